Context: an optimization exercise on an open-source flow, tuned for small area, a short achievable clock period and few clock cycles per item. The choices shown serve that exercise and are no tape-out recipe.
At most, simulation tests tie the RTL to the original design; equivalence was not proved.
The runs stand in the order in which they began. Some may have run side by side, so a run need not build on the results above it, and the first need not be the original design.
Some runs may be left out. An edit can pass the tests and still lose a function that they never use.
Function not checked in run 1: the RTL went through the layout flow alone.

==> flow/design.v <==
module ghash_acc (
    input  wire         clk,
    input  wire         rst,         
    input  wire         in_valid,
    output wire         in_ready,
    input  wire [1:0]   in_op,
    input  wire [127:0] in_data,
    output wire [127:0] y,
    output wire         y_valid
);
    localparam [1:0] OP_ABSORB = 2'd0;
    localparam [127:0] R_POLY = {8'hE1, 120'd0};
    reg [127:0] h_q;      
    reg [127:0] y_q;      
    reg [127:0] x_q;      
    reg [127:0] w_q;      
    reg [6:0]   cnt_q;    
    reg         busy_q;
    wire accept = in_valid && in_ready;
    assign in_ready = !busy_q;
    assign y_valid  = !busy_q;
    assign y        = y_q;
    wire [127:0] w_next = w_q[0] ? ((w_q >> 1) ^ R_POLY) : (w_q >> 1);
    always @(posedge clk) begin
        if (rst) begin
            h_q    <= 128'd0;
            y_q    <= 128'd0;
            x_q    <= 128'd0;
            w_q    <= 128'd0;
            cnt_q  <= 7'd0;
            busy_q <= 1'b0;
        end else if (busy_q) begin
            if (x_q[127])
                y_q <= y_q ^ w_q;
            x_q   <= x_q << 1;
            w_q   <= w_next;
            cnt_q <= cnt_q + 7'd1;
            if (cnt_q == 7'd127)
                busy_q <= 1'b0;
        end else if (accept) begin
            if (in_op == OP_ABSORB) begin
                x_q    <= y_q ^ in_data;
                w_q    <= h_q;
                y_q    <= 128'd0;
                cnt_q  <= 7'd0;
                busy_q <= 1'b1;
            end else begin
                if (in_op[1])
                    h_q <= in_data;
                if (in_op[0])
                    y_q <= 128'd0;
            end
        end
    end
endmodule
==> flow/run.sh <==
#!/bin/bash
# synth_recipe.tcl (not shown) runs the flow's synth.tcl, then flattens the netlist and writes it again
# the make line also repeats each setting of config.mk as NAME=value (left out here)
make -C /OpenROAD-flow-scripts/flow DESIGN_CONFIG=/design/flow/config.mk WORK_HOME=/design/flow/orfs CLKGATE_MAP_FILE= SYNTH_SCRIPT=/design/flow/synth_recipe.tcl finish
==> flow/config.mk <==
export PLATFORM = sky130hd
export DESIGN_NAME = ghash_acc
export DESIGN_NICKNAME = ghash_acc
export VERILOG_FILES = /design/flow/design.v
export SDC_FILE = /design/flow/constraint.sdc
export NUM_CORES = 4
export LEC_CHECK = 0
export CAP_MARGIN = 20
export CORE_MARGIN = 2
export CORE_UTILIZATION = 40
export PLACE_DENSITY = 0.6
export SLEW_MARGIN = 20
==> flow/constraint.sdc <==
create_clock -name core_clock -period 5.0 [get_ports {clk}]
set_input_delay 1.0000 -clock core_clock [delete_from_list [all_inputs] [get_ports {clk}]]
set_output_delay 1.0000 -clock core_clock [all_outputs]
set_load 0.01 [all_outputs]
==> results of run 1 <==
## worst max-delay path, stage by stage, from the launching register on
cell                              delay [ps]
sky130_fd_sc_hd__dfxtp_4                 900
sky130_fd_sc_hd__inv_4                   200
sky130_fd_sc_hd__clkdlybuf4s50_1         550
## final cells by class
class / count / area, µm²
fillers: 5388 / 28700
multi-input cells: 1707 / 10400
flip-flops and latches: 520 / 10400
repair buffers: 292 / 3020
clock buffers: 92 / 1790
inverters: 256 / 963
well taps: 756 / 946
clock inverters: 9 / 98.8
diodes: 1 / 2.50
## per-layer routing
metal  up-vias  routed length [µm]  GRT usage
met5         -                   0          0
met4         0                2020     0.0769
met3       111                4690     0.0375
met2       757               33600      0.381
met1     10120               32100      0.320
li1       9991                   -          -
## registers in the layout (all words and copies together) (netlist names)
name / cells
h_q: 128
w_q: 128
x_q: 128
y_q: 128
cnt_q: 7
busy_q: 1
## stage by stage
step,hold WS (ps),util,cells,worst slack [ps],area (µm²)
CTS,457,0.490,3632,1680,27600
detailed placement,448,0.457,3531,1530,25800
global route,469,0.490,3633,1600,27700
floorplan,437,-,2743,2790,22800
finish,454,0.490,3633,1700,27700
global placement,442,0.457,3530,1600,25700
## cells by family after synthesis
logic type / Yosys count / synth area share
AND/OR/NAND/NOR: 924 / 0.190
AO/OA/AOI/OAI: 651 / 0.213
flip-flops: 520 / 0.456
buffers and inverters: 516 / 0.0906
XOR/XNOR: 131 / 0.0502
adder cells (fa/ha/maj): 1 / 0.000548
## worst max-delay path by stage
stage                      startpoint               endpoint  slack [ps]  cells past startpoint
floorplan                         rst  y_q[107]$_SDFFE_PP0P_        2790                      6
finish              busy_q$_SDFF_PP0_               in_ready        1700                      2
CTS                 busy_q$_SDFF_PP0_               in_ready        1680                      2
detailed placement           in_valid   x_q[19]$_SDFFE_PP0P_        1530                      5
global route        busy_q$_SDFF_PP0_               in_ready        1600                      2
global placement             in_valid  x_q[127]$_SDFFE_PP0P_        1600                      5
## placed cells by master, fill, tap and decap left out, types with 2 or more instances in the layout
master                            synthesis  routed
sky130_fd_sc_hd__clkbuf_1               186      12
sky130_fd_sc_hd__dfxtp_1                520     519
sky130_fd_sc_hd__nand4_1                  2       2
sky130_fd_sc_hd__nor3_1                 256     256
sky130_fd_sc_hd__o221a_1                100     100
sky130_fd_sc_hd__nand2b_1                 4       2
sky130_fd_sc_hd__buf_4                    1      17
sky130_fd_sc_hd__nand2_1                260     259
sky130_fd_sc_hd__bufinv_16                0       2
sky130_fd_sc_hd__inv_1                  255     255
sky130_fd_sc_hd__nand3_1                133     133
sky130_fd_sc_hd__and3b_4                  0       2
sky130_fd_sc_hd__xor2_1                 131     131
sky130_fd_sc_hd__buf_12                   0      13
sky130_fd_sc_hd__o311ai_0               128     128
sky130_fd_sc_hd__clkinv_2                 0       6
sky130_fd_sc_hd__nor2_1                 130     130
sky130_fd_sc_hd__nor4_1                 128     128
sky130_fd_sc_hd__o211ai_1               130     130
sky130_fd_sc_hd__nand2b_4                 0       2
sky130_fd_sc_hd__clkbuf_8                 0      23
sky130_fd_sc_hd__o221a_2                 27      27
sky130_fd_sc_hd__a21oi_1                261     260
sky130_fd_sc_hd__or3_1                    3       3
sky130_fd_sc_hd__clkbuf_16                0      57
sky130_fd_sc_hd__clkdlybuf4s50_1          0     261
==> run summary, run 1 <==
The area growth from synthesis to layout is 21.0%. The tools report the clock insertion delay at the later pin of the skew report as 610 ps. Cell accounting for the most synthesized area: sky130_fd_sc_hd__dfxtp_1.

The final weighted congestion in routability-driven placement was 0.782; the number of antenna violations at the first check in global routing was 1. Setup repair after global routing left no endpoint under its margin. Final routed DRC violation total: 0.

After detailed routing, the number of vias per cell comes to 5.77. The run finished with no timing, DRC or antenna violations. The tools report the number of failing hold endpoints at the final stage as 0. The endpoint of the worst register-to-register path is y_q[63]$_SDFFE_PP0P_. The mapped cell area is 22,800 µm², and the share of the clock period used by the worst path after layout is 0.659. The number of buffers inserted during clock tree synthesis is 56, and the worst-path maximum fanout is 74. Port buffering added 262 buffers. The run gives 0.405 as the initial standard-cell utilization of the core. The detailed-route wire length per cell works out to 19.9 µm. The startpoint identified for the worst register-to-register timing path is busy_q$_SDFF_PP0_.

After synthesis, the cell types taking the most area are sky130_fd_sc_hd__dfxtp_1 46%, sky130_fd_sc_hd__a21oi_1 5.7%, sky130_fd_sc_hd__nor3_1 5.6%. Top cell type's share of synthesized area: 0.456. In this run the post-CTS setup repair buffer count came out at 0.

The via count of the first global-routing pass came out at 19.9k. The net count after synthesis came out at 2,877. The clock net in this run drives a total of 520 sinks. For the area of the core, the log shows 56,400 µm².

The sequential element share of the synthesized area came out at 0.456. Data on the critical path arrives at its endpoint at 2300 ps. The top flip-flop cell by instance count after synthesis is sky130_fd_sc_hd__dfxtp_1. The worst setup path is captured at an output pin. The worst slew margin relative to its limit is 0.166, and the data required time at the worst endpoint is 4000 ps. The commonest cells after synthesis are 520 x sky130_fd_sc_hd__dfxtp_1, 261 x sky130_fd_sc_hd__a21oi_1, 260 x sky130_fd_sc_hd__nand2_1.

After layout, the minimum clock period comes to 3300 ps. The count of routing violations after the opening detailed-route iteration was 1,688; the die footprint was 59,000 µm². TritonCTS built the clock tree. Across the routed clock network, the largest skew measured is 13.5 ps.

At the end of the flow, the number of nets in the layout was 2,967. For this run the aggregate overflow at the end of global routing stands at 0. In this run, post-CTS repair resized a total of 0 instances. The hold-critical path depth was 2; the number of flops mapped to enable cells by yosys was 0. The number of cell instances on the worst register-to-register path came out at 4. The most common cell in the synthesized netlist is sky130_fd_sc_hd__dfxtp_1. For the number of hold-repair buffers added at the cts stage, the log shows 0. The worst setup path is of the register to output pin kind. The min-delay analysis places its worst path in the category register to register. The first detailed-routing pass ran for 7 iterations. For hold timing, the worst endpoint is h_q[63]$_SDFFE_PP0P_.

The number of synthesis warnings is 1, and the average cell area after synthesis is 8.33 µm². Clock-pin slew was measured on the worst setup and hold paths at 60 ps. Y dimension of the die: 243 µm. In this run the most critical hold path is launched from h_q[63]$_SDFFE_PP0P_. At the pin with the least slew margin, the transition time is 1250 ps. The synthesized design contains 520 register bits. In this run the deepest clock path goes through 3 buffers.

Derived from the worst setup path, the maximum achievable clock frequency is 303 MHz. The tools report the maximum level of the CTS H-tree as 2. The die is 243 µm wide. The max-slew violation count was 0; the worst setup slack for register-to-register paths was 2040 ps. The share of layout cells above drive strength 1 works out to 0.0556.

The final route contains 21.0k vias. The floorplan has 87 rows. The first-pass GRT wire length was 113 mm; the largest net degree at the start of global routing was 243. In this run the remaining antenna-violating nets after routing total 0. Setup violations remaining at the end of the flow were counted as 0.

For the number of top-level design ports, the log shows 263. The final layout contains routed wiring with a total length of 72.4 mm. Setup total negative slack on the finished layout was measured at 0 ps. The library cell used as clock root buffer is sky130_fd_sc_hd__clkbuf_16. Summed over all nets, the half-perimeter wirelength after detailed placement is 41.2 mm. The tools report the total routing resource utilization after global routing as 0.235. In the synthesized netlist, the number of instances is 2,743. Number of max-capacitance violations reported: 0. The share of async-settable or async-resettable flops after synthesis works out to 0. In this run, distinct cell masters in the synthesized netlist total 35. The worst setup path is launched from a register.
Power of run 1 is not shown: the default activity estimate is doubtful for this run.
==> run 2, diff against run 1 <==
==> flow/design.v (replaced) <==
module ghash_acc (
    input  wire         clk,
    input  wire         rst,         
    input  wire         in_valid,
    output wire         in_ready,
    input  wire [1:0]   in_op,
    input  wire [127:0] in_data,
    output wire [127:0] y,
    output wire         y_valid
);
    reg [127:0] h_q;      
    reg [127:0] x_q;      
    reg [127:0] z_q;      
    reg [2:0]   cnt_q;
    reg         busy_q;
    reg         hz_q;
    reg         yz_q;
    assign in_ready = !busy_q;
    assign y_valid  = !busy_q && !yz_q;
    assign y        = z_q;
    wire accept = in_valid && !busy_q;
    wire first  = (cnt_q == 3'd0);
    wire last   = (cnt_q == 3'd7);
    wire [127:0] ze = first ? 128'd0 : z_q;
    wire hw0 = (h_q[0] ^ h_q[121]);
    wire hw1 = (h_q[0] ^ h_q[126]);
    wire hw2 = (h_q[0] ^ h_q[127]);
    wire hw3 = (h_q[1] ^ h_q[122]);
    wire hw4 = ((h_q[0] ^ h_q[1]) ^ h_q[127]);
    wire hw5 = (h_q[0] ^ h_q[1]);
    wire hw6 = (h_q[2] ^ h_q[123]);
    wire hw7 = ((h_q[0] ^ h_q[1]) ^ h_q[2]);
    wire hw8 = (h_q[1] ^ h_q[2]);
    wire hw9 = (h_q[3] ^ h_q[124]);
    wire hw10 = ((h_q[1] ^ h_q[2]) ^ h_q[3]);
    wire hw11 = (h_q[2] ^ h_q[3]);
    wire hw12 = (h_q[4] ^ h_q[125]);
    wire hw13 = ((h_q[2] ^ h_q[3]) ^ h_q[4]);
    wire hw14 = (h_q[3] ^ h_q[4]);
    wire hw15 = ((h_q[0] ^ h_q[5]) ^ h_q[126]);
    wire hw16 = ((h_q[3] ^ h_q[4]) ^ h_q[5]);
    wire hw17 = (h_q[4] ^ h_q[5]);
    wire hw18 = ((h_q[0] ^ h_q[1]) ^ (h_q[6] ^ h_q[127]));
    wire hw19 = ((h_q[4] ^ h_q[5]) ^ h_q[6]);
    wire hw20 = (h_q[5] ^ h_q[6]);
    wire hw21 = ((h_q[0] ^ h_q[1]) ^ (h_q[2] ^ h_q[7]));
    wire hw22 = ((h_q[5] ^ h_q[6]) ^ h_q[7]);
    wire hw23 = (h_q[6] ^ h_q[7]);
    wire hw24 = ((h_q[1] ^ h_q[2]) ^ (h_q[3] ^ h_q[8]));
    wire hw25 = ((h_q[6] ^ h_q[7]) ^ h_q[8]);
    wire hw26 = (h_q[7] ^ h_q[8]);
    wire hw27 = ((h_q[2] ^ h_q[3]) ^ (h_q[4] ^ h_q[9]));
    wire hw28 = ((h_q[7] ^ h_q[8]) ^ h_q[9]);
    wire hw29 = (h_q[8] ^ h_q[9]);
    wire hw30 = ((h_q[3] ^ h_q[4]) ^ (h_q[5] ^ h_q[10]));
    wire hw31 = ((h_q[8] ^ h_q[9]) ^ h_q[10]);
    wire hw32 = (h_q[9] ^ h_q[10]);
    wire hw33 = ((h_q[4] ^ h_q[5]) ^ (h_q[6] ^ h_q[11]));
    wire hw34 = ((h_q[9] ^ h_q[10]) ^ h_q[11]);
    wire hw35 = (h_q[10] ^ h_q[11]);
    wire hw36 = ((h_q[5] ^ h_q[6]) ^ (h_q[7] ^ h_q[12]));
    wire hw37 = ((h_q[10] ^ h_q[11]) ^ h_q[12]);
    wire hw38 = (h_q[11] ^ h_q[12]);
    wire hw39 = ((h_q[6] ^ h_q[7]) ^ (h_q[8] ^ h_q[13]));
    wire hw40 = ((h_q[11] ^ h_q[12]) ^ h_q[13]);
    wire hw41 = (h_q[12] ^ h_q[13]);
    wire hw42 = ((h_q[7] ^ h_q[8]) ^ (h_q[9] ^ h_q[14]));
    wire hw43 = ((h_q[12] ^ h_q[13]) ^ h_q[14]);
    wire hw44 = (h_q[13] ^ h_q[14]);
    wire [127:0] zn;
    assign zn[0] = ((((((x_q[15] & h_q[0]) ^ (x_q[14] & h_q[1])) ^ ((x_q[13] & h_q[2]) ^ (x_q[12] & h_q[3]))) ^ (((x_q[11] & h_q[4]) ^ (x_q[10] & h_q[5])) ^ ((x_q[9] & h_q[6]) ^ (x_q[8] & h_q[7])))) ^ ((((x_q[7] & h_q[8]) ^ (x_q[6] & h_q[9])) ^ ((x_q[5] & h_q[10]) ^ (x_q[4] & h_q[11]))) ^ (((x_q[3] & h_q[12]) ^ (x_q[2] & h_q[13])) ^ ((x_q[1] & h_q[14]) ^ (x_q[0] & h_q[15]))))) ^ ze[16]);
    assign zn[1] = ((((((x_q[15] & h_q[1]) ^ (x_q[14] & h_q[2])) ^ ((x_q[13] & h_q[3]) ^ (x_q[12] & h_q[4]))) ^ (((x_q[11] & h_q[5]) ^ (x_q[10] & h_q[6])) ^ ((x_q[9] & h_q[7]) ^ (x_q[8] & h_q[8])))) ^ ((((x_q[7] & h_q[9]) ^ (x_q[6] & h_q[10])) ^ ((x_q[5] & h_q[11]) ^ (x_q[4] & h_q[12]))) ^ (((x_q[3] & h_q[13]) ^ (x_q[2] & h_q[14])) ^ ((x_q[1] & h_q[15]) ^ (x_q[0] & h_q[16]))))) ^ ze[17]);
    assign zn[2] = ((((((x_q[15] & h_q[2]) ^ (x_q[14] & h_q[3])) ^ ((x_q[13] & h_q[4]) ^ (x_q[12] & h_q[5]))) ^ (((x_q[11] & h_q[6]) ^ (x_q[10] & h_q[7])) ^ ((x_q[9] & h_q[8]) ^ (x_q[8] & h_q[9])))) ^ ((((x_q[7] & h_q[10]) ^ (x_q[6] & h_q[11])) ^ ((x_q[5] & h_q[12]) ^ (x_q[4] & h_q[13]))) ^ (((x_q[3] & h_q[14]) ^ (x_q[2] & h_q[15])) ^ ((x_q[1] & h_q[16]) ^ (x_q[0] & h_q[17]))))) ^ ze[18]);
    assign zn[3] = ((((((x_q[15] & h_q[3]) ^ (x_q[14] & h_q[4])) ^ ((x_q[13] & h_q[5]) ^ (x_q[12] & h_q[6]))) ^ (((x_q[11] & h_q[7]) ^ (x_q[10] & h_q[8])) ^ ((x_q[9] & h_q[9]) ^ (x_q[8] & h_q[10])))) ^ ((((x_q[7] & h_q[11]) ^ (x_q[6] & h_q[12])) ^ ((x_q[5] & h_q[13]) ^ (x_q[4] & h_q[14]))) ^ (((x_q[3] & h_q[15]) ^ (x_q[2] & h_q[16])) ^ ((x_q[1] & h_q[17]) ^ (x_q[0] & h_q[18]))))) ^ ze[19]);
    assign zn[4] = ((((((x_q[15] & h_q[4]) ^ (x_q[14] & h_q[5])) ^ ((x_q[13] & h_q[6]) ^ (x_q[12] & h_q[7]))) ^ (((x_q[11] & h_q[8]) ^ (x_q[10] & h_q[9])) ^ ((x_q[9] & h_q[10]) ^ (x_q[8] & h_q[11])))) ^ ((((x_q[7] & h_q[12]) ^ (x_q[6] & h_q[13])) ^ ((x_q[5] & h_q[14]) ^ (x_q[4] & h_q[15]))) ^ (((x_q[3] & h_q[16]) ^ (x_q[2] & h_q[17])) ^ ((x_q[1] & h_q[18]) ^ (x_q[0] & h_q[19]))))) ^ ze[20]);
    assign zn[5] = ((((((x_q[15] & h_q[5]) ^ (x_q[14] & h_q[6])) ^ ((x_q[13] & h_q[7]) ^ (x_q[12] & h_q[8]))) ^ (((x_q[11] & h_q[9]) ^ (x_q[10] & h_q[10])) ^ ((x_q[9] & h_q[11]) ^ (x_q[8] & h_q[12])))) ^ ((((x_q[7] & h_q[13]) ^ (x_q[6] & h_q[14])) ^ ((x_q[5] & h_q[15]) ^ (x_q[4] & h_q[16]))) ^ (((x_q[3] & h_q[17]) ^ (x_q[2] & h_q[18])) ^ ((x_q[1] & h_q[19]) ^ (x_q[0] & h_q[20]))))) ^ ze[21]);
    assign zn[6] = ((((((x_q[15] & h_q[6]) ^ (x_q[14] & h_q[7])) ^ ((x_q[13] & h_q[8]) ^ (x_q[12] & h_q[9]))) ^ (((x_q[11] & h_q[10]) ^ (x_q[10] & h_q[11])) ^ ((x_q[9] & h_q[12]) ^ (x_q[8] & h_q[13])))) ^ ((((x_q[7] & h_q[14]) ^ (x_q[6] & h_q[15])) ^ ((x_q[5] & h_q[16]) ^ (x_q[4] & h_q[17]))) ^ (((x_q[3] & h_q[18]) ^ (x_q[2] & h_q[19])) ^ ((x_q[1] & h_q[20]) ^ (x_q[0] & h_q[21]))))) ^ ze[22]);
    assign zn[7] = ((((((x_q[15] & h_q[7]) ^ (x_q[14] & h_q[8])) ^ ((x_q[13] & h_q[9]) ^ (x_q[12] & h_q[10]))) ^ (((x_q[11] & h_q[11]) ^ (x_q[10] & h_q[12])) ^ ((x_q[9] & h_q[13]) ^ (x_q[8] & h_q[14])))) ^ ((((x_q[7] & h_q[15]) ^ (x_q[6] & h_q[16])) ^ ((x_q[5] & h_q[17]) ^ (x_q[4] & h_q[18]))) ^ (((x_q[3] & h_q[19]) ^ (x_q[2] & h_q[20])) ^ ((x_q[1] & h_q[21]) ^ (x_q[0] & h_q[22]))))) ^ ze[23]);
    assign zn[8] = ((((((x_q[15] & h_q[8]) ^ (x_q[14] & h_q[9])) ^ ((x_q[13] & h_q[10]) ^ (x_q[12] & h_q[11]))) ^ (((x_q[11] & h_q[12]) ^ (x_q[10] & h_q[13])) ^ ((x_q[9] & h_q[14]) ^ (x_q[8] & h_q[15])))) ^ ((((x_q[7] & h_q[16]) ^ (x_q[6] & h_q[17])) ^ ((x_q[5] & h_q[18]) ^ (x_q[4] & h_q[19]))) ^ (((x_q[3] & h_q[20]) ^ (x_q[2] & h_q[21])) ^ ((x_q[1] & h_q[22]) ^ (x_q[0] & h_q[23]))))) ^ ze[24]);
    assign zn[9] = ((((((x_q[15] & h_q[9]) ^ (x_q[14] & h_q[10])) ^ ((x_q[13] & h_q[11]) ^ (x_q[12] & h_q[12]))) ^ (((x_q[11] & h_q[13]) ^ (x_q[10] & h_q[14])) ^ ((x_q[9] & h_q[15]) ^ (x_q[8] & h_q[16])))) ^ ((((x_q[7] & h_q[17]) ^ (x_q[6] & h_q[18])) ^ ((x_q[5] & h_q[19]) ^ (x_q[4] & h_q[20]))) ^ (((x_q[3] & h_q[21]) ^ (x_q[2] & h_q[22])) ^ ((x_q[1] & h_q[23]) ^ (x_q[0] & h_q[24]))))) ^ ze[25]);
    assign zn[10] = ((((((x_q[15] & h_q[10]) ^ (x_q[14] & h_q[11])) ^ ((x_q[13] & h_q[12]) ^ (x_q[12] & h_q[13]))) ^ (((x_q[11] & h_q[14]) ^ (x_q[10] & h_q[15])) ^ ((x_q[9] & h_q[16]) ^ (x_q[8] & h_q[17])))) ^ ((((x_q[7] & h_q[18]) ^ (x_q[6] & h_q[19])) ^ ((x_q[5] & h_q[20]) ^ (x_q[4] & h_q[21]))) ^ (((x_q[3] & h_q[22]) ^ (x_q[2] & h_q[23])) ^ ((x_q[1] & h_q[24]) ^ (x_q[0] & h_q[25]))))) ^ ze[26]);
    assign zn[11] = ((((((x_q[15] & h_q[11]) ^ (x_q[14] & h_q[12])) ^ ((x_q[13] & h_q[13]) ^ (x_q[12] & h_q[14]))) ^ (((x_q[11] & h_q[15]) ^ (x_q[10] & h_q[16])) ^ ((x_q[9] & h_q[17]) ^ (x_q[8] & h_q[18])))) ^ ((((x_q[7] & h_q[19]) ^ (x_q[6] & h_q[20])) ^ ((x_q[5] & h_q[21]) ^ (x_q[4] & h_q[22]))) ^ (((x_q[3] & h_q[23]) ^ (x_q[2] & h_q[24])) ^ ((x_q[1] & h_q[25]) ^ (x_q[0] & h_q[26]))))) ^ ze[27]);
    assign zn[12] = ((((((x_q[15] & h_q[12]) ^ (x_q[14] & h_q[13])) ^ ((x_q[13] & h_q[14]) ^ (x_q[12] & h_q[15]))) ^ (((x_q[11] & h_q[16]) ^ (x_q[10] & h_q[17])) ^ ((x_q[9] & h_q[18]) ^ (x_q[8] & h_q[19])))) ^ ((((x_q[7] & h_q[20]) ^ (x_q[6] & h_q[21])) ^ ((x_q[5] & h_q[22]) ^ (x_q[4] & h_q[23]))) ^ (((x_q[3] & h_q[24]) ^ (x_q[2] & h_q[25])) ^ ((x_q[1] & h_q[26]) ^ (x_q[0] & h_q[27]))))) ^ ze[28]);
    assign zn[13] = ((((((x_q[15] & h_q[13]) ^ (x_q[14] & h_q[14])) ^ ((x_q[13] & h_q[15]) ^ (x_q[12] & h_q[16]))) ^ (((x_q[11] & h_q[17]) ^ (x_q[10] & h_q[18])) ^ ((x_q[9] & h_q[19]) ^ (x_q[8] & h_q[20])))) ^ ((((x_q[7] & h_q[21]) ^ (x_q[6] & h_q[22])) ^ ((x_q[5] & h_q[23]) ^ (x_q[4] & h_q[24]))) ^ (((x_q[3] & h_q[25]) ^ (x_q[2] & h_q[26])) ^ ((x_q[1] & h_q[27]) ^ (x_q[0] & h_q[28]))))) ^ ze[29]);
    assign zn[14] = ((((((x_q[15] & h_q[14]) ^ (x_q[14] & h_q[15])) ^ ((x_q[13] & h_q[16]) ^ (x_q[12] & h_q[17]))) ^ (((x_q[11] & h_q[18]) ^ (x_q[10] & h_q[19])) ^ ((x_q[9] & h_q[20]) ^ (x_q[8] & h_q[21])))) ^ ((((x_q[7] & h_q[22]) ^ (x_q[6] & h_q[23])) ^ ((x_q[5] & h_q[24]) ^ (x_q[4] & h_q[25]))) ^ (((x_q[3] & h_q[26]) ^ (x_q[2] & h_q[27])) ^ ((x_q[1] & h_q[28]) ^ (x_q[0] & h_q[29]))))) ^ ze[30]);
    assign zn[15] = ((((((x_q[15] & h_q[15]) ^ (x_q[14] & h_q[16])) ^ ((x_q[13] & h_q[17]) ^ (x_q[12] & h_q[18]))) ^ (((x_q[11] & h_q[19]) ^ (x_q[10] & h_q[20])) ^ ((x_q[9] & h_q[21]) ^ (x_q[8] & h_q[22])))) ^ ((((x_q[7] & h_q[23]) ^ (x_q[6] & h_q[24])) ^ ((x_q[5] & h_q[25]) ^ (x_q[4] & h_q[26]))) ^ (((x_q[3] & h_q[27]) ^ (x_q[2] & h_q[28])) ^ ((x_q[1] & h_q[29]) ^ (x_q[0] & h_q[30]))))) ^ ze[31]);
    assign zn[16] = ((((((x_q[15] & h_q[16]) ^ (x_q[14] & h_q[17])) ^ ((x_q[13] & h_q[18]) ^ (x_q[12] & h_q[19]))) ^ (((x_q[11] & h_q[20]) ^ (x_q[10] & h_q[21])) ^ ((x_q[9] & h_q[22]) ^ (x_q[8] & h_q[23])))) ^ ((((x_q[7] & h_q[24]) ^ (x_q[6] & h_q[25])) ^ ((x_q[5] & h_q[26]) ^ (x_q[4] & h_q[27]))) ^ (((x_q[3] & h_q[28]) ^ (x_q[2] & h_q[29])) ^ ((x_q[1] & h_q[30]) ^ (x_q[0] & h_q[31]))))) ^ ze[32]);
    assign zn[17] = ((((((x_q[15] & h_q[17]) ^ (x_q[14] & h_q[18])) ^ ((x_q[13] & h_q[19]) ^ (x_q[12] & h_q[20]))) ^ (((x_q[11] & h_q[21]) ^ (x_q[10] & h_q[22])) ^ ((x_q[9] & h_q[23]) ^ (x_q[8] & h_q[24])))) ^ ((((x_q[7] & h_q[25]) ^ (x_q[6] & h_q[26])) ^ ((x_q[5] & h_q[27]) ^ (x_q[4] & h_q[28]))) ^ (((x_q[3] & h_q[29]) ^ (x_q[2] & h_q[30])) ^ ((x_q[1] & h_q[31]) ^ (x_q[0] & h_q[32]))))) ^ ze[33]);
    assign zn[18] = ((((((x_q[15] & h_q[18]) ^ (x_q[14] & h_q[19])) ^ ((x_q[13] & h_q[20]) ^ (x_q[12] & h_q[21]))) ^ (((x_q[11] & h_q[22]) ^ (x_q[10] & h_q[23])) ^ ((x_q[9] & h_q[24]) ^ (x_q[8] & h_q[25])))) ^ ((((x_q[7] & h_q[26]) ^ (x_q[6] & h_q[27])) ^ ((x_q[5] & h_q[28]) ^ (x_q[4] & h_q[29]))) ^ (((x_q[3] & h_q[30]) ^ (x_q[2] & h_q[31])) ^ ((x_q[1] & h_q[32]) ^ (x_q[0] & h_q[33]))))) ^ ze[34]);
    assign zn[19] = ((((((x_q[15] & h_q[19]) ^ (x_q[14] & h_q[20])) ^ ((x_q[13] & h_q[21]) ^ (x_q[12] & h_q[22]))) ^ (((x_q[11] & h_q[23]) ^ (x_q[10] & h_q[24])) ^ ((x_q[9] & h_q[25]) ^ (x_q[8] & h_q[26])))) ^ ((((x_q[7] & h_q[27]) ^ (x_q[6] & h_q[28])) ^ ((x_q[5] & h_q[29]) ^ (x_q[4] & h_q[30]))) ^ (((x_q[3] & h_q[31]) ^ (x_q[2] & h_q[32])) ^ ((x_q[1] & h_q[33]) ^ (x_q[0] & h_q[34]))))) ^ ze[35]);
    assign zn[20] = ((((((x_q[15] & h_q[20]) ^ (x_q[14] & h_q[21])) ^ ((x_q[13] & h_q[22]) ^ (x_q[12] & h_q[23]))) ^ (((x_q[11] & h_q[24]) ^ (x_q[10] & h_q[25])) ^ ((x_q[9] & h_q[26]) ^ (x_q[8] & h_q[27])))) ^ ((((x_q[7] & h_q[28]) ^ (x_q[6] & h_q[29])) ^ ((x_q[5] & h_q[30]) ^ (x_q[4] & h_q[31]))) ^ (((x_q[3] & h_q[32]) ^ (x_q[2] & h_q[33])) ^ ((x_q[1] & h_q[34]) ^ (x_q[0] & h_q[35]))))) ^ ze[36]);
    assign zn[21] = ((((((x_q[15] & h_q[21]) ^ (x_q[14] & h_q[22])) ^ ((x_q[13] & h_q[23]) ^ (x_q[12] & h_q[24]))) ^ (((x_q[11] & h_q[25]) ^ (x_q[10] & h_q[26])) ^ ((x_q[9] & h_q[27]) ^ (x_q[8] & h_q[28])))) ^ ((((x_q[7] & h_q[29]) ^ (x_q[6] & h_q[30])) ^ ((x_q[5] & h_q[31]) ^ (x_q[4] & h_q[32]))) ^ (((x_q[3] & h_q[33]) ^ (x_q[2] & h_q[34])) ^ ((x_q[1] & h_q[35]) ^ (x_q[0] & h_q[36]))))) ^ ze[37]);
    assign zn[22] = ((((((x_q[15] & h_q[22]) ^ (x_q[14] & h_q[23])) ^ ((x_q[13] & h_q[24]) ^ (x_q[12] & h_q[25]))) ^ (((x_q[11] & h_q[26]) ^ (x_q[10] & h_q[27])) ^ ((x_q[9] & h_q[28]) ^ (x_q[8] & h_q[29])))) ^ ((((x_q[7] & h_q[30]) ^ (x_q[6] & h_q[31])) ^ ((x_q[5] & h_q[32]) ^ (x_q[4] & h_q[33]))) ^ (((x_q[3] & h_q[34]) ^ (x_q[2] & h_q[35])) ^ ((x_q[1] & h_q[36]) ^ (x_q[0] & h_q[37]))))) ^ ze[38]);
    assign zn[23] = ((((((x_q[15] & h_q[23]) ^ (x_q[14] & h_q[24])) ^ ((x_q[13] & h_q[25]) ^ (x_q[12] & h_q[26]))) ^ (((x_q[11] & h_q[27]) ^ (x_q[10] & h_q[28])) ^ ((x_q[9] & h_q[29]) ^ (x_q[8] & h_q[30])))) ^ ((((x_q[7] & h_q[31]) ^ (x_q[6] & h_q[32])) ^ ((x_q[5] & h_q[33]) ^ (x_q[4] & h_q[34]))) ^ (((x_q[3] & h_q[35]) ^ (x_q[2] & h_q[36])) ^ ((x_q[1] & h_q[37]) ^ (x_q[0] & h_q[38]))))) ^ ze[39]);
    assign zn[24] = ((((((x_q[15] & h_q[24]) ^ (x_q[14] & h_q[25])) ^ ((x_q[13] & h_q[26]) ^ (x_q[12] & h_q[27]))) ^ (((x_q[11] & h_q[28]) ^ (x_q[10] & h_q[29])) ^ ((x_q[9] & h_q[30]) ^ (x_q[8] & h_q[31])))) ^ ((((x_q[7] & h_q[32]) ^ (x_q[6] & h_q[33])) ^ ((x_q[5] & h_q[34]) ^ (x_q[4] & h_q[35]))) ^ (((x_q[3] & h_q[36]) ^ (x_q[2] & h_q[37])) ^ ((x_q[1] & h_q[38]) ^ (x_q[0] & h_q[39]))))) ^ ze[40]);
    assign zn[25] = ((((((x_q[15] & h_q[25]) ^ (x_q[14] & h_q[26])) ^ ((x_q[13] & h_q[27]) ^ (x_q[12] & h_q[28]))) ^ (((x_q[11] & h_q[29]) ^ (x_q[10] & h_q[30])) ^ ((x_q[9] & h_q[31]) ^ (x_q[8] & h_q[32])))) ^ ((((x_q[7] & h_q[33]) ^ (x_q[6] & h_q[34])) ^ ((x_q[5] & h_q[35]) ^ (x_q[4] & h_q[36]))) ^ (((x_q[3] & h_q[37]) ^ (x_q[2] & h_q[38])) ^ ((x_q[1] & h_q[39]) ^ (x_q[0] & h_q[40]))))) ^ ze[41]);
    assign zn[26] = ((((((x_q[15] & h_q[26]) ^ (x_q[14] & h_q[27])) ^ ((x_q[13] & h_q[28]) ^ (x_q[12] & h_q[29]))) ^ (((x_q[11] & h_q[30]) ^ (x_q[10] & h_q[31])) ^ ((x_q[9] & h_q[32]) ^ (x_q[8] & h_q[33])))) ^ ((((x_q[7] & h_q[34]) ^ (x_q[6] & h_q[35])) ^ ((x_q[5] & h_q[36]) ^ (x_q[4] & h_q[37]))) ^ (((x_q[3] & h_q[38]) ^ (x_q[2] & h_q[39])) ^ ((x_q[1] & h_q[40]) ^ (x_q[0] & h_q[41]))))) ^ ze[42]);
    assign zn[27] = ((((((x_q[15] & h_q[27]) ^ (x_q[14] & h_q[28])) ^ ((x_q[13] & h_q[29]) ^ (x_q[12] & h_q[30]))) ^ (((x_q[11] & h_q[31]) ^ (x_q[10] & h_q[32])) ^ ((x_q[9] & h_q[33]) ^ (x_q[8] & h_q[34])))) ^ ((((x_q[7] & h_q[35]) ^ (x_q[6] & h_q[36])) ^ ((x_q[5] & h_q[37]) ^ (x_q[4] & h_q[38]))) ^ (((x_q[3] & h_q[39]) ^ (x_q[2] & h_q[40])) ^ ((x_q[1] & h_q[41]) ^ (x_q[0] & h_q[42]))))) ^ ze[43]);
    assign zn[28] = ((((((x_q[15] & h_q[28]) ^ (x_q[14] & h_q[29])) ^ ((x_q[13] & h_q[30]) ^ (x_q[12] & h_q[31]))) ^ (((x_q[11] & h_q[32]) ^ (x_q[10] & h_q[33])) ^ ((x_q[9] & h_q[34]) ^ (x_q[8] & h_q[35])))) ^ ((((x_q[7] & h_q[36]) ^ (x_q[6] & h_q[37])) ^ ((x_q[5] & h_q[38]) ^ (x_q[4] & h_q[39]))) ^ (((x_q[3] & h_q[40]) ^ (x_q[2] & h_q[41])) ^ ((x_q[1] & h_q[42]) ^ (x_q[0] & h_q[43]))))) ^ ze[44]);
    assign zn[29] = ((((((x_q[15] & h_q[29]) ^ (x_q[14] & h_q[30])) ^ ((x_q[13] & h_q[31]) ^ (x_q[12] & h_q[32]))) ^ (((x_q[11] & h_q[33]) ^ (x_q[10] & h_q[34])) ^ ((x_q[9] & h_q[35]) ^ (x_q[8] & h_q[36])))) ^ ((((x_q[7] & h_q[37]) ^ (x_q[6] & h_q[38])) ^ ((x_q[5] & h_q[39]) ^ (x_q[4] & h_q[40]))) ^ (((x_q[3] & h_q[41]) ^ (x_q[2] & h_q[42])) ^ ((x_q[1] & h_q[43]) ^ (x_q[0] & h_q[44]))))) ^ ze[45]);
    assign zn[30] = ((((((x_q[15] & h_q[30]) ^ (x_q[14] & h_q[31])) ^ ((x_q[13] & h_q[32]) ^ (x_q[12] & h_q[33]))) ^ (((x_q[11] & h_q[34]) ^ (x_q[10] & h_q[35])) ^ ((x_q[9] & h_q[36]) ^ (x_q[8] & h_q[37])))) ^ ((((x_q[7] & h_q[38]) ^ (x_q[6] & h_q[39])) ^ ((x_q[5] & h_q[40]) ^ (x_q[4] & h_q[41]))) ^ (((x_q[3] & h_q[42]) ^ (x_q[2] & h_q[43])) ^ ((x_q[1] & h_q[44]) ^ (x_q[0] & h_q[45]))))) ^ ze[46]);
    assign zn[31] = ((((((x_q[15] & h_q[31]) ^ (x_q[14] & h_q[32])) ^ ((x_q[13] & h_q[33]) ^ (x_q[12] & h_q[34]))) ^ (((x_q[11] & h_q[35]) ^ (x_q[10] & h_q[36])) ^ ((x_q[9] & h_q[37]) ^ (x_q[8] & h_q[38])))) ^ ((((x_q[7] & h_q[39]) ^ (x_q[6] & h_q[40])) ^ ((x_q[5] & h_q[41]) ^ (x_q[4] & h_q[42]))) ^ (((x_q[3] & h_q[43]) ^ (x_q[2] & h_q[44])) ^ ((x_q[1] & h_q[45]) ^ (x_q[0] & h_q[46]))))) ^ ze[47]);
    assign zn[32] = ((((((x_q[15] & h_q[32]) ^ (x_q[14] & h_q[33])) ^ ((x_q[13] & h_q[34]) ^ (x_q[12] & h_q[35]))) ^ (((x_q[11] & h_q[36]) ^ (x_q[10] & h_q[37])) ^ ((x_q[9] & h_q[38]) ^ (x_q[8] & h_q[39])))) ^ ((((x_q[7] & h_q[40]) ^ (x_q[6] & h_q[41])) ^ ((x_q[5] & h_q[42]) ^ (x_q[4] & h_q[43]))) ^ (((x_q[3] & h_q[44]) ^ (x_q[2] & h_q[45])) ^ ((x_q[1] & h_q[46]) ^ (x_q[0] & h_q[47]))))) ^ ze[48]);
    assign zn[33] = ((((((x_q[15] & h_q[33]) ^ (x_q[14] & h_q[34])) ^ ((x_q[13] & h_q[35]) ^ (x_q[12] & h_q[36]))) ^ (((x_q[11] & h_q[37]) ^ (x_q[10] & h_q[38])) ^ ((x_q[9] & h_q[39]) ^ (x_q[8] & h_q[40])))) ^ ((((x_q[7] & h_q[41]) ^ (x_q[6] & h_q[42])) ^ ((x_q[5] & h_q[43]) ^ (x_q[4] & h_q[44]))) ^ (((x_q[3] & h_q[45]) ^ (x_q[2] & h_q[46])) ^ ((x_q[1] & h_q[47]) ^ (x_q[0] & h_q[48]))))) ^ ze[49]);
    assign zn[34] = ((((((x_q[15] & h_q[34]) ^ (x_q[14] & h_q[35])) ^ ((x_q[13] & h_q[36]) ^ (x_q[12] & h_q[37]))) ^ (((x_q[11] & h_q[38]) ^ (x_q[10] & h_q[39])) ^ ((x_q[9] & h_q[40]) ^ (x_q[8] & h_q[41])))) ^ ((((x_q[7] & h_q[42]) ^ (x_q[6] & h_q[43])) ^ ((x_q[5] & h_q[44]) ^ (x_q[4] & h_q[45]))) ^ (((x_q[3] & h_q[46]) ^ (x_q[2] & h_q[47])) ^ ((x_q[1] & h_q[48]) ^ (x_q[0] & h_q[49]))))) ^ ze[50]);
    assign zn[35] = ((((((x_q[15] & h_q[35]) ^ (x_q[14] & h_q[36])) ^ ((x_q[13] & h_q[37]) ^ (x_q[12] & h_q[38]))) ^ (((x_q[11] & h_q[39]) ^ (x_q[10] & h_q[40])) ^ ((x_q[9] & h_q[41]) ^ (x_q[8] & h_q[42])))) ^ ((((x_q[7] & h_q[43]) ^ (x_q[6] & h_q[44])) ^ ((x_q[5] & h_q[45]) ^ (x_q[4] & h_q[46]))) ^ (((x_q[3] & h_q[47]) ^ (x_q[2] & h_q[48])) ^ ((x_q[1] & h_q[49]) ^ (x_q[0] & h_q[50]))))) ^ ze[51]);
    assign zn[36] = ((((((x_q[15] & h_q[36]) ^ (x_q[14] & h_q[37])) ^ ((x_q[13] & h_q[38]) ^ (x_q[12] & h_q[39]))) ^ (((x_q[11] & h_q[40]) ^ (x_q[10] & h_q[41])) ^ ((x_q[9] & h_q[42]) ^ (x_q[8] & h_q[43])))) ^ ((((x_q[7] & h_q[44]) ^ (x_q[6] & h_q[45])) ^ ((x_q[5] & h_q[46]) ^ (x_q[4] & h_q[47]))) ^ (((x_q[3] & h_q[48]) ^ (x_q[2] & h_q[49])) ^ ((x_q[1] & h_q[50]) ^ (x_q[0] & h_q[51]))))) ^ ze[52]);
    assign zn[37] = ((((((x_q[15] & h_q[37]) ^ (x_q[14] & h_q[38])) ^ ((x_q[13] & h_q[39]) ^ (x_q[12] & h_q[40]))) ^ (((x_q[11] & h_q[41]) ^ (x_q[10] & h_q[42])) ^ ((x_q[9] & h_q[43]) ^ (x_q[8] & h_q[44])))) ^ ((((x_q[7] & h_q[45]) ^ (x_q[6] & h_q[46])) ^ ((x_q[5] & h_q[47]) ^ (x_q[4] & h_q[48]))) ^ (((x_q[3] & h_q[49]) ^ (x_q[2] & h_q[50])) ^ ((x_q[1] & h_q[51]) ^ (x_q[0] & h_q[52]))))) ^ ze[53]);
    assign zn[38] = ((((((x_q[15] & h_q[38]) ^ (x_q[14] & h_q[39])) ^ ((x_q[13] & h_q[40]) ^ (x_q[12] & h_q[41]))) ^ (((x_q[11] & h_q[42]) ^ (x_q[10] & h_q[43])) ^ ((x_q[9] & h_q[44]) ^ (x_q[8] & h_q[45])))) ^ ((((x_q[7] & h_q[46]) ^ (x_q[6] & h_q[47])) ^ ((x_q[5] & h_q[48]) ^ (x_q[4] & h_q[49]))) ^ (((x_q[3] & h_q[50]) ^ (x_q[2] & h_q[51])) ^ ((x_q[1] & h_q[52]) ^ (x_q[0] & h_q[53]))))) ^ ze[54]);
    assign zn[39] = ((((((x_q[15] & h_q[39]) ^ (x_q[14] & h_q[40])) ^ ((x_q[13] & h_q[41]) ^ (x_q[12] & h_q[42]))) ^ (((x_q[11] & h_q[43]) ^ (x_q[10] & h_q[44])) ^ ((x_q[9] & h_q[45]) ^ (x_q[8] & h_q[46])))) ^ ((((x_q[7] & h_q[47]) ^ (x_q[6] & h_q[48])) ^ ((x_q[5] & h_q[49]) ^ (x_q[4] & h_q[50]))) ^ (((x_q[3] & h_q[51]) ^ (x_q[2] & h_q[52])) ^ ((x_q[1] & h_q[53]) ^ (x_q[0] & h_q[54]))))) ^ ze[55]);
    assign zn[40] = ((((((x_q[15] & h_q[40]) ^ (x_q[14] & h_q[41])) ^ ((x_q[13] & h_q[42]) ^ (x_q[12] & h_q[43]))) ^ (((x_q[11] & h_q[44]) ^ (x_q[10] & h_q[45])) ^ ((x_q[9] & h_q[46]) ^ (x_q[8] & h_q[47])))) ^ ((((x_q[7] & h_q[48]) ^ (x_q[6] & h_q[49])) ^ ((x_q[5] & h_q[50]) ^ (x_q[4] & h_q[51]))) ^ (((x_q[3] & h_q[52]) ^ (x_q[2] & h_q[53])) ^ ((x_q[1] & h_q[54]) ^ (x_q[0] & h_q[55]))))) ^ ze[56]);
    assign zn[41] = ((((((x_q[15] & h_q[41]) ^ (x_q[14] & h_q[42])) ^ ((x_q[13] & h_q[43]) ^ (x_q[12] & h_q[44]))) ^ (((x_q[11] & h_q[45]) ^ (x_q[10] & h_q[46])) ^ ((x_q[9] & h_q[47]) ^ (x_q[8] & h_q[48])))) ^ ((((x_q[7] & h_q[49]) ^ (x_q[6] & h_q[50])) ^ ((x_q[5] & h_q[51]) ^ (x_q[4] & h_q[52]))) ^ (((x_q[3] & h_q[53]) ^ (x_q[2] & h_q[54])) ^ ((x_q[1] & h_q[55]) ^ (x_q[0] & h_q[56]))))) ^ ze[57]);
    assign zn[42] = ((((((x_q[15] & h_q[42]) ^ (x_q[14] & h_q[43])) ^ ((x_q[13] & h_q[44]) ^ (x_q[12] & h_q[45]))) ^ (((x_q[11] & h_q[46]) ^ (x_q[10] & h_q[47])) ^ ((x_q[9] & h_q[48]) ^ (x_q[8] & h_q[49])))) ^ ((((x_q[7] & h_q[50]) ^ (x_q[6] & h_q[51])) ^ ((x_q[5] & h_q[52]) ^ (x_q[4] & h_q[53]))) ^ (((x_q[3] & h_q[54]) ^ (x_q[2] & h_q[55])) ^ ((x_q[1] & h_q[56]) ^ (x_q[0] & h_q[57]))))) ^ ze[58]);
    assign zn[43] = ((((((x_q[15] & h_q[43]) ^ (x_q[14] & h_q[44])) ^ ((x_q[13] & h_q[45]) ^ (x_q[12] & h_q[46]))) ^ (((x_q[11] & h_q[47]) ^ (x_q[10] & h_q[48])) ^ ((x_q[9] & h_q[49]) ^ (x_q[8] & h_q[50])))) ^ ((((x_q[7] & h_q[51]) ^ (x_q[6] & h_q[52])) ^ ((x_q[5] & h_q[53]) ^ (x_q[4] & h_q[54]))) ^ (((x_q[3] & h_q[55]) ^ (x_q[2] & h_q[56])) ^ ((x_q[1] & h_q[57]) ^ (x_q[0] & h_q[58]))))) ^ ze[59]);
    assign zn[44] = ((((((x_q[15] & h_q[44]) ^ (x_q[14] & h_q[45])) ^ ((x_q[13] & h_q[46]) ^ (x_q[12] & h_q[47]))) ^ (((x_q[11] & h_q[48]) ^ (x_q[10] & h_q[49])) ^ ((x_q[9] & h_q[50]) ^ (x_q[8] & h_q[51])))) ^ ((((x_q[7] & h_q[52]) ^ (x_q[6] & h_q[53])) ^ ((x_q[5] & h_q[54]) ^ (x_q[4] & h_q[55]))) ^ (((x_q[3] & h_q[56]) ^ (x_q[2] & h_q[57])) ^ ((x_q[1] & h_q[58]) ^ (x_q[0] & h_q[59]))))) ^ ze[60]);
    assign zn[45] = ((((((x_q[15] & h_q[45]) ^ (x_q[14] & h_q[46])) ^ ((x_q[13] & h_q[47]) ^ (x_q[12] & h_q[48]))) ^ (((x_q[11] & h_q[49]) ^ (x_q[10] & h_q[50])) ^ ((x_q[9] & h_q[51]) ^ (x_q[8] & h_q[52])))) ^ ((((x_q[7] & h_q[53]) ^ (x_q[6] & h_q[54])) ^ ((x_q[5] & h_q[55]) ^ (x_q[4] & h_q[56]))) ^ (((x_q[3] & h_q[57]) ^ (x_q[2] & h_q[58])) ^ ((x_q[1] & h_q[59]) ^ (x_q[0] & h_q[60]))))) ^ ze[61]);
    assign zn[46] = ((((((x_q[15] & h_q[46]) ^ (x_q[14] & h_q[47])) ^ ((x_q[13] & h_q[48]) ^ (x_q[12] & h_q[49]))) ^ (((x_q[11] & h_q[50]) ^ (x_q[10] & h_q[51])) ^ ((x_q[9] & h_q[52]) ^ (x_q[8] & h_q[53])))) ^ ((((x_q[7] & h_q[54]) ^ (x_q[6] & h_q[55])) ^ ((x_q[5] & h_q[56]) ^ (x_q[4] & h_q[57]))) ^ (((x_q[3] & h_q[58]) ^ (x_q[2] & h_q[59])) ^ ((x_q[1] & h_q[60]) ^ (x_q[0] & h_q[61]))))) ^ ze[62]);
    assign zn[47] = ((((((x_q[15] & h_q[47]) ^ (x_q[14] & h_q[48])) ^ ((x_q[13] & h_q[49]) ^ (x_q[12] & h_q[50]))) ^ (((x_q[11] & h_q[51]) ^ (x_q[10] & h_q[52])) ^ ((x_q[9] & h_q[53]) ^ (x_q[8] & h_q[54])))) ^ ((((x_q[7] & h_q[55]) ^ (x_q[6] & h_q[56])) ^ ((x_q[5] & h_q[57]) ^ (x_q[4] & h_q[58]))) ^ (((x_q[3] & h_q[59]) ^ (x_q[2] & h_q[60])) ^ ((x_q[1] & h_q[61]) ^ (x_q[0] & h_q[62]))))) ^ ze[63]);
    assign zn[48] = ((((((x_q[15] & h_q[48]) ^ (x_q[14] & h_q[49])) ^ ((x_q[13] & h_q[50]) ^ (x_q[12] & h_q[51]))) ^ (((x_q[11] & h_q[52]) ^ (x_q[10] & h_q[53])) ^ ((x_q[9] & h_q[54]) ^ (x_q[8] & h_q[55])))) ^ ((((x_q[7] & h_q[56]) ^ (x_q[6] & h_q[57])) ^ ((x_q[5] & h_q[58]) ^ (x_q[4] & h_q[59]))) ^ (((x_q[3] & h_q[60]) ^ (x_q[2] & h_q[61])) ^ ((x_q[1] & h_q[62]) ^ (x_q[0] & h_q[63]))))) ^ ze[64]);
    assign zn[49] = ((((((x_q[15] & h_q[49]) ^ (x_q[14] & h_q[50])) ^ ((x_q[13] & h_q[51]) ^ (x_q[12] & h_q[52]))) ^ (((x_q[11] & h_q[53]) ^ (x_q[10] & h_q[54])) ^ ((x_q[9] & h_q[55]) ^ (x_q[8] & h_q[56])))) ^ ((((x_q[7] & h_q[57]) ^ (x_q[6] & h_q[58])) ^ ((x_q[5] & h_q[59]) ^ (x_q[4] & h_q[60]))) ^ (((x_q[3] & h_q[61]) ^ (x_q[2] & h_q[62])) ^ ((x_q[1] & h_q[63]) ^ (x_q[0] & h_q[64]))))) ^ ze[65]);
    assign zn[50] = ((((((x_q[15] & h_q[50]) ^ (x_q[14] & h_q[51])) ^ ((x_q[13] & h_q[52]) ^ (x_q[12] & h_q[53]))) ^ (((x_q[11] & h_q[54]) ^ (x_q[10] & h_q[55])) ^ ((x_q[9] & h_q[56]) ^ (x_q[8] & h_q[57])))) ^ ((((x_q[7] & h_q[58]) ^ (x_q[6] & h_q[59])) ^ ((x_q[5] & h_q[60]) ^ (x_q[4] & h_q[61]))) ^ (((x_q[3] & h_q[62]) ^ (x_q[2] & h_q[63])) ^ ((x_q[1] & h_q[64]) ^ (x_q[0] & h_q[65]))))) ^ ze[66]);
    assign zn[51] = ((((((x_q[15] & h_q[51]) ^ (x_q[14] & h_q[52])) ^ ((x_q[13] & h_q[53]) ^ (x_q[12] & h_q[54]))) ^ (((x_q[11] & h_q[55]) ^ (x_q[10] & h_q[56])) ^ ((x_q[9] & h_q[57]) ^ (x_q[8] & h_q[58])))) ^ ((((x_q[7] & h_q[59]) ^ (x_q[6] & h_q[60])) ^ ((x_q[5] & h_q[61]) ^ (x_q[4] & h_q[62]))) ^ (((x_q[3] & h_q[63]) ^ (x_q[2] & h_q[64])) ^ ((x_q[1] & h_q[65]) ^ (x_q[0] & h_q[66]))))) ^ ze[67]);
    assign zn[52] = ((((((x_q[15] & h_q[52]) ^ (x_q[14] & h_q[53])) ^ ((x_q[13] & h_q[54]) ^ (x_q[12] & h_q[55]))) ^ (((x_q[11] & h_q[56]) ^ (x_q[10] & h_q[57])) ^ ((x_q[9] & h_q[58]) ^ (x_q[8] & h_q[59])))) ^ ((((x_q[7] & h_q[60]) ^ (x_q[6] & h_q[61])) ^ ((x_q[5] & h_q[62]) ^ (x_q[4] & h_q[63]))) ^ (((x_q[3] & h_q[64]) ^ (x_q[2] & h_q[65])) ^ ((x_q[1] & h_q[66]) ^ (x_q[0] & h_q[67]))))) ^ ze[68]);
    assign zn[53] = ((((((x_q[15] & h_q[53]) ^ (x_q[14] & h_q[54])) ^ ((x_q[13] & h_q[55]) ^ (x_q[12] & h_q[56]))) ^ (((x_q[11] & h_q[57]) ^ (x_q[10] & h_q[58])) ^ ((x_q[9] & h_q[59]) ^ (x_q[8] & h_q[60])))) ^ ((((x_q[7] & h_q[61]) ^ (x_q[6] & h_q[62])) ^ ((x_q[5] & h_q[63]) ^ (x_q[4] & h_q[64]))) ^ (((x_q[3] & h_q[65]) ^ (x_q[2] & h_q[66])) ^ ((x_q[1] & h_q[67]) ^ (x_q[0] & h_q[68]))))) ^ ze[69]);
    assign zn[54] = ((((((x_q[15] & h_q[54]) ^ (x_q[14] & h_q[55])) ^ ((x_q[13] & h_q[56]) ^ (x_q[12] & h_q[57]))) ^ (((x_q[11] & h_q[58]) ^ (x_q[10] & h_q[59])) ^ ((x_q[9] & h_q[60]) ^ (x_q[8] & h_q[61])))) ^ ((((x_q[7] & h_q[62]) ^ (x_q[6] & h_q[63])) ^ ((x_q[5] & h_q[64]) ^ (x_q[4] & h_q[65]))) ^ (((x_q[3] & h_q[66]) ^ (x_q[2] & h_q[67])) ^ ((x_q[1] & h_q[68]) ^ (x_q[0] & h_q[69]))))) ^ ze[70]);
    assign zn[55] = ((((((x_q[15] & h_q[55]) ^ (x_q[14] & h_q[56])) ^ ((x_q[13] & h_q[57]) ^ (x_q[12] & h_q[58]))) ^ (((x_q[11] & h_q[59]) ^ (x_q[10] & h_q[60])) ^ ((x_q[9] & h_q[61]) ^ (x_q[8] & h_q[62])))) ^ ((((x_q[7] & h_q[63]) ^ (x_q[6] & h_q[64])) ^ ((x_q[5] & h_q[65]) ^ (x_q[4] & h_q[66]))) ^ (((x_q[3] & h_q[67]) ^ (x_q[2] & h_q[68])) ^ ((x_q[1] & h_q[69]) ^ (x_q[0] & h_q[70]))))) ^ ze[71]);
    assign zn[56] = ((((((x_q[15] & h_q[56]) ^ (x_q[14] & h_q[57])) ^ ((x_q[13] & h_q[58]) ^ (x_q[12] & h_q[59]))) ^ (((x_q[11] & h_q[60]) ^ (x_q[10] & h_q[61])) ^ ((x_q[9] & h_q[62]) ^ (x_q[8] & h_q[63])))) ^ ((((x_q[7] & h_q[64]) ^ (x_q[6] & h_q[65])) ^ ((x_q[5] & h_q[66]) ^ (x_q[4] & h_q[67]))) ^ (((x_q[3] & h_q[68]) ^ (x_q[2] & h_q[69])) ^ ((x_q[1] & h_q[70]) ^ (x_q[0] & h_q[71]))))) ^ ze[72]);
    assign zn[57] = ((((((x_q[15] & h_q[57]) ^ (x_q[14] & h_q[58])) ^ ((x_q[13] & h_q[59]) ^ (x_q[12] & h_q[60]))) ^ (((x_q[11] & h_q[61]) ^ (x_q[10] & h_q[62])) ^ ((x_q[9] & h_q[63]) ^ (x_q[8] & h_q[64])))) ^ ((((x_q[7] & h_q[65]) ^ (x_q[6] & h_q[66])) ^ ((x_q[5] & h_q[67]) ^ (x_q[4] & h_q[68]))) ^ (((x_q[3] & h_q[69]) ^ (x_q[2] & h_q[70])) ^ ((x_q[1] & h_q[71]) ^ (x_q[0] & h_q[72]))))) ^ ze[73]);
    assign zn[58] = ((((((x_q[15] & h_q[58]) ^ (x_q[14] & h_q[59])) ^ ((x_q[13] & h_q[60]) ^ (x_q[12] & h_q[61]))) ^ (((x_q[11] & h_q[62]) ^ (x_q[10] & h_q[63])) ^ ((x_q[9] & h_q[64]) ^ (x_q[8] & h_q[65])))) ^ ((((x_q[7] & h_q[66]) ^ (x_q[6] & h_q[67])) ^ ((x_q[5] & h_q[68]) ^ (x_q[4] & h_q[69]))) ^ (((x_q[3] & h_q[70]) ^ (x_q[2] & h_q[71])) ^ ((x_q[1] & h_q[72]) ^ (x_q[0] & h_q[73]))))) ^ ze[74]);
    assign zn[59] = ((((((x_q[15] & h_q[59]) ^ (x_q[14] & h_q[60])) ^ ((x_q[13] & h_q[61]) ^ (x_q[12] & h_q[62]))) ^ (((x_q[11] & h_q[63]) ^ (x_q[10] & h_q[64])) ^ ((x_q[9] & h_q[65]) ^ (x_q[8] & h_q[66])))) ^ ((((x_q[7] & h_q[67]) ^ (x_q[6] & h_q[68])) ^ ((x_q[5] & h_q[69]) ^ (x_q[4] & h_q[70]))) ^ (((x_q[3] & h_q[71]) ^ (x_q[2] & h_q[72])) ^ ((x_q[1] & h_q[73]) ^ (x_q[0] & h_q[74]))))) ^ ze[75]);
    assign zn[60] = ((((((x_q[15] & h_q[60]) ^ (x_q[14] & h_q[61])) ^ ((x_q[13] & h_q[62]) ^ (x_q[12] & h_q[63]))) ^ (((x_q[11] & h_q[64]) ^ (x_q[10] & h_q[65])) ^ ((x_q[9] & h_q[66]) ^ (x_q[8] & h_q[67])))) ^ ((((x_q[7] & h_q[68]) ^ (x_q[6] & h_q[69])) ^ ((x_q[5] & h_q[70]) ^ (x_q[4] & h_q[71]))) ^ (((x_q[3] & h_q[72]) ^ (x_q[2] & h_q[73])) ^ ((x_q[1] & h_q[74]) ^ (x_q[0] & h_q[75]))))) ^ ze[76]);
    assign zn[61] = ((((((x_q[15] & h_q[61]) ^ (x_q[14] & h_q[62])) ^ ((x_q[13] & h_q[63]) ^ (x_q[12] & h_q[64]))) ^ (((x_q[11] & h_q[65]) ^ (x_q[10] & h_q[66])) ^ ((x_q[9] & h_q[67]) ^ (x_q[8] & h_q[68])))) ^ ((((x_q[7] & h_q[69]) ^ (x_q[6] & h_q[70])) ^ ((x_q[5] & h_q[71]) ^ (x_q[4] & h_q[72]))) ^ (((x_q[3] & h_q[73]) ^ (x_q[2] & h_q[74])) ^ ((x_q[1] & h_q[75]) ^ (x_q[0] & h_q[76]))))) ^ ze[77]);
    assign zn[62] = ((((((x_q[15] & h_q[62]) ^ (x_q[14] & h_q[63])) ^ ((x_q[13] & h_q[64]) ^ (x_q[12] & h_q[65]))) ^ (((x_q[11] & h_q[66]) ^ (x_q[10] & h_q[67])) ^ ((x_q[9] & h_q[68]) ^ (x_q[8] & h_q[69])))) ^ ((((x_q[7] & h_q[70]) ^ (x_q[6] & h_q[71])) ^ ((x_q[5] & h_q[72]) ^ (x_q[4] & h_q[73]))) ^ (((x_q[3] & h_q[74]) ^ (x_q[2] & h_q[75])) ^ ((x_q[1] & h_q[76]) ^ (x_q[0] & h_q[77]))))) ^ ze[78]);
    assign zn[63] = ((((((x_q[15] & h_q[63]) ^ (x_q[14] & h_q[64])) ^ ((x_q[13] & h_q[65]) ^ (x_q[12] & h_q[66]))) ^ (((x_q[11] & h_q[67]) ^ (x_q[10] & h_q[68])) ^ ((x_q[9] & h_q[69]) ^ (x_q[8] & h_q[70])))) ^ ((((x_q[7] & h_q[71]) ^ (x_q[6] & h_q[72])) ^ ((x_q[5] & h_q[73]) ^ (x_q[4] & h_q[74]))) ^ (((x_q[3] & h_q[75]) ^ (x_q[2] & h_q[76])) ^ ((x_q[1] & h_q[77]) ^ (x_q[0] & h_q[78]))))) ^ ze[79]);
    assign zn[64] = ((((((x_q[15] & h_q[64]) ^ (x_q[14] & h_q[65])) ^ ((x_q[13] & h_q[66]) ^ (x_q[12] & h_q[67]))) ^ (((x_q[11] & h_q[68]) ^ (x_q[10] & h_q[69])) ^ ((x_q[9] & h_q[70]) ^ (x_q[8] & h_q[71])))) ^ ((((x_q[7] & h_q[72]) ^ (x_q[6] & h_q[73])) ^ ((x_q[5] & h_q[74]) ^ (x_q[4] & h_q[75]))) ^ (((x_q[3] & h_q[76]) ^ (x_q[2] & h_q[77])) ^ ((x_q[1] & h_q[78]) ^ (x_q[0] & h_q[79]))))) ^ ze[80]);
    assign zn[65] = ((((((x_q[15] & h_q[65]) ^ (x_q[14] & h_q[66])) ^ ((x_q[13] & h_q[67]) ^ (x_q[12] & h_q[68]))) ^ (((x_q[11] & h_q[69]) ^ (x_q[10] & h_q[70])) ^ ((x_q[9] & h_q[71]) ^ (x_q[8] & h_q[72])))) ^ ((((x_q[7] & h_q[73]) ^ (x_q[6] & h_q[74])) ^ ((x_q[5] & h_q[75]) ^ (x_q[4] & h_q[76]))) ^ (((x_q[3] & h_q[77]) ^ (x_q[2] & h_q[78])) ^ ((x_q[1] & h_q[79]) ^ (x_q[0] & h_q[80]))))) ^ ze[81]);
    assign zn[66] = ((((((x_q[15] & h_q[66]) ^ (x_q[14] & h_q[67])) ^ ((x_q[13] & h_q[68]) ^ (x_q[12] & h_q[69]))) ^ (((x_q[11] & h_q[70]) ^ (x_q[10] & h_q[71])) ^ ((x_q[9] & h_q[72]) ^ (x_q[8] & h_q[73])))) ^ ((((x_q[7] & h_q[74]) ^ (x_q[6] & h_q[75])) ^ ((x_q[5] & h_q[76]) ^ (x_q[4] & h_q[77]))) ^ (((x_q[3] & h_q[78]) ^ (x_q[2] & h_q[79])) ^ ((x_q[1] & h_q[80]) ^ (x_q[0] & h_q[81]))))) ^ ze[82]);
    assign zn[67] = ((((((x_q[15] & h_q[67]) ^ (x_q[14] & h_q[68])) ^ ((x_q[13] & h_q[69]) ^ (x_q[12] & h_q[70]))) ^ (((x_q[11] & h_q[71]) ^ (x_q[10] & h_q[72])) ^ ((x_q[9] & h_q[73]) ^ (x_q[8] & h_q[74])))) ^ ((((x_q[7] & h_q[75]) ^ (x_q[6] & h_q[76])) ^ ((x_q[5] & h_q[77]) ^ (x_q[4] & h_q[78]))) ^ (((x_q[3] & h_q[79]) ^ (x_q[2] & h_q[80])) ^ ((x_q[1] & h_q[81]) ^ (x_q[0] & h_q[82]))))) ^ ze[83]);
    assign zn[68] = ((((((x_q[15] & h_q[68]) ^ (x_q[14] & h_q[69])) ^ ((x_q[13] & h_q[70]) ^ (x_q[12] & h_q[71]))) ^ (((x_q[11] & h_q[72]) ^ (x_q[10] & h_q[73])) ^ ((x_q[9] & h_q[74]) ^ (x_q[8] & h_q[75])))) ^ ((((x_q[7] & h_q[76]) ^ (x_q[6] & h_q[77])) ^ ((x_q[5] & h_q[78]) ^ (x_q[4] & h_q[79]))) ^ (((x_q[3] & h_q[80]) ^ (x_q[2] & h_q[81])) ^ ((x_q[1] & h_q[82]) ^ (x_q[0] & h_q[83]))))) ^ ze[84]);
    assign zn[69] = ((((((x_q[15] & h_q[69]) ^ (x_q[14] & h_q[70])) ^ ((x_q[13] & h_q[71]) ^ (x_q[12] & h_q[72]))) ^ (((x_q[11] & h_q[73]) ^ (x_q[10] & h_q[74])) ^ ((x_q[9] & h_q[75]) ^ (x_q[8] & h_q[76])))) ^ ((((x_q[7] & h_q[77]) ^ (x_q[6] & h_q[78])) ^ ((x_q[5] & h_q[79]) ^ (x_q[4] & h_q[80]))) ^ (((x_q[3] & h_q[81]) ^ (x_q[2] & h_q[82])) ^ ((x_q[1] & h_q[83]) ^ (x_q[0] & h_q[84]))))) ^ ze[85]);
    assign zn[70] = ((((((x_q[15] & h_q[70]) ^ (x_q[14] & h_q[71])) ^ ((x_q[13] & h_q[72]) ^ (x_q[12] & h_q[73]))) ^ (((x_q[11] & h_q[74]) ^ (x_q[10] & h_q[75])) ^ ((x_q[9] & h_q[76]) ^ (x_q[8] & h_q[77])))) ^ ((((x_q[7] & h_q[78]) ^ (x_q[6] & h_q[79])) ^ ((x_q[5] & h_q[80]) ^ (x_q[4] & h_q[81]))) ^ (((x_q[3] & h_q[82]) ^ (x_q[2] & h_q[83])) ^ ((x_q[1] & h_q[84]) ^ (x_q[0] & h_q[85]))))) ^ ze[86]);
    assign zn[71] = ((((((x_q[15] & h_q[71]) ^ (x_q[14] & h_q[72])) ^ ((x_q[13] & h_q[73]) ^ (x_q[12] & h_q[74]))) ^ (((x_q[11] & h_q[75]) ^ (x_q[10] & h_q[76])) ^ ((x_q[9] & h_q[77]) ^ (x_q[8] & h_q[78])))) ^ ((((x_q[7] & h_q[79]) ^ (x_q[6] & h_q[80])) ^ ((x_q[5] & h_q[81]) ^ (x_q[4] & h_q[82]))) ^ (((x_q[3] & h_q[83]) ^ (x_q[2] & h_q[84])) ^ ((x_q[1] & h_q[85]) ^ (x_q[0] & h_q[86]))))) ^ ze[87]);
    assign zn[72] = ((((((x_q[15] & h_q[72]) ^ (x_q[14] & h_q[73])) ^ ((x_q[13] & h_q[74]) ^ (x_q[12] & h_q[75]))) ^ (((x_q[11] & h_q[76]) ^ (x_q[10] & h_q[77])) ^ ((x_q[9] & h_q[78]) ^ (x_q[8] & h_q[79])))) ^ ((((x_q[7] & h_q[80]) ^ (x_q[6] & h_q[81])) ^ ((x_q[5] & h_q[82]) ^ (x_q[4] & h_q[83]))) ^ (((x_q[3] & h_q[84]) ^ (x_q[2] & h_q[85])) ^ ((x_q[1] & h_q[86]) ^ (x_q[0] & h_q[87]))))) ^ ze[88]);
    assign zn[73] = ((((((x_q[15] & h_q[73]) ^ (x_q[14] & h_q[74])) ^ ((x_q[13] & h_q[75]) ^ (x_q[12] & h_q[76]))) ^ (((x_q[11] & h_q[77]) ^ (x_q[10] & h_q[78])) ^ ((x_q[9] & h_q[79]) ^ (x_q[8] & h_q[80])))) ^ ((((x_q[7] & h_q[81]) ^ (x_q[6] & h_q[82])) ^ ((x_q[5] & h_q[83]) ^ (x_q[4] & h_q[84]))) ^ (((x_q[3] & h_q[85]) ^ (x_q[2] & h_q[86])) ^ ((x_q[1] & h_q[87]) ^ (x_q[0] & h_q[88]))))) ^ ze[89]);
    assign zn[74] = ((((((x_q[15] & h_q[74]) ^ (x_q[14] & h_q[75])) ^ ((x_q[13] & h_q[76]) ^ (x_q[12] & h_q[77]))) ^ (((x_q[11] & h_q[78]) ^ (x_q[10] & h_q[79])) ^ ((x_q[9] & h_q[80]) ^ (x_q[8] & h_q[81])))) ^ ((((x_q[7] & h_q[82]) ^ (x_q[6] & h_q[83])) ^ ((x_q[5] & h_q[84]) ^ (x_q[4] & h_q[85]))) ^ (((x_q[3] & h_q[86]) ^ (x_q[2] & h_q[87])) ^ ((x_q[1] & h_q[88]) ^ (x_q[0] & h_q[89]))))) ^ ze[90]);
    assign zn[75] = ((((((x_q[15] & h_q[75]) ^ (x_q[14] & h_q[76])) ^ ((x_q[13] & h_q[77]) ^ (x_q[12] & h_q[78]))) ^ (((x_q[11] & h_q[79]) ^ (x_q[10] & h_q[80])) ^ ((x_q[9] & h_q[81]) ^ (x_q[8] & h_q[82])))) ^ ((((x_q[7] & h_q[83]) ^ (x_q[6] & h_q[84])) ^ ((x_q[5] & h_q[85]) ^ (x_q[4] & h_q[86]))) ^ (((x_q[3] & h_q[87]) ^ (x_q[2] & h_q[88])) ^ ((x_q[1] & h_q[89]) ^ (x_q[0] & h_q[90]))))) ^ ze[91]);
    assign zn[76] = ((((((x_q[15] & h_q[76]) ^ (x_q[14] & h_q[77])) ^ ((x_q[13] & h_q[78]) ^ (x_q[12] & h_q[79]))) ^ (((x_q[11] & h_q[80]) ^ (x_q[10] & h_q[81])) ^ ((x_q[9] & h_q[82]) ^ (x_q[8] & h_q[83])))) ^ ((((x_q[7] & h_q[84]) ^ (x_q[6] & h_q[85])) ^ ((x_q[5] & h_q[86]) ^ (x_q[4] & h_q[87]))) ^ (((x_q[3] & h_q[88]) ^ (x_q[2] & h_q[89])) ^ ((x_q[1] & h_q[90]) ^ (x_q[0] & h_q[91]))))) ^ ze[92]);
    assign zn[77] = ((((((x_q[15] & h_q[77]) ^ (x_q[14] & h_q[78])) ^ ((x_q[13] & h_q[79]) ^ (x_q[12] & h_q[80]))) ^ (((x_q[11] & h_q[81]) ^ (x_q[10] & h_q[82])) ^ ((x_q[9] & h_q[83]) ^ (x_q[8] & h_q[84])))) ^ ((((x_q[7] & h_q[85]) ^ (x_q[6] & h_q[86])) ^ ((x_q[5] & h_q[87]) ^ (x_q[4] & h_q[88]))) ^ (((x_q[3] & h_q[89]) ^ (x_q[2] & h_q[90])) ^ ((x_q[1] & h_q[91]) ^ (x_q[0] & h_q[92]))))) ^ ze[93]);
    assign zn[78] = ((((((x_q[15] & h_q[78]) ^ (x_q[14] & h_q[79])) ^ ((x_q[13] & h_q[80]) ^ (x_q[12] & h_q[81]))) ^ (((x_q[11] & h_q[82]) ^ (x_q[10] & h_q[83])) ^ ((x_q[9] & h_q[84]) ^ (x_q[8] & h_q[85])))) ^ ((((x_q[7] & h_q[86]) ^ (x_q[6] & h_q[87])) ^ ((x_q[5] & h_q[88]) ^ (x_q[4] & h_q[89]))) ^ (((x_q[3] & h_q[90]) ^ (x_q[2] & h_q[91])) ^ ((x_q[1] & h_q[92]) ^ (x_q[0] & h_q[93]))))) ^ ze[94]);
    assign zn[79] = ((((((x_q[15] & h_q[79]) ^ (x_q[14] & h_q[80])) ^ ((x_q[13] & h_q[81]) ^ (x_q[12] & h_q[82]))) ^ (((x_q[11] & h_q[83]) ^ (x_q[10] & h_q[84])) ^ ((x_q[9] & h_q[85]) ^ (x_q[8] & h_q[86])))) ^ ((((x_q[7] & h_q[87]) ^ (x_q[6] & h_q[88])) ^ ((x_q[5] & h_q[89]) ^ (x_q[4] & h_q[90]))) ^ (((x_q[3] & h_q[91]) ^ (x_q[2] & h_q[92])) ^ ((x_q[1] & h_q[93]) ^ (x_q[0] & h_q[94]))))) ^ ze[95]);
    assign zn[80] = ((((((x_q[15] & h_q[80]) ^ (x_q[14] & h_q[81])) ^ ((x_q[13] & h_q[82]) ^ (x_q[12] & h_q[83]))) ^ (((x_q[11] & h_q[84]) ^ (x_q[10] & h_q[85])) ^ ((x_q[9] & h_q[86]) ^ (x_q[8] & h_q[87])))) ^ ((((x_q[7] & h_q[88]) ^ (x_q[6] & h_q[89])) ^ ((x_q[5] & h_q[90]) ^ (x_q[4] & h_q[91]))) ^ (((x_q[3] & h_q[92]) ^ (x_q[2] & h_q[93])) ^ ((x_q[1] & h_q[94]) ^ (x_q[0] & h_q[95]))))) ^ ze[96]);
    assign zn[81] = ((((((x_q[15] & h_q[81]) ^ (x_q[14] & h_q[82])) ^ ((x_q[13] & h_q[83]) ^ (x_q[12] & h_q[84]))) ^ (((x_q[11] & h_q[85]) ^ (x_q[10] & h_q[86])) ^ ((x_q[9] & h_q[87]) ^ (x_q[8] & h_q[88])))) ^ ((((x_q[7] & h_q[89]) ^ (x_q[6] & h_q[90])) ^ ((x_q[5] & h_q[91]) ^ (x_q[4] & h_q[92]))) ^ (((x_q[3] & h_q[93]) ^ (x_q[2] & h_q[94])) ^ ((x_q[1] & h_q[95]) ^ (x_q[0] & h_q[96]))))) ^ ze[97]);
    assign zn[82] = ((((((x_q[15] & h_q[82]) ^ (x_q[14] & h_q[83])) ^ ((x_q[13] & h_q[84]) ^ (x_q[12] & h_q[85]))) ^ (((x_q[11] & h_q[86]) ^ (x_q[10] & h_q[87])) ^ ((x_q[9] & h_q[88]) ^ (x_q[8] & h_q[89])))) ^ ((((x_q[7] & h_q[90]) ^ (x_q[6] & h_q[91])) ^ ((x_q[5] & h_q[92]) ^ (x_q[4] & h_q[93]))) ^ (((x_q[3] & h_q[94]) ^ (x_q[2] & h_q[95])) ^ ((x_q[1] & h_q[96]) ^ (x_q[0] & h_q[97]))))) ^ ze[98]);
    assign zn[83] = ((((((x_q[15] & h_q[83]) ^ (x_q[14] & h_q[84])) ^ ((x_q[13] & h_q[85]) ^ (x_q[12] & h_q[86]))) ^ (((x_q[11] & h_q[87]) ^ (x_q[10] & h_q[88])) ^ ((x_q[9] & h_q[89]) ^ (x_q[8] & h_q[90])))) ^ ((((x_q[7] & h_q[91]) ^ (x_q[6] & h_q[92])) ^ ((x_q[5] & h_q[93]) ^ (x_q[4] & h_q[94]))) ^ (((x_q[3] & h_q[95]) ^ (x_q[2] & h_q[96])) ^ ((x_q[1] & h_q[97]) ^ (x_q[0] & h_q[98]))))) ^ ze[99]);
    assign zn[84] = ((((((x_q[15] & h_q[84]) ^ (x_q[14] & h_q[85])) ^ ((x_q[13] & h_q[86]) ^ (x_q[12] & h_q[87]))) ^ (((x_q[11] & h_q[88]) ^ (x_q[10] & h_q[89])) ^ ((x_q[9] & h_q[90]) ^ (x_q[8] & h_q[91])))) ^ ((((x_q[7] & h_q[92]) ^ (x_q[6] & h_q[93])) ^ ((x_q[5] & h_q[94]) ^ (x_q[4] & h_q[95]))) ^ (((x_q[3] & h_q[96]) ^ (x_q[2] & h_q[97])) ^ ((x_q[1] & h_q[98]) ^ (x_q[0] & h_q[99]))))) ^ ze[100]);
    assign zn[85] = ((((((x_q[15] & h_q[85]) ^ (x_q[14] & h_q[86])) ^ ((x_q[13] & h_q[87]) ^ (x_q[12] & h_q[88]))) ^ (((x_q[11] & h_q[89]) ^ (x_q[10] & h_q[90])) ^ ((x_q[9] & h_q[91]) ^ (x_q[8] & h_q[92])))) ^ ((((x_q[7] & h_q[93]) ^ (x_q[6] & h_q[94])) ^ ((x_q[5] & h_q[95]) ^ (x_q[4] & h_q[96]))) ^ (((x_q[3] & h_q[97]) ^ (x_q[2] & h_q[98])) ^ ((x_q[1] & h_q[99]) ^ (x_q[0] & h_q[100]))))) ^ ze[101]);
    assign zn[86] = ((((((x_q[15] & h_q[86]) ^ (x_q[14] & h_q[87])) ^ ((x_q[13] & h_q[88]) ^ (x_q[12] & h_q[89]))) ^ (((x_q[11] & h_q[90]) ^ (x_q[10] & h_q[91])) ^ ((x_q[9] & h_q[92]) ^ (x_q[8] & h_q[93])))) ^ ((((x_q[7] & h_q[94]) ^ (x_q[6] & h_q[95])) ^ ((x_q[5] & h_q[96]) ^ (x_q[4] & h_q[97]))) ^ (((x_q[3] & h_q[98]) ^ (x_q[2] & h_q[99])) ^ ((x_q[1] & h_q[100]) ^ (x_q[0] & h_q[101]))))) ^ ze[102]);
    assign zn[87] = ((((((x_q[15] & h_q[87]) ^ (x_q[14] & h_q[88])) ^ ((x_q[13] & h_q[89]) ^ (x_q[12] & h_q[90]))) ^ (((x_q[11] & h_q[91]) ^ (x_q[10] & h_q[92])) ^ ((x_q[9] & h_q[93]) ^ (x_q[8] & h_q[94])))) ^ ((((x_q[7] & h_q[95]) ^ (x_q[6] & h_q[96])) ^ ((x_q[5] & h_q[97]) ^ (x_q[4] & h_q[98]))) ^ (((x_q[3] & h_q[99]) ^ (x_q[2] & h_q[100])) ^ ((x_q[1] & h_q[101]) ^ (x_q[0] & h_q[102]))))) ^ ze[103]);
    assign zn[88] = ((((((x_q[15] & h_q[88]) ^ (x_q[14] & h_q[89])) ^ ((x_q[13] & h_q[90]) ^ (x_q[12] & h_q[91]))) ^ (((x_q[11] & h_q[92]) ^ (x_q[10] & h_q[93])) ^ ((x_q[9] & h_q[94]) ^ (x_q[8] & h_q[95])))) ^ ((((x_q[7] & h_q[96]) ^ (x_q[6] & h_q[97])) ^ ((x_q[5] & h_q[98]) ^ (x_q[4] & h_q[99]))) ^ (((x_q[3] & h_q[100]) ^ (x_q[2] & h_q[101])) ^ ((x_q[1] & h_q[102]) ^ (x_q[0] & h_q[103]))))) ^ ze[104]);
    assign zn[89] = ((((((x_q[15] & h_q[89]) ^ (x_q[14] & h_q[90])) ^ ((x_q[13] & h_q[91]) ^ (x_q[12] & h_q[92]))) ^ (((x_q[11] & h_q[93]) ^ (x_q[10] & h_q[94])) ^ ((x_q[9] & h_q[95]) ^ (x_q[8] & h_q[96])))) ^ ((((x_q[7] & h_q[97]) ^ (x_q[6] & h_q[98])) ^ ((x_q[5] & h_q[99]) ^ (x_q[4] & h_q[100]))) ^ (((x_q[3] & h_q[101]) ^ (x_q[2] & h_q[102])) ^ ((x_q[1] & h_q[103]) ^ (x_q[0] & h_q[104]))))) ^ ze[105]);
    assign zn[90] = ((((((x_q[15] & h_q[90]) ^ (x_q[14] & h_q[91])) ^ ((x_q[13] & h_q[92]) ^ (x_q[12] & h_q[93]))) ^ (((x_q[11] & h_q[94]) ^ (x_q[10] & h_q[95])) ^ ((x_q[9] & h_q[96]) ^ (x_q[8] & h_q[97])))) ^ ((((x_q[7] & h_q[98]) ^ (x_q[6] & h_q[99])) ^ ((x_q[5] & h_q[100]) ^ (x_q[4] & h_q[101]))) ^ (((x_q[3] & h_q[102]) ^ (x_q[2] & h_q[103])) ^ ((x_q[1] & h_q[104]) ^ (x_q[0] & h_q[105]))))) ^ ze[106]);
    assign zn[91] = ((((((x_q[15] & h_q[91]) ^ (x_q[14] & h_q[92])) ^ ((x_q[13] & h_q[93]) ^ (x_q[12] & h_q[94]))) ^ (((x_q[11] & h_q[95]) ^ (x_q[10] & h_q[96])) ^ ((x_q[9] & h_q[97]) ^ (x_q[8] & h_q[98])))) ^ ((((x_q[7] & h_q[99]) ^ (x_q[6] & h_q[100])) ^ ((x_q[5] & h_q[101]) ^ (x_q[4] & h_q[102]))) ^ (((x_q[3] & h_q[103]) ^ (x_q[2] & h_q[104])) ^ ((x_q[1] & h_q[105]) ^ (x_q[0] & h_q[106]))))) ^ ze[107]);
    assign zn[92] = ((((((x_q[15] & h_q[92]) ^ (x_q[14] & h_q[93])) ^ ((x_q[13] & h_q[94]) ^ (x_q[12] & h_q[95]))) ^ (((x_q[11] & h_q[96]) ^ (x_q[10] & h_q[97])) ^ ((x_q[9] & h_q[98]) ^ (x_q[8] & h_q[99])))) ^ ((((x_q[7] & h_q[100]) ^ (x_q[6] & h_q[101])) ^ ((x_q[5] & h_q[102]) ^ (x_q[4] & h_q[103]))) ^ (((x_q[3] & h_q[104]) ^ (x_q[2] & h_q[105])) ^ ((x_q[1] & h_q[106]) ^ (x_q[0] & h_q[107]))))) ^ ze[108]);
    assign zn[93] = ((((((x_q[15] & h_q[93]) ^ (x_q[14] & h_q[94])) ^ ((x_q[13] & h_q[95]) ^ (x_q[12] & h_q[96]))) ^ (((x_q[11] & h_q[97]) ^ (x_q[10] & h_q[98])) ^ ((x_q[9] & h_q[99]) ^ (x_q[8] & h_q[100])))) ^ ((((x_q[7] & h_q[101]) ^ (x_q[6] & h_q[102])) ^ ((x_q[5] & h_q[103]) ^ (x_q[4] & h_q[104]))) ^ (((x_q[3] & h_q[105]) ^ (x_q[2] & h_q[106])) ^ ((x_q[1] & h_q[107]) ^ (x_q[0] & h_q[108]))))) ^ ze[109]);
    assign zn[94] = ((((((x_q[15] & h_q[94]) ^ (x_q[14] & h_q[95])) ^ ((x_q[13] & h_q[96]) ^ (x_q[12] & h_q[97]))) ^ (((x_q[11] & h_q[98]) ^ (x_q[10] & h_q[99])) ^ ((x_q[9] & h_q[100]) ^ (x_q[8] & h_q[101])))) ^ ((((x_q[7] & h_q[102]) ^ (x_q[6] & h_q[103])) ^ ((x_q[5] & h_q[104]) ^ (x_q[4] & h_q[105]))) ^ (((x_q[3] & h_q[106]) ^ (x_q[2] & h_q[107])) ^ ((x_q[1] & h_q[108]) ^ (x_q[0] & h_q[109]))))) ^ ze[110]);
    assign zn[95] = ((((((x_q[15] & h_q[95]) ^ (x_q[14] & h_q[96])) ^ ((x_q[13] & h_q[97]) ^ (x_q[12] & h_q[98]))) ^ (((x_q[11] & h_q[99]) ^ (x_q[10] & h_q[100])) ^ ((x_q[9] & h_q[101]) ^ (x_q[8] & h_q[102])))) ^ ((((x_q[7] & h_q[103]) ^ (x_q[6] & h_q[104])) ^ ((x_q[5] & h_q[105]) ^ (x_q[4] & h_q[106]))) ^ (((x_q[3] & h_q[107]) ^ (x_q[2] & h_q[108])) ^ ((x_q[1] & h_q[109]) ^ (x_q[0] & h_q[110]))))) ^ ze[111]);
    assign zn[96] = ((((((x_q[15] & h_q[96]) ^ (x_q[14] & h_q[97])) ^ ((x_q[13] & h_q[98]) ^ (x_q[12] & h_q[99]))) ^ (((x_q[11] & h_q[100]) ^ (x_q[10] & h_q[101])) ^ ((x_q[9] & h_q[102]) ^ (x_q[8] & h_q[103])))) ^ ((((x_q[7] & h_q[104]) ^ (x_q[6] & h_q[105])) ^ ((x_q[5] & h_q[106]) ^ (x_q[4] & h_q[107]))) ^ (((x_q[3] & h_q[108]) ^ (x_q[2] & h_q[109])) ^ ((x_q[1] & h_q[110]) ^ (x_q[0] & h_q[111]))))) ^ ze[112]);
    assign zn[97] = ((((((x_q[15] & h_q[97]) ^ (x_q[14] & h_q[98])) ^ ((x_q[13] & h_q[99]) ^ (x_q[12] & h_q[100]))) ^ (((x_q[11] & h_q[101]) ^ (x_q[10] & h_q[102])) ^ ((x_q[9] & h_q[103]) ^ (x_q[8] & h_q[104])))) ^ ((((x_q[7] & h_q[105]) ^ (x_q[6] & h_q[106])) ^ ((x_q[5] & h_q[107]) ^ (x_q[4] & h_q[108]))) ^ (((x_q[3] & h_q[109]) ^ (x_q[2] & h_q[110])) ^ ((x_q[1] & h_q[111]) ^ (x_q[0] & h_q[112]))))) ^ ze[113]);
    assign zn[98] = ((((((x_q[15] & h_q[98]) ^ (x_q[14] & h_q[99])) ^ ((x_q[13] & h_q[100]) ^ (x_q[12] & h_q[101]))) ^ (((x_q[11] & h_q[102]) ^ (x_q[10] & h_q[103])) ^ ((x_q[9] & h_q[104]) ^ (x_q[8] & h_q[105])))) ^ ((((x_q[7] & h_q[106]) ^ (x_q[6] & h_q[107])) ^ ((x_q[5] & h_q[108]) ^ (x_q[4] & h_q[109]))) ^ (((x_q[3] & h_q[110]) ^ (x_q[2] & h_q[111])) ^ ((x_q[1] & h_q[112]) ^ (x_q[0] & h_q[113]))))) ^ ze[114]);
    assign zn[99] = ((((((x_q[15] & h_q[99]) ^ (x_q[14] & h_q[100])) ^ ((x_q[13] & h_q[101]) ^ (x_q[12] & h_q[102]))) ^ (((x_q[11] & h_q[103]) ^ (x_q[10] & h_q[104])) ^ ((x_q[9] & h_q[105]) ^ (x_q[8] & h_q[106])))) ^ ((((x_q[7] & h_q[107]) ^ (x_q[6] & h_q[108])) ^ ((x_q[5] & h_q[109]) ^ (x_q[4] & h_q[110]))) ^ (((x_q[3] & h_q[111]) ^ (x_q[2] & h_q[112])) ^ ((x_q[1] & h_q[113]) ^ (x_q[0] & h_q[114]))))) ^ ze[115]);
    assign zn[100] = ((((((x_q[15] & h_q[100]) ^ (x_q[14] & h_q[101])) ^ ((x_q[13] & h_q[102]) ^ (x_q[12] & h_q[103]))) ^ (((x_q[11] & h_q[104]) ^ (x_q[10] & h_q[105])) ^ ((x_q[9] & h_q[106]) ^ (x_q[8] & h_q[107])))) ^ ((((x_q[7] & h_q[108]) ^ (x_q[6] & h_q[109])) ^ ((x_q[5] & h_q[110]) ^ (x_q[4] & h_q[111]))) ^ (((x_q[3] & h_q[112]) ^ (x_q[2] & h_q[113])) ^ ((x_q[1] & h_q[114]) ^ (x_q[0] & h_q[115]))))) ^ ze[116]);
    assign zn[101] = ((((((x_q[15] & h_q[101]) ^ (x_q[14] & h_q[102])) ^ ((x_q[13] & h_q[103]) ^ (x_q[12] & h_q[104]))) ^ (((x_q[11] & h_q[105]) ^ (x_q[10] & h_q[106])) ^ ((x_q[9] & h_q[107]) ^ (x_q[8] & h_q[108])))) ^ ((((x_q[7] & h_q[109]) ^ (x_q[6] & h_q[110])) ^ ((x_q[5] & h_q[111]) ^ (x_q[4] & h_q[112]))) ^ (((x_q[3] & h_q[113]) ^ (x_q[2] & h_q[114])) ^ ((x_q[1] & h_q[115]) ^ (x_q[0] & h_q[116]))))) ^ ze[117]);
    assign zn[102] = ((((((x_q[15] & h_q[102]) ^ (x_q[14] & h_q[103])) ^ ((x_q[13] & h_q[104]) ^ (x_q[12] & h_q[105]))) ^ (((x_q[11] & h_q[106]) ^ (x_q[10] & h_q[107])) ^ ((x_q[9] & h_q[108]) ^ (x_q[8] & h_q[109])))) ^ ((((x_q[7] & h_q[110]) ^ (x_q[6] & h_q[111])) ^ ((x_q[5] & h_q[112]) ^ (x_q[4] & h_q[113]))) ^ (((x_q[3] & h_q[114]) ^ (x_q[2] & h_q[115])) ^ ((x_q[1] & h_q[116]) ^ (x_q[0] & h_q[117]))))) ^ ze[118]);
    assign zn[103] = ((((((x_q[15] & h_q[103]) ^ (x_q[14] & h_q[104])) ^ ((x_q[13] & h_q[105]) ^ (x_q[12] & h_q[106]))) ^ (((x_q[11] & h_q[107]) ^ (x_q[10] & h_q[108])) ^ ((x_q[9] & h_q[109]) ^ (x_q[8] & h_q[110])))) ^ ((((x_q[7] & h_q[111]) ^ (x_q[6] & h_q[112])) ^ ((x_q[5] & h_q[113]) ^ (x_q[4] & h_q[114]))) ^ (((x_q[3] & h_q[115]) ^ (x_q[2] & h_q[116])) ^ ((x_q[1] & h_q[117]) ^ (x_q[0] & h_q[118]))))) ^ ze[119]);
    assign zn[104] = ((((((x_q[15] & h_q[104]) ^ (x_q[14] & h_q[105])) ^ ((x_q[13] & h_q[106]) ^ (x_q[12] & h_q[107]))) ^ (((x_q[11] & h_q[108]) ^ (x_q[10] & h_q[109])) ^ ((x_q[9] & h_q[110]) ^ (x_q[8] & h_q[111])))) ^ ((((x_q[7] & h_q[112]) ^ (x_q[6] & h_q[113])) ^ ((x_q[5] & h_q[114]) ^ (x_q[4] & h_q[115]))) ^ (((x_q[3] & h_q[116]) ^ (x_q[2] & h_q[117])) ^ ((x_q[1] & h_q[118]) ^ (x_q[0] & h_q[119]))))) ^ ze[120]);
    assign zn[105] = ((((((x_q[15] & h_q[105]) ^ (x_q[14] & h_q[106])) ^ ((x_q[13] & h_q[107]) ^ (x_q[12] & h_q[108]))) ^ (((x_q[11] & h_q[109]) ^ (x_q[10] & h_q[110])) ^ ((x_q[9] & h_q[111]) ^ (x_q[8] & h_q[112])))) ^ ((((x_q[7] & h_q[113]) ^ (x_q[6] & h_q[114])) ^ ((x_q[5] & h_q[115]) ^ (x_q[4] & h_q[116]))) ^ (((x_q[3] & h_q[117]) ^ (x_q[2] & h_q[118])) ^ ((x_q[1] & h_q[119]) ^ (x_q[0] & h_q[120]))))) ^ (ze[0] ^ ze[121]));
    assign zn[106] = ((((((x_q[15] & h_q[106]) ^ (x_q[14] & h_q[107])) ^ ((x_q[13] & h_q[108]) ^ (x_q[12] & h_q[109]))) ^ (((x_q[11] & h_q[110]) ^ (x_q[10] & h_q[111])) ^ ((x_q[9] & h_q[112]) ^ (x_q[8] & h_q[113])))) ^ ((((x_q[7] & h_q[114]) ^ (x_q[6] & h_q[115])) ^ ((x_q[5] & h_q[116]) ^ (x_q[4] & h_q[117]))) ^ (((x_q[3] & h_q[118]) ^ (x_q[2] & h_q[119])) ^ ((x_q[1] & h_q[120]) ^ (x_q[0] & hw0))))) ^ (ze[1] ^ ze[122]));
    assign zn[107] = ((((((x_q[15] & h_q[107]) ^ (x_q[14] & h_q[108])) ^ ((x_q[13] & h_q[109]) ^ (x_q[12] & h_q[110]))) ^ (((x_q[11] & h_q[111]) ^ (x_q[10] & h_q[112])) ^ ((x_q[9] & h_q[113]) ^ (x_q[8] & h_q[114])))) ^ ((((x_q[7] & h_q[115]) ^ (x_q[6] & h_q[116])) ^ ((x_q[5] & h_q[117]) ^ (x_q[4] & h_q[118]))) ^ (((x_q[3] & h_q[119]) ^ (x_q[2] & h_q[120])) ^ ((x_q[1] & hw0) ^ (x_q[0] & hw3))))) ^ (ze[2] ^ ze[123]));
    assign zn[108] = ((((((x_q[15] & h_q[108]) ^ (x_q[14] & h_q[109])) ^ ((x_q[13] & h_q[110]) ^ (x_q[12] & h_q[111]))) ^ (((x_q[11] & h_q[112]) ^ (x_q[10] & h_q[113])) ^ ((x_q[9] & h_q[114]) ^ (x_q[8] & h_q[115])))) ^ ((((x_q[7] & h_q[116]) ^ (x_q[6] & h_q[117])) ^ ((x_q[5] & h_q[118]) ^ (x_q[4] & h_q[119]))) ^ (((x_q[3] & h_q[120]) ^ (x_q[2] & hw0)) ^ ((x_q[1] & hw3) ^ (x_q[0] & hw6))))) ^ (ze[3] ^ ze[124]));
    assign zn[109] = ((((((x_q[15] & h_q[109]) ^ (x_q[14] & h_q[110])) ^ ((x_q[13] & h_q[111]) ^ (x_q[12] & h_q[112]))) ^ (((x_q[11] & h_q[113]) ^ (x_q[10] & h_q[114])) ^ ((x_q[9] & h_q[115]) ^ (x_q[8] & h_q[116])))) ^ ((((x_q[7] & h_q[117]) ^ (x_q[6] & h_q[118])) ^ ((x_q[5] & h_q[119]) ^ (x_q[4] & h_q[120]))) ^ (((x_q[3] & hw0) ^ (x_q[2] & hw3)) ^ ((x_q[1] & hw6) ^ (x_q[0] & hw9))))) ^ (ze[4] ^ ze[125]));
    assign zn[110] = ((((((x_q[15] & h_q[110]) ^ (x_q[14] & h_q[111])) ^ ((x_q[13] & h_q[112]) ^ (x_q[12] & h_q[113]))) ^ (((x_q[11] & h_q[114]) ^ (x_q[10] & h_q[115])) ^ ((x_q[9] & h_q[116]) ^ (x_q[8] & h_q[117])))) ^ ((((x_q[7] & h_q[118]) ^ (x_q[6] & h_q[119])) ^ ((x_q[5] & h_q[120]) ^ (x_q[4] & hw0))) ^ (((x_q[3] & hw3) ^ (x_q[2] & hw6)) ^ ((x_q[1] & hw9) ^ (x_q[0] & hw12))))) ^ ((ze[0] ^ ze[5]) ^ ze[126]));
    assign zn[111] = ((((((x_q[15] & h_q[111]) ^ (x_q[14] & h_q[112])) ^ ((x_q[13] & h_q[113]) ^ (x_q[12] & h_q[114]))) ^ (((x_q[11] & h_q[115]) ^ (x_q[10] & h_q[116])) ^ ((x_q[9] & h_q[117]) ^ (x_q[8] & h_q[118])))) ^ ((((x_q[7] & h_q[119]) ^ (x_q[6] & h_q[120])) ^ ((x_q[5] & hw0) ^ (x_q[4] & hw3))) ^ (((x_q[3] & hw6) ^ (x_q[2] & hw9)) ^ ((x_q[1] & hw12) ^ (x_q[0] & hw15))))) ^ ((ze[0] ^ ze[1]) ^ (ze[6] ^ ze[127])));
    assign zn[112] = ((((((x_q[15] & h_q[112]) ^ (x_q[14] & h_q[113])) ^ ((x_q[13] & h_q[114]) ^ (x_q[12] & h_q[115]))) ^ (((x_q[11] & h_q[116]) ^ (x_q[10] & h_q[117])) ^ ((x_q[9] & h_q[118]) ^ (x_q[8] & h_q[119])))) ^ ((((x_q[7] & h_q[120]) ^ (x_q[6] & hw0)) ^ ((x_q[5] & hw3) ^ (x_q[4] & hw6))) ^ (((x_q[3] & hw9) ^ (x_q[2] & hw12)) ^ ((x_q[1] & hw15) ^ (x_q[0] & hw18))))) ^ ((ze[0] ^ ze[1]) ^ (ze[2] ^ ze[7])));
    assign zn[113] = ((((((x_q[15] & h_q[113]) ^ (x_q[14] & h_q[114])) ^ ((x_q[13] & h_q[115]) ^ (x_q[12] & h_q[116]))) ^ (((x_q[11] & h_q[117]) ^ (x_q[10] & h_q[118])) ^ ((x_q[9] & h_q[119]) ^ (x_q[8] & h_q[120])))) ^ ((((x_q[7] & hw0) ^ (x_q[6] & hw3)) ^ ((x_q[5] & hw6) ^ (x_q[4] & hw9))) ^ (((x_q[3] & hw12) ^ (x_q[2] & hw15)) ^ ((x_q[1] & hw18) ^ (x_q[0] & hw21))))) ^ ((ze[1] ^ ze[2]) ^ (ze[3] ^ ze[8])));
    assign zn[114] = ((((((x_q[15] & h_q[114]) ^ (x_q[14] & h_q[115])) ^ ((x_q[13] & h_q[116]) ^ (x_q[12] & h_q[117]))) ^ (((x_q[11] & h_q[118]) ^ (x_q[10] & h_q[119])) ^ ((x_q[9] & h_q[120]) ^ (x_q[8] & hw0)))) ^ ((((x_q[7] & hw3) ^ (x_q[6] & hw6)) ^ ((x_q[5] & hw9) ^ (x_q[4] & hw12))) ^ (((x_q[3] & hw15) ^ (x_q[2] & hw18)) ^ ((x_q[1] & hw21) ^ (x_q[0] & hw24))))) ^ ((ze[2] ^ ze[3]) ^ (ze[4] ^ ze[9])));
    assign zn[115] = ((((((x_q[15] & h_q[115]) ^ (x_q[14] & h_q[116])) ^ ((x_q[13] & h_q[117]) ^ (x_q[12] & h_q[118]))) ^ (((x_q[11] & h_q[119]) ^ (x_q[10] & h_q[120])) ^ ((x_q[9] & hw0) ^ (x_q[8] & hw3)))) ^ ((((x_q[7] & hw6) ^ (x_q[6] & hw9)) ^ ((x_q[5] & hw12) ^ (x_q[4] & hw15))) ^ (((x_q[3] & hw18) ^ (x_q[2] & hw21)) ^ ((x_q[1] & hw24) ^ (x_q[0] & hw27))))) ^ ((ze[3] ^ ze[4]) ^ (ze[5] ^ ze[10])));
    assign zn[116] = ((((((x_q[15] & h_q[116]) ^ (x_q[14] & h_q[117])) ^ ((x_q[13] & h_q[118]) ^ (x_q[12] & h_q[119]))) ^ (((x_q[11] & h_q[120]) ^ (x_q[10] & hw0)) ^ ((x_q[9] & hw3) ^ (x_q[8] & hw6)))) ^ ((((x_q[7] & hw9) ^ (x_q[6] & hw12)) ^ ((x_q[5] & hw15) ^ (x_q[4] & hw18))) ^ (((x_q[3] & hw21) ^ (x_q[2] & hw24)) ^ ((x_q[1] & hw27) ^ (x_q[0] & hw30))))) ^ ((ze[4] ^ ze[5]) ^ (ze[6] ^ ze[11])));
    assign zn[117] = ((((((x_q[15] & h_q[117]) ^ (x_q[14] & h_q[118])) ^ ((x_q[13] & h_q[119]) ^ (x_q[12] & h_q[120]))) ^ (((x_q[11] & hw0) ^ (x_q[10] & hw3)) ^ ((x_q[9] & hw6) ^ (x_q[8] & hw9)))) ^ ((((x_q[7] & hw12) ^ (x_q[6] & hw15)) ^ ((x_q[5] & hw18) ^ (x_q[4] & hw21))) ^ (((x_q[3] & hw24) ^ (x_q[2] & hw27)) ^ ((x_q[1] & hw30) ^ (x_q[0] & hw33))))) ^ ((ze[5] ^ ze[6]) ^ (ze[7] ^ ze[12])));
    assign zn[118] = ((((((x_q[15] & h_q[118]) ^ (x_q[14] & h_q[119])) ^ ((x_q[13] & h_q[120]) ^ (x_q[12] & hw0))) ^ (((x_q[11] & hw3) ^ (x_q[10] & hw6)) ^ ((x_q[9] & hw9) ^ (x_q[8] & hw12)))) ^ ((((x_q[7] & hw15) ^ (x_q[6] & hw18)) ^ ((x_q[5] & hw21) ^ (x_q[4] & hw24))) ^ (((x_q[3] & hw27) ^ (x_q[2] & hw30)) ^ ((x_q[1] & hw33) ^ (x_q[0] & hw36))))) ^ ((ze[6] ^ ze[7]) ^ (ze[8] ^ ze[13])));
    assign zn[119] = ((((((x_q[15] & h_q[119]) ^ (x_q[14] & h_q[120])) ^ ((x_q[13] & hw0) ^ (x_q[12] & hw3))) ^ (((x_q[11] & hw6) ^ (x_q[10] & hw9)) ^ ((x_q[9] & hw12) ^ (x_q[8] & hw15)))) ^ ((((x_q[7] & hw18) ^ (x_q[6] & hw21)) ^ ((x_q[5] & hw24) ^ (x_q[4] & hw27))) ^ (((x_q[3] & hw30) ^ (x_q[2] & hw33)) ^ ((x_q[1] & hw36) ^ (x_q[0] & hw39))))) ^ ((ze[7] ^ ze[8]) ^ (ze[9] ^ ze[14])));
    assign zn[120] = ((((((x_q[15] & h_q[120]) ^ (x_q[14] & hw0)) ^ ((x_q[13] & hw3) ^ (x_q[12] & hw6))) ^ (((x_q[11] & hw9) ^ (x_q[10] & hw12)) ^ ((x_q[9] & hw15) ^ (x_q[8] & hw18)))) ^ ((((x_q[7] & hw21) ^ (x_q[6] & hw24)) ^ ((x_q[5] & hw27) ^ (x_q[4] & hw30))) ^ (((x_q[3] & hw33) ^ (x_q[2] & hw36)) ^ ((x_q[1] & hw39) ^ (x_q[0] & hw42))))) ^ ((ze[8] ^ ze[9]) ^ (ze[10] ^ ze[15])));
    assign zn[121] = ((((((x_q[15] & h_q[121]) ^ (x_q[14] & h_q[122])) ^ ((x_q[13] & h_q[123]) ^ (x_q[12] & h_q[124]))) ^ (((x_q[11] & h_q[125]) ^ (x_q[10] & hw1)) ^ ((x_q[9] & hw4) ^ (x_q[8] & hw7)))) ^ ((((x_q[7] & hw10) ^ (x_q[6] & hw13)) ^ ((x_q[5] & hw16) ^ (x_q[4] & hw19))) ^ (((x_q[3] & hw22) ^ (x_q[2] & hw25)) ^ ((x_q[1] & hw28) ^ (x_q[0] & hw31))))) ^ ((ze[9] ^ ze[10]) ^ ze[11]));
    assign zn[122] = ((((((x_q[15] & h_q[122]) ^ (x_q[14] & h_q[123])) ^ ((x_q[13] & h_q[124]) ^ (x_q[12] & h_q[125]))) ^ (((x_q[11] & hw1) ^ (x_q[10] & hw4)) ^ ((x_q[9] & hw7) ^ (x_q[8] & hw10)))) ^ ((((x_q[7] & hw13) ^ (x_q[6] & hw16)) ^ ((x_q[5] & hw19) ^ (x_q[4] & hw22))) ^ (((x_q[3] & hw25) ^ (x_q[2] & hw28)) ^ ((x_q[1] & hw31) ^ (x_q[0] & hw34))))) ^ ((ze[10] ^ ze[11]) ^ ze[12]));
    assign zn[123] = ((((((x_q[15] & h_q[123]) ^ (x_q[14] & h_q[124])) ^ ((x_q[13] & h_q[125]) ^ (x_q[12] & hw1))) ^ (((x_q[11] & hw4) ^ (x_q[10] & hw7)) ^ ((x_q[9] & hw10) ^ (x_q[8] & hw13)))) ^ ((((x_q[7] & hw16) ^ (x_q[6] & hw19)) ^ ((x_q[5] & hw22) ^ (x_q[4] & hw25))) ^ (((x_q[3] & hw28) ^ (x_q[2] & hw31)) ^ ((x_q[1] & hw34) ^ (x_q[0] & hw37))))) ^ ((ze[11] ^ ze[12]) ^ ze[13]));
    assign zn[124] = ((((((x_q[15] & h_q[124]) ^ (x_q[14] & h_q[125])) ^ ((x_q[13] & hw1) ^ (x_q[12] & hw4))) ^ (((x_q[11] & hw7) ^ (x_q[10] & hw10)) ^ ((x_q[9] & hw13) ^ (x_q[8] & hw16)))) ^ ((((x_q[7] & hw19) ^ (x_q[6] & hw22)) ^ ((x_q[5] & hw25) ^ (x_q[4] & hw28))) ^ (((x_q[3] & hw31) ^ (x_q[2] & hw34)) ^ ((x_q[1] & hw37) ^ (x_q[0] & hw40))))) ^ ((ze[12] ^ ze[13]) ^ ze[14]));
    assign zn[125] = ((((((x_q[15] & h_q[125]) ^ (x_q[14] & hw1)) ^ ((x_q[13] & hw4) ^ (x_q[12] & hw7))) ^ (((x_q[11] & hw10) ^ (x_q[10] & hw13)) ^ ((x_q[9] & hw16) ^ (x_q[8] & hw19)))) ^ ((((x_q[7] & hw22) ^ (x_q[6] & hw25)) ^ ((x_q[5] & hw28) ^ (x_q[4] & hw31))) ^ (((x_q[3] & hw34) ^ (x_q[2] & hw37)) ^ ((x_q[1] & hw40) ^ (x_q[0] & hw43))))) ^ ((ze[13] ^ ze[14]) ^ ze[15]));
    assign zn[126] = ((((((x_q[15] & h_q[126]) ^ (x_q[14] & hw2)) ^ ((x_q[13] & hw5) ^ (x_q[12] & hw8))) ^ (((x_q[11] & hw11) ^ (x_q[10] & hw14)) ^ ((x_q[9] & hw17) ^ (x_q[8] & hw20)))) ^ ((((x_q[7] & hw23) ^ (x_q[6] & hw26)) ^ ((x_q[5] & hw29) ^ (x_q[4] & hw32))) ^ (((x_q[3] & hw35) ^ (x_q[2] & hw38)) ^ ((x_q[1] & hw41) ^ (x_q[0] & hw44))))) ^ (ze[14] ^ ze[15]));
    assign zn[127] = ((((((x_q[15] & h_q[127]) ^ (x_q[14] & h_q[0])) ^ ((x_q[13] & h_q[1]) ^ (x_q[12] & h_q[2]))) ^ (((x_q[11] & h_q[3]) ^ (x_q[10] & h_q[4])) ^ ((x_q[9] & h_q[5]) ^ (x_q[8] & h_q[6])))) ^ ((((x_q[7] & h_q[7]) ^ (x_q[6] & h_q[8])) ^ ((x_q[5] & h_q[9]) ^ (x_q[4] & h_q[10]))) ^ (((x_q[3] & h_q[11]) ^ (x_q[2] & h_q[12])) ^ ((x_q[1] & h_q[13]) ^ (x_q[0] & h_q[14]))))) ^ ze[15]);
    always @(posedge clk) begin
        if (rst) begin
            busy_q <= 1'b0;
            hz_q   <= 1'b1;
            yz_q   <= 1'b1;
            cnt_q  <= 3'd0;
        end else if (busy_q) begin
            z_q   <= zn;
            x_q   <= x_q >> 16;
            cnt_q <= cnt_q + 3'd1;
            if (last)
                busy_q <= 1'b0;
        end else begin
            x_q <= in_data ^ (yz_q ? 128'd0 : z_q);
            cnt_q <= 3'd0;
            if (yz_q) begin
                z_q  <= 128'd0;
                yz_q <= 1'b0;
            end
            if (accept) begin
                if (in_op[1]) begin
                    h_q  <= in_data;
                    hz_q <= 1'b0;
                end
                if (in_op[0])
                    yz_q <= 1'b1;
                else if (!in_op[1]) begin
                    if (hz_q)
                        yz_q <= 1'b1;
                    else
                        busy_q <= 1'b1;
                end
            end
        end
    end
endmodule
==> run 2 against run 1 <==
  * Still clean on timing, DRC and antenna
  * Routed wire length grew 150%
  * Final cell count grew 110%
  * Maximum frequency shrank 2.9%
  * First-iteration DRC count grew to 3.1 times the previous value
  * Sequential cell count shrank 130
  * Synthesized cell count grew 120%
  * Register-to-register slack lost 440 ps
  * Worst setup slack lost 98 ps
  * Synthesized area grew 100%
  * Critical endpoint is now z_q[120]$_DFFE_PN_
==> run summary, run 2 <==
The number of synthesis warnings was 1. TritonCTS built the clock tree. For this block, the initial DRC count from the detailed router was 5,250. The share of async-settable or async-resettable flops after synthesis was 0.

The initial standard-cell utilization of the core is 0.404, and the maximum clock rate is 295 MHz. In this run the clock root is driven by a sky130_fd_sc_hd__clkbuf_16. After synthesis, the most frequently instantiated cells are 2,339 x sky130_fd_sc_hd__nand2_1, 1,873 x sky130_fd_sc_hd__xnor2_1, 384 x sky130_fd_sc_hd__edfxtp_1. The sequential element share of the synthesized area is 0.252, and the clock net sink count is 390. The final layout contains 6,068 nets. Area growth from synthesis to layout: 10.2%. Clock-pin slew was measured on the worst setup and hold paths at 60 ps.

Share of the clock period used by the worst path after layout: 0.679. The number of nets with antenna violations after routing came out at 0. The logs give 5370 ps for the data required time at the worst endpoint and 0 for the number of setup buffers added after CTS. Number of cell rows: 124. The post-detailed-route via-to-cell ratio is 5.42, and the number of failing hold endpoints at the final stage is 0.

At the pin with the least slew margin, the transition time is 1120 ps. After detailed routing, the average wire length per cell comes to 23.8 µm. 0 antenna diodes ended up in the layout.

The share of layout cells above drive strength 1 works out to 0.0323. The number of antenna violations at the first check in global routing was 8. For this run, design rule violations remaining after detail routing come to 0. The via count of the first global-routing pass is 38.0k. The largest registers in the layout are h_q x128, x_q x128, z_q x128.

The logs give 261 mm for the first-pass GRT wire length and 6,106 for the cell count after synthesis. The number of unique standard cell types used by synthesis was 52. The number of top-level design ports was 263; the maximum clock insertion buffer count was 3. The most common cell in the synthesized netlist is sky130_fd_sc_hd__nand2_1. The total setup violations reported at the end of the flow was 0. STA classifies the critical path endpoint as a register. The region available for standard cell placement spans 115,000 µm².

The logs give 11,700 µm² for the storage element area and 5 for the number of detailed-route iterations in the first pass. The synthesized design spends more area on one cell type than any other, namely sky130_fd_sc_hd__xnor2_1. The overall die width came out at 344 µm.

The total routing resource utilization after global routing is 0.293. The run finished with no timing, DRC or antenna violations. The run gives 32,200 µm² as the area of the multi-input gates. Setup repair after global routing left no endpoint under its margin. The run gives 11.4k as the final-layout fill cell count. The data arrival time of the critical path was 3760 ps; the net count after synthesis was 6,242. Yosys mapped a number of flops with a built-in enable equal to 384. Across the run, the number of max-cap violations was 0. The largest net degree at the start of global routing was 142. The synthesized design contains 390 register bits. For the finished layout, the period the worst path requires is 3400 ps.

The die covers 118,000 µm². The top cell types in the final layout, fill and taps aside, are 2,339 x sky130_fd_sc_hd__nand2_1, 1,873 x sky130_fd_sc_hd__xnor2_1, 384 x sky130_fd_sc_hd__edfxtp_1. The run gives 630 ps as the clock insertion delay at the later pin of the skew report.

Final total negative setup slack: 0 ps. The mapped netlist covers 46,300 µm². The routed layout has 40.5k vias.

STA classifies the critical path startpoint as a register. For the final weighted congestion in routability-driven placement, the log shows 0.903. Yosys attributes the largest share of cell area to sky130_fd_sc_hd__xnor2_1 35%, sky130_fd_sc_hd__edfxtp_1 25%, sky130_fd_sc_hd__nand2_1 19%. The tools report the total of cells resized after clock tree synthesis as 0. The top flip-flop cell by instance count after synthesis is sky130_fd_sc_hd__edfxtp_1. The run gives 48 as the number of buffers inserted during clock tree synthesis. Leading cell type in the layout, fill and taps excluded: sky130_fd_sc_hd__nand2_1. The HPWL after detailed placement is 114 mm.

Between clock sinks in the finished design, the worst skew comes to 33.3 ps. In this run the worst hold path is classified as register to register. For this run the aggregate overflow at the end of global routing stands at 0. Max-slew violation count: 0. Number of input and output port buffers inserted: 262.

Total wire length: 178 mm. Each instance of the synthesized netlist takes up on average 7.58 µm². Measured along the y axis, the die boundary spans 344 µm. The tools report the number of hold-repair buffers added at the cts stage as 0. Along the worst path, the maximum fanout reaches 11. The tools report the worst slew margin relative to its limit as 0.254. The H-tree generated during clock tree synthesis spans 2 levels. Top cell type's share of synthesized area: 0.354. The critical path is of the register to register type.
[run 2: path summary, 6_finish.rpt]
| check | start | endpoint | slack [ps] | depth (start not counted) |
|---|---|---|---|---|
| hold reg to reg | cnt_q[0]$_SDFF_PP0_ | cnt_q[0]$_SDFF_PP0_ | 450 | 1 |
| setup / recovery | h_q[4]$_DFFE_PP_ | z_q[120]$_DFFE_PN_ | 1600 | 8 |
| setup reg to reg | h_q[4]$_DFFE_PP_ | z_q[120]$_DFFE_PN_ | 1600 | 8 |
| hold / removal | cnt_q[0]$_SDFF_PP0_ | cnt_q[0]$_SDFF_PP0_ | 450 | 1 |
[run 2: through the flow]
stage	worst slack, ps	instances	hold slack, ps	utilization	instance area (µm²)
floorplan	-159	6106	421	-	46300
global placement	1790	7394	442	0.432	49400
detailed placement	1670	7394	449	0.432	49400
CTS	1650	7483	457	0.446	51000
global route	1470	7483	475	0.446	51000
finish	1600	7483	454	0.446	51000
[run 2: layer usage]
metal | routed length, µm | vias to the layer above | GRT usage
met4 | 10000 | 6 | 0.145
li1 | - | 18321 | -
met2 | 79500 | 2304 | 0.458
met1 | 72000 | 19499 | 0.396
met5 | 44 | - | 0
met3 | 16400 | 410 | 0.0395
[run 2: cells by family after synthesis]
group,count (synthesis),share of synthesized area
xor gates and xnor gates,2226,0.434
adders and majority gates,3,0.000811
buffers and inverters,595,0.0534
DFF,390,0.252
and+or+nand+nor,2544,0.215
AOI/OAI and AO/OA,319,0.0380
muxes,29,0.00657
[run 2: final cells by class]
cell class / instances / share of cell area
Clock buffer: 59 / 0.0252
Sequential cell: 390 / 0.229
Timing Repair Buffer: 350 / 0.0705
Inverter: 21 / 0.00164
Tap cell: 1512 / 0.0371
Multi-Input combinational cell: 5121 / 0.631
Clock inverter: 30 / 0.00589
[run 2: critical path: stages (launching register included)]
cell and delay (ps):
sky130_fd_sc_hd__edfxtp_1 590, sky130_fd_sc_hd__buf_4 250, sky130_fd_sc_hd__xor2_1 850, sky130_fd_sc_hd__nand2_1 150
sky130_fd_sc_hd__xor2_1 200, sky130_fd_sc_hd__xnor2_1 210, sky130_fd_sc_hd__xnor3_1 360, sky130_fd_sc_hd__xnor3_1 350
sky130_fd_sc_hd__a22o_1 180
Testbench counts for the RTL of run 2, summed over its fixed seeds: cycles 23,356, items 2,506.
Power of run 2 is not shown: the default activity estimate is doubtful for this run.
==> run 3, diff against run 2 <==
==> flow/design.v (replaced) <==
module ghash_acc (
    input  wire         clk,
    input  wire         rst,         
    input  wire         in_valid,
    output wire         in_ready,
    input  wire [1:0]   in_op,
    input  wire [127:0] in_data,
    output wire [127:0] y,
    output wire         y_valid
);
    reg [127:0] h_q;      
    reg [127:0] x_q;      
    reg [127:0] z_q;      
    reg [2:0]   cnt_q;    
    reg         busy_q;
    reg         last_q;   
    reg         hz_q;     
    reg         rdy_q;    
    assign in_ready = rdy_q;
    assign y_valid  = !busy_q;
    assign y        = z_q;
    wire accept = in_valid && rdy_q;
    wire start  = accept && in_op == 2'd0 && !hz_q;
    wire clr    = rst || (accept && in_op != 2'd2);
    wire busy_n = !rst && (start || (busy_q && !last_q));
    wire [2:0] cnt_n = (rst || !busy_q) ? 3'd0 : cnt_q + 3'd1;
    reg [44:0] hx_q;
    wire [44:0] hx_n;
    assign hx_n[0] = (in_data[0] ^ in_data[121]);
    assign hx_n[1] = (in_data[0] ^ in_data[126]);
    assign hx_n[2] = (in_data[0] ^ in_data[127]);
    assign hx_n[3] = (in_data[1] ^ in_data[122]);
    assign hx_n[4] = ((in_data[0] ^ in_data[1]) ^ in_data[127]);
    assign hx_n[5] = (in_data[0] ^ in_data[1]);
    assign hx_n[6] = (in_data[2] ^ in_data[123]);
    assign hx_n[7] = ((in_data[0] ^ in_data[1]) ^ in_data[2]);
    assign hx_n[8] = (in_data[1] ^ in_data[2]);
    assign hx_n[9] = (in_data[3] ^ in_data[124]);
    assign hx_n[10] = ((in_data[1] ^ in_data[2]) ^ in_data[3]);
    assign hx_n[11] = (in_data[2] ^ in_data[3]);
    assign hx_n[12] = (in_data[4] ^ in_data[125]);
    assign hx_n[13] = ((in_data[2] ^ in_data[3]) ^ in_data[4]);
    assign hx_n[14] = (in_data[3] ^ in_data[4]);
    assign hx_n[15] = ((in_data[0] ^ in_data[5]) ^ in_data[126]);
    assign hx_n[16] = ((in_data[3] ^ in_data[4]) ^ in_data[5]);
    assign hx_n[17] = (in_data[4] ^ in_data[5]);
    assign hx_n[18] = ((in_data[0] ^ in_data[1]) ^ (in_data[6] ^ in_data[127]));
    assign hx_n[19] = ((in_data[4] ^ in_data[5]) ^ in_data[6]);
    assign hx_n[20] = (in_data[5] ^ in_data[6]);
    assign hx_n[21] = ((in_data[0] ^ in_data[1]) ^ (in_data[2] ^ in_data[7]));
    assign hx_n[22] = ((in_data[5] ^ in_data[6]) ^ in_data[7]);
    assign hx_n[23] = (in_data[6] ^ in_data[7]);
    assign hx_n[24] = ((in_data[1] ^ in_data[2]) ^ (in_data[3] ^ in_data[8]));
    assign hx_n[25] = ((in_data[6] ^ in_data[7]) ^ in_data[8]);
    assign hx_n[26] = (in_data[7] ^ in_data[8]);
    assign hx_n[27] = ((in_data[2] ^ in_data[3]) ^ (in_data[4] ^ in_data[9]));
    assign hx_n[28] = ((in_data[7] ^ in_data[8]) ^ in_data[9]);
    assign hx_n[29] = (in_data[8] ^ in_data[9]);
    assign hx_n[30] = ((in_data[3] ^ in_data[4]) ^ (in_data[5] ^ in_data[10]));
    assign hx_n[31] = ((in_data[8] ^ in_data[9]) ^ in_data[10]);
    assign hx_n[32] = (in_data[9] ^ in_data[10]);
    assign hx_n[33] = ((in_data[4] ^ in_data[5]) ^ (in_data[6] ^ in_data[11]));
    assign hx_n[34] = ((in_data[9] ^ in_data[10]) ^ in_data[11]);
    assign hx_n[35] = (in_data[10] ^ in_data[11]);
    assign hx_n[36] = ((in_data[5] ^ in_data[6]) ^ (in_data[7] ^ in_data[12]));
    assign hx_n[37] = ((in_data[10] ^ in_data[11]) ^ in_data[12]);
    assign hx_n[38] = (in_data[11] ^ in_data[12]);
    assign hx_n[39] = ((in_data[6] ^ in_data[7]) ^ (in_data[8] ^ in_data[13]));
    assign hx_n[40] = ((in_data[11] ^ in_data[12]) ^ in_data[13]);
    assign hx_n[41] = (in_data[12] ^ in_data[13]);
    assign hx_n[42] = ((in_data[7] ^ in_data[8]) ^ (in_data[9] ^ in_data[14]));
    assign hx_n[43] = ((in_data[12] ^ in_data[13]) ^ in_data[14]);
    assign hx_n[44] = (in_data[13] ^ in_data[14]);
    wire [127:0] pt, zx;
    assign pt[0] = (((((x_q[15] & h_q[0]) ^ (x_q[14] & h_q[1])) ^ ((x_q[13] & h_q[2]) ^ (x_q[12] & h_q[3]))) ^ (((x_q[11] & h_q[4]) ^ (x_q[10] & h_q[5])) ^ ((x_q[9] & h_q[6]) ^ (x_q[8] & h_q[7])))) ^ ((((x_q[7] & h_q[8]) ^ (x_q[6] & h_q[9])) ^ ((x_q[5] & h_q[10]) ^ (x_q[4] & h_q[11]))) ^ (((x_q[3] & h_q[12]) ^ (x_q[2] & h_q[13])) ^ ((x_q[1] & h_q[14]) ^ (x_q[0] & h_q[15])))));
    assign pt[1] = (((((x_q[15] & h_q[1]) ^ (x_q[14] & h_q[2])) ^ ((x_q[13] & h_q[3]) ^ (x_q[12] & h_q[4]))) ^ (((x_q[11] & h_q[5]) ^ (x_q[10] & h_q[6])) ^ ((x_q[9] & h_q[7]) ^ (x_q[8] & h_q[8])))) ^ ((((x_q[7] & h_q[9]) ^ (x_q[6] & h_q[10])) ^ ((x_q[5] & h_q[11]) ^ (x_q[4] & h_q[12]))) ^ (((x_q[3] & h_q[13]) ^ (x_q[2] & h_q[14])) ^ ((x_q[1] & h_q[15]) ^ (x_q[0] & h_q[16])))));
    assign pt[2] = (((((x_q[15] & h_q[2]) ^ (x_q[14] & h_q[3])) ^ ((x_q[13] & h_q[4]) ^ (x_q[12] & h_q[5]))) ^ (((x_q[11] & h_q[6]) ^ (x_q[10] & h_q[7])) ^ ((x_q[9] & h_q[8]) ^ (x_q[8] & h_q[9])))) ^ ((((x_q[7] & h_q[10]) ^ (x_q[6] & h_q[11])) ^ ((x_q[5] & h_q[12]) ^ (x_q[4] & h_q[13]))) ^ (((x_q[3] & h_q[14]) ^ (x_q[2] & h_q[15])) ^ ((x_q[1] & h_q[16]) ^ (x_q[0] & h_q[17])))));
    assign pt[3] = (((((x_q[15] & h_q[3]) ^ (x_q[14] & h_q[4])) ^ ((x_q[13] & h_q[5]) ^ (x_q[12] & h_q[6]))) ^ (((x_q[11] & h_q[7]) ^ (x_q[10] & h_q[8])) ^ ((x_q[9] & h_q[9]) ^ (x_q[8] & h_q[10])))) ^ ((((x_q[7] & h_q[11]) ^ (x_q[6] & h_q[12])) ^ ((x_q[5] & h_q[13]) ^ (x_q[4] & h_q[14]))) ^ (((x_q[3] & h_q[15]) ^ (x_q[2] & h_q[16])) ^ ((x_q[1] & h_q[17]) ^ (x_q[0] & h_q[18])))));
    assign pt[4] = (((((x_q[15] & h_q[4]) ^ (x_q[14] & h_q[5])) ^ ((x_q[13] & h_q[6]) ^ (x_q[12] & h_q[7]))) ^ (((x_q[11] & h_q[8]) ^ (x_q[10] & h_q[9])) ^ ((x_q[9] & h_q[10]) ^ (x_q[8] & h_q[11])))) ^ ((((x_q[7] & h_q[12]) ^ (x_q[6] & h_q[13])) ^ ((x_q[5] & h_q[14]) ^ (x_q[4] & h_q[15]))) ^ (((x_q[3] & h_q[16]) ^ (x_q[2] & h_q[17])) ^ ((x_q[1] & h_q[18]) ^ (x_q[0] & h_q[19])))));
    assign pt[5] = (((((x_q[15] & h_q[5]) ^ (x_q[14] & h_q[6])) ^ ((x_q[13] & h_q[7]) ^ (x_q[12] & h_q[8]))) ^ (((x_q[11] & h_q[9]) ^ (x_q[10] & h_q[10])) ^ ((x_q[9] & h_q[11]) ^ (x_q[8] & h_q[12])))) ^ ((((x_q[7] & h_q[13]) ^ (x_q[6] & h_q[14])) ^ ((x_q[5] & h_q[15]) ^ (x_q[4] & h_q[16]))) ^ (((x_q[3] & h_q[17]) ^ (x_q[2] & h_q[18])) ^ ((x_q[1] & h_q[19]) ^ (x_q[0] & h_q[20])))));
    assign pt[6] = (((((x_q[15] & h_q[6]) ^ (x_q[14] & h_q[7])) ^ ((x_q[13] & h_q[8]) ^ (x_q[12] & h_q[9]))) ^ (((x_q[11] & h_q[10]) ^ (x_q[10] & h_q[11])) ^ ((x_q[9] & h_q[12]) ^ (x_q[8] & h_q[13])))) ^ ((((x_q[7] & h_q[14]) ^ (x_q[6] & h_q[15])) ^ ((x_q[5] & h_q[16]) ^ (x_q[4] & h_q[17]))) ^ (((x_q[3] & h_q[18]) ^ (x_q[2] & h_q[19])) ^ ((x_q[1] & h_q[20]) ^ (x_q[0] & h_q[21])))));
    assign pt[7] = (((((x_q[15] & h_q[7]) ^ (x_q[14] & h_q[8])) ^ ((x_q[13] & h_q[9]) ^ (x_q[12] & h_q[10]))) ^ (((x_q[11] & h_q[11]) ^ (x_q[10] & h_q[12])) ^ ((x_q[9] & h_q[13]) ^ (x_q[8] & h_q[14])))) ^ ((((x_q[7] & h_q[15]) ^ (x_q[6] & h_q[16])) ^ ((x_q[5] & h_q[17]) ^ (x_q[4] & h_q[18]))) ^ (((x_q[3] & h_q[19]) ^ (x_q[2] & h_q[20])) ^ ((x_q[1] & h_q[21]) ^ (x_q[0] & h_q[22])))));
    assign pt[8] = (((((x_q[15] & h_q[8]) ^ (x_q[14] & h_q[9])) ^ ((x_q[13] & h_q[10]) ^ (x_q[12] & h_q[11]))) ^ (((x_q[11] & h_q[12]) ^ (x_q[10] & h_q[13])) ^ ((x_q[9] & h_q[14]) ^ (x_q[8] & h_q[15])))) ^ ((((x_q[7] & h_q[16]) ^ (x_q[6] & h_q[17])) ^ ((x_q[5] & h_q[18]) ^ (x_q[4] & h_q[19]))) ^ (((x_q[3] & h_q[20]) ^ (x_q[2] & h_q[21])) ^ ((x_q[1] & h_q[22]) ^ (x_q[0] & h_q[23])))));
    assign pt[9] = (((((x_q[15] & h_q[9]) ^ (x_q[14] & h_q[10])) ^ ((x_q[13] & h_q[11]) ^ (x_q[12] & h_q[12]))) ^ (((x_q[11] & h_q[13]) ^ (x_q[10] & h_q[14])) ^ ((x_q[9] & h_q[15]) ^ (x_q[8] & h_q[16])))) ^ ((((x_q[7] & h_q[17]) ^ (x_q[6] & h_q[18])) ^ ((x_q[5] & h_q[19]) ^ (x_q[4] & h_q[20]))) ^ (((x_q[3] & h_q[21]) ^ (x_q[2] & h_q[22])) ^ ((x_q[1] & h_q[23]) ^ (x_q[0] & h_q[24])))));
    assign pt[10] = (((((x_q[15] & h_q[10]) ^ (x_q[14] & h_q[11])) ^ ((x_q[13] & h_q[12]) ^ (x_q[12] & h_q[13]))) ^ (((x_q[11] & h_q[14]) ^ (x_q[10] & h_q[15])) ^ ((x_q[9] & h_q[16]) ^ (x_q[8] & h_q[17])))) ^ ((((x_q[7] & h_q[18]) ^ (x_q[6] & h_q[19])) ^ ((x_q[5] & h_q[20]) ^ (x_q[4] & h_q[21]))) ^ (((x_q[3] & h_q[22]) ^ (x_q[2] & h_q[23])) ^ ((x_q[1] & h_q[24]) ^ (x_q[0] & h_q[25])))));
    assign pt[11] = (((((x_q[15] & h_q[11]) ^ (x_q[14] & h_q[12])) ^ ((x_q[13] & h_q[13]) ^ (x_q[12] & h_q[14]))) ^ (((x_q[11] & h_q[15]) ^ (x_q[10] & h_q[16])) ^ ((x_q[9] & h_q[17]) ^ (x_q[8] & h_q[18])))) ^ ((((x_q[7] & h_q[19]) ^ (x_q[6] & h_q[20])) ^ ((x_q[5] & h_q[21]) ^ (x_q[4] & h_q[22]))) ^ (((x_q[3] & h_q[23]) ^ (x_q[2] & h_q[24])) ^ ((x_q[1] & h_q[25]) ^ (x_q[0] & h_q[26])))));
    assign pt[12] = (((((x_q[15] & h_q[12]) ^ (x_q[14] & h_q[13])) ^ ((x_q[13] & h_q[14]) ^ (x_q[12] & h_q[15]))) ^ (((x_q[11] & h_q[16]) ^ (x_q[10] & h_q[17])) ^ ((x_q[9] & h_q[18]) ^ (x_q[8] & h_q[19])))) ^ ((((x_q[7] & h_q[20]) ^ (x_q[6] & h_q[21])) ^ ((x_q[5] & h_q[22]) ^ (x_q[4] & h_q[23]))) ^ (((x_q[3] & h_q[24]) ^ (x_q[2] & h_q[25])) ^ ((x_q[1] & h_q[26]) ^ (x_q[0] & h_q[27])))));
    assign pt[13] = (((((x_q[15] & h_q[13]) ^ (x_q[14] & h_q[14])) ^ ((x_q[13] & h_q[15]) ^ (x_q[12] & h_q[16]))) ^ (((x_q[11] & h_q[17]) ^ (x_q[10] & h_q[18])) ^ ((x_q[9] & h_q[19]) ^ (x_q[8] & h_q[20])))) ^ ((((x_q[7] & h_q[21]) ^ (x_q[6] & h_q[22])) ^ ((x_q[5] & h_q[23]) ^ (x_q[4] & h_q[24]))) ^ (((x_q[3] & h_q[25]) ^ (x_q[2] & h_q[26])) ^ ((x_q[1] & h_q[27]) ^ (x_q[0] & h_q[28])))));
    assign pt[14] = (((((x_q[15] & h_q[14]) ^ (x_q[14] & h_q[15])) ^ ((x_q[13] & h_q[16]) ^ (x_q[12] & h_q[17]))) ^ (((x_q[11] & h_q[18]) ^ (x_q[10] & h_q[19])) ^ ((x_q[9] & h_q[20]) ^ (x_q[8] & h_q[21])))) ^ ((((x_q[7] & h_q[22]) ^ (x_q[6] & h_q[23])) ^ ((x_q[5] & h_q[24]) ^ (x_q[4] & h_q[25]))) ^ (((x_q[3] & h_q[26]) ^ (x_q[2] & h_q[27])) ^ ((x_q[1] & h_q[28]) ^ (x_q[0] & h_q[29])))));
    assign pt[15] = (((((x_q[15] & h_q[15]) ^ (x_q[14] & h_q[16])) ^ ((x_q[13] & h_q[17]) ^ (x_q[12] & h_q[18]))) ^ (((x_q[11] & h_q[19]) ^ (x_q[10] & h_q[20])) ^ ((x_q[9] & h_q[21]) ^ (x_q[8] & h_q[22])))) ^ ((((x_q[7] & h_q[23]) ^ (x_q[6] & h_q[24])) ^ ((x_q[5] & h_q[25]) ^ (x_q[4] & h_q[26]))) ^ (((x_q[3] & h_q[27]) ^ (x_q[2] & h_q[28])) ^ ((x_q[1] & h_q[29]) ^ (x_q[0] & h_q[30])))));
    assign pt[16] = (((((x_q[15] & h_q[16]) ^ (x_q[14] & h_q[17])) ^ ((x_q[13] & h_q[18]) ^ (x_q[12] & h_q[19]))) ^ (((x_q[11] & h_q[20]) ^ (x_q[10] & h_q[21])) ^ ((x_q[9] & h_q[22]) ^ (x_q[8] & h_q[23])))) ^ ((((x_q[7] & h_q[24]) ^ (x_q[6] & h_q[25])) ^ ((x_q[5] & h_q[26]) ^ (x_q[4] & h_q[27]))) ^ (((x_q[3] & h_q[28]) ^ (x_q[2] & h_q[29])) ^ ((x_q[1] & h_q[30]) ^ (x_q[0] & h_q[31])))));
    assign pt[17] = (((((x_q[15] & h_q[17]) ^ (x_q[14] & h_q[18])) ^ ((x_q[13] & h_q[19]) ^ (x_q[12] & h_q[20]))) ^ (((x_q[11] & h_q[21]) ^ (x_q[10] & h_q[22])) ^ ((x_q[9] & h_q[23]) ^ (x_q[8] & h_q[24])))) ^ ((((x_q[7] & h_q[25]) ^ (x_q[6] & h_q[26])) ^ ((x_q[5] & h_q[27]) ^ (x_q[4] & h_q[28]))) ^ (((x_q[3] & h_q[29]) ^ (x_q[2] & h_q[30])) ^ ((x_q[1] & h_q[31]) ^ (x_q[0] & h_q[32])))));
    assign pt[18] = (((((x_q[15] & h_q[18]) ^ (x_q[14] & h_q[19])) ^ ((x_q[13] & h_q[20]) ^ (x_q[12] & h_q[21]))) ^ (((x_q[11] & h_q[22]) ^ (x_q[10] & h_q[23])) ^ ((x_q[9] & h_q[24]) ^ (x_q[8] & h_q[25])))) ^ ((((x_q[7] & h_q[26]) ^ (x_q[6] & h_q[27])) ^ ((x_q[5] & h_q[28]) ^ (x_q[4] & h_q[29]))) ^ (((x_q[3] & h_q[30]) ^ (x_q[2] & h_q[31])) ^ ((x_q[1] & h_q[32]) ^ (x_q[0] & h_q[33])))));
    assign pt[19] = (((((x_q[15] & h_q[19]) ^ (x_q[14] & h_q[20])) ^ ((x_q[13] & h_q[21]) ^ (x_q[12] & h_q[22]))) ^ (((x_q[11] & h_q[23]) ^ (x_q[10] & h_q[24])) ^ ((x_q[9] & h_q[25]) ^ (x_q[8] & h_q[26])))) ^ ((((x_q[7] & h_q[27]) ^ (x_q[6] & h_q[28])) ^ ((x_q[5] & h_q[29]) ^ (x_q[4] & h_q[30]))) ^ (((x_q[3] & h_q[31]) ^ (x_q[2] & h_q[32])) ^ ((x_q[1] & h_q[33]) ^ (x_q[0] & h_q[34])))));
    assign pt[20] = (((((x_q[15] & h_q[20]) ^ (x_q[14] & h_q[21])) ^ ((x_q[13] & h_q[22]) ^ (x_q[12] & h_q[23]))) ^ (((x_q[11] & h_q[24]) ^ (x_q[10] & h_q[25])) ^ ((x_q[9] & h_q[26]) ^ (x_q[8] & h_q[27])))) ^ ((((x_q[7] & h_q[28]) ^ (x_q[6] & h_q[29])) ^ ((x_q[5] & h_q[30]) ^ (x_q[4] & h_q[31]))) ^ (((x_q[3] & h_q[32]) ^ (x_q[2] & h_q[33])) ^ ((x_q[1] & h_q[34]) ^ (x_q[0] & h_q[35])))));
    assign pt[21] = (((((x_q[15] & h_q[21]) ^ (x_q[14] & h_q[22])) ^ ((x_q[13] & h_q[23]) ^ (x_q[12] & h_q[24]))) ^ (((x_q[11] & h_q[25]) ^ (x_q[10] & h_q[26])) ^ ((x_q[9] & h_q[27]) ^ (x_q[8] & h_q[28])))) ^ ((((x_q[7] & h_q[29]) ^ (x_q[6] & h_q[30])) ^ ((x_q[5] & h_q[31]) ^ (x_q[4] & h_q[32]))) ^ (((x_q[3] & h_q[33]) ^ (x_q[2] & h_q[34])) ^ ((x_q[1] & h_q[35]) ^ (x_q[0] & h_q[36])))));
    assign pt[22] = (((((x_q[15] & h_q[22]) ^ (x_q[14] & h_q[23])) ^ ((x_q[13] & h_q[24]) ^ (x_q[12] & h_q[25]))) ^ (((x_q[11] & h_q[26]) ^ (x_q[10] & h_q[27])) ^ ((x_q[9] & h_q[28]) ^ (x_q[8] & h_q[29])))) ^ ((((x_q[7] & h_q[30]) ^ (x_q[6] & h_q[31])) ^ ((x_q[5] & h_q[32]) ^ (x_q[4] & h_q[33]))) ^ (((x_q[3] & h_q[34]) ^ (x_q[2] & h_q[35])) ^ ((x_q[1] & h_q[36]) ^ (x_q[0] & h_q[37])))));
    assign pt[23] = (((((x_q[15] & h_q[23]) ^ (x_q[14] & h_q[24])) ^ ((x_q[13] & h_q[25]) ^ (x_q[12] & h_q[26]))) ^ (((x_q[11] & h_q[27]) ^ (x_q[10] & h_q[28])) ^ ((x_q[9] & h_q[29]) ^ (x_q[8] & h_q[30])))) ^ ((((x_q[7] & h_q[31]) ^ (x_q[6] & h_q[32])) ^ ((x_q[5] & h_q[33]) ^ (x_q[4] & h_q[34]))) ^ (((x_q[3] & h_q[35]) ^ (x_q[2] & h_q[36])) ^ ((x_q[1] & h_q[37]) ^ (x_q[0] & h_q[38])))));
    assign pt[24] = (((((x_q[15] & h_q[24]) ^ (x_q[14] & h_q[25])) ^ ((x_q[13] & h_q[26]) ^ (x_q[12] & h_q[27]))) ^ (((x_q[11] & h_q[28]) ^ (x_q[10] & h_q[29])) ^ ((x_q[9] & h_q[30]) ^ (x_q[8] & h_q[31])))) ^ ((((x_q[7] & h_q[32]) ^ (x_q[6] & h_q[33])) ^ ((x_q[5] & h_q[34]) ^ (x_q[4] & h_q[35]))) ^ (((x_q[3] & h_q[36]) ^ (x_q[2] & h_q[37])) ^ ((x_q[1] & h_q[38]) ^ (x_q[0] & h_q[39])))));
    assign pt[25] = (((((x_q[15] & h_q[25]) ^ (x_q[14] & h_q[26])) ^ ((x_q[13] & h_q[27]) ^ (x_q[12] & h_q[28]))) ^ (((x_q[11] & h_q[29]) ^ (x_q[10] & h_q[30])) ^ ((x_q[9] & h_q[31]) ^ (x_q[8] & h_q[32])))) ^ ((((x_q[7] & h_q[33]) ^ (x_q[6] & h_q[34])) ^ ((x_q[5] & h_q[35]) ^ (x_q[4] & h_q[36]))) ^ (((x_q[3] & h_q[37]) ^ (x_q[2] & h_q[38])) ^ ((x_q[1] & h_q[39]) ^ (x_q[0] & h_q[40])))));
    assign pt[26] = (((((x_q[15] & h_q[26]) ^ (x_q[14] & h_q[27])) ^ ((x_q[13] & h_q[28]) ^ (x_q[12] & h_q[29]))) ^ (((x_q[11] & h_q[30]) ^ (x_q[10] & h_q[31])) ^ ((x_q[9] & h_q[32]) ^ (x_q[8] & h_q[33])))) ^ ((((x_q[7] & h_q[34]) ^ (x_q[6] & h_q[35])) ^ ((x_q[5] & h_q[36]) ^ (x_q[4] & h_q[37]))) ^ (((x_q[3] & h_q[38]) ^ (x_q[2] & h_q[39])) ^ ((x_q[1] & h_q[40]) ^ (x_q[0] & h_q[41])))));
    assign pt[27] = (((((x_q[15] & h_q[27]) ^ (x_q[14] & h_q[28])) ^ ((x_q[13] & h_q[29]) ^ (x_q[12] & h_q[30]))) ^ (((x_q[11] & h_q[31]) ^ (x_q[10] & h_q[32])) ^ ((x_q[9] & h_q[33]) ^ (x_q[8] & h_q[34])))) ^ ((((x_q[7] & h_q[35]) ^ (x_q[6] & h_q[36])) ^ ((x_q[5] & h_q[37]) ^ (x_q[4] & h_q[38]))) ^ (((x_q[3] & h_q[39]) ^ (x_q[2] & h_q[40])) ^ ((x_q[1] & h_q[41]) ^ (x_q[0] & h_q[42])))));
    assign pt[28] = (((((x_q[15] & h_q[28]) ^ (x_q[14] & h_q[29])) ^ ((x_q[13] & h_q[30]) ^ (x_q[12] & h_q[31]))) ^ (((x_q[11] & h_q[32]) ^ (x_q[10] & h_q[33])) ^ ((x_q[9] & h_q[34]) ^ (x_q[8] & h_q[35])))) ^ ((((x_q[7] & h_q[36]) ^ (x_q[6] & h_q[37])) ^ ((x_q[5] & h_q[38]) ^ (x_q[4] & h_q[39]))) ^ (((x_q[3] & h_q[40]) ^ (x_q[2] & h_q[41])) ^ ((x_q[1] & h_q[42]) ^ (x_q[0] & h_q[43])))));
    assign pt[29] = (((((x_q[15] & h_q[29]) ^ (x_q[14] & h_q[30])) ^ ((x_q[13] & h_q[31]) ^ (x_q[12] & h_q[32]))) ^ (((x_q[11] & h_q[33]) ^ (x_q[10] & h_q[34])) ^ ((x_q[9] & h_q[35]) ^ (x_q[8] & h_q[36])))) ^ ((((x_q[7] & h_q[37]) ^ (x_q[6] & h_q[38])) ^ ((x_q[5] & h_q[39]) ^ (x_q[4] & h_q[40]))) ^ (((x_q[3] & h_q[41]) ^ (x_q[2] & h_q[42])) ^ ((x_q[1] & h_q[43]) ^ (x_q[0] & h_q[44])))));
    assign pt[30] = (((((x_q[15] & h_q[30]) ^ (x_q[14] & h_q[31])) ^ ((x_q[13] & h_q[32]) ^ (x_q[12] & h_q[33]))) ^ (((x_q[11] & h_q[34]) ^ (x_q[10] & h_q[35])) ^ ((x_q[9] & h_q[36]) ^ (x_q[8] & h_q[37])))) ^ ((((x_q[7] & h_q[38]) ^ (x_q[6] & h_q[39])) ^ ((x_q[5] & h_q[40]) ^ (x_q[4] & h_q[41]))) ^ (((x_q[3] & h_q[42]) ^ (x_q[2] & h_q[43])) ^ ((x_q[1] & h_q[44]) ^ (x_q[0] & h_q[45])))));
    assign pt[31] = (((((x_q[15] & h_q[31]) ^ (x_q[14] & h_q[32])) ^ ((x_q[13] & h_q[33]) ^ (x_q[12] & h_q[34]))) ^ (((x_q[11] & h_q[35]) ^ (x_q[10] & h_q[36])) ^ ((x_q[9] & h_q[37]) ^ (x_q[8] & h_q[38])))) ^ ((((x_q[7] & h_q[39]) ^ (x_q[6] & h_q[40])) ^ ((x_q[5] & h_q[41]) ^ (x_q[4] & h_q[42]))) ^ (((x_q[3] & h_q[43]) ^ (x_q[2] & h_q[44])) ^ ((x_q[1] & h_q[45]) ^ (x_q[0] & h_q[46])))));
    assign pt[32] = (((((x_q[15] & h_q[32]) ^ (x_q[14] & h_q[33])) ^ ((x_q[13] & h_q[34]) ^ (x_q[12] & h_q[35]))) ^ (((x_q[11] & h_q[36]) ^ (x_q[10] & h_q[37])) ^ ((x_q[9] & h_q[38]) ^ (x_q[8] & h_q[39])))) ^ ((((x_q[7] & h_q[40]) ^ (x_q[6] & h_q[41])) ^ ((x_q[5] & h_q[42]) ^ (x_q[4] & h_q[43]))) ^ (((x_q[3] & h_q[44]) ^ (x_q[2] & h_q[45])) ^ ((x_q[1] & h_q[46]) ^ (x_q[0] & h_q[47])))));
    assign pt[33] = (((((x_q[15] & h_q[33]) ^ (x_q[14] & h_q[34])) ^ ((x_q[13] & h_q[35]) ^ (x_q[12] & h_q[36]))) ^ (((x_q[11] & h_q[37]) ^ (x_q[10] & h_q[38])) ^ ((x_q[9] & h_q[39]) ^ (x_q[8] & h_q[40])))) ^ ((((x_q[7] & h_q[41]) ^ (x_q[6] & h_q[42])) ^ ((x_q[5] & h_q[43]) ^ (x_q[4] & h_q[44]))) ^ (((x_q[3] & h_q[45]) ^ (x_q[2] & h_q[46])) ^ ((x_q[1] & h_q[47]) ^ (x_q[0] & h_q[48])))));
    assign pt[34] = (((((x_q[15] & h_q[34]) ^ (x_q[14] & h_q[35])) ^ ((x_q[13] & h_q[36]) ^ (x_q[12] & h_q[37]))) ^ (((x_q[11] & h_q[38]) ^ (x_q[10] & h_q[39])) ^ ((x_q[9] & h_q[40]) ^ (x_q[8] & h_q[41])))) ^ ((((x_q[7] & h_q[42]) ^ (x_q[6] & h_q[43])) ^ ((x_q[5] & h_q[44]) ^ (x_q[4] & h_q[45]))) ^ (((x_q[3] & h_q[46]) ^ (x_q[2] & h_q[47])) ^ ((x_q[1] & h_q[48]) ^ (x_q[0] & h_q[49])))));
    assign pt[35] = (((((x_q[15] & h_q[35]) ^ (x_q[14] & h_q[36])) ^ ((x_q[13] & h_q[37]) ^ (x_q[12] & h_q[38]))) ^ (((x_q[11] & h_q[39]) ^ (x_q[10] & h_q[40])) ^ ((x_q[9] & h_q[41]) ^ (x_q[8] & h_q[42])))) ^ ((((x_q[7] & h_q[43]) ^ (x_q[6] & h_q[44])) ^ ((x_q[5] & h_q[45]) ^ (x_q[4] & h_q[46]))) ^ (((x_q[3] & h_q[47]) ^ (x_q[2] & h_q[48])) ^ ((x_q[1] & h_q[49]) ^ (x_q[0] & h_q[50])))));
    assign pt[36] = (((((x_q[15] & h_q[36]) ^ (x_q[14] & h_q[37])) ^ ((x_q[13] & h_q[38]) ^ (x_q[12] & h_q[39]))) ^ (((x_q[11] & h_q[40]) ^ (x_q[10] & h_q[41])) ^ ((x_q[9] & h_q[42]) ^ (x_q[8] & h_q[43])))) ^ ((((x_q[7] & h_q[44]) ^ (x_q[6] & h_q[45])) ^ ((x_q[5] & h_q[46]) ^ (x_q[4] & h_q[47]))) ^ (((x_q[3] & h_q[48]) ^ (x_q[2] & h_q[49])) ^ ((x_q[1] & h_q[50]) ^ (x_q[0] & h_q[51])))));
    assign pt[37] = (((((x_q[15] & h_q[37]) ^ (x_q[14] & h_q[38])) ^ ((x_q[13] & h_q[39]) ^ (x_q[12] & h_q[40]))) ^ (((x_q[11] & h_q[41]) ^ (x_q[10] & h_q[42])) ^ ((x_q[9] & h_q[43]) ^ (x_q[8] & h_q[44])))) ^ ((((x_q[7] & h_q[45]) ^ (x_q[6] & h_q[46])) ^ ((x_q[5] & h_q[47]) ^ (x_q[4] & h_q[48]))) ^ (((x_q[3] & h_q[49]) ^ (x_q[2] & h_q[50])) ^ ((x_q[1] & h_q[51]) ^ (x_q[0] & h_q[52])))));
    assign pt[38] = (((((x_q[15] & h_q[38]) ^ (x_q[14] & h_q[39])) ^ ((x_q[13] & h_q[40]) ^ (x_q[12] & h_q[41]))) ^ (((x_q[11] & h_q[42]) ^ (x_q[10] & h_q[43])) ^ ((x_q[9] & h_q[44]) ^ (x_q[8] & h_q[45])))) ^ ((((x_q[7] & h_q[46]) ^ (x_q[6] & h_q[47])) ^ ((x_q[5] & h_q[48]) ^ (x_q[4] & h_q[49]))) ^ (((x_q[3] & h_q[50]) ^ (x_q[2] & h_q[51])) ^ ((x_q[1] & h_q[52]) ^ (x_q[0] & h_q[53])))));
    assign pt[39] = (((((x_q[15] & h_q[39]) ^ (x_q[14] & h_q[40])) ^ ((x_q[13] & h_q[41]) ^ (x_q[12] & h_q[42]))) ^ (((x_q[11] & h_q[43]) ^ (x_q[10] & h_q[44])) ^ ((x_q[9] & h_q[45]) ^ (x_q[8] & h_q[46])))) ^ ((((x_q[7] & h_q[47]) ^ (x_q[6] & h_q[48])) ^ ((x_q[5] & h_q[49]) ^ (x_q[4] & h_q[50]))) ^ (((x_q[3] & h_q[51]) ^ (x_q[2] & h_q[52])) ^ ((x_q[1] & h_q[53]) ^ (x_q[0] & h_q[54])))));
    assign pt[40] = (((((x_q[15] & h_q[40]) ^ (x_q[14] & h_q[41])) ^ ((x_q[13] & h_q[42]) ^ (x_q[12] & h_q[43]))) ^ (((x_q[11] & h_q[44]) ^ (x_q[10] & h_q[45])) ^ ((x_q[9] & h_q[46]) ^ (x_q[8] & h_q[47])))) ^ ((((x_q[7] & h_q[48]) ^ (x_q[6] & h_q[49])) ^ ((x_q[5] & h_q[50]) ^ (x_q[4] & h_q[51]))) ^ (((x_q[3] & h_q[52]) ^ (x_q[2] & h_q[53])) ^ ((x_q[1] & h_q[54]) ^ (x_q[0] & h_q[55])))));
    assign pt[41] = (((((x_q[15] & h_q[41]) ^ (x_q[14] & h_q[42])) ^ ((x_q[13] & h_q[43]) ^ (x_q[12] & h_q[44]))) ^ (((x_q[11] & h_q[45]) ^ (x_q[10] & h_q[46])) ^ ((x_q[9] & h_q[47]) ^ (x_q[8] & h_q[48])))) ^ ((((x_q[7] & h_q[49]) ^ (x_q[6] & h_q[50])) ^ ((x_q[5] & h_q[51]) ^ (x_q[4] & h_q[52]))) ^ (((x_q[3] & h_q[53]) ^ (x_q[2] & h_q[54])) ^ ((x_q[1] & h_q[55]) ^ (x_q[0] & h_q[56])))));
    assign pt[42] = (((((x_q[15] & h_q[42]) ^ (x_q[14] & h_q[43])) ^ ((x_q[13] & h_q[44]) ^ (x_q[12] & h_q[45]))) ^ (((x_q[11] & h_q[46]) ^ (x_q[10] & h_q[47])) ^ ((x_q[9] & h_q[48]) ^ (x_q[8] & h_q[49])))) ^ ((((x_q[7] & h_q[50]) ^ (x_q[6] & h_q[51])) ^ ((x_q[5] & h_q[52]) ^ (x_q[4] & h_q[53]))) ^ (((x_q[3] & h_q[54]) ^ (x_q[2] & h_q[55])) ^ ((x_q[1] & h_q[56]) ^ (x_q[0] & h_q[57])))));
    assign pt[43] = (((((x_q[15] & h_q[43]) ^ (x_q[14] & h_q[44])) ^ ((x_q[13] & h_q[45]) ^ (x_q[12] & h_q[46]))) ^ (((x_q[11] & h_q[47]) ^ (x_q[10] & h_q[48])) ^ ((x_q[9] & h_q[49]) ^ (x_q[8] & h_q[50])))) ^ ((((x_q[7] & h_q[51]) ^ (x_q[6] & h_q[52])) ^ ((x_q[5] & h_q[53]) ^ (x_q[4] & h_q[54]))) ^ (((x_q[3] & h_q[55]) ^ (x_q[2] & h_q[56])) ^ ((x_q[1] & h_q[57]) ^ (x_q[0] & h_q[58])))));
    assign pt[44] = (((((x_q[15] & h_q[44]) ^ (x_q[14] & h_q[45])) ^ ((x_q[13] & h_q[46]) ^ (x_q[12] & h_q[47]))) ^ (((x_q[11] & h_q[48]) ^ (x_q[10] & h_q[49])) ^ ((x_q[9] & h_q[50]) ^ (x_q[8] & h_q[51])))) ^ ((((x_q[7] & h_q[52]) ^ (x_q[6] & h_q[53])) ^ ((x_q[5] & h_q[54]) ^ (x_q[4] & h_q[55]))) ^ (((x_q[3] & h_q[56]) ^ (x_q[2] & h_q[57])) ^ ((x_q[1] & h_q[58]) ^ (x_q[0] & h_q[59])))));
    assign pt[45] = (((((x_q[15] & h_q[45]) ^ (x_q[14] & h_q[46])) ^ ((x_q[13] & h_q[47]) ^ (x_q[12] & h_q[48]))) ^ (((x_q[11] & h_q[49]) ^ (x_q[10] & h_q[50])) ^ ((x_q[9] & h_q[51]) ^ (x_q[8] & h_q[52])))) ^ ((((x_q[7] & h_q[53]) ^ (x_q[6] & h_q[54])) ^ ((x_q[5] & h_q[55]) ^ (x_q[4] & h_q[56]))) ^ (((x_q[3] & h_q[57]) ^ (x_q[2] & h_q[58])) ^ ((x_q[1] & h_q[59]) ^ (x_q[0] & h_q[60])))));
    assign pt[46] = (((((x_q[15] & h_q[46]) ^ (x_q[14] & h_q[47])) ^ ((x_q[13] & h_q[48]) ^ (x_q[12] & h_q[49]))) ^ (((x_q[11] & h_q[50]) ^ (x_q[10] & h_q[51])) ^ ((x_q[9] & h_q[52]) ^ (x_q[8] & h_q[53])))) ^ ((((x_q[7] & h_q[54]) ^ (x_q[6] & h_q[55])) ^ ((x_q[5] & h_q[56]) ^ (x_q[4] & h_q[57]))) ^ (((x_q[3] & h_q[58]) ^ (x_q[2] & h_q[59])) ^ ((x_q[1] & h_q[60]) ^ (x_q[0] & h_q[61])))));
    assign pt[47] = (((((x_q[15] & h_q[47]) ^ (x_q[14] & h_q[48])) ^ ((x_q[13] & h_q[49]) ^ (x_q[12] & h_q[50]))) ^ (((x_q[11] & h_q[51]) ^ (x_q[10] & h_q[52])) ^ ((x_q[9] & h_q[53]) ^ (x_q[8] & h_q[54])))) ^ ((((x_q[7] & h_q[55]) ^ (x_q[6] & h_q[56])) ^ ((x_q[5] & h_q[57]) ^ (x_q[4] & h_q[58]))) ^ (((x_q[3] & h_q[59]) ^ (x_q[2] & h_q[60])) ^ ((x_q[1] & h_q[61]) ^ (x_q[0] & h_q[62])))));
    assign pt[48] = (((((x_q[15] & h_q[48]) ^ (x_q[14] & h_q[49])) ^ ((x_q[13] & h_q[50]) ^ (x_q[12] & h_q[51]))) ^ (((x_q[11] & h_q[52]) ^ (x_q[10] & h_q[53])) ^ ((x_q[9] & h_q[54]) ^ (x_q[8] & h_q[55])))) ^ ((((x_q[7] & h_q[56]) ^ (x_q[6] & h_q[57])) ^ ((x_q[5] & h_q[58]) ^ (x_q[4] & h_q[59]))) ^ (((x_q[3] & h_q[60]) ^ (x_q[2] & h_q[61])) ^ ((x_q[1] & h_q[62]) ^ (x_q[0] & h_q[63])))));
    assign pt[49] = (((((x_q[15] & h_q[49]) ^ (x_q[14] & h_q[50])) ^ ((x_q[13] & h_q[51]) ^ (x_q[12] & h_q[52]))) ^ (((x_q[11] & h_q[53]) ^ (x_q[10] & h_q[54])) ^ ((x_q[9] & h_q[55]) ^ (x_q[8] & h_q[56])))) ^ ((((x_q[7] & h_q[57]) ^ (x_q[6] & h_q[58])) ^ ((x_q[5] & h_q[59]) ^ (x_q[4] & h_q[60]))) ^ (((x_q[3] & h_q[61]) ^ (x_q[2] & h_q[62])) ^ ((x_q[1] & h_q[63]) ^ (x_q[0] & h_q[64])))));
    assign pt[50] = (((((x_q[15] & h_q[50]) ^ (x_q[14] & h_q[51])) ^ ((x_q[13] & h_q[52]) ^ (x_q[12] & h_q[53]))) ^ (((x_q[11] & h_q[54]) ^ (x_q[10] & h_q[55])) ^ ((x_q[9] & h_q[56]) ^ (x_q[8] & h_q[57])))) ^ ((((x_q[7] & h_q[58]) ^ (x_q[6] & h_q[59])) ^ ((x_q[5] & h_q[60]) ^ (x_q[4] & h_q[61]))) ^ (((x_q[3] & h_q[62]) ^ (x_q[2] & h_q[63])) ^ ((x_q[1] & h_q[64]) ^ (x_q[0] & h_q[65])))));
    assign pt[51] = (((((x_q[15] & h_q[51]) ^ (x_q[14] & h_q[52])) ^ ((x_q[13] & h_q[53]) ^ (x_q[12] & h_q[54]))) ^ (((x_q[11] & h_q[55]) ^ (x_q[10] & h_q[56])) ^ ((x_q[9] & h_q[57]) ^ (x_q[8] & h_q[58])))) ^ ((((x_q[7] & h_q[59]) ^ (x_q[6] & h_q[60])) ^ ((x_q[5] & h_q[61]) ^ (x_q[4] & h_q[62]))) ^ (((x_q[3] & h_q[63]) ^ (x_q[2] & h_q[64])) ^ ((x_q[1] & h_q[65]) ^ (x_q[0] & h_q[66])))));
    assign pt[52] = (((((x_q[15] & h_q[52]) ^ (x_q[14] & h_q[53])) ^ ((x_q[13] & h_q[54]) ^ (x_q[12] & h_q[55]))) ^ (((x_q[11] & h_q[56]) ^ (x_q[10] & h_q[57])) ^ ((x_q[9] & h_q[58]) ^ (x_q[8] & h_q[59])))) ^ ((((x_q[7] & h_q[60]) ^ (x_q[6] & h_q[61])) ^ ((x_q[5] & h_q[62]) ^ (x_q[4] & h_q[63]))) ^ (((x_q[3] & h_q[64]) ^ (x_q[2] & h_q[65])) ^ ((x_q[1] & h_q[66]) ^ (x_q[0] & h_q[67])))));
    assign pt[53] = (((((x_q[15] & h_q[53]) ^ (x_q[14] & h_q[54])) ^ ((x_q[13] & h_q[55]) ^ (x_q[12] & h_q[56]))) ^ (((x_q[11] & h_q[57]) ^ (x_q[10] & h_q[58])) ^ ((x_q[9] & h_q[59]) ^ (x_q[8] & h_q[60])))) ^ ((((x_q[7] & h_q[61]) ^ (x_q[6] & h_q[62])) ^ ((x_q[5] & h_q[63]) ^ (x_q[4] & h_q[64]))) ^ (((x_q[3] & h_q[65]) ^ (x_q[2] & h_q[66])) ^ ((x_q[1] & h_q[67]) ^ (x_q[0] & h_q[68])))));
    assign pt[54] = (((((x_q[15] & h_q[54]) ^ (x_q[14] & h_q[55])) ^ ((x_q[13] & h_q[56]) ^ (x_q[12] & h_q[57]))) ^ (((x_q[11] & h_q[58]) ^ (x_q[10] & h_q[59])) ^ ((x_q[9] & h_q[60]) ^ (x_q[8] & h_q[61])))) ^ ((((x_q[7] & h_q[62]) ^ (x_q[6] & h_q[63])) ^ ((x_q[5] & h_q[64]) ^ (x_q[4] & h_q[65]))) ^ (((x_q[3] & h_q[66]) ^ (x_q[2] & h_q[67])) ^ ((x_q[1] & h_q[68]) ^ (x_q[0] & h_q[69])))));
    assign pt[55] = (((((x_q[15] & h_q[55]) ^ (x_q[14] & h_q[56])) ^ ((x_q[13] & h_q[57]) ^ (x_q[12] & h_q[58]))) ^ (((x_q[11] & h_q[59]) ^ (x_q[10] & h_q[60])) ^ ((x_q[9] & h_q[61]) ^ (x_q[8] & h_q[62])))) ^ ((((x_q[7] & h_q[63]) ^ (x_q[6] & h_q[64])) ^ ((x_q[5] & h_q[65]) ^ (x_q[4] & h_q[66]))) ^ (((x_q[3] & h_q[67]) ^ (x_q[2] & h_q[68])) ^ ((x_q[1] & h_q[69]) ^ (x_q[0] & h_q[70])))));
    assign pt[56] = (((((x_q[15] & h_q[56]) ^ (x_q[14] & h_q[57])) ^ ((x_q[13] & h_q[58]) ^ (x_q[12] & h_q[59]))) ^ (((x_q[11] & h_q[60]) ^ (x_q[10] & h_q[61])) ^ ((x_q[9] & h_q[62]) ^ (x_q[8] & h_q[63])))) ^ ((((x_q[7] & h_q[64]) ^ (x_q[6] & h_q[65])) ^ ((x_q[5] & h_q[66]) ^ (x_q[4] & h_q[67]))) ^ (((x_q[3] & h_q[68]) ^ (x_q[2] & h_q[69])) ^ ((x_q[1] & h_q[70]) ^ (x_q[0] & h_q[71])))));
    assign pt[57] = (((((x_q[15] & h_q[57]) ^ (x_q[14] & h_q[58])) ^ ((x_q[13] & h_q[59]) ^ (x_q[12] & h_q[60]))) ^ (((x_q[11] & h_q[61]) ^ (x_q[10] & h_q[62])) ^ ((x_q[9] & h_q[63]) ^ (x_q[8] & h_q[64])))) ^ ((((x_q[7] & h_q[65]) ^ (x_q[6] & h_q[66])) ^ ((x_q[5] & h_q[67]) ^ (x_q[4] & h_q[68]))) ^ (((x_q[3] & h_q[69]) ^ (x_q[2] & h_q[70])) ^ ((x_q[1] & h_q[71]) ^ (x_q[0] & h_q[72])))));
    assign pt[58] = (((((x_q[15] & h_q[58]) ^ (x_q[14] & h_q[59])) ^ ((x_q[13] & h_q[60]) ^ (x_q[12] & h_q[61]))) ^ (((x_q[11] & h_q[62]) ^ (x_q[10] & h_q[63])) ^ ((x_q[9] & h_q[64]) ^ (x_q[8] & h_q[65])))) ^ ((((x_q[7] & h_q[66]) ^ (x_q[6] & h_q[67])) ^ ((x_q[5] & h_q[68]) ^ (x_q[4] & h_q[69]))) ^ (((x_q[3] & h_q[70]) ^ (x_q[2] & h_q[71])) ^ ((x_q[1] & h_q[72]) ^ (x_q[0] & h_q[73])))));
    assign pt[59] = (((((x_q[15] & h_q[59]) ^ (x_q[14] & h_q[60])) ^ ((x_q[13] & h_q[61]) ^ (x_q[12] & h_q[62]))) ^ (((x_q[11] & h_q[63]) ^ (x_q[10] & h_q[64])) ^ ((x_q[9] & h_q[65]) ^ (x_q[8] & h_q[66])))) ^ ((((x_q[7] & h_q[67]) ^ (x_q[6] & h_q[68])) ^ ((x_q[5] & h_q[69]) ^ (x_q[4] & h_q[70]))) ^ (((x_q[3] & h_q[71]) ^ (x_q[2] & h_q[72])) ^ ((x_q[1] & h_q[73]) ^ (x_q[0] & h_q[74])))));
    assign pt[60] = (((((x_q[15] & h_q[60]) ^ (x_q[14] & h_q[61])) ^ ((x_q[13] & h_q[62]) ^ (x_q[12] & h_q[63]))) ^ (((x_q[11] & h_q[64]) ^ (x_q[10] & h_q[65])) ^ ((x_q[9] & h_q[66]) ^ (x_q[8] & h_q[67])))) ^ ((((x_q[7] & h_q[68]) ^ (x_q[6] & h_q[69])) ^ ((x_q[5] & h_q[70]) ^ (x_q[4] & h_q[71]))) ^ (((x_q[3] & h_q[72]) ^ (x_q[2] & h_q[73])) ^ ((x_q[1] & h_q[74]) ^ (x_q[0] & h_q[75])))));
    assign pt[61] = (((((x_q[15] & h_q[61]) ^ (x_q[14] & h_q[62])) ^ ((x_q[13] & h_q[63]) ^ (x_q[12] & h_q[64]))) ^ (((x_q[11] & h_q[65]) ^ (x_q[10] & h_q[66])) ^ ((x_q[9] & h_q[67]) ^ (x_q[8] & h_q[68])))) ^ ((((x_q[7] & h_q[69]) ^ (x_q[6] & h_q[70])) ^ ((x_q[5] & h_q[71]) ^ (x_q[4] & h_q[72]))) ^ (((x_q[3] & h_q[73]) ^ (x_q[2] & h_q[74])) ^ ((x_q[1] & h_q[75]) ^ (x_q[0] & h_q[76])))));
    assign pt[62] = (((((x_q[15] & h_q[62]) ^ (x_q[14] & h_q[63])) ^ ((x_q[13] & h_q[64]) ^ (x_q[12] & h_q[65]))) ^ (((x_q[11] & h_q[66]) ^ (x_q[10] & h_q[67])) ^ ((x_q[9] & h_q[68]) ^ (x_q[8] & h_q[69])))) ^ ((((x_q[7] & h_q[70]) ^ (x_q[6] & h_q[71])) ^ ((x_q[5] & h_q[72]) ^ (x_q[4] & h_q[73]))) ^ (((x_q[3] & h_q[74]) ^ (x_q[2] & h_q[75])) ^ ((x_q[1] & h_q[76]) ^ (x_q[0] & h_q[77])))));
    assign pt[63] = (((((x_q[15] & h_q[63]) ^ (x_q[14] & h_q[64])) ^ ((x_q[13] & h_q[65]) ^ (x_q[12] & h_q[66]))) ^ (((x_q[11] & h_q[67]) ^ (x_q[10] & h_q[68])) ^ ((x_q[9] & h_q[69]) ^ (x_q[8] & h_q[70])))) ^ ((((x_q[7] & h_q[71]) ^ (x_q[6] & h_q[72])) ^ ((x_q[5] & h_q[73]) ^ (x_q[4] & h_q[74]))) ^ (((x_q[3] & h_q[75]) ^ (x_q[2] & h_q[76])) ^ ((x_q[1] & h_q[77]) ^ (x_q[0] & h_q[78])))));
    assign pt[64] = (((((x_q[15] & h_q[64]) ^ (x_q[14] & h_q[65])) ^ ((x_q[13] & h_q[66]) ^ (x_q[12] & h_q[67]))) ^ (((x_q[11] & h_q[68]) ^ (x_q[10] & h_q[69])) ^ ((x_q[9] & h_q[70]) ^ (x_q[8] & h_q[71])))) ^ ((((x_q[7] & h_q[72]) ^ (x_q[6] & h_q[73])) ^ ((x_q[5] & h_q[74]) ^ (x_q[4] & h_q[75]))) ^ (((x_q[3] & h_q[76]) ^ (x_q[2] & h_q[77])) ^ ((x_q[1] & h_q[78]) ^ (x_q[0] & h_q[79])))));
    assign pt[65] = (((((x_q[15] & h_q[65]) ^ (x_q[14] & h_q[66])) ^ ((x_q[13] & h_q[67]) ^ (x_q[12] & h_q[68]))) ^ (((x_q[11] & h_q[69]) ^ (x_q[10] & h_q[70])) ^ ((x_q[9] & h_q[71]) ^ (x_q[8] & h_q[72])))) ^ ((((x_q[7] & h_q[73]) ^ (x_q[6] & h_q[74])) ^ ((x_q[5] & h_q[75]) ^ (x_q[4] & h_q[76]))) ^ (((x_q[3] & h_q[77]) ^ (x_q[2] & h_q[78])) ^ ((x_q[1] & h_q[79]) ^ (x_q[0] & h_q[80])))));
    assign pt[66] = (((((x_q[15] & h_q[66]) ^ (x_q[14] & h_q[67])) ^ ((x_q[13] & h_q[68]) ^ (x_q[12] & h_q[69]))) ^ (((x_q[11] & h_q[70]) ^ (x_q[10] & h_q[71])) ^ ((x_q[9] & h_q[72]) ^ (x_q[8] & h_q[73])))) ^ ((((x_q[7] & h_q[74]) ^ (x_q[6] & h_q[75])) ^ ((x_q[5] & h_q[76]) ^ (x_q[4] & h_q[77]))) ^ (((x_q[3] & h_q[78]) ^ (x_q[2] & h_q[79])) ^ ((x_q[1] & h_q[80]) ^ (x_q[0] & h_q[81])))));
    assign pt[67] = (((((x_q[15] & h_q[67]) ^ (x_q[14] & h_q[68])) ^ ((x_q[13] & h_q[69]) ^ (x_q[12] & h_q[70]))) ^ (((x_q[11] & h_q[71]) ^ (x_q[10] & h_q[72])) ^ ((x_q[9] & h_q[73]) ^ (x_q[8] & h_q[74])))) ^ ((((x_q[7] & h_q[75]) ^ (x_q[6] & h_q[76])) ^ ((x_q[5] & h_q[77]) ^ (x_q[4] & h_q[78]))) ^ (((x_q[3] & h_q[79]) ^ (x_q[2] & h_q[80])) ^ ((x_q[1] & h_q[81]) ^ (x_q[0] & h_q[82])))));
    assign pt[68] = (((((x_q[15] & h_q[68]) ^ (x_q[14] & h_q[69])) ^ ((x_q[13] & h_q[70]) ^ (x_q[12] & h_q[71]))) ^ (((x_q[11] & h_q[72]) ^ (x_q[10] & h_q[73])) ^ ((x_q[9] & h_q[74]) ^ (x_q[8] & h_q[75])))) ^ ((((x_q[7] & h_q[76]) ^ (x_q[6] & h_q[77])) ^ ((x_q[5] & h_q[78]) ^ (x_q[4] & h_q[79]))) ^ (((x_q[3] & h_q[80]) ^ (x_q[2] & h_q[81])) ^ ((x_q[1] & h_q[82]) ^ (x_q[0] & h_q[83])))));
    assign pt[69] = (((((x_q[15] & h_q[69]) ^ (x_q[14] & h_q[70])) ^ ((x_q[13] & h_q[71]) ^ (x_q[12] & h_q[72]))) ^ (((x_q[11] & h_q[73]) ^ (x_q[10] & h_q[74])) ^ ((x_q[9] & h_q[75]) ^ (x_q[8] & h_q[76])))) ^ ((((x_q[7] & h_q[77]) ^ (x_q[6] & h_q[78])) ^ ((x_q[5] & h_q[79]) ^ (x_q[4] & h_q[80]))) ^ (((x_q[3] & h_q[81]) ^ (x_q[2] & h_q[82])) ^ ((x_q[1] & h_q[83]) ^ (x_q[0] & h_q[84])))));
    assign pt[70] = (((((x_q[15] & h_q[70]) ^ (x_q[14] & h_q[71])) ^ ((x_q[13] & h_q[72]) ^ (x_q[12] & h_q[73]))) ^ (((x_q[11] & h_q[74]) ^ (x_q[10] & h_q[75])) ^ ((x_q[9] & h_q[76]) ^ (x_q[8] & h_q[77])))) ^ ((((x_q[7] & h_q[78]) ^ (x_q[6] & h_q[79])) ^ ((x_q[5] & h_q[80]) ^ (x_q[4] & h_q[81]))) ^ (((x_q[3] & h_q[82]) ^ (x_q[2] & h_q[83])) ^ ((x_q[1] & h_q[84]) ^ (x_q[0] & h_q[85])))));
    assign pt[71] = (((((x_q[15] & h_q[71]) ^ (x_q[14] & h_q[72])) ^ ((x_q[13] & h_q[73]) ^ (x_q[12] & h_q[74]))) ^ (((x_q[11] & h_q[75]) ^ (x_q[10] & h_q[76])) ^ ((x_q[9] & h_q[77]) ^ (x_q[8] & h_q[78])))) ^ ((((x_q[7] & h_q[79]) ^ (x_q[6] & h_q[80])) ^ ((x_q[5] & h_q[81]) ^ (x_q[4] & h_q[82]))) ^ (((x_q[3] & h_q[83]) ^ (x_q[2] & h_q[84])) ^ ((x_q[1] & h_q[85]) ^ (x_q[0] & h_q[86])))));
    assign pt[72] = (((((x_q[15] & h_q[72]) ^ (x_q[14] & h_q[73])) ^ ((x_q[13] & h_q[74]) ^ (x_q[12] & h_q[75]))) ^ (((x_q[11] & h_q[76]) ^ (x_q[10] & h_q[77])) ^ ((x_q[9] & h_q[78]) ^ (x_q[8] & h_q[79])))) ^ ((((x_q[7] & h_q[80]) ^ (x_q[6] & h_q[81])) ^ ((x_q[5] & h_q[82]) ^ (x_q[4] & h_q[83]))) ^ (((x_q[3] & h_q[84]) ^ (x_q[2] & h_q[85])) ^ ((x_q[1] & h_q[86]) ^ (x_q[0] & h_q[87])))));
    assign pt[73] = (((((x_q[15] & h_q[73]) ^ (x_q[14] & h_q[74])) ^ ((x_q[13] & h_q[75]) ^ (x_q[12] & h_q[76]))) ^ (((x_q[11] & h_q[77]) ^ (x_q[10] & h_q[78])) ^ ((x_q[9] & h_q[79]) ^ (x_q[8] & h_q[80])))) ^ ((((x_q[7] & h_q[81]) ^ (x_q[6] & h_q[82])) ^ ((x_q[5] & h_q[83]) ^ (x_q[4] & h_q[84]))) ^ (((x_q[3] & h_q[85]) ^ (x_q[2] & h_q[86])) ^ ((x_q[1] & h_q[87]) ^ (x_q[0] & h_q[88])))));
    assign pt[74] = (((((x_q[15] & h_q[74]) ^ (x_q[14] & h_q[75])) ^ ((x_q[13] & h_q[76]) ^ (x_q[12] & h_q[77]))) ^ (((x_q[11] & h_q[78]) ^ (x_q[10] & h_q[79])) ^ ((x_q[9] & h_q[80]) ^ (x_q[8] & h_q[81])))) ^ ((((x_q[7] & h_q[82]) ^ (x_q[6] & h_q[83])) ^ ((x_q[5] & h_q[84]) ^ (x_q[4] & h_q[85]))) ^ (((x_q[3] & h_q[86]) ^ (x_q[2] & h_q[87])) ^ ((x_q[1] & h_q[88]) ^ (x_q[0] & h_q[89])))));
    assign pt[75] = (((((x_q[15] & h_q[75]) ^ (x_q[14] & h_q[76])) ^ ((x_q[13] & h_q[77]) ^ (x_q[12] & h_q[78]))) ^ (((x_q[11] & h_q[79]) ^ (x_q[10] & h_q[80])) ^ ((x_q[9] & h_q[81]) ^ (x_q[8] & h_q[82])))) ^ ((((x_q[7] & h_q[83]) ^ (x_q[6] & h_q[84])) ^ ((x_q[5] & h_q[85]) ^ (x_q[4] & h_q[86]))) ^ (((x_q[3] & h_q[87]) ^ (x_q[2] & h_q[88])) ^ ((x_q[1] & h_q[89]) ^ (x_q[0] & h_q[90])))));
    assign pt[76] = (((((x_q[15] & h_q[76]) ^ (x_q[14] & h_q[77])) ^ ((x_q[13] & h_q[78]) ^ (x_q[12] & h_q[79]))) ^ (((x_q[11] & h_q[80]) ^ (x_q[10] & h_q[81])) ^ ((x_q[9] & h_q[82]) ^ (x_q[8] & h_q[83])))) ^ ((((x_q[7] & h_q[84]) ^ (x_q[6] & h_q[85])) ^ ((x_q[5] & h_q[86]) ^ (x_q[4] & h_q[87]))) ^ (((x_q[3] & h_q[88]) ^ (x_q[2] & h_q[89])) ^ ((x_q[1] & h_q[90]) ^ (x_q[0] & h_q[91])))));
    assign pt[77] = (((((x_q[15] & h_q[77]) ^ (x_q[14] & h_q[78])) ^ ((x_q[13] & h_q[79]) ^ (x_q[12] & h_q[80]))) ^ (((x_q[11] & h_q[81]) ^ (x_q[10] & h_q[82])) ^ ((x_q[9] & h_q[83]) ^ (x_q[8] & h_q[84])))) ^ ((((x_q[7] & h_q[85]) ^ (x_q[6] & h_q[86])) ^ ((x_q[5] & h_q[87]) ^ (x_q[4] & h_q[88]))) ^ (((x_q[3] & h_q[89]) ^ (x_q[2] & h_q[90])) ^ ((x_q[1] & h_q[91]) ^ (x_q[0] & h_q[92])))));
    assign pt[78] = (((((x_q[15] & h_q[78]) ^ (x_q[14] & h_q[79])) ^ ((x_q[13] & h_q[80]) ^ (x_q[12] & h_q[81]))) ^ (((x_q[11] & h_q[82]) ^ (x_q[10] & h_q[83])) ^ ((x_q[9] & h_q[84]) ^ (x_q[8] & h_q[85])))) ^ ((((x_q[7] & h_q[86]) ^ (x_q[6] & h_q[87])) ^ ((x_q[5] & h_q[88]) ^ (x_q[4] & h_q[89]))) ^ (((x_q[3] & h_q[90]) ^ (x_q[2] & h_q[91])) ^ ((x_q[1] & h_q[92]) ^ (x_q[0] & h_q[93])))));
    assign pt[79] = (((((x_q[15] & h_q[79]) ^ (x_q[14] & h_q[80])) ^ ((x_q[13] & h_q[81]) ^ (x_q[12] & h_q[82]))) ^ (((x_q[11] & h_q[83]) ^ (x_q[10] & h_q[84])) ^ ((x_q[9] & h_q[85]) ^ (x_q[8] & h_q[86])))) ^ ((((x_q[7] & h_q[87]) ^ (x_q[6] & h_q[88])) ^ ((x_q[5] & h_q[89]) ^ (x_q[4] & h_q[90]))) ^ (((x_q[3] & h_q[91]) ^ (x_q[2] & h_q[92])) ^ ((x_q[1] & h_q[93]) ^ (x_q[0] & h_q[94])))));
    assign pt[80] = (((((x_q[15] & h_q[80]) ^ (x_q[14] & h_q[81])) ^ ((x_q[13] & h_q[82]) ^ (x_q[12] & h_q[83]))) ^ (((x_q[11] & h_q[84]) ^ (x_q[10] & h_q[85])) ^ ((x_q[9] & h_q[86]) ^ (x_q[8] & h_q[87])))) ^ ((((x_q[7] & h_q[88]) ^ (x_q[6] & h_q[89])) ^ ((x_q[5] & h_q[90]) ^ (x_q[4] & h_q[91]))) ^ (((x_q[3] & h_q[92]) ^ (x_q[2] & h_q[93])) ^ ((x_q[1] & h_q[94]) ^ (x_q[0] & h_q[95])))));
    assign pt[81] = (((((x_q[15] & h_q[81]) ^ (x_q[14] & h_q[82])) ^ ((x_q[13] & h_q[83]) ^ (x_q[12] & h_q[84]))) ^ (((x_q[11] & h_q[85]) ^ (x_q[10] & h_q[86])) ^ ((x_q[9] & h_q[87]) ^ (x_q[8] & h_q[88])))) ^ ((((x_q[7] & h_q[89]) ^ (x_q[6] & h_q[90])) ^ ((x_q[5] & h_q[91]) ^ (x_q[4] & h_q[92]))) ^ (((x_q[3] & h_q[93]) ^ (x_q[2] & h_q[94])) ^ ((x_q[1] & h_q[95]) ^ (x_q[0] & h_q[96])))));
    assign pt[82] = (((((x_q[15] & h_q[82]) ^ (x_q[14] & h_q[83])) ^ ((x_q[13] & h_q[84]) ^ (x_q[12] & h_q[85]))) ^ (((x_q[11] & h_q[86]) ^ (x_q[10] & h_q[87])) ^ ((x_q[9] & h_q[88]) ^ (x_q[8] & h_q[89])))) ^ ((((x_q[7] & h_q[90]) ^ (x_q[6] & h_q[91])) ^ ((x_q[5] & h_q[92]) ^ (x_q[4] & h_q[93]))) ^ (((x_q[3] & h_q[94]) ^ (x_q[2] & h_q[95])) ^ ((x_q[1] & h_q[96]) ^ (x_q[0] & h_q[97])))));
    assign pt[83] = (((((x_q[15] & h_q[83]) ^ (x_q[14] & h_q[84])) ^ ((x_q[13] & h_q[85]) ^ (x_q[12] & h_q[86]))) ^ (((x_q[11] & h_q[87]) ^ (x_q[10] & h_q[88])) ^ ((x_q[9] & h_q[89]) ^ (x_q[8] & h_q[90])))) ^ ((((x_q[7] & h_q[91]) ^ (x_q[6] & h_q[92])) ^ ((x_q[5] & h_q[93]) ^ (x_q[4] & h_q[94]))) ^ (((x_q[3] & h_q[95]) ^ (x_q[2] & h_q[96])) ^ ((x_q[1] & h_q[97]) ^ (x_q[0] & h_q[98])))));
    assign pt[84] = (((((x_q[15] & h_q[84]) ^ (x_q[14] & h_q[85])) ^ ((x_q[13] & h_q[86]) ^ (x_q[12] & h_q[87]))) ^ (((x_q[11] & h_q[88]) ^ (x_q[10] & h_q[89])) ^ ((x_q[9] & h_q[90]) ^ (x_q[8] & h_q[91])))) ^ ((((x_q[7] & h_q[92]) ^ (x_q[6] & h_q[93])) ^ ((x_q[5] & h_q[94]) ^ (x_q[4] & h_q[95]))) ^ (((x_q[3] & h_q[96]) ^ (x_q[2] & h_q[97])) ^ ((x_q[1] & h_q[98]) ^ (x_q[0] & h_q[99])))));
    assign pt[85] = (((((x_q[15] & h_q[85]) ^ (x_q[14] & h_q[86])) ^ ((x_q[13] & h_q[87]) ^ (x_q[12] & h_q[88]))) ^ (((x_q[11] & h_q[89]) ^ (x_q[10] & h_q[90])) ^ ((x_q[9] & h_q[91]) ^ (x_q[8] & h_q[92])))) ^ ((((x_q[7] & h_q[93]) ^ (x_q[6] & h_q[94])) ^ ((x_q[5] & h_q[95]) ^ (x_q[4] & h_q[96]))) ^ (((x_q[3] & h_q[97]) ^ (x_q[2] & h_q[98])) ^ ((x_q[1] & h_q[99]) ^ (x_q[0] & h_q[100])))));
    assign pt[86] = (((((x_q[15] & h_q[86]) ^ (x_q[14] & h_q[87])) ^ ((x_q[13] & h_q[88]) ^ (x_q[12] & h_q[89]))) ^ (((x_q[11] & h_q[90]) ^ (x_q[10] & h_q[91])) ^ ((x_q[9] & h_q[92]) ^ (x_q[8] & h_q[93])))) ^ ((((x_q[7] & h_q[94]) ^ (x_q[6] & h_q[95])) ^ ((x_q[5] & h_q[96]) ^ (x_q[4] & h_q[97]))) ^ (((x_q[3] & h_q[98]) ^ (x_q[2] & h_q[99])) ^ ((x_q[1] & h_q[100]) ^ (x_q[0] & h_q[101])))));
    assign pt[87] = (((((x_q[15] & h_q[87]) ^ (x_q[14] & h_q[88])) ^ ((x_q[13] & h_q[89]) ^ (x_q[12] & h_q[90]))) ^ (((x_q[11] & h_q[91]) ^ (x_q[10] & h_q[92])) ^ ((x_q[9] & h_q[93]) ^ (x_q[8] & h_q[94])))) ^ ((((x_q[7] & h_q[95]) ^ (x_q[6] & h_q[96])) ^ ((x_q[5] & h_q[97]) ^ (x_q[4] & h_q[98]))) ^ (((x_q[3] & h_q[99]) ^ (x_q[2] & h_q[100])) ^ ((x_q[1] & h_q[101]) ^ (x_q[0] & h_q[102])))));
    assign pt[88] = (((((x_q[15] & h_q[88]) ^ (x_q[14] & h_q[89])) ^ ((x_q[13] & h_q[90]) ^ (x_q[12] & h_q[91]))) ^ (((x_q[11] & h_q[92]) ^ (x_q[10] & h_q[93])) ^ ((x_q[9] & h_q[94]) ^ (x_q[8] & h_q[95])))) ^ ((((x_q[7] & h_q[96]) ^ (x_q[6] & h_q[97])) ^ ((x_q[5] & h_q[98]) ^ (x_q[4] & h_q[99]))) ^ (((x_q[3] & h_q[100]) ^ (x_q[2] & h_q[101])) ^ ((x_q[1] & h_q[102]) ^ (x_q[0] & h_q[103])))));
    assign pt[89] = (((((x_q[15] & h_q[89]) ^ (x_q[14] & h_q[90])) ^ ((x_q[13] & h_q[91]) ^ (x_q[12] & h_q[92]))) ^ (((x_q[11] & h_q[93]) ^ (x_q[10] & h_q[94])) ^ ((x_q[9] & h_q[95]) ^ (x_q[8] & h_q[96])))) ^ ((((x_q[7] & h_q[97]) ^ (x_q[6] & h_q[98])) ^ ((x_q[5] & h_q[99]) ^ (x_q[4] & h_q[100]))) ^ (((x_q[3] & h_q[101]) ^ (x_q[2] & h_q[102])) ^ ((x_q[1] & h_q[103]) ^ (x_q[0] & h_q[104])))));
    assign pt[90] = (((((x_q[15] & h_q[90]) ^ (x_q[14] & h_q[91])) ^ ((x_q[13] & h_q[92]) ^ (x_q[12] & h_q[93]))) ^ (((x_q[11] & h_q[94]) ^ (x_q[10] & h_q[95])) ^ ((x_q[9] & h_q[96]) ^ (x_q[8] & h_q[97])))) ^ ((((x_q[7] & h_q[98]) ^ (x_q[6] & h_q[99])) ^ ((x_q[5] & h_q[100]) ^ (x_q[4] & h_q[101]))) ^ (((x_q[3] & h_q[102]) ^ (x_q[2] & h_q[103])) ^ ((x_q[1] & h_q[104]) ^ (x_q[0] & h_q[105])))));
    assign pt[91] = (((((x_q[15] & h_q[91]) ^ (x_q[14] & h_q[92])) ^ ((x_q[13] & h_q[93]) ^ (x_q[12] & h_q[94]))) ^ (((x_q[11] & h_q[95]) ^ (x_q[10] & h_q[96])) ^ ((x_q[9] & h_q[97]) ^ (x_q[8] & h_q[98])))) ^ ((((x_q[7] & h_q[99]) ^ (x_q[6] & h_q[100])) ^ ((x_q[5] & h_q[101]) ^ (x_q[4] & h_q[102]))) ^ (((x_q[3] & h_q[103]) ^ (x_q[2] & h_q[104])) ^ ((x_q[1] & h_q[105]) ^ (x_q[0] & h_q[106])))));
    assign pt[92] = (((((x_q[15] & h_q[92]) ^ (x_q[14] & h_q[93])) ^ ((x_q[13] & h_q[94]) ^ (x_q[12] & h_q[95]))) ^ (((x_q[11] & h_q[96]) ^ (x_q[10] & h_q[97])) ^ ((x_q[9] & h_q[98]) ^ (x_q[8] & h_q[99])))) ^ ((((x_q[7] & h_q[100]) ^ (x_q[6] & h_q[101])) ^ ((x_q[5] & h_q[102]) ^ (x_q[4] & h_q[103]))) ^ (((x_q[3] & h_q[104]) ^ (x_q[2] & h_q[105])) ^ ((x_q[1] & h_q[106]) ^ (x_q[0] & h_q[107])))));
    assign pt[93] = (((((x_q[15] & h_q[93]) ^ (x_q[14] & h_q[94])) ^ ((x_q[13] & h_q[95]) ^ (x_q[12] & h_q[96]))) ^ (((x_q[11] & h_q[97]) ^ (x_q[10] & h_q[98])) ^ ((x_q[9] & h_q[99]) ^ (x_q[8] & h_q[100])))) ^ ((((x_q[7] & h_q[101]) ^ (x_q[6] & h_q[102])) ^ ((x_q[5] & h_q[103]) ^ (x_q[4] & h_q[104]))) ^ (((x_q[3] & h_q[105]) ^ (x_q[2] & h_q[106])) ^ ((x_q[1] & h_q[107]) ^ (x_q[0] & h_q[108])))));
    assign pt[94] = (((((x_q[15] & h_q[94]) ^ (x_q[14] & h_q[95])) ^ ((x_q[13] & h_q[96]) ^ (x_q[12] & h_q[97]))) ^ (((x_q[11] & h_q[98]) ^ (x_q[10] & h_q[99])) ^ ((x_q[9] & h_q[100]) ^ (x_q[8] & h_q[101])))) ^ ((((x_q[7] & h_q[102]) ^ (x_q[6] & h_q[103])) ^ ((x_q[5] & h_q[104]) ^ (x_q[4] & h_q[105]))) ^ (((x_q[3] & h_q[106]) ^ (x_q[2] & h_q[107])) ^ ((x_q[1] & h_q[108]) ^ (x_q[0] & h_q[109])))));
    assign pt[95] = (((((x_q[15] & h_q[95]) ^ (x_q[14] & h_q[96])) ^ ((x_q[13] & h_q[97]) ^ (x_q[12] & h_q[98]))) ^ (((x_q[11] & h_q[99]) ^ (x_q[10] & h_q[100])) ^ ((x_q[9] & h_q[101]) ^ (x_q[8] & h_q[102])))) ^ ((((x_q[7] & h_q[103]) ^ (x_q[6] & h_q[104])) ^ ((x_q[5] & h_q[105]) ^ (x_q[4] & h_q[106]))) ^ (((x_q[3] & h_q[107]) ^ (x_q[2] & h_q[108])) ^ ((x_q[1] & h_q[109]) ^ (x_q[0] & h_q[110])))));
    assign pt[96] = (((((x_q[15] & h_q[96]) ^ (x_q[14] & h_q[97])) ^ ((x_q[13] & h_q[98]) ^ (x_q[12] & h_q[99]))) ^ (((x_q[11] & h_q[100]) ^ (x_q[10] & h_q[101])) ^ ((x_q[9] & h_q[102]) ^ (x_q[8] & h_q[103])))) ^ ((((x_q[7] & h_q[104]) ^ (x_q[6] & h_q[105])) ^ ((x_q[5] & h_q[106]) ^ (x_q[4] & h_q[107]))) ^ (((x_q[3] & h_q[108]) ^ (x_q[2] & h_q[109])) ^ ((x_q[1] & h_q[110]) ^ (x_q[0] & h_q[111])))));
    assign pt[97] = (((((x_q[15] & h_q[97]) ^ (x_q[14] & h_q[98])) ^ ((x_q[13] & h_q[99]) ^ (x_q[12] & h_q[100]))) ^ (((x_q[11] & h_q[101]) ^ (x_q[10] & h_q[102])) ^ ((x_q[9] & h_q[103]) ^ (x_q[8] & h_q[104])))) ^ ((((x_q[7] & h_q[105]) ^ (x_q[6] & h_q[106])) ^ ((x_q[5] & h_q[107]) ^ (x_q[4] & h_q[108]))) ^ (((x_q[3] & h_q[109]) ^ (x_q[2] & h_q[110])) ^ ((x_q[1] & h_q[111]) ^ (x_q[0] & h_q[112])))));
    assign pt[98] = (((((x_q[15] & h_q[98]) ^ (x_q[14] & h_q[99])) ^ ((x_q[13] & h_q[100]) ^ (x_q[12] & h_q[101]))) ^ (((x_q[11] & h_q[102]) ^ (x_q[10] & h_q[103])) ^ ((x_q[9] & h_q[104]) ^ (x_q[8] & h_q[105])))) ^ ((((x_q[7] & h_q[106]) ^ (x_q[6] & h_q[107])) ^ ((x_q[5] & h_q[108]) ^ (x_q[4] & h_q[109]))) ^ (((x_q[3] & h_q[110]) ^ (x_q[2] & h_q[111])) ^ ((x_q[1] & h_q[112]) ^ (x_q[0] & h_q[113])))));
    assign pt[99] = (((((x_q[15] & h_q[99]) ^ (x_q[14] & h_q[100])) ^ ((x_q[13] & h_q[101]) ^ (x_q[12] & h_q[102]))) ^ (((x_q[11] & h_q[103]) ^ (x_q[10] & h_q[104])) ^ ((x_q[9] & h_q[105]) ^ (x_q[8] & h_q[106])))) ^ ((((x_q[7] & h_q[107]) ^ (x_q[6] & h_q[108])) ^ ((x_q[5] & h_q[109]) ^ (x_q[4] & h_q[110]))) ^ (((x_q[3] & h_q[111]) ^ (x_q[2] & h_q[112])) ^ ((x_q[1] & h_q[113]) ^ (x_q[0] & h_q[114])))));
    assign pt[100] = (((((x_q[15] & h_q[100]) ^ (x_q[14] & h_q[101])) ^ ((x_q[13] & h_q[102]) ^ (x_q[12] & h_q[103]))) ^ (((x_q[11] & h_q[104]) ^ (x_q[10] & h_q[105])) ^ ((x_q[9] & h_q[106]) ^ (x_q[8] & h_q[107])))) ^ ((((x_q[7] & h_q[108]) ^ (x_q[6] & h_q[109])) ^ ((x_q[5] & h_q[110]) ^ (x_q[4] & h_q[111]))) ^ (((x_q[3] & h_q[112]) ^ (x_q[2] & h_q[113])) ^ ((x_q[1] & h_q[114]) ^ (x_q[0] & h_q[115])))));
    assign pt[101] = (((((x_q[15] & h_q[101]) ^ (x_q[14] & h_q[102])) ^ ((x_q[13] & h_q[103]) ^ (x_q[12] & h_q[104]))) ^ (((x_q[11] & h_q[105]) ^ (x_q[10] & h_q[106])) ^ ((x_q[9] & h_q[107]) ^ (x_q[8] & h_q[108])))) ^ ((((x_q[7] & h_q[109]) ^ (x_q[6] & h_q[110])) ^ ((x_q[5] & h_q[111]) ^ (x_q[4] & h_q[112]))) ^ (((x_q[3] & h_q[113]) ^ (x_q[2] & h_q[114])) ^ ((x_q[1] & h_q[115]) ^ (x_q[0] & h_q[116])))));
    assign pt[102] = (((((x_q[15] & h_q[102]) ^ (x_q[14] & h_q[103])) ^ ((x_q[13] & h_q[104]) ^ (x_q[12] & h_q[105]))) ^ (((x_q[11] & h_q[106]) ^ (x_q[10] & h_q[107])) ^ ((x_q[9] & h_q[108]) ^ (x_q[8] & h_q[109])))) ^ ((((x_q[7] & h_q[110]) ^ (x_q[6] & h_q[111])) ^ ((x_q[5] & h_q[112]) ^ (x_q[4] & h_q[113]))) ^ (((x_q[3] & h_q[114]) ^ (x_q[2] & h_q[115])) ^ ((x_q[1] & h_q[116]) ^ (x_q[0] & h_q[117])))));
    assign pt[103] = (((((x_q[15] & h_q[103]) ^ (x_q[14] & h_q[104])) ^ ((x_q[13] & h_q[105]) ^ (x_q[12] & h_q[106]))) ^ (((x_q[11] & h_q[107]) ^ (x_q[10] & h_q[108])) ^ ((x_q[9] & h_q[109]) ^ (x_q[8] & h_q[110])))) ^ ((((x_q[7] & h_q[111]) ^ (x_q[6] & h_q[112])) ^ ((x_q[5] & h_q[113]) ^ (x_q[4] & h_q[114]))) ^ (((x_q[3] & h_q[115]) ^ (x_q[2] & h_q[116])) ^ ((x_q[1] & h_q[117]) ^ (x_q[0] & h_q[118])))));
    assign pt[104] = (((((x_q[15] & h_q[104]) ^ (x_q[14] & h_q[105])) ^ ((x_q[13] & h_q[106]) ^ (x_q[12] & h_q[107]))) ^ (((x_q[11] & h_q[108]) ^ (x_q[10] & h_q[109])) ^ ((x_q[9] & h_q[110]) ^ (x_q[8] & h_q[111])))) ^ ((((x_q[7] & h_q[112]) ^ (x_q[6] & h_q[113])) ^ ((x_q[5] & h_q[114]) ^ (x_q[4] & h_q[115]))) ^ (((x_q[3] & h_q[116]) ^ (x_q[2] & h_q[117])) ^ ((x_q[1] & h_q[118]) ^ (x_q[0] & h_q[119])))));
    assign pt[105] = (((((x_q[15] & h_q[105]) ^ (x_q[14] & h_q[106])) ^ ((x_q[13] & h_q[107]) ^ (x_q[12] & h_q[108]))) ^ (((x_q[11] & h_q[109]) ^ (x_q[10] & h_q[110])) ^ ((x_q[9] & h_q[111]) ^ (x_q[8] & h_q[112])))) ^ ((((x_q[7] & h_q[113]) ^ (x_q[6] & h_q[114])) ^ ((x_q[5] & h_q[115]) ^ (x_q[4] & h_q[116]))) ^ (((x_q[3] & h_q[117]) ^ (x_q[2] & h_q[118])) ^ ((x_q[1] & h_q[119]) ^ (x_q[0] & h_q[120])))));
    assign pt[106] = (((((x_q[15] & h_q[106]) ^ (x_q[14] & h_q[107])) ^ ((x_q[13] & h_q[108]) ^ (x_q[12] & h_q[109]))) ^ (((x_q[11] & h_q[110]) ^ (x_q[10] & h_q[111])) ^ ((x_q[9] & h_q[112]) ^ (x_q[8] & h_q[113])))) ^ ((((x_q[7] & h_q[114]) ^ (x_q[6] & h_q[115])) ^ ((x_q[5] & h_q[116]) ^ (x_q[4] & h_q[117]))) ^ (((x_q[3] & h_q[118]) ^ (x_q[2] & h_q[119])) ^ ((x_q[1] & h_q[120]) ^ (x_q[0] & hx_q[0])))));
    assign pt[107] = (((((x_q[15] & h_q[107]) ^ (x_q[14] & h_q[108])) ^ ((x_q[13] & h_q[109]) ^ (x_q[12] & h_q[110]))) ^ (((x_q[11] & h_q[111]) ^ (x_q[10] & h_q[112])) ^ ((x_q[9] & h_q[113]) ^ (x_q[8] & h_q[114])))) ^ ((((x_q[7] & h_q[115]) ^ (x_q[6] & h_q[116])) ^ ((x_q[5] & h_q[117]) ^ (x_q[4] & h_q[118]))) ^ (((x_q[3] & h_q[119]) ^ (x_q[2] & h_q[120])) ^ ((x_q[1] & hx_q[0]) ^ (x_q[0] & hx_q[3])))));
    assign pt[108] = (((((x_q[15] & h_q[108]) ^ (x_q[14] & h_q[109])) ^ ((x_q[13] & h_q[110]) ^ (x_q[12] & h_q[111]))) ^ (((x_q[11] & h_q[112]) ^ (x_q[10] & h_q[113])) ^ ((x_q[9] & h_q[114]) ^ (x_q[8] & h_q[115])))) ^ ((((x_q[7] & h_q[116]) ^ (x_q[6] & h_q[117])) ^ ((x_q[5] & h_q[118]) ^ (x_q[4] & h_q[119]))) ^ (((x_q[3] & h_q[120]) ^ (x_q[2] & hx_q[0])) ^ ((x_q[1] & hx_q[3]) ^ (x_q[0] & hx_q[6])))));
    assign pt[109] = (((((x_q[15] & h_q[109]) ^ (x_q[14] & h_q[110])) ^ ((x_q[13] & h_q[111]) ^ (x_q[12] & h_q[112]))) ^ (((x_q[11] & h_q[113]) ^ (x_q[10] & h_q[114])) ^ ((x_q[9] & h_q[115]) ^ (x_q[8] & h_q[116])))) ^ ((((x_q[7] & h_q[117]) ^ (x_q[6] & h_q[118])) ^ ((x_q[5] & h_q[119]) ^ (x_q[4] & h_q[120]))) ^ (((x_q[3] & hx_q[0]) ^ (x_q[2] & hx_q[3])) ^ ((x_q[1] & hx_q[6]) ^ (x_q[0] & hx_q[9])))));
    assign pt[110] = (((((x_q[15] & h_q[110]) ^ (x_q[14] & h_q[111])) ^ ((x_q[13] & h_q[112]) ^ (x_q[12] & h_q[113]))) ^ (((x_q[11] & h_q[114]) ^ (x_q[10] & h_q[115])) ^ ((x_q[9] & h_q[116]) ^ (x_q[8] & h_q[117])))) ^ ((((x_q[7] & h_q[118]) ^ (x_q[6] & h_q[119])) ^ ((x_q[5] & h_q[120]) ^ (x_q[4] & hx_q[0]))) ^ (((x_q[3] & hx_q[3]) ^ (x_q[2] & hx_q[6])) ^ ((x_q[1] & hx_q[9]) ^ (x_q[0] & hx_q[12])))));
    assign pt[111] = (((((x_q[15] & h_q[111]) ^ (x_q[14] & h_q[112])) ^ ((x_q[13] & h_q[113]) ^ (x_q[12] & h_q[114]))) ^ (((x_q[11] & h_q[115]) ^ (x_q[10] & h_q[116])) ^ ((x_q[9] & h_q[117]) ^ (x_q[8] & h_q[118])))) ^ ((((x_q[7] & h_q[119]) ^ (x_q[6] & h_q[120])) ^ ((x_q[5] & hx_q[0]) ^ (x_q[4] & hx_q[3]))) ^ (((x_q[3] & hx_q[6]) ^ (x_q[2] & hx_q[9])) ^ ((x_q[1] & hx_q[12]) ^ (x_q[0] & hx_q[15])))));
    assign pt[112] = (((((x_q[15] & h_q[112]) ^ (x_q[14] & h_q[113])) ^ ((x_q[13] & h_q[114]) ^ (x_q[12] & h_q[115]))) ^ (((x_q[11] & h_q[116]) ^ (x_q[10] & h_q[117])) ^ ((x_q[9] & h_q[118]) ^ (x_q[8] & h_q[119])))) ^ ((((x_q[7] & h_q[120]) ^ (x_q[6] & hx_q[0])) ^ ((x_q[5] & hx_q[3]) ^ (x_q[4] & hx_q[6]))) ^ (((x_q[3] & hx_q[9]) ^ (x_q[2] & hx_q[12])) ^ ((x_q[1] & hx_q[15]) ^ (x_q[0] & hx_q[18])))));
    assign pt[113] = (((((x_q[15] & h_q[113]) ^ (x_q[14] & h_q[114])) ^ ((x_q[13] & h_q[115]) ^ (x_q[12] & h_q[116]))) ^ (((x_q[11] & h_q[117]) ^ (x_q[10] & h_q[118])) ^ ((x_q[9] & h_q[119]) ^ (x_q[8] & h_q[120])))) ^ ((((x_q[7] & hx_q[0]) ^ (x_q[6] & hx_q[3])) ^ ((x_q[5] & hx_q[6]) ^ (x_q[4] & hx_q[9]))) ^ (((x_q[3] & hx_q[12]) ^ (x_q[2] & hx_q[15])) ^ ((x_q[1] & hx_q[18]) ^ (x_q[0] & hx_q[21])))));
    assign pt[114] = (((((x_q[15] & h_q[114]) ^ (x_q[14] & h_q[115])) ^ ((x_q[13] & h_q[116]) ^ (x_q[12] & h_q[117]))) ^ (((x_q[11] & h_q[118]) ^ (x_q[10] & h_q[119])) ^ ((x_q[9] & h_q[120]) ^ (x_q[8] & hx_q[0])))) ^ ((((x_q[7] & hx_q[3]) ^ (x_q[6] & hx_q[6])) ^ ((x_q[5] & hx_q[9]) ^ (x_q[4] & hx_q[12]))) ^ (((x_q[3] & hx_q[15]) ^ (x_q[2] & hx_q[18])) ^ ((x_q[1] & hx_q[21]) ^ (x_q[0] & hx_q[24])))));
    assign pt[115] = (((((x_q[15] & h_q[115]) ^ (x_q[14] & h_q[116])) ^ ((x_q[13] & h_q[117]) ^ (x_q[12] & h_q[118]))) ^ (((x_q[11] & h_q[119]) ^ (x_q[10] & h_q[120])) ^ ((x_q[9] & hx_q[0]) ^ (x_q[8] & hx_q[3])))) ^ ((((x_q[7] & hx_q[6]) ^ (x_q[6] & hx_q[9])) ^ ((x_q[5] & hx_q[12]) ^ (x_q[4] & hx_q[15]))) ^ (((x_q[3] & hx_q[18]) ^ (x_q[2] & hx_q[21])) ^ ((x_q[1] & hx_q[24]) ^ (x_q[0] & hx_q[27])))));
    assign pt[116] = (((((x_q[15] & h_q[116]) ^ (x_q[14] & h_q[117])) ^ ((x_q[13] & h_q[118]) ^ (x_q[12] & h_q[119]))) ^ (((x_q[11] & h_q[120]) ^ (x_q[10] & hx_q[0])) ^ ((x_q[9] & hx_q[3]) ^ (x_q[8] & hx_q[6])))) ^ ((((x_q[7] & hx_q[9]) ^ (x_q[6] & hx_q[12])) ^ ((x_q[5] & hx_q[15]) ^ (x_q[4] & hx_q[18]))) ^ (((x_q[3] & hx_q[21]) ^ (x_q[2] & hx_q[24])) ^ ((x_q[1] & hx_q[27]) ^ (x_q[0] & hx_q[30])))));
    assign pt[117] = (((((x_q[15] & h_q[117]) ^ (x_q[14] & h_q[118])) ^ ((x_q[13] & h_q[119]) ^ (x_q[12] & h_q[120]))) ^ (((x_q[11] & hx_q[0]) ^ (x_q[10] & hx_q[3])) ^ ((x_q[9] & hx_q[6]) ^ (x_q[8] & hx_q[9])))) ^ ((((x_q[7] & hx_q[12]) ^ (x_q[6] & hx_q[15])) ^ ((x_q[5] & hx_q[18]) ^ (x_q[4] & hx_q[21]))) ^ (((x_q[3] & hx_q[24]) ^ (x_q[2] & hx_q[27])) ^ ((x_q[1] & hx_q[30]) ^ (x_q[0] & hx_q[33])))));
    assign pt[118] = (((((x_q[15] & h_q[118]) ^ (x_q[14] & h_q[119])) ^ ((x_q[13] & h_q[120]) ^ (x_q[12] & hx_q[0]))) ^ (((x_q[11] & hx_q[3]) ^ (x_q[10] & hx_q[6])) ^ ((x_q[9] & hx_q[9]) ^ (x_q[8] & hx_q[12])))) ^ ((((x_q[7] & hx_q[15]) ^ (x_q[6] & hx_q[18])) ^ ((x_q[5] & hx_q[21]) ^ (x_q[4] & hx_q[24]))) ^ (((x_q[3] & hx_q[27]) ^ (x_q[2] & hx_q[30])) ^ ((x_q[1] & hx_q[33]) ^ (x_q[0] & hx_q[36])))));
    assign pt[119] = (((((x_q[15] & h_q[119]) ^ (x_q[14] & h_q[120])) ^ ((x_q[13] & hx_q[0]) ^ (x_q[12] & hx_q[3]))) ^ (((x_q[11] & hx_q[6]) ^ (x_q[10] & hx_q[9])) ^ ((x_q[9] & hx_q[12]) ^ (x_q[8] & hx_q[15])))) ^ ((((x_q[7] & hx_q[18]) ^ (x_q[6] & hx_q[21])) ^ ((x_q[5] & hx_q[24]) ^ (x_q[4] & hx_q[27]))) ^ (((x_q[3] & hx_q[30]) ^ (x_q[2] & hx_q[33])) ^ ((x_q[1] & hx_q[36]) ^ (x_q[0] & hx_q[39])))));
    assign pt[120] = (((((x_q[15] & h_q[120]) ^ (x_q[14] & hx_q[0])) ^ ((x_q[13] & hx_q[3]) ^ (x_q[12] & hx_q[6]))) ^ (((x_q[11] & hx_q[9]) ^ (x_q[10] & hx_q[12])) ^ ((x_q[9] & hx_q[15]) ^ (x_q[8] & hx_q[18])))) ^ ((((x_q[7] & hx_q[21]) ^ (x_q[6] & hx_q[24])) ^ ((x_q[5] & hx_q[27]) ^ (x_q[4] & hx_q[30]))) ^ (((x_q[3] & hx_q[33]) ^ (x_q[2] & hx_q[36])) ^ ((x_q[1] & hx_q[39]) ^ (x_q[0] & hx_q[42])))));
    assign pt[121] = (((((x_q[15] & h_q[121]) ^ (x_q[14] & h_q[122])) ^ ((x_q[13] & h_q[123]) ^ (x_q[12] & h_q[124]))) ^ (((x_q[11] & h_q[125]) ^ (x_q[10] & hx_q[1])) ^ ((x_q[9] & hx_q[4]) ^ (x_q[8] & hx_q[7])))) ^ ((((x_q[7] & hx_q[10]) ^ (x_q[6] & hx_q[13])) ^ ((x_q[5] & hx_q[16]) ^ (x_q[4] & hx_q[19]))) ^ (((x_q[3] & hx_q[22]) ^ (x_q[2] & hx_q[25])) ^ ((x_q[1] & hx_q[28]) ^ (x_q[0] & hx_q[31])))));
    assign pt[122] = (((((x_q[15] & h_q[122]) ^ (x_q[14] & h_q[123])) ^ ((x_q[13] & h_q[124]) ^ (x_q[12] & h_q[125]))) ^ (((x_q[11] & hx_q[1]) ^ (x_q[10] & hx_q[4])) ^ ((x_q[9] & hx_q[7]) ^ (x_q[8] & hx_q[10])))) ^ ((((x_q[7] & hx_q[13]) ^ (x_q[6] & hx_q[16])) ^ ((x_q[5] & hx_q[19]) ^ (x_q[4] & hx_q[22]))) ^ (((x_q[3] & hx_q[25]) ^ (x_q[2] & hx_q[28])) ^ ((x_q[1] & hx_q[31]) ^ (x_q[0] & hx_q[34])))));
    assign pt[123] = (((((x_q[15] & h_q[123]) ^ (x_q[14] & h_q[124])) ^ ((x_q[13] & h_q[125]) ^ (x_q[12] & hx_q[1]))) ^ (((x_q[11] & hx_q[4]) ^ (x_q[10] & hx_q[7])) ^ ((x_q[9] & hx_q[10]) ^ (x_q[8] & hx_q[13])))) ^ ((((x_q[7] & hx_q[16]) ^ (x_q[6] & hx_q[19])) ^ ((x_q[5] & hx_q[22]) ^ (x_q[4] & hx_q[25]))) ^ (((x_q[3] & hx_q[28]) ^ (x_q[2] & hx_q[31])) ^ ((x_q[1] & hx_q[34]) ^ (x_q[0] & hx_q[37])))));
    assign pt[124] = (((((x_q[15] & h_q[124]) ^ (x_q[14] & h_q[125])) ^ ((x_q[13] & hx_q[1]) ^ (x_q[12] & hx_q[4]))) ^ (((x_q[11] & hx_q[7]) ^ (x_q[10] & hx_q[10])) ^ ((x_q[9] & hx_q[13]) ^ (x_q[8] & hx_q[16])))) ^ ((((x_q[7] & hx_q[19]) ^ (x_q[6] & hx_q[22])) ^ ((x_q[5] & hx_q[25]) ^ (x_q[4] & hx_q[28]))) ^ (((x_q[3] & hx_q[31]) ^ (x_q[2] & hx_q[34])) ^ ((x_q[1] & hx_q[37]) ^ (x_q[0] & hx_q[40])))));
    assign pt[125] = (((((x_q[15] & h_q[125]) ^ (x_q[14] & hx_q[1])) ^ ((x_q[13] & hx_q[4]) ^ (x_q[12] & hx_q[7]))) ^ (((x_q[11] & hx_q[10]) ^ (x_q[10] & hx_q[13])) ^ ((x_q[9] & hx_q[16]) ^ (x_q[8] & hx_q[19])))) ^ ((((x_q[7] & hx_q[22]) ^ (x_q[6] & hx_q[25])) ^ ((x_q[5] & hx_q[28]) ^ (x_q[4] & hx_q[31]))) ^ (((x_q[3] & hx_q[34]) ^ (x_q[2] & hx_q[37])) ^ ((x_q[1] & hx_q[40]) ^ (x_q[0] & hx_q[43])))));
    assign pt[126] = (((((x_q[15] & h_q[126]) ^ (x_q[14] & hx_q[2])) ^ ((x_q[13] & hx_q[5]) ^ (x_q[12] & hx_q[8]))) ^ (((x_q[11] & hx_q[11]) ^ (x_q[10] & hx_q[14])) ^ ((x_q[9] & hx_q[17]) ^ (x_q[8] & hx_q[20])))) ^ ((((x_q[7] & hx_q[23]) ^ (x_q[6] & hx_q[26])) ^ ((x_q[5] & hx_q[29]) ^ (x_q[4] & hx_q[32]))) ^ (((x_q[3] & hx_q[35]) ^ (x_q[2] & hx_q[38])) ^ ((x_q[1] & hx_q[41]) ^ (x_q[0] & hx_q[44])))));
    assign pt[127] = (((((x_q[15] & h_q[127]) ^ (x_q[14] & h_q[0])) ^ ((x_q[13] & h_q[1]) ^ (x_q[12] & h_q[2]))) ^ (((x_q[11] & h_q[3]) ^ (x_q[10] & h_q[4])) ^ ((x_q[9] & h_q[5]) ^ (x_q[8] & h_q[6])))) ^ ((((x_q[7] & h_q[7]) ^ (x_q[6] & h_q[8])) ^ ((x_q[5] & h_q[9]) ^ (x_q[4] & h_q[10]))) ^ (((x_q[3] & h_q[11]) ^ (x_q[2] & h_q[12])) ^ ((x_q[1] & h_q[13]) ^ (x_q[0] & h_q[14])))));
    assign zx[0] = z_q[16];
    assign zx[1] = z_q[17];
    assign zx[2] = z_q[18];
    assign zx[3] = z_q[19];
    assign zx[4] = z_q[20];
    assign zx[5] = z_q[21];
    assign zx[6] = z_q[22];
    assign zx[7] = z_q[23];
    assign zx[8] = z_q[24];
    assign zx[9] = z_q[25];
    assign zx[10] = z_q[26];
    assign zx[11] = z_q[27];
    assign zx[12] = z_q[28];
    assign zx[13] = z_q[29];
    assign zx[14] = z_q[30];
    assign zx[15] = z_q[31];
    assign zx[16] = z_q[32];
    assign zx[17] = z_q[33];
    assign zx[18] = z_q[34];
    assign zx[19] = z_q[35];
    assign zx[20] = z_q[36];
    assign zx[21] = z_q[37];
    assign zx[22] = z_q[38];
    assign zx[23] = z_q[39];
    assign zx[24] = z_q[40];
    assign zx[25] = z_q[41];
    assign zx[26] = z_q[42];
    assign zx[27] = z_q[43];
    assign zx[28] = z_q[44];
    assign zx[29] = z_q[45];
    assign zx[30] = z_q[46];
    assign zx[31] = z_q[47];
    assign zx[32] = z_q[48];
    assign zx[33] = z_q[49];
    assign zx[34] = z_q[50];
    assign zx[35] = z_q[51];
    assign zx[36] = z_q[52];
    assign zx[37] = z_q[53];
    assign zx[38] = z_q[54];
    assign zx[39] = z_q[55];
    assign zx[40] = z_q[56];
    assign zx[41] = z_q[57];
    assign zx[42] = z_q[58];
    assign zx[43] = z_q[59];
    assign zx[44] = z_q[60];
    assign zx[45] = z_q[61];
    assign zx[46] = z_q[62];
    assign zx[47] = z_q[63];
    assign zx[48] = z_q[64];
    assign zx[49] = z_q[65];
    assign zx[50] = z_q[66];
    assign zx[51] = z_q[67];
    assign zx[52] = z_q[68];
    assign zx[53] = z_q[69];
    assign zx[54] = z_q[70];
    assign zx[55] = z_q[71];
    assign zx[56] = z_q[72];
    assign zx[57] = z_q[73];
    assign zx[58] = z_q[74];
    assign zx[59] = z_q[75];
    assign zx[60] = z_q[76];
    assign zx[61] = z_q[77];
    assign zx[62] = z_q[78];
    assign zx[63] = z_q[79];
    assign zx[64] = z_q[80];
    assign zx[65] = z_q[81];
    assign zx[66] = z_q[82];
    assign zx[67] = z_q[83];
    assign zx[68] = z_q[84];
    assign zx[69] = z_q[85];
    assign zx[70] = z_q[86];
    assign zx[71] = z_q[87];
    assign zx[72] = z_q[88];
    assign zx[73] = z_q[89];
    assign zx[74] = z_q[90];
    assign zx[75] = z_q[91];
    assign zx[76] = z_q[92];
    assign zx[77] = z_q[93];
    assign zx[78] = z_q[94];
    assign zx[79] = z_q[95];
    assign zx[80] = z_q[96];
    assign zx[81] = z_q[97];
    assign zx[82] = z_q[98];
    assign zx[83] = z_q[99];
    assign zx[84] = z_q[100];
    assign zx[85] = z_q[101];
    assign zx[86] = z_q[102];
    assign zx[87] = z_q[103];
    assign zx[88] = z_q[104];
    assign zx[89] = z_q[105];
    assign zx[90] = z_q[106];
    assign zx[91] = z_q[107];
    assign zx[92] = z_q[108];
    assign zx[93] = z_q[109];
    assign zx[94] = z_q[110];
    assign zx[95] = z_q[111];
    assign zx[96] = z_q[112];
    assign zx[97] = z_q[113];
    assign zx[98] = z_q[114];
    assign zx[99] = z_q[115];
    assign zx[100] = z_q[116];
    assign zx[101] = z_q[117];
    assign zx[102] = z_q[118];
    assign zx[103] = z_q[119];
    assign zx[104] = z_q[120];
    assign zx[105] = (z_q[0] ^ z_q[121]);
    assign zx[106] = (z_q[1] ^ z_q[122]);
    assign zx[107] = (z_q[2] ^ z_q[123]);
    assign zx[108] = (z_q[3] ^ z_q[124]);
    assign zx[109] = (z_q[4] ^ z_q[125]);
    assign zx[110] = ((z_q[0] ^ z_q[5]) ^ z_q[126]);
    assign zx[111] = ((z_q[0] ^ z_q[1]) ^ (z_q[6] ^ z_q[127]));
    assign zx[112] = ((z_q[0] ^ z_q[1]) ^ (z_q[2] ^ z_q[7]));
    assign zx[113] = ((z_q[1] ^ z_q[2]) ^ (z_q[3] ^ z_q[8]));
    assign zx[114] = ((z_q[2] ^ z_q[3]) ^ (z_q[4] ^ z_q[9]));
    assign zx[115] = ((z_q[3] ^ z_q[4]) ^ (z_q[5] ^ z_q[10]));
    assign zx[116] = ((z_q[4] ^ z_q[5]) ^ (z_q[6] ^ z_q[11]));
    assign zx[117] = ((z_q[5] ^ z_q[6]) ^ (z_q[7] ^ z_q[12]));
    assign zx[118] = ((z_q[6] ^ z_q[7]) ^ (z_q[8] ^ z_q[13]));
    assign zx[119] = ((z_q[7] ^ z_q[8]) ^ (z_q[9] ^ z_q[14]));
    assign zx[120] = ((z_q[8] ^ z_q[9]) ^ (z_q[10] ^ z_q[15]));
    assign zx[121] = ((z_q[9] ^ z_q[10]) ^ z_q[11]);
    assign zx[122] = ((z_q[10] ^ z_q[11]) ^ z_q[12]);
    assign zx[123] = ((z_q[11] ^ z_q[12]) ^ z_q[13]);
    assign zx[124] = ((z_q[12] ^ z_q[13]) ^ z_q[14]);
    assign zx[125] = ((z_q[13] ^ z_q[14]) ^ z_q[15]);
    assign zx[126] = (z_q[14] ^ z_q[15]);
    assign zx[127] = z_q[15];
    wire [127:0] zn = pt ^ zx;                   
    wire [127:0] an = busy_q ? (pt ^ (zx ^ in_data)) : (z_q ^ in_data);
    always @(posedge clk) begin
        busy_q <= busy_n;
        cnt_q  <= cnt_n;
        last_q <= busy_n && cnt_n == 3'd7;
        rdy_q  <= !busy_n || cnt_n == 3'd7;
        if (rst)
            hz_q <= 1'b1;
        else if (accept && in_op[1])
            hz_q <= 1'b0;
        if (accept && in_op[1]) begin
            h_q  <= in_data;
            hx_q <= hx_n;
        end
        if (rdy_q)
            x_q <= an;
        else
            x_q <= x_q >> 16;
        if (clr)
            z_q <= 128'd0;
        else if (busy_q)
            z_q <= zn;
    end
endmodule
==> run 3 against run 2 <==
  * First-iteration DRC count down 14%
  * Sequential share of layout area shrank 1.7 points
  * Synthesized area shrank 2.1%
  * Design area shrank 2.3%
  * Sequential cell count is 46 higher
  * Synthesized cell count down 0.90%
  * Final cell count decreased by 0.99%
==> run summary, run 3 <==
Entering global routing, the biggest net connects 113 pins. Summed over all instances, the cell type with the most area after synthesis is sky130_fd_sc_hd__xnor2_1. The die footprint is 116,000 µm², and the area growth from synthesis to layout is 9.88%.

Max-cap violations in this run came to 0. The endpoint of the worst register-to-register path is x_q[55]$_DFF_P_. The share of layout cells above drive strength 1 is 0.0301, and the remaining global-route overflow is 0. The share of the clock period used by the worst path after layout came out at 0.684.

The via count of the first global-routing pass was 37.4k; the setup skew after layout was 23.0 ps. The number of antenna violations at the first check in global routing came out at 1. Averaged over all synthesized cells, the footprint is 7.49 µm². The number of hold-repair buffers added at the cts stage is 0.

In this run the worst hold path is classified as register to register. In this run the most critical hold path is launched from cnt_q[0]$_DFF_P_. The tools report the count of routing violations after the opening detailed-route iteration as 4,508. The number of setup buffers added after CTS is 0. The startpoint type of the worst setup path was a register. Clock-pin slew was measured on the worst setup and hold paths at 60 ps. Leaving out fill and tap cells, the most frequent cell in the layout is sky130_fd_sc_hd__nand2_1. For the worst setup path, the data required time is 4000 ps. TritonCTS built the clock tree. The synthesized design contains 173 enable-type register cells. Dominant delay contributor by cell family on the critical path: buffers and inverters.

The initial standard-cell utilization of the core is 0.403. Dividing the detail-routed wire length by the instance count gives 23.0 µm. The commonest cells after synthesis are 2,164 x sky130_fd_sc_hd__nand2_1, 1,667 x sky130_fd_sc_hd__xnor2_1, 664 x sky130_fd_sc_hd__xor2_1.

The logs give 3 for the maximum clock insertion buffer count and 0 for the number of antenna repair diodes. For this run, the top clock speed supported by timing is 292 MHz. By area the synthesized netlist is led by sky130_fd_sc_hd__xnor2_1 32%, sky130_fd_sc_hd__nand2_1 18%, sky130_fd_sc_hd__xor2_1 13%.

The logs give 0 for the final routed DRC violation total and 436 for the clock net sink count. The number of buffers inserted during clock tree synthesis is 51, and the clock insertion delay at the later pin of the skew report is 650 ps. In the synthesized netlist, the number of instances is 6,051.

In this run, distinct cell masters in the synthesized netlist total 33. The run gives 6,185 as the net count after synthesis. The top flip-flop cell by instance count after synthesis is sky130_fd_sc_hd__dfxtp_1. In this run, synthesis produced a sequential element count of 436. For the max-slew violation count, the log shows 0.

Measured in cells, the most critical reg-to-reg path has a length of 9. The logs give 0 ps for the final total negative setup slack and 1 for the number of synthesis warnings. The number of top-level design ports was 263. The first-pass GRT wire length was 253 mm.

The floorplan has 123 rows. Worst slew margin relative to its limit: 0.353. The run gives 10,500 µm² as the storage element area. The die is 341 µm tall. Setup repair after global routing left no endpoint under its margin.

STA classifies the critical path endpoint as an output pin. For the total routing resource utilization after global routing, the log shows 0.285. The overall die width is 341 µm. The critical path class was register to output pin. Among all stages on the critical path, the largest delay is contributed by sky130_fd_sc_hd__clkdlybuf4s50_1. Walking the worst path, the cells encountered are inv_1, clkdlybuf4s50_1. The final weighted congestion in routability-driven placement was 0.896. The tree is rooted in a sky130_fd_sc_hd__clkbuf_16. Setup violations remaining at the end of the flow were counted as 0. Detailed placement ended at an HPWL of 111 mm. Once the clock tree was built, the resizer swapped 0 gates to a different size. For this run, the slowest stage of the critical path takes 700 ps. In this run the remaining antenna-violating nets after routing total 0. For the number of detailed-route iterations in the first pass, the log shows 6.

The final layout contains 6,001 nets. The largest registers in the layout are h_q x128, x_q x128, z_q x128. The number of buffers and inverters on the critical path is 2. The final route contains 39.7k vias. The logs give 7,314 for the instance count after placement with tap cells included and 457 ps for the post-route worst hold slack. Share of async-settable or async-resettable flops after synthesis: 0.

The sequential element share of the synthesized area is 0.231, and the mapped cell area is 45,300 µm². The H-tree was split into 2 levels. The area of the multi-input gates is 32,200 µm².

The top cell types in the final layout, fill and taps aside, are 2,163 x sky130_fd_sc_hd__nand2_1, 1,667 x sky130_fd_sc_hd__xnor2_1, 664 x sky130_fd_sc_hd__xor2_1. Port buffering added 262 buffers. For the number of non-filler instances in the completed layout, the log shows 7,409. The layout has 11.1k filler cells.

The total area inside the core boundary comes to 112,000 µm². The flow ran to the end and the layout has no timing, DRC or antenna violations. The hold-critical path depth is 1, and the data arrival time of the critical path is 2420 ps.

At the pin with the least slew margin, the transition time is 971 ps. The top cell type's share of synthesized area is 0.322. Worst-path maximum fanout: 36. The final layout contains routed wiring with a total length of 170 mm. The worst hold path terminates at cnt_q[0]$_DFF_P_. The shortest clock period the worst path allows after layout came out at 3420 ps.

The startpoint of the worst register-to-register path was x_q[15]$_DFF_P_. The logs give 0 for the number of failing hold endpoints at the final stage and 1760 ps for the worst setup slack for register-to-register paths. The post-detailed-route via-to-cell ratio works out to 5.36. sky130_fd_sc_hd__nand2_1 is the most common cell in the netlist.
==> run 3: changes by cell type after synthesis, sizes merged, moves of 128 or more <==
cell and delta:
edfxtp -211, buf +128, dfxtp +257, clkbuf -136
xor2 +351, nand2 -176, xnor2 -209
==> run 3: how the worst max path moves through the flow <==
| stage | depth (start not counted) | endpoint | from |
|---|---|---|---|
| after global routing | 2 | y_valid | busy_q$_DFF_P_ |
| final | 2 | y_valid | busy_q$_DFF_P_ |
| after CTS | 2 | y_valid | busy_q$_DFF_P_ |
| after detailed placement | 6 | z_q[49]$_SDFFE_PP0P_ | in_op[0] |
| after floorplan | 1 | h_q[0]$_DFFE_PP_ | in_valid |
| after global placement | 6 | z_q[47]$_SDFFE_PP0P_ | in_op[0] |
==> run 3: layout make-up <==
class,count,share of cell area
inverters,7,0.000527
flip-flops and latches,436,0.211
clock inverters,31,0.00706
multi-input cells,5042,0.646
repair buffers,329,0.0690
clock buffers,64,0.0282
well taps,1500,0.0377
==> run 3: through the flow <==
step	area [µm²]	setup WS [ps]	utilization
2_1_floorplan	45300	1420	-
3_3_place_gp	48100	1770	0.427
3_5_place_dp	48100	1770	0.427
4_1_cts	49800	1560	0.443
5_1_grt	49800	1500	0.443
6_report	49800	1580	0.443
==> run 3: cell families after synthesis <==
group	after synthesis	share of synthesized area
compound gates	348	0.0453
xor+xnor	2353	0.461
fa+ha+maj	1	0.000276
buf+inv	573	0.0598
flops	436	0.231
mux	12	0.00265
simple gates	2328	0.200
==> run 3: routing by layer <==
layer / GRT usage / wire (µm) / up-vias
met3: 0.0423 / 15100 / 345
li1: - / - / 18109
met2: 0.452 / 77100 / 2110
met1: 0.384 / 69900 / 19110
met5: 0 / 13 / -
met4: 0.124 / 7920 / 2
Testbench counts for the RTL of run 3, summed over its fixed seeds: cycles 21,234, items 2,506.
Power of run 3 is not shown: the default activity estimate is doubtful for this run.
==> run 4, diff against run 3 <==
--- a/flow/design.v
+++ b/flow/design.v
@@ -17,8 +17,10 @@
     reg         hz_q;     
     reg         rdy_q;    
+    reg         nrdy_q;   
+    reg         yv_q;     
     assign in_ready = rdy_q;
-    assign y_valid  = !busy_q;
+    assign y_valid  = yv_q;
     assign y        = z_q;
-    wire accept = in_valid && rdy_q;
+    wire accept = in_valid && !nrdy_q;
     wire start  = accept && in_op == 2'd0 && !hz_q;
     wire clr    = rst || (accept && in_op != 2'd2);
@@ -336,4 +338,6 @@
         last_q <= busy_n && cnt_n == 3'd7;
         rdy_q  <= !busy_n || cnt_n == 3'd7;
+        nrdy_q <= busy_n && cnt_n != 3'd7;
+        yv_q   <= !busy_n;
         if (rst)
             hz_q <= 1'b1;
@@ -344,5 +348,5 @@
             hx_q <= hx_n;
         end
-        if (rdy_q)
+        if (!nrdy_q)
             x_q <= an;
         else
--- a/flow/config.mk
+++ b/flow/config.mk
@@ -8,5 +8,6 @@
 export CAP_MARGIN = 20
 export CORE_MARGIN = 2
-export CORE_UTILIZATION = 40
-export PLACE_DENSITY = 0.6
+export CORE_UTILIZATION = 55
+export PLACE_DENSITY = 0.7
+export SETUP_SLACK_MARGIN = 2.3
 export SLEW_MARGIN = 20
==> run 4 against run 3 <==
  * Still clean on timing, DRC and antenna
  * Synthesized area rose by 1.7%
  * Maximum frequency rose by 23%
  * Critical path depth rose by 7
  * Sequential share of layout area fell by 1.7 points
  * Final cell count fell by 0.35%
  * Sequential cell count rose by 2
  * Core utilization rose by 22 points
  * Routed wire length rose by 8.0%
  * Via count rose by 11%
  * Critical endpoint is now x_q[105]$_DFF_P_
  * Largest cell class unchanged
==> run summary, run 4 <==
In the synthesized netlist the dominant register cell turns out to be sky130_fd_sc_hd__dfxtp_1. The net count of the finished layout is 6,390. The number of antenna violations at the first check in global routing came out at 9.

The logs give 438 for the clock net sink count and 5480 ps for the data required time at the worst endpoint. The detailed-route wire length per cell came out at 24.9 µm. Synthesis produced a netlist whose cell count is 6,054. The worst setup path is of the register to register kind. The data arrival time of the critical path came out at 3250 ps. The logs give 2 for the maximum level of the CTS H-tree and 46,100 µm² for the mapped cell area. For this block, the routed nets add up to 184 mm of wire. The register bit total from synthesis came out at 438. Once placement finished, the instance area stood at 48,200 µm².

The top cell type's share of synthesized area is 0.304. Clock tree synthesis inserted a total of 50 buffers. Entering global routing, the biggest net connects 110 pins. Leaving out fill and tap cells, the most frequent cell in the layout is sky130_fd_sc_hd__nand2_1. The area growth from synthesis to layout is 19.5%. Sorting the synthesized cells by how often they occur yields 2,217 x sky130_fd_sc_hd__nand2_1, 1,600 x sky130_fd_sc_hd__xnor2_1, 682 x sky130_fd_sc_hd__xor2_1. TritonCTS built the clock tree. In this run the standard cell core region covers 83,300 µm². The tools report the startpoint type of the worst setup path as a register. Using the TritonRoute via totals, the vias-per-cell ratio works out to 5.95. The flow ran to the end and the layout has no timing, DRC or antenna violations. In the post-synthesis netlist, the cell with the most instances is sky130_fd_sc_hd__nand2_1. The run gives 106 as the number of cell rows. The average cell area after synthesis works out to 7.62 µm².

The number of different library cells used by synthesis comes to 32. The worst path needs 2770 ps of the cycle, external delays included. The initial standard-cell utilization of the core came out at 0.554.

The share of the clock period used by the worst path after layout is 0.554, and the worst slew margin relative to its limit is 0.293. Detailed placement ended at an HPWL of 105 mm. The final routed DRC violation total is 0, and the final weighted congestion in routability-driven placement is 0.903. For the via count of the first global-routing pass, the log shows 40.3k. Setup repair after global routing could not meet its margin everywhere.

The run gives 6,188 as the net count after synthesis. The clock-pin slew reported for the worst setup and hold paths after clock tree synthesis works out to 60 ps. The y dimension of the die works out to 294 µm.

After routing the design area is 55,100 µm². The tools report the sequential element share of the synthesized area as 0.228. In this run the count of I/O pins placed on the die edge is 263. At the pin with the least slew margin, the transition time is 1060 ps.

The worst-path maximum fanout works out to 16. Leaving out fill and tap cells, the most frequent cells in the layout are 2,215 x sky130_fd_sc_hd__nand2_1, 1,570 x sky130_fd_sc_hd__xnor2_1, 682 x sky130_fd_sc_hd__xor2_1. In the post-synthesis netlist, the biggest area contributors are sky130_fd_sc_hd__xnor2_1 30%, sky130_fd_sc_hd__nand2_1 18%, sky130_fd_sc_hd__xor2_1 13%.

In this run the deepest clock path goes through 3 buffers. After the first detailed-routing iteration, the DRC count stood at 6,231. First-pass GRT wire length: 263 mm.

The tools report the library cell used as clock root buffer as sky130_fd_sc_hd__clkbuf_16. The tools report the number of failing hold endpoints at the final stage as 0. The number of nets with antenna violations after routing is 0, and the overall via count from detail_route is 43.9k. Derived from the worst setup path, the maximum achievable clock frequency is 361 MHz. In this run, placement finished with an instance count of 6,906. The largest registers in the layout are h_q x128, x_q x128, z_q x128.

Port buffering added 262 buffers. In this run the horizontal extent of the chip is 294 µm. The number of synthesis warnings came out at 1. The total routing resource utilization after global routing is 0.403. For the final total negative setup slack, the log shows 0 ps. For the number of detailed-route iterations in the first pass, the log shows 5.

STA classifies the critical path endpoint as a register. Yosys mapped a number of flops with a built-in enable equal to 173. The clock reaches the later pin of the worst-skew pair after 630 ps. The largest total area in the synthesized netlist belongs to sky130_fd_sc_hd__xnor2_1.

The remaining global-route overflow is 0, and the die footprint is 86,200 µm². The share of async-settable or async-resettable flops after synthesis is 0, and the post-route worst hold slack is 451 ps. The worst hold path belongs to the class register to register.

For the max-slew violation count, the log shows 0. Across the run, the number of max-cap violations was 0. Setup violations remaining at the end of the flow were counted as 0. Setup skew after layout: 28.1 ps. The share of layout cells above drive strength 1 was 0.128; the number of non-filler instances in the completed layout was 7,383.
## run 4: cell types whose count changed in the layout (fill, tap and decap cells not counted), moves of 59 or more
cell                       delta
sky130_fd_sc_hd__dfxtp_1     -81
sky130_fd_sc_hd__xnor2_2     +89
sky130_fd_sc_hd__buf_12     +125
sky130_fd_sc_hd__dfxtp_2     +67
sky130_fd_sc_hd__buf_4      +228
sky130_fd_sc_hd__nand2_4     +59
sky130_fd_sc_hd__nand2b_1   -105
sky130_fd_sc_hd__xnor2_1     -97
## run 4: what timing repair did
| item | in CTS | in global routing |
|---|---|---|
| setup buffers | 135 | 239 |
| pin swaps | 1 | 8 |
| gates resized for setup | 108 | 53 |
| hold endpoints to repair | 0 | 0 |
| hold buffers | 0 | 0 |
| gates cloned | 2 | 2 |
| setup endpoints to repair | 321 | 227 |
## run 4: path summary, 6_finish.rpt
path                    start               end  slack, ps  cells after the start
min reg2reg  cnt_q[0]$_DFF_P_  cnt_q[0]$_DFF_P_        450                      1
min          cnt_q[0]$_DFF_P_  cnt_q[0]$_DFF_P_        450                      1
max            x_q[1]$_DFF_P_  x_q[105]$_DFF_P_       2230                      9
max reg2reg    x_q[1]$_DFF_P_  x_q[105]$_DFF_P_       2230                      9
## run 4: layer usage
metal,vias to the layer above,routed length [µm],GRT usage,part of all wire
met4,2,15100,0.277,0.082
met3,899,24700,0.0981,0.13
met1,20644,64100,0.501,0.35
li1,18925,-,-,-
met5,-,12,0,0.000065
met2,3446,79800,0.616,0.43
## run 4: logic make-up (layout without fill, tap and decap cells)
logic type	count (synthesis)	in the layout	synth area share
XOR/XNOR	2358	2358	0.462
AND/OR/NAND/NOR	2322	2322	0.199
buffers and inverters	574	818	0.0630
flip-flops	438	438	0.228
AO/OA/AOI/OAI	349	349	0.0450
multiplexers	12	12	0.00260
adder cells (fa/ha/maj)	1	1	0.000271
other	0	5	0
## run 4: layout make-up
class | count | area, µm²
sequential | 438 | 10700
inverter | 9 | 40.0
tap | 1080 | 1350
multi-input combinational | 5042 | 33000
timing repair buffer | 715 | 8290
antenna | 5 | 12.5
clock buffer | 64 | 1400
fill | 6764 | 28200
clock inverter | 30 | 262
## run 4: critical path, stage by stage, from the launching register on
cell and delay [ps]:
sky130_fd_sc_hd__dfxtp_4 620, sky130_fd_sc_hd__buf_4 320, sky130_fd_sc_hd__nand2_1 90, sky130_fd_sc_hd__xor2_1 170, sky130_fd_sc_hd__xnor2_1 200, sky130_fd_sc_hd__xnor2_1 170, sky130_fd_sc_hd__xnor2_1 110, sky130_fd_sc_hd__xnor2_1 410
sky130_fd_sc_hd__xor2_1 130, sky130_fd_sc_hd__a31oi_1 380
## run 4: per-stage QoR
stage | util | worst slack (ps)
final | 0.661 | 2230
after global routing | 0.661 | 2200
after CTS | 0.625 | 2300
after detailed placement | 0.579 | 1490
after global placement | 0.579 | 1600
after floorplan | - | 850
Testbench counts for the RTL of run 4, summed over its fixed seeds: cycles 21,234, items 2,506.
Power of run 4 is not shown: the default activity estimate is doubtful for this run.
==> run 5, diff against run 4 <==
--- a/flow/config.mk
+++ b/flow/config.mk
@@ -10,4 +10,4 @@
 export CORE_UTILIZATION = 55
 export PLACE_DENSITY = 0.7
-export SETUP_SLACK_MARGIN = 2.3
+export SETUP_SLACK_MARGIN = 2.5
 export SLEW_MARGIN = 20
==> run 5 against run 4 <==
  * Routed wire length increased by 11%
  * Worst setup slack improved by 11 ps
  * Design area increased by 7.3%
  * Via count rose by 6.6%
  * Largest cell class unchanged
==> run summary, run 5 <==
The number of flops mapped to enable cells by yosys was 173; the number of unique standard cell types used by synthesis was 32. The die footprint is 86,200 µm². The share of layout cells above drive strength 1 is 0.182, and the final total negative setup slack is 0 ps.

Setup violations remaining at the end of the flow were counted as 0. The overall die width came out at 294 µm. The largest registers in the layout are h_q x128, x_q x128, z_q x128. For the total cell area at the placement stage, the log shows 48,200 µm². After detailed routing, the number of vias per cell comes to 6.17. In the layout the commonest cells are 2,205 x sky130_fd_sc_hd__nand2_1, 1,469 x sky130_fd_sc_hd__xnor2_1, 674 x sky130_fd_sc_hd__xor2_1. The startpoint identified for the worst hold timing path is cnt_q[0]$_DFF_P_. Library cell used as clock root buffer: sky130_fd_sc_hd__clkbuf_16. Setup repair after global routing could not meet its margin everywhere.

The run gives 1 as the number of synthesis warnings. Adder-cell share of the synthesized area: 0.000271. The total routing resource utilization after global routing was 0.426.

The run gives 43.0k as the via count of the first global-routing pass. Synthesis produced a netlist whose cell count is 6,054. Startpoint type of the worst setup path: a register.

Net count after synthesis: 6,188. The first global-routing pass estimated 277 mm of wire. The mapped cell area is 46,100 µm², and the number of nets with antenna violations after routing is 0. The xor and xnor area share after synthesis works out to 0.462.

The number of top-level design ports is 263. The tools report the max-slew violation count as 0. At the pin with the least slew margin, the transition time is 887 ps.

The most frequent cell after synthesis was sky130_fd_sc_hd__nand2_1. TritonCTS built the clock tree. For the number of buffers inserted during clock tree synthesis, the log shows 50. For the number of non-filler instances in the completed layout, the log shows 7,588.

The fraction of the mapped netlist area in compound gates works out to 0.0450. The run gives 0.409 as the worst slew margin relative to its limit. The clock-pin slew reported for the worst setup and hold paths after clock tree synthesis is 60 ps, and the overall via count from detail_route is 46.8k. Clock tree synthesis found a total of 438 sinks.

With fillers left out, the area of the finished cells amounts to 59,100 µm². The clock insertion delay at the later pin of the skew report is 640 ps, and the area growth from synthesis to layout is 28.2%. Worst hold path class: register to register. The core region is 83,300 µm².

The run gives 362 MHz as the maximum clock rate. The most critical setup path has its startpoint at x_q[15]$_DFF_P_. The initial standard-cell utilization of the core was 0.554; the setup skew after layout was 35.0 ps. For the finished layout, the period the worst path requires is 2760 ps.

The commonest cells after synthesis are 2,217 x sky130_fd_sc_hd__nand2_1, 1,600 x sky130_fd_sc_hd__xnor2_1, 682 x sky130_fd_sc_hd__xor2_1. After detailed routing, the average wire length per cell comes to 26.8 µm. The count of routing violations after the opening detailed-route iteration is 7,437, and the final weighted congestion in routability-driven placement is 0.903. In this run the worst path has a maximum fanout of 6.

Number of antenna violations at the first check in global routing: 9. The pre-antenna-repair detailed-routing pass consisted of 6 iterations. Total wire length: 204 mm. Number of failing hold endpoints at the final stage: 0. No sink is reached through more buffers than the 3 on the longest clock path. The data arrival time of the critical path is 3250 ps.

The run finished with no timing, DRC or antenna violations. For hold timing, the worst endpoint is cnt_q[0]$_DFF_P_. The data required time at the worst endpoint came out at 5490 ps. By startpoint and endpoint, the worst setup path is classified as register to register. The top cell type's share of synthesized area is 0.304, and the detailed-placement wirelength estimate is 105 mm. Final routed DRC violation total: 0. Ranked by total cell area, the synthesized netlist is headed by sky130_fd_sc_hd__xnor2_1 30%, sky130_fd_sc_hd__nand2_1 18%, sky130_fd_sc_hd__xor2_1 13%.

The post-synthesis simple-gate area fraction came out at 0.199. The startpoint identified for the worst register-to-register timing path is x_q[15]$_DFF_P_. Number of max-capacitance violations reported: 0. The share of cell area taken by muxes after synthesis is 0.00260. The number of input and output port buffers inserted is 262.

The endpoint of the worst register-to-register path was x_q[116]$_SDFF_PP0_. The most used flip-flop cell after synthesis is sky130_fd_sc_hd__dfxtp_1. The share of async-settable or async-resettable flops after synthesis is 0. The y dimension of the die is 294 µm.

The hold-critical path depth works out to 1. The kind of capture point of the worst setup path is a register. The average cell area after synthesis is 7.62 µm², and the largest net degree at the start of global routing is 110. The tools report the number of cell rows as 106.

Once placement completed, the tool counted placed cells totaling 6,906. Hold repair after CTS inserted 0 buffers. The remaining global-route overflow was 0. The run gives 2 as the maximum level of the CTS H-tree. The number of cell instances on the worst register-to-register path came out at 11. In the final design database the tool counted 6,594 nets. Leaving out fill and tap cells, the most frequent cell in the layout is sky130_fd_sc_hd__nand2_1. The synthesized design contains 438 register bits. The share of the clock period used by the worst path after layout works out to 0.552. By area, the combinational part of the netlist is dominated by XOR/XNOR gates. sky130_fd_sc_hd__xnor2_1 takes more of the synthesized area than any other cell. The setup check on the worst reg-to-reg path leaves a slack of 2240 ps.

The run gives 0.228 as the sequential element share of the synthesized area.
-- run 5: cell counts after synthesis --
No cell type changed its count.
-- run 5: final cells by class --
class                           count  area (µm²)
Multi-Input combinational cell   5042       34100
Fill cell                        6047       24200
Timing Repair Buffer              918       11100
Sequential cell                   438       10800
Clock buffer                       64        1400
Tap cell                         1080        1350
Clock inverter                     30         262
Inverter                            9        43.8
Antenna cell                        6        15.0
Timing Repair inverter              1        5.00
-- run 5: layer usage --
| metal | wire, µm | track usage | up-vias |
|---|---|---|---|
| met5 | 46 | 0 | - |
| met4 | 21500 | 0.334 | 8 |
| met3 | 31200 | 0.106 | 1358 |
| met2 | 84300 | 0.643 | 4236 |
| met1 | 66600 | 0.518 | 21860 |
| li1 | - | - | 19357 |
-- run 5: logic make-up after synthesis --
logic type	after synthesis
multiplexers	12
flip-flops	438
adder cells (fa/ha/maj)	1
buffers and inverters	574
AO/OA/AOI/OAI	349
AND/OR/NAND/NOR	2322
XOR/XNOR	2358
-- run 5: timing repair --
action,in CTS,in global routing
resized for setup,361,213
cloned,6,33
pin swaps,11,148
setup buffers,433,110
endpoints found under the setup margin,384,203
-- run 5: metrics by stage --
| step | util | hold slack (ps) | setup slack, ps |
|---|---|---|---|
| 2_1_floorplan | - | 418 | 850 |
| 3_3_place_gp | 0.579 | 437 | 1600 |
| 3_5_place_dp | 0.579 | 444 | 1490 |
| 4_1_cts | 0.672 | 452 | 2460 |
| 5_1_grt | 0.709 | 469 | 2230 |
| 6_report | 0.710 | 452 | 2240 |
-- run 5: how the worst max path moves through the flow --
stage               slack (ps)  cells past startpoint                   end
floorplan                  850                      3      h_q[0]$_DFFE_PP_
global placement          1600                      7  z_q[54]$_SDFFE_PP0P_
detailed placement        1490                      7  z_q[57]$_SDFFE_PP0P_
CTS                       2460                     10       x_q[33]$_DFF_P_
global route              2230                     11   x_q[116]$_SDFF_PP0_
finish                    2240                     11   x_q[116]$_SDFF_PP0_
-- run 5: worst max-delay path: stages, from the launching register on --
cell,delay [ps]
sky130_fd_sc_hd__dfxtp_4,470
sky130_fd_sc_hd__buf_12,160
sky130_fd_sc_hd__buf_4,130
sky130_fd_sc_hd__clkbuf_16,150
sky130_fd_sc_hd__nand2_1,80
sky130_fd_sc_hd__xor2_1,160
sky130_fd_sc_hd__xnor2_1,180
sky130_fd_sc_hd__xnor3_1,270
sky130_fd_sc_hd__xnor2_2,530
sky130_fd_sc_hd__mux2i_1,250
sky130_fd_sc_hd__xor2_1,180
sky130_fd_sc_hd__nor2_1,50
Power of run 5 is not shown: the default activity estimate is doubtful for this run.
==> run 6, diff against run 5 <==
--- a/flow/design.v
+++ b/flow/design.v
@@ -23,5 +23,5 @@
     assign y        = z_q;
     wire accept = in_valid && !nrdy_q;
-    wire start  = accept && in_op == 2'd0 && !hz_q;
+    wire start  = accept && in_op == 2'd0 && !hz_q && !rst;
     wire clr    = rst || (accept && in_op != 2'd2);
     wire busy_n = !rst && (start || (busy_q && !last_q));
@@ -331,6 +331,5 @@
     assign zx[126] = (z_q[14] ^ z_q[15]);
     assign zx[127] = z_q[15];
-    wire [127:0] zn = pt ^ zx;                   
-    wire [127:0] an = busy_q ? (pt ^ (zx ^ in_data)) : (z_q ^ in_data);
+    wire [127:0] e  = busy_q ? zx : z_q;
     always @(posedge clk) begin
         busy_q <= busy_n;
@@ -348,12 +347,11 @@
             hx_q <= hx_n;
         end
-        if (!nrdy_q)
-            x_q <= an;
+        if (start)
+            x_q <= pt ^ (in_data ^ e);
+        else if (rst)
+            x_q <= 128'd0;
         else
             x_q <= x_q >> 16;
-        if (clr)
-            z_q <= 128'd0;
-        else if (busy_q)
-            z_q <= zn;
+        z_q <= clr ? 128'd0 : pt ^ e;
     end
 endmodule
--- a/flow/config.mk
+++ b/flow/config.mk
@@ -10,4 +10,4 @@
 export CORE_UTILIZATION = 55
 export PLACE_DENSITY = 0.7
-export SETUP_SLACK_MARGIN = 2.5
+export SETUP_SLACK_MARGIN = 2.3
 export SLEW_MARGIN = 20
==> run 6 against run 5 <==
  * Clock skew is 2.5 ps lower
  * Final cell count down 9.8%
  * Clock-buffer cell count rose by 7
  * Die area shrank 2.5%
  * First-iteration DRC count is 22% lower
  * Maximum frequency rose by 1.8%
  * Critical path depth is 10 lower
  * Worst setup slack improved by 48 ps
==> run summary, run 6 <==
The congestion estimate from routability-driven global placement came to 0.896. For the mapped cell area, the log shows 44,900 µm². The most frequent cell after synthesis is sky130_fd_sc_hd__nand2_1. The flow ran to the end and the layout has no timing, DRC or antenna violations.

Row generation in the floorplan step produced 104 rows. The remaining global-route overflow is 0, and the count of routing violations after the opening detailed-route iteration is 5,813. The sequential element share of the synthesized area was 0.234. The number of synthesis warnings is 1, and the via count of the first global-routing pass is 37.0k. The logs give 51,700 µm² for the post-route cell area and 0 for the number of hold-repair buffers added at the cts stage. In this run the most critical hold path is launched from cnt_q[0]$_DFF_P_. The largest registers in the layout are h_q x128, x_q x128, z_q x128. Register bit total from synthesis: 438. The logs give 7 for the number of antenna violations at the first check in global routing and 29 for the number of unique standard cell types used by synthesis. At the pin with the least slew margin, the transition time is 992 ps. Detailed-route wire length per cell: 25.0 µm. The worst-path maximum fanout was 3; the total setup violations reported at the end of the flow was 0. No sink is reached through more buffers than the 3 on the longest clock path.

The startpoint type of the worst setup path was a register. Number of cell instances on the worst register-to-register path: 8. The tools report the data required time at the worst endpoint as 4000 ps.

The clock net in this run drives a total of 438 sinks. In this run the worst setup path begins at z_q[83]$_SDFF_PP0_. The worst setup path is captured at an output pin. Once placement finished, the instance area stood at 47,200 µm². Subtracting the final worst setup slack from the clock period gives 2710 ps.

Total routing resource utilization after global routing: 0.389. The tools report the number of detailed-route iterations in the first pass as 7. The final routed DRC violation total came out at 0. Entering global routing, the biggest net connects 117 pins. The share of layout cells above drive strength 1 works out to 0.0876.

The capture point of the worst path was y[83]. Number of buffers and inverters on the critical path: 1. Total wire length: 171 mm.

TritonCTS built the clock tree. The number of nets handed over by synthesis was 5,839. The kind of cell with the highest combined delay along the critical path is buffers and inverters. The tools report the met2 routing resource usage after global routing as 0.580. The commonest cells after synthesis are 2,067 x sky130_fd_sc_hd__nand2_1, 1,478 x sky130_fd_sc_hd__xnor2_1, 543 x sky130_fd_sc_hd__xor2_1. Largest incremental delay on the critical path: 590 ps.

The net count of the finished layout is 5,877. After technology mapping, the gate count stands at 5,705. The final worst slack is 2290 ps, and the maximum level of the CTS H-tree is 2. The count of nets left with antenna violations once routing finished came out at 0. For this run, the top clock speed supported by timing is 369 MHz. The library cell used as clock root buffer is sky130_fd_sc_hd__clkbuf_16.

The tool flagged a number of max-cap violations equal to 0. The library cells used most frequently in the layout, excluding fill and tap cells, are 2,065 x sky130_fd_sc_hd__nand2_1, 1,456 x sky130_fd_sc_hd__xnor2_1, 543 x sky130_fd_sc_hd__xor2_1. The cell count along the critical path works out to 1. Leading cell type in the layout, fill and taps excluded: sky130_fd_sc_hd__nand2_1. Clock skew on the completed layout was measured at 32.5 ps. During I/O placement, the number of pins put on the boundary was 263.

The met1 track demand over resource was 0.502. The number of flops mapped to enable cells by yosys works out to 173. The critical-path cell with the highest stage delay is sky130_fd_sc_hd__clkdlybuf4s50_1.

The routed layout has 40.3k vias. The share of async-settable or async-resettable flops after synthesis came out at 0. After clock tree synthesis, the clock-pin slew on the worst setup and hold paths is 60 ps. In this run the tool buffered the top-level ports with 262 buffer cells.

The met3 track demand over resource in global routing is 0.0912. Traced cell by cell, the critical path runs through clkdlybuf4s50_1. The run gives 0 as the max-slew violation count. At the worst endpoint, the arrival time is 1710 ps. The tools report the die footprint as 84,000 µm². The run gives 0.339 as the worst slew margin relative to its limit. For the final total negative setup slack, the log shows 0 ps. The clock reaches the later pin of the worst-skew pair after 670 ps. The min-delay analysis places its worst path in the category register to register. The area of the core is 80,700 µm², and the post-detailed-route via-to-cell ratio is 5.88. The cell accounting for the most synthesized area is sky130_fd_sc_hd__xnor2_1.

The number of failing hold endpoints at the final stage came out at 0. The run gives 6,699 as the final-layout fill cell count. Ranked by total cell area, the synthesized netlist is headed by sky130_fd_sc_hd__xnor2_1 29%, sky130_fd_sc_hd__nand2_1 17%, sky130_fd_sc_hd__dfxtp_1 12%. The top cell type's share of synthesized area works out to 0.288. The HPWL after detailed placement is 102 mm.

The worst register-to-register path begins at x_q[10]$_DFF_P_. The average cell area after synthesis works out to 7.87 µm². The tools report the worst slack at placement as 1340 ps.

The tools report the first-pass GRT wire length as 248 mm. The initial standard-cell utilization of the core was 0.557. The worst register-to-register path ends at x_q[67]$_DFF_P_. The number of clock buffers added by TritonCTS is 54. For the worst setup slack for register-to-register paths, the log shows 2310 ps.

The die is 290 µm tall. For this run, the leading register cell type out of synthesis is sky130_fd_sc_hd__dfxtp_1. The share of the clock period used by the worst path after layout came out at 0.542. Relative to the synthesized area, the layout overhead comes to 15.1%. The floorplan step set the die width to 290 µm.

Setup repair after global routing could not meet its margin everywhere. Critical path class: register to output pin. The layer with the highest usage after global routing was met2.
==> run 6: cell types whose count changed after synthesis, moves of 69 or more <==
cell	change
sky130_fd_sc_hd__nand2_1	-150
sky130_fd_sc_hd__xor2_1	-139
sky130_fd_sc_hd__nor2b_1	+122
sky130_fd_sc_hd__xnor2_1	-122
sky130_fd_sc_hd__nand3b_1	+112
sky130_fd_sc_hd__a31oi_1	-109
sky130_fd_sc_hd__o22ai_1	-109
sky130_fd_sc_hd__xnor3_1	+106
sky130_fd_sc_hd__mux2i_1	+100
sky130_fd_sc_hd__clkbuf_2	-86
sky130_fd_sc_hd__o21ai_1	+84
sky130_fd_sc_hd__clkbuf_1	+76
sky130_fd_sc_hd__o21ai_0	-69
==> run 6: repair_timing <==
action                     in CTS  in global routing
pin swaps                       1                  0
gates resized for setup       139                 24
cloned                          1                  2
setup endpoints to repair     237                111
setup buffers                  37                149
==> run 6: per-stage QoR <==
step           hold slack [ps]  utilization  std cells
3_3_place_gp               433        0.585       6558
3_5_place_dp               443        0.585       6558
6_report                   453        0.641       6848
2_1_floorplan              417            -       5705
5_1_grt                    477        0.641       6847
4_1_cts                    456        0.619       6696
==> run 6: worst min-delay path by stage <==
| stage | to | cells after the start | slack (ps) |
|---|---|---|---|
| 6_report | cnt_q[0]$_DFF_P_ | 1 | 450 |
| 5_1_grt | x_q[63]$_DFF_P_ | 2 | 480 |
| 4_1_cts | x_q[9]$_DFF_P_ | 2 | 460 |
| 3_5_place_dp | cnt_q[0]$_DFF_P_ | 1 | 440 |
| 3_3_place_gp | x_q[8]$_DFF_P_ | 2 | 430 |
| 2_1_floorplan | cnt_q[0]$_DFF_P_ | 1 | 420 |
==> run 6: cell type report <==
class | count | area (µm²) | area share
tap | 1060 | 1330 | 0.0257
timing repair buffer | 516 | 5730 | 0.111
sequential | 438 | 10800 | 0.208
clock inverter | 29 | 259 | 0.00501
clock buffer | 71 | 1600 | 0.0310
multi-input combinational | 4726 | 32000 | 0.619
antenna | 1 | 2.50 | 0.0000484
inverter | 7 | 30.0 | 0.000581
==> run 6: kinds of logic after synthesis <==
group,after synthesis,share of synthesized area
DFF,438,0.234
AOI/OAI and AO/OA,132,0.0149
muxes,112,0.0250
buffers and inverters,542,0.0590
xor gates and xnor gates,2143,0.455
adders and majority gates,1,0.000278
and+or+nand+nor,2337,0.212
==> run 6: routing by layer <==
metal	wire, µm	vias up
li1	-	17434
met4	14100	6
met2	72400	3184
met1	60600	18868
met5	40	-
met3	24200	778
Testbench counts for the RTL of run 6, summed over its fixed seeds: cycles 21,234, items 2,506.
Power of run 6 is not shown: the default activity estimate is doubtful for this run.
==> run 7, diff against run 6 <==
==> flow/flow/run.sh (new file) <==
#!/bin/bash
# The standard layout (standard.sh: the ORFS flow with the standard synthesis),
# with the port buffers made of sky130_fd_sc_hd__buf_4 instead of the cell
# buffer_ports picks by default. make's full output goes to standard_flow.log;
# each ORFS step keeps its own log under orfs/logs/.
set -euo pipefail
export BUFFER_PORTS_ARGS="-buffer_cell sky130_fd_sc_hd__buf_4"
bash standard.sh > standard_flow.log 2>&1
==> flow/standard.sh (new file) <==
#!/bin/bash
# synth_recipe.tcl (not shown) runs the flow's synth.tcl, then flattens the netlist and writes it again
# the make line also repeats each setting of config.mk as NAME=value (left out here)
make -C /OpenROAD-flow-scripts/flow DESIGN_CONFIG=/design/flow/config.mk WORK_HOME=/design/flow/orfs CLKGATE_MAP_FILE= SYNTH_SCRIPT=/design/flow/synth_recipe.tcl "${@:-finish}"
--- a/flow/config.mk
+++ b/flow/config.mk
@@ -10,4 +10,4 @@
 export CORE_UTILIZATION = 55
 export PLACE_DENSITY = 0.7
-export SETUP_SLACK_MARGIN = 2.3
+export SETUP_SLACK_MARGIN = 2.5
 export SLEW_MARGIN = 20
removed: flow/run.sh
==> run 7 against run 6 <==
  * Core utilization increased by 3.3 points
  * Final cell count increased by 4.1%
  * Sequential cell count stayed put
==> run summary, run 7 <==
The repair_antennas step left the layout with diodes totalling 0. The total routing resource utilization after global routing is 0.403, and the detailed-route wire length per cell is 25.4 µm. Summed over all layers, the routed wires come to 181 mm. The setup skew after layout is 32.3 ps.

The y dimension of the die came out at 290 µm. For the overall via count from detail_route, the log shows 42.5k. The final routed DRC violation total was 0. The run finished with no timing, DRC or antenna violations.

Detailed placement ended at an HPWL of 102 mm. The critical path class was register to register. The top flip-flop cell by instance count after synthesis was sky130_fd_sc_hd__dfxtp_1. The run gives 117 as the largest net degree at the start of global routing.

TritonCTS built the clock tree. The startpoint type of the worst setup path was a register. The number of antenna violations at the first check in global routing was 10; the number of top-level design ports was 263. Number of failing hold endpoints at the final stage: 0. The area growth from synthesis to layout is 21.0%. For the pin with the worst max-slew slack, the measured transition is 1040 ps. In this run the worst hold path is classified as register to register. Static timing analysis puts the maximum clock frequency at 371 MHz. The max-slew violation count is 0. The share of async-settable or async-resettable flops after synthesis came out at 0. In the final layout, the registers with the most flip-flops are h_q x128, x_q x128, z_q x128. The run gives 0 as the number of nets with antenna violations after routing. The cell accounting for the most synthesized area is sky130_fd_sc_hd__xnor2_1. Sequential element share of the synthesized area: 0.234.

The share of the clock period used by the worst path after layout is 0.539. The tools report the mapped cell area as 44,900 µm². The floorplan has 104 rows. Area of the core: 80,700 µm². The number of buffers inserted during clock tree synthesis was 53. In the layout the commonest cells are 2,065 x sky130_fd_sc_hd__nand2_1, 1,402 x sky130_fd_sc_hd__xnor2_1, 625 x sky130_fd_sc_hd__buf_4.

At the worst endpoint, the arrival time is 3210 ps. The worst setup path is captured at a register. The top cell type's share of synthesized area is 0.288, and the initial standard-cell utilization of the core is 0.557. The run gives 0 as the number of hold-repair buffers added at the cts stage. Synthesis inferred 438 register bits.

After synthesis, the mean cell area works out to 7.87 µm². Of all nets on the critical path, the largest fanout is 10. The number of cells on the worst reg-to-reg path is 9.

The die footprint was 84,000 µm²; the hold-critical path depth was 1. Max-cap violations in this run came to 0. The library cell used as clock root buffer was sky130_fd_sc_hd__clkbuf_16. For the clock insertion delay at the later pin of the skew report, the log shows 660 ps. Sorting the synthesized cells by how often they occur yields 2,067 x sky130_fd_sc_hd__nand2_1, 1,478 x sky130_fd_sc_hd__xnor2_1, 543 x sky130_fd_sc_hd__xor2_1. The worst slew margin relative to its limit is 0.304, and the clock net sink count is 438.

STA puts the critical path data required time at 5510 ps. The smallest clock period supported by the final layout is computed as 2690 ps. Input and output buffers added on the ports amount to 262.

The clock-pin slew reported for the worst setup and hold paths after clock tree synthesis is 60 ps, and the overall die width is 290 µm. The pre-antenna-repair detailed-routing pass consisted of 10 iterations. The clock tree synthesis step divided the H-tree into 2 levels. For the first-pass GRT wire length, the log shows 256 mm. Summed over all layers, the global routing overflow is 0.

Counting every instance in the synthesized netlist gives 5,705. Setup repair after global routing could not meet its margin everywhere. The logs give 29 for the number of unique standard cell types used by synthesis and 0 for the total setup violations reported at the end of the flow. The tools report the maximum clock insertion buffer count as 3. The run gives 0.906 as the final weighted congestion in routability-driven placement. Share of layout cells above drive strength 1: 0.164.

The run gives 38.6k as the via count of the first global-routing pass. Counting flops with a built-in enable in the synthesized netlist gives 173. The leading cell type in the layout, fill and taps excluded was sky130_fd_sc_hd__nand2_1. Setup total negative slack on the finished layout was measured at 0 ps.

By area the synthesized netlist is led by sky130_fd_sc_hd__xnor2_1 29%, sky130_fd_sc_hd__nand2_1 17%, sky130_fd_sc_hd__dfxtp_1 12%. After detailed routing, the number of vias per cell comes to 5.95. Count of routing violations after the opening detailed-route iteration: 6,392. The number of synthesis warnings was 1; the number of nets in the finished design was 6,158. The most frequent cell after synthesis is sky130_fd_sc_hd__nand2_1.

The tools report the net count after synthesis as 5,839.
run 7: cell types whose count changed in the layout (fill, tap and decap cells not counted), moves of 6 or more:
| cell | change |
|---|---|
| sky130_fd_sc_hd__dfxtp_2 | -90 |
| sky130_fd_sc_hd__dfxtp_4 | -19 |
| sky130_fd_sc_hd__xnor2_2 | +53 |
| sky130_fd_sc_hd__buf_4 | +466 |
| sky130_fd_sc_hd__dfxtp_1 | +109 |
| sky130_fd_sc_hd__buf_12 | +57 |
| sky130_fd_sc_hd__buf_16 | +6 |
| sky130_fd_sc_hd__clkdlybuf4s50_1 | -259 |
| sky130_fd_sc_hd__xnor2_1 | -54 |
run 7: logic make-up after synthesis:
logic type	count (synthesis)	share of synthesized area
and+or+nand+nor	2337	0.212
muxes	112	0.0250
buffers and inverters	542	0.0590
xor gates and xnor gates	2143	0.455
DFF	438	0.234
AOI/OAI and AO/OA	132	0.0149
adders and majority gates	1	0.000278
run 7: final cells by class:
| type | instances | area, µm² |
|---|---|---|
| Timing Repair Buffer | 798 | 8170 |
| Multi-Input combinational cell | 4726 | 32400 |
| Tap cell | 1060 | 1330 |
| Clock buffer | 70 | 1540 |
| Inverter | 7 | 30.0 |
| Fill cell | 6258 | 26300 |
| Sequential cell | 438 | 10600 |
| Clock inverter | 30 | 299 |
run 7: worst paths after layout:
check | from | to | slack, ps
setup / recovery | x_q[2]$_DFF_P_ | x_q[103]$_DFF_P_ | 2310
hold / removal | cnt_q[0]$_DFF_P_ | cnt_q[0]$_DFF_P_ | 460
setup reg to reg | x_q[2]$_DFF_P_ | x_q[103]$_DFF_P_ | 2310
hold reg to reg | cnt_q[0]$_DFF_P_ | cnt_q[0]$_DFF_P_ | 460
run 7: worst max-delay path, cell delays in order, from the launching register on:
cell and delay (ps):
sky130_fd_sc_hd__dfxtp_4 480, sky130_fd_sc_hd__buf_4 160, sky130_fd_sc_hd__buf_8 170, sky130_fd_sc_hd__nand2_1 90
sky130_fd_sc_hd__xnor2_1 180, sky130_fd_sc_hd__xnor2_1 160, sky130_fd_sc_hd__xnor3_1 370, sky130_fd_sc_hd__xnor2_1 170
sky130_fd_sc_hd__xnor2_1 630, sky130_fd_sc_hd__o21ai_1 140
run 7: per-stage QoR:
step / setup WS [ps] / std cells / instance area [µm²] / utilization / hold WS [ps]
after floorplan: 853 / 5705 / 44900 / - / 417
after global placement: 1490 / 6563 / 46500 / 0.577 / 427
after detailed placement: 1410 / 6563 / 46500 / 0.577 / 443
after CTS: 2500 / 6895 / 51200 / 0.635 / 457
after global routing: 2300 / 7129 / 54300 / 0.674 / 475
final: 2310 / 7129 / 54300 / 0.674 / 457
run 7: layer usage:
layer / global-route usage / up-vias / share of wire / wire length, µm
li1: - / 18019 / - / -
met1: 0.512 / 19815 / 0.34 / 62100
met2: 0.600 / 3572 / 0.42 / 75400
met3: 0.0978 / 1030 / 0.15 / 26600
met4: 0.291 / 14 / 0.095 / 17100
met5: 0 / - / 0.00053 / 96
run 7: repair_timing:
item / 4_1_cts / 5_1_grt
endpoints found under the hold margin: 0 / 0
setup endpoints to repair: 246 / 167
gates cloned: 3 / 6
resized for setup: 33 / 74
pin swaps: 2 / 5
setup buffers: 229 / 228
Power of run 7 is not shown: the default activity estimate is doubtful for this run.
==> run 8, diff against run 7 <==
==> flow/run.sh (new file) <==
#!/bin/bash
# synth_recipe.tcl (not shown) runs the flow's synth.tcl, then flattens the netlist and writes it again
# the make line also repeats each setting of config.mk as NAME=value (left out here)
make -C /OpenROAD-flow-scripts/flow DESIGN_CONFIG=/design/flow/config.mk WORK_HOME=/design/flow/orfs CLKGATE_MAP_FILE= SYNTH_SCRIPT=/design/flow/synth_recipe.tcl finish
--- a/flow/config.mk
+++ b/flow/config.mk
@@ -8,6 +8,6 @@
 export CAP_MARGIN = 20
 export CORE_MARGIN = 2
-export CORE_UTILIZATION = 55
-export PLACE_DENSITY = 0.7
-export SETUP_SLACK_MARGIN = 2.5
+export CORE_UTILIZATION = 65
+export PLACE_DENSITY = 0.75
+export SETUP_SLACK_MARGIN = 2.3
 export SLEW_MARGIN = 20
removed: flow/flow/run.sh
removed: flow/standard.sh
==> run 8 against run 7 <==
  * Still clean
  * Synthesized area unchanged
  * Core utilization increased by 7.3 points
  * First-iteration DRC count rose by 13%
  * Synthesized cell count stayed put
  * Maximum frequency fell by 3.2%
  * Critical path depth is 1 higher
  * Worst setup slack got worse by 88 ps
  * Global-route usage up 6.1 points
  * Worst hold slack improved by 2.5 ps
  * Clock-buffer cell count increased by 4
  * Non-clock buffer count is 280 lower
==> run summary, run 8 <==
The run finished with no timing, DRC or antenna violations. The largest net degree at the start of global routing came out at 143. Yosys mapped a number of flops with a built-in enable equal to 173. Dividing the detail-routed wire length by the instance count gives 25.9 µm.

The startpoint of the worst hold path was hz_q$_SDFFE_PP1P_. The largest total area in the synthesized netlist belongs to sky130_fd_sc_hd__xnor2_1. The tools report the startpoint type of the worst setup path as a register. At the end of the flow, the number of nets in the layout was 5,875.

The data arrival time of the critical path is 3280 ps, and the first-pass GRT wire length is 248 mm. The endpoint of the worst register-to-register path was x_q[74]$_DFF_P_. The worst setup path is of the register to register kind. STA classifies the critical path endpoint as a register. Cell count after synthesis: 5,705.

The routed layout has 41.3k vias. The logs give 0.656 for the initial standard-cell utilization of the core and 0.327 for the worst slew margin relative to its limit. The tools report the maximum clock rate as 359 MHz.

Max-slew violation count: 0. The largest registers in the layout are h_q x128, x_q x128, z_q x128. The run gives 263 as the number of top-level design ports.

The floorplan step defined a die boundary enclosing 71,200 µm². The synthesized design contains 438 register bits. In the routed design, unresolved DRC markers number 0. The library cell used most frequently in the layout, excluding fill and tap cells, is sky130_fd_sc_hd__nand2_1. For flop-to-flop paths, the worst setup slack is 2220 ps. After global routing the overflow that remains totals 0. Number of buffers and inverters on the critical path: 3. The share of async-settable or async-resettable flops after synthesis was 0; the data required time at the worst endpoint was 5500 ps. The shortest clock period the worst path allows after layout came out at 2780 ps.

Counting every sink on the clock net gives 438. The via count of the first global-routing pass is 37.9k. Sequential element share of the synthesized area: 0.234. The number of unique standard cell types used by synthesis is 29. Dividing the detail-routed via count by the number of cells gives 6.20. The hold-critical path depth was 1; the detailed-placement wirelength estimate was 101 mm.

Number of antenna violations at the first check in global routing: 4. For the number of max-capacitance violations reported, the log shows 0. The maximum clock insertion buffer count is 3. The path class of the tightest hold or removal check is register to register. The detailed router finished its first iteration with 7,224 violations. The number of cell instances on the worst register-to-register path is 10, and the final total negative setup slack is 0 ps. TritonCTS built the clock tree. The floorplan step defined a core boundary enclosing 68,500 µm². By area the synthesized netlist is led by sky130_fd_sc_hd__xnor2_1 29%, sky130_fd_sc_hd__nand2_1 17%, sky130_fd_sc_hd__dfxtp_1 12%. The share of the clock period used by the worst path after layout came out at 0.557. Routability-driven placement finished with a final weighted congestion of 0.926. Setup repair after global routing left no endpoint under its margin. The later pin in the worst-skew pair is clocked with a latency of 640 ps. CTS built an H-tree with a depth of 2. Destination of the worst hold path: hz_q$_SDFFE_PP1P_. The largest incremental delay on the critical path was 560 ps; the top cell type's share of synthesized area was 0.288.

The count of nets left with antenna violations once routing finished came out at 0. Clock tree synthesis selected as its root buffer the cell sky130_fd_sc_hd__clkbuf_16. Counting every net in the synthesized netlist gives 5,839. In this run the horizontal extent of the chip is 267 µm.

The critical-path cell with the highest stage delay was sky130_fd_sc_hd__dfxtp_4. Measured along the y axis, the die boundary spans 267 µm. Counting the buffers created by CTS gives 51. For this run, the leading register cell type out of synthesis is sky130_fd_sc_hd__dfxtp_1. The run gives 9 as the number of detailed-route iterations in the first pass.

The total wire length was 173 mm. The tools report the startpoint of the worst register-to-register path as x_q[7]$_DFF_P_. Clock-pin slew was measured on the worst setup and hold paths at 70 ps. In this run the tool buffered the top-level ports with 262 buffer cells. In the layout the commonest cells are 2,065 x sky130_fd_sc_hd__nand2_1, 1,470 x sky130_fd_sc_hd__xnor2_1, 543 x sky130_fd_sc_hd__xor2_1. The signal on the critical path passes through buf_4, buf_4, buf_4, nand2_1, xor2_1, xnor2_1, xnor3_1, xnor2_1, xnor2_1, o21ai_1. The cell family contributing the most delay on the critical path is XOR/XNOR gates.

On the final layout, the worst clock skew is 22.0 ps. Each instance of the synthesized netlist takes up on average 7.87 µm². Compared with the post-synthesis result, the final layout area differs by 13.9%. The tools report the mapped cell area as 44,900 µm². The initialized floorplan defines 96 standard-cell rows.

At the pin with the least slew margin, the transition time is 1010 ps. The number of synthesis warnings was 1; the worst-path maximum fanout was 11. By count the netlist is led by 2,067 x sky130_fd_sc_hd__nand2_1, 1,478 x sky130_fd_sc_hd__xnor2_1, 543 x sky130_fd_sc_hd__xor2_1. The number of failing hold endpoints at the final stage is 0, and the final-layout fill cell count is 5,063.

The share of layout cells above drive strength 1 is 0.0801, and the total routing resource utilization after global routing is 0.465. The most common cell in the synthesized netlist is sky130_fd_sc_hd__nand2_1. Setup violations remaining at the end of the flow were counted as 0.
[run 8: worst register-to-register path, delay by kind of cell (launching register included)]
kind	cells	cell delay (ps)
flip-flops	1	560
XOR/XNOR	5	1240
buffers and inverters	3	650
AND/OR/NAND/NOR	1	100
AO/OA/AOI/OAI	1	100
[run 8: stage by stage]
step / instance area (µm²) / hold slack [ps] / worst slack (ps) / util / instances
floorplan: 44900 / 417 / 853 / - / 5705
global placement: 47100 / 433 / 1970 / 0.687 / 6391
detailed placement: 47100 / 443 / 1890 / 0.687 / 6391
CTS: 49700 / 455 / 2300 / 0.726 / 6527
global route: 51100 / 481 / 2290 / 0.747 / 6665
finish: 51200 / 459 / 2220 / 0.747 / 6667
[run 8: layer usage]
layer | routed length [µm] | global-route usage | share of wire | vias up
met3 | 27800 | 0.139 | 0.16 | 1006
met2 | 69800 | 0.659 | 0.40 | 3686
met1 | 59500 | 0.597 | 0.34 | 19179
met5 | 28 | 0 | 0.00016 | -
met4 | 15700 | 0.339 | 0.091 | 4
li1 | - | - | - | 17430
[run 8: worst max path at each step]
stage	startpoint	endpoint	cells after the start
after floorplan	in_valid	h_q[0]$_DFFE_PP_	3
after global placement	in_op[0]	x_q[24]$_DFF_P_	6
after detailed placement	in_op[0]	x_q[24]$_DFF_P_	6
after CTS	z_q[48]$_SDFF_PP0_	y[48]	1
after global routing	h_q[72]$_DFFE_PP_	x_q[67]$_DFF_P_	7
final	x_q[7]$_DFF_P_	x_q[74]$_DFF_P_	10
[run 8: area by class of cell]
cell class	count	area, µm²	share of cell area
multi-input cells	4725	31900	0.623
repair buffers	518	5710	0.112
diodes	2	5.00	0.0000978
flip-flops and latches	438	10700	0.209
inverters	7	30.0	0.000587
clock buffers	74	1580	0.0309
well taps	882	1100	0.0216
clock inverters	21	156	0.00306
[run 8: cell families after synthesis]
family / Yosys count / synth area share
xor gates and xnor gates: 2143 / 0.455
muxes: 112 / 0.0250
buffers and inverters: 542 / 0.0590
AOI/OAI and AO/OA: 132 / 0.0149
adders and majority gates: 1 / 0.000278
DFF: 438 / 0.234
and+or+nand+nor: 2337 / 0.212
[run 8: repair_timing]
action,4_1_cts,5_1_grt
setup buffers,40,138
resized for setup,96,23
setup endpoints to repair,194,75
hold buffers,0,0
gates cloned,1,0
Power of run 8 is not shown: the default activity estimate is doubtful for this run.
==> run 9, diff against run 8 <==
--- a/flow/design.v
+++ b/flow/design.v
@@ -27,51 +27,49 @@
     wire busy_n = !rst && (start || (busy_q && !last_q));
     wire [2:0] cnt_n = (rst || !busy_q) ? 3'd0 : cnt_q + 3'd1;
-    reg [44:0] hx_q;
-    wire [44:0] hx_n;
-    assign hx_n[0] = (in_data[0] ^ in_data[121]);
-    assign hx_n[1] = (in_data[0] ^ in_data[126]);
-    assign hx_n[2] = (in_data[0] ^ in_data[127]);
-    assign hx_n[3] = (in_data[1] ^ in_data[122]);
-    assign hx_n[4] = ((in_data[0] ^ in_data[1]) ^ in_data[127]);
-    assign hx_n[5] = (in_data[0] ^ in_data[1]);
-    assign hx_n[6] = (in_data[2] ^ in_data[123]);
-    assign hx_n[7] = ((in_data[0] ^ in_data[1]) ^ in_data[2]);
-    assign hx_n[8] = (in_data[1] ^ in_data[2]);
-    assign hx_n[9] = (in_data[3] ^ in_data[124]);
-    assign hx_n[10] = ((in_data[1] ^ in_data[2]) ^ in_data[3]);
-    assign hx_n[11] = (in_data[2] ^ in_data[3]);
-    assign hx_n[12] = (in_data[4] ^ in_data[125]);
-    assign hx_n[13] = ((in_data[2] ^ in_data[3]) ^ in_data[4]);
-    assign hx_n[14] = (in_data[3] ^ in_data[4]);
-    assign hx_n[15] = ((in_data[0] ^ in_data[5]) ^ in_data[126]);
-    assign hx_n[16] = ((in_data[3] ^ in_data[4]) ^ in_data[5]);
-    assign hx_n[17] = (in_data[4] ^ in_data[5]);
-    assign hx_n[18] = ((in_data[0] ^ in_data[1]) ^ (in_data[6] ^ in_data[127]));
-    assign hx_n[19] = ((in_data[4] ^ in_data[5]) ^ in_data[6]);
-    assign hx_n[20] = (in_data[5] ^ in_data[6]);
-    assign hx_n[21] = ((in_data[0] ^ in_data[1]) ^ (in_data[2] ^ in_data[7]));
-    assign hx_n[22] = ((in_data[5] ^ in_data[6]) ^ in_data[7]);
-    assign hx_n[23] = (in_data[6] ^ in_data[7]);
-    assign hx_n[24] = ((in_data[1] ^ in_data[2]) ^ (in_data[3] ^ in_data[8]));
-    assign hx_n[25] = ((in_data[6] ^ in_data[7]) ^ in_data[8]);
-    assign hx_n[26] = (in_data[7] ^ in_data[8]);
-    assign hx_n[27] = ((in_data[2] ^ in_data[3]) ^ (in_data[4] ^ in_data[9]));
-    assign hx_n[28] = ((in_data[7] ^ in_data[8]) ^ in_data[9]);
-    assign hx_n[29] = (in_data[8] ^ in_data[9]);
-    assign hx_n[30] = ((in_data[3] ^ in_data[4]) ^ (in_data[5] ^ in_data[10]));
-    assign hx_n[31] = ((in_data[8] ^ in_data[9]) ^ in_data[10]);
-    assign hx_n[32] = (in_data[9] ^ in_data[10]);
-    assign hx_n[33] = ((in_data[4] ^ in_data[5]) ^ (in_data[6] ^ in_data[11]));
-    assign hx_n[34] = ((in_data[9] ^ in_data[10]) ^ in_data[11]);
-    assign hx_n[35] = (in_data[10] ^ in_data[11]);
-    assign hx_n[36] = ((in_data[5] ^ in_data[6]) ^ (in_data[7] ^ in_data[12]));
-    assign hx_n[37] = ((in_data[10] ^ in_data[11]) ^ in_data[12]);
-    assign hx_n[38] = (in_data[11] ^ in_data[12]);
-    assign hx_n[39] = ((in_data[6] ^ in_data[7]) ^ (in_data[8] ^ in_data[13]));
-    assign hx_n[40] = ((in_data[11] ^ in_data[12]) ^ in_data[13]);
-    assign hx_n[41] = (in_data[12] ^ in_data[13]);
-    assign hx_n[42] = ((in_data[7] ^ in_data[8]) ^ (in_data[9] ^ in_data[14]));
-    assign hx_n[43] = ((in_data[12] ^ in_data[13]) ^ in_data[14]);
-    assign hx_n[44] = (in_data[13] ^ in_data[14]);
+    wire hw0 = (h_q[0] ^ h_q[121]);
+    wire hw1 = (h_q[0] ^ h_q[126]);
+    wire hw2 = (h_q[0] ^ h_q[127]);
+    wire hw3 = (h_q[1] ^ h_q[122]);
+    wire hw4 = ((h_q[0] ^ h_q[1]) ^ h_q[127]);
+    wire hw5 = (h_q[0] ^ h_q[1]);
+    wire hw6 = (h_q[2] ^ h_q[123]);
+    wire hw7 = ((h_q[0] ^ h_q[1]) ^ h_q[2]);
+    wire hw8 = (h_q[1] ^ h_q[2]);
+    wire hw9 = (h_q[3] ^ h_q[124]);
+    wire hw10 = ((h_q[1] ^ h_q[2]) ^ h_q[3]);
+    wire hw11 = (h_q[2] ^ h_q[3]);
+    wire hw12 = (h_q[4] ^ h_q[125]);
+    wire hw13 = ((h_q[2] ^ h_q[3]) ^ h_q[4]);
+    wire hw14 = (h_q[3] ^ h_q[4]);
+    wire hw15 = ((h_q[0] ^ h_q[5]) ^ h_q[126]);
+    wire hw16 = ((h_q[3] ^ h_q[4]) ^ h_q[5]);
+    wire hw17 = (h_q[4] ^ h_q[5]);
+    wire hw18 = ((h_q[0] ^ h_q[1]) ^ (h_q[6] ^ h_q[127]));
+    wire hw19 = ((h_q[4] ^ h_q[5]) ^ h_q[6]);
+    wire hw20 = (h_q[5] ^ h_q[6]);
+    wire hw21 = ((h_q[0] ^ h_q[1]) ^ (h_q[2] ^ h_q[7]));
+    wire hw22 = ((h_q[5] ^ h_q[6]) ^ h_q[7]);
+    wire hw23 = (h_q[6] ^ h_q[7]);
+    wire hw24 = ((h_q[1] ^ h_q[2]) ^ (h_q[3] ^ h_q[8]));
+    wire hw25 = ((h_q[6] ^ h_q[7]) ^ h_q[8]);
+    wire hw26 = (h_q[7] ^ h_q[8]);
+    wire hw27 = ((h_q[2] ^ h_q[3]) ^ (h_q[4] ^ h_q[9]));
+    wire hw28 = ((h_q[7] ^ h_q[8]) ^ h_q[9]);
+    wire hw29 = (h_q[8] ^ h_q[9]);
+    wire hw30 = ((h_q[3] ^ h_q[4]) ^ (h_q[5] ^ h_q[10]));
+    wire hw31 = ((h_q[8] ^ h_q[9]) ^ h_q[10]);
+    wire hw32 = (h_q[9] ^ h_q[10]);
+    wire hw33 = ((h_q[4] ^ h_q[5]) ^ (h_q[6] ^ h_q[11]));
+    wire hw34 = ((h_q[9] ^ h_q[10]) ^ h_q[11]);
+    wire hw35 = (h_q[10] ^ h_q[11]);
+    wire hw36 = ((h_q[5] ^ h_q[6]) ^ (h_q[7] ^ h_q[12]));
+    wire hw37 = ((h_q[10] ^ h_q[11]) ^ h_q[12]);
+    wire hw38 = (h_q[11] ^ h_q[12]);
+    wire hw39 = ((h_q[6] ^ h_q[7]) ^ (h_q[8] ^ h_q[13]));
+    wire hw40 = ((h_q[11] ^ h_q[12]) ^ h_q[13]);
+    wire hw41 = (h_q[12] ^ h_q[13]);
+    wire hw42 = ((h_q[7] ^ h_q[8]) ^ (h_q[9] ^ h_q[14]));
+    wire hw43 = ((h_q[12] ^ h_q[13]) ^ h_q[14]);
+    wire hw44 = (h_q[13] ^ h_q[14]);
     wire [127:0] pt, zx;
     assign pt[0] = (((((x_q[15] & h_q[0]) ^ (x_q[14] & h_q[1])) ^ ((x_q[13] & h_q[2]) ^ (x_q[12] & h_q[3]))) ^ (((x_q[11] & h_q[4]) ^ (x_q[10] & h_q[5])) ^ ((x_q[9] & h_q[6]) ^ (x_q[8] & h_q[7])))) ^ ((((x_q[7] & h_q[8]) ^ (x_q[6] & h_q[9])) ^ ((x_q[5] & h_q[10]) ^ (x_q[4] & h_q[11]))) ^ (((x_q[3] & h_q[12]) ^ (x_q[2] & h_q[13])) ^ ((x_q[1] & h_q[14]) ^ (x_q[0] & h_q[15])))));
@@ -181,25 +179,25 @@
     assign pt[104] = (((((x_q[15] & h_q[104]) ^ (x_q[14] & h_q[105])) ^ ((x_q[13] & h_q[106]) ^ (x_q[12] & h_q[107]))) ^ (((x_q[11] & h_q[108]) ^ (x_q[10] & h_q[109])) ^ ((x_q[9] & h_q[110]) ^ (x_q[8] & h_q[111])))) ^ ((((x_q[7] & h_q[112]) ^ (x_q[6] & h_q[113])) ^ ((x_q[5] & h_q[114]) ^ (x_q[4] & h_q[115]))) ^ (((x_q[3] & h_q[116]) ^ (x_q[2] & h_q[117])) ^ ((x_q[1] & h_q[118]) ^ (x_q[0] & h_q[119])))));
     assign pt[105] = (((((x_q[15] & h_q[105]) ^ (x_q[14] & h_q[106])) ^ ((x_q[13] & h_q[107]) ^ (x_q[12] & h_q[108]))) ^ (((x_q[11] & h_q[109]) ^ (x_q[10] & h_q[110])) ^ ((x_q[9] & h_q[111]) ^ (x_q[8] & h_q[112])))) ^ ((((x_q[7] & h_q[113]) ^ (x_q[6] & h_q[114])) ^ ((x_q[5] & h_q[115]) ^ (x_q[4] & h_q[116]))) ^ (((x_q[3] & h_q[117]) ^ (x_q[2] & h_q[118])) ^ ((x_q[1] & h_q[119]) ^ (x_q[0] & h_q[120])))));
-    assign pt[106] = (((((x_q[15] & h_q[106]) ^ (x_q[14] & h_q[107])) ^ ((x_q[13] & h_q[108]) ^ (x_q[12] & h_q[109]))) ^ (((x_q[11] & h_q[110]) ^ (x_q[10] & h_q[111])) ^ ((x_q[9] & h_q[112]) ^ (x_q[8] & h_q[113])))) ^ ((((x_q[7] & h_q[114]) ^ (x_q[6] & h_q[115])) ^ ((x_q[5] & h_q[116]) ^ (x_q[4] & h_q[117]))) ^ (((x_q[3] & h_q[118]) ^ (x_q[2] & h_q[119])) ^ ((x_q[1] & h_q[120]) ^ (x_q[0] & hx_q[0])))));
-    assign pt[107] = (((((x_q[15] & h_q[107]) ^ (x_q[14] & h_q[108])) ^ ((x_q[13] & h_q[109]) ^ (x_q[12] & h_q[110]))) ^ (((x_q[11] & h_q[111]) ^ (x_q[10] & h_q[112])) ^ ((x_q[9] & h_q[113]) ^ (x_q[8] & h_q[114])))) ^ ((((x_q[7] & h_q[115]) ^ (x_q[6] & h_q[116])) ^ ((x_q[5] & h_q[117]) ^ (x_q[4] & h_q[118]))) ^ (((x_q[3] & h_q[119]) ^ (x_q[2] & h_q[120])) ^ ((x_q[1] & hx_q[0]) ^ (x_q[0] & hx_q[3])))));
-    assign pt[108] = (((((x_q[15] & h_q[108]) ^ (x_q[14] & h_q[109])) ^ ((x_q[13] & h_q[110]) ^ (x_q[12] & h_q[111]))) ^ (((x_q[11] & h_q[112]) ^ (x_q[10] & h_q[113])) ^ ((x_q[9] & h_q[114]) ^ (x_q[8] & h_q[115])))) ^ ((((x_q[7] & h_q[116]) ^ (x_q[6] & h_q[117])) ^ ((x_q[5] & h_q[118]) ^ (x_q[4] & h_q[119]))) ^ (((x_q[3] & h_q[120]) ^ (x_q[2] & hx_q[0])) ^ ((x_q[1] & hx_q[3]) ^ (x_q[0] & hx_q[6])))));
-    assign pt[109] = (((((x_q[15] & h_q[109]) ^ (x_q[14] & h_q[110])) ^ ((x_q[13] & h_q[111]) ^ (x_q[12] & h_q[112]))) ^ (((x_q[11] & h_q[113]) ^ (x_q[10] & h_q[114])) ^ ((x_q[9] & h_q[115]) ^ (x_q[8] & h_q[116])))) ^ ((((x_q[7] & h_q[117]) ^ (x_q[6] & h_q[118])) ^ ((x_q[5] & h_q[119]) ^ (x_q[4] & h_q[120]))) ^ (((x_q[3] & hx_q[0]) ^ (x_q[2] & hx_q[3])) ^ ((x_q[1] & hx_q[6]) ^ (x_q[0] & hx_q[9])))));
-    assign pt[110] = (((((x_q[15] & h_q[110]) ^ (x_q[14] & h_q[111])) ^ ((x_q[13] & h_q[112]) ^ (x_q[12] & h_q[113]))) ^ (((x_q[11] & h_q[114]) ^ (x_q[10] & h_q[115])) ^ ((x_q[9] & h_q[116]) ^ (x_q[8] & h_q[117])))) ^ ((((x_q[7] & h_q[118]) ^ (x_q[6] & h_q[119])) ^ ((x_q[5] & h_q[120]) ^ (x_q[4] & hx_q[0]))) ^ (((x_q[3] & hx_q[3]) ^ (x_q[2] & hx_q[6])) ^ ((x_q[1] & hx_q[9]) ^ (x_q[0] & hx_q[12])))));
-    assign pt[111] = (((((x_q[15] & h_q[111]) ^ (x_q[14] & h_q[112])) ^ ((x_q[13] & h_q[113]) ^ (x_q[12] & h_q[114]))) ^ (((x_q[11] & h_q[115]) ^ (x_q[10] & h_q[116])) ^ ((x_q[9] & h_q[117]) ^ (x_q[8] & h_q[118])))) ^ ((((x_q[7] & h_q[119]) ^ (x_q[6] & h_q[120])) ^ ((x_q[5] & hx_q[0]) ^ (x_q[4] & hx_q[3]))) ^ (((x_q[3] & hx_q[6]) ^ (x_q[2] & hx_q[9])) ^ ((x_q[1] & hx_q[12]) ^ (x_q[0] & hx_q[15])))));
-    assign pt[112] = (((((x_q[15] & h_q[112]) ^ (x_q[14] & h_q[113])) ^ ((x_q[13] & h_q[114]) ^ (x_q[12] & h_q[115]))) ^ (((x_q[11] & h_q[116]) ^ (x_q[10] & h_q[117])) ^ ((x_q[9] & h_q[118]) ^ (x_q[8] & h_q[119])))) ^ ((((x_q[7] & h_q[120]) ^ (x_q[6] & hx_q[0])) ^ ((x_q[5] & hx_q[3]) ^ (x_q[4] & hx_q[6]))) ^ (((x_q[3] & hx_q[9]) ^ (x_q[2] & hx_q[12])) ^ ((x_q[1] & hx_q[15]) ^ (x_q[0] & hx_q[18])))));
-    assign pt[113] = (((((x_q[15] & h_q[113]) ^ (x_q[14] & h_q[114])) ^ ((x_q[13] & h_q[115]) ^ (x_q[12] & h_q[116]))) ^ (((x_q[11] & h_q[117]) ^ (x_q[10] & h_q[118])) ^ ((x_q[9] & h_q[119]) ^ (x_q[8] & h_q[120])))) ^ ((((x_q[7] & hx_q[0]) ^ (x_q[6] & hx_q[3])) ^ ((x_q[5] & hx_q[6]) ^ (x_q[4] & hx_q[9]))) ^ (((x_q[3] & hx_q[12]) ^ (x_q[2] & hx_q[15])) ^ ((x_q[1] & hx_q[18]) ^ (x_q[0] & hx_q[21])))));
-    assign pt[114] = (((((x_q[15] & h_q[114]) ^ (x_q[14] & h_q[115])) ^ ((x_q[13] & h_q[116]) ^ (x_q[12] & h_q[117]))) ^ (((x_q[11] & h_q[118]) ^ (x_q[10] & h_q[119])) ^ ((x_q[9] & h_q[120]) ^ (x_q[8] & hx_q[0])))) ^ ((((x_q[7] & hx_q[3]) ^ (x_q[6] & hx_q[6])) ^ ((x_q[5] & hx_q[9]) ^ (x_q[4] & hx_q[12]))) ^ (((x_q[3] & hx_q[15]) ^ (x_q[2] & hx_q[18])) ^ ((x_q[1] & hx_q[21]) ^ (x_q[0] & hx_q[24])))));
-    assign pt[115] = (((((x_q[15] & h_q[115]) ^ (x_q[14] & h_q[116])) ^ ((x_q[13] & h_q[117]) ^ (x_q[12] & h_q[118]))) ^ (((x_q[11] & h_q[119]) ^ (x_q[10] & h_q[120])) ^ ((x_q[9] & hx_q[0]) ^ (x_q[8] & hx_q[3])))) ^ ((((x_q[7] & hx_q[6]) ^ (x_q[6] & hx_q[9])) ^ ((x_q[5] & hx_q[12]) ^ (x_q[4] & hx_q[15]))) ^ (((x_q[3] & hx_q[18]) ^ (x_q[2] & hx_q[21])) ^ ((x_q[1] & hx_q[24]) ^ (x_q[0] & hx_q[27])))));
-    assign pt[116] = (((((x_q[15] & h_q[116]) ^ (x_q[14] & h_q[117])) ^ ((x_q[13] & h_q[118]) ^ (x_q[12] & h_q[119]))) ^ (((x_q[11] & h_q[120]) ^ (x_q[10] & hx_q[0])) ^ ((x_q[9] & hx_q[3]) ^ (x_q[8] & hx_q[6])))) ^ ((((x_q[7] & hx_q[9]) ^ (x_q[6] & hx_q[12])) ^ ((x_q[5] & hx_q[15]) ^ (x_q[4] & hx_q[18]))) ^ (((x_q[3] & hx_q[21]) ^ (x_q[2] & hx_q[24])) ^ ((x_q[1] & hx_q[27]) ^ (x_q[0] & hx_q[30])))));
-    assign pt[117] = (((((x_q[15] & h_q[117]) ^ (x_q[14] & h_q[118])) ^ ((x_q[13] & h_q[119]) ^ (x_q[12] & h_q[120]))) ^ (((x_q[11] & hx_q[0]) ^ (x_q[10] & hx_q[3])) ^ ((x_q[9] & hx_q[6]) ^ (x_q[8] & hx_q[9])))) ^ ((((x_q[7] & hx_q[12]) ^ (x_q[6] & hx_q[15])) ^ ((x_q[5] & hx_q[18]) ^ (x_q[4] & hx_q[21]))) ^ (((x_q[3] & hx_q[24]) ^ (x_q[2] & hx_q[27])) ^ ((x_q[1] & hx_q[30]) ^ (x_q[0] & hx_q[33])))));
-    assign pt[118] = (((((x_q[15] & h_q[118]) ^ (x_q[14] & h_q[119])) ^ ((x_q[13] & h_q[120]) ^ (x_q[12] & hx_q[0]))) ^ (((x_q[11] & hx_q[3]) ^ (x_q[10] & hx_q[6])) ^ ((x_q[9] & hx_q[9]) ^ (x_q[8] & hx_q[12])))) ^ ((((x_q[7] & hx_q[15]) ^ (x_q[6] & hx_q[18])) ^ ((x_q[5] & hx_q[21]) ^ (x_q[4] & hx_q[24]))) ^ (((x_q[3] & hx_q[27]) ^ (x_q[2] & hx_q[30])) ^ ((x_q[1] & hx_q[33]) ^ (x_q[0] & hx_q[36])))));
-    assign pt[119] = (((((x_q[15] & h_q[119]) ^ (x_q[14] & h_q[120])) ^ ((x_q[13] & hx_q[0]) ^ (x_q[12] & hx_q[3]))) ^ (((x_q[11] & hx_q[6]) ^ (x_q[10] & hx_q[9])) ^ ((x_q[9] & hx_q[12]) ^ (x_q[8] & hx_q[15])))) ^ ((((x_q[7] & hx_q[18]) ^ (x_q[6] & hx_q[21])) ^ ((x_q[5] & hx_q[24]) ^ (x_q[4] & hx_q[27]))) ^ (((x_q[3] & hx_q[30]) ^ (x_q[2] & hx_q[33])) ^ ((x_q[1] & hx_q[36]) ^ (x_q[0] & hx_q[39])))));
-    assign pt[120] = (((((x_q[15] & h_q[120]) ^ (x_q[14] & hx_q[0])) ^ ((x_q[13] & hx_q[3]) ^ (x_q[12] & hx_q[6]))) ^ (((x_q[11] & hx_q[9]) ^ (x_q[10] & hx_q[12])) ^ ((x_q[9] & hx_q[15]) ^ (x_q[8] & hx_q[18])))) ^ ((((x_q[7] & hx_q[21]) ^ (x_q[6] & hx_q[24])) ^ ((x_q[5] & hx_q[27]) ^ (x_q[4] & hx_q[30]))) ^ (((x_q[3] & hx_q[33]) ^ (x_q[2] & hx_q[36])) ^ ((x_q[1] & hx_q[39]) ^ (x_q[0] & hx_q[42])))));
-    assign pt[121] = (((((x_q[15] & h_q[121]) ^ (x_q[14] & h_q[122])) ^ ((x_q[13] & h_q[123]) ^ (x_q[12] & h_q[124]))) ^ (((x_q[11] & h_q[125]) ^ (x_q[10] & hx_q[1])) ^ ((x_q[9] & hx_q[4]) ^ (x_q[8] & hx_q[7])))) ^ ((((x_q[7] & hx_q[10]) ^ (x_q[6] & hx_q[13])) ^ ((x_q[5] & hx_q[16]) ^ (x_q[4] & hx_q[19]))) ^ (((x_q[3] & hx_q[22]) ^ (x_q[2] & hx_q[25])) ^ ((x_q[1] & hx_q[28]) ^ (x_q[0] & hx_q[31])))));
-    assign pt[122] = (((((x_q[15] & h_q[122]) ^ (x_q[14] & h_q[123])) ^ ((x_q[13] & h_q[124]) ^ (x_q[12] & h_q[125]))) ^ (((x_q[11] & hx_q[1]) ^ (x_q[10] & hx_q[4])) ^ ((x_q[9] & hx_q[7]) ^ (x_q[8] & hx_q[10])))) ^ ((((x_q[7] & hx_q[13]) ^ (x_q[6] & hx_q[16])) ^ ((x_q[5] & hx_q[19]) ^ (x_q[4] & hx_q[22]))) ^ (((x_q[3] & hx_q[25]) ^ (x_q[2] & hx_q[28])) ^ ((x_q[1] & hx_q[31]) ^ (x_q[0] & hx_q[34])))));
-    assign pt[123] = (((((x_q[15] & h_q[123]) ^ (x_q[14] & h_q[124])) ^ ((x_q[13] & h_q[125]) ^ (x_q[12] & hx_q[1]))) ^ (((x_q[11] & hx_q[4]) ^ (x_q[10] & hx_q[7])) ^ ((x_q[9] & hx_q[10]) ^ (x_q[8] & hx_q[13])))) ^ ((((x_q[7] & hx_q[16]) ^ (x_q[6] & hx_q[19])) ^ ((x_q[5] & hx_q[22]) ^ (x_q[4] & hx_q[25]))) ^ (((x_q[3] & hx_q[28]) ^ (x_q[2] & hx_q[31])) ^ ((x_q[1] & hx_q[34]) ^ (x_q[0] & hx_q[37])))));
-    assign pt[124] = (((((x_q[15] & h_q[124]) ^ (x_q[14] & h_q[125])) ^ ((x_q[13] & hx_q[1]) ^ (x_q[12] & hx_q[4]))) ^ (((x_q[11] & hx_q[7]) ^ (x_q[10] & hx_q[10])) ^ ((x_q[9] & hx_q[13]) ^ (x_q[8] & hx_q[16])))) ^ ((((x_q[7] & hx_q[19]) ^ (x_q[6] & hx_q[22])) ^ ((x_q[5] & hx_q[25]) ^ (x_q[4] & hx_q[28]))) ^ (((x_q[3] & hx_q[31]) ^ (x_q[2] & hx_q[34])) ^ ((x_q[1] & hx_q[37]) ^ (x_q[0] & hx_q[40])))));
-    assign pt[125] = (((((x_q[15] & h_q[125]) ^ (x_q[14] & hx_q[1])) ^ ((x_q[13] & hx_q[4]) ^ (x_q[12] & hx_q[7]))) ^ (((x_q[11] & hx_q[10]) ^ (x_q[10] & hx_q[13])) ^ ((x_q[9] & hx_q[16]) ^ (x_q[8] & hx_q[19])))) ^ ((((x_q[7] & hx_q[22]) ^ (x_q[6] & hx_q[25])) ^ ((x_q[5] & hx_q[28]) ^ (x_q[4] & hx_q[31]))) ^ (((x_q[3] & hx_q[34]) ^ (x_q[2] & hx_q[37])) ^ ((x_q[1] & hx_q[40]) ^ (x_q[0] & hx_q[43])))));
-    assign pt[126] = (((((x_q[15] & h_q[126]) ^ (x_q[14] & hx_q[2])) ^ ((x_q[13] & hx_q[5]) ^ (x_q[12] & hx_q[8]))) ^ (((x_q[11] & hx_q[11]) ^ (x_q[10] & hx_q[14])) ^ ((x_q[9] & hx_q[17]) ^ (x_q[8] & hx_q[20])))) ^ ((((x_q[7] & hx_q[23]) ^ (x_q[6] & hx_q[26])) ^ ((x_q[5] & hx_q[29]) ^ (x_q[4] & hx_q[32]))) ^ (((x_q[3] & hx_q[35]) ^ (x_q[2] & hx_q[38])) ^ ((x_q[1] & hx_q[41]) ^ (x_q[0] & hx_q[44])))));
+    assign pt[106] = (((((x_q[15] & h_q[106]) ^ (x_q[14] & h_q[107])) ^ ((x_q[13] & h_q[108]) ^ (x_q[12] & h_q[109]))) ^ (((x_q[11] & h_q[110]) ^ (x_q[10] & h_q[111])) ^ ((x_q[9] & h_q[112]) ^ (x_q[8] & h_q[113])))) ^ ((((x_q[7] & h_q[114]) ^ (x_q[6] & h_q[115])) ^ ((x_q[5] & h_q[116]) ^ (x_q[4] & h_q[117]))) ^ (((x_q[3] & h_q[118]) ^ (x_q[2] & h_q[119])) ^ ((x_q[1] & h_q[120]) ^ (x_q[0] & hw0)))));
+    assign pt[107] = (((((x_q[15] & h_q[107]) ^ (x_q[14] & h_q[108])) ^ ((x_q[13] & h_q[109]) ^ (x_q[12] & h_q[110]))) ^ (((x_q[11] & h_q[111]) ^ (x_q[10] & h_q[112])) ^ ((x_q[9] & h_q[113]) ^ (x_q[8] & h_q[114])))) ^ ((((x_q[7] & h_q[115]) ^ (x_q[6] & h_q[116])) ^ ((x_q[5] & h_q[117]) ^ (x_q[4] & h_q[118]))) ^ (((x_q[3] & h_q[119]) ^ (x_q[2] & h_q[120])) ^ ((x_q[1] & hw0) ^ (x_q[0] & hw3)))));
+    assign pt[108] = (((((x_q[15] & h_q[108]) ^ (x_q[14] & h_q[109])) ^ ((x_q[13] & h_q[110]) ^ (x_q[12] & h_q[111]))) ^ (((x_q[11] & h_q[112]) ^ (x_q[10] & h_q[113])) ^ ((x_q[9] & h_q[114]) ^ (x_q[8] & h_q[115])))) ^ ((((x_q[7] & h_q[116]) ^ (x_q[6] & h_q[117])) ^ ((x_q[5] & h_q[118]) ^ (x_q[4] & h_q[119]))) ^ (((x_q[3] & h_q[120]) ^ (x_q[2] & hw0)) ^ ((x_q[1] & hw3) ^ (x_q[0] & hw6)))));
+    assign pt[109] = (((((x_q[15] & h_q[109]) ^ (x_q[14] & h_q[110])) ^ ((x_q[13] & h_q[111]) ^ (x_q[12] & h_q[112]))) ^ (((x_q[11] & h_q[113]) ^ (x_q[10] & h_q[114])) ^ ((x_q[9] & h_q[115]) ^ (x_q[8] & h_q[116])))) ^ ((((x_q[7] & h_q[117]) ^ (x_q[6] & h_q[118])) ^ ((x_q[5] & h_q[119]) ^ (x_q[4] & h_q[120]))) ^ (((x_q[3] & hw0) ^ (x_q[2] & hw3)) ^ ((x_q[1] & hw6) ^ (x_q[0] & hw9)))));
+    assign pt[110] = (((((x_q[15] & h_q[110]) ^ (x_q[14] & h_q[111])) ^ ((x_q[13] & h_q[112]) ^ (x_q[12] & h_q[113]))) ^ (((x_q[11] & h_q[114]) ^ (x_q[10] & h_q[115])) ^ ((x_q[9] & h_q[116]) ^ (x_q[8] & h_q[117])))) ^ ((((x_q[7] & h_q[118]) ^ (x_q[6] & h_q[119])) ^ ((x_q[5] & h_q[120]) ^ (x_q[4] & hw0))) ^ (((x_q[3] & hw3) ^ (x_q[2] & hw6)) ^ ((x_q[1] & hw9) ^ (x_q[0] & hw12)))));
+    assign pt[111] = (((((x_q[15] & h_q[111]) ^ (x_q[14] & h_q[112])) ^ ((x_q[13] & h_q[113]) ^ (x_q[12] & h_q[114]))) ^ (((x_q[11] & h_q[115]) ^ (x_q[10] & h_q[116])) ^ ((x_q[9] & h_q[117]) ^ (x_q[8] & h_q[118])))) ^ ((((x_q[7] & h_q[119]) ^ (x_q[6] & h_q[120])) ^ ((x_q[5] & hw0) ^ (x_q[4] & hw3))) ^ (((x_q[3] & hw6) ^ (x_q[2] & hw9)) ^ ((x_q[1] & hw12) ^ (x_q[0] & hw15)))));
+    assign pt[112] = (((((x_q[15] & h_q[112]) ^ (x_q[14] & h_q[113])) ^ ((x_q[13] & h_q[114]) ^ (x_q[12] & h_q[115]))) ^ (((x_q[11] & h_q[116]) ^ (x_q[10] & h_q[117])) ^ ((x_q[9] & h_q[118]) ^ (x_q[8] & h_q[119])))) ^ ((((x_q[7] & h_q[120]) ^ (x_q[6] & hw0)) ^ ((x_q[5] & hw3) ^ (x_q[4] & hw6))) ^ (((x_q[3] & hw9) ^ (x_q[2] & hw12)) ^ ((x_q[1] & hw15) ^ (x_q[0] & hw18)))));
+    assign pt[113] = (((((x_q[15] & h_q[113]) ^ (x_q[14] & h_q[114])) ^ ((x_q[13] & h_q[115]) ^ (x_q[12] & h_q[116]))) ^ (((x_q[11] & h_q[117]) ^ (x_q[10] & h_q[118])) ^ ((x_q[9] & h_q[119]) ^ (x_q[8] & h_q[120])))) ^ ((((x_q[7] & hw0) ^ (x_q[6] & hw3)) ^ ((x_q[5] & hw6) ^ (x_q[4] & hw9))) ^ (((x_q[3] & hw12) ^ (x_q[2] & hw15)) ^ ((x_q[1] & hw18) ^ (x_q[0] & hw21)))));
+    assign pt[114] = (((((x_q[15] & h_q[114]) ^ (x_q[14] & h_q[115])) ^ ((x_q[13] & h_q[116]) ^ (x_q[12] & h_q[117]))) ^ (((x_q[11] & h_q[118]) ^ (x_q[10] & h_q[119])) ^ ((x_q[9] & h_q[120]) ^ (x_q[8] & hw0)))) ^ ((((x_q[7] & hw3) ^ (x_q[6] & hw6)) ^ ((x_q[5] & hw9) ^ (x_q[4] & hw12))) ^ (((x_q[3] & hw15) ^ (x_q[2] & hw18)) ^ ((x_q[1] & hw21) ^ (x_q[0] & hw24)))));
+    assign pt[115] = (((((x_q[15] & h_q[115]) ^ (x_q[14] & h_q[116])) ^ ((x_q[13] & h_q[117]) ^ (x_q[12] & h_q[118]))) ^ (((x_q[11] & h_q[119]) ^ (x_q[10] & h_q[120])) ^ ((x_q[9] & hw0) ^ (x_q[8] & hw3)))) ^ ((((x_q[7] & hw6) ^ (x_q[6] & hw9)) ^ ((x_q[5] & hw12) ^ (x_q[4] & hw15))) ^ (((x_q[3] & hw18) ^ (x_q[2] & hw21)) ^ ((x_q[1] & hw24) ^ (x_q[0] & hw27)))));
+    assign pt[116] = (((((x_q[15] & h_q[116]) ^ (x_q[14] & h_q[117])) ^ ((x_q[13] & h_q[118]) ^ (x_q[12] & h_q[119]))) ^ (((x_q[11] & h_q[120]) ^ (x_q[10] & hw0)) ^ ((x_q[9] & hw3) ^ (x_q[8] & hw6)))) ^ ((((x_q[7] & hw9) ^ (x_q[6] & hw12)) ^ ((x_q[5] & hw15) ^ (x_q[4] & hw18))) ^ (((x_q[3] & hw21) ^ (x_q[2] & hw24)) ^ ((x_q[1] & hw27) ^ (x_q[0] & hw30)))));
+    assign pt[117] = (((((x_q[15] & h_q[117]) ^ (x_q[14] & h_q[118])) ^ ((x_q[13] & h_q[119]) ^ (x_q[12] & h_q[120]))) ^ (((x_q[11] & hw0) ^ (x_q[10] & hw3)) ^ ((x_q[9] & hw6) ^ (x_q[8] & hw9)))) ^ ((((x_q[7] & hw12) ^ (x_q[6] & hw15)) ^ ((x_q[5] & hw18) ^ (x_q[4] & hw21))) ^ (((x_q[3] & hw24) ^ (x_q[2] & hw27)) ^ ((x_q[1] & hw30) ^ (x_q[0] & hw33)))));
+    assign pt[118] = (((((x_q[15] & h_q[118]) ^ (x_q[14] & h_q[119])) ^ ((x_q[13] & h_q[120]) ^ (x_q[12] & hw0))) ^ (((x_q[11] & hw3) ^ (x_q[10] & hw6)) ^ ((x_q[9] & hw9) ^ (x_q[8] & hw12)))) ^ ((((x_q[7] & hw15) ^ (x_q[6] & hw18)) ^ ((x_q[5] & hw21) ^ (x_q[4] & hw24))) ^ (((x_q[3] & hw27) ^ (x_q[2] & hw30)) ^ ((x_q[1] & hw33) ^ (x_q[0] & hw36)))));
+    assign pt[119] = (((((x_q[15] & h_q[119]) ^ (x_q[14] & h_q[120])) ^ ((x_q[13] & hw0) ^ (x_q[12] & hw3))) ^ (((x_q[11] & hw6) ^ (x_q[10] & hw9)) ^ ((x_q[9] & hw12) ^ (x_q[8] & hw15)))) ^ ((((x_q[7] & hw18) ^ (x_q[6] & hw21)) ^ ((x_q[5] & hw24) ^ (x_q[4] & hw27))) ^ (((x_q[3] & hw30) ^ (x_q[2] & hw33)) ^ ((x_q[1] & hw36) ^ (x_q[0] & hw39)))));
+    assign pt[120] = (((((x_q[15] & h_q[120]) ^ (x_q[14] & hw0)) ^ ((x_q[13] & hw3) ^ (x_q[12] & hw6))) ^ (((x_q[11] & hw9) ^ (x_q[10] & hw12)) ^ ((x_q[9] & hw15) ^ (x_q[8] & hw18)))) ^ ((((x_q[7] & hw21) ^ (x_q[6] & hw24)) ^ ((x_q[5] & hw27) ^ (x_q[4] & hw30))) ^ (((x_q[3] & hw33) ^ (x_q[2] & hw36)) ^ ((x_q[1] & hw39) ^ (x_q[0] & hw42)))));
+    assign pt[121] = (((((x_q[15] & h_q[121]) ^ (x_q[14] & h_q[122])) ^ ((x_q[13] & h_q[123]) ^ (x_q[12] & h_q[124]))) ^ (((x_q[11] & h_q[125]) ^ (x_q[10] & hw1)) ^ ((x_q[9] & hw4) ^ (x_q[8] & hw7)))) ^ ((((x_q[7] & hw10) ^ (x_q[6] & hw13)) ^ ((x_q[5] & hw16) ^ (x_q[4] & hw19))) ^ (((x_q[3] & hw22) ^ (x_q[2] & hw25)) ^ ((x_q[1] & hw28) ^ (x_q[0] & hw31)))));
+    assign pt[122] = (((((x_q[15] & h_q[122]) ^ (x_q[14] & h_q[123])) ^ ((x_q[13] & h_q[124]) ^ (x_q[12] & h_q[125]))) ^ (((x_q[11] & hw1) ^ (x_q[10] & hw4)) ^ ((x_q[9] & hw7) ^ (x_q[8] & hw10)))) ^ ((((x_q[7] & hw13) ^ (x_q[6] & hw16)) ^ ((x_q[5] & hw19) ^ (x_q[4] & hw22))) ^ (((x_q[3] & hw25) ^ (x_q[2] & hw28)) ^ ((x_q[1] & hw31) ^ (x_q[0] & hw34)))));
+    assign pt[123] = (((((x_q[15] & h_q[123]) ^ (x_q[14] & h_q[124])) ^ ((x_q[13] & h_q[125]) ^ (x_q[12] & hw1))) ^ (((x_q[11] & hw4) ^ (x_q[10] & hw7)) ^ ((x_q[9] & hw10) ^ (x_q[8] & hw13)))) ^ ((((x_q[7] & hw16) ^ (x_q[6] & hw19)) ^ ((x_q[5] & hw22) ^ (x_q[4] & hw25))) ^ (((x_q[3] & hw28) ^ (x_q[2] & hw31)) ^ ((x_q[1] & hw34) ^ (x_q[0] & hw37)))));
+    assign pt[124] = (((((x_q[15] & h_q[124]) ^ (x_q[14] & h_q[125])) ^ ((x_q[13] & hw1) ^ (x_q[12] & hw4))) ^ (((x_q[11] & hw7) ^ (x_q[10] & hw10)) ^ ((x_q[9] & hw13) ^ (x_q[8] & hw16)))) ^ ((((x_q[7] & hw19) ^ (x_q[6] & hw22)) ^ ((x_q[5] & hw25) ^ (x_q[4] & hw28))) ^ (((x_q[3] & hw31) ^ (x_q[2] & hw34)) ^ ((x_q[1] & hw37) ^ (x_q[0] & hw40)))));
+    assign pt[125] = (((((x_q[15] & h_q[125]) ^ (x_q[14] & hw1)) ^ ((x_q[13] & hw4) ^ (x_q[12] & hw7))) ^ (((x_q[11] & hw10) ^ (x_q[10] & hw13)) ^ ((x_q[9] & hw16) ^ (x_q[8] & hw19)))) ^ ((((x_q[7] & hw22) ^ (x_q[6] & hw25)) ^ ((x_q[5] & hw28) ^ (x_q[4] & hw31))) ^ (((x_q[3] & hw34) ^ (x_q[2] & hw37)) ^ ((x_q[1] & hw40) ^ (x_q[0] & hw43)))));
+    assign pt[126] = (((((x_q[15] & h_q[126]) ^ (x_q[14] & hw2)) ^ ((x_q[13] & hw5) ^ (x_q[12] & hw8))) ^ (((x_q[11] & hw11) ^ (x_q[10] & hw14)) ^ ((x_q[9] & hw17) ^ (x_q[8] & hw20)))) ^ ((((x_q[7] & hw23) ^ (x_q[6] & hw26)) ^ ((x_q[5] & hw29) ^ (x_q[4] & hw32))) ^ (((x_q[3] & hw35) ^ (x_q[2] & hw38)) ^ ((x_q[1] & hw41) ^ (x_q[0] & hw44)))));
     assign pt[127] = (((((x_q[15] & h_q[127]) ^ (x_q[14] & h_q[0])) ^ ((x_q[13] & h_q[1]) ^ (x_q[12] & h_q[2]))) ^ (((x_q[11] & h_q[3]) ^ (x_q[10] & h_q[4])) ^ ((x_q[9] & h_q[5]) ^ (x_q[8] & h_q[6])))) ^ ((((x_q[7] & h_q[7]) ^ (x_q[6] & h_q[8])) ^ ((x_q[5] & h_q[9]) ^ (x_q[4] & h_q[10]))) ^ (((x_q[3] & h_q[11]) ^ (x_q[2] & h_q[12])) ^ ((x_q[1] & h_q[13]) ^ (x_q[0] & h_q[14])))));
     assign zx[0] = z_q[16];
@@ -343,8 +341,6 @@
         else if (accept && in_op[1])
             hz_q <= 1'b0;
-        if (accept && in_op[1]) begin
-            h_q  <= in_data;
-            hx_q <= hx_n;
-        end
+        if (accept && in_op[1])
+            h_q <= in_data;
         if (start)
             x_q <= pt ^ (in_data ^ e);
--- a/flow/config.mk
+++ b/flow/config.mk
@@ -8,6 +8,6 @@
 export CAP_MARGIN = 20
 export CORE_MARGIN = 2
-export CORE_UTILIZATION = 65
-export PLACE_DENSITY = 0.75
+export CORE_UTILIZATION = 55
+export PLACE_DENSITY = 0.7
 export SETUP_SLACK_MARGIN = 2.3
 export SLEW_MARGIN = 20
==> run 9 against run 8 <==
  * Synthesized cell count is 1.4% higher
  * Worst hold slack worse by 16 ps
  * Synthesized area is 4.1% lower
  * Die area is 13% higher
==> run summary, run 9 <==
The pre-antenna-repair detailed-routing pass consisted of 6 iterations. From left edge to right edge, the die measures 284 µm. The tools report the max-slew violation count as 0.

The initialized floorplan defines 102 standard-cell rows. The die covers 80,600 µm². The average cell area after synthesis is 7.45 µm².

The number of failing hold endpoints at the final stage is 0. The startpoint type of the worst setup path was a register. The layout has 6,386 filler cells. The critical-path cell with the highest stage delay was sky130_fd_sc_hd__dfxtp_4. In the final layout, the registers with the most flip-flops are h_q x128, x_q x128, z_q x128. TritonCTS built the clock tree. The run finished with no timing, DRC or antenna violations. Clock-pin slew was measured on the worst setup and hold paths at 60 ps. Global routing finished with a remaining overflow of 0. Share of async-settable or async-resettable flops after synthesis: 0. The run gives 0 as the number of max-capacitance violations reported.

At the later pin of the worst-skew pair, clock insertion delay measures 640 ps. Y dimension of the die: 284 µm. The tree is rooted in a sky130_fd_sc_hd__clkbuf_16.

The min-delay analysis places its worst path in the category register to register. The run gives 5490 ps as the data required time at the worst endpoint. For the clock net sink count, the log shows 393. The net count after synthesis is 5,921, and the final routed DRC violation total is 0. The mapped cell area was 43,100 µm²; the number of input and output port buffers inserted was 262. The largest single stage delay on the critical path is 710 ps.

The number of buffers inserted during clock tree synthesis was 50. Synthesis produced 5,787 cells. The number of nets with antenna violations after routing was 0.

The share of layout cells above drive strength 1 was 0.113; the number of hold-repair buffers added at the cts stage was 0. For the largest net degree at the start of global routing, the log shows 119. Along the worst path, the maximum fanout reaches 15. The first global-routing pass estimated 253 mm of wire. The tools report the initial standard-cell utilization of the core as 0.556. From synthesis to final layout, the design area changed by 19.5%. The logs give 3410 ps for the data arrival time of the critical path and 0 for the total setup violations reported at the end of the flow. The tightest hold path in the finished design has a slack of 444 ps. The core region is 77,500 µm².

The sequential element share of the synthesized area came out at 0.212. Grouping stages by cell kind, the critical path spends the most delay in XOR/XNOR gates. The maximum level of the CTS H-tree came out at 2. The transition time at the pin with the least slew margin came out at 977 ps. Number of synthesis warnings: 1.

The routed layout has 41.3k vias. For the via count of the first global-routing pass, the log shows 37.7k. The largest total area in the synthesized netlist belongs to sky130_fd_sc_hd__xnor2_1. The signal on the critical path passes through buf_4, nand2_1, xnor2_1, xnor2_1, xnor2_1, xnor2_1, xnor2_1, xnor2_1, o21ai_0. Subtracting the final worst setup slack from the clock period gives 2920 ps. After detailed routing, the average wire length per cell comes to 25.2 µm. By area the synthesized netlist is led by sky130_fd_sc_hd__xnor2_1 36%, sky130_fd_sc_hd__nand2_1 18%, sky130_fd_sc_hd__dfxtp_1 12%.

In the layout the commonest cells are 2,007 x sky130_fd_sc_hd__nand2_1, 1,723 x sky130_fd_sc_hd__xnor2_1, 397 x sky130_fd_sc_hd__xor2_1. The worst setup path is of the register to register kind. Number of antenna violations at the first check in global routing: 14.

The leading cell type in the layout, fill and taps excluded is sky130_fd_sc_hd__nand2_1. Detailed placement finished with a half-perimeter wire length of 104 mm. The maximum clock rate is 342 MHz. The run gives 176 mm as the total wire length. The longest clock path from root to sink contains 3 buffers. By instance count, the cell type seen most on the critical path is sky130_fd_sc_hd__xnor2_1. The share of the clock period used by the worst path after layout is 0.584, and the number of unique standard cell types used by synthesis is 46.

For the final database, setup skew stands at 27.6 ps. Pin placement for this block handled 263 I/O pins. The final weighted congestion in routability-driven placement is 0.921. The worst slew margin relative to its limit came out at 0.349.

The net count of the finished layout is 6,052. The top cell type's share of synthesized area was 0.361. In the routed layout, each cell is associated on average with a via count of 5.89. Counting flops with a built-in enable in the synthesized netlist gives 128. The final total negative setup slack was 0 ps; the number of buffers and inverters on the critical path was 1. In the synthesized netlist the dominant register cell turns out to be sky130_fd_sc_hd__dfxtp_1.

After the first detailed-routing iteration, the DRC count stood at 6,204. STA classifies the critical path endpoint as a register. In the post-synthesis netlist, the cell with the most instances is sky130_fd_sc_hd__nand2_1. The synthesized design contains 393 register bits. The commonest cells after synthesis are 2,011 x sky130_fd_sc_hd__nand2_1, 1,775 x sky130_fd_sc_hd__xnor2_1, 404 x sky130_fd_sc_hd__xor2_1.

Total routing resource utilization after global routing: 0.416. Setup repair after global routing could not meet its margin everywhere.
run 9: cell types whose count changed in the layout (fill, tap and decap cells not counted), moves of 84 or more:
cell and change:
sky130_fd_sc_hd__and2_1 +114, sky130_fd_sc_hd__xor2_1 -146, sky130_fd_sc_hd__o21ai_1 -84, sky130_fd_sc_hd__xnor2_1 +253, sky130_fd_sc_hd__xnor3_1 -95, sky130_fd_sc_hd__nor2b_1 -118
run 9: final cells by class:
cell class / count / area (µm²) / share of cell area
flip-flops and latches: 393 / 9390 / 0.182
inverters: 10 / 43.8 / 0.000851
clock inverters: 20 / 165 / 0.00321
clock buffers: 73 / 1600 / 0.0311
repair buffers: 620 / 6570 / 0.128
multi-input cells: 4843 / 32400 / 0.629
well taps: 1040 / 1300 / 0.0253
diodes: 8 / 20.0 / 0.000389
run 9: kinds of logic (layout without fill, tap and decap cells):
logic type	Yosys count	in the layout	synth area share
muxes	128	128	0.0298
adders and majority gates	1	1	0.000290
buffers and inverters	552	723	0.0506
and+or+nand+nor	2331	2332	0.221
DFF	393	393	0.212
other	0	8	0
AOI/OAI and AO/OA	159	159	0.0198
xor gates and xnor gates	2223	2223	0.466
run 9: timing repair:
action                                  4_1_cts  5_1_grt
pin swaps                                    10       34
cloned                                        1        0
setup buffers                                97      161
endpoints found under the setup margin      247      139
resized for setup                           161       87
run 9: worst min-delay path: stages, from the launching register on:
cell and delay, ps:
sky130_fd_sc_hd__dfxtp_1 300, sky130_fd_sc_hd__nand3b_1 60, sky130_fd_sc_hd__o21ai_0 60
run 9: final timing paths:
check	endpoint	depth (start not counted)	slack [ps]	startpoint
worst min register to register	x_q[52]$_DFF_P_	2	440	x_q[68]$_DFF_P_
worst max-delay path	x_q[5]$_DFF_P_	9	2080	x_q[8]$_DFF_P_
worst min-delay path	x_q[52]$_DFF_P_	2	440	x_q[68]$_DFF_P_
worst max register to register	x_q[5]$_DFF_P_	9	2080	x_q[8]$_DFF_P_
run 9: stage by stage:
stage	area, µm²	utilization	worst slack, ps	std cells
after global routing	51500	0.664	2120	6999
after CTS	49400	0.638	2230	6838
final	51500	0.665	2080	7007
after detailed placement	46000	0.594	1580	6647
after floorplan	43100	-	1530	5787
after global placement	46000	0.594	1660	6647
run 9: routing by layer:
metal / wire (µm) / up-vias / GRT usage
li1: - / 17827 / -
met1: 62200 / 19100 / 0.522
met2: 72400 / 3411 / 0.614
met3: 25800 / 939 / 0.113
met4: 16000 / 12 / 0.297
met5: 73 / - / 0
Testbench counts for the RTL of run 9, summed over its fixed seeds: cycles 21,234, items 2,506.
Power of run 9 is not shown: the default activity estimate is doubtful for this run.
==> run 10, diff against run 9 <==
==> flow/design.v: back to that of run 6 <==
==> flow/flow/run.sh (new file) <==
#!/bin/bash
# The standard layout (standard.sh: the ORFS flow with the standard synthesis),
# with the port buffers made of sky130_fd_sc_hd__buf_4 instead of the cell
# buffer_ports picks by default. make's full output goes to standard_flow.log;
# each ORFS step keeps its own log under orfs/logs/.
set -euo pipefail
export BUFFER_PORTS_ARGS="-buffer_cell sky130_fd_sc_hd__buf_4"
bash standard.sh > standard_flow.log 2>&1
==> flow/standard.sh (new file) <==
#!/bin/bash
# synth_recipe.tcl (not shown) runs the flow's synth.tcl, then flattens the netlist and writes it again
# the make line also repeats each setting of config.mk as NAME=value (left out here)
make -C /OpenROAD-flow-scripts/flow DESIGN_CONFIG=/design/flow/config.mk WORK_HOME=/design/flow/orfs CLKGATE_MAP_FILE= SYNTH_SCRIPT=/design/flow/synth_recipe.tcl "${@:-finish}"
removed: flow/run.sh
==> run 10 against run 9 <==
  * Largest cell class unchanged
  * Design area is 2.4% lower
  * Critical endpoint is now x_q[56]$_DFF_P_
  * Final cell count is 3.0% lower
  * Global-route usage is 2.7 points lower
  * Sequential cell count is 45 higher
  * First-iteration DRC count is 8.1% lower
  * Critical path type unchanged
  * Via count is 2.7% lower
==> run summary, run 10 <==
The run finished with no timing, DRC or antenna violations. On the worst path, the slowest cell contributes a delay of 650 ps. After global routing the overflow that remains totals 0. Counting instances in the post-synthesis netlist gives the leading cell types as 2,067 x sky130_fd_sc_hd__nand2_1, 1,478 x sky130_fd_sc_hd__xnor2_1, 543 x sky130_fd_sc_hd__xor2_1. The number of failing hold endpoints at the final stage was 0. The run gives 438 as the clock net sink count.

Leaving out fill and tap cells, the most frequent cells in the layout are 2,065 x sky130_fd_sc_hd__nand2_1, 1,458 x sky130_fd_sc_hd__xnor2_1, 543 x sky130_fd_sc_hd__xor2_1. The number of antenna violations at the first check in global routing was 6; the area of the multi-input gates was 32,000 µm². The tools report the number of max-capacitance violations reported as 0. The top cell type's share of synthesized area was 0.288; the maximum level of the CTS H-tree was 2.

By area the synthesized netlist is led by sky130_fd_sc_hd__xnor2_1 29%, sky130_fd_sc_hd__nand2_1 17%, sky130_fd_sc_hd__dfxtp_1 12%. The share of layout cells above drive strength 1 is 0.105. The tools report the initial standard-cell utilization of the core as 0.557. The worst hold path class was register to register. Row generation in the floorplan step produced 104 rows. The maximum clock rate is 368 MHz, and the post-detailed-route via-to-cell ratio is 5.91. The run gives 117 as the largest net degree at the start of global routing. Among the stages of the critical path, the cell type that occurs most often is sky130_fd_sc_hd__xnor2_1. Setup repair after global routing left no endpoint under its margin. The endpoint identified for the worst register-to-register timing path is x_q[56]$_DFF_P_. The largest registers in the layout are h_q x128, x_q x128, z_q x128. The number of synthesis warnings was 1; the total routing resource utilization after global routing was 0.388. The number of cell instances on the worst register-to-register path is 8, and the die footprint is 84,000 µm². The worst-path maximum fanout is 14, and the overall die width is 290 µm.

The tools report the worst slew margin relative to its limit as 0.300. For the pin with the worst max-slew slack, the measured transition is 1050 ps. Counting along the longest clock path gives a buffer depth of 3.

Summing every instance area after synthesis gives 44,900 µm². The run gives 0 as the max-slew violation count. The setup check on the worst reg-to-reg path leaves a slack of 2280 ps. The final weighted congestion in routability-driven placement is 0.906. In this run the number of cells on the critical path is 8. Summed over all instances, the cell type with the most area after synthesis is sky130_fd_sc_hd__xnor2_1. The startpoint of the worst register-to-register path was x_q[10]$_DFF_P_.

The logs give 80,700 µm² for the area of the core and 0.234 for the sequential element share of the synthesized area. The shortest clock period the worst path allows after layout is 2720 ps, and the clock insertion delay at the later pin of the skew report is 650 ps. The first routing iteration left 5,704 violations. Across the routed clock network, the largest skew measured is 24.6 ps. The path with the worst hold slack has its endpoint at cnt_q[0]$_DFF_P_.

Detailed placement finished with a half-perimeter wire length of 102 mm. The critical-path cell with the highest stage delay was sky130_fd_sc_hd__dfxtp_4. TritonCTS built the clock tree. The via count of the first global-routing pass was 37.2k; the data arrival time of the critical path was 3210 ps.

The data required time at the worst endpoint is 5500 ps. Among all flip-flop cells after synthesis, the most frequent one is sky130_fd_sc_hd__dfxtp_1. For this block, the via count after detailed routing is 40.2k. The share of the clock period used by the worst path after layout was 0.544. The first-pass GRT wire length came out at 248 mm.

The clock-pin slew reported for the worst setup and hold paths after clock tree synthesis was 60 ps; the number of input and output port buffers inserted was 262. The y dimension of the die was 290 µm; the number of detailed-route iterations in the first pass was 8. The share of async-settable or async-resettable flops after synthesis was 0. The count of nets left with antenna violations once routing finished came out at 0.

For this run, the post-layout net count is 5,827. The run gives 10,600 µm² as the storage element area. In this run the most critical hold path is launched from cnt_q[0]$_DFF_P_.

The number of unique standard cell types used by synthesis is 29, and the register bit total from synthesis is 438. 263 I/O pins were placed. Number of buffers and inverters on the critical path: 1.

Setup violations remaining at the end of the flow were counted as 0. The number of flops mapped to enable cells by yosys is 173. The most frequent cell after synthesis is sky130_fd_sc_hd__nand2_1. The tools report the library cell used as clock root buffer as sky130_fd_sc_hd__clkbuf_16.

The final routed DRC violation total is 0. The hold-critical path depth was 1; the area growth from synthesis to layout was 11.9%. The critical path class is register to register. For the final-layout fill cell count, the log shows 6,862.

The leading cell type in the layout, fill and taps excluded is sky130_fd_sc_hd__nand2_1. Synthesis handed over a netlist of 5,705 instances. The dominant delay contributor by cell family on the critical path was XOR/XNOR gates. Traced cell by cell, the critical path runs through buf_4, nand2_1, xnor2_1, xnor2_1, xnor3_1, xnor2_1, xnor2_1, o21ai_0. The startpoint type of the worst setup path was a register.

Counting the buffers created by CTS gives 53. Averaged over all synthesized cells, the footprint is 7.87 µm². Dividing the detail-routed wire length by the instance count gives 25.1 µm. Net count after synthesis: 5,839. Kind of capture point of the worst setup path: a register. The total wire length came out at 171 mm. Adding up every negative setup slack in the final design gives 0 ps.
## run 10: cell types whose count changed after synthesis, sizes merged, moves of 114 or more
cell / change
and2: -114
clkbuf: -150
nor2b: +118
xnor2: -299
xor2: +136
buf: +143
## run 10: worst register-to-register path: cells and delay by family, from the launching register on
family / cells / cell delay [ps]
AO/OA/AOI/OAI: 1 / 170
XOR/XNOR: 5 / 1370
buffers and inverters: 1 / 290
flip-flops: 1 / 650
AND/OR/NAND/NOR: 1 / 80
## run 10: worst max path at each step
stage,start,endpoint,slack (ps)
5_1_grt,h_q[24]$_DFFE_PP_,x_q[16]$_DFF_P_,2280
3_5_place_dp,rst,x_q[96]$_DFF_P_,1410
6_report,x_q[10]$_DFF_P_,x_q[56]$_DFF_P_,2280
3_3_place_gp,rst,x_q[98]$_DFF_P_,1490
4_1_cts,rst,x_q[90]$_DFF_P_,2280
2_1_floorplan,in_valid,h_q[0]$_DFFE_PP_,850
## run 10: cell families (layout without fill, tap and decap cells)
kind of cell | after synthesis | after routing | share of synthesized area
AO/OA/AOI/OAI | 132 | 132 | 0.0149
XOR/XNOR | 2143 | 2143 | 0.455
adder cells (fa/ha/maj) | 1 | 1 | 0.000278
buffers and inverters | 542 | 574 | 0.0590
flip-flops | 438 | 438 | 0.234
multiplexers | 112 | 112 | 0.0250
other | 0 | 2 | 0
AND/OR/NAND/NOR | 2337 | 2338 | 0.212
## run 10: area by class of cell
cell class,instances,area share
Tap cell,1060,0.0264
Inverter,7,0.000597
Timing Repair Buffer,467,0.0898
Multi-Input combinational cell,4726,0.636
Sequential cell,438,0.210
Clock buffer,70,0.0305
Antenna cell,2,0.0000996
Clock inverter,30,0.00595
## run 10: per-stage QoR
| step | setup WS [ps] | instances | utilization | hold WS, ps | cell area, µm² |
|---|---|---|---|---|---|
| 3_5_place_dp | 1410 | 6563 | 0.577 | 443 | 46500 |
| 6_report | 2280 | 6800 | 0.623 | 460 | 50300 |
| 3_3_place_gp | 1490 | 6563 | 0.577 | 427 | 46500 |
| 2_1_floorplan | 853 | 5705 | - | 417 | 44900 |
| 4_1_cts | 2280 | 6691 | 0.607 | 457 | 49000 |
| 5_1_grt | 2280 | 6798 | 0.623 | 474 | 50300 |
## run 10: repair_timing
action                     in CTS  in global routing
setup buffers                  27                106
pin swaps                       1                  1
cloned                          1                  1
setup endpoints to repair     130                114
hold buffers                    0                  0
resized for setup              12                 18
## run 10: routing by layer
metal | vias up | share of wire | global-route usage
li1 | 17355 | - | -
met1 | 19094 | 0.36 | 0.504
met2 | 2980 | 0.42 | 0.577
met3 | 735 | 0.13 | 0.0895
met4 | 8 | 0.079 | 0.259
met5 | - | 0.00029 | 0
Testbench counts for the RTL of run 10, summed over its fixed seeds: cycles 21,234, items 2,506.
Power of run 10 is not shown: the default activity estimate is doubtful for this run.
==> run 11, diff against run 10 <==
--- a/flow/config.mk
+++ b/flow/config.mk
@@ -10,4 +10,4 @@
 export CORE_UTILIZATION = 55
 export PLACE_DENSITY = 0.7
-export SETUP_SLACK_MARGIN = 2.3
+export SETUP_SLACK_MARGIN = 2.2
 export SLEW_MARGIN = 20
==> run 11 against run 10 <==
  * Still clean
  * Worst setup slack lost 110 ps
  * Maximum frequency down 3.9%
  * Non-clock buffer count decreased by 91
  * Largest cell class unchanged
==> run summary, run 11 <==
The run finished with no timing, DRC or antenna violations. The largest registers in the layout are h_q x128, x_q x128, z_q x128. Sequential element share of the synthesized area: 0.234. Data arrives at the worst endpoint at 3350 ps.

From synthesis to final layout, the design area changed by 9.50%. The logs give 245 mm for the first-pass GRT wire length and 117 for the largest net degree at the start of global routing. Counting every net in the synthesized netlist gives 5,839.

The number of detailed-route iterations in the first pass is 6. Setup repair after global routing could not meet its margin everywhere. The library cell used as clock root buffer is sky130_fd_sc_hd__clkbuf_16. Counting distinct cell types in the post-synthesis netlist gives 29. The number of input and output port buffers inserted was 262. On the critical path, the stage with the largest delay is an instance of sky130_fd_sc_hd__nor4_4. The post-detailed-route via-to-cell ratio is 5.90.

Among the stages of the critical path, the cell type that occurs most often is sky130_fd_sc_hd__buf_4. The detailed-placement wirelength estimate was 102 mm. The critical path is of the primary input to register type. For the total routing resource utilization after global routing, the log shows 0.382.

The run gives 0.610 as the utilization after layout. At the later pin of the worst-skew pair, clock insertion delay measures 660 ps. The run gives 1 as the number of synthesis warnings. In this run the critical register-to-register path is launched from busy_q$_DFF_P_.

Setup violations remaining at the end of the flow were counted as 0. The floorplan step set the die width to 290 µm. The leading cell type in the layout, fill and taps excluded was sky130_fd_sc_hd__nand2_1. Yosys attributes the largest share of cell area to sky130_fd_sc_hd__xnor2_1 29%, sky130_fd_sc_hd__nand2_1 17%, sky130_fd_sc_hd__dfxtp_1 12%.

The worst-path maximum fanout was 116. Once detail routing completed, the nets flagged for antenna violations numbered 0. CTS saw 438 sinks. The area of the core was 80,700 µm²; the number of flops mapped to enable cells by yosys was 173. The top cell type's share of synthesized area is 0.288. Share of layout cells above drive strength 1: 0.0891. The worst hold path belongs to the class register to register. For the final database, setup skew stands at 25.6 ps. For the number of failing hold endpoints at the final stage, the log shows 0. The final layout contains routed wiring with a total length of 169 mm. The number of antenna violations at the first check in global routing is 5. The run gives 5,736 as the number of nets in the finished design.

The tools report the initial standard-cell utilization of the core as 0.557. The die covers 84,000 µm². The most critical setup path has its startpoint at rst.

The share of async-settable or async-resettable flops after synthesis is 0. The share of the clock period used by the worst path after layout is 0.566. Buffers inserted during clock tree synthesis total 53.

The largest total area in the synthesized netlist belongs to sky130_fd_sc_hd__xnor2_1. TritonCTS built the clock tree. The y dimension of the die is 290 µm, and the number of non-filler instances in the completed layout is 6,709.

Among all flip-flop cells after synthesis, the most frequent one is sky130_fd_sc_hd__dfxtp_1. Largest incremental delay on the critical path: 710 ps. The top cell types in the final layout, fill and taps aside, are 2,065 x sky130_fd_sc_hd__nand2_1, 1,469 x sky130_fd_sc_hd__xnor2_1, 543 x sky130_fd_sc_hd__xor2_1.

The register bit total from synthesis was 438. The via count of the first global-routing pass is 37.1k, and the transition time at the pin with the least slew margin is 1050 ps. For the data required time at the worst endpoint, the log shows 5520 ps. The tools report the number of max-capacitance violations reported as 0. In this run, the number of DRC markers left after iteration 0 of detailed routing was 5,893.

The critical path contains buffers and inverters numbering 2 combined. The run gives 0 as the max-slew violation count. The worst hold path begins at x_q[20]$_DFF_P_. The final weighted congestion in routability-driven placement was 0.906. Dividing the synthesized area by the synthesized cell count gives 7.87 µm².

The critical path goes through buf_4, nor4_4, nand2_4, buf_4, nand3b_1, o21ai_0. Counting along the longest clock path gives a buffer depth of 3. STA classifies the critical path startpoint as a primary input.

The clock-pin slew reported for the worst setup and hold paths after clock tree synthesis was 60 ps; the final routed DRC violation total was 0. The run gives 0 as the remaining global-route overflow. The tools report the maximum level of the CTS H-tree as 2. The final-layout fill cell count is 6,991, and the detailed-route wire length per cell is 25.2 µm. The most frequent cell after synthesis was sky130_fd_sc_hd__nand2_1.

Broken down by cell family, the worst path's largest delay share belongs to simple AND/OR/NAND/NOR gates. The tools report the worst slew margin relative to its limit as 0.295. By count the netlist is led by 2,067 x sky130_fd_sc_hd__nand2_1, 1,478 x sky130_fd_sc_hd__xnor2_1, 543 x sky130_fd_sc_hd__xor2_1. The final total negative setup slack is 0 ps, and the shortest clock period the worst path allows after layout is 2830 ps.

The run gives 354 MHz as the maximum clock rate. Summing every instance area after synthesis gives 44,900 µm². The run gives 5,705 as the cell count after synthesis.

The tools report the instance count after placement with tap cells included as 6,563. The number of top-level design ports was 263. The floorplan has 104 rows. The detailed router placed 39.6k vias in this run. The worst setup path is captured at a register.
run 11: cell families (layout without fill, tap and decap cells):
kind of cell               count (synthesis)  after routing  synth area share
DFF                                      438            438             0.234
AOI/OAI and AO/OA                        132            132            0.0149
and+or+nand+nor                         2337           2338             0.212
buffers and inverters                    542            483            0.0590
other                                      0              2                 0
adders and majority gates                  1              1          0.000278
xor gates and xnor gates                2143           2143             0.455
muxes                                    112            112            0.0250
run 11: per-stage QoR:
step	setup slack, ps	hold WS [ps]	area [µm²]
floorplan	853	417	44900
global placement	1490	427	46500
detailed placement	1410	443	46500
CTS	2150	457	48800
global route	2080	474	49200
finish	2170	454	49200
run 11: worst register-to-register path: stages, from the launching register on:
cell and delay [ps]:
sky130_fd_sc_hd__dfxtp_4 620, sky130_fd_sc_hd__buf_16 360, sky130_fd_sc_hd__mux2i_1 500, sky130_fd_sc_hd__xnor2_1 160, sky130_fd_sc_hd__xnor3_1 270, sky130_fd_sc_hd__xnor2_1 180, sky130_fd_sc_hd__xnor2_1 490, sky130_fd_sc_hd__o21ai_1 100
run 11: per-layer routing:
layer	global-route usage	wire length [µm]	vias to the layer above
met4	0.236	12400	6
met1	0.501	61800	18697
li1	-	-	17158
met5	0	36	-
met2	0.575	72200	2979
met3	0.0820	22700	726
run 11: final cells by class:
cell class                 instances  area (µm²)  area share
multi-input combinational       4726       31900       0.648
sequential                       438       10600       0.215
timing repair buffer             376        3540      0.0721
clock buffer                      70        1540      0.0312
tap                             1060        1330      0.0270
clock inverter                    30         299     0.00608
inverter                           7        30.0    0.000610
antenna                            2        5.00    0.000102
run 11: worst paths after layout:
path | slack [ps] | endpoint | depth (start not counted)
max | 2170 | x_q[96]$_DFF_P_ | 6
min | 450 | x_q[4]$_DFF_P_ | 2
max reg2reg | 2200 | x_q[84]$_DFF_P_ | 7
min reg2reg | 450 | x_q[4]$_DFF_P_ | 2
run 11: repair_timing:
| action | in CTS | in global routing |
|---|---|---|
| endpoints found under the setup margin | 94 | 71 |
| endpoints found under the hold margin | 0 | 0 |
| setup buffers | 19 | 23 |
| gates cloned | 1 | 1 |
| hold buffers | 0 | 0 |
| pin swaps | 1 | 0 |
| gates resized for setup | 2 | 13 |
Power of run 11 is not shown: the default activity estimate is doubtful for this run.
==> run 12, diff against run 11 <==
--- a/flow/config.mk
+++ b/flow/config.mk
@@ -8,6 +8,6 @@
 export CAP_MARGIN = 20
 export CORE_MARGIN = 2
-export CORE_UTILIZATION = 55
-export PLACE_DENSITY = 0.7
-export SETUP_SLACK_MARGIN = 2.2
+export CORE_UTILIZATION = 50
+export PLACE_DENSITY = 0.65
+export SETUP_SLACK_MARGIN = 2.3
 export SLEW_MARGIN = 20
==> run 12 against run 11 <==
  * Still clean on timing, DRC and antenna
  * Final cell count up 2.8%
  * Register-to-register slack improved by 130 ps
  * Critical path depth rose by 1
  * Synthesized area did not move
  * First-iteration DRC count fell by 13%
  * Via count fell by 0.82%
  * Clock-buffer cell count up 2
  * Sequential share of layout area down 0.50 points
  * Core utilization decreased by 4.2 points
  * Global-route usage decreased by 2.8 points
  * Die area increased by 9.9%
  * Critical path type is now register to register
  * Largest cell class unchanged
==> run summary, run 12 <==
Leaving out fill and tap cells, the most frequent cell in the layout is sky130_fd_sc_hd__nand2_1. The number of input and output port buffers inserted works out to 262. The filler cells instantiated in the layout total 7,946.

The run gives 0 as the final routed DRC violation total. The largest single stage delay on the critical path is 880 ps. For the pin with the worst max-slew slack, the measured transition is 997 ps. The first global-routing pass estimated 248 mm of wire. The commonest cells after synthesis are 2,067 x sky130_fd_sc_hd__nand2_1, 1,478 x sky130_fd_sc_hd__xnor2_1, 543 x sky130_fd_sc_hd__xor2_1. The top cell type's share of synthesized area is 0.288, and the shortest clock period the worst path allows after layout is 2670 ps. The share of layout cells above drive strength 1 is 0.104. After synthesis, the mean cell area works out to 7.87 µm². The largest registers in the layout are h_q x128, x_q x128, z_q x128. The adder-cell share of the synthesized area was 0.000279.

The post-route cell area was 50,400 µm². The run gives 0.234 as the sequential element share of the synthesized area. TritonCTS built the clock tree. The share of async-settable or async-resettable flops after synthesis was 0; the cell count after synthesis was 5,705.

The critical path goes through nand2_1, xnor2_1, xnor2_1, xnor3_1, xnor2_1, xnor2_1, o21ai_0. By instance count, the leading cell after synthesis is sky130_fd_sc_hd__nand2_1. The synthesized netlist contains 29 unique library cells.

The worst-path maximum fanout works out to 16. Across the routed clock network, the largest skew measured is 22.1 ps. Startpoint type of the worst setup path: a register.

The xor and xnor area share after synthesis came out at 0.455. The floorplan step defined a core boundary enclosing 88,600 µm². Dividing the detail-routed via count by the number of cells gives 5.69. The synthesized netlist occupies a cell area of 44,900 µm². The later pin in the worst-skew pair is clocked with a latency of 650 ps.

The count of routing violations after the opening detailed-route iteration is 5,132, and the fraction of the mapped netlist area in compound gates is 0.0149. Startpoint of the worst hold path: x_q[91]$_DFF_P_. In this run the number of H-tree levels came out at 2.

The register bit total from synthesis was 438. STA classifies the critical path endpoint as a register. The final weighted congestion in routability-driven placement was 0.901. The area growth from synthesis to layout is 12.1%. The kind of cell with the highest combined delay along the critical path is XOR/XNOR gates. Yosys mapped a number of flops with a built-in enable equal to 173. Once detail routing completed, the nets flagged for antenna violations numbered 0. Static timing analysis puts the maximum clock frequency at 375 MHz. The biggest area contributor in the post-synthesis netlist is sky130_fd_sc_hd__xnor2_1. The initialized floorplan defines 109 standard-cell rows. Initial standard-cell utilization of the core: 0.507. The main combinational cell family by area after synthesis was XOR/XNOR gates. The total setup violations reported at the end of the flow is 0, and the utilization after layout is 0.568. The data required time at the worst endpoint is 5510 ps, and the post-synthesis simple-gate area fraction is 0.212. The net count after synthesis was 5,839. Among all flip-flop cells after synthesis, the most frequent one is sky130_fd_sc_hd__dfxtp_1. The number of buffers and inverters on the critical path works out to 0. In this run the worst hold path is classified as register to register. The worst register-to-register path has a setup slack of 2330 ps. The critical path is of the register to register type. The remaining global-route overflow was 0. After clock tree synthesis, the clock-pin slew on the worst setup and hold paths is 60 ps.

In the final layout, the multi-input gates occupy 31,900 µm². The critical-path cell with the highest stage delay is sky130_fd_sc_hd__edfxtp_1. The tools report the worst slew margin relative to its limit as 0.335.

The share of the clock period used by the worst path after layout was 0.534; the overall via count from detail_route was 39.2k. The via count of the first global-routing pass is 36.4k, and the number of failing hold endpoints at the final stage is 0. The share of cell area taken by muxes after synthesis was 0.0250. The detailed-placement wirelength estimate was 104 mm; the final total negative setup slack was 0 ps.

For hold timing, the worst endpoint is x_q[75]$_DFF_P_. The total routing resource utilization after global routing was 0.354. The tree is rooted in a sky130_fd_sc_hd__clkbuf_16. The run finished with no timing, DRC or antenna violations.

By area the synthesized netlist is led by sky130_fd_sc_hd__xnor2_1 29%, sky130_fd_sc_hd__nand2_1 17%, sky130_fd_sc_hd__dfxtp_1 12%. The tools report the critical path launch point as h_q[69]$_DFFE_PP_. The post-route worst hold slack came out at 456 ps. Startpoint of the worst register-to-register path: h_q[69]$_DFFE_PP_.

The endpoint of the worst register-to-register path was x_q[64]$_DFF_P_. The number of cell instances on the worst register-to-register path works out to 7. The sequential cells in the finished layout cover a total of 10,600 µm². Wires add up to 171 mm.

Overall die width: 304 µm. The top cell types in the final layout, fill and taps aside, are 2,065 x sky130_fd_sc_hd__nand2_1, 1,461 x sky130_fd_sc_hd__xnor2_1, 543 x sky130_fd_sc_hd__xor2_1. Dividing the detail-routed wire length by the instance count gives 24.7 µm. The clock net sink count is 438. Setup repair after global routing left no endpoint under its margin.

The logs give 92,300 µm² for the die footprint and 3180 ps for the data arrival time of the critical path. The logs give 0 for the max-slew violation count and 0 for the number of max-capacitance violations reported. After the last flow step, the layout net total stands at 5,817.

The run gives 0 as the number of antenna violations at the first check in global routing. The number of detailed-route iterations in the first pass came out at 8. The logs give 263 for the number of top-level design ports and 117 for the largest net degree at the start of global routing. After detailed placement, the total cell area comes to 46,700 µm². Along the worst hold path, the cell count comes to 2.

Counting the buffers created by CTS gives 54. Counting along the longest clock path gives a buffer depth of 3. The number of synthesis warnings was 1.

Cell seen most often among critical-path stages: sky130_fd_sc_hd__xnor2_1. The y dimension of the die works out to 304 µm.
[run 12: cell counts after synthesis]
Identical to the previous run, type by type.
[run 12: worst reg2reg max path: stages, from the launching register on]
cell	delay, ps
sky130_fd_sc_hd__edfxtp_1	880
sky130_fd_sc_hd__nand2_1	160
sky130_fd_sc_hd__xnor2_1	220
sky130_fd_sc_hd__xnor2_1	190
sky130_fd_sc_hd__xnor3_1	360
sky130_fd_sc_hd__xnor2_1	160
sky130_fd_sc_hd__xnor2_1	440
sky130_fd_sc_hd__o21ai_0	140
[run 12: worst max-delay path by stage]
stage,depth (start not counted),slack [ps],end
3_3_place_gp,5,1840,x_q[110]$_DFF_P_
3_5_place_dp,6,1790,x_q[24]$_DFF_P_
2_1_floorplan,3,850,h_q[0]$_DFFE_PP_
5_1_grt,7,2300,x_q[64]$_DFF_P_
4_1_cts,8,2300,x_q[112]$_SDFF_PP0_
6_report,7,2330,x_q[64]$_DFF_P_
[run 12: layout make-up]
type                            count  area share
Sequential cell                   438       0.210
Clock buffer                       72      0.0323
Timing Repair Buffer              456      0.0880
Clock inverter                     29     0.00591
Inverter                            7    0.000596
Multi-Input combinational cell   4726       0.634
Tap cell                         1165      0.0289
Antenna cell                        1   0.0000497
[run 12: layer usage]
layer	wire, µm	GRT usage	vias to the layer above	part of all wire
met5	0	0	-	0
met4	11900	0.199	0	0.070
met3	20500	0.0715	596	0.12
met2	73300	0.537	2612	0.43
met1	64900	0.469	18714	0.38
li1	-	-	17319	-
[run 12: metrics by stage]
| stage | instances | setup slack [ps] |
|---|---|---|
| floorplan | 5705 | 853 |
| global placement | 6666 | 1840 |
| detailed placement | 6666 | 1790 |
| CTS | 6797 | 2300 |
| global route | 6893 | 2300 |
| finish | 6894 | 2330 |
[run 12: timing repair]
action / 4_1_cts / 5_1_grt
resized for setup: 10 / 19
cloned: 1 / 3
setup buffers: 29 / 93
hold buffers: 0 / 0
pin swaps: 0 / 1
setup endpoints to repair: 103 / 100
[run 12: logic make-up (layout without fill, tap and decap cells)]
logic type      count (synthesis)  after routing
compound gates                132            132
xor+xnor                     2143           2143
fa+ha+maj                       1              1
buf+inv                       542            564
flops                         438            438
mux                           112            112
other cells                     0              1
simple gates                 2337           2338
Power of run 12 is not shown: the default activity estimate is doubtful for this run.
==> run 13, diff against run 12 <==
--- a/flow/config.mk
+++ b/flow/config.mk
@@ -8,6 +8,6 @@
 export CAP_MARGIN = 20
 export CORE_MARGIN = 2
-export CORE_UTILIZATION = 50
-export PLACE_DENSITY = 0.65
+export CORE_UTILIZATION = 45
+export PLACE_DENSITY = 0.6
 export SETUP_SLACK_MARGIN = 2.3
 export SLEW_MARGIN = 20
==> run 13 against run 12 <==
  * Clock skew is 3.8 ps higher
  * Sequential cell count did not move
  * Global-route usage shrank 2.0 points
  * Critical endpoint is now x_q[38]$_DFF_P_
  * Critical path depth is 1 higher
  * Non-clock buffer count increased by 53
  * Sequential share of layout area decreased by 0.31 points
==> run summary, run 13 <==
The worst setup path is launched from a register. Clock-pin slew was measured on the worst setup and hold paths at 70 ps. The xor and xnor area share after synthesis is 0.455, and the overall via count from detail_route is 38.7k. The total setup violations reported at the end of the flow came out at 0. The cell accounting for the most synthesized area is sky130_fd_sc_hd__xnor2_1. Measured in cells, the most critical reg-to-reg path has a length of 8.

For the mapped cell area, the log shows 44,900 µm². After detailed routing, the average wire length per cell comes to 24.9 µm. Across the run, the number of max-cap violations was 0. The final routed DRC violation total is 0, and the y dimension of the die is 320 µm. For the pin with the worst max-slew slack, the measured transition is 834 ps. The tools report the number of synthesis warnings as 1.

The area growth from synthesis to layout is 13.8%, and the first-pass GRT wire length is 255 mm. The tools report the via count of the first global-routing pass as 36.2k. The floorplan has 115 rows. The run gives 0.455 as the initial standard-cell utilization of the core.

Leaving out fill and tap cells, the most frequent cell in the layout is sky130_fd_sc_hd__nand2_1. The worst-path maximum fanout was 48. For the max-slew violation count, the log shows 0.

The adder-cell share of the synthesized area was 0.000279. The commonest cells after synthesis are 2,067 x sky130_fd_sc_hd__nand2_1, 1,478 x sky130_fd_sc_hd__xnor2_1, 543 x sky130_fd_sc_hd__xor2_1. Number of detailed-route iterations in the first pass: 7.

Setup repair after global routing could not meet its margin everywhere. The final layout contains routed wiring with a total length of 176 mm. Counting I/O delays and the setup requirement, the final critical path takes 2700 ps.

Among all stages on the critical path, the largest delay is contributed by sky130_fd_sc_hd__dfxtp_4. The number of input and output port buffers inserted was 262; the share of layout cells above drive strength 1 was 0.115. The tools report the startpoint of the worst hold path as x_q[76]$_DFF_P_. The path with the worst hold slack has its endpoint at x_q[60]$_DFF_P_. The largest registers in the layout are h_q x128, x_q x128, z_q x128.

The top flip-flop cell by instance count after synthesis is sky130_fd_sc_hd__dfxtp_1. The sequential element share of the synthesized area was 0.234; the number of flops mapped to enable cells by yosys was 173. For this run, the post-layout net count is 5,871. The area of the core came out at 98,700 µm². CTS built an H-tree with a depth of 2. The data arrival time of the critical path came out at 3240 ps.

The tools report the total routing resource utilization after global routing as 0.334. The setup skew after layout is 25.9 ps, and the maximum clock insertion buffer count is 3. The share of async-settable or async-resettable flops after synthesis is 0, and the count of routing violations after the opening detailed-route iteration is 4,890. Timing would allow up to 370 MHz. The tools report the cell count after synthesis as 5,705. The endpoint identified for the worst register-to-register timing path is x_q[38]$_DFF_P_. The overall die width came out at 320 µm. For this run, the slowest stage of the critical path takes 560 ps. Average cell area after synthesis: 7.87 µm². For the die footprint, the log shows 102,000 µm². The top cell type's share of synthesized area was 0.288; the clock insertion delay at the later pin of the skew report was 680 ps.

The worst setup path is captured at a register. Entering global routing, the biggest net connects 117 pins. The share of cell area taken by muxes after synthesis works out to 0.0250. Detailed-placement wirelength estimate: 108 mm. Critical path class: register to register. For the post-route worst hold slack, the log shows 446 ps.

Counting every sink on the clock net gives 438. Cell seen most often among critical-path stages: sky130_fd_sc_hd__xnor2_1. After detailed routing, the number of vias per cell comes to 5.47.

The most frequent cell after synthesis is sky130_fd_sc_hd__nand2_1. The flow ran to the end and the layout has no timing, DRC or antenna violations. The tools report the library cell used as clock root buffer as sky130_fd_sc_hd__clkbuf_16. The worst register-to-register path begins at x_q[1]$_DFF_P_. The share of the clock period used by the worst path after layout was 0.540; the fraction of the mapped netlist area in compound gates was 0.0149.

The tools report the number of antenna violations at the first check in global routing as 6. TritonCTS built the clock tree. Routability-driven placement finished with a final weighted congestion of 0.885. After synthesis, the cell types taking the most area are sky130_fd_sc_hd__xnor2_1 29%, sky130_fd_sc_hd__nand2_1 17%, sky130_fd_sc_hd__dfxtp_1 12%. Adding up every negative setup slack in the final design gives 0 ps.

Worst hold path class: register to register. For the data required time at the worst endpoint, the log shows 5540 ps. The remaining global-route overflow is 0. The worst slew margin relative to its limit is 0.444.

The post-synthesis simple-gate area fraction was 0.212; the hold-critical path depth was 2. The number of different library cells used by synthesis comes to 29. Pin placement for this block handled 263 I/O pins. The library cells used most frequently in the layout, excluding fill and tap cells, are 2,065 x sky130_fd_sc_hd__nand2_1, 1,450 x sky130_fd_sc_hd__xnor2_1, 543 x sky130_fd_sc_hd__xor2_1. The signal on the critical path passes through buf_12, nand2_1, xor2_1, xnor2_1, xnor3_1, xnor2_1, xnor2_2, o21ai_1. The worst register-to-register path has a setup slack of 2300 ps. The number of buffers inserted during clock tree synthesis was 56. The number of nets with antenna violations after routing was 0.

After synthesis the netlist holds a flip-flop and latch count of 438. When the netlist entered floorplanning its net count stood at 5,839. After synthesis, the largest family of logic cells by area is XOR/XNOR gates. The number of failing hold endpoints at the final stage is 0.
[run 13: cell counts after synthesis]
No cell type changed its count.
[run 13: cell type report]
class                      instances  area (µm²)
antenna                            2        5.00
clock buffer                      69        1620
clock inverter                    37         345
fill                            9285       47600
inverter                           7        30.0
multi-input combinational       4725       32000
sequential                       438       10600
tap                             1287        1610
timing repair buffer             509        4930
[run 13: through the flow]
step | std cells | area [µm²] | setup WS (ps) | utilization
finish | 7074 | 51100 | 2300 | 0.518
global route | 7072 | 51100 | 2280 | 0.518
global placement | 6795 | 46900 | 1460 | 0.475
detailed placement | 6796 | 46900 | 1400 | 0.475
CTS | 6951 | 49700 | 2300 | 0.504
floorplan | 5705 | 44900 | 853 | -
[run 13: worst max-delay path by stage]
stage	start	endpoint	slack, ps	cells after the start
after floorplan	in_valid	h_q[0]$_DFFE_PP_	850	3
after global placement	rst	x_q[89]$_DFF_P_	1460	5
after detailed placement	rst	x_q[95]$_DFF_P_	1400	5
after CTS	h_q[44]$_DFFE_PP_	x_q[41]$_DFF_P_	2300	7
after global routing	h_q[69]$_DFFE_PP_	x_q[60]$_DFF_P_	2280	7
final	x_q[1]$_DFF_P_	x_q[38]$_DFF_P_	2300	8
[run 13: logic make-up (layout without fill, tap and decap cells)]
group / count (synthesis) / count (layout)
xor+xnor: 2143 / 2143
simple gates: 2337 / 2337
flops: 438 / 438
mux: 112 / 112
buf+inv: 542 / 622
other cells: 0 / 2
fa+ha+maj: 1 / 1
compound gates: 132 / 132
[run 13: worst max-delay path, delay by kind of cell, from the launching register on]
| family | cells | cell delay [ps] |
|---|---|---|
| compound gates | 1 | 110 |
| xor+xnor | 5 | 1400 |
| buf+inv | 1 | 320 |
| flops | 1 | 560 |
| simple gates | 1 | 110 |
[run 13: metal layers]
metal | global-route usage | vias up | routed length, µm
met3 | 0.0599 | 533 | 18500
met1 | 0.445 | 18429 | 69700
li1 | - | 17419 | -
met4 | 0.192 | 6 | 11900
met5 | 0 | - | 41
met2 | 0.508 | 2283 | 76100
[run 13: repair_timing]
action                                  4_1_cts  5_1_grt
endpoints found under the setup margin      158      101
cloned                                        0        1
setup buffers                                49      120
gates resized for setup                      15       27
hold buffers                                  0        0
Power of run 13 is not shown: the default activity estimate is doubtful for this run.
==> run 14, diff against run 13 <==
--- a/flow/config.mk
+++ b/flow/config.mk
@@ -8,6 +8,6 @@
 export CAP_MARGIN = 20
 export CORE_MARGIN = 2
-export CORE_UTILIZATION = 45
-export PLACE_DENSITY = 0.6
-export SETUP_SLACK_MARGIN = 2.3
+export CORE_UTILIZATION = 50
+export PLACE_DENSITY = 0.65
+export SETUP_SLACK_MARGIN = 2.4
 export SLEW_MARGIN = 20
==> run 14 against run 13 <==
  * Worst setup slack better by 89 ps
  * Synthesized cell count is the same
  * Worst hold slack better by 8.8 ps
  * Maximum frequency rose by 3.4%
==> run summary, run 14 <==
The flow ran to the end and the layout has no timing, DRC or antenna violations. The detailed router placed 40.4k vias in this run. The fraction of the mapped netlist area in compound gates is 0.0149. The number of input and output port buffers inserted was 262; the xor and xnor area share after synthesis was 0.455. STA classifies the critical path startpoint as a register. The data required time at the worst endpoint was 5520 ps; the detailed-route wire length per cell was 24.7 µm. The top cell types in the final layout, fill and taps aside, are 2,065 x sky130_fd_sc_hd__nand2_1, 1,444 x sky130_fd_sc_hd__xnor2_1, 543 x sky130_fd_sc_hd__xor2_1. The number of cell instances on the worst register-to-register path came out at 8.

After synthesis, the largest family of logic cells by area is XOR/XNOR gates. The run gives 0 as the max-slew violation count. sky130_fd_sc_hd__nand2_1 is the most common cell in the netlist.

The number of synthesis warnings came out at 1. The share of the clock period used by the worst path after layout was 0.522. The worst register-to-register path ends at x_q[8]$_DFF_P_. The worst slew margin relative to its limit was 0.328; the register bit total from synthesis was 438. The logs give 3 for the maximum clock insertion buffer count and 54 for the number of buffers inserted during clock tree synthesis. The adder-cell share of the synthesized area is 0.000279, and the shortest clock period the worst path allows after layout is 2610 ps. The die is 304 µm tall. The run gives 88,600 µm² as the area of the core.

The tools report the capture point of the worst path as x_q[8]$_DFF_P_. The clock-pin slew reported for the worst setup and hold paths after clock tree synthesis is 60 ps, and the final total negative setup slack is 0 ps. The pre-antenna-repair detailed-routing pass consisted of 6 iterations. By area the synthesized netlist is led by sky130_fd_sc_hd__xnor2_1 29%, sky130_fd_sc_hd__nand2_1 17%, sky130_fd_sc_hd__dfxtp_1 12%.

The die is 304 µm wide. The tools report the worst setup slack for register-to-register paths as 2390 ps. Synthesis produced a netlist with a net count of 5,839.

The number of max-capacitance violations reported was 0. The number of nets with antenna violations after routing came out at 0. The number of failing hold endpoints at the final stage is 0. The critical path class is register to register. After synthesis, the most frequently instantiated cells are 2,067 x sky130_fd_sc_hd__nand2_1, 1,478 x sky130_fd_sc_hd__xnor2_1, 543 x sky130_fd_sc_hd__xor2_1.

The share of layout cells above drive strength 1 is 0.138. Tracing the worst setup path back leads to its startpoint at x_q[7]$_DFF_P_. The post-synthesis simple-gate area fraction was 0.212; the share of cell area taken by muxes after synthesis was 0.0250.

The count of routing violations after the opening detailed-route iteration is 5,201, and the number of flops mapped to enable cells by yosys is 173. In this run the critical register-to-register path is launched from x_q[7]$_DFF_P_. Setup repair after global routing could not meet its margin everywhere.

The transition time at the pin with the least slew margin is 1010 ps. The congestion estimate from routability-driven global placement came to 0.901. The worst hold path class is register to register.

The routed design has 176 mm of wire. The share of async-settable or async-resettable flops after synthesis was 0. The cell sitting at the root of the clock tree is a sky130_fd_sc_hd__clkbuf_16. The logs give 2 for the maximum level of the CTS H-tree and 2 for the number of antenna violations at the first check in global routing. Counting every sink on the clock net gives 438. The final layout contains 6,026 nets. The via count of the first global-routing pass is 36.7k. Based on the critical path, the design can be clocked at up to 383 MHz.

The area growth from synthesis to layout is 17.9%. For the initial standard-cell utilization of the core, the log shows 0.507. The sequential element share of the synthesized area came out at 0.234. The leading cell type in the layout, fill and taps excluded was sky130_fd_sc_hd__nand2_1.

The largest total area in the synthesized netlist belongs to sky130_fd_sc_hd__xnor2_1. Synthesis produced 5,705 cells. The later pin in the worst-skew pair is clocked with a latency of 660 ps.

The largest registers in the layout are h_q x128, x_q x128, z_q x128. In this run the cell area of the synthesized design comes to 44,900 µm². The initialized floorplan defines 109 standard-cell rows. Setup violations remaining at the end of the flow were counted as 0. TritonCTS built the clock tree. The first global-routing pass estimated 250 mm of wire.

The worst setup path is captured at a register. The number of unique standard cell types used by synthesis is 29, and the largest net degree at the start of global routing is 117. The tools report the data arrival time of the critical path as 3130 ps.

The worst-path maximum fanout is 14. The total routing resource utilization after global routing was 0.357; the detailed-placement wirelength estimate was 104 mm. After detailed routing, the number of remaining DRC violations is 0. The run gives 0 as the remaining global-route overflow. Across the routed clock network, the largest skew measured is 29.6 ps. The top cell type's share of synthesized area was 0.288.

The number of top-level design ports was 263. The average cell area after synthesis was 7.87 µm²; the die footprint was 92,300 µm². The top flip-flop cell by instance count after synthesis was sky130_fd_sc_hd__dfxtp_1. The post-detailed-route via-to-cell ratio is 5.69.
run 14: cell counts after synthesis:
Identical to the previous run, type by type.
run 14: layer usage:
metal | track usage | vias up | part of all wire
li1 | - | 17738 | -
met1 | 0.469 | 19302 | 0.38
met2 | 0.542 | 2717 | 0.43
met3 | 0.0744 | 653 | 0.12
met4 | 0.211 | 2 | 0.074
met5 | 0 | - | 0.000074
run 14: area by class of cell:
class                   count  area, µm²
multi-input cells        4726      32100
clock buffers              72       1630
diodes                      1       2.50
repair buffers            665       6930
flip-flops and latches    438      10600
well taps                1165       1460
clock inverters            29        298
inverters                   7       30.0
fillers                  7665      35700
run 14: kinds of logic after synthesis:
kind of cell,after synthesis
compound gates,132
xor+xnor,2143
fa+ha+maj,1
buf+inv,542
flops,438
mux,112
simple gates,2337
run 14: stage by stage:
stage | hold slack [ps] | worst slack (ps) | utilization | std cells | cell area (µm²)
final | 455 | 2390 | 0.598 | 7103 | 53000
after global placement | 431 | 1840 | 0.527 | 6666 | 46700
after global routing | 469 | 2280 | 0.598 | 7102 | 53000
after floorplan | 417 | 853 | - | 5705 | 44900
after CTS | 454 | 2410 | 0.560 | 6826 | 49700
after detailed placement | 442 | 1790 | 0.527 | 6666 | 46700
run 14: worst max-delay path: stages, from the launching register on:
cell and delay [ps]:
sky130_fd_sc_hd__dfxtp_4 530, sky130_fd_sc_hd__buf_4 310, sky130_fd_sc_hd__nand2_1 100, sky130_fd_sc_hd__xor2_1 170
sky130_fd_sc_hd__xnor2_1 210, sky130_fd_sc_hd__xnor3_1 390, sky130_fd_sc_hd__xnor2_1 170, sky130_fd_sc_hd__xnor2_1 480
sky130_fd_sc_hd__o21ai_1 110
run 14: worst min path at each step:
stage                   startpoint          endpoint  slack (ps)  cells past startpoint
2_1_floorplan     cnt_q[0]$_DFF_P_  cnt_q[0]$_DFF_P_         420                      1
4_1_cts            x_q[22]$_DFF_P_    x_q[6]$_DFF_P_         450                      2
6_report           x_q[91]$_DFF_P_   x_q[75]$_DFF_P_         450                      2
5_1_grt            x_q[86]$_DFF_P_   x_q[70]$_DFF_P_         470                      2
3_3_place_gp      cnt_q[0]$_DFF_P_  cnt_q[0]$_DFF_P_         430                      1
3_5_place_dp   x_q[116]$_SDFF_PP0_  x_q[100]$_DFF_P_         440                      2
run 14: repair_timing:
action / 4_1_cts / 5_1_grt
gates cloned: 2 / 5
setup endpoints to repair: 158 / 122
pin swaps: 0 / 1
hold buffers: 0 / 0
setup buffers: 57 / 271
resized for setup: 23 / 30
Power of run 14 is not shown: the default activity estimate is doubtful for this run.

static timing again, ports no longer ideal:
In the flow no input, the clock included, has a driving cell. The finished layouts below were timed again as built, in two steps.
Step 1, drivers: a clkbuf_16 drives clk and a buf_2 each remaining input, both assumed.
Step 2 also shifts input and output timing later by t, the mid clock arrival at the registers, as if the neighbouring blocks saw the same clock.
a / b / c = ideal / step 1 / step 2; a / b = the first two.
run | shift t [ns] | setup slack, ns | hold WS [ns] | slew at the worst register clock pin (ns)
run 1 | 0.658 | 1.703 / 1.647 / 1.402 | 0.454 / 0.454 / 0.454 | 0.06 / 0.06
run 2 | 0.692 | 1.605 / 1.605 / 1.605 | 0.454 / 0.454 / 0.454 | 0.07 / 0.07
run 3 | 0.711 | 1.580 / 1.505 / 1.715 | 0.457 / 0.457 / 0.457 | 0.07 / 0.07
run 4 | 0.693 | 2.230 / 2.225 / 1.751 | 0.451 / 0.451 / 0.451 | 0.07 / 0.07
run 5 | 0.702 | 2.240 / 2.240 / 1.977 | 0.452 / 0.452 / 0.452 | 0.07 / 0.07
run 6 | 0.722 | 2.288 / 2.217 / 1.614 | 0.453 / 0.453 / 0.453 | 0.07 / 0.07
run 7 | 0.714 | 2.305 / 2.305 / 1.921 | 0.457 / 0.457 / 0.457 | 0.07 / 0.07
run 8 | 0.696 | 2.217 / 2.217 / 1.743 | 0.459 / 0.459 / 0.459 | 0.07 / 0.07
run 9 | 0.696 | 2.079 / 2.079 / 1.694 | 0.444 / 0.444 / 0.444 | 0.07 / 0.07
run 10 | 0.708 | 2.281 / 2.281 / 1.777 | 0.460 / 0.460 / 0.460 | 0.07 / 0.07
run 11 | 0.712 | 2.172 / 2.196 / 1.508 | 0.454 / 0.454 / 0.454 | 0.07 / 0.07
run 12 | 0.709 | 2.332 / 2.332 / 1.847 | 0.456 / 0.456 / 0.456 | 0.07 / 0.07
run 13 | 0.734 | 2.301 / 2.301 / 1.751 | 0.446 / 0.446 / 0.446 | 0.07 / 0.07
run 14 | 0.711 | 2.389 / 2.389 / 1.795 | 0.455 / 0.455 / 0.455 | 0.07 / 0.07
After both steps every run listed still meets setup and hold. For run 6, which loses most, drivers alone change the setup slack by -0.071 ns; drivers and shift together by -0.674 ns.
